This is an optimization exercise on Yosys and OpenROAD, whose aim is small area, a short achievable clock period and few clock cycles, not a production implementation. Where RTL was checked, it was by simulation tests only, not by an equivalence proof against the original. The runs stand in the order in which they began. Some may have run side by side, so a run need not build on the results above it, and the first need not be the original design. Some runs may be left out. An edit can pass the tests and still lose a function that they never use. For runs 2 to 4, 6 to 11, 13 to 16, 20, 22, 26 and 31, only the layout was checked, not whether the RTL still works. Power is estimated from default activity; no workload was simulated.

==> design/flow/config.mk <==
export PLATFORM = sky130hd
export DESIGN_NAME = nbc_stream_dec
export DESIGN_NICKNAME = nbc_stream_dec
export VERILOG_FILES = /design/flow/design.v
export SDC_FILE = /design/flow/constraint.sdc
export NUM_CORES = 4
export LEC_CHECK = 0
export CAP_MARGIN = 20
export CORE_MARGIN = 2
export CORE_UTILIZATION = 30
export SLEW_MARGIN = 20
==> design/flow/constraint.sdc <==
create_clock -name core_clock -period 8.0 [get_ports {clk}]
set_input_delay 1.6000 -clock core_clock [delete_from_list [all_inputs] [get_ports {clk}]]
set_output_delay 1.6000 -clock core_clock [all_outputs]
set_load 0.01 [all_outputs]
==> design/flow/run.sh <==
#!/bin/bash
# synth_recipe.tcl (not shown) runs the flow's synth.tcl, then flattens the netlist and writes it again
# the make line also repeats each setting of config.mk as NAME=value (left out here)
make -C /OpenROAD-flow-scripts/flow DESIGN_CONFIG=/design/flow/config.mk WORK_HOME=/design/flow/orfs CLKGATE_MAP_FILE= SYNTH_SCRIPT=/design/flow/synth_recipe.tcl finish
==> design/flow/design.v <==
module nbc_stream_dec (
    input  wire        clk,
    input  wire        rst,
    input  wire        cmd_valid,
    output wire        cmd_ready,
    input  wire [1:0]  cmd_mode,
    input  wire [63:0] cmd_acc,
    input  wire        in_valid,
    output wire        in_ready,
    input  wire [63:0] in_data,
    output reg         out_valid,
    input  wire        out_ready,
    output reg  [63:0] out_data,
    output reg         out_last
);
    localparam MODE_RAW   = 2'd0;
    localparam MODE_DELTA = 2'd1;
    localparam MODE_XOR   = 2'd2;
    localparam S_IDLE  = 3'd0;
    localparam S_COUNT = 3'd1;
    localparam S_HDR   = 3'd2;
    localparam S_SLOT  = 3'd3;
    localparam S_PAD   = 3'd4;
    localparam S_END   = 3'd5;
    reg [2:0]   state;
    reg [1:0]   mode;
    reg [63:0]  acc;
    reg [31:0]  remain;      
    reg [4:0]   blk_n;
    reg [7:0]   blk_m;
    reg [2:0]   idx;
    reg         odd;         
    reg [127:0] nib_buf;
    reg [5:0]   nib_cnt;
    wire out_free = !out_valid || out_ready;
    reg [4:0] need;
    always @(*) begin
        case (state)
            S_COUNT: need = 5'd8;
            S_HDR:   need = 5'd4;
            S_SLOT:  need = blk_m[idx] ? 5'd0 : blk_n;
            S_PAD:   need = {4'd0, odd};
            default: need = 5'd0;
        endcase
    end
    wire have     = ({1'b0, need} <= nib_cnt);
    wire fetching = (state == S_COUNT || state == S_HDR || state == S_SLOT) && !have;
    assign cmd_ready = (state == S_IDLE);
    assign in_ready  = fetching;
    reg [63:0] field;
    integer j;
    always @(*) begin
        for (j = 0; j < 16; j = j + 1)
            field[4*j +: 4] = (j < need) ? nib_buf[4*j +: 4] : 4'd0;
    end
    wire [127:0] after_take = nib_buf >> {need, 2'b00};
    reg [63:0] sink_val;
    always @(*) begin
        case (mode)
            MODE_DELTA: sink_val = acc + field;
            MODE_XOR:   sink_val = acc ^ field;
            default:    sink_val = field;
        endcase
    end
    always @(posedge clk) begin
        if (rst) begin
            state     <= S_IDLE;
            mode      <= MODE_RAW;
            acc       <= 64'd0;
            remain    <= 32'd0;
            blk_n     <= 5'd0;
            blk_m     <= 8'd0;
            idx       <= 3'd0;
            odd       <= 1'b0;
            nib_buf   <= 128'd0;
            nib_cnt   <= 6'd0;
            out_valid <= 1'b0;
            out_data  <= 64'd0;
            out_last  <= 1'b0;
        end else begin
            if (out_valid && out_ready)
                out_valid <= 1'b0;
            if (fetching) begin
                if (in_valid) begin
                    nib_buf <= nib_buf | ({64'd0, in_data} << {nib_cnt, 2'b00});
                    nib_cnt <= nib_cnt + 6'd16;
                end
            end else begin
                case (state)
                    S_IDLE: begin
                        if (cmd_valid) begin
                            mode  <= cmd_mode;
                            acc   <= cmd_acc;
                            state <= S_COUNT;
                        end
                    end
                    S_COUNT: begin
                        remain  <= field[31:0];
                        nib_buf <= after_take;
                        nib_cnt <= nib_cnt - {1'b0, need};
                        state   <= (field[31:0] == 32'd0) ? S_END : S_HDR;
                    end
                    S_HDR: begin
                        blk_n   <= field[4:0];
                        blk_m   <= field[15:8];
                        idx     <= 3'd0;
                        odd     <= 1'b0;
                        nib_buf <= after_take;
                        nib_cnt <= nib_cnt - {1'b0, need};
                        state   <= S_SLOT;
                    end
                    S_SLOT: begin
                        if (remain == 32'd0 || out_free) begin
                            nib_buf <= after_take;
                            nib_cnt <= nib_cnt - {1'b0, need};
                            odd     <= odd ^ need[0];
                            if (remain != 32'd0) begin
                                out_valid <= 1'b1;
                                out_data  <= sink_val;
                                out_last  <= (remain == 32'd1);
                                if (mode != MODE_RAW)
                                    acc <= sink_val;
                                remain <= remain - 32'd1;
                            end
                            idx <= idx + 3'd1;
                            if (idx == 3'd7)
                                state <= S_PAD;
                        end
                    end
                    S_PAD: begin
                        nib_buf <= after_take;
                        nib_cnt <= nib_cnt - {1'b0, need};
                        state   <= (remain == 32'd0) ? S_END : S_HDR;
                    end
                    S_END: begin
                        nib_buf <= 128'd0;
                        nib_cnt <= 6'd0;
                        state   <= S_IDLE;
                    end
                    default: state <= S_IDLE;
                endcase
            end
        end
    end
endmodule
==> results of run 1 <==
## final timing paths
check / to / slack, ps / depth (start not counted)
setup / recovery: in_ready / 1330 / 12
hold / removal: out_last / 450 / 2
setup reg to reg: out_data[63] / 1600 / 20
hold reg to reg: out_last / 450 / 2
## synthesized netlist by cell type (21+ instances only)
library cell and number:
sky130_fd_sc_hd__a22oi_1 57, sky130_fd_sc_hd__clkbuf_1 264, sky130_fd_sc_hd__nor2b_1 28, sky130_fd_sc_hd__a31oi_1 51, sky130_fd_sc_hd__a21oi_1 488, sky130_fd_sc_hd__nand2_1 491, sky130_fd_sc_hd__o211a_1 45, sky130_fd_sc_hd__mux2_2 67
sky130_fd_sc_hd__o21ai_0 331, sky130_fd_sc_hd__a211o_1 24, sky130_fd_sc_hd__nor2_1 427, sky130_fd_sc_hd__and2_1 56, sky130_fd_sc_hd__ha_1 75, sky130_fd_sc_hd__a311oi_1 21, sky130_fd_sc_hd__a21o_1 58, sky130_fd_sc_hd__buf_1 33
sky130_fd_sc_hd__nand3_1 140, sky130_fd_sc_hd__o211ai_1 29, sky130_fd_sc_hd__and3_1 53, sky130_fd_sc_hd__buf_2 53, sky130_fd_sc_hd__nor3_1 128, sky130_fd_sc_hd__o21a_1 32, sky130_fd_sc_hd__or3_1 21, sky130_fd_sc_hd__a211oi_1 81
sky130_fd_sc_hd__inv_1 65, sky130_fd_sc_hd__a221oi_1 73, sky130_fd_sc_hd__o31ai_1 23, sky130_fd_sc_hd__mux2i_1 249, sky130_fd_sc_hd__o22ai_1 65, sky130_fd_sc_hd__dfxtp_1 318
## routing by layer
metal / routed length (microns) / GRT usage, % / vias to the layer above
met5: 101 / 0 / -
met4: 11200 / 17.8 / 12
met3: 13400 / 5.07 / 544
met2: 62300 / 42.2 / 2057
met1: 57500 / 35.9 / 16300
li1: - / - / 15500
## cell type report
cell class / instances / area [sq um] / share of cell area (%)
clock inverter: 16 / 220 / 0.654
inverter: 73 / 283 / 0.840
timing repair buffer: 282 / 2650 / 7.87
clock buffer: 57 / 1160 / 3.46
antenna: 1 / 2.50 / 0.00743
tap: 1276 / 1600 / 4.74
multi-input combinational: 3435 / 21400 / 63.5
sequential: 318 / 6370 / 18.9
## flip-flops by register name (all words and copies together), names as in the netlist, 2 cells and up
name and cells:
blk_n 5, state 3, acc 64, mode 2, remain 32, idx 3
nib_buf 128, blk_m 8, out_data 64, nib_cnt 6
## power groups by stage
stage	Sequential [mW]	Combinational, mW	Clock (mW)
floorplan	2.32	4.70	0
global route	2.72	7.83	2.05
CTS	2.66	7.07	1.99
finish	2.72	7.39	1.98
global placement	2.70	7.01	0
detailed placement	2.69	7.04	0
## worst max-delay path: stages, from the launching register on
cell and delay [ps]:
sky130_fd_sc_hd__dfxtp_1 740, sky130_fd_sc_hd__and3b_4 290, sky130_fd_sc_hd__and2_1 200, sky130_fd_sc_hd__o21a_4 500
sky130_fd_sc_hd__nor2_8 50, sky130_fd_sc_hd__inv_4 420, sky130_fd_sc_hd__ha_1 260, sky130_fd_sc_hd__inv_1 70
sky130_fd_sc_hd__fa_1 430, sky130_fd_sc_hd__a21oi_1 210, sky130_fd_sc_hd__o211ai_1 150, sky130_fd_sc_hd__a2111oi_4 410
sky130_fd_sc_hd__clkdlybuf4s50_1 690
## per-stage QoR
stage / cell area, sq um / hold WS [ps]
floorplan: 29400 / 436
global placement: 32300 / 445
detailed placement: 32300 / 447
CTS: 33700 / 456
global route: 33700 / 478
finish: 33700 / 454
## cells by family after synthesis
logic type	count (synthesis)	share of synthesized area, %
AOI/OAI and AO/OA	1558	34.2
and+or+nand+nor	1453	22.4
buffers and inverters	440	6.10
muxes	324	11.6
DFF	318	21.6
adders and majority gates	77	3.32
xor gates and xnor gates	23	0.684
==> results.txt, run 1 <==
- The deepest level of the CTS H-tree is 2.
- The type of the most critical hold path is reg -> reg.
- After layout, the minimum clock period comes to roughly 6700 ps.
- The most critical setup path has its startpoint at state[1].
- The worst setup path is of the reg -> out kind.
- The final non-filler cell total is around 5500.
- In this run, the combinational gates consume 61.1% of the power.
- The via count of the first global-routing pass came to 32100.
- In this run the static leakage power is roughly 13 nW.
- Once routing completed, OpenROAD measured the worst setup slack at 1330 ps.
- When the netlist entered floorplanning its net count stood at approximately 4400.
- The maximum clock frequency is 150 MHz.
- Row generation in the floorplan step produced approximately 110 rows.
- The launch point of the worst reg-to-reg path is state[1].
- The area growth from synthesis to layout is 14.4%.
- The wire length after detailed routing is approximately 140000 microns.
- Entering global routing, the biggest net connects 110 pins.
- The synthesized area divided by synthesized cell count is approximately 7 sq um.
- After detailed routing, the average wire length per cell comes to approximately 26 microns.
- The top cell types in the final layout, fill and taps aside, are 488 x sky130_fd_sc_hd__nand2_1, 488 x sky130_fd_sc_hd__a21oi_1, 423 x sky130_fd_sc_hd__nor2_1.
- In this run, synthesis produced a sequential element count of between 300 and 400.
- Of the available clock period, the critical path in the final layout requires a little over four fifths.
- The number of clock buffers added by TritonCTS is 40.
- The die boundary height is about 320 microns.
- The number of hold violations in the final report was 0.
- Setup repair after global routing left no endpoint under its margin.
- Synthesis produced a netlist whose cell count is 4193.
- For the worst-skew pair, the clock arrives at the later sink with an insertion delay of 610 ps.
- The total standard cell area after synthesis is approximately 29000 sq um.
- In this run, the number of DRC markers left after iteration 0 of detailed routing was approximately 4700.
- The design draws 12.1 mW.
- The first global-routing pass estimated 213000 microns of wire.
- The sequential cell area fraction in the yosys report is between 20 and 25%.
- The worst setup path is launched from a flip-flop.
- Yosys attributes the largest share of cell area to sky130_fd_sc_hd__dfxtp_1 22%, sky130_fd_sc_hd__mux2i_1 8.5%, sky130_fd_sc_hd__a21oi_1 8.3%.
- At the pin with the least slew margin, the transition time is roughly 1100 ps.
- IR analysis of the VDD net gives a maximum drop of ~0.42 mV.
- The clock edge transition at the registers on the reported setup and hold paths is approximately 60 ps.
- In this run, post-CTS repair resized a total of 0 instances.
- The filler cells instantiated in the layout total between 10000 and 15000.
- After detailed routing, the number of remaining DRC violations is 0.
- In this run the count of I/O pins placed on the die edge is 203.
- CTS placed an instance of sky130_fd_sc_hd__clkbuf_16 at the clock tree root.
- The warning count from the yosys run is 1.
- The buffer count from post-CTS setup fixing is 0.
- The analysis attributes to net switching a power of 6.64 mW.
- The number of antenna violations at the first check in global routing is 7.
- The number of input and output port buffers inserted is ~200.
- For this design the ratio of total power to cell area is 359 nW/um^2.
- The run finished with no timing, DRC or antenna violations.
- Headroom to the max-slew limit came out at a little over a fifth.
- In this run the remaining antenna-violating nets after routing total 0.
- Summing over every cut layer, the via total after detailed routing is around 34000.
- The weighted congestion at the end of routability-driven global placement is 1.05.
- At the end of the flow, the number of nets in the layout was approximately 4400.
- The core utilization of the finished layout is between 30% and 40%.
- The clock passes through at most 3 buffers.
- The number of max-cap violations is 0.
- Setup violations remaining at the end of the flow were counted as 0.
- The number of iterations in the first detailed-routing pass is 7.
- STA classifies the critical path endpoint as a primary output.
- Of all flip-flops after synthesis, the portion carrying an async set or reset was 0%.
- The clock tree from TritonCTS is done.
- The overall die width is 317 microns.
- The clock tree skew after final layout is 30.8 ps.
- After clock tree synthesis, the flow added hold-fix buffers numbering 0.
- The initial core utilization is 30.3%.
- In this run the biggest area consumer among cell types represents between 20% and 30% of the synthesized area.
- The number of enable-type register cells in the synthesized netlist is 0.
- The power share of the clock group is 16.4%.
- Sequential cells burn about 23% of the power.
- Summed over all layers, the global routing overflow is 0.
- The most frequently used flop master after synthesis is sky130_fd_sc_hd__dfxtp_1.
- The core area is 97000 sq um.
- Of all cell types, the one taking the most synthesized area is sky130_fd_sc_hd__dfxtp_1.
- The final-layout setup total negative slack is 0 ps.
- Of all nets on the critical path, the largest fanout is 39.
- For the worst setup path, the data arrival time is 5070 ps.
- The data required time at the worst endpoint is approximately 6400 ps.
- The count of distinct cell types in the synthesized netlist is about 100.
- The cell-internal power is about 5.5 mW.
- Using the TritonRoute via totals, the vias-per-cell ratio works out to approximately 6.3.
- In this run the most critical hold path is launched from out_last.
- Clock tree synthesis found a total of between 300 and 400 sinks.
- The total global-route track usage is 27.7%.
- Prior to clock tree synthesis, the placed netlist has a worst setup slack of 1840 ps.
- The count of pins over their slew limit was 0.
- In the final layout, the share of cells above drive strength 1 is 7.18%.
- Once placement completed, the tool counted placed cells totaling 5383.
- Net switching is between 50% and 60% of the power.
- The detailed-placement wirelength estimate is approximately 110000 microns.
- The die area is 101000 sq um.
Testbench counts, summed over its fixed seeds: cycles 27,402.
==> run 2: changes to the inputs <==
==> design/flow/design.v (replaced) <==
module nbc_stream_dec (
    input  wire        clk,
    input  wire        rst,
    input  wire        cmd_valid,
    output wire        cmd_ready,
    input  wire [1:0]  cmd_mode,
    input  wire [63:0] cmd_acc,
    input  wire        in_valid,
    output wire        in_ready,
    input  wire [63:0] in_data,
    output reg         out_valid,
    input  wire        out_ready,
    output reg  [63:0] out_data,
    output reg         out_last
);
    localparam MODE_DELTA = 2'd1;
    localparam MODE_XOR   = 2'd2;
    localparam S_COUNT = 2'd0;    
    localparam S_SLOT  = 2'd1;    
    localparam S_HDR   = 2'd2;    
    localparam S_END   = 2'd3;    
    reg [1:0]   state;
    reg         have_cmd;
    reg [1:0]   mode;
    reg [31:0]  remain;      
    reg [4:0]   blk_n;
    reg [7:0]   blk_m;
    reg         blk_pad;     
    reg [2:0]   idx;
    reg [63:0]  w0, w1, w2;
    reg [1:0]   wk;          
    reg [3:0]   p;           
    reg         f_valid;
    reg         f_load;      
    reg         f_last;
    reg [63:0]  f;
    wire go  = !out_valid || out_ready;      
    wire en1 = !f_valid || go;               
    assign in_ready  = (wk != 2'd3);
    assign cmd_ready = (state == S_COUNT) && !have_cmd && !f_valid;
    wire [127:0] win = {w1, w0};
    wire [63:0]  ext = win >> {p, 2'b00};
    wire        stored = !blk_m[idx] && (blk_n != 5'd0);
    wire [4:0]  s      = stored ? blk_n : 5'd0;
    reg  [63:0] smask;
    integer j;
    always @(*) begin
        for (j = 0; j < 16; j = j + 1)
            smask[4*j +: 4] = (j < s) ? 4'hF : 4'h0;
    end
    wire [5:0]  tot_s = {2'b00, p} + {1'b0, s};
    wire [5:0]  tot_h = {2'b00, p} + {5'd0, blk_pad} + 6'd4;
    wire        need2_s = (tot_s > 6'd16);
    wire        avail_s = (s == 5'd0) || (need2_s ? wk[1] : (wk != 2'd0));
    wire        avail_h = (tot_h > 6'd16) ? wk[1] : (wk != 2'd0);
    wire [7:0]  above   = 8'hFE << idx;
    wire        rest_unstored = (blk_n == 5'd0) || ((~blk_m & above) == 8'd0);
    wire        fin     = (remain[31:1] == 31'd0) && rest_unstored;
    wire [15:0] hdr    = blk_pad ? ext[19:4] : ext[15:0];
    wire [31:0] cnt    = w0[31:0];
    wire        cmd_go = cmd_valid && cmd_ready;
    wire        start  = (state == S_COUNT) && (have_cmd || cmd_go) && (wk != 2'd0);
    reg         adv;
    always @(*) begin
        adv = 1'b0;
        if (en1) begin
            case (state)
                S_COUNT: adv = start && (cnt == 32'd0);
                S_SLOT:  adv = avail_s && (fin ? (tot_s != 6'd0) : tot_s[4]);
                S_HDR:   adv = avail_h && tot_h[4];
                S_END:   adv = (wk != 2'd0);
            endcase
        end
    end
    wire        take = in_valid && in_ready;
    wire [1:0]  wk_a = wk - {1'b0, adv};
    always @(posedge clk) begin
        if (adv) begin
            w0 <= w1;
            w1 <= w2;
        end
        if (take) begin
            if (wk_a == 2'd0) w0 <= in_data;
            if (wk_a == 2'd1) w1 <= in_data;
            if (wk_a == 2'd2) w2 <= in_data;
        end
        if (rst)
            wk <= 2'd0;
        else
            wk <= wk_a + {1'b0, take};
    end
    always @(posedge clk) begin
        if (rst) begin
            state    <= S_COUNT;
            have_cmd <= 1'b0;
            p        <= 4'd0;
            f_valid  <= 1'b0;
        end else begin
            if (go)
                f_valid <= 1'b0;
            if (cmd_go) begin
                have_cmd <= 1'b1;
                mode     <= cmd_mode;
                f        <= cmd_acc;
                f_load   <= 1'b1;
                f_valid  <= 1'b1;
            end
            if (en1) begin
                case (state)
                    S_COUNT: begin
                        if (start) begin
                            have_cmd <= 1'b0;
                            if (cnt != 32'd0) begin
                                remain  <= cnt;
                                blk_n   <= w0[36:32];
                                blk_m   <= w0[47:40];
                                blk_pad <= w0[32] & (^w0[47:40]);
                                idx     <= 3'd0;
                                p       <= 4'd12;
                                state   <= S_SLOT;
                            end
                        end
                    end
                    S_SLOT: begin
                        if (avail_s) begin
                            if (remain != 32'd0) begin
                                f       <= ext & smask;
                                f_load  <= 1'b0;
                                f_last  <= (remain == 32'd1);
                                f_valid <= 1'b1;
                                remain  <= remain - 32'd1;
                            end
                            idx <= idx + 3'd1;
                            if (fin) begin
                                p     <= 4'd0;
                                state <= need2_s ? S_END : S_COUNT;
                            end else begin
                                p <= tot_s[3:0];
                                if (idx == 3'd7)
                                    state <= S_HDR;
                            end
                        end
                    end
                    S_HDR: begin
                        if (avail_h) begin
                            blk_n   <= hdr[4:0];
                            blk_m   <= hdr[15:8];
                            blk_pad <= hdr[0] & (^hdr[15:8]);
                            idx     <= 3'd0;
                            p       <= tot_h[3:0];
                            state   <= S_SLOT;
                        end
                    end
                    S_END: begin
                        if (wk != 2'd0)
                            state <= S_COUNT;
                    end
                endcase
            end
        end
    end
    reg [63:0] sink;
    always @(*) begin
        case (mode)
            MODE_DELTA: sink = out_data + f;
            MODE_XOR:   sink = out_data ^ f;
            default:    sink = f;
        endcase
    end
    always @(posedge clk) begin
        if (rst) begin
            out_valid <= 1'b0;
        end else if (go) begin
            out_valid <= f_valid && !f_load;
            if (f_valid) begin
                out_data <= f_load ? f : sink;
                out_last <= f_last;
            end
        end
    end
endmodule
==> run 2 against run 1 <==
Compared with the run above:
- sequential share of layout area is 14 points higher
- count of clock-buffer cells in the layout decreased by 3
- power is 11% higher
- global-route usage shrank 8.2 points
- synthesized cell count fell by 34%
- critical path depth rose by 3
- register-to-register slack gained 460 ps
- clock skew is 26 ps higher
- die area down 10%
- non-clock buffer count decreased by 49
- combinational power down 4.7%
- synthesized area decreased by 11%
- critical endpoint is now w2[7]
- largest cell class unchanged
==> results.txt, run 2 <==
- The run finished with no timing, DRC or antenna violations.
- The type of the most critical hold path is reg -> reg.
- The worst setup slack before clock tree synthesis was 1990 ps (+150 ps).
- The end of the worst register-to-register path is w2[7].
- The overall die width is 300 microns (-5.3%).
- The final critical-path share of the clock period came to 74.2% (-9.1 points).
- The launch point of the worst reg-to-reg path is idx[0].
- The number of buffers inserted by hold repair at cts is 0 (unchanged).
- The total number of vias came to 22300 (-35%).
- The weighted congestion at the end of routability-driven global placement is 0.966 (-8.1%).
- The die area came to 90200 sq um (-10%).
- The sequential cell area fraction in the yosys report is 38.6% (+17 points).
- Of all cell types, the one taking the most synthesized area is sky130_fd_sc_hd__edfxtp_1.
- The share of async-settable or async-resettable flops after synthesis was 0% (unchanged).
- The buffer count from post-CTS setup fixing came to 0 (unchanged).
- The deepest level of the CTS H-tree was 2 (unchanged).
- The most frequently used flop master after synthesis is sky130_fd_sc_hd__edfxtp_1.
- Grouping stages by cell kind, the critical path spends the most delay in multiplexers.
- The number of iterations in the first detailed-routing pass came to 6 (-1).
- TritonCTS built the clock tree.
- The clock edge transition at the registers on the reported setup and hold paths was 60 ps (about the same).
- The leftover overflow at the end of global routing was 0 (unchanged).
- The via count of the first global-routing pass is 20700 (-36%).
- The number of enable-type register cells in the synthesized netlist came to 246 (+246).
- The total non-filler cell area in the finished layout was 30800 sq um (-8.5%).
- The worst-case reg-to-reg path depth is 15 (-25%).
- By count the netlist is led by 389 x sky130_fd_sc_hd__mux2i_1, 340 x sky130_fd_sc_hd__a21oi_1, 258 x sky130_fd_sc_hd__nor2_1, 254 x sky130_fd_sc_hd__nand2_1, 246 x sky130_fd_sc_hd__edfxtp_1.
- The post-synthesis instance total is 2787 (-34%).
- Walking the worst path, the cells encountered are mux4_1, mux2i_4, and2_1, ha_1, a21o_1, a21oi_1, mux2i_1, o31ai_2, o41ai_2, nand2_1, o2bb2ai_4, ha_1, xor2_1, and3_2, buf_4.
- The most common cell after layout, fill and taps aside is sky130_fd_sc_hd__mux2i_1.
- The worst slew margin relative to its limit is 23.0% (+1.4 points).
- From synthesis to final layout, the design area changed by 17.0%.
- The largest stage delay on the critical path is 720 ps (-20 ps).
- The number of flip-flops and latches in the synthesized netlist is 385 (+21%).
- The cell leakage power was 10.6 nW (-18%).
- The number of max-cap violations is 0 (unchanged).
- The worst min-delay path startpoint is f_last.
- The number of input and output port buffers inserted is 202 (unchanged).
- The count of distinct cell types in the synthesized netlist is 81 (-20%).
- The total power divided by cell area is 435 nW/um^2 (+21%).
- The pin count of the biggest net entering global routing is 129 (+17%).
- The wire length after detailed routing is 90900 microns (-37%).
- The maximum clock frequency is 168 MHz (+12%).
- The initial core utilization is 30.3% (-0.038 points).
- The number of clock sinks is 385 (+21%).
- The type of the setup path with the least slack is reg -> reg.
- The CTS buffer count came to 45 (+13%).
- The final setup slack of the worst path is 2060 ps (+730 ps).
- The DRC violations left was 0 (unchanged).
- The top cell types in the final layout, fill and taps aside, are 389 x sky130_fd_sc_hd__mux2i_1, 340 x sky130_fd_sc_hd__a21oi_1, 257 x sky130_fd_sc_hd__nor2_1.
- The largest fanout on the critical path is 29 (-26%).
- The clock insertion delay at the later pin of the skew report is 620 ps (about the same).
- The worst-margin pin slew came to 1150 ps (+9.06 ps).
- The warning count from the yosys run is 1 (unchanged).
- The final-layout setup total negative slack is 0 ps (unchanged).
- The vias per cell came to 5.49 (-13%).
- The endpoint arrival time on the critical path is 6220 ps (+1150 ps).
- The worst supply voltage drop on vdd is 0.248 mV (-40%).
- The final critical path time including I/O delays and setup was 5940 ps (-730 ps).
- After synthesis, the cell types taking the most area are sky130_fd_sc_hd__edfxtp_1 28%, sky130_fd_sc_hd__mux2i_1 15%, sky130_fd_sc_hd__dfxtp_1 11%.
- The number of instances resized during post-cts repair is 0 (unchanged).
- The global-route wire length before repair is 135000 microns (-37%).
- The setup slack on the worst flop-to-flop path was 2060 ps (+460 ps).
- The number of hold violations in the final report was 0 (unchanged).
- The number of rows created at floorplan is 108 (-5.3%).
- The number of antenna violations at the first check in global routing is 1 (-6).
- The kind of start point of the critical path is a flip-flop.
- Setup repair after global routing left no endpoint under its margin.
- The number of nets in the final layout is 3086 (-29%).
- The critical path's most frequent cell is sky130_fd_sc_hd__ha_1.
- The core area is 86900 sq um (-10%).
- The total nets after synthesis is 3009 (-32%).
- The data required time at the worst endpoint was 8280 ps (+1880 ps).
- The detailed-placement wirelength estimate is 69000 microns (-35%).
- The slowest stage of the critical path is the sky130_fd_sc_hd__and3_2 cell.
- The total stage count of the critical path is 15 (+3).
- The clock root buffer is sky130_fd_sc_hd__clkbuf_16.
- The clock tree skew after final layout is 56.8 ps (+26.0 ps).
- The area share of the largest cell type after synthesis is 28.1% (+6.4 points).
- The share of layout cells above drive strength 1 is 8.00% (+0.82 points).
- The total standard cell area after synthesis was 26300 sq um (-11%).
- The most numerous cell in the Yosys netlist is sky130_fd_sc_hd__mux2i_1.
- The initial detailed-routing violation count came to 2300 (-51%).
- The total global-route track usage came to 19.5% (-8.2 points).
- The synthesized area divided by synthesized cell count came to 9.45 sq um (+35%).
- The cell area reported after detailed placement was 29300 sq um (-9.3%).
- The number of ports placed on the die boundary is 203 (unchanged).
- The instance count along the most critical hold path was 0 (-2).
- The count of inserted antenna diode cells is 0 (-1).
- The number of buffers and inverters on the critical path was 1 (-2).
- The antenna violation net count after detailed routing is 0 (unchanged).
- The count of pins over their slew limit came to 0 (unchanged).
- The end of the worst hold path is out_last.
- The number of fill cells in the layout is 8789 (-15%).
- The die boundary height is 300 microns (-5.3%).
- The final setup violation count is 0 (unchanged).
- The element type at the critical path end is a flip-flop.
- The average wire per standard cell came to 22.4 microns (-15%).
- The maximum root-to-sink buffer count came to 3 (unchanged).
==> run 2: changes by cell type after synthesis, sizes merged, moves of 62 or more <==
cell / delta
o22ai: -62
edfxtp: +246
nor3: -83
o21ai: -161
clkbuf: -111
nand3: -108
a221oi: -65
dfxtp: -179
nor2: -173
mux2i: +141
nand2: -238
a21oi: -152
==> run 2: metal layers <==
| layer | wire [microns] | GRT usage [%] | vias to the layer above | share of wire, % |
|---|---|---|---|---|
| li1 | - | - | 10600 | - |
| met1 | 39900 | 27.3 | 10600 | 44 |
| met2 | 41000 | 30.9 | 930 | 45 |
| met3 | 7090 | 3.01 | 128 | 7.8 |
| met4 | 2890 | 5.98 | 2 | 3.2 |
| met5 | 11 | 0 | - | 0.012 |
==> run 2: worst max-delay path by stage <==
| stage | slack, ps | end | from |
|---|---|---|---|
| floorplan | 1010 | out_data[0] | out_ready |
| global placement | 2120 | w2[15] | idx[0] |
| detailed placement | 1990 | w2[12] | idx[0] |
| CTS | 2010 | w2[14] | idx[0] |
| global route | 1650 | w0[24] | idx[0] |
| finish | 2060 | w2[7] | idx[0] |
==> run 2: kinds of logic (layout without fill, tap and decap cells) <==
group / count (synthesis) / in the layout / synth area share (%)
adders and majority gates: 87 / 87 / 4.19
DFF: 385 / 385 / 38.6
muxes: 480 / 480 / 20.9
AOI/OAI and AO/OA: 779 / 779 / 17.7
and+or+nand+nor: 760 / 760 / 13.0
buffers and inverters: 244 / 358 / 3.83
xor gates and xnor gates: 52 / 52 / 1.73
==> run 2: where the power goes <==
group          leakage [nW]  internal (mW)  total [mW]  switching (mW)
sequential             3.45           3.14        4.21            1.06
combinational          6.36           2.81        7.04            4.22
clock                 0.757           1.24        2.15           0.903
total                  10.6           7.20        13.4            6.19
==> run 2: final cells by class <==
| class | count | area, sq um | area share [%] |
|---|---|---|---|
| tap | 1155 | 1450 | 4.69 |
| inverter | 41 | 154 | 0.499 |
| clock inverter | 30 | 360 | 1.17 |
| multi-input combinational | 2158 | 15200 | 49.3 |
| clock buffer | 54 | 1190 | 3.86 |
| timing repair buffer | 233 | 2280 | 7.40 |
| sequential | 385 | 10200 | 33.0 |
==> run 2: through the flow <==
step	utilization (%)	hold WS (ps)	cells	power [mW]
after detailed placement	33.7	410	3972	11.1
after global placement	33.7	404	3972	11.0
after global routing	35.5	454	4056	14.3
after floorplan	-	400	2787	8.82
after CTS	35.5	426	4056	13.3
final	35.5	423	4056	13.4
==> run 3: changes to the inputs <==
==> design/flow/design.v (replaced) <==
module nbc_stream_dec (
    input  wire        clk,
    input  wire        rst,
    input  wire        cmd_valid,
    output wire        cmd_ready,
    input  wire [1:0]  cmd_mode,
    input  wire [63:0] cmd_acc,
    input  wire        in_valid,
    output wire        in_ready,
    input  wire [63:0] in_data,
    output reg         out_valid,
    input  wire        out_ready,
    output reg  [63:0] out_data,
    output reg         out_last
);
    localparam S_COUNT = 2'd0;    
    localparam S_SLOT  = 2'd1;    
    localparam S_HDR   = 2'd2;    
    localparam S_END   = 2'd3;    
    reg [1:0]   state;
    reg         have_cmd;
    reg         m_delta;     
    reg         m_xor;       
    reg [31:0]  remain;      
    reg [4:0]   blk_n;
    reg [7:0]   blk_m;       
    reg         blk_pad;     
    reg [2:0]   idx;
    reg [63:0]  w0, w1, w2;
    reg [1:0]   wk;          
    reg [4:0]   p;           
    reg         f_valid;
    reg         f_load;      
    reg         f_last;
    reg [63:0]  f;
    wire go  = !out_valid || out_ready;      
    wire en1 = !f_valid || go;               
    wire drop = p[4];                        
    wire [1:0] wk_e = wk - {1'b0, drop};     
    wire have1 = (wk_e != 2'd0);
    wire have2 = wk_e[1];
    assign in_ready  = (wk != 2'd3) || drop;
    assign cmd_ready = (state == S_COUNT) && !have_cmd && !f_valid;
    wire [127:0] win = drop ? {w2, w1} : {w1, w0};
    wire [63:0]  ext = win >> {p[3:0], 2'b00};
    wire        stored = !blk_m[0] && (blk_n != 5'd0);
    wire [4:0]  s      = stored ? blk_n : 5'd0;
    wire        last   = (idx == 3'd7);
    wire [4:0]  tot_s  = {1'b0, p[3:0]} + s + {4'd0, last & blk_pad};
    reg  [63:0] smask;
    integer j;
    always @(*) begin
        for (j = 0; j < 16; j = j + 1)
            smask[4*j +: 4] = (j < s) ? 4'hF : 4'h0;
    end
    wire        avail_s = (tot_s == {1'b0, p[3:0]}) || (tot_s[4] && tot_s[3:0] != 4'd0 ? have2 : have1);
    wire        rest_unstored = (blk_n == 5'd0) || (&blk_m[7:1]);
    wire        fin     = (remain[31:1] == 31'd0) && rest_unstored;
    wire [4:0]  tot_h   = {1'b0, p[3:0]} + 5'd4;
    wire        avail_h = (tot_h[4] && tot_h[3:0] != 4'd0) ? have2 : have1;
    wire        cmd_go  = cmd_valid && cmd_ready;
    wire [31:0] cnt     = ext[31:0];
    wire        start   = (state == S_COUNT) && (have_cmd || cmd_go) && have1;
    wire        take = in_valid && in_ready;
    always @(posedge clk) begin
        if (drop) begin
            w0 <= w1;
            w1 <= w2;
        end
        if (take) begin
            if (wk_e == 2'd0) w0 <= in_data;
            if (wk_e == 2'd1) w1 <= in_data;
            if (wk_e == 2'd2) w2 <= in_data;
        end
        if (rst)
            wk <= 2'd0;
        else
            wk <= wk_e + {1'b0, take};
    end
    always @(posedge clk) begin
        if (rst) begin
            state    <= S_COUNT;
            have_cmd <= 1'b0;
            p        <= 5'd0;
            f_valid  <= 1'b0;
        end else begin
            p[4] <= 1'b0;
            if (go)
                f_valid <= 1'b0;
            if (cmd_go) begin
                have_cmd <= 1'b1;
                m_delta  <= (cmd_mode == 2'd1);
                m_xor    <= (cmd_mode == 2'd2);
                f        <= cmd_acc;
                f_load   <= 1'b1;
                f_valid  <= 1'b1;
            end
            if (en1) begin
                case (state)
                    S_COUNT: begin
                        if (start) begin
                            have_cmd <= 1'b0;
                            if (cnt != 32'd0) begin
                                remain  <= cnt;
                                blk_n   <= ext[36:32];
                                blk_m   <= ext[47:40];
                                blk_pad <= ext[32] & (^ext[47:40]);
                                idx     <= 3'd0;
                                p       <= 5'd12;
                                state   <= S_SLOT;
                            end else begin
                                p       <= 5'd16;
                            end
                        end
                    end
                    S_SLOT: begin
                        if (avail_s) begin
                            if (remain != 32'd0) begin
                                f       <= ext & smask;
                                f_load  <= 1'b0;
                                f_last  <= (remain == 32'd1);
                                f_valid <= 1'b1;
                                remain  <= remain - 32'd1;
                            end
                            idx   <= idx + 3'd1;
                            blk_m <= {1'b1, blk_m[7:1]};
                            if (fin) begin
                                p     <= (tot_s == 5'd0) ? 5'd0 : 5'd16;
                                state <= (tot_s > 5'd16) ? S_END : S_COUNT;
                            end else begin
                                p <= tot_s;
                                if (last)
                                    state <= S_HDR;
                            end
                        end
                    end
                    S_HDR: begin
                        if (avail_h) begin
                            blk_n   <= ext[4:0];
                            blk_m   <= ext[15:8];
                            blk_pad <= ext[0] & (^ext[15:8]);
                            p       <= tot_h;
                            state   <= S_SLOT;
                        end
                    end
                    S_END: begin
                        p     <= 5'd16;
                        state <= S_COUNT;
                    end
                endcase
            end
        end
    end
    wire        use_acc = !f_load && (m_delta || m_xor);
    wire        use_cy  = !f_load && m_delta;
    wire [63:0] a   = out_data & {64{use_acc}};
    wire [63:0] hp  = a ^ f;
    wire [63:0] hg  = a & f & {64{use_cy}};
    reg  [63:0] pg, pp;
    integer l, i;
    always @(*) begin
        pg = hg;
        pp = hp;
        for (l = 0; l < 6; l = l + 1)
            for (i = 0; i < 64; i = i + 1)
                if ((i >> l) & 1) begin
                    pg[i] = pg[i] | (pp[i] & pg[((i >> l) << l) - 1]);
                    pp[i] = pp[i] & pp[((i >> l) << l) - 1];
                end
    end
    wire [63:0] sink = hp ^ {pg[62:0], 1'b0};
    always @(posedge clk) begin
        if (rst) begin
            out_valid <= 1'b0;
        end else if (go) begin
            out_valid <= f_valid && !f_load;
            if (f_valid) begin
                out_data <= sink;
                out_last <= f_last;
            end
        end
    end
endmodule
==> run 3 against run 2 <==
Compared with the run above:
- sequential power is 18% lower
- final cell count is 5.7% lower
- clock power is 7% lower
- critical path depth is 2 lower
- first-iteration DRC count is 9.0% lower
- core utilization hardly changed
- cell area is 1.8% lower
- worst setup slack better by 830 ps
- clock skew is 22 ps lower
- count of clock-buffer cells in the layout is 9 higher
- combinational power is 29% lower
- highest routed layer unchanged
==> results.txt, run 3 <==
- The initial detailed-routing violation count is 2092 (-9.0%).
- Among all cell types in the netlist, the one instantiated most often is sky130_fd_sc_hd__nor2_1.
- The CTS buffer count is 45 (unchanged).
- The leftover overflow at the end of global routing was 0 (unchanged).
- Ranked by total cell area, the synthesized netlist is headed by sky130_fd_sc_hd__edfxtp_1 29%, sky130_fd_sc_hd__dfxtp_1 11%, sky130_fd_sc_hd__mux4_2 9.9%.
- The die area is 88500 sq um (-1.9%).
- The total power divided by cell area was 345 nW/um^2 (-21%).
- The final-layout setup total negative slack is 0 ps (unchanged).
- The number of nets in the final layout was 2875 (-6.8%).
- The total nets after synthesis was 2767 (-8.0%).
- The clock insertion delay at the later pin of the skew report is 610 ps (about the same).
- The global-route wire length before repair is 128000 microns (-5.2%).
- The sequential cell area fraction in the yosys report is 39.4% (+0.83 points).
- The deepest level of the CTS H-tree is 2 (unchanged).
- The average wire per standard cell is 22.1 microns (-1.2%).
- The number of buffers inserted by hold repair at cts is 0 (unchanged).
- The final critical-path share of the clock period is 63.9% (-10 points).
- The cell leakage power is 10.6 nW (about the same).
- The maximum root-to-sink buffer count is 3 (unchanged).
- The data required time at the worst endpoint is 8210 ps (-70 ps).
- The pin count of the biggest net entering global routing is 92 (-29%).
- Summed over all instances, the cell type with the most area after synthesis is sky130_fd_sc_hd__edfxtp_1.
- The buffer count from post-CTS setup fixing came to 0 (unchanged).
- The count of distinct cell types in the synthesized netlist was 79 (-2.5%).
- The worst supply voltage drop on vdd is 0.232 mV (-6.4%).
- The final setup violation count came to 0 (unchanged).
- The tree is rooted in a sky130_fd_sc_hd__clkbuf_16.
- The via count of the first global-routing pass was 20200 (-2.2%).
- The number of input and output port buffers inserted is 202 (unchanged).
- The area growth from synthesis to final layout is 17.1% (about the same).
- The number of clock sinks was 386 (+0.26%).
- The total number of vias is 21000 (-5.5%).
- The number of rows created at floorplan is 107 (-0.93%).
- Among all flip-flop cells after synthesis, the most frequent one is sky130_fd_sc_hd__edfxtp_1.
- The final critical path time including I/O delays and setup came to 5110 ps (-829 ps).
- The number of fill cells in the layout is 8633 (-1.8%).
- The count of pins over their slew limit was 0 (unchanged).
- The worst hold margin is 426 ps (+2.50 ps).
- The share of layout cells above drive strength 1 is 11.1% (+3.1 points).
- The total global-route track usage is 18.5% (-0.97 points).
- Leaving out fill and tap cells, the most frequent cells in the layout are 267 x sky130_fd_sc_hd__nor2_1, 252 x sky130_fd_sc_hd__mux2i_1, 246 x sky130_fd_sc_hd__edfxtp_1.
- The area share of the largest cell type after synthesis came to 28.6% (+0.54 points).
- The maximum clock frequency is 196 MHz (+16%).
- The cell area reported after detailed placement is 28800 sq um (-1.5%).
- The number of hold violations in the final report came to 0 (unchanged).
- The most common cell after layout, fill and taps aside is sky130_fd_sc_hd__nor2_1.
- The largest fanout on the critical path came to 53 (+83%).
- The weighted congestion at the end of routability-driven global placement came to 0.934 (-3.4%).
- The number of ports placed on the die boundary is 203 (unchanged).
- The synthesized area divided by synthesized cell count is 10.2 sq um (+7.5%).
- The total non-filler cell area in the finished layout came to 30200 sq um (-1.8%).
- The number of enable-type register cells in the synthesized netlist came to 246 (unchanged).
- Ranked by instance count, the synthesized netlist is headed by 269 x sky130_fd_sc_hd__nor2_1, 252 x sky130_fd_sc_hd__mux2i_1, 246 x sky130_fd_sc_hd__edfxtp_1, 219 x sky130_fd_sc_hd__a21oi_1, 185 x sky130_fd_sc_hd__nand2_1.
- The warning count from the yosys run was 1 (unchanged).
- The overall die width is 297 microns (-0.94%).
- The element type at the critical path end is a flip-flop.
- The clock tree skew after final layout was 34.4 ps (-22.4 ps).
- The number of flip-flops and latches in the synthesized netlist was 386 (+0.26%).
- The share of async-settable or async-resettable flops after synthesis is 0% (unchanged).
- The core area is 85300 sq um (-1.9%).
- The DRC violations left was 0 (unchanged).
- The power after layout is 10.4 mW (-22%).
- The count of inserted antenna diode cells was 0 (unchanged).
- The worst-margin pin slew came to 1050 ps (-108 ps).
- Setup repair after global routing left no endpoint under its margin.
- The core utilization of the finished layout is 35.5% (about the same).
- The number of iterations in the first detailed-routing pass was 6 (unchanged).
- The clock edge transition at the registers on the reported setup and hold paths is 60 ps (about the same).
- The die boundary height is 297 microns (-0.94%).
- The initial core utilization is 30.3% (about the same).
- The worst hold path belongs to the class reg -> reg.
- The critical path is of the reg -> reg type.
- The number of max-cap violations was 0 (unchanged).
- The antenna violation net count after detailed routing came to 0 (unchanged).
- The vias per cell was 5.50 (+0.22%).
- The post-synthesis instance total is 2543 (-8.8%).
- The number of instances resized during post-cts repair is 0 (unchanged).
- The run finished with no timing, DRC or antenna violations.
- TritonCTS built the clock tree.
- The wire length after detailed routing is 84700 microns (-6.8%).
- The worst slew margin relative to its limit is 29.5% (+6.5 points).
- The endpoint arrival time on the critical path is 5310 ps (-910 ps).
- The detailed-placement wirelength estimate is 63700 microns (-7.7%).
- The kind of start point of the critical path is a flip-flop.
- The total standard cell area after synthesis is 25800 sq um (-1.9%).
- The number of antenna violations at the first check in global routing was 2 (+1).
run 3: changes by cell type after synthesis, sizes merged, moves of 21 or more:
| cell | before | now |
|---|---|---|
| xnor2 | 37 | 66 |
| a21o | 43 | 16 |
| mux2i | 390 | 252 |
| a21oi | 340 | 219 |
| nand3 | 32 | 87 |
| a211oi | 41 | 17 |
| mux4 | 51 | 113 |
| o21ai | 176 | 155 |
| nand2 | 254 | 185 |
| clkbuf | 153 | 90 |
| buf | 50 | 80 |
| and2 | 25 | 77 |
run 3: critical path, stage by stage, from the launching register on:
cell,delay (ps)
sky130_fd_sc_hd__dfxtp_2,550
sky130_fd_sc_hd__inv_4,650
sky130_fd_sc_hd__buf_4,600
sky130_fd_sc_hd__mux2_2,300
sky130_fd_sc_hd__nor2_1,50
sky130_fd_sc_hd__o31ai_1,650
sky130_fd_sc_hd__inv_1,110
sky130_fd_sc_hd__ha_1,200
sky130_fd_sc_hd__and4_1,150
sky130_fd_sc_hd__nand4_1,110
sky130_fd_sc_hd__nor4_2,60
sky130_fd_sc_hd__o2111ai_1,230
sky130_fd_sc_hd__o21ai_0,180
sky130_fd_sc_hd__nor3_1,820
run 3: layout make-up:
| class | count | area (sq um) | share of cell area, % |
|---|---|---|---|
| clock buffer | 63 | 1290 | 4.25 |
| clock inverter | 15 | 125 | 0.414 |
| inverter | 45 | 171 | 0.567 |
| multi-input combinational | 1942 | 14800 | 48.9 |
| sequential | 386 | 10200 | 33.7 |
| tap | 1144 | 1430 | 4.73 |
| timing repair buffer | 231 | 2250 | 7.45 |
run 3: power by group:
part / internal (mW) / switching, mW
logic: 2.02 / 2.95
clock network: 1.15 / 0.861
registers: 2.89 / 0.569
total: 6.07 / 4.38
run 3: through the flow:
stage,worst slack [ps],instances
floorplan,814,2543
global placement,3000,3748
detailed placement,2960,3748
CTS,2960,3826
global route,2500,3826
finish,2890,3826
run 3: worst paths after layout:
kind | to | cells past startpoint | from | slack (ps)
min | out_last | 0 | f_last | 430
min reg2reg | out_last | 0 | f_last | 430
max | blk_m[7] | 13 | p[0] | 2890
max reg2reg | blk_m[7] | 13 | p[0] | 2890
run 3: kinds of logic (layout without fill, tap and decap cells):
kind of cell             Yosys count  after routing  share of synthesized area [%]
AND/OR/NAND/NOR                  773            773                           14.0
buffers and inverters            215            354                           3.62
AO/OA/AOI/OAI                    561            561                           13.1
flip-flops                       386            386                           39.4
XOR/XNOR                         100            100                           3.50
adder cells (fa/ha/maj)           89             89                           4.34
multiplexers                     419            419                           22.0
run 3: metal layers:
layer / part of all wire [%] / up-vias / track usage [%] / wire length [microns]
met3: 8.2 / 158 / 3.49 / 6970
met4: 2.9 / 4 / 5.36 / 2440
li1: - / 9780 / - / -
met1: 45 / 10100 / 26.3 / 38100
met2: 44 / 955 / 28.7 / 37200
met5: 0.026 / - / 0 / 22
==> run 4: changes to the inputs <==
--- a/design/flow/config.mk
+++ b/design/flow/config.mk
@@ -6,4 +6,5 @@
 export NUM_CORES = 4
 export LEC_CHECK = 0
+export ABC_CLOCK_PERIOD_IN_PS = 2500
 export CAP_MARGIN = 20
 export CORE_MARGIN = 2
==> run 4 against run 3 <==
Compared with the run above:
- still clean
- global-route usage unchanged
- worst hold slack unchanged
- clock skew unchanged
- critical path type unchanged
==> results.txt, run 4 <==
- The flow ran to the end and the layout has no timing, DRC or antenna violations.
- The final setup violation count was 0 (unchanged).
- The antenna violation net count after detailed routing was 0 (unchanged).
- The total power divided by cell area was 345 nW/um^2 (unchanged).
- The number of ports placed on the die boundary is 203 (unchanged).
- The number of iterations in the first detailed-routing pass was 6 (unchanged).
- The count of distinct cell types in the synthesized netlist is 79 (unchanged).
- The die area is 88500 sq um (unchanged).
- The worst setup path is of the reg -> reg kind.
- The area growth from synthesis to final layout came to 17.1% (unchanged).
- The worst min-delay path startpoint is f_last.
- The buffer count from post-CTS setup fixing is 0 (unchanged).
- The total non-filler cell area in the finished layout is 30200 sq um (unchanged).
- The final critical-path share of the clock period is 63.9% (unchanged).
- The core area was 85300 sq um (unchanged).
- The final critical path time including I/O delays and setup is 5110 ps (unchanged).
- By count the netlist is led by 269 x sky130_fd_sc_hd__nor2_1, 252 x sky130_fd_sc_hd__mux2i_1, 246 x sky130_fd_sc_hd__edfxtp_1, 219 x sky130_fd_sc_hd__a21oi_1, 185 x sky130_fd_sc_hd__nand2_1.
- The detailed-placement wirelength estimate is 63700 microns (unchanged).
- The count of inserted antenna diode cells is 0 (unchanged).
- The clock insertion delay at the later pin of the skew report was 610 ps (about the same).
- The worst supply voltage drop on vdd is 0.232 mV (unchanged).
- The final-layout setup total negative slack came to 0 ps (unchanged).
- The warning count from the yosys run was 1 (unchanged).
- The worst-case reg-to-reg path depth is 13 (unchanged).
- The cell area reported after detailed placement came to 28800 sq um (unchanged).
- The overall die width is 297 microns (unchanged).
- The area occupied by registers was 10200 sq um (unchanged).
- The cell leakage power is 10.6 nW (unchanged).
- The global-route wire length before repair is 128000 microns (unchanged).
- The data required time at the worst endpoint is 8210 ps (about the same).
- The startpoint identified for the worst register-to-register timing path is p[0].
- The setup slack on the worst flop-to-flop path came to 2890 ps (about the same).
- The most numerous cell in the Yosys netlist is sky130_fd_sc_hd__nor2_1.
- The number of enable-type register cells in the synthesized netlist is 246 (unchanged).
- The cell sitting at the root of the clock tree is a sky130_fd_sc_hd__clkbuf_16.
- The total number of vias is 21000 (unchanged).
- The area share of xor/xnor cells in the synthesized design came to 3.50% (unchanged).
- The number of flip-flops and latches in the synthesized netlist is 386 (unchanged).
- The end of the worst hold path is out_last.
- The vias per cell is 5.50 (unchanged).
- The number of input and output port buffers inserted came to 202 (unchanged).
- The cell count after placement was 3748 (unchanged).
- The total standard cell area after synthesis is 25800 sq um (unchanged).
- The number of nets in the final layout is 2875 (unchanged).
- The clock edge transition at the registers on the reported setup and hold paths came to 60 ps (about the same).
- The number of instances resized during post-cts repair is 0 (unchanged).
- The end of the worst register-to-register path is blk_m[7].
- The DRC violations left came to 0 (unchanged).
- The sequential cell area fraction in the yosys report was 39.4% (unchanged).
- The pin count of the biggest net entering global routing is 92 (unchanged).
- The average wire per standard cell is 22.1 microns (unchanged).
- The number of fill cells in the layout is 8633 (unchanged).
- The share of the synthesized area in compound gates (AO/OA/AOI/OAI) was 13.1% (unchanged).
- The share of layout cells above drive strength 1 was 11.1% (unchanged).
- The count of pins over their slew limit is 0 (unchanged).
- The endpoint arrival time on the critical path is 5310 ps (about the same).
- The maximum root-to-sink buffer count was 3 (unchanged).
- The worst-margin pin slew is 1050 ps (unchanged).
- In the layout the commonest cells are 267 x sky130_fd_sc_hd__nor2_1, 252 x sky130_fd_sc_hd__mux2i_1, 246 x sky130_fd_sc_hd__edfxtp_1.
- The power after layout is 10.4 mW (unchanged).
- The CTS buffer count came to 45 (unchanged).
- The instance count along the most critical hold path is 0 (unchanged).
- The number of rows created at floorplan is 107 (unchanged).
- The number of hold violations in the final report is 0 (unchanged).
- The number of max-cap violations is 0 (unchanged).
- The initial detailed-routing violation count is 2092 (unchanged).
- The total global-route track usage is 18.5% (unchanged).
- The clock tree skew after final layout is 34.4 ps (unchanged).
- By area the synthesized netlist is led by sky130_fd_sc_hd__edfxtp_1 29%, sky130_fd_sc_hd__dfxtp_1 11%, sky130_fd_sc_hd__mux4_2 9.9%.
- The deepest level of the CTS H-tree is 2 (unchanged).
- The most area-hungry cell type in the Yosys netlist is sky130_fd_sc_hd__edfxtp_1.
- The worst slew margin relative to its limit is 29.5% (unchanged).
- The maximum clock frequency is 196 MHz (unchanged).
- The kind of start point of the critical path is a flip-flop.
- The via count of the first global-routing pass is 20200 (unchanged).
- The multi-input gate area in the final layout is 14800 sq um (unchanged).
- The area share of the largest cell type after synthesis is 28.6% (unchanged).
- The clock tree from TritonCTS is done.
- The leftover overflow at the end of global routing is 0 (unchanged).
- The number of buffers inserted by hold repair at cts is 0 (unchanged).
- The post-synthesis instance total is 2543 (unchanged).
- The initial core utilization came to 30.3% (unchanged).
- The final non-filler cell total was 3826 (unchanged).
- The number of antenna violations at the first check in global routing came to 2 (unchanged).
- The number of clock sinks was 386 (unchanged).
- The total nets after synthesis is 2767 (unchanged).
- The post-synthesis mux area share is 22.0% (unchanged).
- The die boundary height was 297 microns (unchanged).
- The largest fanout on the critical path was 53 (unchanged).
- The share of async-settable or async-resettable flops after synthesis is 0% (unchanged).
- The synthesized area divided by synthesized cell count is 10.2 sq um (unchanged).
- The wire length after detailed routing came to 84700 microns (unchanged).
- The library cell used most frequently in the layout, excluding fill and tap cells, is sky130_fd_sc_hd__nor2_1.
- Setup repair after global routing left no endpoint under its margin.
- The post-synthesis simple-gate area fraction was 14.0% (unchanged).
- The most frequently used flop master after synthesis is sky130_fd_sc_hd__edfxtp_1.
- In this run the worst hold path is classified as reg -> reg.
- STA classifies the critical path endpoint as a flip-flop.
- The largest family of logic cells by synthesized area is multiplexers.
- The weighted congestion at the end of routability-driven global placement was 0.934 (unchanged).
- The adder-cell share of the synthesized area was 4.34% (unchanged).
[run 4: layout make-up]
class	count	share of cell area (%)
Clock buffer	63	4.25
Clock inverter	15	0.414
Inverter	45	0.567
Multi-Input combinational cell	1942	48.9
Sequential cell	386	33.7
Tap cell	1144	4.73
Timing Repair Buffer	231	7.45
[run 4: worst max-delay path by stage]
stage          slack (ps)  startpoint     endpoint  depth (start not counted)
2_1_floorplan         810         rst  out_data[0]                          2
3_3_place_gp         3000        p[4]     blk_m[1]                         14
3_5_place_dp         2960        p[4]     blk_m[0]                         13
4_1_cts              2960        p[4]     blk_m[6]                         13
5_1_grt              2500        p[0]        f[48]                         14
6_report             2890        p[0]     blk_m[7]                         13
[run 4: stage by stage]
stage	hold WS [ps]	setup WS [ps]	utilization, %
final	426	2890	35.5
after global routing	443	2500	35.5
after CTS	431	2960	35.5
after detailed placement	417	2960	33.8
after global placement	420	3000	33.8
after floorplan	400	814	-
[run 4: cells by family (layout without fill, tap and decap cells)]
| family | after synthesis | count (layout) |
|---|---|---|
| mux | 419 | 419 |
| flops | 386 | 386 |
| fa+ha+maj | 89 | 89 |
| xor+xnor | 100 | 100 |
| compound gates | 561 | 561 |
| buf+inv | 215 | 354 |
| simple gates | 773 | 773 |
[run 4: report_power, final]
group          total [mW]  internal, mW  switching [mW]
combinational        4.97          2.02            2.95
clock                2.01          1.15           0.861
sequential           3.46          2.89           0.569
[run 4: routing by layer]
metal	up-vias	wire length (microns)	track usage, %	share of wire [%]
li1	9780	-	-	-
met1	10100	38100	26.3	45
met2	955	37200	28.7	44
met3	158	6970	3.49	8.2
met4	4	2440	5.36	2.9
met5	-	22	0	0.026
[run 4: worst max-delay path, stage by stage (launching register included)]
cell and delay (ps):
sky130_fd_sc_hd__dfxtp_2 550, sky130_fd_sc_hd__inv_4 650, sky130_fd_sc_hd__buf_4 600, sky130_fd_sc_hd__mux2_2 300, sky130_fd_sc_hd__nor2_1 50, sky130_fd_sc_hd__o31ai_1 650
sky130_fd_sc_hd__inv_1 110, sky130_fd_sc_hd__ha_1 200, sky130_fd_sc_hd__and4_1 150, sky130_fd_sc_hd__nand4_1 110, sky130_fd_sc_hd__nor4_2 60, sky130_fd_sc_hd__o2111ai_1 230
sky130_fd_sc_hd__o21ai_0 180, sky130_fd_sc_hd__nor3_1 820
==> run 5: changes to the inputs <==
--- a/design/flow/design.v
+++ b/design/flow/design.v
@@ -23,4 +23,7 @@
     reg         m_xor;       
     reg [31:0]  remain;      
+    reg         rem_zero;    
+    reg         rem_is1;     
+    reg         rem_le1;     
     reg [4:0]   blk_n;
     reg [7:0]   blk_m;       
@@ -56,9 +59,13 @@
     wire        avail_s = (tot_s == {1'b0, p[3:0]}) || (tot_s[4] && tot_s[3:0] != 4'd0 ? have2 : have1);
     wire        rest_unstored = (blk_n == 5'd0) || (&blk_m[7:1]);
-    wire        fin     = (remain[31:1] == 31'd0) && rest_unstored;
+    wire        fin     = rem_le1 && rest_unstored;
+    wire        go_s    = (state == S_SLOT) && avail_s;
     wire [4:0]  tot_h   = {1'b0, p[3:0]} + 5'd4;
     wire        avail_h = (tot_h[4] && tot_h[3:0] != 4'd0) ? have2 : have1;
     wire        cmd_go  = cmd_valid && cmd_ready;
-    wire [31:0] cnt     = ext[31:0];
+    wire [63:0] lo      = drop ? w1 : w0;
+    wire [31:0] cnt     = lo[31:0];
+    wire        cnt_zero = (cnt == 32'd0);
+    wire [15:0] hdr_src = (state == S_COUNT) ? lo[47:32] : ext[15:0];
     wire        start   = (state == S_COUNT) && (have_cmd || cmd_go) && have1;
     wire        take = in_valid && in_ready;
@@ -79,4 +86,33 @@
     end
     always @(posedge clk) begin
+        if (en1 && (cmd_go || state == S_SLOT)) begin
+            f      <= (state == S_COUNT) ? cmd_acc : (ext & smask);
+            f_load <= (state == S_COUNT);
+            f_last <= rem_is1;
+        end
+        if (en1 && start) begin
+            remain  <= cnt;
+            rem_is1 <= (cnt == 32'd1);
+            rem_le1 <= (cnt[31:1] == 31'd0);
+        end
+        if (en1 && go_s && !rem_zero) begin
+            remain  <= remain - 32'd1;
+            rem_is1 <= (remain == 32'd2);
+            rem_le1 <= (remain[31:2] == 30'd0) && !(remain[1] && remain[0]);
+        end
+        if (en1 && (state == S_COUNT || state == S_HDR)) begin
+            blk_n   <= hdr_src[4:0];
+            blk_m   <= hdr_src[15:8];
+            blk_pad <= hdr_src[0] & (^hdr_src[15:8]);
+            idx     <= 3'd0;
+        end
+        if (en1 && go_s) begin
+            idx   <= idx + 3'd1;
+            blk_m <= {1'b1, blk_m[7:1]};
+        end
+        if (cmd_go) begin
+            m_delta <= (cmd_mode == 2'd1);
+            m_xor   <= (cmd_mode == 2'd2);
+        end
         if (rst) begin
             state    <= S_COUNT;
@@ -84,4 +120,5 @@
             p        <= 5'd0;
             f_valid  <= 1'b0;
+            rem_zero <= 1'b1;
         end else begin
             p[4] <= 1'b0;
@@ -90,8 +127,4 @@
             if (cmd_go) begin
                 have_cmd <= 1'b1;
-                m_delta  <= (cmd_mode == 2'd1);
-                m_xor    <= (cmd_mode == 2'd2);
-                f        <= cmd_acc;
-                f_load   <= 1'b1;
                 f_valid  <= 1'b1;
             end
@@ -101,14 +134,10 @@
                         if (start) begin
                             have_cmd <= 1'b0;
-                            if (cnt != 32'd0) begin
-                                remain  <= cnt;
-                                blk_n   <= ext[36:32];
-                                blk_m   <= ext[47:40];
-                                blk_pad <= ext[32] & (^ext[47:40]);
-                                idx     <= 3'd0;
-                                p       <= 5'd12;
-                                state   <= S_SLOT;
+                            rem_zero <= cnt_zero;
+                            if (!cnt_zero) begin
+                                p     <= 5'd12;
+                                state <= S_SLOT;
                             end else begin
-                                p       <= 5'd16;
+                                p     <= 5'd16;
                             end
                         end
@@ -116,13 +145,8 @@
                     S_SLOT: begin
                         if (avail_s) begin
-                            if (remain != 32'd0) begin
-                                f       <= ext & smask;
-                                f_load  <= 1'b0;
-                                f_last  <= (remain == 32'd1);
-                                f_valid <= 1'b1;
-                                remain  <= remain - 32'd1;
+                            if (!rem_zero) begin
+                                f_valid  <= 1'b1;
+                                rem_zero <= rem_is1;
                             end
-                            idx   <= idx + 3'd1;
-                            blk_m <= {1'b1, blk_m[7:1]};
                             if (fin) begin
                                 p     <= (tot_s == 5'd0) ? 5'd0 : 5'd16;
@@ -137,9 +161,6 @@
                     S_HDR: begin
                         if (avail_h) begin
-                            blk_n   <= ext[4:0];
-                            blk_m   <= ext[15:8];
-                            blk_pad <= ext[0] & (^ext[15:8]);
-                            p       <= tot_h;
-                            state   <= S_SLOT;
+                            p     <= tot_h;
+                            state <= S_SLOT;
                         end
                     end
--- a/design/flow/config.mk
+++ b/design/flow/config.mk
@@ -6,5 +6,4 @@
 export NUM_CORES = 4
 export LEC_CHECK = 0
-export ABC_CLOCK_PERIOD_IN_PS = 2500
 export CAP_MARGIN = 20
 export CORE_MARGIN = 2
==> run 5 against run 4 <==
Compared with the run above:
- via count down 8.3%
- worst setup slack better by 320 ps
- sequential power about the same
- largest cell class unchanged
==> results.txt, run 5 <==
- By area the synthesized netlist is led by sky130_fd_sc_hd__edfxtp_1 31%, sky130_fd_sc_hd__dfxtp_1 12%, sky130_fd_sc_hd__mux2i_1 9.4%.
- The cell area reported after detailed placement is 26700 sq um (-7.5%).
- The final critical path time including I/O delays and setup is 4780 ps (-325 ps).
- The total nets after synthesis was 2620 (-5.3%).
- The CTS buffer count is 44 (-2.2%).
- The core area is 78700 sq um (-7.7%).
- The total power divided by cell area was 386 nW/um^2 (+12%).
- The min-delay analysis places its worst path in the category reg -> reg.
- The clock tree from TritonCTS is done.
- The cell leakage power is 10.2 nW (-3.5%).
- The slowest stage of the critical path is the sky130_fd_sc_hd__nor2_8 cell.
- In the layout the commonest cells are 289 x sky130_fd_sc_hd__nor2_1, 247 x sky130_fd_sc_hd__edfxtp_1, 223 x sky130_fd_sc_hd__mux2i_1.
- The count of pins over their slew limit was 0 (unchanged).
- The largest fanout on the critical path is 45 (-15%).
- The average wire per standard cell is 22.2 microns (+0.16%).
- The worst-margin pin slew came to 1060 ps (+17.7 ps).
- The most common cell after layout, fill and taps aside is sky130_fd_sc_hd__nor2_1.
- The vias per cell is 5.32 (-3.3%).
- The worst hold margin is 434 ps (+8.17 ps).
- The area occupied by registers is 10300 sq um (+0.69%).
- The overall die width is 285 microns (-4.1%).
- The number of fill cells in the layout came to 7957 (-7.8%).
- The buffer count from post-CTS setup fixing was 0 (unchanged).
- The maximum clock frequency is 209 MHz (+6.8%).
- The total non-filler cell area in the finished layout was 28100 sq um (-7.0%).
- The data required time at the worst endpoint is 8230 ps (+20 ps).
- The die boundary height is 285 microns (-4.1%).
- The total global-route track usage is 19.1% (+0.54 points).
- The deepest level of the CTS H-tree is 2 (unchanged).
- The initial core utilization is 30.2% (-0.13 points).
- The number of rows created at floorplan is 103 (-3.7%).
- The warning count from the yosys run is 1 (unchanged).
- The total number of vias is 19300 (-8.3%).
- The total standard cell area after synthesis is 23800 sq um (-8.1%).
- The number of input and output port buffers inserted came to 202 (unchanged).
- The number of ports placed on the die boundary is 203 (unchanged).
- The wire length after detailed routing is 80400 microns (-5.1%).
- The pin count of the biggest net entering global routing came to 73 (-21%).
- The flow ran to the end and the layout has no timing, DRC or antenna violations.
- The weighted congestion at the end of routability-driven global placement is 0.978 (+4.8%).
- The number of nets in the final layout is 2754 (-4.2%).
- In the synthesized netlist the dominant register cell turns out to be sky130_fd_sc_hd__edfxtp_1.
- The worst supply voltage drop on vdd came to 0.184 mV (-21%).
- The number of flip-flops and latches in the synthesized netlist is 389 (+0.78%).
- The number of clock sinks is 389 (+0.78%).
- The multi-input gate area in the final layout is 12700 sq um (-14%).
- The final critical-path share of the clock period is 59.8% (-4.1 points).
- The final setup violation count came to 0 (unchanged).
- The element type at the critical path end is a flip-flop.
- The number of max-cap violations is 0 (unchanged).
- The leftover overflow at the end of global routing is 0 (unchanged).
- The largest stage delay on the critical path is 640 ps (-180 ps).
- The die area is 81400 sq um (-8.0%).
- The via count of the first global-routing pass is 18200 (-10%).
- The number of iterations in the first detailed-routing pass was 6 (unchanged).
- The count of distinct cell types in the synthesized netlist is 86 (+8.9%).
- The worst slew margin relative to its limit was 27.1% (-2.5 points).
- The number of antenna violations at the first check in global routing is 9 (+7).
- The root buffer cell chosen for the clock tree is sky130_fd_sc_hd__clkbuf_16.
- The area share of the largest cell type after synthesis came to 31.2% (+2.6 points).
- The clock insertion delay at the later pin of the skew report is 590 ps (-20 ps).
- The post-synthesis instance total came to 2403 (-5.5%).
- The detailed-placement wirelength estimate came to 61000 microns (-4.2%).
- The maximum root-to-sink buffer count came to 3 (unchanged).
- The endpoint arrival time on the critical path is 5010 ps (-300 ps).
- The number of instances resized during post-cts repair was 0 (unchanged).
- The clock tree skew after final layout was 25.8 ps (-8.61 ps).
- The initial detailed-routing violation count was 2059 (-1.6%).
- Walking the worst path, the cells encountered are inv_2, buf_4, fa_1, inv_1, ha_1, o21ai_1, a21boi_1, or3_1, a2111oi_4, a2111oi_4, or3_4, nor2_8, a21o_1, buf_4.
- Relative to the synthesized area, the layout overhead comes to 18.4%.
- The share of layout cells above drive strength 1 is 9.41% (-1.7 points).
- The share of async-settable or async-resettable flops after synthesis is 0% (unchanged).
- The final-layout setup total negative slack was 0 ps (unchanged).
- The number of buffers inserted by hold repair at cts is 0 (unchanged).
- The type of the setup path with the least slack is reg -> reg.
- The sequential cell area fraction in the yosys report is 43.2% (+3.8 points).
- The synthesized area divided by synthesized cell count is 9.88 sq um (-2.7%).
- The DRC violations left is 0 (unchanged).
- The worst setup path is launched from a flip-flop.
- The global-route wire length before repair is 117000 microns (-8.1%).
- The most numerous cell in the Yosys netlist is sky130_fd_sc_hd__nor2_1.
- The number of enable-type register cells in the synthesized netlist is 247 (+0.41%).
- The most area-hungry cell type in the Yosys netlist is sky130_fd_sc_hd__edfxtp_1.
- Setup repair after global routing left no endpoint under its margin.
- By count the netlist is led by 290 x sky130_fd_sc_hd__nor2_1, 247 x sky130_fd_sc_hd__edfxtp_1, 223 x sky130_fd_sc_hd__mux2i_1, 219 x sky130_fd_sc_hd__nand2_1, 189 x sky130_fd_sc_hd__a21oi_1.
- The antenna violation net count after detailed routing is 0 (unchanged).
- The clock edge transition at the registers on the reported setup and hold paths is 60 ps (about the same).
- The number of hold violations in the final report is 0 (unchanged).
## run 5: cell count changes in the layout (fill, tap and decap cells not counted), sizes merged, moves of 13 or more
cell   previous run  this run
mux4            113        14
nand3            87        26
mux2             54       109
nand2           185       219
a21oi           219       190
mux2i           252       223
nor2            269       291
a22o             11        31
inv              46        33
o21ai           155       142
## run 5: power breakdown
part	internal, mW	leakage, nW	switching (mW)
clock	1.18	0.699	0.852
sequential	3.07	3.50	0.413
combinational	1.94	6.01	3.40
## run 5: cells by family after synthesis
| logic type | Yosys count | synth area share [%] |
|---|---|---|
| adders and majority gates | 83 | 4.40 |
| AOI/OAI and AO/OA | 552 | 14.8 |
| buffers and inverters | 177 | 3.47 |
| and+or+nand+nor | 758 | 14.6 |
| muxes | 346 | 15.9 |
| xor gates and xnor gates | 98 | 3.70 |
| DFF | 389 | 43.2 |
## run 5: routing by layer
metal | share of wire (%) | vias up | GRT usage [%] | wire [microns]
met2 | 44 | 801 | 29.6 | 35400
met1 | 44 | 9228 | 26.1 | 35200
li1 | - | 9096 | - | -
met4 | 3.2 | 6 | 5.77 | 2590
met3 | 8.9 | 154 | 4.79 | 7150
met5 | 0.050 | - | 0 | 40
## run 5: layout make-up
type,count,share of cell area (%)
Multi-Input combinational cell,1837,45.2
Sequential cell,389,36.5
Timing Repair Buffer,234,8.04
Tap cell,1050,4.67
Clock buffer,69,4.61
Clock inverter,13,0.472
Inverter,31,0.414
Antenna cell,2,0.0178
## run 5: worst paths after layout
| path | depth (start not counted) | slack [ps] | start | to |
|---|---|---|---|---|
| worst max-delay path | 14 | 3220 | p[0] | remain[3] |
| worst min-delay path | 0 | 430 | f_last | out_last |
| worst max register to register | 14 | 3220 | p[0] | remain[3] |
| worst min register to register | 0 | 430 | f_last | out_last |
## run 5: per-stage QoR
step / total power, mW / utilization [%] / std cells / worst slack [ps]
6_report: 10.9 / 35.7 / 3625 / 3220
5_1_grt: 11.4 / 35.7 / 3623 / 2970
4_1_cts: 10.8 / 35.7 / 3622 / 3250
3_5_place_dp: 8.72 / 33.9 / 3540 / 3230
3_3_place_gp: 8.67 / 33.9 / 3540 / 3310
2_1_floorplan: 6.88 / - / 2403 / 825
## run 5: critical path: cells and delay by family, from the launching register on
family	cells	cell delay, ps
flip-flops	1	430
adder cells (fa/ha/maj)	2	510
AND/OR/NAND/NOR	3	1490
AO/OA/AOI/OAI	5	950
buffers and inverters	4	1010
Testbench counts for the RTL of run 5, summed over its fixed seeds: cycles 16,918.
==> run 6: changes to the inputs <==
==> design/flow/design.v (replaced) <==
module nbc_stream_dec (
    input  wire        clk,
    input  wire        rst,
    input  wire        cmd_valid,
    output wire        cmd_ready,
    input  wire [1:0]  cmd_mode,
    input  wire [63:0] cmd_acc,
    input  wire        in_valid,
    output wire        in_ready,
    input  wire [63:0] in_data,
    output reg         out_valid,
    input  wire        out_ready,
    output reg  [63:0] out_data,
    output reg         out_last
);
    localparam S_COUNT = 2'd0;    
    localparam S_SLOT  = 2'd1;    
    localparam S_HDR   = 2'd2;    
    localparam S_END   = 2'd3;    
    reg [1:0]   state;
    reg         have_cmd;
    reg         cmd_rdy;
    reg         m_acc;       
    reg         m_delta;     
    reg [31:0]  remain;      
    reg         rem_zero;    
    reg         rem_is1;     
    reg         rem_le1;     
    reg [4:0]   blk_n;
    reg [7:0]   blk_m;       
    reg         blk_pad;     
    reg [4:0]   blk_np;      
    reg [2:0]   idx;
    reg [4:0]   sm;          
    reg [4:0]   sc;          
    reg [63:0]  w0, w1, w2;
    reg [1:0]   wk;          
    reg         in_rdy;
    reg [4:0]   p;           
    reg         f_valid;
    reg         f_load;      
    reg         f_last;
    reg         f_acc;       
    reg         f_cy;        
    reg [63:0]  f;
    assign in_ready  = in_rdy;
    assign cmd_ready = cmd_rdy;
    wire go     = !out_valid || out_ready;   
    wire en1    = !f_valid || go;            
    wire cmd_go = cmd_valid && cmd_rdy;
    wire take   = in_valid && in_rdy;
    wire       drop  = p[4];                 
    wire [1:0] wk_e  = wk - {1'b0, drop};    
    wire       have1 = (wk_e != 2'd0);
    wire       have2 = wk_e[1];
    wire [127:0] win = drop ? {w2, w1} : {w1, w0};
    wire [63:0]  ext = win >> {p[3:0], 2'b00};
    wire [63:0] lo       = drop ? w1 : w0;
    wire [31:0] cnt      = lo[31:0];
    wire        cnt_zero = (cnt == 32'd0);
    wire [15:0] hdr     = (state == S_COUNT) ? lo[47:32] : ext[15:0];
    wire [4:0]  hdr_n   = hdr[4:0];
    wire [7:0]  hdr_m   = hdr[15:8];
    wire        hdr_pad = hdr_n[0] & (^hdr_m);
    reg  [63:0] smask;
    integer j;
    always @(*) begin
        for (j = 0; j < 16; j = j + 1)
            smask[4*j +: 4] = (j < sm) ? 4'hF : 4'h0;
    end
    wire        last    = (idx == 3'd7);
    wire [4:0]  tot_s   = {1'b0, p[3:0]} + sc;
    wire        avail_s = (sc == 5'd0) || have2 || (have1 && (tot_s <= 5'd16));
    wire        rest_unstored = (blk_n == 5'd0) || (&blk_m[7:1]);
    wire        fin     = rem_le1 && rest_unstored;
    wire [4:0]  tot_h   = {1'b0, p[3:0]} + 5'd4;
    wire        avail_h = have2 || (have1 && (tot_h <= 5'd16));
    reg [1:0]   state_n;
    reg         have_cmd_n, f_valid_n;
    reg [4:0]   p_n;
    reg         start, slot_go;
    always @(*) begin
        state_n    = state;
        have_cmd_n = have_cmd;
        f_valid_n  = f_valid && !go;
        p_n        = {1'b0, p[3:0]};
        start      = 1'b0;
        slot_go    = 1'b0;
        if (cmd_go) begin
            have_cmd_n = 1'b1;
            f_valid_n  = 1'b1;
        end
        if (en1) begin
            case (state)
                S_COUNT: begin
                    if ((have_cmd || cmd_go) && have1) begin
                        start      = 1'b1;
                        have_cmd_n = 1'b0;
                        if (!cnt_zero) begin
                            p_n     = 5'd12;
                            state_n = S_SLOT;
                        end else begin
                            p_n     = 5'd16;
                        end
                    end
                end
                S_SLOT: begin
                    if (avail_s) begin
                        slot_go = 1'b1;
                        if (!rem_zero)
                            f_valid_n = 1'b1;
                        if (fin) begin
                            p_n     = (tot_s == 5'd0) ? 5'd0 : 5'd16;
                            state_n = (tot_s > 5'd16) ? S_END : S_COUNT;
                        end else begin
                            p_n = tot_s;
                            if (last)
                                state_n = S_HDR;
                        end
                    end
                end
                S_HDR: begin
                    if (avail_h) begin
                        p_n     = tot_h;
                        state_n = S_SLOT;
                    end
                end
                S_END: begin
                    p_n     = 5'd16;
                    state_n = S_COUNT;
                end
            endcase
        end
    end
    wire [1:0] wk_n = wk_e + {1'b0, take};
    always @(posedge clk) begin
        if (drop) begin
            w0 <= w1;
            w1 <= w2;
        end
        if (take) begin
            if (wk_e == 2'd0) w0 <= in_data;
            if (wk_e == 2'd1) w1 <= in_data;
            if (wk_e == 2'd2) w2 <= in_data;
        end
    end
    always @(posedge clk) begin
        if (en1 && (state == S_SLOT || (state == S_COUNT && cmd_rdy))) begin
            f      <= (state == S_COUNT) ? cmd_acc : (ext & smask);
            f_load <= (state == S_COUNT);
            f_last <= rem_is1;
            f_acc  <= (state != S_COUNT) && m_acc;
            f_cy   <= (state != S_COUNT) && m_delta;
        end
        if (cmd_go) begin
            m_acc   <= (cmd_mode == 2'd1) || (cmd_mode == 2'd2);
            m_delta <= (cmd_mode == 2'd1);
        end
        if (start) begin
            remain  <= cnt;
            rem_is1 <= (cnt == 32'd1);
            rem_le1 <= (cnt[31:1] == 31'd0);
        end
        if (slot_go && !rem_zero) begin
            remain  <= remain - 32'd1;
            rem_is1 <= (remain == 32'd2);
            rem_le1 <= (remain[31:2] == 30'd0) && !(remain[1] && remain[0]);
        end
        if (en1 && (state == S_COUNT || state == S_HDR)) begin
            blk_n   <= hdr_n;
            blk_m   <= hdr_m;
            blk_pad <= hdr_pad;
            blk_np  <= hdr_n + {4'd0, hdr_pad};
            idx     <= 3'd0;
            sm      <= hdr_m[0] ? 5'd0 : hdr_n;
            sc      <= hdr_m[0] ? 5'd0 : hdr_n;
        end
        if (slot_go) begin
            idx   <= idx + 3'd1;
            blk_m <= {1'b1, blk_m[7:1]};
            sm    <= blk_m[1] ? 5'd0 : blk_n;
            if (idx == 3'd6)
                sc <= blk_m[1] ? {4'd0, blk_pad} : blk_np;
            else
                sc <= blk_m[1] ? 5'd0 : blk_n;
        end
        if (rst) begin
            state    <= S_COUNT;
            have_cmd <= 1'b0;
            cmd_rdy  <= 1'b1;
            f_valid  <= 1'b0;
            p        <= 5'd0;
            wk       <= 2'd0;
            in_rdy   <= 1'b1;
            rem_zero <= 1'b1;
        end else begin
            state    <= state_n;
            have_cmd <= have_cmd_n;
            cmd_rdy  <= (state_n == S_COUNT) && !have_cmd_n && !f_valid_n;
            f_valid  <= f_valid_n;
            p        <= p_n;
            wk       <= wk_n;
            in_rdy   <= (wk_n != 2'd3) || p_n[4];
            if (start)
                rem_zero <= cnt_zero;
            else if (slot_go && !rem_zero)
                rem_zero <= rem_is1;
        end
    end
    wire [63:0] a  = out_data & {64{f_acc}};
    wire [63:0] hp = a ^ f;
    wire [63:0] hg = out_data & f & {64{f_cy}};
    reg  [63:0] pg, pp;
    integer l, i;
    always @(*) begin
        pg = hg;
        pp = hp;
        for (l = 0; l < 6; l = l + 1)
            for (i = 0; i < 64; i = i + 1)
                if ((i >> l) & 1) begin
                    pg[i] = pg[i] | (pp[i] & pg[((i >> l) << l) - 1]);
                    pp[i] = pp[i] & pp[((i >> l) << l) - 1];
                end
    end
    wire [63:0] sink = hp ^ {pg[62:0], 1'b0};
    always @(posedge clk) begin
        if (rst) begin
            out_valid <= 1'b0;
        end else if (go) begin
            out_valid <= f_valid && !f_load;
            if (f_valid) begin
                out_data <= sink;
                out_last <= f_last;
            end
        end
    end
endmodule
--- a/design/flow/config.mk
+++ b/design/flow/config.mk
@@ -9,3 +9,4 @@
 export CORE_MARGIN = 2
 export CORE_UTILIZATION = 30
+export SETUP_SLACK_MARGIN = 4.5
 export SLEW_MARGIN = 20
==> run 6 against run 5 <==
Compared with the run above:
- clock power grew 9%
- first-iteration DRC count grew 24%
- sequential share of layout area shrank 2.6 points
- via count grew 17%
- power grew 37%
- critical path type unchanged
- largest cell class unchanged
==> results.txt, run 6 <==
- The run finished with no timing, DRC or antenna violations.
- The worst-margin pin slew is 1050 ps (-10.1 ps).
- The pin count of the biggest net entering global routing came to 81 (+11%).
- The leftover overflow at the end of global routing came to 0 (unchanged).
- The core utilization of the finished layout was 38.1% (+2.4 points).
- The number of enable-type register cells in the synthesized netlist was 263 (+6.5%).
- The most common cell after layout, fill and taps aside is sky130_fd_sc_hd__nand2_1.
- The antenna violation net count after detailed routing is 0 (unchanged).
- The number of antenna violations at the first check in global routing was 3 (-6).
- The initial detailed-routing violation count is 2549 (+24%).
- The maximum root-to-sink buffer count is 3 (unchanged).
- The global-route wire length before repair is 131000 microns (+11%).
- The die boundary height is 295 microns (+3.3%).
- The number of input and output port buffers inserted came to 202 (unchanged).
- The clock edge transition at the registers on the reported setup and hold paths is 60 ps (about the same).
- The clock insertion delay at the later pin of the skew report is 610 ps (+20 ps).
- The final setup violation count came to 0 (unchanged).
- The cell leakage power is 11.7 nW (+15%).
- The wire length after detailed routing is 94300 microns (+17%).
- The number of flip-flops and latches in the synthesized netlist was 407 (+4.6%).
- The number of nets in the final layout is 3098 (+12%).
- The die area was 87000 sq um (+6.8%).
- The count of distinct cell types in the synthesized netlist came to 78 (-9.3%).
- The worst hold margin is 428 ps (-6.28 ps).
- The area share of the largest cell type after synthesis is 31.1% (-0.12 points).
- The largest fanout on the critical path came to 8 (-82%).
- The number of ports placed on the die boundary is 203 (unchanged).
- The endpoint arrival time on the critical path was 4010 ps (-1000 ps).
- The number of hold violations in the final report is 0 (unchanged).
- The total global-route track usage was 19.9% (+0.86 points).
- The count of inserted antenna diode cells was 0 (-2).
- The instance count along the most critical hold path came to 0 (unchanged).
- The worst setup slack before clock tree synthesis is 3150 ps (-85.4 ps).
- The area growth from synthesis to final layout is 25.5%.
- The worst supply voltage drop on vdd is 0.215 mV (+17%).
- The adder-cell share of the synthesized area is 1.16% (-3.2 points).
- Ranked by total cell area, the synthesized netlist is headed by sky130_fd_sc_hd__edfxtp_1 31%, sky130_fd_sc_hd__dfxtp_1 11%, sky130_fd_sc_hd__mux2i_1 7.9%.
- The worst slew margin relative to its limit is 29.8% (+2.7 points).
- The share of async-settable or async-resettable flops after synthesis was 0% (unchanged).
- The total standard cell area after synthesis is 25400 sq um (+6.9%).
- The final critical path time including I/O delays and setup was 3670 ps (-1110 ps).
- The initial core utilization is 30.3% (+0.17 points).
- The library cells used most frequently in the layout, excluding fill and tap cells, are 348 x sky130_fd_sc_hd__nand2_1, 333 x sky130_fd_sc_hd__nor2_1, 263 x sky130_fd_sc_hd__edfxtp_1.
- The worst-case reg-to-reg path depth was 16 (+2).
- The most area-hungry cell type in the Yosys netlist is sky130_fd_sc_hd__edfxtp_1.
- The sequential cell area fraction in the yosys report was 42.5% (-0.73 points).
- The overall die width was 295 microns (+3.3%).
- The number of max-cap violations is 0 (unchanged).
- The vias per cell is 5.49 (+3.1%).
- The area share of xor/xnor cells in the synthesized design is 5.83% (+2.1 points).
- By count the netlist is led by 354 x sky130_fd_sc_hd__nand2_1, 337 x sky130_fd_sc_hd__nor2_1, 264 x sky130_fd_sc_hd__a21oi_1, 263 x sky130_fd_sc_hd__edfxtp_1, 201 x sky130_fd_sc_hd__mux2i_1.
- The deepest level of the CTS H-tree is 2 (unchanged).
- The number of buffers inserted by hold repair at cts is 0 (unchanged).
- The average wire per standard cell is 22.9 microns (+3.3%).
- Setup repair after global routing could not meet its margin everywhere.
- The type of the setup path with the least slack is reg -> reg.
- The share of the synthesized area in compound gates (AO/OA/AOI/OAI) is 16.3% (+1.6 points).
- The post-synthesis mux area share is 14.9% (-1.0 points).
- The clock tree skew after final layout is 26.8 ps (+0.940 ps).
- The number of iterations in the first detailed-routing pass is 8 (+2).
- The total number of vias was 22600 (+17%).
- The count of pins over their slew limit is 0 (unchanged).
- The final-layout setup total negative slack was 0 ps (unchanged).
- The weighted congestion at the end of routability-driven global placement is 0.985 (+0.67%).
- The data required time at the worst endpoint is 8340 ps (+110 ps).
- The most frequently used flop master after synthesis is sky130_fd_sc_hd__edfxtp_1.
- The DRC violations left is 0 (unchanged).
- The element type at the critical path end is a flip-flop.
- The share of layout cells above drive strength 1 is 14.9% (+5.5 points).
- The maximum clock frequency came to 272 MHz (+30%).
- The final setup slack of the worst path came to 4330 ps (+1110 ps).
- The warning count from the yosys run is 1 (unchanged).
- The largest family of logic cells by synthesized area is compound AO/OA/AOI/OAI gates.
- The worst setup path is launched from a flip-flop.
- The final critical-path share of the clock period is 45.9% (-14 points).
- The clock tree from TritonCTS is done.
- The synthesized area divided by synthesized cell count is 9.28 sq um (-6.1%).
- The type of the most critical hold path is reg -> reg.
- The post-synthesis simple-gate area fraction is 15.6% (+1.0 points).
- The CTS buffer count is 48 (+9.1%).
- The number of rows created at floorplan came to 106 (+2.9%).
- The detailed-placement wirelength estimate is 64800 microns (+6.2%).
- The total power divided by cell area is 466 nW/um^2 (+20%).
- The post-synthesis instance total is 2735 (+14%).
- The total nets after synthesis was 2893 (+10%).
- CTS placed an instance of sky130_fd_sc_hd__clkbuf_16 at the clock tree root.
- The via count of the first global-routing pass came to 20100 (+10%).
- The core area is 83700 sq um (+6.3%).
- The most common cell in the synthesized netlist is sky130_fd_sc_hd__nand2_1.
- The number of clock sinks is 407 (+4.6%).
==> run 6: cell types whose count changed after synthesis, sizes merged, moves of 34 or more <==
cell	change
nor2	+46
nand2	+135
o21ai	+42
clkbuf	+34
and2	-52
ha	-59
mux2	-36
a21oi	+76
xnor2	+52
==> run 6: critical path: stages, from the launching register on <==
cell                      delay [ps]
sky130_fd_sc_hd__dfxtp_4         380
sky130_fd_sc_hd__buf_12          120
sky130_fd_sc_hd__buf_4           120
sky130_fd_sc_hd__buf_6           180
sky130_fd_sc_hd__mux2i_1         380
sky130_fd_sc_hd__mux2i_1         120
sky130_fd_sc_hd__mux2_2          330
sky130_fd_sc_hd__a21oi_1         350
sky130_fd_sc_hd__o31a_1          200
sky130_fd_sc_hd__o21a_1          190
sky130_fd_sc_hd__xnor2_2         130
sky130_fd_sc_hd__xnor2_1          90
sky130_fd_sc_hd__xnor2_1         250
sky130_fd_sc_hd__and2_4          210
sky130_fd_sc_hd__ha_4            130
sky130_fd_sc_hd__nand3_1          80
sky130_fd_sc_hd__xnor2_1         150
==> run 6: worst paths after layout <==
check / end / slack, ps / from
setup / recovery: blk_np[4] / 4330 / p[4]
hold / removal: out_last / 430 / f_last
setup reg to reg: blk_np[4] / 4330 / p[4]
hold reg to reg: out_last / 430 / f_last
==> run 6: report_power, final <==
part           switching (mW)  internal (mW)  leakage [nW]
registers               0.802           3.47          3.73
clock network           0.926           1.29         0.762
logic                    5.04           3.31          7.22
total                    6.77           8.06          11.7
==> run 6: kinds of logic (layout without fill, tap and decap cells) <==
kind of cell / after synthesis / count (layout)
fa+ha+maj: 23 / 23
xor+xnor: 168 / 168
buf+inv: 230 / 472
flops: 407 / 407
simple gates: 901 / 903
mux: 316 / 316
compound gates: 690 / 690
==> run 6: timing repair <==
item | CTS | global route
setup buffers | 15 | 54
gates resized for setup | 41 | 97
pin swaps | 3 | 15
gates cloned | 5 | 17
setup endpoints to repair | 248 | 258
==> run 6: cell type report <==
class,count,area [sq um]
timing repair buffer,334,3560
clock buffer,69,1370
tap,1134,1420
fill,8281,51800
clock inverter,20,189
multi-input combinational,2100,14300
sequential,407,10800
inverter,49,231
==> run 6: routing by layer <==
layer / global-route usage [%] / vias up / share of wire, %
met3: 3.31 / 203 / 9.7
met2: 31.1 / 1175 / 44
li1: - / 10400 / -
met4: 4.98 / 4 / 3.4
met1: 28.6 / 10800 / 42
met5: 0 / - / 0.022
==> run 6: per-stage QoR <==
stage	power [mW]	cell area (sq um)	std cells
6_report	14.8	31900	4113
5_1_grt	15.6	31900	4113
4_1_cts	13.9	30600	4042
3_5_place_dp	11.5	28600	3933
3_3_place_gp	11.4	28600	3933
2_1_floorplan	9.01	25600	2735
==> run 7: changes to the inputs <==
--- a/design/flow/config.mk
+++ b/design/flow/config.mk
@@ -8,5 +8,5 @@
 export CAP_MARGIN = 20
 export CORE_MARGIN = 2
-export CORE_UTILIZATION = 30
-export SETUP_SLACK_MARGIN = 4.5
+export CORE_UTILIZATION = 50
+export SETUP_SLACK_MARGIN = 5
 export SLEW_MARGIN = 20
==> run 7 against run 6 <==
Compared with the run above:
- non-clock buffer count rose by 119
- sequential power barely moved
- sequential share of layout area fell by 1.9 points
- global-route usage rose by 15 points
- routed wire length rose by 2.7%
- die area fell by 40%
- sequential cell count did not move
- synthesized cell count did not move
- synthesized area did not move
- worst hold slack barely moved
- clock power rose by 3%
- count of clock-buffer cells in the layout fell by 3
- critical endpoint unchanged
- largest cell class unchanged
- largest power group unchanged
==> results.txt, run 7 <==
- The total power divided by cell area is 470 nW/um^2 (+0.84%).
- The die boundary height is 229 microns (-22%).
- The vias per cell was 6.29 (+15%).
- The share of the synthesized area in compound gates (AO/OA/AOI/OAI) was 16.3% (unchanged).
- The data required time at the worst endpoint is 8340 ps (about the same).
- The tightest min-delay check is of the reg -> reg type.
- The clock tree skew after final layout is 36.6 ps (+9.80 ps).
- The core area is 50200 sq um (-40%).
- The number of antenna violations at the first check in global routing was 6 (+3).
- The pin count of the biggest net entering global routing is 82 (+1.2%).
- The adder-cell share of the synthesized area is 1.16% (unchanged).
- The number of ports placed on the die boundary is 203 (unchanged).
- In this run the critical register-to-register path is captured at blk_np[4].
- The final-layout setup total negative slack came to 0 ps (unchanged).
- The total global-route track usage is 35.3% (+15 points).
- Setup repair after global routing could not meet its margin everywhere.
- The overall die width was 229 microns (-22%).
- The share of layout cells above drive strength 1 was 23.7% (+8.8 points).
- The clock insertion delay at the later pin of the skew report is 620 ps (about the same).
- The worst setup path endpoint is blk_np[4].
- The total nets after synthesis is 2893 (unchanged).
- The most frequently used flop master after synthesis is sky130_fd_sc_hd__edfxtp_1.
- The startpoint identified for the worst register-to-register timing path is p[4].
- The wire length after detailed routing was 96800 microns (+2.7%).
- Counting stages on the worst path, the most repeated cell is sky130_fd_sc_hd__xnor2_1.
- The number of buffers and inverters on the critical path is 3 (unchanged).
- The warning count from the yosys run came to 1 (unchanged).
- The total stage count of the critical path was 15 (-1).
- In the layout the commonest cells are 341 x sky130_fd_sc_hd__nand2_1, 299 x sky130_fd_sc_hd__nor2_1, 263 x sky130_fd_sc_hd__edfxtp_1.
- The number of flip-flops and latches in the synthesized netlist came to 407 (unchanged).
- The most critical setup path has its startpoint at p[4].
- After synthesis, the largest family of logic cells by area is compound AO/OA/AOI/OAI gates.
- The number of clock sinks is 407 (unchanged).
- Walking the worst path, the cells encountered are buf_8, buf_16, mux2i_1, buf_4, mux2_2, mux4_2, o221a_4, a21oi_2, xnor2_1, xnor2_1, xnor2_2, and2_4, ha_4, nand3_2, xnor2_1.
- The worst supply voltage drop on vdd is 0.267 mV (+24%).
- The worst hold margin is 428 ps (-0.0940 ps).
- The area share of xor/xnor cells in the synthesized design was 5.83% (unchanged).
- The largest stage delay on the critical path is 510 ps (+130 ps).
- The most common cell after layout, fill and taps aside is sky130_fd_sc_hd__nand2_1.
- The worst-case reg-to-reg path depth is 15 (-1).
- The clock edge transition at the registers on the reported setup and hold paths was 60 ps (about the same).
- On the critical path the largest part of the delay comes from multiplexers.
- The initial detailed-routing violation count is 2393 (-6.1%).
- The number of buffers inserted by hold repair at cts was 0 (unchanged).
- The cell leakage power is 12.9 nW (+10%).
- The DRC violations left is 0 (unchanged).
- The top metal layer carrying routed signals is met5.
- The deepest level of the CTS H-tree is 2 (unchanged).
- The sequential cell area fraction in the yosys report came to 42.5% (unchanged).
- The share of async-settable or async-resettable flops after synthesis came to 0% (unchanged).
- The area share of the largest cell type after synthesis came to 31.1% (unchanged).
- The element type at the critical path end is a flip-flop.
- The sum of met2 wire segment lengths after detailed routing is 44600 microns (+6.4%).
- The number of nets in the final layout came to 3224 (+4.1%).
- The weighted congestion at the end of routability-driven global placement is 0.943 (-4.3%).
- The synthesized area divided by synthesized cell count is 9.28 sq um (unchanged).
- The worst-margin pin slew was 923 ps (-130 ps).
- The area growth from synthesis to final layout is 32.9%.
- The clock root buffer is sky130_fd_sc_hd__clkbuf_16.
- The leftover overflow at the end of global routing is 0 (unchanged).
- The worst slew margin relative to its limit is 37.8% (+8.0 points).
- The setup slack on the worst flop-to-flop path is 4390 ps (+70 ps).
- The detailed-placement wirelength estimate is 61900 microns (-4.4%).
- The worst setup path is launched from a flip-flop.
- The post-synthesis simple-gate area fraction is 15.6% (unchanged).
- The flow ran to the end and the layout has no timing, DRC or antenna violations.
- In the post-synthesis netlist, the cell with the most instances is sky130_fd_sc_hd__nand2_1.
- The post-synthesis instance total is 2735 (unchanged).
- The final setup violation count was 0 (unchanged).
- The count of distinct cell types in the synthesized netlist was 78 (unchanged).
- The maximum clock frequency is 277 MHz (+1.8%).
- Sorting the synthesized cells by area gives the leading types as sky130_fd_sc_hd__edfxtp_1 31%, sky130_fd_sc_hd__dfxtp_1 11%, sky130_fd_sc_hd__mux2i_1 7.9%.
- The number of iterations in the first detailed-routing pass is 6 (-2).
- The sum of met3 wire segment lengths after detailed routing is 7940 microns (-13%).
- The post-synthesis mux area share was 14.9% (unchanged).
- The cell with the largest stage delay on the worst path is sky130_fd_sc_hd__mux4_2.
- The via count of the first global-routing pass is 22500 (+12%).
- The number of max-cap violations came to 0 (unchanged).
- The global-route wire length before repair is 141000 microns (+7.5%).
- The endpoint arrival time on the critical path came to 3950 ps (-60 ps).
- The worst min-delay path startpoint is f_last.
- The largest total area in the synthesized netlist belongs to sky130_fd_sc_hd__edfxtp_1.
- The routed metal-1 wirelength is 38000 microns (-5.1%).
- The CTS buffer count was 47 (-2.1%).
- The number of rows created at floorplan is 82 (-23%).
- The average wire per standard cell was 25.6 microns (+12%).
- TritonCTS built the clock tree.
- The total standard cell area after synthesis is 25400 sq um (unchanged).
- The antenna violation net count after detailed routing is 0 (unchanged).
- The count of pins over their slew limit is 0 (unchanged).
- The final critical-path share of the clock period is 45.1% (-0.81 points).
- The number of input and output port buffers inserted is 202 (unchanged).
- The number of hold violations in the final report is 0 (unchanged).
- The total number of vias came to 23800 (+5.3%).
- The number of enable-type register cells in the synthesized netlist came to 263 (unchanged).
- The die area is 52600 sq um (-40%).
- The maximum root-to-sink buffer count was 3 (unchanged).
- Counting instances in the post-synthesis netlist gives the leading cell types as 354 x sky130_fd_sc_hd__nand2_1, 337 x sky130_fd_sc_hd__nor2_1, 264 x sky130_fd_sc_hd__a21oi_1, 263 x sky130_fd_sc_hd__edfxtp_1, 201 x sky130_fd_sc_hd__mux2i_1.
- The final critical path time including I/O delays and setup is 3610 ps (-65.1 ps).
- The largest fanout on the critical path was 10 (+2).
- The type of the setup path with the least slack is reg -> reg.
- The initial core utilization is 50.6% (+20 points).
==> run 7: cell counts after synthesis <==
No cell type changed its count.
==> run 7: how the worst min path moves through the flow <==
stage / cells past startpoint / slack (ps) / to
global route: 0 / 440 / out_last
floorplan: 0 / 400 / out_last
global placement: 0 / 410 / out_last
detailed placement: 0 / 420 / out_last
CTS: 0 / 430 / out_last
finish: 0 / 430 / out_last
==> run 7: routing by layer <==
metal | track usage, % | up-vias
li1 | - | 10700
met1 | 45.5 | 11500
met2 | 56.7 | 1245
met3 | 6.20 | 307
met4 | 18.5 | 6
met5 | 0 | -
==> run 7: cell type report <==
class | count | area, sq um
antenna | 3 | 7.51
clock buffer | 66 | 1370
clock inverter | 22 | 256
fill | 3892 | 16400
inverter | 49 | 236
multi-input combinational | 2107 | 15500
sequential | 407 | 10800
tap | 672 | 841
timing repair buffer | 453 | 4730
timing repair inverter | 1 | 8.76
==> run 7: what timing repair did <==
action | 4_1_cts | 5_1_grt
resized for setup | 305 | 222
pin swaps | 72 | 84
cloned | 25 | 10
setup endpoints to repair | 581 | 249
setup buffers | 139 | 46
==> run 7: where the power goes <==
part / internal [mW] / total (mW) / leakage (nW) / switching [mW]
clock network: 1.36 / 2.29 / 0.803 / 0.930
logic: 3.81 / 9.28 / 8.36 / 5.47
registers: 3.46 / 4.28 / 3.73 / 0.820
==> run 7: cell families after synthesis <==
| kind of cell | Yosys count |
|---|---|
| AO/OA/AOI/OAI | 690 |
| XOR/XNOR | 168 |
| flip-flops | 407 |
| multiplexers | 316 |
| AND/OR/NAND/NOR | 901 |
| adder cells (fa/ha/maj) | 23 |
| buffers and inverters | 230 |
==> run 7: stage by stage <==
stage	power, mW	instances	area, sq um	utilization [%]	worst slack [ps]
after floorplan	9.09	2735	25700	-	4050
after CTS	15.0	3721	32400	64.5	4360
after global routing	16.6	3777	33700	67.3	4310
after global placement	11.4	3469	28100	55.9	3310
after detailed placement	11.6	3469	28100	55.9	3270
final	15.8	3780	33700	67.3	4390
==> run 8: changes to the inputs <==
--- a/design/flow/design.v
+++ b/design/flow/design.v
@@ -29,6 +29,5 @@
     reg [4:0]   blk_n;
     reg [7:0]   blk_m;       
-    reg         blk_pad;     
-    reg [4:0]   blk_np;      
+    reg         odd;         
     reg [2:0]   idx;
     reg [4:0]   sm;          
@@ -62,5 +61,4 @@
     wire [4:0]  hdr_n   = hdr[4:0];
     wire [7:0]  hdr_m   = hdr[15:8];
-    wire        hdr_pad = hdr_n[0] & (^hdr_m);
     reg  [63:0] smask;
     integer j;
@@ -70,4 +68,5 @@
     end
     wire        last    = (idx == 3'd7);
+    wire        pad7    = blk_n[0] & (odd ^ !blk_m[0] ^ !blk_m[1]);
     wire [4:0]  tot_s   = {1'b0, p[3:0]} + sc;
     wire        avail_s = (sc == 5'd0) || have2 || (have1 && (tot_s <= 5'd16));
@@ -139,5 +138,5 @@
             w1 <= w2;
         end
-        if (take) begin
+        if (in_rdy) begin
             if (wk_e == 2'd0) w0 <= in_data;
             if (wk_e == 2'd1) w1 <= in_data;
@@ -170,6 +169,5 @@
             blk_n   <= hdr_n;
             blk_m   <= hdr_m;
-            blk_pad <= hdr_pad;
-            blk_np  <= hdr_n + {4'd0, hdr_pad};
+            odd     <= 1'b0;
             idx     <= 3'd0;
             sm      <= hdr_m[0] ? 5'd0 : hdr_n;
@@ -179,7 +177,8 @@
             idx   <= idx + 3'd1;
             blk_m <= {1'b1, blk_m[7:1]};
+            odd   <= odd ^ !blk_m[0];
             sm    <= blk_m[1] ? 5'd0 : blk_n;
             if (idx == 3'd6)
-                sc <= blk_m[1] ? {4'd0, blk_pad} : blk_np;
+                sc <= (blk_m[1] ? 5'd0 : blk_n) + {4'd0, pad7};
             else
                 sc <= blk_m[1] ? 5'd0 : blk_n;
--- a/design/flow/config.mk
+++ b/design/flow/config.mk
@@ -8,5 +8,5 @@
 export CAP_MARGIN = 20
 export CORE_MARGIN = 2
-export CORE_UTILIZATION = 50
-export SETUP_SLACK_MARGIN = 5
+export CORE_UTILIZATION = 30
+export SETUP_SLACK_MARGIN = 4.5
 export SLEW_MARGIN = 20
==> run 8 against run 7 <==
Compared with the run above:
- sequential share of layout area is 2.4 points higher
- die area up 65%
- non-clock buffer count down 177
- cell area decreased by 8.1%
- first-iteration DRC count fell by 2.4%
- sequential power down 1%
- synthesized cell count up 4.6%
- clock skew down 4.2 ps
- combinational power shrank 23%
- clock power fell by 5%
- worst hold slack gained 8.2 ps
- critical path type unchanged
- largest cell class unchanged
- largest power group unchanged
==> results.txt, run 8 <==
- The initial core utilization came to 30.3% (-20 points).
- On the critical path, the stage with the largest delay is an instance of sky130_fd_sc_hd__or4_4.
- The DRC violations left was 0 (unchanged).
- The endpoint arrival time on the critical path is 3860 ps (-90 ps).
- TritonCTS built the clock tree.
- The number of input and output port buffers inserted is 202 (unchanged).
- The clock tree skew after final layout is 32.4 ps (-4.22 ps).
- The die area came to 86800 sq um (+65%).
- The deepest level of the CTS H-tree is 2 (unchanged).
- The core area is 83700 sq um (+67%).
- The worst setup path is of the reg -> reg kind.
- The number of max-cap violations is 0 (unchanged).
- The overall die width is 295 microns (+28%).
- The total non-filler cell area in the finished layout is 31000 sq um (-8.1%).
- The count of distinct cell types in the synthesized netlist came to 89 (+14%).
- The total number of vias is 22300 (-6.3%).
- The final critical-path share of the clock period is 44.1% (-1.0 points).
- Leaving out fill and tap cells, the most frequent cells in the layout are 424 x sky130_fd_sc_hd__nand2_1, 350 x sky130_fd_sc_hd__nor2_1, 291 x sky130_fd_sc_hd__a21oi_1.
- The cell leakage power is 11.1 nW (-14%).
- The total global-route track usage is 19.5% (-16 points).
- The area occupied by registers was 10700 sq um (-1.1%).
- The average wire per standard cell is 21.3 microns (-17%).
- The share of layout cells above drive strength 1 came to 11.5% (-12 points).
- By area the synthesized netlist is led by sky130_fd_sc_hd__edfxtp_1 31%, sky130_fd_sc_hd__dfxtp_1 11%, sky130_fd_sc_hd__mux2i_1 9.3%.
- The number of flip-flops and latches in the synthesized netlist is 403 (-0.98%).
- The final non-filler cell total came to 4172 (+10%).
- The most numerous cell in the Yosys netlist is sky130_fd_sc_hd__nand2_1.
- The maximum root-to-sink buffer count is 3 (unchanged).
- The number of antenna violations at the first check in global routing is 5 (-1).
- The warning count from the yosys run is 1 (unchanged).
- The die boundary height is 295 microns (+28%).
- The total nets after synthesis is 3019 (+4.4%).
- The kind of start point of the critical path is a flip-flop.
- The flow ran to the end and the layout has no timing, DRC or antenna violations.
- The commonest cells after synthesis are 428 x sky130_fd_sc_hd__nand2_1, 354 x sky130_fd_sc_hd__nor2_1, 294 x sky130_fd_sc_hd__a21oi_1, 259 x sky130_fd_sc_hd__edfxtp_1, 236 x sky130_fd_sc_hd__mux2i_1.
- The number of fill cells in the layout is 8483 (+120%).
- The type of the most critical hold path is reg -> reg.
- The via count of the first global-routing pass is 19900 (-12%).
- The worst slew margin relative to its limit is 33.0% (-4.8 points).
- The number of iterations in the first detailed-routing pass is 5 (-1).
- The largest fanout on the critical path came to 38 (+28).
- The signal on the critical path passes through buf_4, bufbuf_16, o21ai_0, a32oi_2, or4_4, or3b_4, a31oi_4, o21ai_4, a31oi_4, buf_4, nor2_2, o21ai_1, xnor2_1.
- The tree is rooted in a sky130_fd_sc_hd__clkbuf_16.
- The number of ports placed on the die boundary was 203 (unchanged).
- The initial detailed-routing violation count was 2336 (-2.4%).
- The number of clock sinks came to 403 (-0.98%).
- The data required time at the worst endpoint was 8340 ps (about the same).
- The most used flip-flop cell after synthesis is sky130_fd_sc_hd__edfxtp_1.
- Setup repair after global routing could not meet its margin everywhere.
- The largest stage delay on the critical path is 510 ps (about the same).
- The most common cell after layout, fill and taps aside is sky130_fd_sc_hd__nand2_1.
- The multi-input gate area in the final layout is 14300 sq um (-8.0%).
- The cell area reported after detailed placement is 28400 sq um (+1.3%).
- The number of nets in the final layout is 3156 (-2.1%).
- The area growth from synthesis to final layout is 22.4%.
- The detailed-placement wirelength estimate is 63300 microns (+2.3%).
- The number of enable-type register cells in the synthesized netlist was 259 (-1.5%).
- The core utilization of the finished layout is 37.1% (-30 points).
- The total power divided by cell area is 435 nW/um^2 (-7.3%).
- The clock edge transition at the registers on the reported setup and hold paths is 60 ps (about the same).
- The maximum clock frequency is 284 MHz (+2.3%).
- The weighted congestion at the end of routability-driven global placement was 0.940 (-0.24%).
- The global-route wire length before repair is 128000 microns (-8.9%).
- The vias per cell is 5.34 (-15%).
- The worst setup path is captured at a flip-flop.
- The CTS buffer count is 47 (unchanged).
- Broken down by cell family, the worst path's largest delay share belongs to compound AO/OA/AOI/OAI gates.
- The pin count of the biggest net entering global routing is 83 (+1.2%).
- The worst-margin pin slew came to 977 ps (+53.7 ps).
- The total standard cell area after synthesis is 25300 sq um (-0.20%).
- The most area-hungry cell type in the Yosys netlist is sky130_fd_sc_hd__edfxtp_1.
- The cell count after placement came to 4039 (+16%).
- The antenna violation net count after detailed routing is 0 (unchanged).
- The wire length after detailed routing is 88700 microns (-8.3%).
- The worst supply voltage drop on vdd is 0.186 mV (-30%).
- The final critical path time including I/O delays and setup came to 3520 ps (-81.9 ps).
- The number of rows created at floorplan is 106 (+29%).
- The clock insertion delay at the later pin of the skew report is 610 ps (about the same).
- The number of hold violations in the final report is 0 (unchanged).
- The final-layout setup total negative slack came to 0 ps (unchanged).
- The count of pins over their slew limit came to 0 (unchanged).
- The final setup violation count is 0 (unchanged).
- The share of async-settable or async-resettable flops after synthesis is 0% (unchanged).
- The area share of the largest cell type after synthesis was 30.7% (-0.41 points).
- The sequential cell area fraction in the yosys report is 42.1% (-0.39 points).
- The post-synthesis instance total came to 2860 (+4.6%).
- The number of buffers and inverters on the critical path is 3 (unchanged).
- The leftover overflow at the end of global routing is 0 (unchanged).
- The synthesized area divided by synthesized cell count is 8.86 sq um (-4.6%).
run 8: changes by cell type after synthesis, moves of 12 or more:
cell,change
sky130_fd_sc_hd__a21oi_1,+30
sky130_fd_sc_hd__a22o_1,-12
sky130_fd_sc_hd__o211ai_1,-16
sky130_fd_sc_hd__mux4_2,-33
sky130_fd_sc_hd__o21ai_0,+26
sky130_fd_sc_hd__nand2_1,+74
sky130_fd_sc_hd__mux2i_1,+35
sky130_fd_sc_hd__nand3_1,+13
sky130_fd_sc_hd__nor2_1,+17
run 8: layout make-up:
cell class | count | area share, %
clock inverter | 27 | 0.891
antenna | 2 | 0.0161
inverter | 50 | 0.605
timing repair buffer | 276 | 9.45
tap | 1134 | 4.57
clock buffer | 61 | 4.09
multi-input combinational | 2219 | 46.0
sequential | 403 | 34.4
run 8: path summary, 6_finish.rpt:
check / endpoint / start / cells past startpoint / slack (ps)
max: out_data[57] / f_acc / 13 / 4480
min: out_last / f_last / 0 / 440
max reg2reg: out_data[57] / f_acc / 13 / 4480
min reg2reg: out_last / f_last / 0 / 440
run 8: per-layer routing:
layer | GRT usage [%] | up-vias | routed length [microns]
li1 | - | 10500 | -
met1 | 27.3 | 10600 | 38600
met2 | 29.9 | 978 | 39400
met3 | 4.18 | 135 | 8020
met4 | 5.87 | 8 | 2630
met5 | 0 | - | 52
run 8: report_power, final:
| group | internal (mW) | switching (mW) | total (mW) | leakage (nW) |
|---|---|---|---|---|
| clock network | 1.26 | 0.916 | 2.17 | 0.761 |
| registers | 3.43 | 0.795 | 4.23 | 3.70 |
| logic | 2.64 | 4.47 | 7.11 | 6.69 |
| total | 7.33 | 6.18 | 13.5 | 11.1 |
run 8: metrics by stage:
| step | total power [mW] | setup slack (ps) | hold slack [ps] |
|---|---|---|---|
| after detailed placement | 10.8 | 3520 | 431 |
| after global placement | 10.7 | 3580 | 422 |
| final | 13.5 | 4480 | 436 |
| after global routing | 14.3 | 4370 | 454 |
| after CTS | 13.2 | 4490 | 446 |
| after floorplan | 8.57 | 3950 | 400 |
run 8: cells by family after synthesis:
group	share of synthesized area [%]
flip-flops	42.1
XOR/XNOR	5.60
multiplexers	13.7
AO/OA/AOI/OAI	16.5
buffers and inverters	3.76
AND/OR/NAND/NOR	17.2
adder cells (fa/ha/maj)	1.21
run 8: what timing repair did:
action | in CTS | in global routing
setup buffers | 11 | 23
gates cloned | 5 | 4
resized for setup | 41 | 69
hold buffers | 0 | 0
pin swaps | 7 | 16
endpoints found under the setup margin | 192 | 125
==> run 9: changes to the inputs <==
--- a/design/flow/config.mk
+++ b/design/flow/config.mk
@@ -9,4 +9,4 @@
 export CORE_MARGIN = 2
 export CORE_UTILIZATION = 30
-export SETUP_SLACK_MARGIN = 4.5
+export SETUP_SLACK_MARGIN = 5
 export SLEW_MARGIN = 20
==> run 9 against run 8 <==
Compared with the run above:
- worst setup slack lost 9.7 ps
- still clean on timing, DRC and antenna
- register-to-register slack is essentially flat
- power grew 5.6%
- sequential share of layout area shrank 2.5 points
- global-route usage grew 1.1 points
- core utilization grew 2.9 points
==> results.txt, run 9 <==
- The maximum clock frequency was 283 MHz (-0.27%).
- The number of input and output port buffers inserted is 202 (unchanged).
- The data required time at the worst endpoint is 8320 ps (-20 ps).
- The detailed-placement wirelength estimate is 62600 microns (-1.1%).
- The post-synthesis instance total was 2860 (unchanged).
- The share of async-settable or async-resettable flops after synthesis came to 0% (unchanged).
- The worst-case reg-to-reg path depth is 16 (+3).
- The endpoint arrival time on the critical path is 3850 ps (about the same).
- The power after layout is 14.3 mW (+5.6%).
- The total number of vias was 23300 (+4.7%).
- The type of the most critical hold path is reg -> reg.
- The die area is 86800 sq um (unchanged).
- Sorting the synthesized cells by how often they occur yields 428 x sky130_fd_sc_hd__nand2_1, 354 x sky130_fd_sc_hd__nor2_1, 294 x sky130_fd_sc_hd__a21oi_1, 259 x sky130_fd_sc_hd__edfxtp_1, 236 x sky130_fd_sc_hd__mux2i_1.
- The wire length after detailed routing is 93800 microns (+5.7%).
- The CTS buffer count is 46 (-2.1%).
- The clock edge transition at the registers on the reported setup and hold paths is 60 ps (about the same).
- The element type at the critical path end is a flip-flop.
- The number of antenna violations at the first check in global routing came to 8 (+3).
- The number of ports placed on the die boundary came to 203 (unchanged).
- The number of hold violations in the final report was 0 (unchanged).
- The number of max-cap violations is 0 (unchanged).
- The final critical path time including I/O delays and setup is 3530 ps (+9.66 ps).
- The initial detailed-routing violation count is 2366 (+1.3%).
- The share of layout cells above drive strength 1 is 20.8% (+9.3 points).
- The worst hold margin was 457 ps (+21.4 ps).
- The sequential cell area fraction in the yosys report is 42.1% (unchanged).
- Among all stages on the critical path, the largest delay is contributed by sky130_fd_sc_hd__edfxtp_1.
- The signal on the critical path passes through buf_6, buf_12, nand2_1, o32a_1, a222oi_1, buf_4, o211a_1, o211ai_1, buf_4, a31oi_4, o21ai_4, a31oi_4, buf_12, a21oi_2, o211ai_1, xnor2_1.
- The die boundary height is 295 microns (unchanged).
- The final setup slack of the worst path is 4470 ps (-9.66 ps).
- The instance count along the most critical hold path is 0 (unchanged).
- The area share of the largest cell type after synthesis is 30.7% (unchanged).
- The DRC violations left is 0 (unchanged).
- The initial core utilization came to 30.3% (unchanged).
- The worst supply voltage drop on vdd is 0.238 mV (+27%).
- The category of cells accounting for the largest share of critical-path delay is compound AO/OA/AOI/OAI gates.
- The clock tree from TritonCTS is done.
- The number of buffers inserted by hold repair at cts is 0 (unchanged).
- The count of pins over their slew limit is 0 (unchanged).
- The antenna violation net count after detailed routing came to 0 (unchanged).
- The top cell types in the final layout, fill and taps aside, are 416 x sky130_fd_sc_hd__nand2_1, 313 x sky130_fd_sc_hd__nor2_1, 259 x sky130_fd_sc_hd__edfxtp_1.
- The worst setup slack before clock tree synthesis is 3400 ps (-128 ps).
- The count of distinct cell types in the synthesized netlist is 89 (unchanged).
- The cell leakage power is 12.3 nW (+10%).
- The clock insertion delay at the later pin of the skew report was 600 ps (about the same).
- The core utilization of the finished layout is 40.0% (+2.9 points).
- In the post-synthesis netlist, the biggest area contributors are sky130_fd_sc_hd__edfxtp_1 31%, sky130_fd_sc_hd__dfxtp_1 11%, sky130_fd_sc_hd__mux2i_1 9.3%.
- The largest fanout on the critical path is 6 (-84%).
- The average wire per standard cell is 21.7 microns (+2.2%).
- The deepest level of the CTS H-tree is 2 (unchanged).
- The via count of the first global-routing pass is 21000 (+5.6%).
- The pin count of the biggest net entering global routing is 106 (+28%).
- The total power divided by cell area was 426 nW/um^2 (-2.2%).
- The total standard cell area after synthesis was 25300 sq um (unchanged).
- STA classifies the critical path startpoint as a flip-flop.
- Setup repair after global routing could not meet its margin everywhere.
- The final critical-path share of the clock period came to 44.2% (+0.12 points).
- The most frequently used flop master after synthesis is sky130_fd_sc_hd__edfxtp_1.
- Leaving out fill and tap cells, the most frequent cell in the layout is sky130_fd_sc_hd__nand2_1.
- The number of clock sinks is 403 (unchanged).
- The setup path with the least slack is of type reg -> reg.
- The most area-hungry cell type in the Yosys netlist is sky130_fd_sc_hd__edfxtp_1.
- The core area is 83700 sq um (unchanged).
- The total stage count of the critical path was 16 (+3).
- The largest stage delay on the critical path was 370 ps (-140 ps).
- The warning count from the yosys run was 1 (unchanged).
- The number of iterations in the first detailed-routing pass is 6 (+1).
- The total nets after synthesis is 3019 (unchanged).
- The worst slew margin relative to its limit is 25.8% (-7.2 points).
- The number of fill cells in the layout is 8206 (-3.3%).
- The maximum root-to-sink buffer count is 3 (unchanged).
- The clock tree skew after final layout came to 37.4 ps (+5.01 ps).
- The final setup violation count is 0 (unchanged).
- The final-layout setup total negative slack is 0 ps (unchanged).
- The number of enable-type register cells in the synthesized netlist is 259 (unchanged).
- The number of flip-flops and latches in the synthesized netlist is 403 (unchanged).
- The worst-margin pin slew is 1110 ps (+136 ps).
- The weighted congestion at the end of routability-driven global placement is 0.962 (+2.3%).
- The leftover overflow at the end of global routing is 0 (unchanged).
- The global-route wire length before repair came to 136000 microns (+5.7%).
- Relative to the synthesized area, the layout overhead comes to 32.2%.
- The total global-route track usage is 20.6% (+1.1 points).
- The number of nets in the final layout is 3305 (+4.7%).
- The number of buffers and inverters on the critical path was 5 (+2).
- The synthesized area divided by synthesized cell count is 8.86 sq um (unchanged).
- The vias per cell is 5.40 (+1.2%).
- The overall die width came to 295 microns (unchanged).
- The number of rows created at floorplan is 106 (unchanged).
- The most numerous cell in the Yosys netlist is sky130_fd_sc_hd__nand2_1.
- The tree is rooted in a sky130_fd_sc_hd__clkbuf_16.
- The run finished with no timing, DRC or antenna violations.
==> run 9: cell families after synthesis <==
family                     count (synthesis)  share of synthesized area [%]
and+or+nand+nor                          995                           17.2
AOI/OAI and AO/OA                        713                           16.5
DFF                                      403                           42.1
muxes                                    325                           13.7
buffers and inverters                    238                           3.76
xor gates and xnor gates                 162                           5.60
adders and majority gates                 24                           1.21
==> run 9: worst paths after layout <==
| check | startpoint | endpoint | slack (ps) |
|---|---|---|---|
| worst max-delay path | f_acc | out_data[61] | 4470 |
| worst min-delay path | f_last | out_last | 460 |
| worst max register to register | f_acc | out_data[61] | 4470 |
| worst min register to register | f_last | out_last | 460 |
==> run 9: stage by stage <==
| stage | area (sq um) | instances |
|---|---|---|
| finish | 33500 | 4316 |
| CTS | 32400 | 4268 |
| global route | 33500 | 4315 |
| detailed placement | 28500 | 4038 |
| global placement | 28500 | 4038 |
| floorplan | 25600 | 2860 |
==> run 9: area by class of cell <==
| cell class | count | area, sq um | area share (%) |
|---|---|---|---|
| Multi-Input combinational cell | 2228 | 15400 | 45.9 |
| Inverter | 50 | 189 | 0.564 |
| Clock buffer | 67 | 1330 | 3.98 |
| Clock inverter | 15 | 115 | 0.344 |
| Sequential cell | 403 | 10700 | 31.9 |
| Tap cell | 1134 | 1420 | 4.24 |
| Antenna cell | 2 | 5.00 | 0.0149 |
| Timing Repair Buffer | 417 | 4360 | 13.0 |
==> run 9: routing by layer <==
metal | GRT usage (%) | part of all wire (%)
met5 | 0 | 0.078
met4 | 7.02 | 4.1
met3 | 4.03 | 9.0
met2 | 32.2 | 44
met1 | 28.3 | 43
==> run 9: worst reg2reg max path, delay by kind of cell (launching register included) <==
family                    cells  cell delay [ps]
DFF                           1              370
AOI/OAI and AO/OA             9             1850
buffers and inverters         5              860
and+or+nand+nor               1              100
xor gates and xnor gates      1               90
==> run 9: timing repair <==
action | CTS | global route
cloned | 21 | 6
pin swaps | 55 | 61
resized for setup | 331 | 167
setup buffers | 127 | 40
endpoints found under the setup margin | 505 | 236
==> run 9: report_power, final <==
part | leakage [nW] | internal (mW) | total [mW] | switching [mW]
logic | 7.90 | 3.09 | 7.98 | 4.89
registers | 3.70 | 3.43 | 4.22 | 0.787
clock network | 0.715 | 1.19 | 2.07 | 0.878
==> run 10: changes to the inputs <==
--- a/design/flow/design.v
+++ b/design/flow/design.v
@@ -36,5 +36,5 @@
     reg [1:0]   wk;          
     reg         in_rdy;
-    reg [4:0]   p;           
+    reg [3:0]   p;           
     reg         f_valid;
     reg         f_load;      
@@ -49,11 +49,9 @@
     wire cmd_go = cmd_valid && cmd_rdy;
     wire take   = in_valid && in_rdy;
-    wire       drop  = p[4];                 
-    wire [1:0] wk_e  = wk - {1'b0, drop};    
-    wire       have1 = (wk_e != 2'd0);
-    wire       have2 = wk_e[1];
-    wire [127:0] win = drop ? {w2, w1} : {w1, w0};
-    wire [63:0]  ext = win >> {p[3:0], 2'b00};
-    wire [63:0] lo       = drop ? w1 : w0;
+    wire       have1 = (wk != 2'd0);
+    wire       have2 = wk[1];
+    wire [127:0] win = {w1, w0};
+    wire [63:0]  ext = win >> {p, 2'b00};
+    wire [63:0] lo       = w0;
     wire [31:0] cnt      = lo[31:0];
     wire        cnt_zero = (cnt == 32'd0);
@@ -69,9 +67,9 @@
     wire        last    = (idx == 3'd7);
     wire        pad7    = blk_n[0] & (odd ^ !blk_m[0] ^ !blk_m[1]);
-    wire [4:0]  tot_s   = {1'b0, p[3:0]} + sc;
+    wire [4:0]  tot_s   = {1'b0, p} + sc;
     wire        avail_s = (sc == 5'd0) || have2 || (have1 && (tot_s <= 5'd16));
     wire        rest_unstored = (blk_n == 5'd0) || (&blk_m[7:1]);
     wire        fin     = rem_le1 && rest_unstored;
-    wire [4:0]  tot_h   = {1'b0, p[3:0]} + 5'd4;
+    wire [4:0]  tot_h   = {1'b0, p} + 5'd4;
     wire        avail_h = have2 || (have1 && (tot_h <= 5'd16));
     reg [1:0]   state_n;
@@ -83,5 +81,5 @@
         have_cmd_n = have_cmd;
         f_valid_n  = f_valid && !go;
-        p_n        = {1'b0, p[3:0]};
+        p_n        = {1'b0, p};
         start      = 1'b0;
         slot_go    = 1'b0;
@@ -132,15 +130,13 @@
         end
     end
-    wire [1:0] wk_n = wk_e + {1'b0, take};
+    wire       adv  = p_n[4];
+    wire [1:0] wk_n = wk - {1'b0, adv} + {1'b0, take};
+    wire in0 = in_rdy && (adv ? (wk == 2'd1) : (wk == 2'd0));
+    wire in1 = in_rdy && (adv ? (wk == 2'd2) : (wk == 2'd1));
+    wire in2 = in_rdy && !adv && (wk == 2'd2);
     always @(posedge clk) begin
-        if (drop) begin
-            w0 <= w1;
-            w1 <= w2;
-        end
-        if (in_rdy) begin
-            if (wk_e == 2'd0) w0 <= in_data;
-            if (wk_e == 2'd1) w1 <= in_data;
-            if (wk_e == 2'd2) w2 <= in_data;
-        end
+        if (adv || in0) w0 <= in0 ? in_data : w1;
+        if (adv || in1) w1 <= in1 ? in_data : w2;
+        if (in2)        w2 <= in_data;
     end
     always @(posedge clk) begin
@@ -189,5 +185,5 @@
             cmd_rdy  <= 1'b1;
             f_valid  <= 1'b0;
-            p        <= 5'd0;
+            p        <= 4'd0;
             wk       <= 2'd0;
             in_rdy   <= 1'b1;
@@ -198,7 +194,7 @@
             cmd_rdy  <= (state_n == S_COUNT) && !have_cmd_n && !f_valid_n;
             f_valid  <= f_valid_n;
-            p        <= p_n;
+            p        <= p_n[3:0];
             wk       <= wk_n;
-            in_rdy   <= (wk_n != 2'd3) || p_n[4];
+            in_rdy   <= (wk_n != 2'd3);
             if (start)
                 rem_zero <= cnt_zero;
--- a/design/flow/config.mk
+++ b/design/flow/config.mk
@@ -9,4 +9,4 @@
 export CORE_MARGIN = 2
 export CORE_UTILIZATION = 30
-export SETUP_SLACK_MARGIN = 5
+export SETUP_SLACK_MARGIN = 4.5
 export SLEW_MARGIN = 20
==> run 10 against run 9 <==
Compared with the run above:
- sequential share of layout area is 5.2 points higher
- largest cell class unchanged
- still clean
- first-iteration DRC count fell by 14%
- register-to-register slack got worse by 210 ps
- highest routed layer unchanged
==> results.txt, run 10 <==
- The number of hold violations in the final report was 0 (unchanged).
- The number of antenna violations at the first check in global routing is 4 (-4).
- The total stage count of the critical path is 15 (-1).
- Walking the worst path, the cells encountered are ha_1, a21o_1, a21oi_2, xnor2_2, nor4_2, nand2b_4, a221oi_4, o21ai_2, o2111a_2, buf_4, mux2i_4, nand2_8, buf_12, buf_16, mux2_2.
- STA classifies the critical path endpoint as a flip-flop.
- The maximum root-to-sink buffer count is 3 (unchanged).
- The final-layout setup total negative slack is 0 ps (unchanged).
- The antenna violation net count after detailed routing is 0 (unchanged).
- The count of distinct cell types in the synthesized netlist is 95 (+6.7%).
- The most numerous cell in the Yosys netlist is sky130_fd_sc_hd__edfxtp_1.
- The clock tree skew after final layout is 29.0 ps (-8.41 ps).
- The largest individual stage delay along the critical path comes from the cell sky130_fd_sc_hd__edfxtp_1.
- The data required time at the worst endpoint is 8340 ps (+20 ps).
- The CTS buffer count came to 46 (unchanged).
- The multi-input gate area in the final layout is 13200 sq um (-14%).
- The category of cells accounting for the largest share of critical-path delay is compound AO/OA/AOI/OAI gates.
- The number of rows created at floorplan is 106 (unchanged).
- The die boundary height was 294 microns (about the same).
- The share of layout cells above drive strength 1 is 18.8% (-1.9 points).
- The global-route wire length before repair was 126000 microns (-6.9%).
- The post-synthesis instance total was 2374 (-17%).
- Setup repair after global routing could not meet its margin everywhere.
- The setup path with the least slack is of type reg -> reg.
- The weighted congestion at the end of routability-driven global placement is 0.914 (-5.0%).
- The sequential cell area fraction in the yosys report is 47.1% (+5.0 points).
- The leftover overflow at the end of global routing is 0 (unchanged).
- The clock insertion delay at the later pin of the skew report came to 590 ps (about the same).
- The cell leakage power is 11.5 nW (-6.7%).
- The final critical-path share of the clock period is 46.8% (+2.6 points).
- The die area is 86700 sq um (-0.14%).
- The detailed-placement wirelength estimate came to 59200 microns (-5.4%).
- The global-route met1 utilization is 26.8% (-1.6 points).
- The average wire per standard cell came to 23.6 microns (+8.4%).
- The number of clock sinks is 402 (-0.25%).
- Among all flip-flop cells after synthesis, the most frequent one is sky130_fd_sc_hd__edfxtp_1.
- The number of buffers inserted by hold repair at cts is 0 (unchanged).
- The synthesized area divided by synthesized cell count is 10.7 sq um (+20%).
- The deepest level of the CTS H-tree is 2 (unchanged).
- The pin count of the biggest net entering global routing is 77 (-27%).
- The share of async-settable or async-resettable flops after synthesis came to 0% (unchanged).
- The kind of start point of the critical path is a flip-flop.
- The initial core utilization is 30.3% (about the same).
- The total power divided by cell area came to 388 nW/um^2 (-8.9%).
- The met2 track utilization from global routing was 30.9% (-1.2 points).
- The maximum clock frequency is 267 MHz (-5.6%).
- The clock edge transition at the registers on the reported setup and hold paths came to 60 ps (about the same).
- The clock root buffer is sky130_fd_sc_hd__clkbuf_16.
- The vias per cell is 5.53 (+2.4%).
- The largest stage delay on the critical path came to 440 ps (+70 ps).
- The number of max-cap violations is 0 (unchanged).
- The number of iterations in the first detailed-routing pass is 6 (unchanged).
- The total standard cell area after synthesis came to 25300 sq um (-0.14%).
- The run finished with no timing, DRC or antenna violations.
- The number of ports placed on the die boundary came to 203 (unchanged).
- The number of flip-flops and latches in the synthesized netlist was 402 (-0.25%).
- The library cell used most frequently in the layout, excluding fill and tap cells, is sky130_fd_sc_hd__edfxtp_1.
- The number of fill cells in the layout is 8018 (-2.3%).
- The largest fanout on the critical path is 9 (+3).
- The DRC violations left came to 0 (unchanged).
- The clock tree from TritonCTS is done.
- The power after layout is 12.5 mW (-12%).
- The total nets after synthesis is 2533 (-16%).
- The overall die width came to 294 microns (about the same).
- The number of nets in the final layout is 2751 (-17%).
- In the post-synthesis netlist, the biggest area contributors are sky130_fd_sc_hd__edfxtp_1 46%, sky130_fd_sc_hd__mux2_2 6.1%, sky130_fd_sc_hd__nand2_1 5.4%.
- The via count of the first global-routing pass is 19000 (-9.8%).
- In the layout the commonest cells are 387 x sky130_fd_sc_hd__edfxtp_1, 358 x sky130_fd_sc_hd__nand2_1, 201 x sky130_fd_sc_hd__clkdlybuf4s50_1.
- The number of input and output port buffers inserted is 202 (unchanged).
- The total number of vias is 20500 (-12%).
- The warning count from the yosys run is 1 (unchanged).
- The worst-margin pin slew is 925 ps (-188 ps).
- The wire length after detailed routing is 87400 microns (-6.9%).
- The final critical path time including I/O delays and setup is 3740 ps (+209 ps).
- The final setup violation count is 0 (unchanged).
- In this run the worst hold path is classified as reg -> reg.
- Summed over all instances, the cell type with the most area after synthesis is sky130_fd_sc_hd__edfxtp_1.
- The area share of the largest cell type after synthesis was 45.9% (+15 points).
- The total global-route track usage came to 19.3% (-1.3 points).
- The worst-case reg-to-reg path depth is 15 (-1).
- The initial detailed-routing violation count is 2031 (-14%).
- The count of pins over their slew limit is 0 (unchanged).
- The endpoint arrival time on the critical path came to 4090 ps (+240 ps).
- The area growth from synthesis to layout is 27.2%.
- The worst supply voltage drop on vdd is 0.179 mV (-24%).
- The number of buffers and inverters on the critical path was 3 (-2).
- The commonest cells after synthesis are 387 x sky130_fd_sc_hd__edfxtp_1, 362 x sky130_fd_sc_hd__nand2_1, 148 x sky130_fd_sc_hd__o21ai_0, 139 x sky130_fd_sc_hd__a21oi_1, 138 x sky130_fd_sc_hd__mux2_2.
- The met3 routing resource usage after global routing is 3.08% (-0.95 points).
- The number of enable-type register cells in the synthesized netlist is 387 (+49%).
- The worst slew margin relative to its limit is 37.7% (+12 points).
- In this run the most used layer during global routing was met2.
- The instance count along the most critical hold path is 0 (unchanged).
- The area occupied by registers came to 11900 sq um (+12%).
- The core area is 83600 sq um (-0.16%).
-- run 10: cell types whose count changed in the layout (fill, tap and decap cells not counted), sizes merged, moves of 69 or more --
| cell | before | now |
|---|---|---|
| dfxtp | 144 | 15 |
| buf | 218 | 103 |
| nand2 | 434 | 365 |
| a21oi | 294 | 140 |
| edfxtp | 259 | 387 |
| nor2 | 354 | 112 |
| mux2i | 236 | 115 |
-- run 10: cells by family (layout without fill, tap and decap cells) --
group,after synthesis,count (layout),synth area share (%)
AOI/OAI and AO/OA,562,562,14.8
xor gates and xnor gates,168,168,5.82
adders and majority gates,24,24,1.22
buffers and inverters,208,457,3.73
DFF,402,402,47.1
muxes,296,296,14.1
other,0,1,0
and+or+nand+nor,714,718,13.2
-- run 10: timing repair --
item | in CTS | in global routing
pin swaps | 16 | 34
endpoints found under the setup margin | 482 | 486
gates cloned | 23 | 8
resized for setup | 95 | 56
setup buffers | 53 | 17
-- run 10: final timing paths --
kind,from,slack (ps),endpoint
setup / recovery,sc[1],4260,w1[38]
hold / removal,f_last,430,out_last
setup reg to reg,sc[1],4260,w1[38]
hold reg to reg,f_last,430,out_last
-- run 10: routing by layer --
layer  vias to the layer above  routed length, microns
li1                       9378                       -
met1                     10100                   37600
met2                       850                   40300
met3                       166                    6800
met4                         2                    2650
met5                         -                      21
-- run 10: cell type report --
type,count,share of cell area (%)
Clock inverter,32,1.33
Tap cell,1080,4.20
Inverter,55,0.642
Clock buffer,51,3.73
Antenna cell,1,0.00778
Timing Repair Buffer,319,12.1
Sequential cell,402,37.1
Multi-Input combinational cell,1768,41.0
-- run 10: metrics by stage --
stage	setup WS, ps	hold slack [ps]	std cells	util [%]	instance area, sq um
4_1_cts	4350	443	3682	37.8	31600
2_1_floorplan	3630	400	2374	-	25700
3_3_place_gp	2770	404	3523	34.1	28500
6_report	4260	432	3708	38.5	32200
3_5_place_dp	2710	407	3523	34.1	28500
5_1_grt	4180	464	3707	38.5	32200
-- run 10: where the power goes --
group	internal, mW	switching, mW	leakage, nW
combinational	2.74	2.96	6.84
sequential	3.44	1.02	3.85
clock	1.40	0.914	0.799
total	7.59	4.89	11.5
==> run 11: changes to the inputs <==
--- a/design/flow/config.mk
+++ b/design/flow/config.mk
@@ -9,4 +9,4 @@
 export CORE_MARGIN = 2
 export CORE_UTILIZATION = 30
-export SETUP_SLACK_MARGIN = 4.5
+export SETUP_SLACK_MARGIN = 4.0
 export SLEW_MARGIN = 20
==> run 11 against run 10 <==
Compared with the run above:
- non-clock buffer count down 79
- synthesized cell count unchanged
- worst hold slack improved by 43 ps
- highest routed layer unchanged
==> results.txt, run 11 <==
- The run finished with no timing, DRC or antenna violations.
- By area the synthesized netlist is led by sky130_fd_sc_hd__edfxtp_1 46%, sky130_fd_sc_hd__mux2_2 6.1%, sky130_fd_sc_hd__nand2_1 5.4%.
- The overall die width is 294 microns (unchanged).
- Traced cell by cell, the critical path runs through ha_1, fa_1, a21o_1, a21oi_1, xnor2_1, nand2b_1, a221oi_4, o21ai_1, o2111a_2, mux2i_1, nand2_2, clkbuf_16, mux2_2.
- Summed over all instances, the cell type with the most area after synthesis is sky130_fd_sc_hd__edfxtp_1.
- The sequential cell area fraction in the yosys report was 47.1% (unchanged).
- The most common cell after layout, fill and taps aside is sky130_fd_sc_hd__edfxtp_1.
- The total number of vias is 20200 (-1.5%).
- The endpoint identified for the worst register-to-register timing path is w1[40].
- The vias per cell is 5.57 (+0.74%).
- The global-route wire length before repair is 122000 microns (-3.3%).
- The proportion of power drawn by combinational gates is 41.3% (-4.4 points).
- The initial core utilization is 30.3% (unchanged).
- Tracing the worst setup path back leads to its startpoint at sc[0].
- The post-synthesis instance total is 2374 (unchanged).
- The maximum clock frequency is 254 MHz (-4.8%).
- The area share of the largest cell type after synthesis was 45.9% (unchanged).
- The average wire per standard cell is 23.5 microns (-0.41%).
- The slowest stage of the critical path belongs to the cell sky130_fd_sc_hd__nand2_2.
- The power share of the clock group is 18.6% (about the same).
- The number of buffers and inverters on the critical path is 1 (-2).
- The number of enable-type register cells in the synthesized netlist is 387 (unchanged).
- The count of inserted antenna diode cells came to 0 (-1).
- The total power divided by cell area is 369 nW/um^2 (-4.8%).
- The total stage count of the critical path was 13 (-2).
- The clock tree from TritonCTS is done.
- The cell-internal power is 6.55 mW (-14%).
- The wire length after detailed routing is 85100 microns (-2.6%).
- The total global-route track usage is 18.7% (-0.57 points).
- The DRC violations left is 0 (unchanged).
- The endpoint arrival time on the critical path is 4260 ps (+170 ps).
- The fraction of power spent switching nets is 40.9% (+1.7 points).
- The data required time at the worst endpoint is 8330 ps (about the same).
- Setup repair after global routing could not meet its margin everywhere.
- The number of iterations in the first detailed-routing pass was 5 (-1).
- The kind of cell with the highest combined delay along the critical path is compound AO/OA/AOI/OAI gates.
- The worst min-delay path startpoint is f_last.
- The maximum root-to-sink buffer count came to 3 (unchanged).
- The weighted congestion at the end of routability-driven global placement came to 0.952 (+4.1%).
- The net switching power figure is 4.53 mW (-7.3%).
- The die boundary height came to 294 microns (unchanged).
- The synthesized area divided by synthesized cell count is 10.7 sq um (unchanged).
- The share of async-settable or async-resettable flops after synthesis was 0% (unchanged).
- The count of pins over their slew limit is 0 (unchanged).
- The final-layout setup total negative slack was 0 ps (unchanged).
- The largest fanout on the critical path was 28 (+19).
- The pin count of the biggest net entering global routing is 153 (+99%).
- The largest stage delay on the critical path is 460 ps (+20 ps).
- The kind of start point of the critical path is a flip-flop.
- In the synthesized netlist the dominant register cell turns out to be sky130_fd_sc_hd__edfxtp_1.
- The number of input and output port buffers inserted is 202 (unchanged).
- The worst slew margin relative to its limit came to 32.0% (-5.7 points).
- The number of hold violations in the final report came to 0 (unchanged).
- The number of flip-flops and latches in the synthesized netlist is 402 (unchanged).
- By startpoint and endpoint, the worst setup path is classified as reg -> reg.
- The number of antenna violations at the first check in global routing came to 4 (unchanged).
- The total nets after synthesis is 2533 (unchanged).
- The clock edge transition at the registers on the reported setup and hold paths came to 60 ps (about the same).
- The worst-margin pin slew came to 1010 ps (+84.7 ps).
- The number of max-cap violations is 0 (unchanged).
- The final critical-path share of the clock period is 49.2% (+2.4 points).
- The number of clock sinks came to 402 (unchanged).
- The clock root buffer is sky130_fd_sc_hd__clkbuf_16.
- The number of rows created at floorplan is 106 (unchanged).
- The cell leakage power was 10.3 nW (-10%).
- The setup slack on the worst flop-to-flop path is 4070 ps (-190 ps).
- By count the netlist is led by 387 x sky130_fd_sc_hd__edfxtp_1, 362 x sky130_fd_sc_hd__nand2_1, 148 x sky130_fd_sc_hd__o21ai_0, 139 x sky130_fd_sc_hd__a21oi_1, 138 x sky130_fd_sc_hd__mux2_2.
- The number of buffers inserted by hold repair at cts was 0 (unchanged).
- By instance count, the leading cell after synthesis is sky130_fd_sc_hd__edfxtp_1.
- The count of distinct cell types in the synthesized netlist was 95 (unchanged).
- The die area is 86700 sq um (unchanged).
- The launch point of the worst reg-to-reg path is sc[0].
- The number of nets in the final layout came to 2671 (-2.9%).
- The core area was 83600 sq um (unchanged).
- The final critical path time including I/O delays and setup came to 3930 ps (+190 ps).
- The detailed-placement wirelength estimate is 61700 microns (+4.2%).
- The worst supply voltage drop on vdd is 0.231 mV (+29%).
- The area growth from synthesis to final layout is 18.7%.
- The leftover overflow at the end of global routing is 0 (unchanged).
- The clock insertion delay at the later pin of the skew report was 590 ps (about the same).
- The final setup violation count is 0 (unchanged).
- The CTS buffer count is 45 (-2.2%).
- The worst-case reg-to-reg path depth is 13 (-2).
- In the layout the commonest cells are 387 x sky130_fd_sc_hd__edfxtp_1, 361 x sky130_fd_sc_hd__nand2_1, 202 x sky130_fd_sc_hd__clkdlybuf4s50_1.
- The share of layout cells above drive strength 1 is 13.7% (-5.1 points).
- The number of ports placed on the die boundary came to 203 (unchanged).
- The clock tree skew after final layout is 17.1 ps (-11.9 ps).
- The worst setup path endpoint is w1[40].
- The via count of the first global-routing pass is 18600 (-2.0%).
- The warning count from the yosys run was 1 (unchanged).
- The element type at the critical path end is a flip-flop.
- The sequential power share is 40.1% (+4.4 points).
- The worst hold margin was 474 ps (+42.7 ps).
- The type of the most critical hold path is reg -> reg.
- The antenna violation net count after detailed routing is 0 (unchanged).
- The total standard cell area after synthesis was 25300 sq um (unchanged).
- The deepest level of the CTS H-tree is 2 (unchanged).
- The initial detailed-routing violation count is 2472 (+22%).
-- run 11: cell counts after synthesis --
Identical to the previous run, type by type.
-- run 11: kinds of logic (layout without fill, tap and decap cells) --
group	after synthesis	after routing	share of synthesized area [%]
flip-flops	402	402	47.1
AND/OR/NAND/NOR	714	718	13.2
buffers and inverters	208	377	3.73
AO/OA/AOI/OAI	562	562	14.8
multiplexers	296	296	14.1
XOR/XNOR	168	168	5.82
adder cells (fa/ha/maj)	24	24	1.22
-- run 11: how the worst min path moves through the flow --
stage,to,slack (ps),cells past startpoint
3_5_place_dp,out_last,480,0
4_1_cts,out_last,480,0
5_1_grt,out_last,500,0
6_report,out_last,470,0
3_3_place_gp,out_last,470,0
2_1_floorplan,out_last,400,0
-- run 11: layer usage --
metal,GRT usage [%],part of all wire (%)
met4,4.95,2.4
met3,2.96,8.6
met2,28.9,45
met1,27.2,44
met5,0,0.054
-- run 11: layout make-up --
| type | instances | area, sq um |
|---|---|---|
| Multi-Input combinational cell | 1768 | 12600 |
| Clock inverter | 26 | 224 |
| Inverter | 55 | 209 |
| Clock buffer | 56 | 1210 |
| Sequential cell | 402 | 11900 |
| Timing Repair Buffer | 240 | 2490 |
| Tap cell | 1080 | 1350 |
| Fill cell | 8284 | 53500 |
-- run 11: power groups by stage --
| stage | sequential [mW] | combinational, mW | clock, mW |
|---|---|---|---|
| finish | 4.44 | 4.58 | 2.06 |
| global route | 4.50 | 4.96 | 2.18 |
| CTS | 4.40 | 4.41 | 2.10 |
| detailed placement | 4.45 | 4.24 | 0 |
| global placement | 4.43 | 4.20 | 0 |
| floorplan | 3.90 | 3.26 | 0 |
-- run 11: repair_timing --
action | CTS | global route
setup buffers | 5 | 7
resized for setup | 17 | 17
endpoints found under the setup margin | 323 | 387
gates cloned | 4 | 6
pin swaps | 2 | 4
-- run 11: worst reg2reg max path: stages, from the launching register on --
cell	delay [ps]
sky130_fd_sc_hd__edfxtp_1	420
sky130_fd_sc_hd__ha_1	250
sky130_fd_sc_hd__fa_1	420
sky130_fd_sc_hd__a21o_1	200
sky130_fd_sc_hd__a21oi_1	170
sky130_fd_sc_hd__xnor2_1	170
sky130_fd_sc_hd__nand2b_1	130
sky130_fd_sc_hd__a221oi_4	320
sky130_fd_sc_hd__o21ai_1	120
sky130_fd_sc_hd__o2111a_2	180
sky130_fd_sc_hd__mux2i_1	140
sky130_fd_sc_hd__nand2_2	460
sky130_fd_sc_hd__clkbuf_16	360
sky130_fd_sc_hd__mux2_2	360
-- run 11: metrics by stage --
| stage | instance area, sq um | power [mW] | setup slack [ps] | cells | utilization, % |
|---|---|---|---|---|---|
| global route | 30000 | 11.6 | 3890 | 3627 | 35.9 |
| floorplan | 25400 | 7.16 | 3610 | 2374 | - |
| finish | 30000 | 11.1 | 4070 | 3627 | 35.9 |
| global placement | 28200 | 8.63 | 3370 | 3523 | 33.7 |
| detailed placement | 28200 | 8.69 | 3370 | 3523 | 33.7 |
| CTS | 29800 | 10.9 | 4000 | 3614 | 35.7 |
==> run 12: changes to the inputs <==
==> design/flow/design.v: back to that of run 5 <==
--- a/design/flow/config.mk
+++ b/design/flow/config.mk
@@ -9,4 +9,4 @@
 export CORE_MARGIN = 2
 export CORE_UTILIZATION = 30
-export SETUP_SLACK_MARGIN = 4.0
+export SETUP_SLACK_MARGIN = 4.5
 export SLEW_MARGIN = 20
==> run 12 against run 11 <==
Compared with the run above:
- clock power fell by 3%
- die area shrank 6.1%
- still clean
- core utilization increased by 1.7 points
- synthesized cell count increased by 1.2%
- routed wire length decreased by 0.54%
- critical path type unchanged
- non-clock buffer count up 48
- final cell count grew 1.6%
- worst setup slack gained 290 ps
- clock skew increased by 13 ps
- critical path depth up 3
- power rose by 2.7%
- largest power group unchanged
- sequential power decreased by 21%
==> results.txt, run 12 <==
- The run finished with no timing, DRC or antenna violations.
- The final critical-path share of the clock period was 45.5% (-3.7 points).
- The initial core utilization came to 30.2% (-0.12 points).
- The DRC violations left is 0 (unchanged).
- The area share of the largest cell type after synthesis came to 31.2% (-15 points).
- The die area is 81400 sq um (-6.1%).
- The number of input and output port buffers inserted is 202 (unchanged).
- The area growth from synthesis to final layout is 24.8%.
- The top metal layer carrying routed signals is met5.
- The library cell used most frequently in the layout, excluding fill and tap cells, is sky130_fd_sc_hd__nor2_1.
- Setup repair after global routing could not meet its margin everywhere.
- The maximum clock frequency is 275 MHz (+8.1%).
- The initial detailed-routing violation count is 2285 (-7.6%).
- The clock tree skew after final layout is 30.1 ps (+13.0 ps).
- The worst supply voltage drop on vdd was 0.207 mV (-10%).
- The weighted congestion at the end of routability-driven global placement is 1.00 (+5.4%).
- The number of antenna violations at the first check in global routing is 3 (-1).
- In this run the critical register-to-register path is launched from idx[0].
- The core utilization of the finished layout is 37.6% (+1.7 points).
- The clock edge transition at the registers on the reported setup and hold paths came to 60 ps (about the same).
- The final critical path time including I/O delays and setup was 3640 ps (-294 ps).
- The area share of xor/xnor cells in the synthesized design is 3.70% (-2.1 points).
- The via count of the first global-routing pass is 18700 (+0.75%).
- The number of ports placed on the die boundary is 203 (unchanged).
- The routed metal-1 wirelength is 37300 microns (-1.2%).
- The post-synthesis instance total is 2403 (+1.2%).
- The post-synthesis simple-gate area fraction is 14.6% (+1.3 points).
- The detailed-placement wirelength estimate came to 61600 microns (-0.15%).
- The warning count from the yosys run was 1 (unchanged).
- The number of nets in the final layout was 2817 (+5.5%).
- The fraction of power spent switching nets is 43.3% (+2.4 points).
- The worst slew margin relative to its limit was 29.0% (-2.9 points).
- The most area-hungry cell type in the Yosys netlist is sky130_fd_sc_hd__edfxtp_1.
- The share of layout cells above drive strength 1 is 15.4% (+1.7 points).
- The largest fanout on the critical path is 7 (-75%).
- The most common cell in the synthesized netlist is sky130_fd_sc_hd__nor2_1.
- The count of pins over their slew limit is 0 (unchanged).
- The endpoint arrival time on the critical path is 4070 ps (-190 ps).
- The min-delay analysis places its worst path in the category reg -> reg.
- By count the netlist is led by 290 x sky130_fd_sc_hd__nor2_1, 247 x sky130_fd_sc_hd__edfxtp_1, 223 x sky130_fd_sc_hd__mux2i_1, 219 x sky130_fd_sc_hd__nand2_1, 189 x sky130_fd_sc_hd__a21oi_1.
- The deepest level of the CTS H-tree was 2 (unchanged).
- The total standard cell area after synthesis is 23800 sq um (-6.1%).
- The total nets after synthesis is 2620 (+3.4%).
- The wire length after detailed routing came to 84700 microns (-0.54%).
- The leftover overflow at the end of global routing is 0 (unchanged).
- The core area came to 78700 sq um (-5.8%).
- The sequential power share came to 30.8% (-9.3 points).
- The most frequently used flop master after synthesis is sky130_fd_sc_hd__edfxtp_1.
- The total number of vias is 19900 (-1.4%).
- The largest family of logic cells by synthesized area is multiplexers.
- The final setup violation count is 0 (unchanged).
- The count of inserted antenna diode cells is 0 (unchanged).
- The worst-margin pin slew is 1030 ps (+24.7 ps).
- The cell leakage power was 10.8 nW (+4.8%).
- In this run the critical register-to-register path is captured at remain[6].
- The number of rows created at floorplan was 103 (-2.8%).
- The cell-internal power is 6.45 mW (-1.5%).
- The type of the setup path with the least slack is reg -> reg.
- By area the synthesized netlist is led by sky130_fd_sc_hd__edfxtp_1 31%, sky130_fd_sc_hd__dfxtp_1 12%, sky130_fd_sc_hd__mux2i_1 9.4%.
- The vias per cell is 5.41 (-2.9%).
- The synthesized area divided by synthesized cell count is 9.88 sq um (-7.3%).
- The setup slack on the worst flop-to-flop path is 4360 ps (+290 ps).
- The end of the worst hold path is out_last.
- The overall die width is 285 microns (-3.1%).
- STA classifies the critical path startpoint as a flip-flop.
- The final-layout setup total negative slack is 0 ps (unchanged).
- The proportion of power drawn by combinational gates came to 51.8% (+11 points).
- The power share of the clock group is 17.5% (-1.1 points).
- The maximum root-to-sink buffer count was 3 (unchanged).
- The CTS buffer count came to 45 (unchanged).
- The data required time at the worst endpoint is 8430 ps (+100 ps).
- The cell count after placement came to 3543 (+0.57%).
- The final non-filler cell total came to 3686 (+1.6%).
- The clock root buffer is sky130_fd_sc_hd__clkbuf_16.
- The pin count of the biggest net entering global routing is 94 (-39%).
- The number of iterations in the first detailed-routing pass was 6 (+1).
- The clock insertion delay at the later pin of the skew report is 600 ps (about the same).
- The post-synthesis mux area share was 15.9% (+1.8 points).
- The sum of met3 wire segment lengths after detailed routing is 6970 microns (-4.8%).
- The startpoint identified for the worst hold timing path is f_last.
- The share of the synthesized area in compound gates (AO/OA/AOI/OAI) was 14.8% (-0.015 points).
- The power after layout came to 11.4 mW (+2.7%).
- The total power divided by cell area is 384 nW/um^2 (+4.1%).
- The number of enable-type register cells in the synthesized netlist was 247 (-36%).
- The net switching power figure is 4.93 mW (+8.7%).
- The share of async-settable or async-resettable flops after synthesis came to 0% (unchanged).
- The number of flip-flops and latches in the synthesized netlist is 389 (-3.2%).
- Leaving out fill and tap cells, the most frequent cells in the layout are 286 x sky130_fd_sc_hd__nor2_1, 247 x sky130_fd_sc_hd__edfxtp_1, 217 x sky130_fd_sc_hd__nand2_1.
- The worst-case reg-to-reg path depth is 16 (+3).
- The worst hold margin came to 436 ps (-38.6 ps).
- The element type at the critical path end is a flip-flop.
- The instance count along the most critical hold path is 0 (unchanged).
- The global-route wire length before repair is 123000 microns (+1.1%).
- The number of fill cells in the layout is 7768 (-6.2%).
- The total global-route track usage is 20.0% (+1.3 points).
- The count of distinct cell types in the synthesized netlist is 86 (-9.5%).
- The number of max-cap violations came to 0 (unchanged).
- The die boundary height is 285 microns (-3.1%).
- The number of hold violations in the final report was 0 (unchanged).
- The average wire per standard cell came to 23.0 microns (-2.1%).
- The number of clock sinks is 389 (-3.2%).
- The clock tree from TritonCTS is done.
- The antenna violation net count after detailed routing came to 0 (unchanged).
- The sequential cell area fraction in the yosys report is 43.2% (-3.9 points).
- The number of buffers inserted by hold repair at cts is 0 (unchanged).
- The adder-cell share of the synthesized area is 4.40% (+3.2 points).
- The sum of met2 wire segment lengths after detailed routing is 38100 microns (+0.33%).
## run 12: cells by family (layout without fill, tap and decap cells)
| logic type | Yosys count | count (layout) |
|---|---|---|
| XOR/XNOR | 98 | 98 |
| AND/OR/NAND/NOR | 758 | 760 |
| flip-flops | 389 | 389 |
| adder cells (fa/ha/maj) | 83 | 83 |
| multiplexers | 346 | 346 |
| AO/OA/AOI/OAI | 552 | 558 |
| buffers and inverters | 177 | 402 |
## run 12: worst max-delay path by stage
stage / from / end / slack, ps / cells past startpoint
finish: idx[0] / remain[6] / 4360 / 16
global route: idx[0] / remain[6] / 4240 / 17
CTS: idx[0] / blk_m[2] / 4340 / 15
detailed placement: p[0] / remain[4] / 3340 / 12
global placement: p[0] / remain[4] / 3320 / 12
floorplan: p[1] / rem_is1 / 3910 / 18
## run 12: layout make-up
cell class	count	area, sq um	area share (%)
Clock buffer	62	1240	4.19
Inverter	31	119	0.401
Clock inverter	21	163	0.549
Tap cell	1050	1310	4.43
Timing Repair Buffer	288	3010	10.2
Sequential cell	389	10300	34.7
Multi-Input combinational cell	1845	13500	45.6
## run 12: worst max-delay path: stages (launching register included)
cell and delay [ps]:
sky130_fd_sc_hd__edfxtp_1 400, sky130_fd_sc_hd__ha_2 220, sky130_fd_sc_hd__ha_4 170, sky130_fd_sc_hd__nand2_2 70
sky130_fd_sc_hd__fa_2 190, sky130_fd_sc_hd__inv_2 50, sky130_fd_sc_hd__ha_4 160, sky130_fd_sc_hd__o21ai_4 120
sky130_fd_sc_hd__a21boi_2 70, sky130_fd_sc_hd__or3_4 350, sky130_fd_sc_hd__a2111oi_4 360, sky130_fd_sc_hd__a2111oi_4 150
sky130_fd_sc_hd__or3_4 470, sky130_fd_sc_hd__nor2_8 240, sky130_fd_sc_hd__buf_6 140, sky130_fd_sc_hd__buf_12 120
sky130_fd_sc_hd__mux2i_2 210
## run 12: power by group through the flow
stage          combinational (mW)  sequential [mW]  clock, mW
3_5_place_dp                 5.31             3.52          0
5_1_grt                      6.25             3.58       2.11
2_1_floorplan                3.57             3.36          0
6_report                     5.89             3.50       1.99
3_3_place_gp                 5.28             3.51          0
4_1_cts                      5.60             3.48       2.03
## run 12: per-layer routing
layer  global-route usage [%]  up-vias
li1                         -     9253
met1                     28.2     9668
met2                     31.5      861
met3                     3.48      141
met4                     5.34        6
met5                        0        -
## run 12: through the flow
| stage | setup WS, ps | instance area (sq um) |
|---|---|---|
| after floorplan | 3910 | 24000 |
| after global routing | 4240 | 29600 |
| after detailed placement | 3340 | 26800 |
| final | 4360 | 29600 |
| after CTS | 4340 | 29200 |
| after global placement | 3320 | 26800 |
## run 12: repair_timing
action / CTS / global route
setup buffers: 37 / 11
gates resized for setup: 78 / 73
gates cloned: 12 / 0
endpoints found under the setup margin: 194 / 134
endpoints found under the hold margin: 0 / 0
pin swaps: 27 / 38
Testbench counts for the RTL of run 12, summed over its fixed seeds: cycles 16,918.
==> run 13: changes to the inputs <==
==> design/flow/design.v: back to that of run 8 <==
--- a/design/flow/config.mk
+++ b/design/flow/config.mk
@@ -11,2 +11,3 @@
 export SETUP_SLACK_MARGIN = 4.5
 export SLEW_MARGIN = 20
+export TNS_END_PERCENT = 10
==> run 13 against run 12 <==
Compared with the run above:
- still clean
- first-iteration DRC count increased by 0.88%
- sequential power is about 20% higher
- final cell count increased by 13%
- global-route usage down 0.84 points
- sequential share of layout area increased by 0.29 points
- worst setup slack improved by 97 ps
- cell area up 3.1%
- register-to-register slack improved by 97 ps
- clock power is 5% higher
- synthesized cell count grew 19%
- critical endpoint is now out_data[53]
- largest cell class unchanged
==> results.txt, run 13 <==
- The net switching power figure was 6.02 mW (+22%).
- The number of nets in the final layout was 3140 (+11%).
- The number of clock sinks came to 403 (+3.6%).
- The tightest min-delay check is of the reg -> reg type.
- The cell-internal power is 7.21 mW (+12%).
- The area occupied by registers is 10700 sq um (+3.9%).
- The final-layout setup total negative slack is 0 ps (unchanged).
- The overall die width is 295 microns (+3.2%).
- The sequential power share was 31.8% (+1.0 points).
- The warning count from the yosys run came to 1 (unchanged).
- The end of the worst register-to-register path is out_data[53].
- The endpoint arrival time on the critical path came to 3970 ps (-100 ps).
- The most common cell after layout, fill and taps aside is sky130_fd_sc_hd__nand2_1.
- The initial core utilization is 30.3% (+0.11 points).
- The area share of the largest cell type after synthesis came to 30.7% (-0.53 points).
- The pin count of the biggest net entering global routing came to 85 (-9.6%).
- The total standard cell area after synthesis is 25300 sq um (+6.7%).
- The clock tree from TritonCTS is done.
- The final critical-path share of the clock period was 44.3% (-1.2 points).
- The power after layout is 13.2 mW (+16%).
- The share of async-settable or async-resettable flops after synthesis is 0% (unchanged).
- The number of buffers inserted by hold repair at cts is 0 (unchanged).
- The number of iterations in the first detailed-routing pass is 6 (unchanged).
- The kind of start point of the critical path is a flip-flop.
- The share of the synthesized area in compound gates (AO/OA/AOI/OAI) is 16.5% (+1.8 points).
- The antenna violation net count after detailed routing is 0 (unchanged).
- The worst slew margin relative to its limit came to 35.8% (+6.8 points).
- The average wire per standard cell is 20.8 microns (-9.4%).
- The deepest level of the CTS H-tree is 2 (unchanged).
- The number of ports placed on the die boundary came to 203 (unchanged).
- The cell leakage power came to 11.0 nW (+1.6%).
- The worst-margin pin slew is 962 ps (-72.3 ps).
- The total power divided by cell area came to 433 nW/um^2 (+13%).
- The area share of xor/xnor cells in the synthesized design is 5.60% (+1.9 points).
- The data required time at the worst endpoint is 8420 ps (about the same).
- Counting instances in the post-synthesis netlist gives the leading cell types as 428 x sky130_fd_sc_hd__nand2_1, 354 x sky130_fd_sc_hd__nor2_1, 294 x sky130_fd_sc_hd__a21oi_1, 259 x sky130_fd_sc_hd__edfxtp_1, 236 x sky130_fd_sc_hd__mux2i_1.
- The run finished with no timing, DRC or antenna violations.
- The die area is 86800 sq um (+6.6%).
- The number of flip-flops and latches in the synthesized netlist is 403 (+3.6%).
- The CTS buffer count is 45 (unchanged).
- The total global-route track usage is 19.2% (-0.84 points).
- The clock edge transition at the registers on the reported setup and hold paths was 60 ps (about the same).
- Of all cell types, the one taking the most synthesized area is sky130_fd_sc_hd__edfxtp_1.
- The final setup violation count is 0 (unchanged).
- The die boundary height was 295 microns (+3.2%).
- The DRC violations left is 0 (unchanged).
- In the synthesized netlist the dominant register cell turns out to be sky130_fd_sc_hd__edfxtp_1.
- The total number of vias came to 22000 (+10%).
- The number of max-cap violations was 0 (unchanged).
- The worst-case reg-to-reg path depth is 15 (-1).
- The number of input and output port buffers inserted is 202 (unchanged).
- Yosys attributes the largest share of cell area to sky130_fd_sc_hd__edfxtp_1 31%, sky130_fd_sc_hd__dfxtp_1 11%, sky130_fd_sc_hd__mux2i_1 9.3%.
- The post-synthesis instance total is 2860 (+19%).
- The multi-input gate area in the final layout is 14000 sq um (+3.9%).
- The wire length after detailed routing is 86400 microns (+2.0%).
- The maximum root-to-sink buffer count is 3 (unchanged).
- The leftover overflow at the end of global routing was 0 (unchanged).
- The number of hold violations in the final report is 0 (unchanged).
- The count of pins over their slew limit is 0 (unchanged).
- The synthesized area divided by synthesized cell count is 8.86 sq um (-10%).
- The total nets after synthesis is 3019 (+15%).
- The count of distinct cell types in the synthesized netlist is 89 (+3.5%).
- The power share of the clock group is 15.8% (-1.7 points).
- The end of the worst hold path is out_last.
- The adder-cell share of the synthesized area came to 1.21% (-3.2 points).
- The initial detailed-routing violation count is 2305 (+0.88%).
- CTS placed an instance of sky130_fd_sc_hd__clkbuf_16 at the clock tree root.
- The number of rows created at floorplan is 106 (+2.9%).
- The clock tree skew after final layout was 22.0 ps (-8.07 ps).
- The post-synthesis simple-gate area fraction is 17.2% (+2.6 points).
- The final setup slack of the worst path is 4460 ps (+97.2 ps).
- The element type at the critical path end is a flip-flop.
- The maximum clock frequency came to 282 MHz (+2.7%).
- The via count of the first global-routing pass is 19900 (+6.3%).
- The number of antenna violations at the first check in global routing is 10 (+7).
- The largest fanout on the critical path was 6 (-1).
- The critical path in this run is classified as reg -> reg.
- The vias per cell came to 5.30 (-2.0%).
- The sequential cell area fraction in the yosys report is 42.1% (-1.1 points).
- The fraction of power spent switching nets is 45.5% (+2.2 points).
- In this run the critical register-to-register path is launched from f_acc.
- The share of layout cells above drive strength 1 came to 10.3% (-5.1 points).
- Setup repair after global routing could not meet its margin everywhere.
- The post-synthesis mux area share was 13.7% (-2.2 points).
- The core area came to 83700 sq um (+6.3%).
- The worst min-delay path startpoint is f_last.
- The worst setup slack before clock tree synthesis is 3560 ps (+218 ps).
- The setup slack on the worst flop-to-flop path is 4460 ps (+100 ps).
- The area growth from synthesis to final layout is 20.6%.
- The library cells used most frequently in the layout, excluding fill and tap cells, are 425 x sky130_fd_sc_hd__nand2_1, 351 x sky130_fd_sc_hd__nor2_1, 290 x sky130_fd_sc_hd__a21oi_1.
- The largest family of logic cells by synthesized area is simple AND/OR/NAND/NOR gates.
- The instance count along the most critical hold path is 0 (unchanged).
- The number of fill cells in the layout came to 8472 (+9.1%).
- The number of enable-type register cells in the synthesized netlist is 259 (+4.9%).
- Among all cell types in the netlist, the one instantiated most often is sky130_fd_sc_hd__nand2_1.
- The weighted congestion at the end of routability-driven global placement came to 0.922 (-8.1%).
- The proportion of power drawn by combinational gates is 52.4% (+0.6 points).
- The worst supply voltage drop on vdd was 0.215 mV (+3.8%).
- The clock insertion delay at the later pin of the skew report came to 590 ps (about the same).
- The detailed-placement wirelength estimate is 63100 microns (+2.5%).
- The global-route wire length before repair was 127000 microns (+2.6%).
- The final critical path time including I/O delays and setup is 3540 ps (-97.2 ps).
-- run 13: changes by cell type after synthesis, sizes merged, moves of 26 or more --
cell,change
and2,-51
a21oi,+104
nor2,+63
mux2,-29
ha,-58
o21ai,+81
nand2,+209
a31oi,+26
clkbuf,+37
xnor2,+44
-- run 13: kinds of logic (layout without fill, tap and decap cells) --
| kind of cell | Yosys count | after routing |
|---|---|---|
| fa+ha+maj | 24 | 24 |
| buf+inv | 238 | 395 |
| xor+xnor | 162 | 162 |
| flops | 403 | 403 |
| compound gates | 713 | 713 |
| simple gates | 995 | 995 |
| mux | 325 | 325 |
| other cells | 0 | 1 |
-- run 13: timing repair --
item | 4_1_cts | 5_1_grt
setup endpoints to repair | 193 | 204
setup buffers | 8 | 12
pin swaps | 1 | 11
resized for setup | 24 | 62
gates cloned | 1 | 5
-- run 13: area by class of cell --
| class | count | area share, % |
|---|---|---|
| clock buffers | 64 | 4.29 |
| diodes | 1 | 0.00819 |
| multi-input cells | 2219 | 46.0 |
| flip-flops and latches | 403 | 35.0 |
| well taps | 1134 | 4.64 |
| repair buffers | 262 | 9.01 |
| clock inverters | 19 | 0.512 |
| inverters | 50 | 0.614 |
-- run 13: worst max-delay path by stage --
stage               startpoint            to  slack (ps)  cells past startpoint
CTS                      f_acc  out_data[53]        4380                     15
detailed placement        p[0]         sc[4]        3560                     10
floorplan                f_acc  out_data[53]        3950                     23
finish                   f_acc  out_data[53]        4460                     15
global placement          p[0]         sc[4]        3660                     10
global route             f_acc  out_data[53]        4280                     15
-- run 13: power groups by stage --
| stage | Clock [mW] | Combinational, mW | Sequential [mW] |
|---|---|---|---|
| finish | 2.08 | 6.93 | 4.21 |
| global placement | 0 | 6.46 | 4.20 |
| detailed placement | 0 | 6.54 | 4.22 |
| floorplan | 0 | 4.70 | 3.87 |
| global route | 2.20 | 7.55 | 4.33 |
| CTS | 2.13 | 6.67 | 4.17 |
-- run 13: per-stage QoR --
stage          area (sq um)  hold WS (ps)  utilization, %  cells
4_1_cts               30100           422            36.0   4134
3_5_place_dp          28400           418            33.9   4042
3_3_place_gp          28400           410            33.9   4042
6_report              30600           421            36.5   4152
2_1_floorplan         25500           400               -   2860
5_1_grt               30600           455            36.5   4151
-- run 13: per-layer routing --
metal / vias up / global-route usage (%) / routed length, microns
met5: - / 0 / 86
met4: 14 / 6.10 / 2760
met3: 146 / 3.15 / 7310
met2: 871 / 29.6 / 38200
met1: 10500 / 27.1 / 38000
li1: 10500 / - / -
-- run 13: critical path: stages (launching register included) --
cell,delay [ps]
sky130_fd_sc_hd__edfxtp_1,480
sky130_fd_sc_hd__buf_12,180
sky130_fd_sc_hd__nand2_2,50
sky130_fd_sc_hd__xnor2_1,120
sky130_fd_sc_hd__ha_2,170
sky130_fd_sc_hd__a31o_4,200
sky130_fd_sc_hd__and4_4,180
sky130_fd_sc_hd__a211oi_4,290
sky130_fd_sc_hd__o31ai_4,140
sky130_fd_sc_hd__o2111ai_4,290
sky130_fd_sc_hd__a31oi_4,150
sky130_fd_sc_hd__o21ai_4,270
sky130_fd_sc_hd__nand3_4,150
sky130_fd_sc_hd__o211ai_4,200
sky130_fd_sc_hd__mux2_4,320
sky130_fd_sc_hd__nor3b_2,170
==> run 14: changes to the inputs <==
--- a/design/flow/config.mk
+++ b/design/flow/config.mk
@@ -9,4 +9,5 @@
 export CORE_MARGIN = 2
 export CORE_UTILIZATION = 30
+export PLACE_DENSITY = 0.75
 export SETUP_SLACK_MARGIN = 4.5
 export SLEW_MARGIN = 20
==> run 14 against run 13 <==
Compared with the run above:
- still clean
- die area is the same
- sequential cell count is the same
- final cell count is essentially flat
- power shrank 0.41%
- synthesized area is the same
- routed wire length shrank 0.13%
- critical path depth shrank 1
- sequential power is essentially flat
- core utilization shrank 0.13 points
- count of clock-buffer cells in the layout shrank 2
- critical path type unchanged
- highest routed layer unchanged
==> results.txt, run 14 <==
- The number of rows created at floorplan is 106 (unchanged).
- The number of hold violations in the final report was 0 (unchanged).
- The total global-route track usage came to 19.0% (-0.19 points).
- The final-layout setup total negative slack is 0 ps (unchanged).
- The critical path in this run is classified as reg -> reg.
- The endpoint arrival time on the critical path is 3950 ps (-20 ps).
- The clock insertion delay at the later pin of the skew report is 600 ps (about the same).
- The area share of the largest cell type after synthesis is 30.7% (unchanged).
- The number of nets in the final layout is 3137 (-0.096%).
- The area growth from synthesis to layout is 20.2%.
- The final critical path time including I/O delays and setup is 3530 ps (-12.5 ps).
- The most used flip-flop cell after synthesis is sky130_fd_sc_hd__edfxtp_1.
- The cell leakage power is 10.9 nW (-0.80%).
- Clock tree synthesis selected as its root buffer the cell sky130_fd_sc_hd__clkbuf_16.
- The number of iterations in the first detailed-routing pass is 6 (unchanged).
- The number of buffers inserted by hold repair at cts was 0 (unchanged).
- The pin count of the biggest net entering global routing is 87 (+2.4%).
- The average wire per standard cell is 20.8 microns (about the same).
- The clock tree skew after final layout came to 32.5 ps (+10.5 ps).
- The met3 routing resource usage after global routing is 4.00% (+0.85 points).
- The final non-filler cell total was 4149 (-0.072%).
- TritonCTS built the clock tree.
- The via count of the first global-routing pass is 20200 (+1.2%).
- The largest family of logic cells by synthesized area is simple AND/OR/NAND/NOR gates.
- The final setup violation count is 0 (unchanged).
- The launch point of the critical path is f_cy.
- The detailed-placement wirelength estimate is 62000 microns (-1.8%).
- The post-synthesis instance total is 2860 (unchanged).
- Setup repair after global routing could not meet its margin everywhere.
- The leftover overflow at the end of global routing was 0 (unchanged).
- The number of enable-type register cells in the synthesized netlist is 259 (unchanged).
- The number of input and output port buffers inserted is 202 (unchanged).
- The most common cell after layout, fill and taps aside is sky130_fd_sc_hd__nand2_1.
- The cell area reported after detailed placement was 28400 sq um (about the same).
- The share of layout cells above drive strength 1 is 9.69% (-0.58 points).
- The worst-margin pin slew is 1020 ps (+53.1 ps).
- The total nets after synthesis is 3019 (unchanged).
- The signal on the critical path passes through buf_12, and3_1, ha_2, a31o_4, and4_1, a211oi_2, o31ai_4, o2111ai_4, a31oi_4, o21ai_4, nand3_4, o211ai_2, mux2_4, nor3b_2.
- The launch point of the worst reg-to-reg path is f_cy.
- The worst supply voltage drop on vdd was 0.262 mV (+21%).
- The data required time at the worst endpoint is 8430 ps (about the same).
- The most numerous cell in the Yosys netlist is sky130_fd_sc_hd__nand2_1.
- The post-synthesis mux area share is 13.7% (unchanged).
- The number of flip-flops and latches in the synthesized netlist came to 403 (unchanged).
- The power after layout was 13.2 mW (-0.41%).
- By area the synthesized netlist is led by sky130_fd_sc_hd__edfxtp_1 31%, sky130_fd_sc_hd__dfxtp_1 11%, sky130_fd_sc_hd__mux2i_1 9.3%.
- The number of antenna violations at the first check in global routing is 6 (-4).
- The share of async-settable or async-resettable flops after synthesis is 0% (unchanged).
- The die area is 86800 sq um (unchanged).
- The overall die width is 295 microns (unchanged).
- Leaving out fill and tap cells, the most frequent cells in the layout are 426 x sky130_fd_sc_hd__nand2_1, 351 x sky130_fd_sc_hd__nor2_1, 291 x sky130_fd_sc_hd__a21oi_1.
- The die boundary height is 295 microns (unchanged).
- The synthesized area divided by synthesized cell count is 8.86 sq um (unchanged).
- Summed over all instances, the cell type with the most area after synthesis is sky130_fd_sc_hd__edfxtp_1.
- The weighted congestion at the end of routability-driven global placement is 1.00 (+8.5%).
- The total standard cell area after synthesis is 25300 sq um (unchanged).
- The clock edge transition at the registers on the reported setup and hold paths is 60 ps (about the same).
- The initial detailed-routing violation count is 2914 (+26%).
- The kind of start point of the critical path is a flip-flop.
- The count of distinct cell types in the synthesized netlist was 89 (unchanged).
- Counting instances in the post-synthesis netlist gives the leading cell types as 428 x sky130_fd_sc_hd__nand2_1, 354 x sky130_fd_sc_hd__nor2_1, 294 x sky130_fd_sc_hd__a21oi_1, 259 x sky130_fd_sc_hd__edfxtp_1, 236 x sky130_fd_sc_hd__mux2i_1.
- The global-route met1 utilization came to 26.2% (-0.99 points).
- The number of ports placed on the die boundary is 203 (unchanged).
- The sequential cell area fraction in the yosys report was 42.1% (unchanged).
- The worst slew margin relative to its limit is 30.4% (-5.5 points).
- The vias per cell came to 5.40 (+1.9%).
- The maximum clock frequency is 283 MHz (+0.35%).
- The cell with the largest stage delay on the worst path is sky130_fd_sc_hd__edfxtp_1.
- The total power divided by cell area was 433 nW/um^2 (about the same).
- The run finished with no timing, DRC or antenna violations.
- The initial core utilization is 30.3% (unchanged).
- The count of pins over their slew limit is 0 (unchanged).
- The antenna violation net count after detailed routing is 0 (unchanged).
- The cell count after placement is 4038 (-0.099%).
- The worst min-delay path startpoint is f_last.
- The global routing's busiest layer is met2.
- The global-route wire length before repair came to 126000 microns (-0.45%).
- The maximum root-to-sink buffer count is 3 (unchanged).
- The met2 track utilization from global routing is 29.6% (about the same).
- The final critical-path share of the clock period was 44.1% (-0.16 points).
- The adder-cell share of the synthesized area is 1.21% (unchanged).
- The largest fanout on the critical path was 36 (+30).
- The worst hold path belongs to the class reg -> reg.
- The core area is 83700 sq um (unchanged).
- The worst setup slack before clock tree synthesis is 3610 ps (+47.9 ps).
- The number of clock sinks was 403 (unchanged).
- The CTS buffer count came to 44 (-2.2%).
- The warning count from the yosys run came to 1 (unchanged).
- The final setup slack of the worst path is 4470 ps (+12.5 ps).
- The total number of vias is 22400 (+1.8%).
- The area share of xor/xnor cells in the synthesized design is 5.60% (unchanged).
- The total non-filler cell area in the finished layout is 30400 sq um (-0.35%).
- The number of max-cap violations is 0 (unchanged).
- The largest stage delay on the critical path came to 430 ps (-50 ps).
- The DRC violations left is 0 (unchanged).
- The wire length after detailed routing is 86300 microns (-0.13%).
- The share of the synthesized area in compound gates (AO/OA/AOI/OAI) is 16.5% (unchanged).
- The deepest level of the CTS H-tree was 2 (unchanged).
- The worst setup path is captured at a flip-flop.
- The post-synthesis simple-gate area fraction was 17.2% (unchanged).
## run 14: worst paths after layout
path	endpoint	slack [ps]	cells past startpoint
max	out_data[53]	4470	14
max reg2reg	out_data[53]	4470	14
min reg2reg	out_last	420	0
min	out_last	420	0
## run 14: critical path, delay by kind of cell (launching register included)
family                   cells  cell delay [ps]
AO/OA/AOI/OAI                7             1520
adder cells (fa/ha/maj)      1              180
buffers and inverters        1              200
flip-flops                   1              430
multiplexers                 1              330
AND/OR/NAND/NOR              4              690
## run 14: metal layers
layer,routed length (microns),vias up
li1,-,10500
met1,35900,10600
met2,38300,1128
met3,9230,161
met4,2820,8
met5,55,-
## run 14: what timing repair did
action	in CTS	in global routing
setup endpoints to repair	183	118
gates resized for setup	32	29
pin swaps	6	5
setup buffers	11	12
cloned	4	1
## run 14: logic make-up (layout without fill, tap and decap cells)
kind of cell	count (synthesis)	after routing
AND/OR/NAND/NOR	995	995
multiplexers	325	325
AO/OA/AOI/OAI	713	713
buffers and inverters	238	390
XOR/XNOR	162	162
other	0	3
flip-flops	403	403
adder cells (fa/ha/maj)	24	24
## run 14: layout make-up
class,instances,area (sq um)
fillers,8369,53200
multi-input cells,2219,14000
flip-flops and latches,403,10700
repair buffers,260,2720
well taps,1134,1420
clock buffers,62,1220
clock inverters,18,204
inverters,50,188
diodes,3,7.51
## run 14: power breakdown
group	internal [mW]	switching [mW]
combinational	2.54	4.40
clock	1.17	0.873
sequential	3.43	0.760
## run 14: through the flow
step                      hold WS, ps  utilization [%]
after floorplan                   400                -
after global placement            406             33.9
after detailed placement          419             33.9
after CTS                         420             36.1
after global routing              433             36.4
final                             420             36.4
==> run 15: changes to the inputs <==
--- a/design/flow/config.mk
+++ b/design/flow/config.mk
@@ -9,6 +9,5 @@
 export CORE_MARGIN = 2
 export CORE_UTILIZATION = 30
-export PLACE_DENSITY = 0.75
-export SETUP_SLACK_MARGIN = 4.5
+export SETUP_SLACK_MARGIN = 4.0
 export SLEW_MARGIN = 20
 export TNS_END_PERCENT = 10
==> run 15 against run 14 <==
Compared with the run above:
- global-route usage is essentially flat
- register-to-register slack worse by 310 ps
- via count shrank 1.4%
- power decreased by 0.22%
- sequential cell count did not move
- synthesized cell count did not move
- critical path depth down 4
- worst hold slack gained 3.0 ps
- cell area shrank 0.88%
- maximum frequency decreased by 8.0%
- routed wire length is 0.20% lower
- combinational power is 2% lower
- still clean on timing, DRC and antenna
==> results.txt, run 15 <==
- The flow ran to the end and the layout has no timing, DRC or antenna violations.
- The number of fill cells in the layout is 8546 (+2.1%).
- The number of flip-flops and latches in the synthesized netlist is 403 (unchanged).
- The pin count of the biggest net entering global routing came to 122 (+40%).
- The worst supply voltage drop on vdd is 0.204 mV (-22%).
- The number of max-cap violations is 0 (unchanged).
- The sequential cell area fraction in the yosys report is 42.1% (unchanged).
- The final-layout setup total negative slack is 0 ps (unchanged).
- The multi-input gate area in the final layout is 13800 sq um (-1.4%).
- CTS placed an instance of sky130_fd_sc_hd__clkbuf_16 at the clock tree root.
- The number of clock sinks is 403 (unchanged).
- Compared with the post-synthesis result, the final layout area differs by 19.1%.
- The most common cell after layout, fill and taps aside is sky130_fd_sc_hd__nand2_1.
- The share of the synthesized area in compound gates (AO/OA/AOI/OAI) is 16.5% (unchanged).
- The CTS buffer count came to 47 (+6.8%).
- The share of async-settable or async-resettable flops after synthesis was 0% (unchanged).
- The area share of the largest cell type after synthesis is 30.7% (unchanged).
- The share of layout cells above drive strength 1 was 8.67% (-1.0 points).
- The clock insertion delay at the later pin of the skew report came to 610 ps (about the same).
- The final setup violation count is 0 (unchanged).
- The most numerous cell in the Yosys netlist is sky130_fd_sc_hd__nand2_1.
- The critical path starts at p[1].
- The worst slew margin relative to its limit came to 25.8% (-4.6 points).
- The average wire per standard cell came to 20.8 microns (-0.13%).
- The number of nets in the final layout was 3133 (-0.13%).
- The most area-hungry cell type in the Yosys netlist is sky130_fd_sc_hd__edfxtp_1.
- The antenna violation net count after detailed routing was 0 (unchanged).
- The total power divided by cell area is 436 nW/um^2 (+0.66%).
- The cell area reported after detailed placement came to 28400 sq um (about the same).
- The die boundary height came to 295 microns (unchanged).
- The cell leakage power is 10.8 nW (-0.60%).
- The count of distinct cell types in the synthesized netlist is 89 (unchanged).
- The clock tree skew after final layout is 29.7 ps (-2.84 ps).
- The largest family of logic cells by synthesized area is simple AND/OR/NAND/NOR gates.
- Setup repair after global routing could not meet its margin everywhere.
- The maximum clock frequency was 261 MHz (-8.0%).
- By area the synthesized netlist is led by sky130_fd_sc_hd__edfxtp_1 31%, sky130_fd_sc_hd__dfxtp_1 11%, sky130_fd_sc_hd__mux2i_1 9.3%.
- The maximum root-to-sink buffer count is 3 (unchanged).
- The synthesized area divided by synthesized cell count came to 8.86 sq um (unchanged).
- The clock tree from TritonCTS is done.
- The largest stage delay on the critical path is 570 ps (+140 ps).
- The total non-filler cell area in the finished layout is 30200 sq um (-0.88%).
- The global-route wire length before repair is 125000 microns (-0.71%).
- The endpoint arrival time on the critical path came to 4180 ps (+230 ps).
- The final critical-path share of the clock period is 48.0% (+3.9 points).
- The weighted congestion at the end of routability-driven global placement was 0.953 (-4.8%).
- The number of buffers inserted by hold repair at cts is 0 (unchanged).
- The total global-route track usage is 19.0% (+0.043 points).
- The total nets after synthesis is 3019 (unchanged).
- The DRC violations left came to 0 (unchanged).
- The warning count from the yosys run was 1 (unchanged).
- The worst hold path begins at f_last.
- The worst setup path is launched from a flip-flop.
- The total standard cell area after synthesis came to 25300 sq um (unchanged).
- The area occupied by registers is 10700 sq um (unchanged).
- The overall die width is 295 microns (unchanged).
- The power after layout is 13.1 mW (-0.22%).
- The post-synthesis simple-gate area fraction came to 17.2% (unchanged).
- The vias per cell came to 5.33 (-1.3%).
- By count the netlist is led by 428 x sky130_fd_sc_hd__nand2_1, 354 x sky130_fd_sc_hd__nor2_1, 294 x sky130_fd_sc_hd__a21oi_1, 259 x sky130_fd_sc_hd__edfxtp_1, 236 x sky130_fd_sc_hd__mux2i_1.
- The type of the most critical hold path is reg -> reg.
- The die area was 86800 sq um (unchanged).
- The cell with the largest stage delay on the worst path is sky130_fd_sc_hd__buf_4.
- Among all flip-flop cells after synthesis, the most frequent one is sky130_fd_sc_hd__edfxtp_1.
- The deepest level of the CTS H-tree was 2 (unchanged).
- The area share of xor/xnor cells in the synthesized design came to 5.60% (unchanged).
- In this run the critical register-to-register path is launched from p[1].
- In this design, the critical path's most frequently occurring cell is sky130_fd_sc_hd__a21oi_1.
- The number of hold violations in the final report is 0 (unchanged).
- The initial detailed-routing violation count is 2247 (-23%).
- The final critical path time including I/O delays and setup is 3840 ps (+308 ps).
- The clock edge transition at the registers on the reported setup and hold paths is 60 ps (about the same).
- The number of input and output port buffers inserted was 202 (unchanged).
- The number of buffers and inverters on the critical path is 2 (+1).
- The wire length after detailed routing is 86100 microns (-0.20%).
- The leftover overflow at the end of global routing came to 0 (unchanged).
- The initial core utilization was 30.3% (unchanged).
- The largest fanout on the critical path is 52 (+44%).
- The worst setup path is captured at a flip-flop.
- The total number of vias came to 22100 (-1.4%).
- The number of ports placed on the die boundary is 203 (unchanged).
- The data required time at the worst endpoint is 8350 ps (-80 ps).
- The number of antenna violations at the first check in global routing is 6 (unchanged).
- The detailed-placement wirelength estimate is 63200 microns (+1.9%).
- Grouping stages by cell kind, the critical path spends the most delay in compound AO/OA/AOI/OAI gates.
- The core area came to 83700 sq um (unchanged).
- The count of pins over their slew limit is 0 (unchanged).
- The number of iterations in the first detailed-routing pass came to 6 (unchanged).
- In the layout the commonest cells are 427 x sky130_fd_sc_hd__nand2_1, 353 x sky130_fd_sc_hd__nor2_1, 293 x sky130_fd_sc_hd__a21oi_1.
- The adder-cell share of the synthesized area is 1.21% (unchanged).
- The number of rows created at floorplan is 106 (unchanged).
- The signal on the critical path passes through inv_2, buf_4, o21ai_0, mux2i_1, a21oi_1, o21ai_1, nand2b_1, a21oi_1, a22o_1, mux2_2.
- The post-synthesis instance total was 2860 (unchanged).
- The number of enable-type register cells in the synthesized netlist is 259 (unchanged).
- The worst-margin pin slew was 1080 ps (+66.7 ps).
- The post-synthesis mux area share is 13.7% (unchanged).
- The type of the setup path with the least slack is reg -> reg.
- The via count of the first global-routing pass is 19600 (-2.5%).
[run 15: cell counts after synthesis]
Identical to the previous run, type by type.
[run 15: cells by family (layout without fill, tap and decap cells)]
kind of cell	after synthesis	in the layout
AND/OR/NAND/NOR	995	995
AO/OA/AOI/OAI	713	713
flip-flops	403	403
multiplexers	325	325
buffers and inverters	238	389
XOR/XNOR	162	162
adder cells (fa/ha/maj)	24	24
other	0	1
[run 15: cell type report]
cell class | instances | share of cell area [%]
clock inverters | 15 | 0.464
well taps | 1134 | 4.70
repair buffers | 253 | 8.38
clock buffers | 71 | 4.67
inverters | 50 | 0.622
multi-input cells | 2219 | 45.8
diodes | 1 | 0.00829
flip-flops and latches | 403 | 35.4
[run 15: path summary, 6_finish.rpt]
path / to / slack, ps / cells after the start
worst max-delay path: sc[4] / 4160 / 10
worst min-delay path: out_last / 420 / 0
worst max register to register: sc[4] / 4160 / 10
worst min register to register: out_last / 420 / 0
[run 15: per-stage QoR]
| stage | utilization [%] | cells | hold slack, ps | worst slack [ps] |
|---|---|---|---|---|
| 2_1_floorplan | - | 2860 | 400 | 3030 |
| 3_3_place_gp | 33.9 | 4044 | 412 | 3510 |
| 3_5_place_dp | 33.9 | 4044 | 413 | 3450 |
| 4_1_cts | 35.9 | 4135 | 427 | 3950 |
| 5_1_grt | 36.1 | 4145 | 436 | 3930 |
| 6_report | 36.1 | 4146 | 423 | 4160 |
[run 15: repair_timing]
action / 4_1_cts / 5_1_grt
gates cloned: 0 / 2
endpoints found under the setup margin: 145 / 103
resized for setup: 7 / 12
setup buffers: 5 / 8
[run 15: where the power goes]
group          internal, mW  switching (mW)  leakage, nW
Combinational          2.46            4.35         6.34
Sequential             3.43           0.758         3.70
Clock                  1.26           0.895        0.765
Total                  7.14            6.00         10.8
[run 15: worst reg2reg max path: stages (launching register included)]
cell and delay [ps]:
sky130_fd_sc_hd__dfxtp_4 460, sky130_fd_sc_hd__inv_2 520, sky130_fd_sc_hd__buf_4 580, sky130_fd_sc_hd__o21ai_0 290
sky130_fd_sc_hd__mux2i_1 290, sky130_fd_sc_hd__a21oi_1 110, sky130_fd_sc_hd__o21ai_1 440, sky130_fd_sc_hd__nand2b_1 170
sky130_fd_sc_hd__a21oi_1 190, sky130_fd_sc_hd__a22o_1 270, sky130_fd_sc_hd__mux2_2 260
[run 15: per-layer routing]
metal | global-route usage, % | vias up | share of wire [%]
met5 | 0 | - | 0.067
met4 | 6.23 | 8 | 3.2
met3 | 3.60 | 139 | 8.5
met2 | 29.0 | 885 | 44
met1 | 26.9 | 10600 | 44
li1 | - | 10500 | -
==> run 16: changes to the inputs <==
--- a/design/flow/design.v
+++ b/design/flow/design.v
@@ -54,5 +54,20 @@
     wire       have2 = wk_e[1];
     wire [127:0] win = drop ? {w2, w1} : {w1, w0};
-    wire [63:0]  ext = win >> {p[3:0], 2'b00};
+    reg  [75:0]  ext1;
+    reg  [63:0]  ext;
+    always @(*) begin
+        case (p[3:2])
+            2'd0: ext1 = win[75:0];
+            2'd1: ext1 = win[91:16];
+            2'd2: ext1 = win[107:32];
+            default: ext1 = win[123:48];
+        endcase
+        case (p[1:0])
+            2'd0: ext = ext1[63:0];
+            2'd1: ext = ext1[67:4];
+            2'd2: ext = ext1[71:8];
+            default: ext = ext1[75:12];
+        endcase
+    end
     wire [63:0] lo       = drop ? w1 : w0;
     wire [31:0] cnt      = lo[31:0];
--- a/design/flow/config.mk
+++ b/design/flow/config.mk
@@ -9,5 +9,5 @@
 export CORE_MARGIN = 2
 export CORE_UTILIZATION = 30
-export SETUP_SLACK_MARGIN = 4.0
+export SETUP_SLACK_MARGIN = 4.5
 export SLEW_MARGIN = 20
 export TNS_END_PERCENT = 10
==> run 16 against run 15 <==
Compared with the run above:
- highest routed layer unchanged
- global-route usage down 0.56 points
- count of clock-buffer cells in the layout down 4
- critical endpoint is now out_data[53]
- clock skew down 2.9 ps
==> results.txt, run 16 <==
- Leaving out fill and tap cells, the most frequent cells in the layout are 304 x sky130_fd_sc_hd__nor2_1, 270 x sky130_fd_sc_hd__a21oi_1, 259 x sky130_fd_sc_hd__edfxtp_1.
- The clock root buffer is sky130_fd_sc_hd__clkbuf_16.
- The final setup violation count is 0 (unchanged).
- The die boundary height came to 289 microns (-2.0%).
- The post-synthesis instance total is 2574 (-10%).
- The via count of the first global-routing pass came to 18400 (-6.3%).
- The worst supply voltage drop on vdd is 0.171 mV (-16%).
- The count of pins over their slew limit came to 0 (unchanged).
- The clock edge transition at the registers on the reported setup and hold paths is 60 ps (about the same).
- The worst setup path is captured at a flip-flop.
- The synthesized area divided by synthesized cell count came to 9.45 sq um (+6.7%).
- The largest stage delay on the critical path is 470 ps (-100 ps).
- The number of hold violations in the final report was 0 (unchanged).
- The endpoint arrival time on the critical path is 3940 ps (-240 ps).
- The most frequently used flop master after synthesis is sky130_fd_sc_hd__edfxtp_1.
- The detailed-placement wirelength estimate is 59100 microns (-6.5%).
- The total number of vias is 20900 (-5.6%).
- The end of the worst register-to-register path is out_data[53].
- The worst-margin pin slew is 996 ps (-86.4 ps).
- Broken down by cell family, the worst path's largest delay share belongs to compound AO/OA/AOI/OAI gates.
- The critical path goes through buf_6, clkbuf_16, nand4b_1, o32ai_1, a31oi_2, nor4_4, buf_4, a2111oi_4, a211oi_4, o31ai_4, a211oi_4, buf_6, or2_4, a32oi_2, xnor2_1.
- The antenna violation net count after detailed routing is 0 (unchanged).
- The number of rows created at floorplan is 104 (-1.9%).
- The clock insertion delay at the later pin of the skew report is 610 ps (about the same).
- The final-layout setup total negative slack is 0 ps (unchanged).
- The initial core utilization is 30.3% (about the same).
- The leftover overflow at the end of global routing is 0 (unchanged).
- Setup repair after global routing could not meet its margin everywhere.
- The worst slew margin relative to its limit was 31.7% (+5.9 points).
- The core area was 80400 sq um (-3.9%).
- The share of layout cells above drive strength 1 is 11.0% (+2.3 points).
- By area the synthesized netlist is led by sky130_fd_sc_hd__edfxtp_1 32%, sky130_fd_sc_hd__dfxtp_1 12%, sky130_fd_sc_hd__mux2i_1 9.6%.
- The cell leakage power was 10.4 nW (-3.5%).
- The die area is 83400 sq um (-3.9%).
- By count the netlist is led by 307 x sky130_fd_sc_hd__nor2_1, 273 x sky130_fd_sc_hd__a21oi_1, 259 x sky130_fd_sc_hd__edfxtp_1, 234 x sky130_fd_sc_hd__mux2i_1, 218 x sky130_fd_sc_hd__nand2_1.
- The launch point of the worst reg-to-reg path is f_acc.
- The warning count from the yosys run was 1 (unchanged).
- The number of enable-type register cells in the synthesized netlist is 259 (unchanged).
- The number of flip-flops and latches in the synthesized netlist is 403 (unchanged).
- The worst hold margin was 443 ps (+19.9 ps).
- The most common cell after layout, fill and taps aside is sky130_fd_sc_hd__nor2_1.
- The biggest area contributor in the post-synthesis netlist is sky130_fd_sc_hd__edfxtp_1.
- The final critical-path share of the clock period was 45.0% (-2.9 points).
- The sum of met3 wire segment lengths after detailed routing is 7530 microns (+2.5%).
- The clock tree skew after final layout is 26.8 ps (-2.86 ps).
- The deepest level of the CTS H-tree was 2 (unchanged).
- The tightest min-delay check is of the reg -> reg type.
- The setup slack on the worst flop-to-flop path is 4400 ps (+230 ps).
- The count of distinct cell types in the synthesized netlist is 86 (-3.4%).
- The run finished with no timing, DRC or antenna violations.
- The routed metal-1 wirelength is 36100 microns (-5.4%).
- The share of async-settable or async-resettable flops after synthesis is 0% (unchanged).
- The total global-route track usage was 18.4% (-0.56 points).
- The data required time at the worst endpoint is 8330 ps (-20 ps).
- The number of iterations in the first detailed-routing pass is 6 (unchanged).
- The count of inserted antenna diode cells is 0 (-1).
- The largest fanout on the critical path was 22 (-58%).
- The number of max-cap violations is 0 (unchanged).
- The total nets after synthesis is 2736 (-9.4%).
- The number of clock sinks is 403 (unchanged).
- The total standard cell area after synthesis came to 24300 sq um (-4.0%).
- For hold timing, the worst endpoint is out_last.
- The maximum root-to-sink buffer count is 3 (unchanged).
- The number of antenna violations at the first check in global routing is 2 (-4).
- The number of nets in the final layout is 2882 (-8.0%).
- The number of buffers and inverters on the critical path came to 4 (+2).
- The number of ports placed on the die boundary is 203 (unchanged).
- The highest layer touched by signal routing is met5.
- The slowest stage of the critical path is the sky130_fd_sc_hd__a2111oi_4 cell.
- The final critical path time including I/O delays and setup is 3600 ps (-235 ps).
- The sequential cell area fraction in the yosys report is 43.8% (+1.7 points).
- The vias per cell came to 5.46 (+2.4%).
- The wire length after detailed routing is 82200 microns (-4.5%).
- The number of buffers inserted by hold repair at cts is 0 (unchanged).
- The area growth from synthesis to final layout is 22.8%.
- The worst-case reg-to-reg path depth is 15 (+5).
- The weighted congestion at the end of routability-driven global placement came to 0.927 (-2.7%).
- The maximum clock frequency is 278 MHz (+6.5%).
- The number of input and output port buffers inserted is 202 (unchanged).
- The global-route wire length before repair came to 117000 microns (-6.7%).
- Yosys instantiated no cell more often than sky130_fd_sc_hd__nor2_1.
- The worst hold path begins at f_last.
- The instance count along the most critical hold path came to 0 (unchanged).
- The initial detailed-routing violation count came to 2544 (+13%).
- The overall die width is 289 microns (-2.0%).
- TritonCTS built the clock tree.
- The launch point of the critical path is f_acc.
- The average wire per standard cell was 21.5 microns (+3.6%).
- The kind of start point of the critical path is a flip-flop.
- The area share of the largest cell type after synthesis is 32.0% (+1.3 points).
- The DRC violations left is 0 (unchanged).
- The pin count of the biggest net entering global routing came to 89 (-27%).
- The worst setup path is of the reg -> reg kind.
- The CTS buffer count is 48 (+2.1%).
- The sum of met2 wire segment lengths after detailed routing was 36700 microns (-2.8%).
- The total power divided by cell area is 299 nW/um^2 (-31%).
==> run 16: cell count changes in the layout (fill, tap and decap cells not counted), moves of 12 or more <==
cell and change:
sky130_fd_sc_hd__mux2i_1 -12, sky130_fd_sc_hd__o31a_1 +16, sky130_fd_sc_hd__a31oi_1 -12, sky130_fd_sc_hd__o21ai_0 -110
sky130_fd_sc_hd__a22o_1 +48, sky130_fd_sc_hd__nand2_1 -213, sky130_fd_sc_hd__nor2_1 -49, sky130_fd_sc_hd__mux2_2 -43
sky130_fd_sc_hd__nor3_1 +34, sky130_fd_sc_hd__xnor2_1 +18, sky130_fd_sc_hd__o22ai_1 +61, sky130_fd_sc_hd__a21oi_1 -23
sky130_fd_sc_hd__buf_4 +14, sky130_fd_sc_hd__nand3_1 -12
==> run 16: worst max-delay path by stage <==
stage / endpoint / slack (ps) / cells after the start
2_1_floorplan: out_data[53] / 3810 / 23
6_report: out_data[53] / 4400 / 15
3_5_place_dp: remain[21] / 3230 / 11
5_1_grt: out_data[53] / 4290 / 15
4_1_cts: sc[2] / 4340 / 10
3_3_place_gp: remain[7] / 3300 / 11
==> run 16: cells by family after synthesis <==
logic type                 synth area share (%)
buffers and inverters                      3.81
AOI/OAI and AO/OA                          18.8
xor gates and xnor gates                   6.16
DFF                                        43.8
adders and majority gates                  1.42
muxes                                      11.7
and+or+nand+nor                            14.4
==> run 16: what timing repair did <==
item / 4_1_cts / 5_1_grt
setup buffers: 8 / 23
pin swaps: 7 / 20
endpoints found under the setup margin: 237 / 177
gates resized for setup: 33 / 85
gates cloned: 0 / 4
==> run 16: through the flow <==
stage / util (%) / setup WS, ps / cells / power, mW / cell area [sq um]
finish: 37.2 / 4400 / 3820 / 8.93 / 29900
global route: 37.2 / 4290 / 3820 / 9.36 / 29900
CTS: 36.4 / 4340 / 3793 / 8.76 / 29300
detailed placement: 34.0 / 3230 / 3695 / 6.41 / 27400
global placement: 34.0 / 3300 / 3695 / 6.37 / 27400
floorplan: - / 3810 / 2574 / 5.31 / 24400
==> run 16: layout make-up <==
type	instances	area, sq um
Tap cell	1060	1330
Timing Repair Buffer	279	2850
Multi-Input combinational cell	1941	13200
Fill cell	8054	50500
Sequential cell	403	10700
Clock inverter	23	267
Inverter	47	186
Clock buffer	67	1390
==> run 16: metal layers <==
metal  track usage, %  vias up
li1                 -     9822
met1             26.4     9976
met2             28.5      923
met3             3.82      129
met4             4.20        4
met5                0        -
==> run 16: power breakdown <==
group,switching (mW),internal (mW),total (mW)
sequential,0.468,2.84,3.30
combinational,2.03,1.30,3.33
clock,0.924,1.38,2.30
total,3.42,5.51,8.93
==> run 17: changes to the inputs <==
--- a/design/flow/design.v
+++ b/design/flow/design.v
@@ -90,61 +90,60 @@
     wire [4:0]  tot_h   = {1'b0, p[3:0]} + 5'd4;
     wire        avail_h = have2 || (have1 && (tot_h <= 5'd16));
-    reg [1:0]   state_n;
-    reg         have_cmd_n, f_valid_n;
-    reg [4:0]   p_n;
-    reg         start, slot_go;
-    always @(*) begin
-        state_n    = state;
-        have_cmd_n = have_cmd;
-        f_valid_n  = f_valid && !go;
-        p_n        = {1'b0, p[3:0]};
-        start      = 1'b0;
-        slot_go    = 1'b0;
-        if (cmd_go) begin
-            have_cmd_n = 1'b1;
-            f_valid_n  = 1'b1;
-        end
-        if (en1) begin
-            case (state)
-                S_COUNT: begin
-                    if ((have_cmd || cmd_go) && have1) begin
-                        start      = 1'b1;
-                        have_cmd_n = 1'b0;
-                        if (!cnt_zero) begin
-                            p_n     = 5'd12;
-                            state_n = S_SLOT;
-                        end else begin
-                            p_n     = 5'd16;
-                        end
+    reg [1:0]   state_c;
+    reg         have_cmd_c, fv_c;
+    reg [4:0]   p_c;
+    reg         start_c, slot_go_c;
+    always @(*) begin
+        state_c    = state;
+        have_cmd_c = have_cmd || cmd_go;
+        fv_c       = cmd_go;
+        p_c        = {1'b0, p[3:0]};
+        start_c    = 1'b0;
+        slot_go_c  = 1'b0;
+        case (state)
+            S_COUNT: begin
+                if ((have_cmd || cmd_go) && have1) begin
+                    start_c    = 1'b1;
+                    have_cmd_c = 1'b0;
+                    if (!cnt_zero) begin
+                        p_c     = 5'd12;
+                        state_c = S_SLOT;
+                    end else begin
+                        p_c     = 5'd16;
                     end
                 end
-                S_SLOT: begin
-                    if (avail_s) begin
-                        slot_go = 1'b1;
-                        if (!rem_zero)
-                            f_valid_n = 1'b1;
-                        if (fin) begin
-                            p_n     = (tot_s == 5'd0) ? 5'd0 : 5'd16;
-                            state_n = (tot_s > 5'd16) ? S_END : S_COUNT;
-                        end else begin
-                            p_n = tot_s;
-                            if (last)
-                                state_n = S_HDR;
-                        end
+            end
+            S_SLOT: begin
+                if (avail_s) begin
+                    slot_go_c = 1'b1;
+                    fv_c      = !rem_zero;
+                    if (fin) begin
+                        p_c     = (tot_s == 5'd0) ? 5'd0 : 5'd16;
+                        state_c = (tot_s > 5'd16) ? S_END : S_COUNT;
+                    end else begin
+                        p_c = tot_s;
+                        if (last)
+                            state_c = S_HDR;
                     end
                 end
-                S_HDR: begin
-                    if (avail_h) begin
-                        p_n     = tot_h;
-                        state_n = S_SLOT;
-                    end
-                end
-                S_END: begin
-                    p_n     = 5'd16;
-                    state_n = S_COUNT;
-                end
-            endcase
-        end
-    end
+            end
+            S_HDR: begin
+                if (avail_h) begin
+                    p_c     = tot_h;
+                    state_c = S_SLOT;
+                end
+            end
+            S_END: begin
+                p_c     = 5'd16;
+                state_c = S_COUNT;
+            end
+        endcase
+    end
+    wire [1:0]  state_n    = en1 ? state_c : state;
+    wire        have_cmd_n = en1 ? have_cmd_c : (have_cmd || cmd_go);
+    wire        f_valid_n  = en1 ? fv_c : 1'b1;
+    wire [4:0]  p_n        = en1 ? p_c : {1'b0, p[3:0]};
+    wire        start      = en1 && start_c;
+    wire        slot_go    = en1 && slot_go_c;
     wire [1:0] wk_n = wk_e + {1'b0, take};
     always @(posedge clk) begin
@@ -225,14 +224,15 @@
     wire [63:0] hp = a ^ f;
     wire [63:0] hg = out_data & f & {64{f_cy}};
-    reg  [63:0] pg, pp;
+    wire [63:0] ht = out_data | f;
+    reg  [63:0] pg, pt;
     integer l, i;
     always @(*) begin
         pg = hg;
-        pp = hp;
+        pt = ht;
         for (l = 0; l < 6; l = l + 1)
             for (i = 0; i < 64; i = i + 1)
                 if ((i >> l) & 1) begin
-                    pg[i] = pg[i] | (pp[i] & pg[((i >> l) << l) - 1]);
-                    pp[i] = pp[i] & pp[((i >> l) << l) - 1];
+                    pg[i] = pg[i] | (pt[i] & pg[((i >> l) << l) - 1]);
+                    pt[i] = pt[i] & pt[((i >> l) << l) - 1];
                 end
     end
==> run 17 against run 16 <==
Compared with the run above:
- still clean on timing, DRC and antenna
- cell area is 5.2% lower
- worst setup slack better by 120 ps
- clock skew hardly changed
- final cell count is 4.7% lower
- core utilization hardly changed
- first-iteration DRC count is 18% lower
- non-clock buffer count is 22 lower
- critical path depth is 14 lower
- register-to-register slack better by 140 ps
==> results.txt, run 17 <==
- Leaving out fill and tap cells, the most frequent cell in the layout is sky130_fd_sc_hd__nor2_1.
- The final setup violation count is 0 (unchanged).
- Setup repair after global routing could not meet its margin everywhere.
- The setup slack on the worst flop-to-flop path came to 4540 ps (+140 ps).
- The share of async-settable or async-resettable flops after synthesis is 0% (unchanged).
- The kind of start point of the critical path is a flip-flop.
- The adder-cell share of the synthesized area came to 1.21% (-0.21 points).
- The most area-hungry cell type in the Yosys netlist is sky130_fd_sc_hd__edfxtp_1.
- The final non-filler cell total is 3641 (-4.7%).
- The via count of the first global-routing pass was 17600 (-4.5%).
- The final critical path time including I/O delays and setup is 3490 ps (-117 ps).
- The initial detailed-routing violation count is 2080 (-18%).
- The post-synthesis simple-gate area fraction was 12.9% (-1.4 points).
- The leftover overflow at the end of global routing came to 0 (unchanged).
- The total power divided by cell area is 402 nW/um^2 (+34%).
- The data required time at the worst endpoint is 6400 ps (-1930 ps).
- The cell leakage power is 10.3 nW (-0.92%).
- The share of the synthesized area in compound gates (AO/OA/AOI/OAI) is 18.8% (+0.046 points).
- The vias per cell is 5.36 (-1.9%).
- The largest fanout on the critical path is 12 (-45%).
- The number of input and output port buffers inserted is 202 (unchanged).
- The detailed-placement wirelength estimate came to 56900 microns (-3.8%).
- The largest stage delay on the critical path was 670 ps (+200 ps).
- The number of iterations in the first detailed-routing pass is 9 (+3).
- The number of rows created at floorplan is 101 (-2.9%).
- The endpoint identified for the worst register-to-register timing path is f[62].
- The maximum root-to-sink buffer count is 3 (unchanged).
- The type of the setup path with the least slack is reg -> out.
- After synthesis, the largest family of logic cells by area is compound AO/OA/AOI/OAI gates.
- The most critical setup path has its endpoint at out_data[39].
- The clock tree skew after final layout is 27.2 ps (+0.345 ps).
- The overall die width is 282 microns (-2.4%).
- The total number of vias is 19500 (-6.5%).
- The antenna violation net count after detailed routing is 0 (unchanged).
- After synthesis, the most frequently instantiated cells are 320 x sky130_fd_sc_hd__nor2_1, 278 x sky130_fd_sc_hd__a21oi_1, 259 x sky130_fd_sc_hd__edfxtp_1, 217 x sky130_fd_sc_hd__mux2i_1, 215 x sky130_fd_sc_hd__nand2_1.
- The worst setup slack before clock tree synthesis is 3800 ps (+574 ps).
- The number of antenna violations at the first check in global routing is 5 (+3).
- The initial core utilization is 30.4% (+0.11 points).
- The average wire per standard cell is 21.3 microns (-0.86%).
- The number of enable-type register cells in the synthesized netlist is 259 (unchanged).
- The clock edge transition at the registers on the reported setup and hold paths is 60 ps (about the same).
- The post-synthesis instance total was 2407 (-6.5%).
- The core utilization of the finished layout is 37.2% (about the same).
- The most numerous cell in the Yosys netlist is sky130_fd_sc_hd__nor2_1.
- The worst supply voltage drop on vdd came to 0.241 mV (+41%).
- The number of clock sinks is 403 (unchanged).
- The run finished with no timing, DRC or antenna violations.
- The count of inserted antenna diode cells is 0 (unchanged).
- The top cell types in the final layout, fill and taps aside, are 316 x sky130_fd_sc_hd__nor2_1, 277 x sky130_fd_sc_hd__a21oi_1, 259 x sky130_fd_sc_hd__edfxtp_1.
- The number of buffers and inverters on the critical path was 1 (-3).
- The die boundary height is 282 microns (-2.4%).
- The number of nets in the final layout is 2729 (-5.3%).
- The maximum clock frequency is 287 MHz (+3.4%).
- The share of layout cells above drive strength 1 is 9.12% (-1.9 points).
- The total nets after synthesis was 2563 (-6.3%).
- The number of flip-flops and latches in the synthesized netlist is 403 (unchanged).
- In this run the clock root is driven by a sky130_fd_sc_hd__clkbuf_16.
- The count of distinct cell types in the synthesized netlist is 84 (-2.3%).
- The signal on the critical path passes through clkdlybuf4s50_1.
- The cell with the largest stage delay on the worst path is sky130_fd_sc_hd__clkdlybuf4s50_1.
- The sequential cell area fraction in the yosys report is 46.1% (+2.3 points).
- The CTS buffer count came to 46 (-4.2%).
- The number of hold violations in the final report is 0 (unchanged).
- The post-synthesis mux area share came to 11.8% (+0.16 points).
- The category of cells accounting for the largest share of critical-path delay is buffers and inverters.
- The number of max-cap violations is 0 (unchanged).
- The total stage count of the critical path was 1 (-14).
- The number of ports placed on the die boundary is 203 (unchanged).
- TritonCTS built the clock tree.
- The pin count of the biggest net entering global routing is 95 (+6.7%).
- The global-route wire length before repair is 112000 microns (-4.3%).
- The launch point of the worst reg-to-reg path is p[4].
- The total standard cell area after synthesis was 23100 sq um (-4.9%).
- Ranked by total cell area, the synthesized netlist is headed by sky130_fd_sc_hd__edfxtp_1 34%, sky130_fd_sc_hd__dfxtp_1 12%, sky130_fd_sc_hd__mux2i_1 9.4%.
- The worst-case reg-to-reg path depth came to 8 (-7).
- The final critical-path share of the clock period came to 43.6% (-1.5 points).
- The worst hold margin was 420 ps (-22.8 ps).
- The synthesized area divided by synthesized cell count is 9.61 sq um (+1.7%).
- The core area is 76200 sq um (-5.2%).
- STA classifies the critical path endpoint as a primary output.
- The worst slew margin relative to its limit is 25.2% (-6.5 points).
- The final-layout setup total negative slack is 0 ps (unchanged).
- The worst-margin pin slew was 1090 ps (+94.8 ps).
- The area growth from synthesis to final layout is 22.4%.
- The weighted congestion at the end of routability-driven global placement is 0.883 (-4.8%).
- The area share of the largest cell type after synthesis is 33.6% (+1.6 points).
- The cell count after placement is 3539 (-4.2%).
- The warning count from the yosys run is 1 (unchanged).
- The clock insertion delay at the later pin of the skew report was 590 ps (-20 ps).
- The DRC violations left was 0 (unchanged).
- The final setup slack of the worst path was 4510 ps (+117 ps).
- The count of pins over their slew limit is 0 (unchanged).
- The area share of xor/xnor cells in the synthesized design was 6.21% (+0.052 points).
- The endpoint arrival time on the critical path was 1890 ps (-2050 ps).
- The die area is 79400 sq um (-4.8%).
- The launch point of the critical path is out_data[39].
- The wire length after detailed routing is 77700 microns (-5.5%).
- In the synthesized netlist the dominant register cell turns out to be sky130_fd_sc_hd__edfxtp_1.
- The deepest level of the CTS H-tree is 2 (unchanged).
- The total global-route track usage came to 18.7% (+0.21 points).
- The worst hold path belongs to the class reg -> reg.
==> run 17: cell types whose count changed after synthesis, sizes merged, moves of 11 or more <==
cell	delta
nand3	-13
buf	-24
o32ai	-12
nor4bb	-11
a32oi	-19
a41o	-11
o22ai	+12
mux2i	-17
a22oi	+14
nand4b	-12
o21ai	-40
or2	-13
clkbuf	-19
nor2	+15
==> run 17: kinds of logic after synthesis <==
logic type                 Yosys count
AOI/OAI and AO/OA                  675
xor gates and xnor gates           164
adders and majority gates           22
DFF                                403
and+or+nand+nor                    700
muxes                              265
buffers and inverters              178
==> run 17: worst min path at each step <==
stage / start / end / slack (ps) / depth (start not counted)
after floorplan: f_last / out_last / 400 / 0
after global placement: f_last / out_last / 400 / 0
after detailed placement: f_last / out_last / 410 / 0
after CTS: f_last / out_last / 420 / 0
after global routing: f_last / out_last / 440 / 0
final: f_last / out_last / 420 / 0
==> run 17: repair_timing <==
item,4_1_cts,5_1_grt
setup buffers,7,5
hold buffers,0,0
pin swaps,4,5
setup endpoints to repair,191,160
endpoints found under the hold margin,0,0
gates cloned,2,2
gates resized for setup,20,36
==> run 17: power breakdown <==
| group | internal [mW] | switching (mW) | total, mW |
|---|---|---|---|
| logic | 2.07 | 3.21 | 5.27 |
| clock network | 1.35 | 0.882 | 2.24 |
| registers | 3.24 | 0.638 | 3.88 |
| total | 6.66 | 4.73 | 11.4 |
==> run 17: per-stage QoR <==
step / power, mW / instance area [sq um]
6_report: 11.4 / 28300
5_1_grt: 12.0 / 28300
4_1_cts: 11.2 / 28100
3_5_place_dp: 8.90 / 26300
3_3_place_gp: 8.84 / 26300
2_1_floorplan: 7.15 / 23200
==> run 17: routing by layer <==
metal / up-vias / track usage, % / wire [microns]
met1: 9269 / 26.1 / 34100
met5: - / 0 / 69
met3: 122 / 4.55 / 7300
met2: 854 / 28.5 / 34100
li1: 9245 / - / -
met4: 10 / 5.07 / 2040
==> run 17: area by class of cell <==
type                    instances  area [sq um]
fillers                      7594         47900
multi-input cells            1827         12000
flip-flops and latches        403         10700
repair buffers                257          2600
clock buffers                  66          1330
well taps                    1030          1290
clock inverters                20           265
inverters                      38           151
Testbench counts for the RTL of run 17, summed over its fixed seeds: cycles 16,918.
==> run 18: changes to the inputs <==
--- a/design/flow/config.mk
+++ b/design/flow/config.mk
@@ -9,4 +9,5 @@
 export CORE_MARGIN = 2
 export CORE_UTILIZATION = 30
+export PLACE_DENSITY = 0.75
 export SETUP_SLACK_MARGIN = 4.5
 export SLEW_MARGIN = 20
==> run 18 against run 17 <==
Compared with the run above:
- still clean
- routed wire length shrank 1.5%
- core utilization is 0.34 points lower
- worst setup slack worse by 45 ps
- largest power group unchanged
==> results.txt, run 18 <==
- The flow ran to the end and the layout has no timing, DRC or antenna violations.
- The clock root buffer is sky130_fd_sc_hd__clkbuf_16.
- The synthesized design spends more area on one cell type than any other, namely sky130_fd_sc_hd__edfxtp_1.
- The share of async-settable or async-resettable flops after synthesis is 0% (unchanged).
- The post-synthesis instance total is 2407 (unchanged).
- The total power divided by cell area is 395 nW/um^2 (-1.8%).
- The count of distinct cell types in the synthesized netlist came to 84 (unchanged).
- The number of antenna violations at the first check in global routing came to 14 (+9).
- The total standard cell area after synthesis is 23100 sq um (unchanged).
- The via count of the first global-routing pass is 17900 (+1.9%).
- The DRC violations left is 0 (unchanged).
- Setup repair after global routing could not meet its margin everywhere.
- The most frequently used flop master after synthesis is sky130_fd_sc_hd__edfxtp_1.
- The antenna violation net count after detailed routing came to 0 (unchanged).
- The power share of the clock group is 18.0% (-1.6 points).
- The overall die width is 282 microns (unchanged).
- The total non-filler cell area in the finished layout is 28100 sq um (-0.93%).
- The top cell types in the final layout, fill and taps aside, are 316 x sky130_fd_sc_hd__nor2_1, 277 x sky130_fd_sc_hd__a21oi_1, 259 x sky130_fd_sc_hd__edfxtp_1.
- The initial detailed-routing violation count was 2509 (+21%).
- The worst setup path is of the reg -> reg kind.
- The proportion of power drawn by combinational gates was 47.1% (+0.8 points).
- The clock tree from TritonCTS is done.
- The total nets after synthesis is 2563 (unchanged).
- The final setup violation count is 0 (unchanged).
- The clock insertion delay at the later pin of the skew report is 580 ps (about the same).
- The final-layout setup total negative slack is 0 ps (unchanged).
- The final non-filler cell total is 3631 (-0.27%).
- The number of nets in the final layout was 2721 (-0.29%).
- The final critical-path share of the clock period came to 44.1% (+0.56 points).
- The deepest level of the CTS H-tree was 2 (unchanged).
- The library cell used most frequently in the layout, excluding fill and tap cells, is sky130_fd_sc_hd__nor2_1.
- The number of clock sinks is 403 (unchanged).
- The core area was 76200 sq um (unchanged).
- The maximum root-to-sink buffer count is 3 (unchanged).
- The warning count from the yosys run was 1 (unchanged).
- The sequential power share is 34.9% (+0.8 points).
- The multi-input gate area in the final layout is 12000 sq um (-0.29%).
- The met3 routing resource usage after global routing came to 4.51% (-0.041 points).
- The number of enable-type register cells in the synthesized netlist was 259 (unchanged).
- The CTS buffer count is 44 (-4.3%).
- The leftover overflow at the end of global routing is 0 (unchanged).
- The worst-margin pin slew is 973 ps (-117 ps).
- The number of rows created at floorplan was 101 (unchanged).
- The clock tree skew after final layout came to 14.1 ps (-13.1 ps).
- The worst slew margin relative to its limit is 33.2% (+8.0 points).
- The share of layout cells above drive strength 1 came to 8.50% (-0.61 points).
- The data required time at the worst endpoint was 8310 ps (+1910 ps).
- The wire length after detailed routing is 76500 microns (-1.5%).
- The area share of the largest cell type after synthesis was 33.6% (unchanged).
- The fraction of power spent switching nets is 42.0% (+0.48 points).
- The die boundary height came to 282 microns (unchanged).
- The total global-route track usage is 18.1% (-0.53 points).
- The number of buffers inserted by hold repair at cts is 0 (unchanged).
- The met2 track utilization from global routing was 28.5% (-0.063 points).
- The net switching power figure was 4.65 mW (-1.6%).
- The kind of start point of the critical path is a flip-flop.
- The total number of vias is 19900 (+1.9%).
- The worst setup slack before clock tree synthesis was 3420 ps (-385 ps).
- The final setup slack of the worst path is 4470 ps (-44.8 ps).
- The cell leakage power is 10.2 nW (-1.3%).
- The final critical path time including I/O delays and setup was 3530 ps (+44.8 ps).
- The global routing's busiest layer is met2.
- The power after layout was 11.1 mW (-2.7%).
- The number of ports placed on the die boundary is 203 (unchanged).
- The detailed-placement wirelength estimate came to 55500 microns (-2.5%).
- The count of pins over their slew limit came to 0 (unchanged).
- The initial core utilization was 30.4% (unchanged).
- The number of flip-flops and latches in the synthesized netlist is 403 (unchanged).
- Ranked by instance count, the synthesized netlist is headed by 320 x sky130_fd_sc_hd__nor2_1, 278 x sky130_fd_sc_hd__a21oi_1, 259 x sky130_fd_sc_hd__edfxtp_1, 217 x sky130_fd_sc_hd__mux2i_1, 215 x sky130_fd_sc_hd__nand2_1.
- The synthesized area divided by synthesized cell count is 9.61 sq um (unchanged).
- Yosys attributes the largest share of cell area to sky130_fd_sc_hd__edfxtp_1 34%, sky130_fd_sc_hd__dfxtp_1 12%, sky130_fd_sc_hd__mux2i_1 9.4%.
- The pin count of the biggest net entering global routing is 129 (+36%).
- The weighted congestion at the end of routability-driven global placement came to 0.927 (+5.0%).
- The clock edge transition at the registers on the reported setup and hold paths is 60 ps (about the same).
- The area growth from synthesis to final layout is 21.3%.
- The cell count after placement is 3533 (-0.17%).
- The die area was 79400 sq um (unchanged).
- The global-route met1 utilization is 24.5% (-1.7 points).
- The cell-internal power is 6.43 mW (-3.5%).
- The number of max-cap violations is 0 (unchanged).
- The endpoint arrival time on the critical path is 3840 ps (+1950 ps).
- The number of input and output port buffers inserted was 202 (unchanged).
- The average wire per standard cell came to 21.1 microns (-1.2%).
- The worst supply voltage drop on vdd was 0.182 mV (-24%).
- The cell area reported after detailed placement is 26300 sq um (-0.16%).
- By instance count, the leading cell after synthesis is sky130_fd_sc_hd__nor2_1.
- The sequential cell area fraction in the yosys report is 46.1% (unchanged).
- The element type at the critical path end is a flip-flop.
- The number of fill cells in the layout is 7458 (-1.8%).
- The number of hold violations in the final report is 0 (unchanged).
- The number of iterations in the first detailed-routing pass came to 8 (-1).
- The largest fanout on the critical path is 64 (+52).
- The vias per cell came to 5.47 (+2.2%).
- The area occupied by registers is 10700 sq um (about the same).
- The type of the most critical hold path is reg -> reg.
- The maximum clock frequency is 283 MHz (-1.3%).
- The global-route wire length before repair is 110000 microns (-1.9%).
==> run 18: logic make-up after synthesis <==
| group | Yosys count | synth area share (%) |
|---|---|---|
| XOR/XNOR | 164 | 6.21 |
| adder cells (fa/ha/maj) | 22 | 1.21 |
| buffers and inverters | 178 | 2.95 |
| AO/OA/AOI/OAI | 675 | 18.8 |
| multiplexers | 265 | 11.8 |
| AND/OR/NAND/NOR | 700 | 12.9 |
| flip-flops | 403 | 46.1 |
==> run 18: worst max-delay path, cell delays in order, from the launching register on <==
cell,delay (ps)
sky130_fd_sc_hd__dfxtp_4,490
sky130_fd_sc_hd__buf_16,360
sky130_fd_sc_hd__mux2i_1,740
sky130_fd_sc_hd__nor2_1,70
sky130_fd_sc_hd__a2111oi_0,430
sky130_fd_sc_hd__a21oi_1,70
sky130_fd_sc_hd__mux4_2,540
sky130_fd_sc_hd__nand2_1,80
sky130_fd_sc_hd__o21ai_0,130
sky130_fd_sc_hd__nand2_1,130
sky130_fd_sc_hd__o21ai_0,90
==> run 18: area by class of cell <==
type                            instances  share of cell area [%]
Clock inverter                         14                   0.357
Tap cell                             1030                    4.59
Timing Repair Buffer                  250                    9.11
Multi-Input combinational cell       1827                    42.7
Sequential cell                       403                    38.0
Timing Repair inverter                  1                  0.0178
Antenna cell                            2                  0.0178
Clock buffer                           66                    4.62
Inverter                               38                   0.539
==> run 18: power groups by stage <==
stage / logic [mW] / clock network (mW) / registers [mW]
2_1_floorplan: 3.44 / 0 / 3.71
3_3_place_gp: 4.84 / 0 / 3.84
3_5_place_dp: 4.93 / 0 / 3.88
4_1_cts: 4.98 / 2.02 / 3.84
5_1_grt: 5.60 / 2.10 / 3.95
6_report: 5.22 / 2.00 / 3.87
==> run 18: final timing paths <==
check	end	slack, ps	cells past startpoint	from
worst min register to register	out_last	420	0	f_last
worst max-delay path	sc[0]	4470	10	p[4]
worst min-delay path	out_last	420	0	f_last
worst max register to register	sc[0]	4470	10	p[4]
==> run 18: metrics by stage <==
step | util (%) | hold WS [ps]
floorplan | - | 400
global placement | 34.5 | 412
detailed placement | 34.5 | 421
CTS | 36.5 | 424
global route | 36.8 | 458
finish | 36.8 | 422
==> run 18: what timing repair did <==
item                                    4_1_cts  5_1_grt
hold endpoints to repair                      0        0
cloned                                        2        4
pin swaps                                     3        5
setup buffers                                 5        5
endpoints found under the setup margin      173      170
resized for setup                            18       33
==> run 18: metal layers <==
metal,wire (microns),vias to the layer above
li1,-,9202
met1,31200,9345
met2,34100,1113
met3,8580,190
met4,2530,24
met5,151,-
==> run 19: changes to the inputs <==
--- a/design/flow/config.mk
+++ b/design/flow/config.mk
@@ -9,5 +9,5 @@
 export CORE_MARGIN = 2
 export CORE_UTILIZATION = 30
-export PLACE_DENSITY = 0.75
+export CTS_BUF_LIST = sky130_fd_sc_hd__clkbuf_8
 export SETUP_SLACK_MARGIN = 4.5
 export SLEW_MARGIN = 20
==> run 19 against run 18 <==
Compared with the run above:
- still clean
- count of clock-buffer cells in the layout grew 11
- global-route usage grew 0.67 points
- core utilization about the same
- critical endpoint is now sc[2]
==> results.txt, run 19 <==
- The flow ran to the end and the layout has no timing, DRC or antenna violations.
- The largest stage delay on the critical path was 640 ps (-100 ps).
- The worst hold margin is 420 ps (-1.83 ps).
- The global routing's busiest layer is met2.
- The most frequently used flop master after synthesis is sky130_fd_sc_hd__edfxtp_1.
- The worst slew margin relative to its limit came to 23.5% (-9.7 points).
- The worst-case reg-to-reg path depth is 12 (+2).
- The number of antenna violations at the first check in global routing was 5 (-9).
- The total nets after synthesis is 2563 (unchanged).
- The deepest level of the CTS H-tree is 3 (+1).
- The cell count after placement is 3539 (+0.17%).
- The total global-route track usage was 18.8% (+0.67 points).
- The most common cell after layout, fill and taps aside is sky130_fd_sc_hd__nor2_1.
- The die area is 79400 sq um (unchanged).
- The initial detailed-routing violation count was 1976 (-21%).
- The count of inserted antenna diode cells is 0 (-2).
- The global-route wire length before repair is 112000 microns (+2.1%).
- The clock tree from TritonCTS is done.
- The instance count along the most critical hold path is 0 (unchanged).
- The synthesized area divided by synthesized cell count is 9.61 sq um (unchanged).
- The worst min-delay path startpoint is f_last.
- The met2 track utilization from global routing is 28.5% (unchanged).
- The final critical-path share of the clock period was 43.9% (-0.22 points).
- The clock tree skew after final layout is 35.2 ps (+21.2 ps).
- The type of the most critical hold path is reg -> reg.
- The cell leakage power is 10.3 nW (+1.4%).
- In this design, the largest share of critical-path delay is due to compound AO/OA/AOI/OAI gates.
- The number of max-cap violations is 0 (unchanged).
- The power after layout is 11.0 mW (-0.57%).
- The area growth from synthesis to final layout is 21.3% (about the same).
- The final setup violation count is 0 (unchanged).
- The worst setup slack before clock tree synthesis came to 3800 ps (+385 ps).
- The worst-margin pin slew is 1120 ps (+142 ps).
- The number of ports placed on the die boundary is 203 (unchanged).
- The number of buffers inserted by hold repair at cts is 0 (unchanged).
- Sorting the synthesized cells by area gives the leading types as sky130_fd_sc_hd__edfxtp_1 34%, sky130_fd_sc_hd__dfxtp_1 12%, sky130_fd_sc_hd__mux2i_1 9.4%.
- The number of enable-type register cells in the synthesized netlist is 259 (unchanged).
- The average wire per standard cell was 21.1 microns (about the same).
- The pin count of the biggest net entering global routing was 95 (-26%).
- The clock insertion delay at the later pin of the skew report came to 690 ps (+110 ps).
- The die boundary height is 282 microns (unchanged).
- The detailed-placement wirelength estimate came to 56900 microns (+2.5%).
- The share of layout cells above drive strength 1 is 9.72% (+1.2 points).
- The critical path is of the reg -> reg type.
- The kind of start point of the critical path is a flip-flop.
- The clock root buffer is sky130_fd_sc_hd__clkbuf_8.
- The data required time at the worst endpoint came to 8420 ps (+110 ps).
- The total standard cell area after synthesis is 23100 sq um (unchanged).
- The final non-filler cell total was 3684 (+1.5%).
- The via count of the first global-routing pass was 17700 (-0.98%).
- The leftover overflow at the end of global routing is 0 (unchanged).
- The number of flip-flops and latches in the synthesized netlist came to 403 (unchanged).
- The met3 routing resource usage after global routing is 5.15% (+0.65 points).
- The weighted congestion at the end of routability-driven global placement was 0.883 (-4.7%).
- The total stage count of the critical path is 12 (+2).
- The wire length after detailed routing came to 77700 microns (+1.5%).
- The maximum root-to-sink buffer count is 3 (unchanged).
- The number of iterations in the first detailed-routing pass was 7 (-1).
- The CTS buffer count is 70 (+59%).
- The critical path goes through inv_1, ha_1, clkinv_1, buf_8, nor2_1, a2111oi_0, a21oi_1, mux4_2, nand2_1, o21ai_0, nand2_1, o21ai_0.
- The number of hold violations in the final report is 0 (unchanged).
- The warning count from the yosys run was 1 (unchanged).
- The vias per cell is 5.33 (-2.6%).
- In the layout the commonest cells are 316 x sky130_fd_sc_hd__nor2_1, 277 x sky130_fd_sc_hd__a21oi_1, 259 x sky130_fd_sc_hd__edfxtp_1.
- The total non-filler cell area in the finished layout is 28100 sq um (about the same).
- The most numerous cell in the Yosys netlist is sky130_fd_sc_hd__nor2_1.
- The most area-hungry cell type in the Yosys netlist is sky130_fd_sc_hd__edfxtp_1.
- Sorting the synthesized cells by how often they occur yields 320 x sky130_fd_sc_hd__nor2_1, 278 x sky130_fd_sc_hd__a21oi_1, 259 x sky130_fd_sc_hd__edfxtp_1, 217 x sky130_fd_sc_hd__mux2i_1, 215 x sky130_fd_sc_hd__nand2_1.
- The antenna violation net count after detailed routing is 0 (unchanged).
- The count of distinct cell types in the synthesized netlist is 84 (unchanged).
- The number of clock sinks was 403 (unchanged).
- The final-layout setup total negative slack is 0 ps (unchanged).
- The sequential cell area fraction in the yosys report is 46.1% (unchanged).
- The share of async-settable or async-resettable flops after synthesis is 0% (unchanged).
- Setup repair after global routing could not meet its margin everywhere.
- The clock edge transition at the registers on the reported setup and hold paths was 70 ps (about the same).
- The worst supply voltage drop on vdd was 0.186 mV (+2.2%).
- The number of rows created at floorplan is 101 (unchanged).
- The cell with the largest stage delay on the worst path is sky130_fd_sc_hd__a2111oi_0.
- The count of pins over their slew limit is 0 (unchanged).
- The endpoint arrival time on the critical path is 3930 ps (+90 ps).
- The overall die width is 282 microns (unchanged).
- The maximum clock frequency came to 285 MHz (+0.49%).
- The DRC violations left is 0 (unchanged).
- The largest fanout on the critical path was 66 (+3.1%).
- The number of nets in the final layout was 2752 (+1.1%).
- The core utilization of the finished layout is 36.8% (about the same).
- For hold timing, the worst endpoint is out_last.
- The final setup slack of the worst path is 4490 ps (+17.2 ps).
- The total number of vias came to 19600 (-1.2%).
- The core area is 76200 sq um (unchanged).
- The total power divided by cell area is 393 nW/um^2 (-0.57%).
- The number of input and output port buffers inserted was 202 (unchanged).
- The number of buffers and inverters on the critical path is 3 (+2).
- The element type at the critical path end is a flip-flop.
- The worst register-to-register path ends at sc[2].
- The initial core utilization came to 30.4% (unchanged).
- The post-synthesis instance total is 2407 (unchanged).
- The startpoint identified for the worst register-to-register timing path is p[2].
- The setup slack on the worst flop-to-flop path is 4490 ps (+20 ps).
- The global-route met1 utilization was 26.1% (+1.6 points).
- The area share of the largest cell type after synthesis is 33.6% (unchanged).
- The cell area reported after detailed placement is 26300 sq um (+0.16%).
- The final critical path time including I/O delays and setup is 3510 ps (-17.2 ps).
[run 19: cell counts after synthesis]
Identical to the previous run, type by type.
[run 19: metal layers]
layer  vias up  routed length (microns)
li1       9307                        -
met1      9337                    34700
met2       852                    33900
met3       135                     6960
met4        10                     1990
met5         -                       70
[run 19: area by class of cell]
type | count | area, sq um
fillers | 7656 | 48100
multi-input cells | 1827 | 12000
flip-flops and latches | 403 | 10700
repair buffers | 256 | 2580
well taps | 1030 | 1290
clock buffers | 77 | 1060
clock inverters | 53 | 318
inverters | 38 | 151
[run 19: timing repair]
action / 4_1_cts / 5_1_grt
pin swaps: 5 / 4
endpoints found under the setup margin: 194 / 163
setup buffers: 7 / 5
resized for setup: 20 / 30
gates cloned: 2 / 1
[run 19: cells by family (layout without fill, tap and decap cells)]
family / count (synthesis) / in the layout / synth area share [%]
DFF: 403 / 403 / 46.1
muxes: 265 / 265 / 11.8
buffers and inverters: 178 / 424 / 2.95
and+or+nand+nor: 700 / 701 / 12.9
adders and majority gates: 22 / 22 / 1.21
AOI/OAI and AO/OA: 675 / 675 / 18.8
xor gates and xnor gates: 164 / 164 / 6.21
[run 19: worst max-delay path by stage]
| stage | endpoint | startpoint | slack, ps |
|---|---|---|---|
| floorplan | out_data[0] | rst | 4030 |
| finish | sc[2] | p[2] | 4490 |
| global placement | rem_le1 | p[1] | 3750 |
| detailed placement | sc[4] | p[4] | 3800 |
| CTS | f[60] | p[2] | 4340 |
| global route | out_data[51] | out_data[24] | 4380 |
[run 19: power breakdown]
group	switching [mW]	total, mW	internal (mW)
Clock	0.898	1.89	0.990
Sequential	0.636	3.88	3.24
Combinational	3.20	5.25	2.05
==> run 20: changes to the inputs <==
--- a/design/flow/design.v
+++ b/design/flow/design.v
@@ -73,5 +73,5 @@
     wire [31:0] cnt      = lo[31:0];
     wire        cnt_zero = (cnt == 32'd0);
-    wire [15:0] hdr     = (state == S_COUNT) ? lo[47:32] : ext[15:0];
+    wire [15:0] hdr     = ext[15:0];
     wire [4:0]  hdr_n   = hdr[4:0];
     wire [7:0]  hdr_m   = hdr[15:8];
@@ -107,8 +107,8 @@
                     have_cmd_c = 1'b0;
                     if (!cnt_zero) begin
-                        p_c     = 5'd12;
+                        p_c     = tot_h;
                         state_c = S_SLOT;
                     end else begin
-                        p_c     = 5'd16;
+                        p_c     = 5'd24;
                     end
                 end
@@ -119,5 +119,5 @@
                     fv_c      = !rem_zero;
                     if (fin) begin
-                        p_c     = (tot_s == 5'd0) ? 5'd0 : 5'd16;
+                        p_c     = (tot_s == 5'd0) ? 5'd8 : 5'd24;
                         state_c = (tot_s > 5'd16) ? S_END : S_COUNT;
                     end else begin
@@ -135,5 +135,5 @@
             end
             S_END: begin
-                p_c     = 5'd16;
+                p_c     = 5'd24;
                 state_c = S_COUNT;
             end
@@ -203,5 +203,5 @@
             cmd_rdy  <= 1'b1;
             f_valid  <= 1'b0;
-            p        <= 5'd0;
+            p        <= 5'd8;
             wk       <= 2'd0;
             in_rdy   <= 1'b1;
--- a/design/flow/config.mk
+++ b/design/flow/config.mk
@@ -9,5 +9,4 @@
 export CORE_MARGIN = 2
 export CORE_UTILIZATION = 30
-export CTS_BUF_LIST = sky130_fd_sc_hd__clkbuf_8
 export SETUP_SLACK_MARGIN = 4.5
 export SLEW_MARGIN = 20
==> run 20 against run 19 <==
Compared with the run above:
- still clean
- die area rose by 1.6%
- sequential share of layout area fell by 0.79 points
- clock power rose by 11%
- synthesized cell count fell by 2.9%
- maximum frequency rose by 0.18%
- largest cell class unchanged
==> results.txt, run 20 <==
- The run finished with no timing, DRC or antenna violations.
- The power share of the clock group is 15.4% (-1.7 points).
- The detailed-placement wirelength estimate came to 57300 microns (+0.76%).
- The maximum clock frequency is 285 MHz (+0.18%).
- The initial core utilization is 30.3% (about the same).
- The number of hold violations in the final report is 0 (unchanged).
- The sum of met2 wire segment lengths after detailed routing is 35200 microns (+3.7%).
- The number of enable-type register cells in the synthesized netlist is 259 (unchanged).
- The final setup violation count was 0 (unchanged).
- The synthesized area divided by synthesized cell count is 10.1 sq um (+4.6%).
- The worst-case reg-to-reg path depth is 12 (unchanged).
- Leaving out fill and tap cells, the most frequent cell in the layout is sky130_fd_sc_hd__edfxtp_1.
- The top cell types in the final layout, fill and taps aside, are 259 x sky130_fd_sc_hd__edfxtp_1, 256 x sky130_fd_sc_hd__nor2_1, 248 x sky130_fd_sc_hd__mux2i_1.
- The worst setup path is launched from a flip-flop.
- The number of clock sinks is 403 (unchanged).
- In this run the critical register-to-register path is captured at sm[0].
- The final critical-path share of the clock period is 43.8% (-0.080 points).
- Setup repair after global routing could not meet its margin everywhere.
- The routed metal-1 wirelength is 33600 microns (-3.2%).
- The deepest level of the CTS H-tree is 2 (-1).
- The total power divided by cell area came to 477 nW/um^2 (+22%).
- The number of antenna violations at the first check in global routing is 2 (-3).
- The worst supply voltage drop on vdd is 0.220 mV (+18%).
- The number of fill cells in the layout is 7739 (+1.1%).
- The antenna violation net count after detailed routing was 0 (unchanged).
- The clock edge transition at the registers on the reported setup and hold paths is 60 ps (about the same).
- The total global-route track usage was 18.6% (-0.15 points).
- The area growth from synthesis to layout is 22.0%.
- The largest fanout on the critical path is 46 (-30%).
- The power after layout came to 13.7 mW (+24%).
- The pin count of the biggest net entering global routing is 82 (-14%).
- The total standard cell area after synthesis is 23500 sq um (+1.6%).
- The worst setup path is captured at a flip-flop.
- By count the netlist is led by 259 x sky130_fd_sc_hd__edfxtp_1, 259 x sky130_fd_sc_hd__nor2_1, 249 x sky130_fd_sc_hd__mux2i_1, 215 x sky130_fd_sc_hd__a21oi_1, 209 x sky130_fd_sc_hd__nand2_1.
- Following the worst setup path forward leads to its endpoint at sm[0].
- TritonCTS built the clock tree.
- The number of input and output port buffers inserted is 202 (unchanged).
- The clock insertion delay at the later pin of the skew report is 610 ps (-80 ps).
- The vias per cell is 5.28 (-1.1%).
- The number of max-cap violations was 0 (unchanged).
- The die area came to 80600 sq um (+1.6%).
- The cell-internal power is 7.61 mW (+21%).
- The weighted congestion at the end of routability-driven global placement is 0.917 (+3.9%).
- In this run the top signal layer used is met5.
- The initial detailed-routing violation count is 1957 (-0.96%).
- The total number of vias was 19000 (-3.4%).
- The endpoint arrival time on the critical path is 3850 ps (-80 ps).
- The type of the most critical hold path is reg -> reg.
- The die boundary height is 284 microns (+0.77%).
- The number of flip-flops and latches in the synthesized netlist is 403 (unchanged).
- The DRC violations left is 0 (unchanged).
- The most frequently used flop master after synthesis is sky130_fd_sc_hd__edfxtp_1.
- The clock root buffer is sky130_fd_sc_hd__clkbuf_16.
- The worst-margin pin slew is 1080 ps (-32.8 ps).
- The via count of the first global-routing pass is 17800 (+0.59%).
- The core area is 77500 sq um (+1.7%).
- The global-route wire length before repair is 114000 microns (+2.1%).
- The wire length after detailed routing is 78200 microns (+0.69%).
- The setup slack on the worst flop-to-flop path is 4490 ps (about the same).
- The overall die width is 284 microns (+0.77%).
- The maximum root-to-sink buffer count is 3 (unchanged).
- The area share of the largest cell type after synthesis is 33.1% (-0.52 points).
- The sequential cell area fraction in the yosys report is 45.4% (-0.71 points).
- The share of async-settable or async-resettable flops after synthesis is 0% (unchanged).
- The average wire per standard cell is 21.8 microns (+3.2%).
- The worst hold margin was 436 ps (+15.5 ps).
- By area the synthesized netlist is led by sky130_fd_sc_hd__edfxtp_1 33%, sky130_fd_sc_hd__dfxtp_1 12%, sky130_fd_sc_hd__mux2i_1 11%.
- The fraction of power spent switching nets is 44.4% (+1.4 points).
- The clock tree skew after final layout was 33.7 ps (-1.53 ps).
- The sequential power share is 31.6% (-3.6 points).
- The final-layout setup total negative slack is 0 ps (unchanged).
- The share of layout cells above drive strength 1 came to 12.2% (+2.5 points).
- The number of rows created at floorplan is 102 (+0.99%).
- The critical path starts at p[2].
- The setup path with the least slack is of type reg -> reg.
- The data required time at the worst endpoint was 8340 ps (-80 ps).
- The startpoint identified for the worst register-to-register timing path is p[2].
- The warning count from the yosys run is 1 (unchanged).
- The sum of met3 wire segment lengths after detailed routing is 6390 microns (-8.2%).
- The net switching power figure is 6.07 mW (+28%).
- The total non-filler cell area in the finished layout is 28700 sq um (+2.2%).
- The CTS buffer count is 47 (-33%).
- The number of buffers inserted by hold repair at cts is 0 (unchanged).
- The count of distinct cell types in the synthesized netlist was 80 (-4.8%).
- The post-synthesis instance total is 2337 (-2.9%).
- The most area-hungry cell type in the Yosys netlist is sky130_fd_sc_hd__edfxtp_1.
- The final critical path time including I/O delays and setup is 3510 ps (-6.38 ps).
- The number of ports placed on the die boundary came to 203 (unchanged).
- The leftover overflow at the end of global routing is 0 (unchanged).
- The cell area reported after detailed placement came to 26600 sq um (+1.2%).
- The number of iterations in the first detailed-routing pass came to 6 (-1).
- The worst slew margin relative to its limit is 25.8% (+2.3 points).
- The number of nets in the final layout is 2672 (-2.9%).
- The proportion of power drawn by combinational gates came to 53.0% (+5.4 points).
- The cell leakage power is 9.71 nW (-6.2%).
- The total nets after synthesis is 2493 (-2.7%).
- The count of pins over their slew limit is 0 (unchanged).
-- run 20: per-layer routing --
layer  track usage, %  vias to the layer above
met5                0                        -
met4             6.92                        4
met3             4.57                      133
met2             29.5                      711
met1             24.6                     9020
li1                 -                     9096
-- run 20: repair_timing --
item	4_1_cts	5_1_grt
endpoints found under the setup margin	202	159
gates cloned	1	1
setup buffers	9	26
pin swaps	2	14
gates resized for setup	25	21
-- run 20: worst min-delay path by stage --
stage,start,end,depth (start not counted)
floorplan,f_last,out_last,0
global route,f_last,out_last,0
finish,f_last,out_last,0
detailed placement,f_last,out_last,0
CTS,f_last,out_last,0
global placement,f_last,out_last,0
-- run 20: through the flow --
stage | instances | util [%] | setup WS [ps]
floorplan | 2337 | - | 4040
global placement | 3470 | 34.4 | 2650
detailed placement | 3470 | 34.4 | 2660
CTS | 3567 | 36.6 | 4390
global route | 3594 | 37.0 | 4380
finish | 3595 | 37.0 | 4490
-- run 20: cell families after synthesis --
logic type / synth area share [%]
XOR/XNOR: 6.11
flip-flops: 45.4
AND/OR/NAND/NOR: 11.2
AO/OA/AOI/OAI: 16.9
adder cells (fa/ha/maj): 1.42
multiplexers: 16.1
buffers and inverters: 2.87
-- run 20: power by group through the flow --
stage | logic, mW | registers, mW | clock network, mW
after global placement | 6.85 | 4.36 | 0
after CTS | 7.06 | 4.32 | 2.14
after global routing | 7.85 | 4.45 | 2.22
final | 7.25 | 4.33 | 2.10
after floorplan | 4.83 | 4.15 | 0
after detailed placement | 6.92 | 4.37 | 0
-- run 20: final cells by class --
cell class | count | area, sq um | share of cell area [%]
well taps | 1040 | 1300 | 4.54
repair buffers | 266 | 2660 | 9.29
multi-input cells | 1761 | 12400 | 43.2
inverters | 37 | 143 | 0.497
diodes | 1 | 2.50 | 0.00872
clock inverters | 19 | 161 | 0.563
clock buffers | 68 | 1340 | 4.65
flip-flops and latches | 403 | 10700 | 37.2
-- run 20: critical path: stages, from the launching register on --
cell,delay (ps)
sky130_fd_sc_hd__dfxtp_1,400
sky130_fd_sc_hd__inv_1,120
sky130_fd_sc_hd__ha_1,170
sky130_fd_sc_hd__buf_6,360
sky130_fd_sc_hd__clkinvlp_4,210
sky130_fd_sc_hd__buf_4,230
sky130_fd_sc_hd__o21ai_0,180
sky130_fd_sc_hd__a211oi_1,80
sky130_fd_sc_hd__a21oi_2,360
sky130_fd_sc_hd__mux2i_1,170
sky130_fd_sc_hd__mux2i_1,430
sky130_fd_sc_hd__nor2_1,210
sky130_fd_sc_hd__a22o_1,280
==> run 21: changes to the inputs <==
--- a/design/flow/design.v
+++ b/design/flow/design.v
@@ -73,5 +73,5 @@
     wire [31:0] cnt      = lo[31:0];
     wire        cnt_zero = (cnt == 32'd0);
-    wire [15:0] hdr     = ext[15:0];
+    wire [15:0] hdr     = (state == S_COUNT) ? lo[47:32] : ext[15:0];
     wire [4:0]  hdr_n   = hdr[4:0];
     wire [7:0]  hdr_m   = hdr[15:8];
@@ -107,8 +107,8 @@
                     have_cmd_c = 1'b0;
                     if (!cnt_zero) begin
-                        p_c     = tot_h;
+                        p_c     = 5'd12;
                         state_c = S_SLOT;
                     end else begin
-                        p_c     = 5'd24;
+                        p_c     = 5'd16;
                     end
                 end
@@ -119,5 +119,5 @@
                     fv_c      = !rem_zero;
                     if (fin) begin
-                        p_c     = (tot_s == 5'd0) ? 5'd8 : 5'd24;
+                        p_c     = (tot_s == 5'd0) ? 5'd0 : 5'd16;
                         state_c = (tot_s > 5'd16) ? S_END : S_COUNT;
                     end else begin
@@ -135,5 +135,5 @@
             end
             S_END: begin
-                p_c     = 5'd24;
+                p_c     = 5'd16;
                 state_c = S_COUNT;
             end
@@ -203,5 +203,5 @@
             cmd_rdy  <= 1'b1;
             f_valid  <= 1'b0;
-            p        <= 5'd8;
+            p        <= 5'd0;
             wk       <= 2'd0;
             in_rdy   <= 1'b1;
--- a/design/flow/config.mk
+++ b/design/flow/config.mk
@@ -8,5 +8,5 @@
 export CAP_MARGIN = 20
 export CORE_MARGIN = 2
-export CORE_UTILIZATION = 30
+export CORE_UTILIZATION = 45
 export SETUP_SLACK_MARGIN = 4.5
 export SLEW_MARGIN = 20
==> run 21 against run 20 <==
Compared with the run above:
- die area decreased by 34%
- cell area decreased by 3.5%
- combinational power decreased by 28%
- clock skew increased by 2.6 ps
- maximum frequency increased by 1.1%
- worst hold slack got worse by 8.5 ps
- power decreased by 19%
- final cell count decreased by 8.7%
- largest cell class unchanged
==> results.txt, run 21 <==
- The die boundary height was 231 microns (-19%).
- The category of cells accounting for the largest share of critical-path delay is compound AO/OA/AOI/OAI gates.
- The share of layout cells above drive strength 1 is 8.69% (-3.5 points).
- The number of buffers and inverters on the critical path is 1 (-3).
- The synthesized area divided by synthesized cell count is 9.61 sq um (-4.4%).
- The worst setup slack before clock tree synthesis is 3520 ps (+863 ps).
- The most common cell after layout, fill and taps aside is sky130_fd_sc_hd__nor2_1.
- The number of clock sinks is 403 (unchanged).
- The leftover overflow at the end of global routing came to 0 (unchanged).
- The number of rows created at floorplan is 83 (-19%).
- The CTS buffer count is 46 (-2.1%).
- The post-synthesis instance total is 2407 (+3.0%).
- The data required time at the worst endpoint came to 8340 ps (about the same).
- The total number of vias is 19600 (+3.3%).
- The clock insertion delay at the later pin of the skew report came to 610 ps (about the same).
- The sum of met3 wire segment lengths after detailed routing is 5140 microns (-20%).
- The deepest level of the CTS H-tree is 2 (unchanged).
- The count of pins over their slew limit is 0 (unchanged).
- The instance count along the most critical hold path is 0 (unchanged).
- The number of nets in the final layout is 2723 (+1.9%).
- The min-delay analysis places its worst path in the category reg -> reg.
- The final setup violation count was 0 (unchanged).
- The maximum root-to-sink buffer count is 3 (unchanged).
- The number of input and output port buffers inserted is 202 (unchanged).
- The cell leakage power is 10.2 nW (+5.3%).
- The die area is 53200 sq um (-34%).
- The antenna violation net count after detailed routing came to 0 (unchanged).
- The sequential cell area fraction in the yosys report came to 46.1% (+0.71 points).
- The largest stage delay on the critical path is 790 ps (+360 ps).
- The overall die width came to 231 microns (-19%).
- The sum of met2 wire segment lengths after detailed routing is 35000 microns (-0.41%).
- The worst slew margin relative to its limit is 25.0% (-0.80 points).
- The setup slack on the worst flop-to-flop path is 4530 ps (+40 ps).
- The clock edge transition at the registers on the reported setup and hold paths was 60 ps (about the same).
- The worst-case reg-to-reg path depth is 11 (-1).
- The final-layout setup total negative slack came to 0 ps (unchanged).
- The largest fanout on the critical path is 56 (+22%).
- The vias per cell is 5.97 (+13%).
- The clock root buffer is sky130_fd_sc_hd__clkbuf_16.
- The multi-input gate area in the final layout is 12000 sq um (-3.1%).
- The total global-route track usage is 27.4% (+8.8 points).
- Setup repair after global routing could not meet its margin everywhere.
- The initial core utilization is 45.3% (+15 points).
- The end of the worst register-to-register path is sm[3].
- The maximum clock frequency is 288 MHz (+1.1%).
- The wire length after detailed routing is 75000 microns (-4.2%).
- The share of async-settable or async-resettable flops after synthesis is 0% (unchanged).
- The global-route wire length before repair is 111000 microns (-2.4%).
- The number of flip-flops and latches in the synthesized netlist is 403 (unchanged).
- The number of fill cells in the layout is 4612 (-40%).
- Among all flip-flop cells after synthesis, the most frequent one is sky130_fd_sc_hd__edfxtp_1.
- The initial detailed-routing violation count is 1988 (+1.6%).
- The number of iterations in the first detailed-routing pass came to 8 (+2).
- The path with the worst hold slack has its endpoint at out_last.
- The routed metal-1 wirelength is 31700 microns (-5.6%).
- The most area-hungry cell type in the Yosys netlist is sky130_fd_sc_hd__edfxtp_1.
- The number of enable-type register cells in the synthesized netlist was 259 (unchanged).
- The number of ports placed on the die boundary is 203 (unchanged).
- The startpoint identified for the worst hold timing path is f_last.
- The worst-margin pin slew is 1130 ps (+43.0 ps).
- The final setup slack of the worst path is 4530 ps (+39.1 ps).
- The flow ran to the end and the layout has no timing, DRC or antenna violations.
- The number of antenna violations at the first check in global routing came to 2 (unchanged).
- The worst supply voltage drop on vdd is 0.174 mV (-21%).
- The slowest stage of the critical path is the sky130_fd_sc_hd__mux2i_1 cell.
- The total nets after synthesis is 2563 (+2.8%).
- After synthesis, the most frequently instantiated cells are 320 x sky130_fd_sc_hd__nor2_1, 278 x sky130_fd_sc_hd__a21oi_1, 259 x sky130_fd_sc_hd__edfxtp_1, 217 x sky130_fd_sc_hd__mux2i_1, 215 x sky130_fd_sc_hd__nand2_1.
- The pin count of the biggest net entering global routing was 93 (+13%).
- The clock tree skew after final layout is 36.3 ps (+2.57 ps).
- The final critical path time including I/O delays and setup is 3470 ps (-39.1 ps).
- The DRC violations left is 0 (unchanged).
- The final critical-path share of the clock period is 43.3% (-0.49 points).
- The via count of the first global-routing pass is 18600 (+4.0%).
- The weighted congestion at the end of routability-driven global placement is 0.907 (-1.1%).
- The total standard cell area after synthesis is 23100 sq um (-1.5%).
- The area occupied by registers was 10700 sq um (about the same).
- In the layout the commonest cells are 316 x sky130_fd_sc_hd__nor2_1, 277 x sky130_fd_sc_hd__a21oi_1, 259 x sky130_fd_sc_hd__edfxtp_1.
- The worst setup path is captured at a flip-flop.
- The area share of the largest cell type after synthesis is 33.6% (+0.52 points).
- The number of hold violations in the final report is 0 (unchanged).
- sky130_fd_sc_hd__nor2_1 is the most common cell in the netlist.
- After synthesis, the cell types taking the most area are sky130_fd_sc_hd__edfxtp_1 34%, sky130_fd_sc_hd__dfxtp_1 12%, sky130_fd_sc_hd__mux2i_1 9.4%.
- The setup path with the least slack is of type reg -> reg.
- The endpoint arrival time on the critical path is 3810 ps (-40 ps).
- The count of distinct cell types in the synthesized netlist is 84 (+5.0%).
- The number of max-cap violations came to 0 (unchanged).
- The critical path goes through buf_16, mux2i_1, nor2_1, a2111oi_0, a21oi_1, a21oi_1, a21oi_1, nand2_1, o21ai_0, nand2_1, nand2_1.
- The core area came to 51100 sq um (-34%).
- The number of buffers inserted by hold repair at cts is 0 (unchanged).
- The top metal layer carrying routed signals is met5.
- The launch point of the worst reg-to-reg path is p[4].
- The kind of start point of the critical path is a flip-flop.
- The detailed-placement wirelength estimate came to 54800 microns (-4.4%).
- The worst hold margin is 427 ps (-8.46 ps).
- The area growth from synthesis to final layout is 19.6%.
- The total power divided by cell area is 400 nW/um^2 (-16%).
- The clock tree from TritonCTS is done.
- The warning count from the yosys run is 1 (unchanged).
- The average wire per standard cell came to 22.8 microns (+5.0%).
[run 21: changes by cell type after synthesis, moves of 15 or more]
cell	before	now
sky130_fd_sc_hd__mux2_2	111	46
sky130_fd_sc_hd__a21oi_1	215	278
sky130_fd_sc_hd__nor2_1	259	320
sky130_fd_sc_hd__o22ai_1	28	80
sky130_fd_sc_hd__a222oi_1	42	9
sky130_fd_sc_hd__mux2i_1	249	217
sky130_fd_sc_hd__o31a_1	2	19
sky130_fd_sc_hd__nor3_1	36	52
sky130_fd_sc_hd__o21ai_0	82	67
[run 21: metal layers]
layer,vias up,global-route usage [%]
met1,9457,36.5
met4,2,11.9
met2,787,44.6
met5,-,0
li1,9203,-
met3,137,3.79
[run 21: repair_timing]
item	CTS	global route
cloned	1	2
endpoints found under the setup margin	201	140
pin swaps	4	5
setup buffers	3	7
resized for setup	30	33
[run 21: worst max-delay path by stage]
| stage | from | to | slack, ps | cells past startpoint |
|---|---|---|---|---|
| floorplan | rst | out_data[0] | 4030 | 2 |
| global placement | p[0] | rem_le1 | 3440 | 10 |
| detailed placement | p[4] | sc[4] | 3520 | 10 |
| CTS | f_cy | out_data[46] | 4440 | 13 |
| global route | f_cy | out_data[63] | 4400 | 13 |
| finish | p[4] | sm[3] | 4530 | 11 |
[run 21: area by class of cell]
type | count | share of cell area, %
inverters | 38 | 0.556
clock buffers | 65 | 4.53
multi-input cells | 1826 | 43.4
flip-flops and latches | 403 | 38.6
clock inverters | 17 | 0.552
well taps | 680 | 3.07
diodes | 1 | 0.00904
repair inverters | 1 | 0.0181
repair buffers | 251 | 9.27
[run 21: kinds of logic (layout without fill, tap and decap cells)]
logic type / Yosys count / after routing / share of synthesized area [%]
AOI/OAI and AO/OA: 675 / 675 / 18.8
xor gates and xnor gates: 164 / 164 / 6.21
adders and majority gates: 22 / 22 / 1.21
buffers and inverters: 178 / 372 / 2.95
DFF: 403 / 403 / 46.1
muxes: 265 / 265 / 11.8
other: 0 / 1 / 0
and+or+nand+nor: 700 / 700 / 12.9
[run 21: report_power, final]
group          internal [mW]  total [mW]  switching, mW
combinational           2.03        5.21           3.19
clock                   1.13        1.99          0.865
sequential              3.24        3.87          0.630
[run 21: worst reg2reg max path: stages, from the launching register on]
cell	delay, ps
sky130_fd_sc_hd__dfxtp_4	550
sky130_fd_sc_hd__buf_16	350
sky130_fd_sc_hd__mux2i_1	870
sky130_fd_sc_hd__nor2_1	90
sky130_fd_sc_hd__a2111oi_0	400
sky130_fd_sc_hd__a21oi_1	150
sky130_fd_sc_hd__a21oi_1	230
sky130_fd_sc_hd__a21oi_1	150
sky130_fd_sc_hd__nand2_1	130
sky130_fd_sc_hd__o21ai_0	110
sky130_fd_sc_hd__nand2_1	140
sky130_fd_sc_hd__nand2_1	60
[run 21: per-stage QoR]
stage | area (sq um) | util (%) | power, mW | instances
2_1_floorplan | 23200 | - | 7.15 | 2407
3_3_place_gp | 25800 | 50.5 | 8.77 | 3185
3_5_place_dp | 25800 | 50.6 | 8.91 | 3186
4_1_cts | 27400 | 53.6 | 11.0 | 3272
5_1_grt | 27700 | 54.1 | 11.7 | 3281
6_report | 27700 | 54.2 | 11.1 | 3282
Testbench counts for the RTL of run 21, summed over its fixed seeds: cycles 16,918.
==> run 22: changes to the inputs <==
--- a/design/flow/design.v
+++ b/design/flow/design.v
@@ -54,18 +54,19 @@
     wire       have2 = wk_e[1];
     wire [127:0] win = drop ? {w2, w1} : {w1, w0};
-    reg  [75:0]  ext1;
-    reg  [63:0]  ext;
+    wire [139:0] winx = {12'd0, win};
+    reg  [91:0]  ext1;
+    reg  [79:0]  ext;
     always @(*) begin
         case (p[3:2])
-            2'd0: ext1 = win[75:0];
-            2'd1: ext1 = win[91:16];
-            2'd2: ext1 = win[107:32];
-            default: ext1 = win[123:48];
+            2'd0: ext1 = winx[91:0];
+            2'd1: ext1 = winx[107:16];
+            2'd2: ext1 = winx[123:32];
+            default: ext1 = winx[139:48];
         endcase
         case (p[1:0])
-            2'd0: ext = ext1[63:0];
-            2'd1: ext = ext1[67:4];
-            2'd2: ext = ext1[71:8];
-            default: ext = ext1[75:12];
+            2'd0: ext = ext1[79:0];
+            2'd1: ext = ext1[83:4];
+            2'd2: ext = ext1[87:8];
+            default: ext = ext1[91:12];
         endcase
     end
@@ -90,4 +91,12 @@
     wire [4:0]  tot_h   = {1'b0, p[3:0]} + 5'd4;
     wire        avail_h = have2 || (have1 && (tot_h <= 5'd16));
+    wire        merge   = have2 && (p[3:0] <= 4'd11) && !rem_is1;
+    wire [4:0]  s0      = hdr_m[0] ? 5'd0 : hdr_n;
+    wire [4:0]  tot_m   = tot_h + s0;
+    reg  [63:0] s0mask;
+    always @(*) begin
+        for (j = 0; j < 16; j = j + 1)
+            s0mask[4*j +: 4] = (j < s0) ? 4'hF : 4'h0;
+    end
     reg [1:0]   state_c;
     reg         have_cmd_c, fv_c;
@@ -129,5 +138,10 @@
             end
             S_HDR: begin
-                if (avail_h) begin
+                if (merge) begin
+                    slot_go_c = 1'b1;
+                    fv_c      = 1'b1;
+                    p_c       = tot_m;
+                    state_c   = S_SLOT;
+                end else if (avail_h) begin
                     p_c     = tot_h;
                     state_c = S_SLOT;
@@ -159,6 +173,7 @@
     end
     always @(posedge clk) begin
-        if (en1 && (state == S_SLOT || (state == S_COUNT && cmd_rdy))) begin
-            f      <= (state == S_COUNT) ? cmd_acc : (ext & smask);
+        if (en1 && (state != S_END && (state != S_COUNT || cmd_rdy))) begin
+            f      <= (state == S_COUNT) ? cmd_acc :
+                      (state == S_HDR)   ? (ext[79:16] & s0mask) : (ext[63:0] & smask);
             f_load <= (state == S_COUNT);
             f_last <= rem_is1;
@@ -188,5 +203,12 @@
             sc      <= hdr_m[0] ? 5'd0 : hdr_n;
         end
-        if (slot_go) begin
+        if (slot_go && state == S_HDR) begin
+            idx   <= 3'd1;
+            blk_m <= {1'b1, hdr_m[7:1]};
+            odd   <= !hdr_m[0];
+            sm    <= hdr_m[1] ? 5'd0 : hdr_n;
+            sc    <= hdr_m[1] ? 5'd0 : hdr_n;
+        end
+        if (slot_go && state == S_SLOT) begin
             idx   <= idx + 3'd1;
             blk_m <= {1'b1, blk_m[7:1]};
==> run 22 against run 21 <==
Compared with the run above:
- routed wire length up 26%
- sequential power grew 8.0%
- largest power group unchanged
- sequential share of layout area shrank 4.7 points
- combinational power up 65%
- maximum frequency fell by 7.6%
==> results.txt, run 22 <==
- The number of nets in the final layout was 3037 (+12%).
- The number of max-cap violations is 0 (unchanged).
- The path class of the tightest hold or removal check is reg -> reg.
- The core utilization of the finished layout is 56.1% (+1.9 points).
- The detailed-placement wirelength estimate came to 66500 microns (+21%).
- The share of async-settable or async-resettable flops after synthesis was 0% (unchanged).
- The core area is 56200 sq um (+9.9%).
- The worst hold margin is 429 ps (+1.46 ps).
- The kind of start point of the critical path is a flip-flop.
- The number of input and output port buffers inserted is 202 (unchanged).
- The total non-filler cell area in the finished layout came to 31500 sq um (+14%).
- The endpoint arrival time on the critical path came to 4210 ps (+400 ps).
- The met2 track utilization from global routing is 49.4% (+4.7 points).
- The die area is 58400 sq um (+9.7%).
- The total standard cell area after synthesis was 25400 sq um (+9.9%).
- The total number of vias is 22800 (+17%).
- The count of distinct cell types in the synthesized netlist is 87 (+3.6%).
- The number of flip-flops and latches in the synthesized netlist is 403 (unchanged).
- The number of enable-type register cells in the synthesized netlist came to 259 (unchanged).
- The worst slew margin relative to its limit is 24.7% (-0.26 points).
- The deepest level of the CTS H-tree came to 2 (unchanged).
- The met3 routing resource usage after global routing came to 5.94% (+2.1 points).
- The total power divided by cell area was 475 nW/um^2 (+18%).
- The synthesized area divided by synthesized cell count is 9.58 sq um (-0.33%).
- Sorting the synthesized cells by area gives the leading types as sky130_fd_sc_hd__edfxtp_1 31%, sky130_fd_sc_hd__dfxtp_1 11%, sky130_fd_sc_hd__mux2_2 7.1%.
- The most numerous cell in the Yosys netlist is sky130_fd_sc_hd__nor2_1.
- The share of layout cells above drive strength 1 came to 17.1% (+8.5 points).
- The element type at the critical path end is a flip-flop.
- The clock tree skew after final layout came to 35.0 ps (-1.29 ps).
- The final non-filler cell total is 3667 (+12%).
- The sequential cell area fraction in the yosys report was 41.9% (-4.1 points).
- The count of pins over their slew limit is 0 (unchanged).
- The total global-route track usage is 31.1% (+3.6 points).
- The critical path is of the reg -> reg type.
- The total nets after synthesis was 2818 (+9.9%).
- The wire length after detailed routing is 94400 microns (+26%).
- The initial core utilization is 45.3% (about the same).
- The most used flip-flop cell after synthesis is sky130_fd_sc_hd__edfxtp_1.
- The worst-margin pin slew was 1100 ps (-27.5 ps).
- The DRC violations left is 0 (unchanged).
- The clock insertion delay at the later pin of the skew report is 610 ps (about the same).
- The area share of the largest cell type after synthesis is 30.6% (-3.0 points).
- The final setup violation count is 0 (unchanged).
- The number of rows created at floorplan is 87 (+4.8%).
- The post-synthesis instance total was 2653 (+10%).
- Setup repair after global routing could not meet its margin everywhere.
- The number of iterations in the first detailed-routing pass is 7 (-1).
- The pin count of the biggest net entering global routing was 99 (+6.5%).
- The largest fanout on the critical path came to 8 (-86%).
- The global-route wire length before repair is 138000 microns (+24%).
- The cell area reported after detailed placement is 28100 sq um (+8.8%).
- The leftover overflow at the end of global routing is 0 (unchanged).
- The maximum clock frequency is 266 MHz (-7.6%).
- The clock edge transition at the registers on the reported setup and hold paths came to 60 ps (about the same).
- The top cell types in the final layout, fill and taps aside, are 281 x sky130_fd_sc_hd__nor2_1, 259 x sky130_fd_sc_hd__edfxtp_1, 244 x sky130_fd_sc_hd__nand2_1.
- The library cell used most frequently in the layout, excluding fill and tap cells, is sky130_fd_sc_hd__nor2_1.
- The number of antenna violations at the first check in global routing is 2 (unchanged).
- The data required time at the worst endpoint is 8450 ps (+110 ps).
- The synthesized design spends more area on one cell type than any other, namely sky130_fd_sc_hd__edfxtp_1.
- The area growth from synthesis to final layout is 23.9%.
- The warning count from the yosys run was 1 (unchanged).
- The CTS buffer count was 46 (unchanged).
- The number of clock sinks was 403 (unchanged).
- The cell leakage power is 11.2 nW (+9.5%).
- The clock root buffer is sky130_fd_sc_hd__clkbuf_16.
- The number of buffers inserted by hold repair at cts is 0 (unchanged).
- The final critical-path share of the clock period is 46.9% (+3.6 points).
- The number of fill cells in the layout is 4969 (+7.7%).
- The worst supply voltage drop on vdd is 0.375 mV (+110%).
- The vias per cell was 6.23 (+4.4%).
- The final-layout setup total negative slack is 0 ps (unchanged).
- The initial detailed-routing violation count is 2569 (+29%).
- The number of ports placed on the die boundary was 203 (unchanged).
- After global routing, the most crowded layer is met2.
- The flow ran to the end and the layout has no timing, DRC or antenna violations.
- The via count of the first global-routing pass was 21400 (+15%).
- The number of hold violations in the final report came to 0 (unchanged).
- The weighted congestion at the end of routability-driven global placement is 0.975 (+7.5%).
- The global-route met1 utilization is 41.1% (+4.6 points).
- Ranked by instance count, the synthesized netlist is headed by 291 x sky130_fd_sc_hd__nor2_1, 259 x sky130_fd_sc_hd__edfxtp_1, 246 x sky130_fd_sc_hd__nand2_1, 231 x sky130_fd_sc_hd__a21oi_1, 178 x sky130_fd_sc_hd__mux2i_1.
- The clock tree from TritonCTS is done.
- The maximum root-to-sink buffer count is 3 (unchanged).
- The die boundary height came to 242 microns (+4.7%).
- The overall die width is 242 microns (+4.7%).
- The final critical path time including I/O delays and setup is 3750 ps (+285 ps).
- The average wire per standard cell is 25.7 microns (+13%).
- The antenna violation net count after detailed routing is 0 (unchanged).
- The cell count after placement is 3488 (+9.5%).
-- run 22: stage by stage --
step           setup slack, ps  power [mW]
2_1_floorplan             3930        8.99
3_3_place_gp              3420        11.5
3_5_place_dp              3410        11.6
4_1_cts                   4330        14.4
5_1_grt                   4210        15.6
6_report                  4250        14.9
-- run 22: timing repair --
| item | in CTS | in global routing |
|---|---|---|
| endpoints found under the setup margin | 223 | 202 |
| setup buffers | 50 | 32 |
| resized for setup | 105 | 75 |
| cloned | 9 | 1 |
| pin swaps | 29 | 43 |
-- run 22: layout make-up --
type / count / area, sq um / share of cell area [%]
multi-input combinational: 2034 / 14600 / 46.3
sequential: 403 / 10700 / 33.9
timing repair buffer: 333 / 3530 / 11.2
clock buffer: 61 / 1300 / 4.12
tap: 756 / 946 / 3.00
clock inverter: 25 / 256 / 0.814
inverter: 54 / 210 / 0.667
antenna: 1 / 2.50 / 0.00794
-- run 22: logic make-up (layout without fill, tap and decap cells) --
| family | count (synthesis) | count (layout) | share of synthesized area, % |
|---|---|---|---|
| compound gates | 748 | 749 | 19.4 |
| xor+xnor | 162 | 162 | 5.58 |
| fa+ha+maj | 43 | 43 | 2.02 |
| buf+inv | 217 | 473 | 3.59 |
| flops | 403 | 403 | 41.9 |
| mux | 350 | 350 | 15.0 |
| other cells | 0 | 1 | 0 |
| simple gates | 730 | 730 | 12.4 |
-- run 22: critical path: stages, from the launching register on --
cell	delay, ps
sky130_fd_sc_hd__dfxtp_4	470
sky130_fd_sc_hd__buf_12	180
sky130_fd_sc_hd__clkbuf_16	160
sky130_fd_sc_hd__buf_4	110
sky130_fd_sc_hd__mux2i_1	550
sky130_fd_sc_hd__mux2i_1	240
sky130_fd_sc_hd__mux4_2	560
sky130_fd_sc_hd__nor2_4	110
sky130_fd_sc_hd__o21bai_4	210
sky130_fd_sc_hd__buf_6	160
sky130_fd_sc_hd__buf_4	110
sky130_fd_sc_hd__nor3_2	60
sky130_fd_sc_hd__a311oi_4	370
sky130_fd_sc_hd__buf_4	180
sky130_fd_sc_hd__a221o_1	130
-- run 22: final timing paths --
| kind | startpoint | to | slack [ps] | cells after the start |
|---|---|---|---|---|
| max | p[4] | f[57] | 4250 | 14 |
| min | f_last | out_last | 430 | 0 |
| max reg2reg | p[4] | f[57] | 4250 | 14 |
| min reg2reg | f_last | out_last | 430 | 0 |
-- run 22: routing by layer --
layer  share of wire, %  routed length (microns)  vias up
li1                   -                        -    10400
met1                 41                    38900    11000
met2                 45                    42700     1148
met3                8.5                     8020      255
met4                5.0                     4730        2
met5             0.0095                        9        -
-- run 22: power by group --
part           leakage [nW]  switching (mW)  internal (mW)
Clock                 0.765           0.906           1.28
Combinational          6.73            5.18           3.41
Sequential             3.70           0.764           3.41
Total                  11.2            6.85           8.10
==> run 23: changes to the inputs <==
==> design/flow/design.v: back to that of run 17 <==
--- a/design/flow/config.mk
+++ b/design/flow/config.mk
@@ -9,5 +9,5 @@
 export CORE_MARGIN = 2
 export CORE_UTILIZATION = 45
-export SETUP_SLACK_MARGIN = 4.5
+export SETUP_SLACK_MARGIN = 4.7
 export SLEW_MARGIN = 20
 export TNS_END_PERCENT = 10
==> run 23 against run 22 <==
Compared with the run above:
- power shrank 25%
- sequential share of layout area increased by 4.2 points
- first-iteration DRC count fell by 22%
- critical path type unchanged
- sequential power down 7.2%
- via count fell by 13%
- clock power is 8% lower
==> results.txt, run 23 <==
- The final-layout setup total negative slack is 0 ps (unchanged).
- The cell-internal power is 6.48 mW (-20%).
- The number of hold violations in the final report is 0 (unchanged).
- The largest fanout on the critical path was 40 (+32).
- The die boundary height is 231 microns (-4.5%).
- The number of flip-flops and latches in the synthesized netlist is 403 (unchanged).
- The number of ports placed on the die boundary is 203 (unchanged).
- The total standard cell area after synthesis is 23100 sq um (-9.0%).
- The largest stage delay on the critical path came to 770 ps (+210 ps).
- The post-synthesis instance total is 2407 (-9.3%).
- The worst supply voltage drop on vdd is 0.176 mV (-53%).
- The proportion of power drawn by combinational gates was 47.6% (-9.8 points).
- The count of distinct cell types in the synthesized netlist is 84 (-3.4%).
- The number of input and output port buffers inserted is 202 (unchanged).
- The power share of the clock group is 17.8% (+3.2 points).
- The antenna violation net count after detailed routing was 0 (unchanged).
- Setup repair after global routing could not meet its margin everywhere.
- The deepest level of the CTS H-tree is 2 (unchanged).
- The final critical-path share of the clock period came to 42.4% (-4.5 points).
- The share of layout cells above drive strength 1 was 10.3% (-6.9 points).
- The leftover overflow at the end of global routing is 0 (unchanged).
- The cell with the largest stage delay on the worst path is sky130_fd_sc_hd__o311ai_0.
- The maximum root-to-sink buffer count is 3 (unchanged).
- The cell area reported after detailed placement is 25800 sq um (-8.1%).
- The worst slew margin relative to its limit is 25.0% (+0.27 points).
- The clock root buffer is sky130_fd_sc_hd__clkbuf_16.
- The clock edge transition at the registers on the reported setup and hold paths is 60 ps (about the same).
- The flow ran to the end and the layout has no timing, DRC or antenna violations.
- The final non-filler cell total is 3307 (-9.8%).
- For this run, the leading register cell type out of synthesis is sky130_fd_sc_hd__edfxtp_1.
- The tightest min-delay check is of the reg -> reg type.
- The most numerous cell in the Yosys netlist is sky130_fd_sc_hd__nor2_1.
- The initial core utilization came to 45.3% (about the same).
- The final setup violation count is 0 (unchanged).
- The worst hold margin is 429 ps (-0.295 ps).
- The total number of vias came to 19800 (-13%).
- The setup slack on the worst flop-to-flop path came to 4610 ps (+360 ps).
- The number of antenna violations at the first check in global routing was 2 (unchanged).
- In the synthesized netlist, the cells that appear most often are 320 x sky130_fd_sc_hd__nor2_1, 278 x sky130_fd_sc_hd__a21oi_1, 259 x sky130_fd_sc_hd__edfxtp_1, 217 x sky130_fd_sc_hd__mux2i_1, 215 x sky130_fd_sc_hd__nand2_1.
- The total power divided by cell area was 401 nW/um^2 (-16%).
- The average wire per standard cell is 23.0 microns (-11%).
- The maximum clock frequency is 295 MHz (+11%).
- The endpoint arrival time on the critical path is 3730 ps (-480 ps).
- The clock tree skew after final layout is 34.7 ps (-0.230 ps).
- The fraction of power spent switching nets is 42.3% (-3.5 points).
- The largest total area in the synthesized netlist belongs to sky130_fd_sc_hd__edfxtp_1.
- The total nets after synthesis was 2563 (-9.0%).
- The number of buffers inserted by hold repair at cts came to 0 (unchanged).
- The element type at the critical path end is a flip-flop.
- The kind of start point of the critical path is a flip-flop.
- The overall die width is 231 microns (-4.5%).
- The most common cell after layout, fill and taps aside is sky130_fd_sc_hd__nor2_1.
- The cell count after placement is 3186 (-8.7%).
- The share of async-settable or async-resettable flops after synthesis is 0% (unchanged).
- The number of rows created at floorplan is 83 (-4.6%).
- The final critical path time including I/O delays and setup is 3390 ps (-364 ps).
- The initial detailed-routing violation count is 1997 (-22%).
- The critical path is of the reg -> reg type.
- The area share of the largest cell type after synthesis is 33.6% (+3.0 points).
- The die area came to 53200 sq um (-8.8%).
- TritonCTS built the clock tree.
- The CTS buffer count came to 46 (unchanged).
- The synthesized area divided by synthesized cell count is 9.61 sq um (+0.33%).
- The count of pins over their slew limit came to 0 (unchanged).
- The number of enable-type register cells in the synthesized netlist came to 259 (unchanged).
- Leaving out fill and tap cells, the most frequent cells in the layout are 315 x sky130_fd_sc_hd__nor2_1, 273 x sky130_fd_sc_hd__a21oi_1, 259 x sky130_fd_sc_hd__edfxtp_1.
- The global-route wire length before repair came to 112000 microns (-19%).
- The core area came to 51100 sq um (-9.0%).
- The weighted congestion at the end of routability-driven global placement is 0.907 (-7.0%).
- The sequential power share was 34.6% (+6.7 points).
- Compared with the post-synthesis result, the final layout area differs by 21.1%.
- By area the synthesized netlist is led by sky130_fd_sc_hd__edfxtp_1 34%, sky130_fd_sc_hd__dfxtp_1 12%, sky130_fd_sc_hd__mux2i_1 9.4%.
- The number of max-cap violations was 0 (unchanged).
- The number of clock sinks is 403 (unchanged).
- The data required time at the worst endpoint is 8340 ps (-110 ps).
- The total global-route track usage is 27.6% (-3.5 points).
- The wire length after detailed routing was 76200 microns (-19%).
- The clock insertion delay at the later pin of the skew report came to 620 ps (about the same).
- The pin count of the biggest net entering global routing is 93 (-6.1%).
- The worst-margin pin slew came to 1130 ps (+27.4 ps).
- The detailed-placement wirelength estimate was 54800 microns (-18%).
- Walking the worst path, the cells encountered are buf_12, mux2_2, and2_1, o311ai_0, a21boi_0, mux2i_1, a22o_1.
- The via count of the first global-routing pass came to 18700 (-13%).
- The cell leakage power is 10.4 nW (-7.2%).
- The sequential cell area fraction in the yosys report is 46.1% (+4.1 points).
- The number of iterations in the first detailed-routing pass is 7 (unchanged).
- The total non-filler cell area in the finished layout is 28000 sq um (-11%).
- The warning count from the yosys run is 1 (unchanged).
- The net switching power figure is 4.75 mW (-31%).
- The number of nets in the final layout is 2747 (-9.5%).
- The vias per cell is 5.98 (-4.0%).
- The DRC violations left came to 0 (unchanged).
run 23: repair_timing:
| action | 4_1_cts | 5_1_grt |
|---|---|---|
| cloned | 1 | 4 |
| setup endpoints to repair | 229 | 238 |
| pin swaps | 6 | 17 |
| gates resized for setup | 56 | 37 |
| setup buffers | 12 | 20 |
run 23: power groups by stage:
stage	Combinational [mW]	Clock, mW	Sequential [mW]
CTS	5.15	2.03	3.86
finish	5.35	2.00	3.88
global placement	4.92	0	3.86
global route	5.77	2.11	3.97
floorplan	3.44	0	3.71
detailed placement	5.02	0	3.89
run 23: final cells by class:
cell class              count  area, sq um
inverters                  38          164
well taps                 680          851
diodes                      2         5.00
multi-input cells        1826        12100
repair buffers            275         2800
repair inverters            1         5.00
flip-flops and latches    403        10700
clock inverters            17          153
fillers                  4580        23100
clock buffers              65         1250
run 23: final timing paths:
path,start,cells after the start,endpoint
setup / recovery,p[4],7,f[57]
hold / removal,f_last,0,out_last
setup reg to reg,p[4],7,f[57]
hold reg to reg,f_last,0,out_last
run 23: kinds of logic after synthesis:
kind of cell | Yosys count | share of synthesized area, %
AO/OA/AOI/OAI | 675 | 18.8
multiplexers | 265 | 11.8
XOR/XNOR | 164 | 6.21
adder cells (fa/ha/maj) | 22 | 1.21
AND/OR/NAND/NOR | 700 | 12.9
flip-flops | 403 | 46.1
buffers and inverters | 178 | 2.95
run 23: worst max-delay path: cells and delay by family, from the launching register on:
kind	cells	cell delay (ps)
AO/OA/AOI/OAI	3	1390
buffers and inverters	1	320
flip-flops	1	590
multiplexers	2	620
AND/OR/NAND/NOR	1	180
run 23: through the flow:
step | utilization, % | setup slack, ps | total power, mW
4_1_cts | 54.0 | 4600 | 11.0
6_report | 54.8 | 4610 | 11.2
3_3_place_gp | 50.5 | 3440 | 8.77
2_1_floorplan | - | 4030 | 7.15
5_1_grt | 54.8 | 4560 | 11.8
3_5_place_dp | 50.6 | 3520 | 8.91
run 23: metal layers:
metal  track usage, %  up-vias  routed length, microns
met1             36.8     9538                   31700
met5                0        -                       9
met4             12.5        2                    3480
met2             44.6      829                   35500
met3             3.79      163                    5480
li1                 -     9254                       -
Testbench counts for the RTL of run 23, summed over its fixed seeds: cycles 16,918.
==> run 24: changes to the inputs <==
--- a/design/flow/config.mk
+++ b/design/flow/config.mk
@@ -9,5 +9,5 @@
 export CORE_MARGIN = 2
 export CORE_UTILIZATION = 45
-export SETUP_SLACK_MARGIN = 4.7
+export SETUP_SLACK_MARGIN = 4.9
 export SLEW_MARGIN = 20
 export TNS_END_PERCENT = 10
==> run 24 against run 23 <==
Compared with the run above:
- maximum frequency increased by 2.2%
- synthesized cell count unchanged
- largest cell class unchanged
- largest power group unchanged
- still clean on timing, DRC and antenna
- global-route usage increased by 0.78 points
==> results.txt, run 24 <==
- In the layout the commonest cells are 312 x sky130_fd_sc_hd__nor2_1, 264 x sky130_fd_sc_hd__a21oi_1, 259 x sky130_fd_sc_hd__edfxtp_1.
- The count of distinct cell types in the synthesized netlist was 84 (unchanged).
- The cell count after placement was 3186 (unchanged).
- The setup slack on the worst flop-to-flop path is 4710 ps (+100 ps).
- The overall die width is 231 microns (unchanged).
- The final critical path time including I/O delays and setup is 3320 ps (-73.2 ps).
- The number of max-cap violations is 0 (unchanged).
- The share of the synthesized area in compound gates (AO/OA/AOI/OAI) was 18.8% (unchanged).
- The number of nets in the final layout was 2806 (+2.1%).
- On the critical path, the stage with the largest delay is an instance of sky130_fd_sc_hd__clkdlybuf4s50_1.
- The worst-case reg-to-reg path depth came to 12 (+5).
- The data required time at the worst endpoint came to 6400 ps (-1940 ps).
- The final-layout setup total negative slack is 0 ps (unchanged).
- The initial core utilization is 45.3% (unchanged).
- The total nets after synthesis is 2563 (unchanged).
- The number of buffers inserted by hold repair at cts was 0 (unchanged).
- The end of the worst register-to-register path is out_data[63].
- The total non-filler cell area in the finished layout came to 29100 sq um (+3.8%).
- The synthesized area divided by synthesized cell count is 9.61 sq um (unchanged).
- The share of async-settable or async-resettable flops after synthesis is 0% (unchanged).
- The number of rows created at floorplan is 83 (unchanged).
- The fraction of power spent switching nets came to 42.3% (about the same).
- The detailed-placement wirelength estimate is 54800 microns (unchanged).
- The area share of xor/xnor cells in the synthesized design is 6.21% (unchanged).
- The total power divided by cell area is 397 nW/um^2 (-0.85%).
- sky130_fd_sc_hd__edfxtp_1 takes more of the synthesized area than any other cell.
- The net switching power figure came to 4.89 mW (+3.0%).
- The number of buffers and inverters on the critical path is 1 (unchanged).
- The startpoint identified for the worst register-to-register timing path is out_data[40].
- The via count of the first global-routing pass is 19000 (+1.6%).
- The worst slew margin relative to its limit is 26.0% (+1.0 points).
- The post-synthesis simple-gate area fraction is 12.9% (unchanged).
- In this run the worst setup path begins at out_data[40].
- In this run the worst hold path is classified as reg -> reg.
- For hold timing, the worst endpoint is out_last.
- Setup repair after global routing could not meet its margin everywhere.
- The initial detailed-routing violation count was 2140 (+7.2%).
- The area growth from synthesis to final layout is 25.7%.
- The final non-filler cell total is 3364 (+1.7%).
- The post-synthesis instance total is 2407 (unchanged).
- The core utilization of the finished layout came to 56.9% (+2.1 points).
- The element type at the critical path end is a primary output.
- The post-synthesis mux area share came to 11.8% (unchanged).
- The sequential power share is 33.8% (-0.8 points).
- The area share of the largest cell type after synthesis is 33.6% (unchanged).
- The signal on the critical path passes through clkdlybuf4s50_1.
- The most numerous cell in the Yosys netlist is sky130_fd_sc_hd__nor2_1.
- The weighted congestion at the end of routability-driven global placement is 0.907 (unchanged).
- Counting instances in the post-synthesis netlist gives the leading cell types as 320 x sky130_fd_sc_hd__nor2_1, 278 x sky130_fd_sc_hd__a21oi_1, 259 x sky130_fd_sc_hd__edfxtp_1, 217 x sky130_fd_sc_hd__mux2i_1, 215 x sky130_fd_sc_hd__nand2_1.
- The worst-margin pin slew is 1110 ps (-15.0 ps).
- The worst hold path begins at f_last.
- The power share of the clock group was 17.3% (-0.5 points).
- The total standard cell area after synthesis is 23100 sq um (unchanged).
- The largest stage delay on the critical path came to 600 ps (-170 ps).
- The kind of start point of the critical path is a flip-flop.
- The power after layout came to 11.6 mW (+2.9%).
- The global-route wire length before repair is 115000 microns (+2.4%).
- The maximum clock frequency is 302 MHz (+2.2%).
- The cell area reported after detailed placement is 25800 sq um (unchanged).
- The final setup violation count came to 0 (unchanged).
- The core area was 51100 sq um (unchanged).
- The number of iterations in the first detailed-routing pass is 7 (unchanged).
- The clock root buffer is sky130_fd_sc_hd__clkbuf_16.
- The flow ran to the end and the layout has no timing, DRC or antenna violations.
- The count of pins over their slew limit came to 0 (unchanged).
- The warning count from the yosys run came to 1 (unchanged).
- The clock tree skew after final layout is 36.0 ps (+1.27 ps).
- The endpoint arrival time on the critical path is 1720 ps (-2010 ps).
- The die boundary height is 231 microns (unchanged).
- The leftover overflow at the end of global routing is 0 (unchanged).
- The sequential cell area fraction in the yosys report came to 46.1% (unchanged).
- The vias per cell came to 6.02 (+0.58%).
- The library cell used most frequently in the layout, excluding fill and tap cells, is sky130_fd_sc_hd__nor2_1.
- The total global-route track usage came to 28.4% (+0.78 points).
- Yosys attributes the largest share of cell area to sky130_fd_sc_hd__edfxtp_1 34%, sky130_fd_sc_hd__dfxtp_1 12%, sky130_fd_sc_hd__mux2i_1 9.4%.
- The final critical-path share of the clock period came to 41.5% (-0.91 points).
- The number of enable-type register cells in the synthesized netlist is 259 (unchanged).
- The number of flip-flops and latches in the synthesized netlist is 403 (unchanged).
- The cell-internal power is 6.67 mW (+2.9%).
- The number of ports placed on the die boundary came to 203 (unchanged).
- The number of input and output port buffers inserted was 202 (unchanged).
- The total number of vias is 20200 (+2.3%).
- The most frequently used flop master after synthesis is sky130_fd_sc_hd__edfxtp_1.
- The cell leakage power is 10.9 nW (+4.7%).
- The critical path in this run is classified as reg -> out.
- The DRC violations left came to 0 (unchanged).
- The clock edge transition at the registers on the reported setup and hold paths is 60 ps (about the same).
- The largest fanout on the critical path came to 8 (-80%).
- The clock insertion delay at the later pin of the skew report is 620 ps (about the same).
- The worst supply voltage drop on vdd was 0.175 mV (-0.61%).
- The die area is 53200 sq um (unchanged).
- The CTS buffer count is 46 (unchanged).
- The share of layout cells above drive strength 1 is 14.1% (+3.8 points).
- The number of clock sinks is 403 (unchanged).
- The count of inserted antenna diode cells is 0 (-2).
- The maximum root-to-sink buffer count is 3 (unchanged).
- The clock tree from TritonCTS is done.
- The adder-cell share of the synthesized area is 1.21% (unchanged).
- The number of antenna violations at the first check in global routing is 1 (-1).
- The average wire per standard cell is 23.5 microns (+1.9%).
- The deepest level of the CTS H-tree is 2 (unchanged).
- The wire length after detailed routing is 78900 microns (+3.6%).
- The instance count along the most critical hold path is 0 (unchanged).
- The pin count of the biggest net entering global routing came to 93 (unchanged).
- The antenna violation net count after detailed routing is 0 (unchanged).
- The number of hold violations in the final report is 0 (unchanged).
- The largest family of logic cells by synthesized area is compound AO/OA/AOI/OAI gates.
- The kind of cell with the highest combined delay along the critical path is buffers and inverters.
- The proportion of power drawn by combinational gates is 49.0% (+1.4 points).
==> run 24: cell counts after synthesis <==
No cell type changed its count.
==> run 24: routing by layer <==
metal / part of all wire (%) / GRT usage (%) / vias to the layer above
li1: - / - / 9377
met1: 41 / 37.6 / 9782
met2: 47 / 46.6 / 873
met3: 7.1 / 4.04 / 210
met4: 4.6 / 11.9 / 2
met5: 0.011 / 0 / -
==> run 24: layout make-up <==
| type | count | area (sq um) |
|---|---|---|
| clock buffers | 65 | 1250 |
| clock inverters | 17 | 153 |
| fillers | 4475 | 22000 |
| inverters | 38 | 181 |
| multi-input cells | 1826 | 12500 |
| flip-flops and latches | 403 | 10700 |
| well taps | 680 | 851 |
| repair buffers | 334 | 3480 |
| repair inverters | 1 | 5.00 |
==> run 24: how the worst max path moves through the flow <==
stage,to,slack (ps),cells past startpoint
after global placement,rem_le1,3440,10
after CTS,out_data[32],4690,1
final,out_data[40],4680,1
after floorplan,out_data[0],4030,2
after detailed placement,sc[4],3520,10
after global routing,out_data[62],4590,12
==> run 24: stage by stage <==
stage	hold slack [ps]	setup slack, ps
3_3_place_gp	417	3440
3_5_place_dp	419	3520
4_1_cts	430	4690
6_report	424	4680
2_1_floorplan	400	4030
5_1_grt	435	4590
==> run 24: cells by family (layout without fill, tap and decap cells) <==
logic type	count (synthesis)	count (layout)
muxes	265	265
and+or+nand+nor	700	700
adders and majority gates	22	22
DFF	403	403
buffers and inverters	178	455
xor gates and xnor gates	164	164
AOI/OAI and AO/OA	675	675
==> run 24: power groups by stage <==
stage                     clock, mW  sequential, mW  combinational, mW
after floorplan                   0            3.71               3.44
after global placement            0            3.86               4.92
after detailed placement          0            3.89               5.02
after CTS                      2.03            3.86               5.30
after global routing           2.11            3.98               6.08
final                          2.00            3.90               5.66
==> run 24: timing repair <==
action	in CTS	in global routing
pin swaps	21	37
gates cloned	7	7
setup endpoints to repair	369	337
gates resized for setup	90	102
setup buffers	40	42
==> run 25: changes to the inputs <==
--- a/design/flow/config.mk
+++ b/design/flow/config.mk
@@ -9,5 +9,5 @@
 export CORE_MARGIN = 2
 export CORE_UTILIZATION = 45
-export SETUP_SLACK_MARGIN = 4.9
+export SETUP_SLACK_MARGIN = 4.8
 export SLEW_MARGIN = 20
-export TNS_END_PERCENT = 10
+export TNS_END_PERCENT = 5
==> run 25 against run 24 <==
Compared with the run above:
- still clean on timing, DRC and antenna
- clock skew down 3.1 ps
- cell area down 3.0%
- worst setup slack worse by 50 ps
- register-to-register slack worse by 20 ps
- sequential cell count unchanged
- non-clock buffer count down 46
- power down 2.5%
- sequential power about the same
- final cell count down 1.3%
- synthesized area unchanged
- via count down 1.8%
- critical endpoint is now out_data[8]
- largest power group unchanged
==> results.txt, run 25 <==
- The flow ran to the end and the layout has no timing, DRC or antenna violations.
- The number of nets in the final layout is 2760 (-1.6%).
- The instance count along the most critical hold path is 0 (unchanged).
- The global-route wire length before repair is 114000 microns (-1.1%).
- The cell leakage power is 10.5 nW (-3.5%).
- The worst setup path is captured at a primary output.
- The post-synthesis instance total is 2407 (unchanged).
- The number of buffers inserted by hold repair at cts is 0 (unchanged).
- The worst min-delay path startpoint is f_last.
- The count of distinct cell types in the synthesized netlist is 84 (unchanged).
- The DRC violations left is 0 (unchanged).
- The tree is rooted in a sky130_fd_sc_hd__clkbuf_16.
- The kind of start point of the critical path is a flip-flop.
- The maximum root-to-sink buffer count is 3 (unchanged).
- Yosys instantiated no cell more often than sky130_fd_sc_hd__nor2_1.
- The worst supply voltage drop on vdd is 0.177 mV (+0.97%).
- The vias per cell is 5.99 (-0.50%).
- The most used flip-flop cell after synthesis is sky130_fd_sc_hd__edfxtp_1.
- The worst slew margin relative to its limit is 25.4% (-0.64 points).
- The total number of vias is 19900 (-1.8%).
- The die area was 53200 sq um (unchanged).
- The path with the worst hold slack has its endpoint at out_last.
- In this run the critical register-to-register path is captured at out_data[63].
- The cell count after placement is 3186 (unchanged).
- The final non-filler cell total was 3320 (-1.3%).
- The die boundary height came to 231 microns (unchanged).
- The deepest level of the CTS H-tree is 2 (unchanged).
- The cell area reported after detailed placement is 25800 sq um (unchanged).
- The number of input and output port buffers inserted is 202 (unchanged).
- The via count of the first global-routing pass is 18800 (-0.88%).
- The final critical-path share of the clock period was 42.1% (+0.62 points).
- The type of the setup path with the least slack is reg -> out.
- The final setup violation count came to 0 (unchanged).
- The warning count from the yosys run is 1 (unchanged).
- The setup slack on the worst flop-to-flop path is 4690 ps (-20 ps).
- The final critical path time including I/O delays and setup was 3370 ps (+49.9 ps).
- The total nets after synthesis is 2563 (unchanged).
- The total global-route track usage is 28.0% (-0.35 points).
- The count of pins over their slew limit is 0 (unchanged).
- The power after layout is 11.3 mW (-2.5%).
- The CTS buffer count is 46 (unchanged).
- The area share of the largest cell type after synthesis came to 33.6% (unchanged).
- The endpoint arrival time on the critical path is 1770 ps (+50 ps).
- The worst-margin pin slew is 1120 ps (+9.57 ps).
- The worst-case reg-to-reg path depth is 12 (unchanged).
- The total power divided by cell area was 399 nW/um^2 (+0.46%).
- The initial core utilization is 45.3% (unchanged).
- The number of max-cap violations is 0 (unchanged).
- The fraction of power spent switching nets is 42.3% (-0.069 points).
- The clock tree skew after final layout is 32.9 ps (-3.10 ps).
- The total standard cell area after synthesis is 23100 sq um (unchanged).
- The number of antenna violations at the first check in global routing was 2 (+1).
- In this run the worst setup path begins at out_data[8].
- The core area is 51100 sq um (unchanged).
- The largest fanout on the critical path is 7 (-1).
- The weighted congestion at the end of routability-driven global placement was 0.907 (unchanged).
- The clock tree from TritonCTS is done.
- The most common cell after layout, fill and taps aside is sky130_fd_sc_hd__nor2_1.
- The detailed-placement wirelength estimate is 54800 microns (unchanged).
- The wire length after detailed routing is 76700 microns (-2.8%).
- The average wire per standard cell is 23.1 microns (-1.5%).
- The largest total area in the synthesized netlist belongs to sky130_fd_sc_hd__edfxtp_1.
- The share of async-settable or async-resettable flops after synthesis is 0% (unchanged).
- The share of layout cells above drive strength 1 is 10.8% (-3.4 points).
- The net switching power figure came to 4.76 mW (-2.7%).
- The leftover overflow at the end of global routing is 0 (unchanged).
- The total non-filler cell area in the finished layout came to 28200 sq um (-3.0%).
- By area the synthesized netlist is led by sky130_fd_sc_hd__edfxtp_1 34%, sky130_fd_sc_hd__dfxtp_1 12%, sky130_fd_sc_hd__mux2i_1 9.4%.
- The clock edge transition at the registers on the reported setup and hold paths is 60 ps (about the same).
- The worst hold path belongs to the class reg -> reg.
- The power share of the clock group is 17.7% (+0.4 points).
- The number of ports placed on the die boundary was 203 (unchanged).
- The final-layout setup total negative slack is 0 ps (unchanged).
- The area growth from synthesis to final layout is 21.9%.
- Setup repair after global routing could not meet its margin everywhere.
- The sequential power share is 34.4% (+0.6 points).
- The overall die width is 231 microns (unchanged).
- The number of flip-flops and latches in the synthesized netlist is 403 (unchanged).
- The number of clock sinks is 403 (unchanged).
- The antenna violation net count after detailed routing is 0 (unchanged).
- The synthesized area divided by synthesized cell count came to 9.61 sq um (unchanged).
- The number of enable-type register cells in the synthesized netlist was 259 (unchanged).
- The worst register-to-register path begins at out_data[8].
- The pin count of the biggest net entering global routing was 93 (unchanged).
- The sequential cell area fraction in the yosys report is 46.1% (unchanged).
- Sorting the synthesized cells by how often they occur yields 320 x sky130_fd_sc_hd__nor2_1, 278 x sky130_fd_sc_hd__a21oi_1, 259 x sky130_fd_sc_hd__edfxtp_1, 217 x sky130_fd_sc_hd__mux2i_1, 215 x sky130_fd_sc_hd__nand2_1.
- The cell-internal power is 6.50 mW (-2.4%).
- The data required time at the worst endpoint is 6400 ps (about the same).
- The clock insertion delay at the later pin of the skew report is 620 ps (about the same).
- The number of iterations in the first detailed-routing pass is 6 (-1).
- The maximum clock frequency was 297 MHz (-1.5%).
- The proportion of power drawn by combinational gates is 47.9% (-1.1 points).
- The number of rows created at floorplan was 83 (unchanged).
- Leaving out fill and tap cells, the most frequent cells in the layout are 315 x sky130_fd_sc_hd__nor2_1, 272 x sky130_fd_sc_hd__a21oi_1, 259 x sky130_fd_sc_hd__edfxtp_1.
- The number of hold violations in the final report came to 0 (unchanged).
- The initial detailed-routing violation count is 2046 (-4.4%).
## run 25: cell counts after synthesis
No cell type changed its count.
## run 25: how the worst max path moves through the flow
stage / endpoint / slack (ps)
floorplan: out_data[0] / 4030
global placement: rem_le1 / 3440
detailed placement: sc[4] / 3520
CTS: out_data[45] / 4600
global route: out_data[63] / 4560
finish: out_data[8] / 4630
## run 25: power groups by stage
stage          clock (mW)  combinational [mW]  sequential (mW)
2_1_floorplan           0                3.44             3.71
3_3_place_gp            0                4.92             3.86
3_5_place_dp            0                5.02             3.89
4_1_cts              2.03                5.17             3.86
5_1_grt              2.11                5.81             3.96
6_report             2.00                5.39             3.88
## run 25: logic make-up after synthesis
family,after synthesis,share of synthesized area (%)
XOR/XNOR,164,6.21
AO/OA/AOI/OAI,675,18.8
buffers and inverters,178,2.95
adder cells (fa/ha/maj),22,1.21
flip-flops,403,46.1
multiplexers,265,11.8
AND/OR/NAND/NOR,700,12.9
## run 25: critical path, stage by stage (launching register included)
cell and delay (ps):
sky130_fd_sc_hd__edfxtp_1 490, sky130_fd_sc_hd__buf_4 160, sky130_fd_sc_hd__clkdlybuf4s50_1 520
## run 25: layer usage
layer,share of wire [%],GRT usage [%],vias up
met3,6.7,4.06,170
met5,0.012,0,-
met1,42,37.1,9618
met4,4.5,12.7,2
met2,47,45.5,803
li1,-,-,9287
## run 25: per-stage QoR
stage | util, % | hold WS, ps | worst slack [ps]
after floorplan | - | 400 | 4030
after global placement | 50.5 | 417 | 3440
after detailed placement | 50.6 | 419 | 3520
after CTS | 54.3 | 430 | 4600
after global routing | 55.2 | 435 | 4560
final | 55.2 | 428 | 4630
## run 25: repair_timing
action | 4_1_cts | 5_1_grt
setup buffers | 13 | 30
pin swaps | 7 | 18
setup endpoints to repair | 351 | 297
resized for setup | 63 | 38
gates cloned | 4 | 3
## run 25: area by class of cell
cell class / count / area (sq um)
Clock buffer: 65 / 1250
Antenna cell: 2 / 5.00
Sequential cell: 403 / 10700
Clock inverter: 17 / 153
Fill cell: 4560 / 22900
Timing Repair inverter: 1 / 5.00
Multi-Input combinational cell: 1826 / 12100
Inverter: 38 / 164
Timing Repair Buffer: 288 / 2970
Tap cell: 680 / 851
==> run 26: changes to the inputs <==
--- a/design/flow/design.v
+++ b/design/flow/design.v
@@ -37,4 +37,5 @@
     reg         in_rdy;
     reg [4:0]   p;           
+    reg         keep;        
     reg         f_valid;
     reg         f_load;      
@@ -53,5 +54,5 @@
     wire       have1 = (wk_e != 2'd0);
     wire       have2 = wk_e[1];
-    wire [127:0] win = drop ? {w2, w1} : {w1, w0};
+    wire [127:0] win = {keep ? w1 : w2, drop ? w1 : w0};
     reg  [75:0]  ext1;
     reg  [63:0]  ext;
@@ -204,4 +205,5 @@
             f_valid  <= 1'b0;
             p        <= 5'd0;
+            keep     <= 1'b1;
             wk       <= 2'd0;
             in_rdy   <= 1'b1;
@@ -213,4 +215,5 @@
             f_valid  <= f_valid_n;
             p        <= p_n;
+            keep     <= !p_n[4];
             wk       <= wk_n;
             in_rdy   <= (wk_n != 2'd3) || p_n[4];
==> run 26 against run 25 <==
Compared with the run above:
- worst setup slack gained 26 ps
- still clean on timing, DRC and antenna
- routed wire length grew 4.0%
- largest cell class unchanged
- non-clock buffer count shrank 11
- combinational power grew 3%
- global-route usage grew 0.18 points
==> results.txt, run 26 <==
- The flow ran to the end and the layout has no timing, DRC or antenna violations.
- The worst-margin pin slew was 1100 ps (-16.4 ps).
- The number of rows created at floorplan came to 84 (+1.2%).
- The CTS buffer count is 47 (+2.2%).
- The maximum clock frequency is 299 MHz (+0.78%).
- TritonCTS built the clock tree.
- Counting instances in the post-synthesis netlist gives the leading cell types as 349 x sky130_fd_sc_hd__nor2_1, 288 x sky130_fd_sc_hd__mux2i_1, 282 x sky130_fd_sc_hd__a21oi_1, 259 x sky130_fd_sc_hd__edfxtp_1, 190 x sky130_fd_sc_hd__nand2_1.
- The share of layout cells above drive strength 1 is 9.76% (-1.0 points).
- The synthesized area divided by synthesized cell count is 9.55 sq um (-0.69%).
- The die area is 54500 sq um (+2.4%).
- The number of antenna violations at the first check in global routing is 1 (-1).
- The maximum root-to-sink buffer count is 3 (unchanged).
- The count of inserted antenna diode cells came to 0 (-2).
- For this run, the leading register cell type out of synthesis is sky130_fd_sc_hd__edfxtp_1.
- The total power divided by cell area came to 401 nW/um^2 (+0.38%).
- In this run the most critical hold path is launched from f_last.
- The total nets after synthesis is 2638 (+2.9%).
- The worst setup path is of the reg -> reg kind.
- The largest fanout on the critical path came to 24 (+17).
- The warning count from the yosys run is 1 (unchanged).
- The number of iterations in the first detailed-routing pass is 5 (-1).
- The number of max-cap violations is 0 (unchanged).
- The die boundary height is 233 microns (+1.2%).
- The total number of vias is 20300 (+2.1%).
- The overall die width is 233 microns (+1.2%).
- The cell count after placement was 3254 (+2.1%).
- The core area is 52300 sq um (+2.4%).
- Leaving out fill and tap cells, the most frequent cell in the layout is sky130_fd_sc_hd__nor2_1.
- The cell leakage power is 10.5 nW (+0.23%).
- The element type at the critical path end is a flip-flop.
- The final critical path time including I/O delays and setup came to 3340 ps (-25.9 ps).
- The number of ports placed on the die boundary is 203 (unchanged).
- The initial detailed-routing violation count came to 1838 (-10%).
- The final non-filler cell total is 3382 (+1.9%).
- The data required time at the worst endpoint came to 8300 ps (+1900 ps).
- The number of enable-type register cells in the synthesized netlist is 259 (unchanged).
- The pin count of the biggest net entering global routing is 93 (unchanged).
- The count of pins over their slew limit came to 0 (unchanged).
- For hold timing, the worst endpoint is out_last.
- The post-synthesis instance total is 2482 (+3.1%).
- The final critical-path share of the clock period is 41.8% (-0.32 points).
- Relative to the synthesized area, the layout overhead comes to 21.1%.
- The number of nets in the final layout is 2815 (+2.0%).
- The detailed-placement wirelength estimate was 56100 microns (+2.5%).
- The share of async-settable or async-resettable flops after synthesis was 0% (unchanged).
- The count of distinct cell types in the synthesized netlist is 78 (-7.1%).
- The worst-case reg-to-reg path depth was 7 (-5).
- Yosys attributes the largest share of cell area to sky130_fd_sc_hd__edfxtp_1 33%, sky130_fd_sc_hd__dfxtp_1 12%, sky130_fd_sc_hd__mux2i_1 12%.
- The worst setup path is launched from a flip-flop.
- The number of hold violations in the final report is 0 (unchanged).
- Setup repair after global routing could not meet its margin everywhere.
- Among all cell types in the netlist, the one instantiated most often is sky130_fd_sc_hd__nor2_1.
- The vias per cell is 6.00 (+0.27%).
- Leaving out fill and tap cells, the most frequent cells in the layout are 344 x sky130_fd_sc_hd__nor2_1, 273 x sky130_fd_sc_hd__a21oi_1, 270 x sky130_fd_sc_hd__mux2i_1.
- The antenna violation net count after detailed routing is 0 (unchanged).
- The tightest min-delay check is of the reg -> reg type.
- The number of input and output port buffers inserted is 202 (unchanged).
- The setup slack on the worst flop-to-flop path is 4660 ps (-30 ps).
- The clock insertion delay at the later pin of the skew report was 600 ps (-20 ps).
- The average wire per standard cell is 23.6 microns (+2.1%).
- The worst supply voltage drop on vdd came to 0.179 mV (+1.5%).
- The biggest area contributor in the post-synthesis netlist is sky130_fd_sc_hd__edfxtp_1.
- The clock edge transition at the registers on the reported setup and hold paths is 60 ps (about the same).
- The number of clock sinks came to 404 (+0.25%).
- The final setup violation count is 0 (unchanged).
- The wire length after detailed routing came to 79800 microns (+4.0%).
- The final-layout setup total negative slack came to 0 ps (unchanged).
- The sequential cell area fraction in the yosys report was 45.1% (-1.0 points).
- The area share of the largest cell type after synthesis is 32.8% (-0.79 points).
- The global-route wire length before repair is 115000 microns (+1.3%).
- The initial core utilization was 45.3% (about the same).
- CTS placed an instance of sky130_fd_sc_hd__clkbuf_16 at the clock tree root.
- The DRC violations left is 0 (unchanged).
- In this run the critical register-to-register path is captured at f[60].
- The endpoint arrival time on the critical path is 3640 ps (+1870 ps).
- The number of buffers inserted by hold repair at cts is 0 (unchanged).
- The weighted congestion at the end of routability-driven global placement is 0.959 (+5.8%).
- The total global-route track usage is 28.2% (+0.18 points).
- The deepest level of the CTS H-tree came to 2 (unchanged).
- The clock tree skew after final layout is 30.2 ps (-2.68 ps).
- The worst slew margin relative to its limit is 26.4% (+1.1 points).
- The instance count along the most critical hold path is 0 (unchanged).
- The total standard cell area after synthesis came to 23700 sq um (+2.4%).
- The launch point of the worst reg-to-reg path is keep.
- The number of flip-flops and latches in the synthesized netlist was 404 (+0.25%).
- The via count of the first global-routing pass was 18600 (-1.3%).
- The leftover overflow at the end of global routing is 0 (unchanged).
run 26: changes by cell type in the layout (fill, tap and decap cells not counted), moves of 7 or more:
cell and delta:
sky130_fd_sc_hd__o31a_1 +10, sky130_fd_sc_hd__o21ai_1 +7, sky130_fd_sc_hd__mux2i_1 +61, sky130_fd_sc_hd__o22ai_1 +13, sky130_fd_sc_hd__buf_12 -7, sky130_fd_sc_hd__mux2i_2 +7
sky130_fd_sc_hd__mux2_2 -26, sky130_fd_sc_hd__nor2_1 +29, sky130_fd_sc_hd__o21ai_0 -13, sky130_fd_sc_hd__nand2_1 -22, sky130_fd_sc_hd__a222oi_1 -9
run 26: metrics by stage:
stage / total power, mW / setup WS (ps) / hold WS [ps] / util [%] / instance area (sq um)
after floorplan: 7.25 / 4050 / 400 / - / 23700
after global placement: 8.96 / 3420 / 413 / 50.3 / 26300
after detailed placement: 9.08 / 3360 / 434 / 50.3 / 26300
after CTS: 11.2 / 4660 / 456 / 53.8 / 28200
after global routing: 12.1 / 4610 / 468 / 54.8 / 28700
final: 11.5 / 4660 / 457 / 54.8 / 28700
run 26: final cells by class:
type                    count  area (sq um)
fillers                  4685         23600
multi-input cells        1893         12800
flip-flops and latches    404         10700
repair buffers            277          2820
clock buffers              65          1260
well taps                 688           861
inverters                  36           149
clock inverters            19           120
run 26: worst max-delay path by stage:
| stage | start | to |
|---|---|---|
| finish | keep | f[60] |
| global placement | out_ready | remain[6] |
| floorplan | out_ready | f[0] |
| CTS | out_data[15] | out_data[35] |
| global route | w0[11] | cmd_rdy |
| detailed placement | out_ready | remain[6] |
run 26: kinds of logic after synthesis:
logic type / share of synthesized area [%]
AOI/OAI and AO/OA: 18.2
and+or+nand+nor: 12.7
DFF: 45.1
xor gates and xnor gates: 5.99
buffers and inverters: 3.15
muxes: 13.4
adders and majority gates: 1.49
run 26: where the power goes:
part           internal [mW]  switching, mW  total [mW]  leakage [nW]
Clock                   1.13          0.869        2.00         0.677
Combinational           2.20           3.37        5.57          6.14
Sequential              3.26          0.674        3.93          3.70
run 26: layer usage:
layer / wire (microns) / GRT usage (%) / vias up
li1: - / - / 9512
met1: 33900 / 37.9 / 9803
met2: 37800 / 46.9 / 839
met3: 5480 / 3.32 / 150
met4: 2680 / 9.97 / 2
met5: 11 / 0 / -
run 26: repair_timing:
item	in CTS	in global routing
pin swaps	6	16
setup endpoints to repair	315	272
setup buffers	12	22
cloned	7	3
gates resized for setup	51	71
run 26: critical path, cell delays in order, from the launching register on:
cell and delay [ps]:
sky130_fd_sc_hd__dfxtp_4 620, sky130_fd_sc_hd__buf_6 380, sky130_fd_sc_hd__mux2i_1 610, sky130_fd_sc_hd__o22ai_1 150, sky130_fd_sc_hd__o311ai_0 390, sky130_fd_sc_hd__a21bo_2 280, sky130_fd_sc_hd__a21oi_1 400, sky130_fd_sc_hd__o21ai_0 180
==> run 27: changes to the inputs <==
--- a/design/flow/design.v
+++ b/design/flow/design.v
@@ -37,5 +37,4 @@
     reg         in_rdy;
     reg [4:0]   p;           
-    reg         keep;        
     reg         f_valid;
     reg         f_load;      
@@ -54,5 +53,5 @@
     wire       have1 = (wk_e != 2'd0);
     wire       have2 = wk_e[1];
-    wire [127:0] win = {keep ? w1 : w2, drop ? w1 : w0};
+    wire [127:0] win = drop ? {w2, w1} : {w1, w0};
     reg  [75:0]  ext1;
     reg  [63:0]  ext;
@@ -205,5 +204,4 @@
             f_valid  <= 1'b0;
             p        <= 5'd0;
-            keep     <= 1'b1;
             wk       <= 2'd0;
             in_rdy   <= 1'b1;
@@ -215,5 +213,4 @@
             f_valid  <= f_valid_n;
             p        <= p_n;
-            keep     <= !p_n[4];
             wk       <= wk_n;
             in_rdy   <= (wk_n != 2'd3) || p_n[4];
--- a/design/flow/config.mk
+++ b/design/flow/config.mk
@@ -8,6 +8,6 @@
 export CAP_MARGIN = 20
 export CORE_MARGIN = 2
-export CORE_UTILIZATION = 45
-export SETUP_SLACK_MARGIN = 4.8
+export CORE_UTILIZATION = 60
+export SETUP_SLACK_MARGIN = 5.0
 export SLEW_MARGIN = 20
-export TNS_END_PERCENT = 5
+export TNS_END_PERCENT = 2
==> run 27 against run 26 <==
Compared with the run above:
- global-route usage grew 7.0 points
- synthesized cell count shrank 3.0%
- final cell count shrank 5.7%
- sequential share of layout area shrank 0.084 points
- combinational power grew 1%
- sequential power is essentially flat
- via count grew 1.7%
- routed wire length shrank 5.4%
- worst hold slack lost 33 ps
- die area shrank 26%
- power grew 0.55%
- register-to-register slack lost 20 ps
- critical path type unchanged
==> results.txt, run 27 <==
- The flow ran to the end and the layout has no timing, DRC or antenna violations.
- The area occupied by registers is 10700 sq um (-0.16%).
- The worst setup path endpoint is out_data[45].
- The leftover overflow at the end of global routing is 0 (unchanged).
- The total power divided by cell area was 403 nW/um^2 (+0.49%).
- The number of hold violations in the final report is 0 (unchanged).
- The worst-margin pin slew is 1080 ps (-21.7 ps).
- The wire length after detailed routing came to 75500 microns (-5.4%).
- The die area is 40200 sq um (-26%).
- The total global-route track usage is 35.2% (+7.0 points).
- The count of pins over their slew limit is 0 (unchanged).
- The endpoint arrival time on the critical path is 3660 ps (+20 ps).
- In the layout the commonest cells are 315 x sky130_fd_sc_hd__nor2_1, 267 x sky130_fd_sc_hd__a21oi_1, 259 x sky130_fd_sc_hd__edfxtp_1.
- The sequential cell area fraction in the yosys report is 46.1% (+1.0 points).
- The count of distinct cell types in the synthesized netlist is 84 (+7.7%).
- The clock insertion delay at the later pin of the skew report is 580 ps (-20 ps).
- The number of buffers and inverters on the critical path is 1 (unchanged).
- The most area-hungry cell type in the Yosys netlist is sky130_fd_sc_hd__edfxtp_1.
- The data required time at the worst endpoint came to 8300 ps (about the same).
- The overall die width is 200 microns (-14%).
- The number of ports placed on the die boundary was 203 (unchanged).
- The final setup violation count is 0 (unchanged).
- The number of enable-type register cells in the synthesized netlist is 259 (unchanged).
- The area share of the largest cell type after synthesis came to 33.6% (+0.79 points).
- The cell-internal power is 6.69 mW (+1.5%).
- sky130_fd_sc_hd__nor2_1 is the most common cell in the netlist.
- The DRC violations left was 0 (unchanged).
- The root buffer cell chosen for the clock tree is sky130_fd_sc_hd__clkbuf_16.
- By startpoint and endpoint, the worst setup path is classified as reg -> reg.
- The worst setup slack before clock tree synthesis is 3770 ps (+407 ps).
- The number of max-cap violations was 0 (unchanged).
- Traced cell by cell, the critical path runs through buf_4, a21oi_2, o31ai_1, a211oi_2, o311ai_2, a31oi_4, o21ai_0, a41oi_2, o31ai_4, a211o_1, a22oi_1, o22ai_1, xnor2_1.
- The deepest level of the CTS H-tree is 2 (unchanged).
- The number of input and output port buffers inserted was 202 (unchanged).
- The number of nets in the final layout is 2800 (-0.53%).
- The largest stage delay on the critical path is 510 ps (-110 ps).
- The end of the worst register-to-register path is out_data[45].
- The most common cell after layout, fill and taps aside is sky130_fd_sc_hd__nor2_1.
- The setup slack on the worst flop-to-flop path is 4640 ps (-20 ps).
- The number of iterations in the first detailed-routing pass is 9 (+4).
- The power share of the clock group is 17.2% (-0.2 points).
- In this design, the largest share of critical-path delay is due to compound AO/OA/AOI/OAI gates.
- The number of fill cells in the layout is 2580 (-45%).
- The sequential power share is 33.9% (-0.3 points).
- The final critical-path share of the clock period came to 41.9% (+0.19 points).
- The number of rows created at floorplan is 71 (-15%).
- Ranked by total cell area, the synthesized netlist is headed by sky130_fd_sc_hd__edfxtp_1 34%, sky130_fd_sc_hd__dfxtp_1 12%, sky130_fd_sc_hd__mux2i_1 9.4%.
- The total nets after synthesis was 2563 (-2.8%).
- The power after layout was 11.6 mW (+0.55%).
- The number of flip-flops and latches in the synthesized netlist is 403 (-0.25%).
- The clock edge transition at the registers on the reported setup and hold paths is 60 ps (about the same).
- The fraction of power spent switching nets came to 42.1% (-0.56 points).
- The worst supply voltage drop on vdd was 0.286 mV (+60%).
- The number of buffers inserted by hold repair at cts is 0 (unchanged).
- On the critical path, the stage with the largest delay is an instance of sky130_fd_sc_hd__edfxtp_1.
- The number of clock sinks came to 403 (-0.25%).
- The total number of vias was 20600 (+1.7%).
- The warning count from the yosys run is 1 (unchanged).
- The initial core utilization is 61.1% (+16 points).
- The share of layout cells above drive strength 1 came to 13.3% (+3.5 points).
- The synthesized area divided by synthesized cell count is 9.61 sq um (+0.70%).
- The net switching power figure is 4.87 mW (-0.77%).
- The detailed-placement wirelength estimate came to 51000 microns (-9.1%).
- The CTS buffer count is 43 (-8.5%).
- The weighted congestion at the end of routability-driven global placement is 0.960 (about the same).
- The final setup slack of the worst path is 4640 ps (-15.2 ps).
- The antenna violation net count after detailed routing is 0 (unchanged).
- The via count of the first global-routing pass is 18800 (+1.2%).
- The worst setup path is captured at a flip-flop.
- The total standard cell area after synthesis was 23100 sq um (-2.3%).
- The initial detailed-routing violation count is 2484 (+35%).
- The number of antenna violations at the first check in global routing came to 0 (-1).
- The average wire per standard cell is 23.7 microns (+0.28%).
- The maximum clock frequency came to 298 MHz (-0.45%).
- TritonCTS built the clock tree.
- Counting instances in the post-synthesis netlist gives the leading cell types as 320 x sky130_fd_sc_hd__nor2_1, 278 x sky130_fd_sc_hd__a21oi_1, 259 x sky130_fd_sc_hd__edfxtp_1, 217 x sky130_fd_sc_hd__mux2i_1, 215 x sky130_fd_sc_hd__nand2_1.
- The maximum root-to-sink buffer count is 3 (unchanged).
- The clock tree skew after final layout was 20.6 ps (-9.58 ps).
- Setup repair after global routing could not meet its margin everywhere.
- The multi-input gate area in the final layout came to 12400 sq um (-2.9%).
- The cell leakage power is 10.8 nW (+2.6%).
- The final critical path time including I/O delays and setup was 3360 ps (+15.2 ps).
- The launch point of the worst reg-to-reg path is out_data[25].
- The die boundary height is 200 microns (-14%).
- The core area is 37800 sq um (-28%).
- The cell count after placement was 3015 (-7.3%).
- The final non-filler cell total is 3189 (-5.7%).
- The worst slew margin relative to its limit is 27.9% (+1.4 points).
- The pin count of the biggest net entering global routing is 96 (+3.2%).
- The global-route wire length before repair was 110000 microns (-4.7%).
- The area growth from synthesis to layout is 24.1%.
- The most frequently used flop master after synthesis is sky130_fd_sc_hd__edfxtp_1.
- The share of async-settable or async-resettable flops after synthesis is 0% (unchanged).
- The final-layout setup total negative slack is 0 ps (unchanged).
- The vias per cell is 6.47 (+7.8%).
- The worst-case reg-to-reg path depth is 13 (+6).
- The type of the most critical hold path is reg -> reg.
- The post-synthesis instance total is 2407 (-3.0%).
- The most critical setup path has its startpoint at out_data[25].
- The kind of start point of the critical path is a flip-flop.
- The total stage count of the critical path is 13 (+6).
- The largest fanout on the critical path is 8 (-67%).
- The proportion of power drawn by combinational gates was 48.9% (+0.5 points).
run 27: changes by cell type in the layout (fill, tap and decap cells not counted), moves of 7 or more:
cell                       delta
sky130_fd_sc_hd__buf_12       +8
sky130_fd_sc_hd__mux2i_1     -75
sky130_fd_sc_hd__nand2_1     +20
sky130_fd_sc_hd__o21ai_0      +7
sky130_fd_sc_hd__nor2_1      -29
sky130_fd_sc_hd__a222oi_1     +9
sky130_fd_sc_hd__o22ai_1     -13
sky130_fd_sc_hd__buf_4       +43
sky130_fd_sc_hd__mux2i_4      +8
sky130_fd_sc_hd__o31a_1      -10
sky130_fd_sc_hd__mux2_2      +25
run 27: power groups by stage:
stage,sequential [mW],clock [mW],combinational [mW]
floorplan,3.71,0,3.44
global placement,3.83,0,4.84
detailed placement,3.88,0,4.96
CTS,3.86,2.01,5.22
global route,3.99,2.09,5.99
finish,3.92,1.99,5.65
run 27: stage by stage:
stage	hold slack, ps	util, %	area [sq um]
floorplan	400	-	23200
finish	424	75.9	28700
global route	451	75.9	28700
global placement	403	67.7	25600
CTS	425	73.5	27800
detailed placement	413	67.7	25600
run 27: final cells by class:
cell class,instances,area share [%]
repair buffers,331,11.9
multi-input cells,1827,43.2
clock inverters,12,0.431
diodes,1,0.00872
well taps,511,2.23
clock buffers,66,4.45
flip-flops and latches,403,37.2
inverters,38,0.567
run 27: cells by family after synthesis:
kind of cell               synth area share, %
adders and majority gates                 1.21
AOI/OAI and AO/OA                         18.8
muxes                                     11.8
xor gates and xnor gates                  6.21
and+or+nand+nor                           12.9
buffers and inverters                     2.95
DFF                                       46.1
run 27: worst min-delay path by stage:
stage | start | endpoint | slack [ps] | cells past startpoint
after floorplan | f_last | out_last | 400 | 0
after global placement | f_last | out_last | 400 | 0
final | f_last | out_last | 420 | 0
after global routing | f_last | out_last | 450 | 0
after detailed placement | f_last | out_last | 410 | 0
after CTS | f_last | out_last | 430 | 0
run 27: metal layers:
| metal | track usage [%] | part of all wire, % |
|---|---|---|
| met5 | 0 | 0 |
| met4 | 14.4 | 4.8 |
| met3 | 5.21 | 9.7 |
| met2 | 59.1 | 47 |
| met1 | 45.9 | 38 |
run 27: timing repair:
action | CTS | global route
pin swaps | 20 | 20
setup buffers | 27 | 55
gates cloned | 8 | 5
endpoints found under the setup margin | 365 | 415
resized for setup | 82 | 73
endpoints found under the hold margin | 0 | 0
Testbench counts for the RTL of run 27, summed over its fixed seeds: cycles 16,918.
==> run 28: changes to the inputs <==
--- a/design/flow/config.mk
+++ b/design/flow/config.mk
@@ -8,6 +8,6 @@
 export CAP_MARGIN = 20
 export CORE_MARGIN = 2
-export CORE_UTILIZATION = 60
+export CORE_UTILIZATION = 45
 export SETUP_SLACK_MARGIN = 5.0
 export SLEW_MARGIN = 20
-export TNS_END_PERCENT = 2
+export TNS_END_PERCENT = 0
==> run 28 against run 27 <==
Compared with the run above:
- still clean on timing, DRC and antenna
- die area rose by 33%
- clock power up 3%
- clock skew up 7.1 ps
- sequential cell count unchanged
- synthesized cell count unchanged
- largest cell class unchanged
- largest power group unchanged
==> results.txt, run 28 <==
- The wire length after detailed routing came to 77700 microns (+3.0%).
- The endpoint arrival time on the critical path was 3690 ps (+30 ps).
- The largest family of logic cells by synthesized area is compound AO/OA/AOI/OAI gates.
- The worst hold margin came to 422 ps (-1.95 ps).
- The global-route wire length before repair is 115000 microns (+4.9%).
- The die boundary height is 231 microns (+15%).
- The final setup violation count was 0 (unchanged).
- The worst hold path terminates at out_last.
- In this run the clock root is driven by a sky130_fd_sc_hd__clkbuf_16.
- The share of the synthesized area in compound gates (AO/OA/AOI/OAI) is 18.8% (unchanged).
- The kind of start point of the critical path is a flip-flop.
- The area growth from synthesis to final layout is 23.5%.
- The number of ports placed on the die boundary is 203 (unchanged).
- The setup slack on the worst flop-to-flop path is 4630 ps (about the same).
- The number of buffers inserted by hold repair at cts is 0 (unchanged).
- The largest fanout on the critical path is 32 (+24).
- The number of hold violations in the final report is 0 (unchanged).
- The pin count of the biggest net entering global routing is 103 (+7.3%).
- The maximum clock frequency is 297 MHz (-0.39%).
- The detailed-placement wirelength estimate is 54400 microns (+6.6%).
- The flow ran to the end and the layout has no timing, DRC or antenna violations.
- The average wire per standard cell is 23.1 microns (-2.3%).
- In this run the critical register-to-register path is captured at sc[2].
- The total power divided by cell area came to 401 nW/um^2 (-0.54%).
- The final critical-path share of the clock period is 42.1% (+0.16 points).
- After synthesis, the cell types taking the most area are sky130_fd_sc_hd__edfxtp_1 34%, sky130_fd_sc_hd__dfxtp_1 12%, sky130_fd_sc_hd__mux2i_1 9.4%.
- The final-layout setup total negative slack is 0 ps (unchanged).
- The sequential cell area fraction in the yosys report is 46.1% (unchanged).
- The post-synthesis simple-gate area fraction was 12.9% (unchanged).
- The post-synthesis mux area share was 11.8% (unchanged).
- The area share of xor/xnor cells in the synthesized design was 6.21% (unchanged).
- The area share of the largest cell type after synthesis came to 33.6% (unchanged).
- The number of iterations in the first detailed-routing pass came to 9 (unchanged).
- The weighted congestion at the end of routability-driven global placement is 0.926 (-3.5%).
- The number of flip-flops and latches in the synthesized netlist is 403 (unchanged).
- The element type at the critical path end is a flip-flop.
- The count of pins over their slew limit was 0 (unchanged).
- The post-synthesis instance total is 2407 (unchanged).
- The cell leakage power is 10.7 nW (-0.69%).
- The worst min-delay path startpoint is f_last.
- Setup repair after global routing could not meet its margin everywhere.
- The type of the setup path with the least slack is reg -> reg.
- The final critical path time including I/O delays and setup is 3370 ps (+13.0 ps).
- The number of fill cells in the layout is 4552 (+76%).
- The most numerous cell in the Yosys netlist is sky130_fd_sc_hd__nor2_1.
- The number of rows created at floorplan is 83 (+17%).
- In this run the worst hold path is classified as reg -> reg.
- The count of distinct cell types in the synthesized netlist was 84 (unchanged).
- The clock edge transition at the registers on the reported setup and hold paths is 60 ps (about the same).
- The total nets after synthesis is 2563 (unchanged).
- The number of clock sinks was 403 (unchanged).
- The commonest cells after synthesis are 320 x sky130_fd_sc_hd__nor2_1, 278 x sky130_fd_sc_hd__a21oi_1, 259 x sky130_fd_sc_hd__edfxtp_1, 217 x sky130_fd_sc_hd__mux2i_1, 215 x sky130_fd_sc_hd__nand2_1.
- The worst-margin pin slew was 1120 ps (+36.3 ps).
- The clock insertion delay at the later pin of the skew report came to 600 ps (+20 ps).
- The adder-cell share of the synthesized area is 1.21% (unchanged).
- The core area is 51100 sq um (+35%).
- The leftover overflow at the end of global routing was 0 (unchanged).
- The deepest level of the CTS H-tree is 2 (unchanged).
- For this run, the leading register cell type out of synthesis is sky130_fd_sc_hd__edfxtp_1.
- The initial detailed-routing violation count is 2171 (-13%).
- The library cells used most frequently in the layout, excluding fill and tap cells, are 315 x sky130_fd_sc_hd__nor2_1, 273 x sky130_fd_sc_hd__a21oi_1, 259 x sky130_fd_sc_hd__edfxtp_1.
- The die area is 53200 sq um (+33%).
- The instance count along the most critical hold path was 0 (unchanged).
- The DRC violations left was 0 (unchanged).
- The worst-case reg-to-reg path depth is 10 (-3).
- The worst slew margin relative to its limit is 25.5% (-2.4 points).
- The synthesized area divided by synthesized cell count is 9.61 sq um (unchanged).
- The share of layout cells above drive strength 1 was 12.5% (-0.77 points).
- The vias per cell is 5.94 (-8.2%).
- The total global-route track usage is 28.5% (-6.8 points).
- The total number of vias came to 20000 (-3.2%).
- The most area-hungry cell type in the Yosys netlist is sky130_fd_sc_hd__edfxtp_1.
- The number of enable-type register cells in the synthesized netlist was 259 (unchanged).
- The via count of the first global-routing pass was 18700 (-0.55%).
- The number of nets in the final layout is 2801 (+0.036%).
- The antenna violation net count after detailed routing is 0 (unchanged).
- The number of input and output port buffers inserted came to 202 (unchanged).
- The maximum root-to-sink buffer count is 3 (unchanged).
- The CTS buffer count is 46 (+7.0%).
- The clock tree from TritonCTS is done.
- The overall die width is 231 microns (+15%).
- The clock tree skew after final layout is 27.8 ps (+7.15 ps).
- The worst supply voltage drop on vdd is 0.202 mV (-29%).
- The worst register-to-register path begins at p[4].
- The warning count from the yosys run was 1 (unchanged).
- The total standard cell area after synthesis was 23100 sq um (unchanged).
- The number of max-cap violations is 0 (unchanged).
- The number of antenna violations at the first check in global routing is 2 (+2).
- The data required time at the worst endpoint is 8320 ps (+20 ps).
- The initial core utilization is 45.3% (-16 points).
- The share of async-settable or async-resettable flops after synthesis is 0% (unchanged).
- The library cell used most frequently in the layout, excluding fill and tap cells, is sky130_fd_sc_hd__nor2_1.
==> run 28: worst max path at each step <==
stage               from      endpoint  slack (ps)  cells past startpoint
2_1_floorplan  out_ready          f[0]        4020                      4
3_3_place_gp        f_cy  out_data[59]        3930                     13
3_5_place_dp        f_cy  out_data[59]        3810                     13
4_1_cts            sc[0]     remain[0]        4760                     14
5_1_grt             p[4]         sc[2]        4490                     10
6_report            p[4]         sc[2]        4630                     10
==> run 28: critical path, stage by stage, from the launching register on <==
cell	delay, ps
sky130_fd_sc_hd__dfxtp_4	450
sky130_fd_sc_hd__buf_16	310
sky130_fd_sc_hd__mux2i_2	510
sky130_fd_sc_hd__nor2_1	90
sky130_fd_sc_hd__a2111oi_0	510
sky130_fd_sc_hd__a21oi_1	200
sky130_fd_sc_hd__mux4_2	550
sky130_fd_sc_hd__nand2_1	90
sky130_fd_sc_hd__o21ai_0	110
sky130_fd_sc_hd__nand2_1	130
sky130_fd_sc_hd__o21ai_0	90
==> run 28: routing by layer <==
metal / up-vias / global-route usage (%) / wire length, microns
li1: 9373 / - / -
met1: 9659 / 37.8 / 32900
met2: 817 / 47.5 / 37000
met3: 128 / 4.46 / 5480
met4: 2 / 9.46 / 2380
met5: - / 0 / 11
==> run 28: final cells by class <==
type	instances	area [sq um]	share of cell area, %
antenna	1	2.50	0.00876
clock buffer	60	1240	4.36
clock inverter	25	194	0.679
inverter	38	160	0.560
multi-input combinational	1826	12200	42.6
sequential	403	10700	37.3
tap	680	851	2.98
timing repair buffer	330	3270	11.4
==> run 28: cell families after synthesis <==
kind of cell / count (synthesis)
and+or+nand+nor: 700
AOI/OAI and AO/OA: 675
DFF: 403
muxes: 265
buffers and inverters: 178
xor gates and xnor gates: 164
adders and majority gates: 22
==> run 28: timing repair <==
item	in CTS	in global routing
setup endpoints to repair	369	417
gates resized for setup	75	35
pin swaps	11	5
cloned	6	0
setup buffers	56	26
==> run 28: report_power, final <==
group	switching, mW	total (mW)	internal (mW)
combinational	3.31	5.54	2.22
sequential	0.624	3.87	3.24
clock	0.879	2.04	1.16
==> run 28: stage by stage <==
step	setup slack [ps]	area (sq um)	instances	power [mW]	util (%)
floorplan	4020	23200	2407	7.15	-
global placement	3930	25900	3189	8.82	50.6
detailed placement	3810	25900	3189	8.93	50.6
CTS	4760	28200	3336	11.3	55.2
global route	4490	28600	3362	12.1	55.9
finish	4630	28600	3363	11.4	55.9
==> run 29: changes to the inputs <==
--- a/design/flow/config.mk
+++ b/design/flow/config.mk
@@ -11,3 +11,3 @@
 export SETUP_SLACK_MARGIN = 5.0
 export SLEW_MARGIN = 20
-export TNS_END_PERCENT = 0
+export TNS_END_PERCENT = 2
==> run 29 against run 28 <==
Compared with the run above:
- still clean
- via count grew 1.0%
- worst hold slack improved by 5.1 ps
- routed wire length is 0.28% higher
- non-clock buffer count rose by 3
- global-route usage about the same
- core utilization grew 0.41 points
- sequential share of layout area down 0.26 points
- critical path type is now reg -> out
- critical endpoint is now out_data[26]
==> results.txt, run 29 <==
- The run finished with no timing, DRC or antenna violations.
- In the post-synthesis netlist, the cell with the most instances is sky130_fd_sc_hd__nor2_1.
- The final non-filler cell total is 3363 (unchanged).
- The power after layout is 11.4 mW (-0.41%).
- The number of buffers and inverters on the critical path came to 1 (unchanged).
- The DRC violations left came to 0 (unchanged).
- The number of enable-type register cells in the synthesized netlist was 259 (unchanged).
- The maximum root-to-sink buffer count was 3 (unchanged).
- The antenna violation net count after detailed routing is 0 (unchanged).
- The worst slew margin relative to its limit is 26.1% (+0.64 points).
- The clock root buffer is sky130_fd_sc_hd__clkbuf_16.
- The final critical path time including I/O delays and setup came to 3230 ps (-135 ps).
- The count of pins over their slew limit was 0 (unchanged).
- The overall die width is 231 microns (unchanged).
- The endpoint arrival time on the critical path is 1630 ps (-2060 ps).
- The share of async-settable or async-resettable flops after synthesis is 0% (unchanged).
- STA classifies the critical path startpoint as a flip-flop.
- The weighted congestion at the end of routability-driven global placement was 0.907 (-2.1%).
- The maximum clock frequency is 309 MHz (+4.2%).
- The via count of the first global-routing pass came to 19100 (+2.3%).
- The number of nets in the final layout is 2805 (+0.14%).
- The total global-route track usage is 28.5% (about the same).
- The element type at the critical path end is a primary output.
- The final setup violation count is 0 (unchanged).
- The count of distinct cell types in the synthesized netlist is 84 (unchanged).
- The die area is 53200 sq um (unchanged).
- The number of clock sinks came to 403 (unchanged).
- The type of the setup path with the least slack is reg -> out.
- The die boundary height is 231 microns (unchanged).
- The deepest level of the CTS H-tree is 2 (unchanged).
- The worst setup slack before clock tree synthesis came to 3520 ps (-289 ps).
- The slowest stage of the critical path is the sky130_fd_sc_hd__clkdlybuf4s50_1 cell.
- The library cell used most frequently in the layout, excluding fill and tap cells, is sky130_fd_sc_hd__nor2_1.
- The final-layout setup total negative slack is 0 ps (unchanged).
- The largest fanout on the critical path is 6 (-81%).
- The CTS buffer count is 46 (unchanged).
- In this run the worst hold path is classified as reg -> reg.
- The total power divided by cell area is 396 nW/um^2 (-1.1%).
- The worst supply voltage drop on vdd came to 0.174 mV (-14%).
- The most area-hungry cell type in the Yosys netlist is sky130_fd_sc_hd__edfxtp_1.
- The total nets after synthesis came to 2563 (unchanged).
- The number of flip-flops and latches in the synthesized netlist came to 403 (unchanged).
- The clock insertion delay at the later pin of the skew report was 620 ps (+20 ps).
- The number of max-cap violations is 0 (unchanged).
- The share of layout cells above drive strength 1 is 13.1% (+0.59 points).
- The post-synthesis instance total is 2407 (unchanged).
- The vias per cell is 6.00 (+1.0%).
- The number of hold violations in the final report is 0 (unchanged).
- The warning count from the yosys run was 1 (unchanged).
- The worst-margin pin slew is 1110 ps (-9.58 ps).
- The largest stage delay on the critical path was 580 ps (+30 ps).
- The number of rows created at floorplan is 83 (unchanged).
- The clock edge transition at the registers on the reported setup and hold paths was 60 ps (about the same).
- The number of iterations in the first detailed-routing pass is 7 (-2).
- The number of ports placed on the die boundary is 203 (unchanged).
- The synthesized area divided by synthesized cell count was 9.61 sq um (unchanged).
- The initial core utilization is 45.3% (unchanged).
- The leftover overflow at the end of global routing is 0 (unchanged).
- The count of inserted antenna diode cells is 0 (-1).
- The initial detailed-routing violation count is 2179 (+0.37%).
- The detailed-placement wirelength estimate is 54800 microns (+0.75%).
- The total standard cell area after synthesis was 23100 sq um (unchanged).
- The core area is 51100 sq um (unchanged).
- Traced cell by cell, the critical path runs through clkdlybuf4s50_1.
- The wire length after detailed routing is 77900 microns (+0.28%).
- The library cells used most frequently in the layout, excluding fill and tap cells, are 311 x sky130_fd_sc_hd__nor2_1, 268 x sky130_fd_sc_hd__a21oi_1, 259 x sky130_fd_sc_hd__edfxtp_1.
- The data required time at the worst endpoint came to 6400 ps (-1920 ps).
- The cell count after placement is 3186 (-0.094%).
- The core utilization of the finished layout is 56.3% (+0.41 points).
- The number of antenna violations at the first check in global routing is 1 (-1).
- The final critical-path share of the clock period came to 40.4% (-1.7 points).
- Setup repair after global routing could not meet its margin everywhere.
- The area share of the largest cell type after synthesis came to 33.6% (unchanged).
- The number of input and output port buffers inserted is 202 (unchanged).
- The clock tree skew after final layout is 36.2 ps (+8.38 ps).
- The average wire per standard cell is 23.2 microns (+0.28%).
- The cell leakage power is 10.8 nW (+0.99%).
- The area growth from synthesis to final layout is 24.4%.
- The sequential cell area fraction in the yosys report is 46.1% (unchanged).
- The category of cells accounting for the largest share of critical-path delay is buffers and inverters.
- Counting instances in the post-synthesis netlist gives the leading cell types as 320 x sky130_fd_sc_hd__nor2_1, 278 x sky130_fd_sc_hd__a21oi_1, 259 x sky130_fd_sc_hd__edfxtp_1, 217 x sky130_fd_sc_hd__mux2i_1, 215 x sky130_fd_sc_hd__nand2_1.
- The most used flip-flop cell after synthesis is sky130_fd_sc_hd__edfxtp_1.
- The global-route wire length before repair came to 115000 microns (+0.27%).
- The final setup slack of the worst path is 4770 ps (+135 ps).
- The number of buffers inserted by hold repair at cts is 0 (unchanged).
- The total number of vias is 20200 (+1.0%).
- The pin count of the biggest net entering global routing was 93 (-9.7%).
- TritonCTS built the clock tree.
- Sorting the synthesized cells by area gives the leading types as sky130_fd_sc_hd__edfxtp_1 34%, sky130_fd_sc_hd__dfxtp_1 12%, sky130_fd_sc_hd__mux2i_1 9.4%.
## run 29: cell counts after synthesis
Identical to the previous run, type by type.
## run 29: stage by stage
step / area (sq um) / hold WS (ps)
after floorplan: 23200 / 400
after detailed placement: 25800 / 419
after global routing: 28800 / 435
after global placement: 25800 / 417
final: 28800 / 428
after CTS: 28300 / 430
## run 29: final timing paths
kind	depth (start not counted)	startpoint	endpoint	slack [ps]
min	0	f_last	out_last	430
min reg2reg	0	f_last	out_last	430
max	1	out_data[26]	out_data[26]	4770
max reg2reg	14	out_data[5]	out_data[42]	4780
## run 29: logic make-up after synthesis
kind of cell / after synthesis / share of synthesized area, %
adders and majority gates: 22 / 1.21
muxes: 265 / 11.8
xor gates and xnor gates: 164 / 6.21
and+or+nand+nor: 700 / 12.9
DFF: 403 / 46.1
buffers and inverters: 178 / 2.95
AOI/OAI and AO/OA: 675 / 18.8
## run 29: cell type report
type | count | area, sq um
sequential | 403 | 10700
fill | 4510 | 22300
timing repair buffer | 333 | 3390
timing repair inverter | 1 | 5.00
clock inverter | 17 | 153
clock buffer | 65 | 1250
multi-input combinational | 1826 | 12300
inverter | 38 | 168
tap | 680 | 851
## run 29: report_power, final
part	total, mW	leakage [nW]	internal [mW]	switching [mW]
registers	3.86	3.69	3.24	0.613
clock network	2.00	0.688	1.13	0.870
logic	5.55	6.44	2.22	3.33
total	11.4	10.8	6.59	4.81
## run 29: worst reg2reg max path: cells and delay by family (launching register included)
family	cells	cell delay (ps)
DFF	1	480
buffers and inverters	3	500
AOI/OAI and AO/OA	10	1930
xor gates and xnor gates	1	70
## run 29: repair_timing
action / CTS / global route
pin swaps: 13 / 18
setup buffers: 61 / 23
endpoints found under the setup margin: 428 / 459
resized for setup: 99 / 45
cloned: 7 / 4
## run 29: per-layer routing
layer | vias up | part of all wire, % | GRT usage [%]
met5 | - | 0.012 | 0
li1 | 9394 | - | -
met2 | 866 | 47 | 46.6
met1 | 9759 | 41 | 37.6
met3 | 165 | 7.1 | 3.83
met4 | 2 | 4.6 | 12.9
==> run 30: changes to the inputs <==
--- a/design/flow/config.mk
+++ b/design/flow/config.mk
@@ -8,6 +8,6 @@
 export CAP_MARGIN = 20
 export CORE_MARGIN = 2
-export CORE_UTILIZATION = 45
+export CORE_UTILIZATION = 40
 export SETUP_SLACK_MARGIN = 5.0
 export SLEW_MARGIN = 20
-export TNS_END_PERCENT = 2
+export TNS_END_PERCENT = 5
==> run 30 against run 29 <==
Compared with the run above:
- still clean on timing, DRC and antenna
- critical path depth up 1
- sequential cell count unchanged
- die area up 12%
- combinational power up 6.7%
- routed wire length up 5.0%
- clock skew down 10 ps
- sequential power up 1%
- first-iteration DRC count down 3.0%
- critical path type unchanged
- critical endpoint is now out_data[8]
- highest routed layer is now met4
==> results.txt, run 30 <==
- The number of input and output port buffers inserted came to 202 (unchanged).
- Setup repair after global routing could not meet its margin everywhere.
- The worst-margin pin slew was 1130 ps (+25.7 ps).
- The final-layout setup total negative slack is 0 ps (unchanged).
- The total power divided by cell area is 399 nW/um^2 (+0.76%).
- The average wire per standard cell is 23.3 microns (+0.73%).
- The number of max-cap violations is 0 (unchanged).
- The cell with the largest stage delay on the worst path is sky130_fd_sc_hd__clkdlybuf4s50_1.
- The final critical path time including I/O delays and setup is 3370 ps (+141 ps).
- The vias per cell is 5.86 (-2.3%).
- The share of layout cells above drive strength 1 is 17.2% (+4.1 points).
- The data required time at the worst endpoint came to 6400 ps (about the same).
- The die boundary height came to 245 microns (+6.0%).
- The number of iterations in the first detailed-routing pass was 8 (+1).
- The number of rows created at floorplan is 88 (+6.0%).
- The initial core utilization is 40.3% (-5.0 points).
- The number of clock sinks was 403 (unchanged).
- The number of fill cells in the layout is 5162 (+14%).
- The global-route wire length before repair came to 117000 microns (+1.2%).
- The warning count from the yosys run is 1 (unchanged).
- The leftover overflow at the end of global routing was 0 (unchanged).
- The most numerous cell in the Yosys netlist is sky130_fd_sc_hd__nor2_1.
- The wire length after detailed routing came to 81800 microns (+5.0%).
- The cell leakage power is 11.3 nW (+4.1%).
- The post-synthesis instance total was 2407 (unchanged).
- The power after layout was 12.0 mW (+5.0%).
- TritonCTS built the clock tree.
- The cell count after placement was 3274 (+2.8%).
- By area the synthesized netlist is led by sky130_fd_sc_hd__edfxtp_1 34%, sky130_fd_sc_hd__dfxtp_1 12%, sky130_fd_sc_hd__mux2i_1 9.4%.
- The count of distinct cell types in the synthesized netlist was 84 (unchanged).
- The number of antenna violations at the first check in global routing was 0 (-1).
- The deepest level of the CTS H-tree came to 2 (unchanged).
- The weighted congestion at the end of routability-driven global placement is 0.908 (+0.14%).
- The maximum root-to-sink buffer count is 3 (unchanged).
- In this run the clock root is driven by a sky130_fd_sc_hd__clkbuf_16.
- The largest fanout on the critical path came to 4 (-2).
- The count of pins over their slew limit came to 0 (unchanged).
- The CTS buffer count was 45 (-2.2%).
- In this run the worst hold path is classified as reg -> reg.
- STA classifies the critical path startpoint as a flip-flop.
- The total number of vias was 20600 (+1.8%).
- The most common cell after layout, fill and taps aside is sky130_fd_sc_hd__nor2_1.
- The final setup slack of the worst path is 4630 ps (-141 ps).
- The detailed-placement wirelength estimate was 55200 microns (+0.81%).
- The synthesized area divided by synthesized cell count is 9.61 sq um (unchanged).
- The endpoint arrival time on the critical path is 1770 ps (+140 ps).
- The area growth from synthesis to final layout is 29.7%.
- The worst supply voltage drop on vdd is 0.224 mV (+29%).
- The via count of the first global-routing pass is 18900 (-0.99%).
- The number of buffers inserted by hold repair at cts came to 0 (unchanged).
- The final critical-path share of the clock period was 42.2% (+1.8 points).
- The core utilization of the finished layout is 52.2% (-4.1 points).
- The biggest area contributor in the post-synthesis netlist is sky130_fd_sc_hd__edfxtp_1.
- After synthesis, the most frequently instantiated cells are 320 x sky130_fd_sc_hd__nor2_1, 278 x sky130_fd_sc_hd__a21oi_1, 259 x sky130_fd_sc_hd__edfxtp_1, 217 x sky130_fd_sc_hd__mux2i_1, 215 x sky130_fd_sc_hd__nand2_1.
- The largest stage delay on the critical path is 530 ps (-50 ps).
- The DRC violations left came to 0 (unchanged).
- The number of enable-type register cells in the synthesized netlist is 259 (unchanged).
- The total nets after synthesis was 2563 (unchanged).
- The worst setup slack before clock tree synthesis is 3340 ps (-187 ps).
- In the layout the commonest cells are 312 x sky130_fd_sc_hd__nor2_1, 259 x sky130_fd_sc_hd__edfxtp_1, 256 x sky130_fd_sc_hd__a21oi_1.
- The final setup violation count is 0 (unchanged).
- The final non-filler cell total is 3506 (+4.3%).
- The worst slew margin relative to its limit is 24.4% (-1.7 points).
- The maximum clock frequency is 296 MHz (-4.2%).
- The number of flip-flops and latches in the synthesized netlist is 403 (unchanged).
- The number of nets in the final layout is 2857 (+1.9%).
- The area share of the largest cell type after synthesis was 33.6% (unchanged).
- The number of ports placed on the die boundary is 203 (unchanged).
- The antenna violation net count after detailed routing is 0 (unchanged).
- The initial detailed-routing violation count came to 2113 (-3.0%).
- Traced cell by cell, the critical path runs through buf_4, clkdlybuf4s50_1.
- The overall die width is 245 microns (+6.0%).
- The die area is 59800 sq um (+12%).
- The share of async-settable or async-resettable flops after synthesis is 0% (unchanged).
- The total global-route track usage is 25.7% (-2.8 points).
- The total standard cell area after synthesis is 23100 sq um (unchanged).
- The flow ran to the end and the layout has no timing, DRC or antenna violations.
- Among cell families on the critical path, the largest total delay comes from buffers and inverters.
- For this run, the leading register cell type out of synthesis is sky130_fd_sc_hd__edfxtp_1.
- The clock insertion delay at the later pin of the skew report came to 590 ps (-30 ps).
- The number of hold violations in the final report is 0 (unchanged).
- The pin count of the biggest net entering global routing is 73 (-22%).
- The number of buffers and inverters on the critical path is 2 (+1).
- The clock tree skew after final layout is 25.8 ps (-10.4 ps).
- The sequential cell area fraction in the yosys report came to 46.1% (unchanged).
- The type of the setup path with the least slack is reg -> out.
- The clock edge transition at the registers on the reported setup and hold paths is 50 ps (about the same).
- The core area was 57500 sq um (+12%).
- The element type at the critical path end is a primary output.
-- run 30: cell counts after synthesis --
Identical to the previous run, type by type.
-- run 30: timing repair --
action | CTS | global route
cloned | 9 | 4
resized for setup | 108 | 154
setup endpoints to repair | 368 | 443
setup buffers | 70 | 62
pin swaps | 27 | 42
-- run 30: metal layers --
metal	wire length, microns	vias to the layer above	GRT usage (%)	part of all wire, %
met5	0	-	0	0
met4	3040	0	9.45	3.7
met3	6340	178	3.81	7.7
met2	38700	920	42.3	47
met1	33800	9956	34.2	41
li1	-	9505	-	-
-- run 30: worst paths after layout --
kind              cells after the start        start  slack (ps)      endpoint
hold / removal                        0       f_last         420      out_last
setup / recovery                      2  out_data[8]        4630   out_data[8]
hold reg to reg                       0       f_last         420      out_last
setup reg to reg                     13  out_data[8]        4720  out_data[63]
-- run 30: report_power, final --
part | internal, mW | leakage, nW | switching, mW
clock network | 1.27 | 0.751 | 0.872
registers | 3.24 | 3.69 | 0.665
logic | 2.43 | 6.82 | 3.49
-- run 30: area by class of cell --
| class | count | area, sq um | area share, % |
|---|---|---|---|
| Timing Repair Buffer | 385 | 3940 | 13.1 |
| Clock inverter | 17 | 170 | 0.567 |
| Multi-Input combinational cell | 1828 | 12700 | 42.5 |
| Inverter | 38 | 159 | 0.530 |
| Antenna cell | 3 | 7.51 | 0.0250 |
| Tap cell | 765 | 957 | 3.19 |
| Sequential cell | 403 | 10700 | 35.6 |
| Clock buffer | 67 | 1350 | 4.51 |
-- run 30: through the flow --
step           cell area (sq um)  hold slack, ps
2_1_floorplan              23200             400
3_3_place_gp               26000             414
3_5_place_dp               26000             411
4_1_cts                    28700             425
5_1_grt                    30000             426
6_report                   30000             422
-- run 30: cells by family after synthesis --
| kind of cell | share of synthesized area (%) |
|---|---|
| AOI/OAI and AO/OA | 18.8 |
| xor gates and xnor gates | 6.21 |
| adders and majority gates | 1.21 |
| buffers and inverters | 2.95 |
| DFF | 46.1 |
| muxes | 11.8 |
| and+or+nand+nor | 12.9 |
==> run 31: changes to the inputs <==
--- a/design/flow/design.v
+++ b/design/flow/design.v
@@ -90,60 +90,61 @@
     wire [4:0]  tot_h   = {1'b0, p[3:0]} + 5'd4;
     wire        avail_h = have2 || (have1 && (tot_h <= 5'd16));
-    reg [1:0]   state_c;
-    reg         have_cmd_c, fv_c;
-    reg [4:0]   p_c;
-    reg         start_c, slot_go_c;
-    always @(*) begin
-        state_c    = state;
-        have_cmd_c = have_cmd || cmd_go;
-        fv_c       = cmd_go;
-        p_c        = {1'b0, p[3:0]};
-        start_c    = 1'b0;
-        slot_go_c  = 1'b0;
-        case (state)
-            S_COUNT: begin
-                if ((have_cmd || cmd_go) && have1) begin
-                    start_c    = 1'b1;
-                    have_cmd_c = 1'b0;
-                    if (!cnt_zero) begin
-                        p_c     = 5'd12;
-                        state_c = S_SLOT;
-                    end else begin
-                        p_c     = 5'd16;
+    reg [1:0]   state_n;
+    reg         have_cmd_n, f_valid_n;
+    reg [4:0]   p_n;
+    reg         start, slot_go;
+    always @(*) begin
+        state_n    = state;
+        have_cmd_n = have_cmd;
+        f_valid_n  = f_valid && !go;
+        p_n        = {1'b0, p[3:0]};
+        start      = 1'b0;
+        slot_go    = 1'b0;
+        if (cmd_go) begin
+            have_cmd_n = 1'b1;
+            f_valid_n  = 1'b1;
+        end
+        if (en1) begin
+            case (state)
+                S_COUNT: begin
+                    if ((have_cmd || cmd_go) && have1) begin
+                        start      = 1'b1;
+                        have_cmd_n = 1'b0;
+                        if (!cnt_zero) begin
+                            p_n     = 5'd12;
+                            state_n = S_SLOT;
+                        end else begin
+                            p_n     = 5'd16;
+                        end
                     end
                 end
-            end
-            S_SLOT: begin
-                if (avail_s) begin
-                    slot_go_c = 1'b1;
-                    fv_c      = !rem_zero;
-                    if (fin) begin
-                        p_c     = (tot_s == 5'd0) ? 5'd0 : 5'd16;
-                        state_c = (tot_s > 5'd16) ? S_END : S_COUNT;
-                    end else begin
-                        p_c = tot_s;
-                        if (last)
-                            state_c = S_HDR;
+                S_SLOT: begin
+                    if (avail_s) begin
+                        slot_go = 1'b1;
+                        if (!rem_zero)
+                            f_valid_n = 1'b1;
+                        if (fin) begin
+                            p_n     = (tot_s == 5'd0) ? 5'd0 : 5'd16;
+                            state_n = (tot_s > 5'd16) ? S_END : S_COUNT;
+                        end else begin
+                            p_n = tot_s;
+                            if (last)
+                                state_n = S_HDR;
+                        end
                     end
                 end
-            end
-            S_HDR: begin
-                if (avail_h) begin
-                    p_c     = tot_h;
-                    state_c = S_SLOT;
-                end
-            end
-            S_END: begin
-                p_c     = 5'd16;
-                state_c = S_COUNT;
-            end
-        endcase
-    end
-    wire [1:0]  state_n    = en1 ? state_c : state;
-    wire        have_cmd_n = en1 ? have_cmd_c : (have_cmd || cmd_go);
-    wire        f_valid_n  = en1 ? fv_c : 1'b1;
-    wire [4:0]  p_n        = en1 ? p_c : {1'b0, p[3:0]};
-    wire        start      = en1 && start_c;
-    wire        slot_go    = en1 && slot_go_c;
+                S_HDR: begin
+                    if (avail_h) begin
+                        p_n     = tot_h;
+                        state_n = S_SLOT;
+                    end
+                end
+                S_END: begin
+                    p_n     = 5'd16;
+                    state_n = S_COUNT;
+                end
+            endcase
+        end
+    end
     wire [1:0] wk_n = wk_e + {1'b0, take};
     always @(posedge clk) begin
--- a/design/flow/config.mk
+++ b/design/flow/config.mk
@@ -8,6 +8,6 @@
 export CAP_MARGIN = 20
 export CORE_MARGIN = 2
-export CORE_UTILIZATION = 40
+export CORE_UTILIZATION = 45
 export SETUP_SLACK_MARGIN = 5.0
 export SLEW_MARGIN = 20
-export TNS_END_PERCENT = 5
+export TNS_END_PERCENT = 2
==> run 31 against run 30 <==
Compared with the run above:
- worst hold slack better by 2.4 ps
- still clean on timing, DRC and antenna
- synthesized area is 0.85% higher
- clock skew rose by 12 ps
- power up 0.88%
- critical path depth is 12 higher
- sequential share of layout area grew 0.93 points
- via count about the same
- largest power group unchanged
- synthesized cell count increased by 2.4%
==> results.txt, run 31 <==
- The number of ports placed on the die boundary is 203 (unchanged).
- The number of enable-type register cells in the synthesized netlist is 259 (unchanged).
- The number of input and output port buffers inserted is 202 (unchanged).
- The kind of start point of the critical path is a flip-flop.
- The element type at the critical path end is a flip-flop.
- The worst-margin pin slew is 1130 ps (-7.22 ps).
- The slowest stage of the critical path is the sky130_fd_sc_hd__or4_4 cell.
- The final-layout setup total negative slack is 0 ps (unchanged).
- By startpoint and endpoint, the worst setup path is classified as reg -> reg.
- The setup slack on the worst flop-to-flop path is 4680 ps (-40 ps).
- The area growth from synthesis to final layout is 25.3%.
- The number of hold violations in the final report is 0 (unchanged).
- The total standard cell area after synthesis is 23300 sq um (+0.85%).
- The total number of vias is 20500 (-0.092%).
- The worst-case reg-to-reg path depth is 14 (+1).
- The core area is 51300 sq um (-11%).
- The category of cells accounting for the largest share of critical-path delay is simple AND/OR/NAND/NOR gates.
- The initial detailed-routing violation count is 1861 (-12%).
- The worst setup slack before clock tree synthesis came to 3320 ps (-15.7 ps).
- The area share of xor/xnor cells in the synthesized design is 6.04% (-0.16 points).
- The die area is 53700 sq um (-10%).
- The via count of the first global-routing pass is 18600 (-1.8%).
- The end of the worst register-to-register path is out_data[57].
- The launch point of the worst reg-to-reg path is f[21].
- The number of flip-flops and latches in the synthesized netlist was 403 (unchanged).
- The final critical path time including I/O delays and setup is 3320 ps (-58.2 ps).
- The share of the synthesized area in compound gates (AO/OA/AOI/OAI) is 18.5% (-0.32 points).
- The die boundary height is 232 microns (-5.2%).
- The share of async-settable or async-resettable flops after synthesis came to 0% (unchanged).
- The number of buffers and inverters on the critical path came to 3 (+1).
- In the layout the commonest cells are 338 x sky130_fd_sc_hd__nor2_1, 275 x sky130_fd_sc_hd__a21oi_1, 259 x sky130_fd_sc_hd__edfxtp_1.
- The total nets after synthesis was 2621 (+2.3%).
- The final setup slack of the worst path is 4680 ps (+58.2 ps).
- The maximum root-to-sink buffer count is 3 (unchanged).
- The proportion of power drawn by combinational gates is 51.9% (+2.4 points).
- The number of fill cells in the layout is 4561 (-12%).
- The final critical-path share of the clock period is 41.5% (-0.73 points).
- For this run, the leading register cell type out of synthesis is sky130_fd_sc_hd__edfxtp_1.
- The average wire per standard cell is 23.0 microns (-1.6%).
- The critical path goes through nor2_1, or4_4, or4b_4, a21oi_4, nor3_4, buf_6, o21bai_4, a32oi_4, o31ai_4, buf_6, buf_6, a21o_1, a22oi_1, xnor2_1.
- The wire length after detailed routing is 78600 microns (-3.9%).
- The fraction of power spent switching nets is 43.5% (+1.6 points).
- After synthesis, the largest family of logic cells by area is compound AO/OA/AOI/OAI gates.
- The most common cell in the synthesized netlist is sky130_fd_sc_hd__nor2_1.
- The area share of the largest cell type after synthesis is 33.3% (-0.28 points).
- The number of antenna violations at the first check in global routing was 2 (+2).
- The path class of the tightest hold or removal check is reg -> reg.
- The maximum clock frequency is 302 MHz (+1.8%).
- The most area-hungry cell type in the Yosys netlist is sky130_fd_sc_hd__edfxtp_1.
- The weighted congestion at the end of routability-driven global placement is 0.905 (-0.29%).
- The net switching power figure came to 5.26 mW (+4.6%).
- The number of max-cap violations came to 0 (unchanged).
- The data required time at the worst endpoint was 8320 ps (+1920 ps).
- By area the synthesized netlist is led by sky130_fd_sc_hd__edfxtp_1 33%, sky130_fd_sc_hd__dfxtp_1 12%, sky130_fd_sc_hd__mux2i_1 10%.
- The total global-route track usage is 27.4% (+1.7 points).
- The number of iterations in the first detailed-routing pass is 9 (+1).
- The count of pins over their slew limit was 0 (unchanged).
- The overall die width is 232 microns (-5.2%).
- The post-synthesis instance total is 2465 (+2.4%).
- The sequential power share is 31.2% (-1.4 points).
- The critical path's most frequent cell is sky130_fd_sc_hd__buf_6.
- The path with the worst hold slack has its endpoint at out_last.
- The clock tree skew after final layout is 37.3 ps (+11.5 ps).
- The count of distinct cell types in the synthesized netlist is 74 (-12%).
- The DRC violations left came to 0 (unchanged).
- The sequential cell area fraction in the yosys report is 45.7% (-0.39 points).
- The worst slew margin relative to its limit is 24.9% (+0.48 points).
- The flow ran to the end and the layout has no timing, DRC or antenna violations.
- The cell-internal power was 6.82 mW (-1.8%).
- The core utilization of the finished layout is 57.0% (+4.8 points).
- The largest fanout on the critical path is 6 (+2).
- The endpoint arrival time on the critical path is 3640 ps (+1870 ps).
- TritonCTS built the clock tree.
- The detailed-placement wirelength estimate is 54000 microns (-2.3%).
- The instance count along the most critical hold path is 0 (unchanged).
- The commonest cells after synthesis are 344 x sky130_fd_sc_hd__nor2_1, 291 x sky130_fd_sc_hd__a21oi_1, 259 x sky130_fd_sc_hd__edfxtp_1, 239 x sky130_fd_sc_hd__mux2i_1, 210 x sky130_fd_sc_hd__nand2_1.
- The post-synthesis simple-gate area fraction is 13.7% (+0.80 points).
- The vias per cell is 6.00 (+2.3%).
- The deepest level of the CTS H-tree came to 2 (unchanged).
- The synthesized area divided by synthesized cell count is 9.47 sq um (-1.5%).
- The worst supply voltage drop on vdd is 0.183 mV (-18%).
- The number of buffers inserted by hold repair at cts is 0 (unchanged).
- The antenna violation net count after detailed routing was 0 (unchanged).
- The cell leakage power is 10.6 nW (-6.0%).
- The post-synthesis mux area share is 11.7% (-0.17 points).
- The global-route wire length before repair is 113000 microns (-3.4%).
- The largest stage delay on the critical path was 540 ps (about the same).
- The number of rows created at floorplan is 83 (-5.7%).
- The clock edge transition at the registers on the reported setup and hold paths is 60 ps (about the same).
- In this run the most critical hold path is launched from f_last.
- The warning count from the yosys run was 1 (unchanged).
- The power share of the clock group is 17.0% (-0.9 points).
- The initial core utilization came to 45.5% (+5.2 points).
- The number of nets in the final layout came to 2861 (+0.14%).
- Setup repair after global routing could not meet its margin everywhere.
- The share of layout cells above drive strength 1 was 12.8% (-4.4 points).
- The total power divided by cell area is 413 nW/um^2 (+3.5%).
- The CTS buffer count is 46 (+2.2%).
- The final setup violation count was 0 (unchanged).
- CTS placed an instance of sky130_fd_sc_hd__clkbuf_16 at the clock tree root.
- The clock insertion delay at the later pin of the skew report came to 600 ps (about the same).
- The pin count of the biggest net entering global routing is 104 (+42%).
- The adder-cell share of the synthesized area came to 1.37% (+0.16 points).
- Leaving out fill and tap cells, the most frequent cell in the layout is sky130_fd_sc_hd__nor2_1.
- The number of clock sinks is 403 (unchanged).
- The leftover overflow at the end of global routing is 0 (unchanged).
[run 31: worst max-delay path by stage]
stage,startpoint,end,cells after the start
after floorplan,out_ready,f[0],4
after global placement,out_ready,remain[22],7
after detailed placement,out_ready,remain[22],7
after CTS,out_data[20],out_data[63],13
after global routing,f[21],out_data[57],14
final,f[21],out_data[57],14
[run 31: kinds of logic (layout without fill, tap and decap cells)]
logic type | Yosys count | count (layout)
AND/OR/NAND/NOR | 747 | 750
flip-flops | 403 | 403
other | 0 | 1
multiplexers | 265 | 265
adder cells (fa/ha/maj) | 26 | 26
buffers and inverters | 186 | 460
XOR/XNOR | 161 | 161
AO/OA/AOI/OAI | 677 | 677
[run 31: layer usage]
metal	vias up	part of all wire [%]	global-route usage, %
met3	156	8.1	4.16
li1	9596	-	-
met4	2	2.8	8.57
met5	-	0.017	0
met2	960	47	44.3
met1	9826	42	37.8
[run 31: final cells by class]
class	instances	area, sq um	share of cell area, %
multi-input combinational	1879	12700	43.3
timing repair buffer	330	3390	11.6
sequential	403	10700	36.5
clock inverter	25	201	0.689
clock buffer	60	1240	4.25
tap	680	851	2.91
inverter	45	210	0.719
antenna	1	2.50	0.00856
[run 31: timing repair]
item | 4_1_cts | 5_1_grt
pin swaps | 13 | 35
setup endpoints to repair | 368 | 462
setup buffers | 29 | 54
cloned | 3 | 10
gates resized for setup | 71 | 112
[run 31: through the flow]
step	cell area, sq um	hold slack [ps]	power, mW	std cells
6_report	29200	424	12.1	3423
5_1_grt	29200	426	12.7	3423
4_1_cts	28000	426	11.5	3357
3_5_place_dp	26000	411	9.22	3240
3_3_place_gp	26000	408	9.10	3240
2_1_floorplan	23400	400	7.35	2465
[run 31: power by group through the flow]
stage	combinational [mW]	sequential [mW]	clock, mW
final	6.27	3.76	2.05
after global routing	6.70	3.84	2.16
after CTS	5.70	3.70	2.09
after detailed placement	5.48	3.75	0
after global placement	5.39	3.71	0
after floorplan	3.77	3.58	0
[run 31: worst reg2reg max path, cell delays in order (launching register included)]
cell                       delay (ps)
sky130_fd_sc_hd__edfxtp_1         390
sky130_fd_sc_hd__nor2_1            90
sky130_fd_sc_hd__or4_4            540
sky130_fd_sc_hd__or4b_4           520
sky130_fd_sc_hd__a21oi_4          160
sky130_fd_sc_hd__nor3_4            50
sky130_fd_sc_hd__buf_6            150
sky130_fd_sc_hd__o21bai_4         170
sky130_fd_sc_hd__a32oi_4          210
sky130_fd_sc_hd__o31ai_4          220
sky130_fd_sc_hd__buf_6            170
sky130_fd_sc_hd__buf_6            110
sky130_fd_sc_hd__a21o_1            80
sky130_fd_sc_hd__a22oi_1           70
sky130_fd_sc_hd__xnor2_1          140
==> run 32: changes to the inputs <==
==> design/flow/design.v: back to that of run 17 <==
--- a/design/flow/config.mk
+++ b/design/flow/config.mk
@@ -9,4 +9,5 @@
 export CORE_MARGIN = 2
 export CORE_UTILIZATION = 45
+export PLACE_DENSITY = 0.7
 export SETUP_SLACK_MARGIN = 5.0
 export SLEW_MARGIN = 20
==> run 32 against run 31 <==
Compared with the run above:
- still clean
- synthesized area down 0.84%
- critical path depth fell by 2
- clock power is 7% higher
- worst hold slack about the same
- clock skew is 18 ps lower
- via count increased by 0.55%
- combinational power decreased by 8.0%
- core utilization rose by 0.58 points
- final cell count fell by 0.56%
- register-to-register slack got worse by 50 ps
- routed wire length is 0.21% higher
==> results.txt, run 32 <==
- The total nets after synthesis is 2563 (-2.2%).
- The worst-margin pin slew was 1160 ps (+32.4 ps).
- The largest fanout on the critical path came to 5 (-1).
- The power share of the clock group is 18.5% (+1.5 points).
- The global-route wire length before repair is 115000 microns (+1.9%).
- The data required time at the worst endpoint is 8310 ps (about the same).
- The maximum root-to-sink buffer count is 3 (unchanged).
- The sequential power share was 32.8% (+1.6 points).
- The maximum clock frequency is 297 MHz (-1.4%).
- The share of async-settable or async-resettable flops after synthesis came to 0% (unchanged).
- The core area is 51100 sq um (-0.40%).
- The worst-case reg-to-reg path depth is 12 (-2).
- The post-synthesis instance total is 2407 (-2.4%).
- Setup repair after global routing could not meet its margin everywhere.
- The path class of the tightest hold or removal check is reg -> reg.
- The antenna violation net count after detailed routing is 0 (unchanged).
- The final critical-path share of the clock period came to 42.0% (+0.58 points).
- The number of antenna violations at the first check in global routing is 2 (unchanged).
- The die area is 53200 sq um (-0.83%).
- The instance count along the most critical hold path is 0 (unchanged).
- In the layout the commonest cells are 314 x sky130_fd_sc_hd__nor2_1, 264 x sky130_fd_sc_hd__a21oi_1, 259 x sky130_fd_sc_hd__edfxtp_1.
- The endpoint arrival time on the critical path came to 3670 ps (+30 ps).
- The total standard cell area after synthesis is 23100 sq um (-0.84%).
- The type of the setup path with the least slack is reg -> reg.
- The deepest level of the CTS H-tree was 2 (unchanged).
- The number of ports placed on the die boundary is 203 (unchanged).
- The area share of the largest cell type after synthesis is 33.6% (+0.28 points).
- The share of layout cells above drive strength 1 came to 15.2% (+2.4 points).
- The warning count from the yosys run is 1 (unchanged).
- The clock insertion delay at the later pin of the skew report is 580 ps (-20 ps).
- The number of input and output port buffers inserted was 202 (unchanged).
- The number of max-cap violations was 0 (unchanged).
- The sequential cell area fraction in the yosys report is 46.1% (+0.39 points).
- The overall die width is 231 microns (-0.41%).
- Relative to the synthesized area, the layout overhead comes to 27.2%.
- The most common cell after layout, fill and taps aside is sky130_fd_sc_hd__nor2_1.
- The count of pins over their slew limit is 0 (unchanged).
- The clock edge transition at the registers on the reported setup and hold paths is 60 ps (about the same).
- The initial detailed-routing violation count came to 2405 (+29%).
- The final-layout setup total negative slack is 0 ps (unchanged).
- The pin count of the biggest net entering global routing came to 96 (-7.7%).
- The detailed-placement wirelength estimate is 53400 microns (-1.1%).
- The worst supply voltage drop on vdd was 0.223 mV (+22%).
- By area the synthesized netlist is led by sky130_fd_sc_hd__edfxtp_1 34%, sky130_fd_sc_hd__dfxtp_1 12%, sky130_fd_sc_hd__mux2i_1 9.4%.
- The DRC violations left is 0 (unchanged).
- The number of rows created at floorplan is 83 (unchanged).
- The cell leakage power is 11.1 nW (+4.8%).
- The final critical path time including I/O delays and setup is 3360 ps (+46.4 ps).
- The number of enable-type register cells in the synthesized netlist is 259 (unchanged).
- The final setup violation count is 0 (unchanged).
- For this run, the leading register cell type out of synthesis is sky130_fd_sc_hd__edfxtp_1.
- The synthesized area divided by synthesized cell count is 9.61 sq um (+1.5%).
- The cell area reported after detailed placement is 25800 sq um (-0.67%).
- The wire length after detailed routing was 78800 microns (+0.21%).
- The number of clock sinks is 403 (unchanged).
- The average wire per standard cell is 23.2 microns (+0.77%).
- The proportion of power drawn by combinational gates is 48.7% (-3.2 points).
- The number of flip-flops and latches in the synthesized netlist is 403 (unchanged).
- The run finished with no timing, DRC or antenna violations.
- The number of hold violations in the final report is 0 (unchanged).
- The total non-filler cell area in the finished layout is 29400 sq um (+0.62%).
- Of all cell types, the one taking the most synthesized area is sky130_fd_sc_hd__edfxtp_1.
- The total global-route track usage is 28.1% (+0.71 points).
- The number of iterations in the first detailed-routing pass was 7 (-2).
- The total power divided by cell area is 403 nW/um^2 (-2.5%).
- Sorting the synthesized cells by how often they occur yields 320 x sky130_fd_sc_hd__nor2_1, 278 x sky130_fd_sc_hd__a21oi_1, 259 x sky130_fd_sc_hd__edfxtp_1, 217 x sky130_fd_sc_hd__mux2i_1, 215 x sky130_fd_sc_hd__nand2_1.
- The via count of the first global-routing pass is 19500 (+4.7%).
- The cell-internal power is 6.92 mW (+1.4%).
- The leftover overflow at the end of global routing is 0 (unchanged).
- The power after layout is 11.8 mW (-1.9%).
- The total number of vias is 20700 (+0.55%).
- The net switching power figure came to 4.93 mW (-6.2%).
- The weighted congestion at the end of routability-driven global placement is 0.916 (+1.2%).
- The CTS buffer count was 46 (unchanged).
- The count of distinct cell types in the synthesized netlist is 84 (+14%).
- The initial core utilization is 45.3% (-0.20 points).
- The die boundary height is 231 microns (-0.41%).
- The element type at the critical path end is a flip-flop.
- The worst slew margin relative to its limit is 22.7% (-2.2 points).
- The kind of start point of the critical path is a flip-flop.
- The fraction of power spent switching nets is 41.6% (-1.9 points).
- The vias per cell was 6.07 (+1.1%).
- TritonCTS built the clock tree.
- The number of fill cells in the layout was 4356 (-4.5%).
- The number of nets in the final layout is 2840 (-0.73%).
- The most numerous cell in the Yosys netlist is sky130_fd_sc_hd__nor2_1.
- The clock root buffer is sky130_fd_sc_hd__clkbuf_16.
- The clock tree skew after final layout was 19.3 ps (-18.0 ps).
-- run 32: cell count changes after synthesis, moves of 8 or more --
cell / previous run / this run
sky130_fd_sc_hd__mux2_2: 23 / 46
sky130_fd_sc_hd__nand4_1: 13 / 5
sky130_fd_sc_hd__nor4_1: 15 / 23
sky130_fd_sc_hd__o21ai_0: 59 / 67
sky130_fd_sc_hd__nor2_1: 344 / 320
sky130_fd_sc_hd__mux2i_1: 239 / 217
sky130_fd_sc_hd__a21oi_1: 291 / 278
sky130_fd_sc_hd__nor3_1: 60 / 52
sky130_fd_sc_hd__nand3_1: 32 / 21
-- run 32: per-layer routing --
| metal | global-route usage, % | vias up | wire [microns] |
|---|---|---|---|
| met2 | 45.4 | 1137 | 36100 |
| met4 | 11.7 | 2 | 3590 |
| li1 | - | 9452 | - |
| met3 | 5.16 | 213 | 7620 |
| met1 | 37.2 | 9848 | 31500 |
| met5 | 0 | - | 13 |
-- run 32: kinds of logic after synthesis --
group / Yosys count / share of synthesized area [%]
compound gates: 675 / 18.8
mux: 265 / 11.8
buf+inv: 178 / 2.95
flops: 403 / 46.1
xor+xnor: 164 / 6.21
fa+ha+maj: 22 / 1.21
simple gates: 700 / 12.9
-- run 32: layout make-up --
type | instances | area (sq um) | share of cell area [%]
antenna | 3 | 7.51 | 0.0255
clock buffer | 70 | 1400 | 4.74
clock inverter | 15 | 169 | 0.574
inverter | 38 | 163 | 0.553
multi-input combinational | 1828 | 12500 | 42.4
sequential | 403 | 10700 | 36.3
tap | 680 | 851 | 2.89
timing repair buffer | 366 | 3690 | 12.6
timing repair inverter | 1 | 5.00 | 0.0170
-- run 32: metrics by stage --
stage / utilization, % / instances / hold slack (ps) / setup WS [ps]
CTS: 56.1 / 3362 / 430 / 4760
floorplan: - / 2407 / 400 / 4030
global route: 57.6 / 3401 / 437 / 4550
global placement: 50.6 / 3187 / 412 / 3060
finish: 57.6 / 3404 / 424 / 4640
detailed placement: 50.6 / 3187 / 416 / 2960
-- run 32: worst max-delay path: stages, from the launching register on --
cell and delay, ps:
sky130_fd_sc_hd__edfxtp_1 530, sky130_fd_sc_hd__a31oi_4 170, sky130_fd_sc_hd__o31ai_2 200, sky130_fd_sc_hd__a32oi_1 90
sky130_fd_sc_hd__nor2_2 190, sky130_fd_sc_hd__o31ai_4 100, sky130_fd_sc_hd__o31a_1 440, sky130_fd_sc_hd__o311ai_4 400
sky130_fd_sc_hd__a31oi_4 160, sky130_fd_sc_hd__o41a_4 410, sky130_fd_sc_hd__nor2_2 140, sky130_fd_sc_hd__o22ai_1 120
sky130_fd_sc_hd__xnor2_1 150
-- run 32: power by group through the flow --
stage,clock network [mW],logic [mW],registers [mW]
2_1_floorplan,0,3.44,3.71
5_1_grt,2.30,6.14,3.96
3_5_place_dp,0,5.00,3.88
6_report,2.20,5.77,3.88
3_3_place_gp,0,4.86,3.83
4_1_cts,2.22,5.39,3.83
-- run 32: timing repair --
item,CTS,global route
hold buffers,0,0
pin swaps,27,24
setup buffers,78,34
gates resized for setup,101,85
setup endpoints to repair,369,421
cloned,12,5
-- run 32: path summary, 6_finish.rpt --
path | from | endpoint | slack, ps
worst max-delay path | out_data[9] | out_data[63] | 4640
worst min register to register | f_last | out_last | 420
worst max register to register | out_data[9] | out_data[63] | 4640
worst min-delay path | f_last | out_last | 420
Testbench counts for the RTL of run 32, summed over its fixed seeds: cycles 16,918.

static timing again, ports no longer ideal:
The flow's constraints put no driver on any port. The routed layouts listed below were extracted and timed again, unchanged, in two steps. Step 1, drivers: a clkbuf_16 drives clk and a buf_2 each remaining input, both assumed. Step 2 times the ports against the registers' clock, not the clock port: input delays grow and output delays shrink by t, the midpoint of the rising clock arrivals with the driver on. Three values: no drivers, after step 1, after step 2; two values: the first two.
| run | shift t [ns] | setup slack, ns | worst data-port slew with drivers (ns) |
|---|---|---|---|
| run 1 | 0.671 | 1.333 / 1.259 / 1.597 | 0.09 |
| run 2 | 0.663 | 2.062 / 2.062 / 2.062 | 0.08 |
| run 3 | 0.653 | 2.892 / 2.892 / 2.892 | 0.08 |
| run 4 | 0.653 | 2.892 / 2.892 / 2.892 | 0.08 |
| run 5 | 0.638 | 3.216 / 3.216 / 3.216 | 0.07 |
| run 6 | 0.657 | 4.328 / 4.328 / 4.016 | 0.07 |
| run 7 | 0.667 | 4.394 / 4.394 / 4.287 | 0.09 |
| run 8 | 0.654 | 4.475 / 4.475 / 4.202 | 0.08 |
| run 9 | 0.633 | 4.466 / 4.466 / 4.269 | 0.11 |
| run 10 | 0.639 | 4.256 / 4.256 / 3.709 | 0.10 |
| run 11 | 0.641 | 4.067 / 4.067 / 3.621 | 0.12 |
| run 12 | 0.641 | 4.361 / 4.361 / 4.009 | 0.09 |
| run 13 | 0.639 | 4.458 / 4.458 / 3.945 | 0.08 |
| run 14 | 0.646 | 4.470 / 4.470 / 3.937 | 0.12 |
| run 15 | 0.654 | 4.162 / 4.162 / 3.915 | 0.08 |
| run 16 | 0.656 | 4.397 / 4.397 / 4.067 | 0.10 |
| run 17 | 0.638 | 4.514 / 4.457 / 4.123 | 0.10 |
| run 18 | 0.629 | 4.469 / 4.469 / 4.149 | 0.16 |
| run 19 | 0.724 | 4.487 / 4.487 / 4.127 | 0.10 |
| run 20 | 0.657 | 4.493 / 4.493 / 4.026 | 0.14 |
| run 21 | 0.660 | 4.532 / 4.532 / 4.138 | 0.10 |
| run 22 | 0.655 | 4.247 / 4.247 / 4.021 | 0.10 |
| run 23 | 0.663 | 4.610 / 4.566 / 4.133 | 0.10 |
| run 24 | 0.669 | 4.684 / 4.614 / 4.280 | 0.10 |
| run 25 | 0.662 | 4.634 / 4.570 / 4.144 | 0.10 |
| run 26 | 0.643 | 4.660 / 4.624 / 4.144 | 0.08 |
| run 27 | 0.625 | 4.644 / 4.642 / 4.161 | 0.10 |
| run 28 | 0.650 | 4.631 / 4.631 / 4.214 | 0.08 |
| run 29 | 0.660 | 4.766 / 4.702 / 4.275 | 0.09 |
| run 30 | 0.642 | 4.625 / 4.565 / 4.225 | 0.11 |
| run 31 | 0.641 | 4.683 / 4.665 / 4.221 | 0.10 |
| run 32 | 0.631 | 4.637 / 4.637 / 4.177 | 0.11 |
After both steps setup and hold are still met in every run listed. For run 10, which loses most, drivers alone change the setup slack by 0.000 ns; drivers and shift together by -0.547 ns.
